What follows belongs to an exercise in optimizing a design on an open flow for small area, a short achievable clock period and few clock cycles per item; a production flow would make more cautious choices. Where RTL was checked, it was by simulation tests only, not by an equivalence proof against the original. Order is by start time. A run may have started before the one above it ended, and the first run may already hold edits. Some runs may be left out. An edit can pass the tests and still lose a function that they never use. No functional check of the RTL was part of runs 4 to 6, 9 to 13, 22 to 27, 30 and 35 to 38. No activity file was given, so power comes from the tool's default toggle rates.

**flow/run.sh**
```bash
#!/bin/bash
# synth_recipe.tcl (not shown) runs the flow's synth.tcl, then flattens the netlist and writes it again
# the make line also repeats each setting of config.mk as NAME=value (left out here)
make -C /OpenROAD-flow-scripts/flow DESIGN_CONFIG=/design/flow/config.mk WORK_HOME=/design/flow/orfs CLKGATE_MAP_FILE= SYNTH_SCRIPT=/design/flow/synth_recipe.tcl finish
```
**flow/config.mk**
```make
export PLATFORM = sky130hd
export DESIGN_NAME = rle_codec
export DESIGN_NICKNAME = rle_codec
export VERILOG_FILES = /design/flow/design.v
export SDC_FILE = /design/flow/constraint.sdc
export NUM_CORES = 4
export LEC_CHECK = 0
export CAP_MARGIN = 20
export CORE_MARGIN = 2
export CORE_UTILIZATION = 40
export SLEW_MARGIN = 20
```
**flow/constraint.sdc**
```tcl
create_clock -name core_clock -period 6.0 [get_ports {clk}]
set_input_delay 1.2000 -clock core_clock [delete_from_list [all_inputs] [get_ports {clk}]]
set_output_delay 1.2000 -clock core_clock [all_outputs]
set_load 0.01 [all_outputs]
```
**flow/design.v**
```verilog
module rle_enc (
    input  wire        clk,
    input  wire        rst,
    input  wire        in_valid,
    output wire        in_ready,
    input  wire [31:0] in_data,    
    input  wire [2:0]  in_bytes,   
    input  wire        in_last,    
    output reg         out_valid,
    input  wire        out_ready,
    output reg  [15:0] out_desc,
    output reg         out_last
);
    localparam [10:0] MAX_RUN = 11'd2047;
    reg [31:0] buf_data;
    reg [2:0]  buf_cnt;
    reg        buf_last;
    reg        run_active;
    reg        run_bit;
    reg [10:0] run_len;
    wire [7:0] cur_byte  = buf_data[31:24];
    wire       have_byte = (buf_cnt != 3'd0);
    wire       last_byte = buf_last && (buf_cnt == 3'd1);
    wire       solid     = (cur_byte == 8'h00) || (cur_byte == 8'hFF);
    wire       same_run  = solid && (cur_byte[7] == run_bit);
    wire       out_free  = !out_valid || out_ready;
    wire       step      = have_byte && out_free;
    wire       close_run = step && run_active && !same_run;
    wire       consume   = step && !close_run;
    assign in_ready = (buf_cnt == 3'd0) || (consume && buf_cnt == 3'd1);
    always @(posedge clk) begin
        if (rst) begin
            buf_cnt    <= 3'd0;
            buf_last   <= 1'b0;
            run_active <= 1'b0;
            run_len    <= 11'd0;
            out_valid  <= 1'b0;
        end else begin
            if (out_valid && out_ready)
                out_valid <= 1'b0;
            if (close_run) begin
                out_valid  <= 1'b1;
                out_desc   <= {1'b1, run_bit, 3'b000, run_len};
                out_last   <= 1'b0;
                run_active <= 1'b0;
            end else if (consume) begin
                buf_data <= buf_data << 8;
                buf_cnt  <= buf_cnt - 3'd1;
                if (run_active) begin
                    if (run_len + 11'd1 == MAX_RUN || last_byte) begin
                        out_valid  <= 1'b1;
                        out_desc   <= {1'b1, run_bit, 3'b000, run_len + 11'd1};
                        out_last   <= last_byte;
                        run_active <= 1'b0;
                    end
                    run_len <= run_len + 11'd1;
                end else if (solid) begin
                    if (last_byte) begin
                        out_valid <= 1'b1;
                        out_desc  <= {1'b1, cur_byte[7], 3'b000, 11'd1};
                        out_last  <= 1'b1;
                    end else begin
                        run_active <= 1'b1;
                        run_bit    <= cur_byte[7];
                        run_len    <= 11'd1;
                    end
                end else begin
                    out_valid <= 1'b1;
                    out_desc  <= {8'h00, cur_byte};
                    out_last  <= last_byte;
                end
            end
            if (in_valid && in_ready) begin
                buf_data <= in_data;
                buf_cnt  <= in_bytes;
                buf_last <= in_last;
            end
        end
    end
endmodule
module rle_dec (
    input  wire        clk,
    input  wire        rst,
    input  wire        in_valid,
    output wire        in_ready,
    input  wire [15:0] in_desc,
    input  wire        in_last,    
    output reg         out_valid,
    input  wire        out_ready,
    output reg  [31:0] out_data,   
    output reg  [2:0]  out_bytes,  
    output reg         out_last
);
    reg        d_valid;
    reg        d_rle;
    reg [7:0]  d_byte;
    reg [10:0] d_rem;
    reg        d_last;
    reg [31:0] pk_data;
    reg [2:0]  pk_cnt;
    reg        flush_end;    
    wire       out_free = !out_valid || out_ready;
    wire       produce  = d_valid && (!d_rle || d_rem != 11'd0);
    wire       full     = (pk_cnt == 3'd4);
    wire       emit_full = produce && full && out_free;
    wire       add_byte  = produce && (!full || out_free);
    wire       d_done    = d_valid && (!d_rle || d_rem <= 11'd1) && (add_byte || !produce);
    assign in_ready = !flush_end && (!d_valid || (d_done && !d_last));
    always @(posedge clk) begin
        if (rst) begin
            d_valid   <= 1'b0;
            pk_cnt    <= 3'd0;
            flush_end <= 1'b0;
            out_valid <= 1'b0;
        end else begin
            if (out_valid && out_ready)
                out_valid <= 1'b0;
            if (emit_full) begin
                out_valid <= 1'b1;
                out_data  <= pk_data;
                out_bytes <= 3'd4;
                out_last  <= 1'b0;
            end
            if (add_byte) begin
                if (full) begin
                    pk_data <= {d_byte, 24'd0};
                    pk_cnt  <= 3'd1;
                end else begin
                    pk_data[8 * (3 - pk_cnt) +: 8] <= d_byte;
                    pk_cnt  <= pk_cnt + 3'd1;
                end
                if (d_rle)
                    d_rem <= d_rem - 11'd1;
            end
            if (flush_end && out_free) begin
                out_valid <= 1'b1;
                out_data  <= pk_data;
                out_bytes <= pk_cnt;
                out_last  <= 1'b1;
                pk_cnt    <= 3'd0;
                flush_end <= 1'b0;
            end
            if (d_done) begin
                d_valid <= 1'b0;
                if (d_last)
                    flush_end <= 1'b1;
            end
            if (in_valid && in_ready) begin
                d_valid <= 1'b1;
                d_rle   <= in_desc[15];
                d_byte  <= in_desc[15] ? {8{in_desc[14]}} : in_desc[7:0];
                d_rem   <= in_desc[10:0];
                d_last  <= in_last;
            end
        end
    end
endmodule
module rle_codec (
    input  wire        clk,
    input  wire        rst,
    input  wire        enc_in_valid,
    output wire        enc_in_ready,
    input  wire [31:0] enc_in_data,
    input  wire [2:0]  enc_in_bytes,
    input  wire        enc_in_last,
    output wire        enc_out_valid,
    input  wire        enc_out_ready,
    output wire [15:0] enc_out_desc,
    output wire        enc_out_last,
    input  wire        dec_in_valid,
    output wire        dec_in_ready,
    input  wire [15:0] dec_in_desc,
    input  wire        dec_in_last,
    output wire        dec_out_valid,
    input  wire        dec_out_ready,
    output wire [31:0] dec_out_data,
    output wire [2:0]  dec_out_bytes,
    output wire        dec_out_last
);
    rle_enc u_enc (
        .clk(clk), .rst(rst),
        .in_valid(enc_in_valid), .in_ready(enc_in_ready),
        .in_data(enc_in_data), .in_bytes(enc_in_bytes), .in_last(enc_in_last),
        .out_valid(enc_out_valid), .out_ready(enc_out_ready),
        .out_desc(enc_out_desc), .out_last(enc_out_last)
    );
    rle_dec u_dec (
        .clk(clk), .rst(rst),
        .in_valid(dec_in_valid), .in_ready(dec_in_ready),
        .in_desc(dec_in_desc), .in_last(dec_in_last),
        .out_valid(dec_out_valid), .out_ready(dec_out_ready),
        .out_data(dec_out_data), .out_bytes(dec_out_bytes), .out_last(dec_out_last)
    );
endmodule
```
==> out/results.ini, run 1 <==
[outcome]
status=finished clean

[clock_tree]
clock_latency_ps=420
path_clk_slew_ps=60
root_buffer=clkbuf_16
cts_made_buffers=17
cts_tree=built
cts_setup_buffers=0
ctsResizeCount=0
hold_buffers=0
clk_path_buf_depth=2
cts_sinks=159
htree_levels=4

[floorplan]
fp.dieH_um=140
die_w_um=140
rows=49
die-area_um2=19600
initial_utilization_pct=40.9
pin_count=116
core_area_um2=18100

[pwr]
power_density_nw_per_um2=342
clkPwrFrac_pct=34.2
irDropWorstVdd_uv=209
power.share.sequential_pct=46.7
internal_power_w=0.00236
power_leakage_nw=3.32
p_comb_share_pct=19.1
p_sw_w=0.000813
switching_share_pct=25.6

[yosys]
yosysSeqAreaShare_pct=61.4
syn-cell-area_um2=7400
ys.flop_type=edfxtp_1
ys_warn_count=2
synth-async-reset-ratio_pct=0
synth_cell_types=63
synthCells=590
ys_seq_elements=159
synth-edff-count=136
syn_avg_cell_area_um2=12.5

[setup_path]
end_kind=primary output
startpoint_type=input port
ff2ff_path_depth=8
cp.arrival_ps=2990
regToRegEndpoint=u_dec.d_byte[2]$_DFFE_PP_
rrSetupSlack_ps=2960
critPathKind=input port to primary output
reg2reg_from=u_dec.d_rem[0]$_DFFE_PP_
cp.required_ps=4800
crit_fanout=9
cp-startpoint=enc_out_ready

[drt]
dr_total_vias=4860
antenna_left=0
wire_per_inst_um=16.4
via_per_inst=5.20
drtIter0Drc=468
drc=0
drt-total-wl_um=15300
dr.pass1.iters=23

[timing]
tns_ps=0
clock_skew_ps=8.17
finalSetupViolCount=0
hold_slack_ps=448
rsz0062_at_grt=false
min_period_over_period_pct=69.9
hold_viol_final=0
tightest_slew_ps=1020
max_slew_margin_pct=32.1
min_period_ps=4190
maxSlewViolCount=0
fmax_ghz=0.238

[grt]
antenna_found_initial=0
grt_pass1_wl_um=24600
grt_max_degree=37
first_global_vias=4689
grt-ovfl-total=0
grt_util_all_layers_pct=16.1

[cells_and_area]
areaGrowthSynthToFinish_pct=25.5
layout-drive-gt1-share_pct=12.6
fin_util_pct=51.3
fin_cells=934
antennaDiodeCount=0
layout_common_cells=edfxtp_1 (136), clkdlybuf4s50_1 (109), nor2_1 (54), mux2i_1 (35), mux2_2 (34)
final_common_cell=edfxtp_1
final_nets=765

[placement]
port_buffers=109
place_inst=902
dp_hpwl_um=10900
gp_congestion=0.910

[hold_path]
hp-class=flip-flop to flip-flop
min_from=u_dec.pk_data[30]$_DFFE_PP_
hold_depth=0
hold_path_end=u_dec.out_data[30]$_DFFE_PP_

[run]
drv_cap=0

[layout make-up]
class                      instances  area (µm²)
fill                            1525        8800
sequential                       159        4540
multi-input combinational        376        2640
timing repair buffer             114        1130
clock buffer                      18         429
tap                              229         287
clock inverter                    13         164
inverter                          25        93.8
[layer usage]
| metal | vias up | routed length, µm | GRT usage, % |
|---|---|---|---|
| li1 | 2386 | - | - |
| met1 | 2327 | 7360 | 22.7 |
| met2 | 131 | 6910 | 24.1 |
| met3 | 16 | 746 | 3.97 |
| met4 | 0 | 290 | 6.33 |
| met5 | - | 0 | 0 |
[power by group through the flow]
| stage | Combinational (W) | Sequential (W) | Clock, W |
|---|---|---|---|
| 2_1_floorplan | 0.000400 | 0.00150 | 0 |
| 3_3_place_gp | 0.000599 | 0.00150 | 0 |
| 3_5_place_dp | 0.000610 | 0.00150 | 0 |
| 4_1_cts | 0.000614 | 0.00148 | 0.00111 |
| 5_1_grt | 0.000668 | 0.00149 | 0.00116 |
| 6_report | 0.000606 | 0.00148 | 0.00108 |
[critical path, stage by stage]
cell and delay, ps:
clkdlybuf4s50_1 450, nand2b_1 190, and2_1 170, o21ai_0 80, nand2b_1 290, clkdlybuf4s50_1 600
[flip-flops by register name (all words and copies together) (netlist names), 3 cells and up]
register,count
u_enc.buf_data,32
u_dec.out_bytes,3
u_enc.run_len,11
u_enc.buf_cnt,3
u_dec.pk_data,32
u_dec.d_rem,11
u_dec.d_byte,8
u_enc.out_desc,13
u_dec.pk_cnt,3
u_dec.out_data,32
[stage by stage]
step | setup slack, ps | cell area (µm²) | power, W
after floorplan | 1420 | 7410 | 0.00190
after global placement | 1830 | 8680 | 0.00210
after detailed placement | 1820 | 8680 | 0.00211
after CTS | 1800 | 9280 | 0.00320
after global routing | 1600 | 9290 | 0.00332
final | 1810 | 9290 | 0.00317
[synth_stat cells, drive strengths merged, types with 3 or more instances]
cell    count  share of area [%]
xor2        8               0.95
a21oi      31                2.1
nand3      15                1.2
mux2       34                5.2
a211oi      5               0.68
buf        15                1.2
edfxtp    136                 55
o22ai       5               0.42
inv        25                1.3
a31oi       9               0.76
nor3       14                1.1
nand2b      7               0.59
nand2      31                1.6
nand4       5               0.51
nor4        7               0.76
nor3b       4               0.56
and3       12                1.0
nor2       58                3.0
a22oi       4               0.41
a32oi       4               0.73
xnor2      10                1.2
a41oi       3               0.36
clkbuf     17               0.86
o21ai      22                1.5
nor2b       5               0.42
dfxtp      23                6.2
mux2i      35                4.7
and2       10               0.90
ha         13                2.2
[worst max-delay path by stage]
stage / endpoint / slack (ps)
after floorplan: u_dec.out_bytes[0]$_SDFFCE_PN0P_ / 1420
after global placement: enc_in_ready / 1830
after detailed placement: enc_in_ready / 1820
after CTS: enc_in_ready / 1800
after global routing: enc_in_ready / 1600
final: enc_in_ready / 1810
[kinds of logic (layout without fill, tap and decap cells)]
logic type	count (synthesis)	count (layout)	synth area share, %
xor+xnor	18	18	2.13
flops	159	159	61.4
simple gates	174	174	12.2
mux	69	69	9.91
other cells	1	3	0.0507
compound gates	99	99	8.76
buf+inv	57	170	3.35
fa+ha+maj	13	13	2.20
Testbench counts, summed over its fixed seeds: cycles 105,470, bytes 104,336.
==> inputs of run 2 (changes only) <==
==> flow/design.v (replaced) <==
module rle_enc (
    input  wire        clk,
    input  wire        rst,
    input  wire        in_valid,
    output wire        in_ready,
    input  wire [31:0] in_data,    
    input  wire [2:0]  in_bytes,   
    input  wire        in_last,    
    output reg         out_valid,
    input  wire        out_ready,
    output reg  [15:0] out_desc,
    output reg         out_last
);
    reg        s_valid;
    reg [31:0] s_data;
    reg [2:0]  s_bytes;
    reg        s_last;
    reg [31:0] b_data;
    reg [3:0]  v;
    reg        b_last;
    reg        run_act;
    reg        run_bit;
    reg [10:0] run_len;
    assign in_ready = !s_valid;
    wire in_fire  = in_valid && !s_valid;
    wire out_free = !out_valid || out_ready;
    function [3:0] lanes_of;
        input [2:0] nb;
        case (nb)
            3'd1: lanes_of = 4'b0001;
            3'd2: lanes_of = 4'b0011;
            3'd3: lanes_of = 4'b0111;
            default: lanes_of = 4'b1111;
        endcase
    endfunction
    wire [7:0] byt [0:3];
    wire [3:0] sol, bt, rl, first;
    wire [3:0] vv = v;
    genvar g;
    generate
        for (g = 0; g < 4; g = g + 1) begin : lane
            assign byt[g]   = b_data[31 - 8 * g -: 8];
            assign sol[g]   = (byt[g] == 8'h00) || (byt[g] == 8'hFF);
            assign bt[g]    = byt[g][7];
            assign rl[g]    = b_last && v[g] && (g == 3 || !v[(g + 1) % 4]);
            assign first[g] = v[g] && (g == 0 || !v[(g + 3) % 4]);
        end
    endgenerate
    wire [2:0] pos0 = {2'b00, v[0]};
    wire [2:0] pos1 = pos0 + v[1];
    wire [2:0] pos2 = pos1 + v[2];
    wire [2:0] pos3 = pos2 + v[3];
    wire       near_cap = &run_len[10:2];
    wire [2:0] cap_room = {1'b0, ~run_len[1:0]};    
    wire [3:0] cap_ok;
    assign cap_ok[0] = !run_act || !near_cap || pos0 <= cap_room;
    assign cap_ok[1] = !run_act || !near_cap || pos1 <= cap_room;
    assign cap_ok[2] = !run_act || !near_cap || pos2 <= cap_room;
    assign cap_ok[3] = !run_act || !near_cap || pos3 <= cap_room;
    wire       p_sol   = |(first & sol);
    wire       p_bit   = |(first & bt);
    wire [7:0] p_byte  = ({8{first[0]}} & byt[0]) | ({8{first[1]}} & byt[1]) |
                         ({8{first[2]}} & byt[2]) | ({8{first[3]}} & byt[3]);
    wire       p_last  = |(first & rl);
    wire       r1      = run_act || p_sol;
    wire       r1_bit  = run_act ? run_bit : p_bit;
    wire [3:0] match   = sol & ~(bt ^ {4{r1_bit}}) & cap_ok;
    wire [3:0] pass    = ~v | match;
    wire [3:0] cov;
    assign cov[0] = r1 && pass[0];
    assign cov[1] = cov[0] && pass[1];
    assign cov[2] = cov[1] && pass[2];
    assign cov[3] = cov[2] && pass[3];
    wire [3:0] cov1    = cov & v;
    wire       all_cov = cov[3];
    wire [2:0] j1      = cov1[0] + cov1[1] + cov1[2] + cov1[3];
    wire [10:0] len1   = (run_act ? run_len : 11'd0) + {8'd0, j1};
    wire [3:0] brk     = v & ~cov & {cov[2:0], r1};
    wire [3:0] t       = r1 ? brk : {first[2:0], 1'b0};
    wire [3:0] ge_t    = {t[3] | t[2] | t[1] | t[0], t[2] | t[1] | t[0], t[1] | t[0], t[0]};
    wire       t_bit   = |(t & bt);
    wire       t_sol   = |(t & sol);
    wire [3:0] m3      = v & sol & ~(bt ^ {4{t_bit}}) & ~rl;
    wire [3:0] c3;
    assign c3[0] = t_sol && ge_t[0] && m3[0];
    assign c3[1] = t_sol && ge_t[1] && (c3[0] || t[1]) && m3[1];
    assign c3[2] = t_sol && ge_t[2] && (c3[1] || t[2]) && m3[2];
    assign c3[3] = t_sol && ge_t[3] && (c3[2] || t[3]) && m3[3];
    wire [2:0] j3      = c3[0] + c3[1] + c3[2] + c3[3];
    wire       busy    = |v;
    wire       quiet   = r1 && all_cov && !b_last;    
    wire       go      = busy && (quiet || out_free);
    wire [3:0] v_next  = quiet ? 4'b0000 :
                         (r1 && all_cov) ? 4'b0000 :
                         v & ~cov1 & ~c3 & ~(r1 ? 4'b0000 : first);
    wire       b_free  = !busy || (go && v_next == 4'b0000);
    always @(posedge clk) begin
        if (rst) begin
            s_valid   <= 1'b0;
            v         <= 4'b0000;
            run_act   <= 1'b0;
            out_valid <= 1'b0;
        end else begin
            if (out_valid && out_ready)
                out_valid <= 1'b0;
            if (go) begin
                v <= v_next;
                if (quiet) begin
                    run_act <= 1'b1;
                    run_bit <= r1_bit;
                    run_len <= len1;
                end else begin
                    out_valid <= 1'b1;
                    if (r1) begin
                        out_desc <= {1'b1, r1_bit, 3'b000, len1};
                        out_last <= all_cov;
                    end else begin
                        out_desc <= {8'h00, p_byte};
                        out_last <= p_last;
                    end
                    run_act <= |c3;
                    run_bit <= t_bit;
                    run_len <= {8'd0, j3};
                end
            end
            if (b_free) begin
                if (s_valid) begin
                    b_data  <= s_data;
                    v       <= lanes_of(s_bytes);
                    b_last  <= s_last;
                    s_valid <= 1'b0;
                end else if (in_fire) begin
                    b_data  <= in_data;
                    v       <= lanes_of(in_bytes);
                    b_last  <= in_last;
                end
            end else if (in_fire) begin
                s_valid <= 1'b1;
                s_data  <= in_data;
                s_bytes <= in_bytes;
                s_last  <= in_last;
            end
        end
    end
endmodule
module rle_dec (
    input  wire        clk,
    input  wire        rst,
    input  wire        in_valid,
    output wire        in_ready,
    input  wire [15:0] in_desc,
    input  wire        in_last,    
    output reg         out_valid,
    input  wire        out_ready,
    output reg  [31:0] out_data,   
    output reg  [2:0]  out_bytes,  
    output reg         out_last
);
    reg        s_valid;
    reg        s_rle;
    reg        s_bit;
    reg [10:0] s_len;       
    reg        s_last;
    reg        d_valid;
    reg        d_rle;
    reg        d_bit;
    reg [10:0] d_rem;
    reg        d_last;
    reg [2:0]  cnt;
    assign in_ready = !s_valid;
    wire in_fire = in_valid && !s_valid;
    wire stall   = out_valid && !out_ready;
    wire       in_prod = !in_desc[15] || (in_desc[10:0] != 11'd0);
    wire       s_prod  = !s_rle || (s_len != 11'd0);
    wire       next_prod = s_valid ? s_prod : (in_fire && in_prod);
    wire       full    = cnt[2];
    wire [2:0] room    = 3'd4 - cnt;
    wire       d_prod  = d_valid && (!d_rle || d_rem != 11'd0);
    wire       fits    = (d_rem[10:3] == 8'd0) && (d_rem[2:0] <= room);
    wire [2:0] take    = (full || !d_valid) ? 3'd0 :
                         !d_rle ? 3'd1 :
                         fits ? d_rem[2:0] : room;
    wire       d_done  = d_valid && (full ? !d_prod : (!d_rle || fits));
    wire [2:0] n       = cnt + take;
    wire [7:0] d_byte  = d_rle ? {8{d_bit}} : d_rem[7:0];
    wire       emit_last = d_done && d_last;
    wire       emit_full = full ? d_prod : ((n == 3'd4) && (!d_done || next_prod));
    wire       emit      = emit_last || emit_full;
    wire       d_free    = !d_valid || d_done;
    integer i;
    always @(posedge clk) begin
        if (rst) begin
            s_valid   <= 1'b0;
            d_valid   <= 1'b0;
            cnt       <= 3'd0;
            out_valid <= 1'b0;
        end else if (!stall) begin
            out_valid <= emit;
            if (emit) begin
                out_bytes <= n;
                out_last  <= emit_last;
                cnt       <= 3'd0;
            end else begin
                cnt       <= n;
            end
            for (i = 0; i < 4; i = i + 1)
                if (i >= cnt && i < n)
                    out_data[31 - 8 * i -: 8] <= d_byte;
            if (d_rle)
                d_rem <= d_rem - {8'd0, take};
            if (d_free) begin
                if (s_valid) begin
                    d_valid <= 1'b1;
                    d_rle   <= s_rle;
                    d_bit   <= s_bit;
                    d_rem   <= s_len;
                    d_last  <= s_last;
                    s_valid <= 1'b0;
                end else begin
                    d_valid <= in_fire;
                    d_rle   <= in_desc[15];
                    d_bit   <= in_desc[14];
                    d_rem   <= in_desc[10:0];
                    d_last  <= in_last;
                end
            end else if (in_fire) begin
                s_valid <= 1'b1;
                s_rle   <= in_desc[15];
                s_bit   <= in_desc[14];
                s_len   <= in_desc[10:0];
                s_last  <= in_last;
            end
        end else if (in_fire) begin
            s_valid <= 1'b1;
            s_rle   <= in_desc[15];
            s_bit   <= in_desc[14];
            s_len   <= in_desc[10:0];
            s_last  <= in_last;
        end
    end
endmodule
module rle_codec (
    input  wire        clk,
    input  wire        rst,
    input  wire        enc_in_valid,
    output wire        enc_in_ready,
    input  wire [31:0] enc_in_data,
    input  wire [2:0]  enc_in_bytes,
    input  wire        enc_in_last,
    output wire        enc_out_valid,
    input  wire        enc_out_ready,
    output wire [15:0] enc_out_desc,
    output wire        enc_out_last,
    input  wire        dec_in_valid,
    output wire        dec_in_ready,
    input  wire [15:0] dec_in_desc,
    input  wire        dec_in_last,
    output wire        dec_out_valid,
    input  wire        dec_out_ready,
    output wire [31:0] dec_out_data,
    output wire [2:0]  dec_out_bytes,
    output wire        dec_out_last
);
    rle_enc u_enc (
        .clk(clk), .rst(rst),
        .in_valid(enc_in_valid), .in_ready(enc_in_ready),
        .in_data(enc_in_data), .in_bytes(enc_in_bytes), .in_last(enc_in_last),
        .out_valid(enc_out_valid), .out_ready(enc_out_ready),
        .out_desc(enc_out_desc), .out_last(enc_out_last)
    );
    rle_dec u_dec (
        .clk(clk), .rst(rst),
        .in_valid(dec_in_valid), .in_ready(dec_in_ready),
        .in_desc(dec_in_desc), .in_last(dec_in_last),
        .out_valid(dec_out_valid), .out_ready(dec_out_ready),
        .out_data(dec_out_data), .out_bytes(dec_out_bytes), .out_last(dec_out_last)
    );
endmodule
==> out/results.ini, run 2 <==
[grt]
antenna_found_initial=0  ; unchanged
grt-ovfl-total=0  ; unchanged
grt_max_degree=40  ; was 37
grt_pass1_wl_um=34000  ; was 24,600 µm
grt_util_all_layers_pct=18.4  ; was 16.1%
first_global_vias=6229  ; was 4,689

[floorplan]
fp.dieH_um=153  ; was 140 µm
die-area_um2=23500  ; was 19,600 µm²
core_area_um2=21800  ; was 18,100 µm²
initial_utilization_pct=40.8  ; was 40.9%
rows=54  ; was 49
die_w_um=153  ; was 140 µm
pin_count=116  ; unchanged

[timing]
min_period_over_period_pct=86.1  ; was 69.9%
fin_ws_ps=835  ; was 1810 ps
maxSlewViolCount=0  ; unchanged
clock_skew_ps=15.1  ; was 8.17 ps
rsz0062_at_grt=false  ; unchanged
tns_ps=0  ; unchanged
min_period_ps=5170  ; was 4190 ps
fmax_ghz=0.194  ; was 0.238 GHz
tightest_slew_ps=872  ; was 1020 ps
max_slew_margin_pct=41.6  ; was 32.1%
finalSetupViolCount=0  ; unchanged
hold_viol_final=0  ; unchanged

[yosys]
synth-edff-count=159  ; was 136
synthCells=728  ; was 590
ys_warn_count=2  ; unchanged
syn_avg_cell_area_um2=12.2  ; was 12.5 µm²
synth.top_cell.area_share_pct=53.7  ; was 55.2%
netlist_top_cells_area=edfxtp_1 (54%), mux2_2 (4.8%), ha_1 (4.4%)  ; was edfxtp_1 (55%), dfxtp_1 (6.2%), mux2_2 (5.2%)
ys_seq_elements=172  ; was 159
synth-async-reset-ratio_pct=0  ; unchanged
yosysSeqAreaShare_pct=56.6  ; was 61.4%
synth_top_area_cell=edfxtp_1  ; unchanged
synth_most_common_cell=edfxtp_1  ; unchanged
syn-cell-area_um2=8900  ; was 7400 µm²
synth_cell_types=81  ; was 63
synth_top_cells_by_count=edfxtp_1 (159), nand2_1 (55), nor2_1 (49)  ; was edfxtp_1 (136), nor2_1 (56), mux2i_1 (35)
ys.flop_type=edfxtp_1  ; unchanged

[drt]
drc=0  ; unchanged
antenna_left=0  ; unchanged
drtIter0Drc=447  ; was 468
via_per_inst=5.46  ; was 5.20
drt-total-wl_um=21200  ; was 15,300 µm
dr.pass1.iters=8  ; was 23
dr_total_vias=6233  ; was 4,860
wire_per_inst_um=18.6  ; was 16.4 µm

[clock_tree]
htree_levels=4  ; unchanged
hold_buffers=0  ; unchanged
cts_setup_buffers=0  ; unchanged
ctsResizeCount=0  ; unchanged
cts_tree=built  ; unchanged
path_clk_slew_ps=70  ; was 60 ps
root_buffer=clkbuf_16  ; unchanged
clock_latency_ps=430  ; was 420 ps
cts_sinks=172  ; was 159
clk_path_buf_depth=2  ; unchanged
cts_made_buffers=17  ; unchanged

[setup_path]
crit_fanout=33  ; was 9
startpoint_type=flip-flop  ; was input port
end_kind=flip-flop  ; was primary output
critPathKind=flip-flop to flip-flop  ; was input port to primary output
cp.arrival_ps=5250  ; was 2990 ps
cp.required_ps=6080  ; was 4800 ps

[pwr]
power_density_nw_per_um2=416  ; was 342 nW/µm²
power_leakage_nw=3.90  ; was 3.32 nW
irDropWorstVdd_uv=223  ; was 209 µV

[cells_and_area]
layout_common_cells=edfxtp_1 (159), clkdlybuf4s50_1 (109), nand2_1 (55), nor2_1 (49), mux2_2 (38)  ; was edfxtp_1 (136), clkdlybuf4s50_1 (109), nor2_1 (54), mux2i_1 (35), mux2_2 (34)
fillers=1880  ; was 1,525
final_common_cell=edfxtp_1  ; unchanged
antennaDiodeCount=0  ; unchanged
reg_top3=u_dec.out_data (32), u_enc.b_data (32), u_enc.s_data (32)  ; was u_dec.out_data (32), u_dec.pk_data (32), u_enc.buf_data (32)
layout-drive-gt1-share_pct=13.7  ; was 12.6%
areaGrowthSynthToFinish_pct=23.8  ; was 25.5%
final_nets=945  ; was 765

[placement]
port_buffers=109  ; unchanged
dp_slack_ps=826  ; was 1820 ps
gp_congestion=0.914  ; was 0.910
dp_hpwl_um=15900  ; was 10,900 µm

[hold_path]
hp-class=flip-flop to flip-flop  ; unchanged

[outcome]
status=finished clean  ; unchanged

[run]
drv_cap=0  ; unchanged

## run 2: cell types whose count changed after synthesis, sizes merged, moves of 8 or more
cell    previous run  this run
edfxtp           136       159
dfxtp             23        13
nand2             31        55
inv               25        36
mux2i             35        12
nor2              58        50
o21ai             22        30
ha                13        31
## run 2: path summary, 6_finish.rpt
check | start | to | slack, ps | cells after the start
max reg2reg | u_enc.v[1]$_SDFF_PP0_ | u_enc.b_data[14]$_DFFE_PP_ | 830 | 16
max | u_enc.v[1]$_SDFF_PP0_ | u_enc.b_data[14]$_DFFE_PP_ | 830 | 16
min reg2reg | u_dec.cnt[0]$_SDFFE_PP0N_ | u_dec.cnt[0]$_SDFFE_PP0N_ | 540 | 2
min | u_dec.cnt[0]$_SDFFE_PP0N_ | u_dec.cnt[0]$_SDFFE_PP0N_ | 540 | 2
## run 2: final cells by class
class,instances,area (µm²),area share [%]
clock inverter,13,176,1.60
sequential,172,5030,45.7
inverter,37,165,1.50
clock buffer,19,433,3.93
multi-input combinational,490,3600,32.7
timing repair buffer,131,1260,11.4
tap,280,350,3.18
## run 2: logic make-up (layout without fill, tap and decap cells)
family                     count (synthesis)  count (layout)  synth area share [%]
adders and majority gates                 37              37                  5.71
buffers and inverters                     68             200                  3.39
and+or+nand+nor                          228             228                  13.8
AOI/OAI and AO/OA                        149             149                  11.9
xor gates and xnor gates                  22              22                  2.25
muxes                                     51              51                  6.33
DFF                                      172             172                  56.6
other                                      1               3                0.0421
## run 2: layer usage
metal	GRT usage [%]	vias up	part of all wire, %
li1	-	3010	-
met1	26.3	3006	48
met2	28.1	194	45
met3	3.94	23	5.3
met4	5.51	0	1.4
met5	0	-	0
## run 2: stage by stage
step | util [%] | hold WS, ps | instances | area [µm²] | power [W]
finish | 50.5 | 543 | 1142 | 11000 | 0.00458
global placement | 47.7 | 493 | 1110 | 10400 | 0.00341
detailed placement | 47.7 | 503 | 1110 | 10400 | 0.00345
floorplan | - | 465 | 730 | 8910 | 0.00284
CTS | 50.5 | 543 | 1142 | 11000 | 0.00461
global route | 50.5 | 568 | 1142 | 11000 | 0.00483
## run 2: report_power, final
part / total (W) / switching (W) / internal (W)
Combinational: 0.00160 / 0.000906 / 0.000693
Clock: 0.00115 / 0.000481 / 0.000667
Sequential: 0.00183 / 0.000173 / 0.00166
## run 2: worst max-delay path, cell delays in order (launching register included)
cell	delay, ps
dfxtp_1	430
fa_1	470
ha_1	210
ha_1	280
ha_1	290
nor2b_1	130
o21ai_0	170
a21oi_1	130
o31ai_4	300
nor3_1	120
and3_1	230
or4_4	490
a21o_1	190
o211a_1	250
o41a_1	540
nor3_4	190
buf_4	390
Testbench counts for the RTL of run 2, summed over its fixed seeds: cycles 28,096, bytes 104,336.
==> inputs of run 3 (changes only) <==
--- a/flow/config.mk
+++ b/flow/config.mk
@@ -8,4 +8,5 @@
 export CAP_MARGIN = 20
 export CORE_MARGIN = 2
 export CORE_UTILIZATION = 40
+export SETUP_SLACK_MARGIN = 3.0
 export SLEW_MARGIN = 20
==> out/results.ini, run 3 <==
[outcome]
status=finished clean  ; unchanged

[cells_and_area]
layout_common_cells=edfxtp_1 (159), clkdlybuf4s50_1 (108), buf_4 (73), nand2_1 (50), mux2_2 (38)  ; was edfxtp_1 (159), clkdlybuf4s50_1 (109), nand2_1 (55), nor2_1 (49), mux2_2 (38)
final_nets=1042  ; was 945
layout-drive-gt1-share_pct=34.5  ; was 13.7%
fin_util_pct=58.8  ; was 50.5%
reg_top3=u_dec.out_data (32), u_enc.b_data (32), u_enc.s_data (32)  ; unchanged
final_common_cell=edfxtp_1  ; unchanged
areaGrowthSynthToFinish_pct=44.1  ; was 23.8%

[yosys]
synth-edff-count=159  ; unchanged
synth_top_cells_by_count=edfxtp_1 (159), nand2_1 (55), nor2_1 (49)  ; unchanged
synth_comb_area_leader=simple AND/OR/NAND/NOR gates  ; unchanged
synth_most_common_cell=edfxtp_1  ; unchanged
ys.flop_type=edfxtp_1  ; unchanged
netlist_top_cells_area=edfxtp_1 (54%), mux2_2 (4.8%), ha_1 (4.4%)  ; unchanged
synth.top_cell.area_share_pct=53.7  ; unchanged
yosys.area_share.simple_pct=13.8  ; unchanged
syn-cell-area_um2=8900  ; unchanged
muxShareOfSynthArea_pct=6.33  ; unchanged
ys_warn_count=2  ; unchanged
synth_xor_xnor_area_share_pct=2.25  ; unchanged
synth_top_area_cell=edfxtp_1  ; unchanged
ys_seq_elements=172  ; unchanged
synthAdderAreaFrac_pct=5.71  ; unchanged
synth_compound_area_share_pct=11.9  ; unchanged
synth-async-reset-ratio_pct=0  ; unchanged
yosysSeqAreaShare_pct=56.6  ; unchanged
synth_cell_types=81  ; unchanged
synthCells=728  ; unchanged
syn_avg_cell_area_um2=12.2  ; unchanged

[timing]
finalSetupViolCount=0  ; unchanged
min_period_over_period_pct=78.3  ; was 86.1%
tns_ps=0  ; unchanged
rsz0062_at_grt=true  ; was false
tightest_slew_ps=924  ; was 872 ps
hold_viol_final=0  ; unchanged
fmax_ghz=0.213  ; was 0.194 GHz
hold_slack_ps=553  ; was 543 ps
max_slew_margin_pct=38.4  ; was 41.6%
min_period_ps=4700  ; was 5170 ps
maxSlewViolCount=0  ; unchanged
clock_skew_ps=9.87  ; was 15.1 ps

[setup_path]
startpoint_type=flip-flop  ; unchanged
cp.required_ps=6150  ; was 6080 ps
reg2reg_from=u_enc.v[0]$_SDFF_PP0_  ; was u_enc.v[1]$_SDFF_PP0_
critPathMostFrequentCell=ha_4  ; was ha_1
cp.arrival_ps=4850  ; was 5250 ps
cp_slowest_cell=fa_2  ; was o41a_1
cp_cell_sequence=buf_12, fa_2, ha_4, ha_4, ha_4, nor2b_4, o21ai_2, a21oi_2, o31ai_4, nor3_2, and3_4, or4_4, a21o_1, o211a_1, o41a_1, nor3_4, buf_6, clkbuf_16  ; was fa_1, ha_1, ha_1, ha_1, nor2b_1, o21ai_0, a21oi_1, o31ai_4, nor3_1, and3_1, or4_4, a21o_1, o211a_1, o41a_1, nor3_4, buf_4
slowest_delay_ps=590  ; was 540 ps
ff2ff_path_depth=18  ; was 16
end_kind=flip-flop  ; unchanged
critPathKind=flip-flop to flip-flop  ; unchanged
crit_fanout=4  ; was 33
regToRegEndpoint=u_enc.b_data[20]$_DFFE_PP_  ; was u_enc.b_data[14]$_DFFE_PP_
rrSetupSlack_ps=1300  ; was 830 ps

[drt]
drt-total-wl_um=25500  ; was 21,200 µm
dr_total_vias=6966  ; was 6,233
dr.pass1.iters=6  ; was 8
wire_per_inst_um=20.6  ; was 18.6 µm
drc=0  ; unchanged
antenna_left=0  ; unchanged
drtIter0Drc=504  ; was 447
via_per_inst=5.62  ; was 5.46

[clock_tree]
htree_levels=4  ; unchanged
root_buffer=clkbuf_16  ; unchanged
clk_path_buf_depth=2  ; unchanged
clock_latency_ps=430  ; about the same
cts_sinks=172  ; unchanged
path_clk_slew_ps=70  ; about the same
cts_tree=built  ; unchanged
hold_buffers=0  ; unchanged
cts_made_buffers=17  ; unchanged

[floorplan]
fp.dieH_um=153  ; unchanged
pin_count=116  ; unchanged
die_w_um=153  ; unchanged
core_area_um2=21800  ; unchanged
rows=54  ; unchanged
die-area_um2=23500  ; unchanged
initial_utilization_pct=40.8  ; unchanged

[grt]
grt_pass1_wl_um=38600  ; was 34,000 µm
grt_util_all_layers_pct=21.1  ; was 18.4%
grt_max_degree=40  ; unchanged
first_global_vias=6832  ; was 6,229
antenna_found_initial=1  ; was 0
grt-ovfl-total=0  ; unchanged

[run]
drv_cap=0  ; unchanged

[hold_path]
min_from=u_enc.s_data[25]$_DFFE_PP_  ; was u_dec.cnt[0]$_SDFFE_PP0N_
hold_depth=1  ; was 2
hp-class=flip-flop to flip-flop  ; unchanged
hold_path_end=u_enc.b_data[25]$_DFFE_PP_  ; was u_dec.cnt[0]$_SDFFE_PP0N_

[pwr]
irDropWorstVdd_uv=286  ; was 223 µV
p_total_w=0.00551  ; was 0.00458 W
power_density_nw_per_um2=429  ; was 416 nW/µm²
power_leakage_nw=4.55  ; was 3.90 nW

[placement]
gp_congestion=0.916  ; was 0.914
port_buffers=109  ; unchanged
dp_hpwl_um=15900  ; about the same

[run 3: cell counts after synthesis]
No cell type changed its count.
[run 3: final cells by class]
type / count / area, µm²
repair buffers: 220 / 2180
flip-flops and latches: 172 / 5060
fillers: 1754 / 9000
inverters: 37 / 181
diodes: 1 / 2.50
clock inverters: 14 / 180
clock buffers: 18 / 429
multi-input cells: 498 / 4440
well taps: 280 / 350
[run 3: logic make-up (layout without fill, tap and decap cells)]
kind of cell | after synthesis | after routing
flip-flops | 172 | 172
multiplexers | 51 | 51
other | 1 | 4
XOR/XNOR | 22 | 22
AO/OA/AOI/OAI | 149 | 149
buffers and inverters | 68 | 289
AND/OR/NAND/NOR | 228 | 236
adder cells (fa/ha/maj) | 37 | 37
[run 3: metrics by stage]
step | instance area [µm²] | cells | setup slack, ps
finish | 12800 | 1240 | 1300
floorplan | 9250 | 730 | 1040
global placement | 10600 | 1101 | 783
detailed placement | 10600 | 1101 | 726
global route | 12800 | 1239 | 1200
CTS | 12300 | 1209 | 1300
[run 3: what timing repair did]
| item | 4_1_cts | 5_1_grt |
|---|---|---|
| pin swaps | 27 | 24 |
| gates cloned | 12 | 1 |
| endpoints found under the setup margin | 207 | 206 |
| setup buffers | 64 | 29 |
| resized for setup | 101 | 62 |
[run 3: critical path: cells and delay by family (launching register included)]
kind	cells	cell delay (ps)
buf+inv	3	460
flops	1	360
simple gates	5	1110
fa+ha+maj	4	1190
compound gates	6	1300
[run 3: report_power, final]
part | internal [W] | switching, W
logic | 0.00124 | 0.00125
registers | 0.00166 | 0.000189
clock network | 0.000665 | 0.000492
total | 0.00357 | 0.00194
[run 3: layer usage]
layer	track usage [%]	vias to the layer above	part of all wire [%]
li1	-	3230	-
met1	29.5	3429	45
met2	33.6	262	48
met3	3.52	45	5.2
met4	6.83	0	2.1
met5	0	-	0
[run 3: worst max path at each step]
stage                     startpoint                         end  slack [ps]  cells past startpoint
2_1_floorplan  u_enc.v[1]$_SDFF_PP0_   u_enc.b_data[0]$_DFFE_PP_        1040                     15
3_3_place_gp   u_enc.v[2]$_SDFF_PP0_  u_enc.s_data[11]$_DFFE_PP_         780                     15
3_5_place_dp   u_enc.v[2]$_SDFF_PP0_  u_enc.s_data[19]$_DFFE_PP_         730                     15
4_1_cts        u_enc.v[0]$_SDFF_PP0_  u_enc.b_data[15]$_DFFE_PP_        1300                     18
5_1_grt        u_enc.v[0]$_SDFF_PP0_  u_enc.b_data[20]$_DFFE_PP_        1200                     18
6_report       u_enc.v[0]$_SDFF_PP0_  u_enc.b_data[20]$_DFFE_PP_        1300                     18
==> inputs of run 4 (changes only) <==
==> flow/design.v (replaced) <==
module rle_enc (
    input  wire        clk,
    input  wire        rst,
    input  wire        in_valid,
    output wire        in_ready,
    input  wire [31:0] in_data,    
    input  wire [2:0]  in_bytes,   
    input  wire        in_last,    
    output reg         out_valid,
    input  wire        out_ready,
    output reg  [15:0] out_desc,
    output reg         out_last
);
    reg        s_valid;
    reg [31:0] s_data;
    reg [2:0]  s_bytes;
    reg        s_last;
    reg [31:0] b_data;
    reg [3:0]  v;
    reg [3:0]  sol;
    reg [3:0]  ev;
    reg        b_last;
    reg        run_act;
    reg        run_bit;
    reg [10:0] run_len;
    assign in_ready = !s_valid;
    wire in_fire  = in_valid && !s_valid;
    wire out_free = !out_valid || out_ready;
    wire [31:0] n_data  = s_valid ? s_data  : in_data;
    wire [2:0]  n_bytes = s_valid ? s_bytes : in_bytes;
    wire        n_last  = s_valid ? s_last  : in_last;
    wire [3:0]  n_v     = (n_bytes == 3'd1) ? 4'b0001 :
                          (n_bytes == 3'd2) ? 4'b0011 :
                          (n_bytes == 3'd3) ? 4'b0111 : 4'b1111;
    wire [3:0]  n_sol, n_bt, n_ev;
    genvar g;
    generate
        for (g = 0; g < 4; g = g + 1) begin : cls
            wire [7:0] b = n_data[31 - 8 * g -: 8];
            assign n_sol[g] = (b == 8'h00) || (b == 8'hFF);
            assign n_bt[g]  = b[7];
        end
        for (g = 0; g < 3; g = g + 1) begin : brk
            wire same = n_sol[g + 1] && (n_bt[g + 1] == n_bt[g]);
            assign n_ev[g] = !n_sol[g] || (n_v[g + 1] ? !same : n_last);
        end
    endgenerate
    assign n_ev[3] = !n_sol[3] || n_last;
    wire [3:0] bt = {b_data[7], b_data[15], b_data[23], b_data[31]};
    wire [3:0] first = v & ~{v[2:0], 1'b0};
    wire [3:0] lastv = v & ~{1'b0, v[3:1]};
    wire       busy  = |v;
    wire       p_sol = |(first & sol);
    wire       p_bit = |(first & bt);
    wire [7:0] p_byte = ({8{first[0]}} & b_data[31:24]) | ({8{first[1]}} & b_data[23:16]) |
                        ({8{first[2]}} & b_data[15:8])  | ({8{first[3]}} & b_data[7:0]);
    wire       near  = &run_len[10:2];             
    wire       at_cap = near && (&run_len[1:0]);   
    wire       cont  = run_act && p_sol && (p_bit == run_bit) && !at_cap;
    wire       oc    = run_act && !cont;           
    wire       slow  = cont && near;               
    wire [3:0] evv   = ev & v;
    wire [3:0] f1    = evv & ~{evv[2:0], 1'b0} & ~{evv[1:0], 2'b0} & ~{evv[0], 3'b0};
    wire [3:0] ev2   = evv & ~f1;
    wire [3:0] f2    = ev2 & ~{ev2[2:0], 1'b0} & ~{ev2[1:0], 2'b0} & ~{ev2[0], 3'b0};
    wire       has1  = |evv;
    wire       has2  = |ev2;
    wire [3:0] le1   = has1 ? {f1[3], f1[3] | f1[2], f1[3] | f1[2] | f1[1], 1'b1} : 4'b1111;
    wire [3:0] stop  = oc ? f1 : f2;
    wire [3:0] ge_st = {stop[3] | stop[2] | stop[1] | stop[0], stop[2] | stop[1] | stop[0],
                        stop[1] | stop[0], stop[0]};
    wire [3:0] cm    = slow ? first : (v & le1);
    wire [2:0] pc    = cm[0] + cm[1] + cm[2] + cm[3];
    wire [10:0] base = run_act ? run_len : 11'd0;
    wire [2:0] lo    = {1'b0, base[1:0]} + pc;
    wire [8:0] hi1   = base[10:2] + 9'd1;
    wire [10:0] sum  = {lo[2] ? hi1 : base[10:2], lo[1:0]};
    wire       e_slow = ev[0] & first[0] | ev[1] & first[1] | ev[2] & first[2] | ev[3] & first[3];
    wire       quiet = slow ? !(e_slow || run_len[1:0] == 2'd2) : (!oc && !has1);
    wire       go    = busy && (quiet || out_free);
    wire [3:0] v_nxt = slow ? (v & ~first) : (v & ge_st);
    wire       b_free = !busy || (go && v_nxt == 4'b0000);
    wire [3:0] absb  = slow ? 4'b0000 : (v & ~ge_st & (oc ? 4'b1111 : ~le1));
    wire [3:0] afirst = absb & ~{absb[2:0], 1'b0};
    wire [2:0] apc   = absb[0] + absb[1] + absb[2] + absb[3];
    wire       e_raw = !oc && !slow && !p_sol;   
    wire       e_last = b_last && (slow ? |(first & lastv) : !oc && |(f1 & lastv));
    always @(posedge clk) begin
        if (rst) begin
            s_valid   <= 1'b0;
            v         <= 4'b0000;
            run_act   <= 1'b0;
            out_valid <= 1'b0;
        end else begin
            if (out_valid && out_ready)
                out_valid <= 1'b0;
            if (go) begin
                v <= v_nxt;
                if (quiet) begin
                    run_act <= 1'b1;
                    run_bit <= run_act ? run_bit : p_bit;
                    run_len <= sum;
                end else begin
                    out_valid <= 1'b1;
                    out_last  <= e_last;
                    if (e_raw)
                        out_desc <= {8'h00, p_byte};
                    else
                        out_desc <= {1'b1, run_act ? run_bit : p_bit, 3'b000, oc ? run_len : sum};
                    run_act <= |absb;
                    run_bit <= |(afirst & bt);
                    run_len <= {8'd0, apc};
                end
            end
            if (b_free) begin
                if (s_valid || in_fire) begin
                    b_data  <= n_data;
                    v       <= n_v;
                    sol     <= n_sol;
                    ev      <= n_ev;
                    b_last  <= n_last;
                end
                s_valid <= 1'b0;
            end else if (in_fire) begin
                s_valid <= 1'b1;
                s_data  <= in_data;
                s_bytes <= in_bytes;
                s_last  <= in_last;
            end
        end
    end
endmodule
module rle_dec (
    input  wire        clk,
    input  wire        rst,
    input  wire        in_valid,
    output wire        in_ready,
    input  wire [15:0] in_desc,
    input  wire        in_last,    
    output reg         out_valid,
    input  wire        out_ready,
    output reg  [31:0] out_data,   
    output reg  [2:0]  out_bytes,  
    output reg         out_last
);
    reg        s_valid;
    reg        s_rle;
    reg        s_bit;
    reg [10:0] s_len;       
    reg        s_last;
    reg        d_valid;
    reg        d_rle;
    reg        d_bit;
    reg [10:0] d_rem;
    reg        d_last;
    reg [1:0]  cnt;
    reg        full;
    assign in_ready = !s_valid;
    wire in_fire = in_valid && !s_valid;
    wire stall   = out_valid && !out_ready;
    wire       in_prod   = !in_desc[15] || (in_desc[10:0] != 11'd0);
    wire       s_prod    = !s_rle || (s_len != 11'd0);
    wire       next_prod = s_valid ? s_prod : (in_fire && in_prod);
    wire       d_prod = d_valid && (!d_rle || d_rem != 11'd0);
    wire [3:0] s_end  = {1'b0, d_rem[2:0]} + {2'b00, cnt};
    wire       fits   = (d_rem[10:3] == 8'd0) && (s_end <= 4'd4);
    wire [3:0] ge_c   = {1'b1, cnt != 2'd3 ? 1'b1 : 1'b0, cnt[1] == 1'b0, cnt == 2'd0};
    wire [3:0] lt_e   = {s_end > 4'd3, s_end > 4'd2, s_end > 4'd1, s_end > 4'd0};
    wire [3:0] at_c   = {cnt == 2'd3, cnt == 2'd2, cnt == 2'd1, cnt == 2'd0};
    wire [3:0] wr     = (full || !d_valid) ? 4'b0000 :
                        !d_rle ? at_c :
                        fits ? (ge_c & lt_e) : ge_c;
    wire       n4     = d_valid && !full && (d_rle ? (!fits || s_end == 4'd4) : cnt == 2'd3);
    wire [2:0] n      = full ? 3'd4 : !d_valid ? {1'b0, cnt} :
                        !d_rle ? {1'b0, cnt} + 3'd1 :
                        fits ? s_end[2:0] : 3'd4;
    wire       d_done = d_valid && (full ? !d_prod : (!d_rle || fits));
    wire [2:0] lo     = {1'b0, d_rem[1:0]} + {1'b0, cnt};
    wire [8:0] hi_m1  = d_rem[10:2] - 9'd1;
    wire [10:0] rem_n = {lo[2] ? d_rem[10:2] : hi_m1, lo[1:0]};
    wire [7:0] d_byte = d_rle ? {8{d_bit}} : d_rem[7:0];
    wire       emit_last = d_done && d_last;
    wire       emit_full = full ? d_prod : (n4 && (!d_done || next_prod));
    wire       emit      = emit_last || emit_full;
    wire       d_free    = !d_valid || d_done;
    always @(posedge clk) begin
        if (rst) begin
            s_valid   <= 1'b0;
            d_valid   <= 1'b0;
            cnt       <= 2'd0;
            full      <= 1'b0;
            out_valid <= 1'b0;
        end else if (!stall) begin
            out_valid <= emit;
            if (emit) begin
                out_bytes <= n;
                out_last  <= emit_last;
                cnt       <= 2'd0;
                full      <= 1'b0;
            end else begin
                cnt       <= n[1:0];
                full      <= n[2];
            end
            if (wr[0]) out_data[31:24] <= d_byte;
            if (wr[1]) out_data[23:16] <= d_byte;
            if (wr[2]) out_data[15:8]  <= d_byte;
            if (wr[3]) out_data[7:0]   <= d_byte;
            if (d_rle && !full && !fits)
                d_rem <= rem_n;
            if (d_free) begin
                if (s_valid) begin
                    d_valid <= 1'b1;
                    d_rle   <= s_rle;
                    d_bit   <= s_bit;
                    d_rem   <= s_len;
                    d_last  <= s_last;
                    s_valid <= 1'b0;
                end else begin
                    d_valid <= in_fire;
                    d_rle   <= in_desc[15];
                    d_bit   <= in_desc[14];
                    d_rem   <= in_desc[10:0];
                    d_last  <= in_last;
                end
            end else if (in_fire) begin
                s_valid <= 1'b1;
                s_rle   <= in_desc[15];
                s_bit   <= in_desc[14];
                s_len   <= in_desc[10:0];
                s_last  <= in_last;
            end
        end else if (in_fire) begin
            s_valid <= 1'b1;
            s_rle   <= in_desc[15];
            s_bit   <= in_desc[14];
            s_len   <= in_desc[10:0];
            s_last  <= in_last;
        end
    end
endmodule
module rle_codec (
    input  wire        clk,
    input  wire        rst,
    input  wire        enc_in_valid,
    output wire        enc_in_ready,
    input  wire [31:0] enc_in_data,
    input  wire [2:0]  enc_in_bytes,
    input  wire        enc_in_last,
    output wire        enc_out_valid,
    input  wire        enc_out_ready,
    output wire [15:0] enc_out_desc,
    output wire        enc_out_last,
    input  wire        dec_in_valid,
    output wire        dec_in_ready,
    input  wire [15:0] dec_in_desc,
    input  wire        dec_in_last,
    output wire        dec_out_valid,
    input  wire        dec_out_ready,
    output wire [31:0] dec_out_data,
    output wire [2:0]  dec_out_bytes,
    output wire        dec_out_last
);
    rle_enc u_enc (
        .clk(clk), .rst(rst),
        .in_valid(enc_in_valid), .in_ready(enc_in_ready),
        .in_data(enc_in_data), .in_bytes(enc_in_bytes), .in_last(enc_in_last),
        .out_valid(enc_out_valid), .out_ready(enc_out_ready),
        .out_desc(enc_out_desc), .out_last(enc_out_last)
    );
    rle_dec u_dec (
        .clk(clk), .rst(rst),
        .in_valid(dec_in_valid), .in_ready(dec_in_ready),
        .in_desc(dec_in_desc), .in_last(dec_in_last),
        .out_valid(dec_out_valid), .out_ready(dec_out_ready),
        .out_data(dec_out_data), .out_bytes(dec_out_bytes), .out_last(dec_out_last)
    );
endmodule
--- a/flow/config.mk
+++ b/flow/config.mk
@@ -8,5 +8,5 @@
 export CAP_MARGIN = 20
 export CORE_MARGIN = 2
 export CORE_UTILIZATION = 40
-export SETUP_SLACK_MARGIN = 3.0
+export SETUP_SLACK_MARGIN = 3.5
 export SLEW_MARGIN = 20
==> out/results.ini, run 4 <==
[yosys]
synth.top_cell.area_share_pct=55.4  ; was 53.7%
ys_seq_elements=180  ; was 172
synth_top_cells_by_count=edfxtp_1 (167), inv_1 (73), nand2_1 (54), nor2_1 (54), mux2i_1 (47)  ; was edfxtp_1 (159), nand2_1 (55), nor2_1 (49)
yosysSeqAreaShare_pct=58.3  ; was 56.6%
synth-async-reset-ratio_pct=0  ; unchanged
synth_cell_types=69  ; was 81
synth_most_common_cell=edfxtp_1  ; unchanged
netlist_top_cells_area=edfxtp_1 (55%), mux2i_1 (5.2%), inv_1 (3.0%)  ; was edfxtp_1 (54%), mux2_2 (4.8%), ha_1 (4.4%)
ys_warn_count=2  ; unchanged
ys.flop_type=edfxtp_1  ; unchanged
syn-cell-area_um2=9050  ; was 8900 µm²
synth-edff-count=167  ; was 159
syn_avg_cell_area_um2=11.5  ; was 12.2 µm²
synth_top_area_cell=edfxtp_1  ; unchanged
synthCells=784  ; was 728

[run]
drv_cap=0  ; unchanged

[setup_path]
end_kind=flip-flop  ; unchanged
rrSetupSlack_ps=1870  ; was 1300 ps
crit_buf_inv=3  ; unchanged
startpoint_type=flip-flop  ; unchanged
cp.required_ps=6200  ; was 6150 ps
crit_cells=19  ; was 18
regToRegEndpoint=u_enc.out_desc[7]$_DFFE_PP_  ; was u_enc.b_data[20]$_DFFE_PP_
slowest_delay_ps=560  ; was 590 ps
critPathTopFamily=simple AND/OR/NAND/NOR gates  ; was compound AO/OA/AOI/OAI gates
cp_cell_sequence=nand3_2, or4_4, o21ai_4, nor3_4, o21ai_1, and2_1, ha_1, inv_2, fa_1, inv_2, ha_4, inv_2, fa_2, xnor2_4, and4_4, nand3_2, or3_1, xor2_1, o21ai_1  ; was buf_12, fa_2, ha_4, ha_4, ha_4, nor2b_4, o21ai_2, a21oi_2, o31ai_4, nor3_2, and3_4, or4_4, a21o_1, o211a_1, o41a_1, nor3_4, buf_6, clkbuf_16
cp.arrival_ps=4330  ; was 4850 ps
ff2ff_path_depth=19  ; was 18
critPathKind=flip-flop to flip-flop  ; unchanged
cp_slowest_cell=or4_4  ; was fa_2
critPathMostFrequentCell=inv_2  ; was ha_4
crit_fanout=3  ; was 4
reg2reg_from=u_enc.run_len[10]$_SDFFCE_PP0P_  ; was u_enc.v[0]$_SDFF_PP0_

[clock_tree]
root_buffer=clkbuf_16  ; unchanged
clock_latency_ps=440  ; was 430 ps
cts_tree=built  ; unchanged
htree_levels=4  ; unchanged
cts_made_buffers=17  ; unchanged
path_clk_slew_ps=80  ; was 70 ps
cts_sinks=180  ; was 172
hold_buffers=0  ; unchanged
clk_path_buf_depth=2  ; unchanged

[hold_path]
hold_depth=2  ; was 1
min_from=u_dec.s_valid$_SDFF_PP0_  ; was u_enc.s_data[25]$_DFFE_PP_
hold_path_end=u_dec.s_valid$_SDFF_PP0_  ; was u_enc.b_data[25]$_DFFE_PP_
hp-class=flip-flop to flip-flop  ; unchanged

[drt]
dr_total_vias=7111  ; was 6,966
wire_per_inst_um=19.1  ; was 20.6 µm
dr.pass1.iters=5  ; was 6
drc=0  ; unchanged
via_per_inst=5.50  ; was 5.62
drtIter0Drc=744  ; was 504
drt-total-wl_um=24700  ; was 25,500 µm
antenna_left=0  ; unchanged

[cells_and_area]
multi_input_area_um2=4370  ; was 4440 µm²
layout_common_cells=edfxtp_1 (167), inv_1 (66), buf_4 (60), dlygate4sd2_1 (51), clkdlybuf4s50_1 (49)  ; was edfxtp_1 (159), clkdlybuf4s50_1 (108), buf_4 (73), nand2_1 (50), mux2_2 (38)
regArea_um2=5290  ; was 5060 µm²
antennaDiodeCount=0  ; was 1
final_nets=1073  ; was 1,042
final_common_cell=edfxtp_1  ; unchanged
layout-drive-gt1-share_pct=31.2  ; was 34.5%
reg_top3=u_dec.out_data (32), u_enc.b_data (32), u_enc.s_data (32)  ; unchanged
fin_cells=1292  ; was 1,240
areaGrowthSynthToFinish_pct=45.7  ; was 44.1%
fillers=1826  ; was 1,754

[placement]
port_buffers=109  ; unchanged
gp_congestion=0.887  ; was 0.916
dp_hpwl_um=15300  ; was 15,900 µm
place_inst=1158  ; was 1,101

[grt]
antenna_found_initial=0  ; was 1
grt-ovfl-total=0  ; unchanged
grt_max_degree=42  ; was 40
grt_util_all_layers_pct=20.6  ; was 21.1%
grt_pass1_wl_um=38100  ; was 38,600 µm
first_global_vias=6870  ; was 6,832

[timing]
rsz0062_at_grt=true  ; unchanged
fmax_ghz=0.242  ; was 0.213 GHz
finalSetupViolCount=0  ; unchanged
min_period_over_period_pct=68.8  ; was 78.3%
tns_ps=0  ; unchanged
tightest_slew_ps=755  ; was 924 ps
clock_skew_ps=17.2  ; was 9.87 ps
maxSlewViolCount=0  ; unchanged
min_period_ps=4130  ; was 4700 ps
hold_viol_final=0  ; unchanged
max_slew_margin_pct=49.1  ; was 38.4%

[floorplan]
core_area_um2=22400  ; was 21,800 µm²
die-area_um2=23800  ; was 23,500 µm²
die_w_um=154  ; was 153 µm
fp.dieH_um=154  ; was 153 µm
pin_count=116  ; unchanged
rows=55  ; was 54
initial_utilization_pct=40.3  ; was 40.8%

[pwr]
power_leakage_nw=4.82  ; was 4.55 nW
p_sw_w=0.00206  ; was 0.00194 W
power.share.sequential_pct=33.8  ; was 33.6%
power_density_nw_per_um2=412  ; was 429 nW/µm²
internal_power_w=0.00337  ; was 0.00357 W
clkPwrFrac_pct=20.5  ; was 21.0%
switching_share_pct=37.9  ; was 35.2%
p_comb_share_pct=45.7  ; was 45.3%
irDropWorstVdd_uv=213  ; was 286 µV

[outcome]
status=finished clean  ; unchanged

run 4: changes by cell type after synthesis, sizes merged, moves of 9 or more:
cell | previous run | this run
mux2i | 12 | 47
nor3 | 11 | 24
ha | 31 | 16
mux2 | 39 | 8
inv | 36 | 73
a22oi | 2 | 11
o21ai | 30 | 48
run 4: per-stage QoR:
stage,area (µm²),power [W],hold slack (ps),setup WS (ps),util (%)
floorplan,9370,0.00299,523,1650,-
global placement,10700,0.00352,539,1060,47.8
detailed placement,10700,0.00353,537,1060,47.8
CTS,12600,0.00520,552,1860,56.2
global route,13200,0.00568,563,1690,58.8
finish,13200,0.00543,534,1870,58.8
run 4: cell families after synthesis:
group / after synthesis / synth area share [%]
AOI/OAI and AO/OA: 164 / 11.7
muxes: 55 / 6.20
DFF: 180 / 58.3
adders and majority gates: 20 / 3.10
buffers and inverters: 108 / 4.79
other: 1 / 0.0415
xor gates and xnor gates: 25 / 2.71
and+or+nand+nor: 231 / 13.2
run 4: cell type report:
cell class                      count  share of cell area [%]
Inverter                           74                    2.15
Timing Repair Buffer              218                    17.5
Multi-Input combinational cell    503                    33.1
Clock buffer                       18                    3.26
Clock inverter                     14                    1.15
Tap cell                          285                    2.71
Sequential cell                   180                    40.2
run 4: worst reg2reg max path: stages, from the launching register on:
cell,delay (ps)
edfxtp_1,440
nand3_2,110
or4_4,560
o21ai_4,110
nor3_4,60
o21ai_1,100
and2_1,140
ha_1,230
inv_2,60
fa_1,390
inv_2,80
ha_4,120
inv_2,30
fa_2,370
xnor2_4,200
and4_4,250
nand3_2,90
or3_1,320
xor2_1,140
o21ai_1,70
run 4: worst max-delay path by stage:
stage                                          from                               end  slack (ps)
floorplan            u_enc.run_len[6]$_SDFFCE_PP0P_       u_enc.out_desc[7]$_DFFE_PP_        1650
global placement              u_enc.v[3]$_SDFF_PP0_       u_enc.out_desc[7]$_DFFE_PP_        1060
detailed placement            u_enc.v[3]$_SDFF_PP0_       u_enc.out_desc[7]$_DFFE_PP_        1060
CTS                 u_enc.run_len[10]$_SDFFCE_PP0P_       u_enc.out_desc[7]$_DFFE_PP_        1860
global route         u_enc.run_len[8]$_SDFFCE_PP0P_  u_enc.out_desc[10]$_SDFFCE_PP0P_        1690
finish              u_enc.run_len[10]$_SDFFCE_PP0P_       u_enc.out_desc[7]$_DFFE_PP_        1870
run 4: layer usage:
layer  vias up  part of all wire (%)  track usage, %
li1       3372                     -               -
met1      3431                    45            28.9
met2       270                    47            32.7
met3        38                   5.6            3.87
met4         0                   1.9            6.13
met5         -                     0               0
run 4: what timing repair did:
item	in CTS	in global routing
endpoints found under the setup margin	272	208
cloned	10	2
pin swaps	35	33
resized for setup	194	79
setup buffers	63	27
run 4: power groups by stage:
stage / combinational [W] / sequential (W) / clock (W)
global route: 0.00264 / 0.00186 / 0.00118
finish: 0.00248 / 0.00184 / 0.00111
floorplan: 0.00115 / 0.00183 / 0
CTS: 0.00224 / 0.00183 / 0.00113
global placement: 0.00167 / 0.00185 / 0
detailed placement: 0.00168 / 0.00185 / 0
==> inputs of run 5 (changes only) <==
--- a/flow/design.v
+++ b/flow/design.v
@@ -12,6 +12,7 @@
     output reg         out_last
 );
     reg        s_valid;
+    reg        s_free;      
     reg [31:0] s_data;
     reg [2:0]  s_bytes;
     reg        s_last;
@@ -23,9 +24,20 @@
     reg        run_act;
     reg        run_bit;
     reg [10:0] run_len;
-    assign in_ready = !s_valid;
+    reg        near;        
+    reg        at_cap;      
+    assign in_ready = s_free;
     wire in_fire  = in_valid && !s_valid;
     wire out_free = !out_valid || out_ready;
+    function [8:0] inc9;
+        input [8:0] x;
+        integer k;
+        begin
+            inc9[0] = ~x[0];
+            for (k = 1; k < 9; k = k + 1)
+                inc9[k] = x[k] ^ (&(x | ~((9'd1 << k) - 9'd1)));
+        end
+    endfunction
     wire [31:0] n_data  = s_valid ? s_data  : in_data;
     wire [2:0]  n_bytes = s_valid ? s_bytes : in_bytes;
     wire        n_last  = s_valid ? s_last  : in_last;
@@ -52,10 +64,10 @@
     wire       busy  = |v;
     wire       p_sol = |(first & sol);
     wire       p_bit = |(first & bt);
+    wire       p_ev  = |(first & ev);
+    wire       p_rl  = b_last && |(first & lastv);
     wire [7:0] p_byte = ({8{first[0]}} & b_data[31:24]) | ({8{first[1]}} & b_data[23:16]) |
                         ({8{first[2]}} & b_data[15:8])  | ({8{first[3]}} & b_data[7:0]);
-    wire       near  = &run_len[10:2];             
-    wire       at_cap = near && (&run_len[1:0]);   
     wire       cont  = run_act && p_sol && (p_bit == run_bit) && !at_cap;
     wire       oc    = run_act && !cont;           
     wire       slow  = cont && near;               
@@ -65,29 +77,42 @@
     wire [3:0] f2    = ev2 & ~{ev2[2:0], 1'b0} & ~{ev2[1:0], 2'b0} & ~{ev2[0], 3'b0};
     wire       has1  = |evv;
     wire       has2  = |ev2;
-    wire [3:0] le1   = has1 ? {f1[3], f1[3] | f1[2], f1[3] | f1[2] | f1[1], 1'b1} : 4'b1111;
+    wire [3:0] le1   = {~|f1[2:0], ~|f1[1:0], ~f1[0], 1'b1};
     wire [3:0] stop  = oc ? f1 : f2;
-    wire [3:0] ge_st = {stop[3] | stop[2] | stop[1] | stop[0], stop[2] | stop[1] | stop[0],
-                        stop[1] | stop[0], stop[0]};
-    wire [3:0] cm    = slow ? first : (v & le1);
-    wire [2:0] pc    = cm[0] + cm[1] + cm[2] + cm[3];
-    wire [10:0] base = run_act ? run_len : 11'd0;
-    wire [2:0] lo    = {1'b0, base[1:0]} + pc;
-    wire [8:0] hi1   = base[10:2] + 9'd1;
-    wire [10:0] sum  = {lo[2] ? hi1 : base[10:2], lo[1:0]};
-    wire       e_slow = ev[0] & first[0] | ev[1] & first[1] | ev[2] & first[2] | ev[3] & first[3];
-    wire       quiet = slow ? !(e_slow || run_len[1:0] == 2'd2) : (!oc && !has1);
+    wire [3:0] ge_st = {|stop, |stop[2:0], |stop[1:0], stop[0]};
+    wire [3:0] cm    = v & le1;
+    wire       pc4   = &cm;
+    wire       pc3   = (cm == 4'b0111) || (cm == 4'b1110);
+    wire       pc2   = (cm == 4'b0011) || (cm == 4'b0110) || (cm == 4'b1100);
+    wire       pc1   = !pc4 && !pc3 && !pc2;
+    wire [1:0] rl    = run_len[1:0];
+    wire [1:0] lo    = pc4 ? rl : pc3 ? rl + 2'd3 : pc2 ? rl + 2'd2 : rl + 2'd1;
+    wire       cy    = pc4 || (pc3 && rl != 2'd0) || (pc2 && rl[1]) || (pc1 && rl == 2'd3);
+    wire [8:0] up    = run_len[10:2];
+    wire [8:0] up1   = inc9(up);
+    wire [10:0] sum_act = {cy ? up1 : up, lo};
+    wire [10:0] sum_new = {8'd0, pc4, pc2 | pc3, pc1 | pc3};
+    wire [10:0] sum  = run_act ? sum_act : sum_new;
+    wire [10:0] len_p1 = {(&rl) ? up1 : up, rl + 2'd1};    
+    wire       quiet = slow ? !(p_ev || rl == 2'd2) : (!oc && !has1);
     wire       go    = busy && (quiet || out_free);
     wire [3:0] v_nxt = slow ? (v & ~first) : (v & ge_st);
     wire       b_free = !busy || (go && v_nxt == 4'b0000);
-    wire [3:0] absb  = slow ? 4'b0000 : (v & ~ge_st & (oc ? 4'b1111 : ~le1));
+    wire [3:0] absb  = v & ~ge_st & (oc ? 4'b1111 : ~le1);
     wire [3:0] afirst = absb & ~{absb[2:0], 1'b0};
-    wire [2:0] apc   = absb[0] + absb[1] + absb[2] + absb[3];
-    wire       e_raw = !oc && !slow && !p_sol;   
-    wire       e_last = b_last && (slow ? |(first & lastv) : !oc && |(f1 & lastv));
+    wire       a4    = &absb;
+    wire       a3    = (absb == 4'b0111) || (absb == 4'b1110);
+    wire       a2    = (absb == 4'b0011) || (absb == 4'b0110) || (absb == 4'b1100);
+    wire       a1    = (absb == 4'b0001) || (absb == 4'b0010) || (absb == 4'b0100) || (absb == 4'b1000);
+    wire [2:0] apc   = {a4, a2 | a3, a1 | a3};
+    wire       e_raw = !oc && !p_sol;   
+    wire       e_last = b_last && !oc && |(f1 & lastv);
+    wire       r_bit = run_act ? run_bit : p_bit;
+    wire       near_q = slow || (run_act && (cy ? (up == 9'h1FE) : (&up)));
     always @(posedge clk) begin
         if (rst) begin
             s_valid   <= 1'b0;
+            s_free    <= 1'b1;
             v         <= 4'b0000;
             run_act   <= 1'b0;
             out_valid <= 1'b0;
@@ -98,18 +123,28 @@
                 v <= v_nxt;
                 if (quiet) begin
                     run_act <= 1'b1;
-                    run_bit <= run_act ? run_bit : p_bit;
-                    run_len <= sum;
+                    run_bit <= r_bit;
+                    run_len <= slow ? len_p1 : sum;
+                    near    <= near_q;
+                    at_cap  <= !slow && near_q && (&lo);
                 end else begin
                     out_valid <= 1'b1;
-                    out_last  <= e_last;
-                    if (e_raw)
-                        out_desc <= {8'h00, p_byte};
-                    else
-                        out_desc <= {1'b1, run_act ? run_bit : p_bit, 3'b000, oc ? run_len : sum};
-                    run_act <= |absb;
+                    if (slow) begin
+                        out_last <= p_rl;
+                        out_desc <= {1'b1, run_bit, 3'b000, len_p1};
+                        run_act  <= 1'b0;
+                    end else begin
+                        out_last <= e_last;
+                        if (e_raw)
+                            out_desc <= {8'h00, p_byte};
+                        else
+                            out_desc <= {1'b1, r_bit, 3'b000, oc ? run_len : sum};
+                        run_act  <= |absb;
+                    end
                     run_bit <= |(afirst & bt);
                     run_len <= {8'd0, apc};
+                    near    <= 1'b0;
+                    at_cap  <= 1'b0;
                 end
             end
             if (b_free) begin
@@ -121,8 +156,12 @@
                     b_last  <= n_last;
                 end
                 s_valid <= 1'b0;
+                s_free  <= 1'b1;
             end else if (in_fire) begin
                 s_valid <= 1'b1;
+                s_free  <= 1'b0;
+            end
+            if (!s_valid) begin
                 s_data  <= in_data;
                 s_bytes <= in_bytes;
                 s_last  <= in_last;
@@ -144,10 +183,12 @@
     output reg         out_last
 );
     reg        s_valid;
+    reg        s_free;      
     reg        s_rle;
     reg        s_bit;
     reg [10:0] s_len;       
     reg        s_last;
+    reg        s_prod;      
     reg        d_valid;
     reg        d_rle;
     reg        d_bit;
@@ -155,30 +196,48 @@
     reg        d_last;
     reg [1:0]  cnt;
     reg        full;
-    assign in_ready = !s_valid;
+    function [8:0] dec9;
+        input [8:0] x;
+        integer k;
+        begin
+            dec9[0] = ~x[0];
+            for (k = 1; k < 9; k = k + 1)
+                dec9[k] = x[k] ^ ~(|(x & ((9'd1 << k) - 9'd1)));
+        end
+    endfunction
+    assign in_ready = s_free;
     wire in_fire = in_valid && !s_valid;
     wire stall   = out_valid && !out_ready;
-    wire       in_prod   = !in_desc[15] || (in_desc[10:0] != 11'd0);
-    wire       s_prod    = !s_rle || (s_len != 11'd0);
-    wire       next_prod = s_valid ? s_prod : (in_fire && in_prod);
+    wire in_prod = !in_desc[15] || (in_desc[10:0] != 11'd0);
     wire       d_prod = d_valid && (!d_rle || d_rem != 11'd0);
-    wire [3:0] s_end  = {1'b0, d_rem[2:0]} + {2'b00, cnt};
-    wire       fits   = (d_rem[10:3] == 8'd0) && (s_end <= 4'd4);
-    wire [3:0] ge_c   = {1'b1, cnt != 2'd3 ? 1'b1 : 1'b0, cnt[1] == 1'b0, cnt == 2'd0};
-    wire [3:0] lt_e   = {s_end > 4'd3, s_end > 4'd2, s_end > 4'd1, s_end > 4'd0};
+    wire       d_short  = d_rem[10:3] == 8'd0;
+    wire [2:0] r      = d_rem[2:0];
+    wire       lt1    = (cnt == 2'd0) && (r == 3'd0);
+    wire       lt2    = (cnt == 2'd0) ? (r <= 3'd1) : (cnt == 2'd1) ? (r == 3'd0) : 1'b0;
+    wire       lt3    = (cnt == 2'd0) ? (r <= 3'd2) : (cnt == 2'd1) ? (r <= 3'd1) :
+                        (cnt == 2'd2) ? (r == 3'd0) : 1'b0;
+    wire       le4    = (cnt == 2'd0) ? (r <= 3'd4) : (cnt == 2'd1) ? (r <= 3'd3) :
+                        (cnt == 2'd2) ? (r <= 3'd2) : (r <= 3'd1);
+    wire       eq4    = (cnt == 2'd0) ? (r == 3'd4) : (cnt == 2'd1) ? (r == 3'd3) :
+                        (cnt == 2'd2) ? (r == 3'd2) : (r == 3'd1);
+    wire       fits   = d_short && le4;
+    wire [3:0] ge_c   = {1'b1, cnt != 2'd3, !cnt[1], cnt == 2'd0};
     wire [3:0] at_c   = {cnt == 2'd3, cnt == 2'd2, cnt == 2'd1, cnt == 2'd0};
     wire [3:0] wr     = (full || !d_valid) ? 4'b0000 :
                         !d_rle ? at_c :
-                        fits ? (ge_c & lt_e) : ge_c;
-    wire       n4     = d_valid && !full && (d_rle ? (!fits || s_end == 4'd4) : cnt == 2'd3);
+                        fits ? (ge_c & {eq4, !lt3, !lt2, !lt1}) : ge_c;
+    wire       n4     = d_valid && !full && (d_rle ? (!fits || eq4) : cnt == 2'd3);
+    wire [2:0] n_run  = eq4 ? 3'd4 : (!lt3 && !lt2 && !lt1) ? 3'd3 : (!lt2 && !lt1) ? 3'd2 :
+                        !lt1 ? 3'd1 : 3'd0;
     wire [2:0] n      = full ? 3'd4 : !d_valid ? {1'b0, cnt} :
                         !d_rle ? {1'b0, cnt} + 3'd1 :
-                        fits ? s_end[2:0] : 3'd4;
+                        fits ? n_run : 3'd4;
     wire       d_done = d_valid && (full ? !d_prod : (!d_rle || fits));
     wire [2:0] lo     = {1'b0, d_rem[1:0]} + {1'b0, cnt};
-    wire [8:0] hi_m1  = d_rem[10:2] - 9'd1;
+    wire [8:0] hi_m1  = dec9(d_rem[10:2]);
     wire [10:0] rem_n = {lo[2] ? d_rem[10:2] : hi_m1, lo[1:0]};
     wire [7:0] d_byte = d_rle ? {8{d_bit}} : d_rem[7:0];
+    wire       next_prod = s_valid ? s_prod : (in_fire && in_prod);
     wire       emit_last = d_done && d_last;
     wire       emit_full = full ? d_prod : (n4 && (!d_done || next_prod));
     wire       emit      = emit_last || emit_full;
@@ -186,6 +245,7 @@
     always @(posedge clk) begin
         if (rst) begin
             s_valid   <= 1'b0;
+            s_free    <= 1'b1;
             d_valid   <= 1'b0;
             cnt       <= 2'd0;
             full      <= 1'b0;
@@ -215,6 +275,7 @@
                     d_rem   <= s_len;
                     d_last  <= s_last;
                     s_valid <= 1'b0;
+                    s_free  <= 1'b1;
                 end else begin
                     d_valid <= in_fire;
                     d_rle   <= in_desc[15];
@@ -224,17 +285,18 @@
                 end
             end else if (in_fire) begin
                 s_valid <= 1'b1;
-                s_rle   <= in_desc[15];
-                s_bit   <= in_desc[14];
-                s_len   <= in_desc[10:0];
-                s_last  <= in_last;
+                s_free  <= 1'b0;
             end
         end else if (in_fire) begin
             s_valid <= 1'b1;
-            s_rle   <= in_desc[15];
-            s_bit   <= in_desc[14];
-            s_len   <= in_desc[10:0];
-            s_last  <= in_last;
+            s_free  <= 1'b0;
+        end
+        if (!s_valid) begin
+            s_rle  <= in_desc[15];
+            s_bit  <= in_desc[14];
+            s_len  <= in_desc[10:0];
+            s_last <= in_last;
+            s_prod <= in_prod;
         end
     end
 endmodule
--- a/flow/config.mk
+++ b/flow/config.mk
@@ -8,5 +8,4 @@
 export CAP_MARGIN = 20
 export CORE_MARGIN = 2
 export CORE_UTILIZATION = 40
-export SETUP_SLACK_MARGIN = 3.5
 export SLEW_MARGIN = 20
==> out/results.ini, run 5 <==
[outcome]
status=finished clean  ; unchanged

[clock_tree]
clock_latency_ps=430  ; was 440 ps
path_clk_slew_ps=70  ; was 80 ps
cts_tree=built  ; unchanged
hold_buffers=0  ; unchanged
clk_path_buf_depth=2  ; unchanged
ctsResizeCount=0  ; was 194
cts_sinks=185  ; was 180
cts_setup_buffers=0  ; was 63
htree_levels=4  ; unchanged
cts_made_buffers=17  ; unchanged
root_buffer=clkbuf_16  ; unchanged

[placement]
port_buffers=109  ; unchanged
dp_hpwl_um=17000  ; was 15,300 µm
gp_congestion=0.887  ; about the same

[yosys]
synth-edff-count=156  ; was 167
synth.top_cell.area_share_pct=48.8  ; was 55.4%
synth_most_common_cell=edfxtp_1  ; unchanged
synth-async-reset-ratio_pct=0  ; unchanged
ys_warn_count=2  ; unchanged
synth_top_cells_by_count=edfxtp_1 (156), nand2_1 (66), inv_1 (63)  ; was edfxtp_1 (167), inv_1 (73), nand2_1 (54), nor2_1 (54), mux2i_1 (47)
synth_cell_types=88  ; was 69
yosysSeqAreaShare_pct=54.9  ; was 58.3%
syn-cell-area_um2=9600  ; was 9050 µm²
ys_seq_elements=185  ; was 180
syn_avg_cell_area_um2=11.1  ; was 11.5 µm²
ys.flop_type=edfxtp_1  ; unchanged
synth_top_area_cell=edfxtp_1  ; unchanged
synthCells=862  ; was 784
netlist_top_cells_area=edfxtp_1 (49%), dfxtp_1 (6.0%), mux2i_1 (4.4%)  ; was edfxtp_1 (55%), mux2i_1 (5.2%), inv_1 (3.0%)

[pwr]
internal_power_w=0.00306  ; was 0.00337 W
p_sw_w=0.00197  ; was 0.00206 W
power_leakage_nw=4.01  ; was 4.82 nW
power.share.sequential_pct=40.2  ; was 33.8%
power_density_nw_per_um2=435  ; was 412 nW/µm²
switching_share_pct=39.1  ; was 37.9%
irDropWorstVdd_uv=235  ; was 213 µV
p_comb_share_pct=38.0  ; was 45.7%
clkPwrFrac_pct=21.7  ; was 20.5%

[setup_path]
cp.arrival_ps=4600  ; was 4330 ps
cp_slowest_cell=dfxtp_1  ; was or4_4
startpoint_type=flip-flop  ; unchanged
end_kind=flip-flop  ; unchanged
critPathKind=flip-flop to flip-flop  ; unchanged
slowest_delay_ps=780  ; was 560 ps
cp_cell_sequence=nor2b_1, a2111oi_4, mux2i_1, nor2_1, a211o_1, nand4_2, a211o_1, inv_1, buf_4  ; was nand3_2, or4_4, o21ai_4, nor3_4, o21ai_1, and2_1, ha_1, inv_2, fa_1, inv_2, ha_4, inv_2, fa_2, xnor2_4, and4_4, nand3_2, or3_1, xor2_1, o21ai_1
crit_buf_inv=2  ; was 3
critPathMostFrequentCell=a211o_1  ; was inv_2
crit_fanout=41  ; was 3
cp.required_ps=6060  ; was 6200 ps
critPathTopFamily=compound AO/OA/AOI/OAI gates  ; was simple AND/OR/NAND/NOR gates

[drt]
wl_met3_um=1270  ; was 1390 µm
dr_wl_met2_um=10700  ; was 11,700 µm
drtIter0Drc=664  ; was 744
via_per_inst=5.53  ; was 5.50
drc=0  ; unchanged
dr.pass1.iters=5  ; unchanged
dr_total_vias=7101  ; was 7,111
drt-total-wl_um=23600  ; was 24,700 µm
antenna_left=0  ; unchanged
topRoutingLayerUsed=met4  ; unchanged
wire_per_inst_um=18.3  ; was 19.1 µm
wl_met1_um=11300  ; was 11,100 µm

[cells_and_area]
layout_common_cells=edfxtp_1 (156), clkdlybuf4s50_1 (109), nand2_1 (66), inv_1 (63), nor2_1 (53)  ; was edfxtp_1 (167), inv_1 (66), buf_4 (60), dlygate4sd2_1 (51), clkdlybuf4s50_1 (49)
fin_util_pct=49.0  ; was 58.8%
reg_top3=u_dec.out_data (32), u_enc.b_data (32), u_enc.s_data (32)  ; unchanged
antennaDiodeCount=0  ; unchanged
final_nets=1029  ; was 1,073
final_common_cell=edfxtp_1  ; unchanged
areaGrowthSynthToFinish_pct=20.3  ; was 45.7%
layout-drive-gt1-share_pct=9.32  ; was 31.2%

[timing]
tns_ps=0  ; unchanged
finalSetupViolCount=0  ; unchanged
min_period_ps=4540  ; was 4130 ps
fmax_ghz=0.220  ; was 0.242 GHz
maxSlewViolCount=0  ; unchanged
tightest_slew_ps=1050  ; was 755 ps
clock_skew_ps=14.4  ; was 17.2 ps
min_period_over_period_pct=75.7  ; was 68.8%
rsz0062_at_grt=false  ; was true
hold_viol_final=0  ; unchanged
max_slew_margin_pct=29.9  ; was 49.1%

[floorplan]
fp.dieH_um=159  ; was 154 µm
die_w_um=159  ; was 154 µm
rows=56  ; was 55
core_area_um2=23500  ; was 22,400 µm²
pin_count=116  ; unchanged
die-area_um2=25200  ; was 23,800 µm²
initial_utilization_pct=40.8  ; was 40.3%

[hold_path]
hp-class=flip-flop to flip-flop  ; unchanged

[grt]
grt_pass1_wl_um=37500  ; was 38,100 µm
antenna_found_initial=0  ; unchanged
first_global_vias=6709  ; was 6,870
grt_util_all_layers_pct=18.7  ; was 20.6%
grt-ovfl-total=0  ; unchanged
grt_max_degree=42  ; unchanged

[run]
drv_cap=0  ; unchanged

run 5: cell count changes in the layout (fill, tap and decap cells not counted), moves of 18 or more:
cell	change
dfxtp_1	+23
buf_6	-25
mux2_2	+18
buf_4	-50
a21oi_1	+18
dlygate4sd2_1	-51
nand2_1	+21
clkdlybuf4s50_1	+60
run 5: power by group through the flow:
stage	sequential, W	combinational (W)	clock [W]
6_report	0.00202	0.00191	0.00109
3_5_place_dp	0.00205	0.00189	0
2_1_floorplan	0.00192	0.00138	0
4_1_cts	0.00202	0.00190	0.00112
5_1_grt	0.00206	0.00208	0.00117
3_3_place_gp	0.00204	0.00188	0
run 5: final timing paths:
path                            slack, ps                    from  cells after the start                   endpoint
worst min register to register        480  u_dec.s_len[7]$_DFF_P_                      1     u_dec.s_len[7]$_DFF_P_
worst max-delay path                 1460   u_enc.v[2]$_SDFF_PP0_                      9  u_enc.b_data[6]$_DFFE_PP_
worst min-delay path                  480  u_dec.s_len[7]$_DFF_P_                      1     u_dec.s_len[7]$_DFF_P_
worst max register to register       1460   u_enc.v[2]$_SDFF_PP0_                      9  u_enc.b_data[6]$_DFFE_PP_
run 5: metrics by stage:
| step | hold slack [ps] | power, W | setup WS (ps) | cells | area (µm²) |
|---|---|---|---|---|---|
| finish | 476 | 0.00502 | 1460 | 1285 | 11500 |
| global route | 493 | 0.00532 | 1200 | 1285 | 11500 |
| CTS | 479 | 0.00504 | 1540 | 1285 | 11500 |
| detailed placement | 461 | 0.00394 | 1550 | 1253 | 11000 |
| global placement | 453 | 0.00392 | 1570 | 1253 | 11000 |
| floorplan | 445 | 0.00330 | 2300 | 864 | 9610 |
run 5: layout make-up:
class,count,area (µm²)
Inverter,64,240
Fill cell,2194,12000
Clock inverter,15,158
Tap cell,319,399
Sequential cell,185,5270
Multi-Input combinational cell,566,3890
Timing Repair Buffer,119,1170
Clock buffer,17,425
run 5: layer usage:
metal	track usage, %	up-vias
li1	-	3430
met1	27.7	3421
met2	28.5	228
met3	3.16	22
met4	5.04	0
met5	0	-
run 5: cells by family (layout without fill, tap and decap cells):
family          count (synthesis)  count (layout)  synth area share (%)
other cells                     1               3                0.0391
compound gates                217             217                  16.0
fa+ha+maj                      18              18                  2.40
flops                         185             185                  54.9
xor+xnor                       19              19                  1.73
mux                            69              69                  7.59
simple gates                  240             240                  12.7
buf+inv                       113             215                  4.72
run 5: worst reg2reg max path, stage by stage (launching register included):
cell       delay, ps
dfxtp_1          780
nor2b_1          400
a2111oi_4        680
mux2i_1          290
nor2_1           700
a211o_1          240
nand4_2          180
a211o_1          400
inv_1             70
buf_4            440
==> inputs of run 6 (changes only) <==
--- a/flow/config.mk
+++ b/flow/config.mk
@@ -8,4 +8,5 @@
 export CAP_MARGIN = 20
 export CORE_MARGIN = 2
 export CORE_UTILIZATION = 40
+export SETUP_SLACK_MARGIN = 3.5
 export SLEW_MARGIN = 20
==> out/results.ini, run 6 <==
[floorplan]
core_area_um2=23500  ; unchanged
die-area_um2=25200  ; unchanged
fp.dieH_um=159  ; unchanged
initial_utilization_pct=40.8  ; unchanged
rows=56  ; unchanged
pin_count=116  ; unchanged
die_w_um=159  ; unchanged

[yosys]
yosys.area_share.simple_pct=12.7  ; unchanged
syn_avg_cell_area_um2=11.1  ; unchanged
synthCells=862  ; unchanged
synth.top_cell.area_share_pct=48.8  ; unchanged
synth-edff-count=156  ; unchanged
ys_warn_count=2  ; unchanged
synth_comb_area_leader=compound AO/OA/AOI/OAI gates  ; unchanged
synthAdderAreaFrac_pct=2.40  ; unchanged
muxShareOfSynthArea_pct=7.59  ; unchanged
netlist_top_cells_area=edfxtp_1 (49%), dfxtp_1 (6.0%), mux2i_1 (4.4%)  ; unchanged
synth-async-reset-ratio_pct=0  ; unchanged
ys_seq_elements=185  ; unchanged
synth_compound_area_share_pct=16.0  ; unchanged
synth_most_common_cell=edfxtp_1  ; unchanged
ys.flop_type=edfxtp_1  ; unchanged
yosysSeqAreaShare_pct=54.9  ; unchanged
synth_xor_xnor_area_share_pct=1.73  ; unchanged
syn-cell-area_um2=9600  ; unchanged
synth_top_area_cell=edfxtp_1  ; unchanged
synth_top_cells_by_count=edfxtp_1 (156), nand2_1 (66), inv_1 (63)  ; unchanged
synth_cell_types=88  ; unchanged

[cells_and_area]
final_common_cell=edfxtp_1  ; unchanged
reg_top3=u_dec.out_data (32), u_enc.b_data (32), u_enc.s_data (32)  ; unchanged
fillers=2007  ; was 2,194
antennaDiodeCount=0  ; unchanged
final_cell_area_um2=13200  ; was 11,500 µm²
layout_common_cells=edfxtp_1 (156), buf_4 (79), dlygate4sd2_1 (64), inv_1 (61), nand2_1 (59)  ; was edfxtp_1 (156), clkdlybuf4s50_1 (109), nand2_1 (66), inv_1 (63), nor2_1 (53)
areaGrowthSynthToFinish_pct=37.0  ; was 20.3%
final_nets=1128  ; was 1,029
layout-drive-gt1-share_pct=26.5  ; was 9.32%

[setup_path]
critPathKind=flip-flop to flip-flop  ; unchanged
cp.required_ps=6150  ; was 6060 ps
ff2ff_path_depth=10  ; was 9
end_kind=flip-flop  ; unchanged
cp.arrival_ps=3220  ; was 4600 ps
startpoint_type=flip-flop  ; unchanged
crit_fanout=8  ; was 41

[clock_tree]
hold_buffers=0  ; unchanged
cts_tree=built  ; unchanged
htree_levels=4  ; unchanged
path_clk_slew_ps=80  ; was 70 ps
root_buffer=clkbuf_16  ; unchanged
clk_path_buf_depth=2  ; unchanged
cts_sinks=185  ; unchanged
clock_latency_ps=450  ; was 430 ps
cts_made_buffers=17  ; unchanged

[placement]
dp_hpwl_um=17200  ; was 17,000 µm
port_buffers=109  ; unchanged
dp_slack_ps=1810  ; was 1550 ps
placed_area_um2=11100  ; was 11,000 µm²
gp_congestion=0.911  ; was 0.887

[pwr]
internal_power_w=0.00354  ; was 0.00306 W
switching_share_pct=40.1  ; was 39.1%
p_total_w=0.00592  ; was 0.00502 W
p_comb_share_pct=46.4  ; was 38.0%
power.share.sequential_pct=33.8  ; was 40.2%
power_leakage_nw=4.85  ; was 4.01 nW
irDropWorstVdd_uv=277  ; was 235 µV
power_density_nw_per_um2=450  ; was 435 nW/µm²
p_sw_w=0.00237  ; was 0.00197 W
clkPwrFrac_pct=19.8  ; was 21.7%

[hold_path]
hp-class=flip-flop to flip-flop  ; unchanged
hold_depth=1  ; unchanged

[timing]
tightest_slew_ps=880  ; was 1050 ps
maxSlewViolCount=0  ; unchanged
fin_ws_ps=2940  ; was 1460 ps
fmax_ghz=0.326  ; was 0.220 GHz
min_period_ps=3060  ; was 4540 ps
clock_skew_ps=24.6  ; was 14.4 ps
hold_slack_ps=483  ; was 476 ps
rsz0062_at_grt=true  ; was false
min_period_over_period_pct=51.1  ; was 75.7%
finalSetupViolCount=0  ; unchanged
hold_viol_final=0  ; unchanged
tns_ps=0  ; unchanged
max_slew_margin_pct=41.3  ; was 29.9%

[drt]
drt-total-wl_um=27200  ; was 23,600 µm
dr.pass1.iters=5  ; unchanged
antenna_left=0  ; unchanged
drtIter0Drc=664  ; unchanged
drc=0  ; unchanged
wire_per_inst_um=19.6  ; was 18.3 µm
via_per_inst=5.65  ; was 5.53
dr_total_vias=7814  ; was 7,101

[grt]
grt_pass1_wl_um=41500  ; was 37,500 µm
antenna_found_initial=0  ; unchanged
grt-ovfl-total=0  ; unchanged
grt_util_all_layers_pct=20.7  ; was 18.7%
grt_max_degree=41  ; was 42
first_global_vias=7408  ; was 6,709

[run]
drv_cap=0  ; unchanged

[outcome]
status=finished clean  ; unchanged

run 6: cell counts after synthesis:
Identical to the previous run, type by type.
run 6: repair_timing:
action,in CTS,in global routing
cloned,10,2
pin swaps,35,33
setup buffers,64,25
resized for setup,164,63
setup endpoints to repair,263,168
run 6: per-layer routing:
layer	vias to the layer above	track usage [%]	share of wire, %
li1	3649	-	-
met1	3774	29.1	45
met2	337	32.6	47
met3	54	4.02	7.2
met4	0	6.32	1.7
met5	-	0	0
run 6: power by group through the flow:
stage          Clock (W)  Combinational, W  Sequential (W)
6_report         0.00117           0.00274         0.00200
5_1_grt          0.00124           0.00293         0.00203
3_3_place_gp           0           0.00195         0.00203
4_1_cts          0.00120           0.00243         0.00199
2_1_floorplan          0           0.00144         0.00192
3_5_place_dp           0           0.00195         0.00203
run 6: final timing paths:
check / to / startpoint / slack [ps]
worst min register to register: u_dec.s_len[7]$_DFF_P_ / u_dec.s_len[7]$_DFF_P_ / 480
worst min-delay path: u_dec.s_len[7]$_DFF_P_ / u_dec.s_len[7]$_DFF_P_ / 480
worst max-delay path: u_enc.ev[3]$_DFFE_PP_ / u_enc.ev[0]$_DFFE_PP_ / 2940
worst max register to register: u_enc.ev[3]$_DFFE_PP_ / u_enc.ev[0]$_DFFE_PP_ / 2940
run 6: final cells by class:
cell class	instances	area [µm²]	share of cell area [%]
Sequential cell	185	5290	40.2
Tap cell	319	399	3.03
Clock buffer	17	425	3.23
Clock inverter	15	209	1.59
Timing Repair inverter	7	50.0	0.381
Inverter	64	248	1.88
Timing Repair Buffer	208	1900	14.4
Multi-Input combinational cell	569	4640	35.3
run 6: stage by stage:
step                      cells  utilization [%]
after global placement     1251             47.1
final                      1384             55.9
after floorplan             864                -
after CTS                  1357             53.9
after detailed placement   1251             47.1
after global routing       1384             55.9
run 6: kinds of logic after synthesis:
| family | Yosys count |
|---|---|
| other | 1 |
| buffers and inverters | 113 |
| flip-flops | 185 |
| XOR/XNOR | 19 |
| multiplexers | 69 |
| AO/OA/AOI/OAI | 217 |
| AND/OR/NAND/NOR | 240 |
| adder cells (fa/ha/maj) | 18 |
run 6: critical path: stages, from the launching register on:
cell and delay [ps]:
edfxtp_1 480, a222oi_1 490, buf_4 210, nand2_4 90, a21oi_2 180, o21ai_2 90, a2111oi_4 320, nand4_2 210
a211o_4 390, buf_4 180, clkinvlp_4 130
==> inputs of run 7 (changes only) <==
--- a/flow/design.v
+++ b/flow/design.v
@@ -24,8 +24,8 @@
     reg        run_act;
     reg        run_bit;
     reg [10:0] run_len;
-    reg        near;        
     reg        at_cap;      
+    reg [3:0]  cap;         
     assign in_ready = s_free;
     wire in_fire  = in_valid && !s_valid;
     wire out_free = !out_valid || out_ready;
@@ -38,6 +38,10 @@
                 inc9[k] = x[k] ^ (&(x | ~((9'd1 << k) - 9'd1)));
         end
     endfunction
+    function [3:0] first_of;
+        input [3:0] m;
+        first_of = m & ~{m[2:0], 1'b0} & ~{m[1:0], 2'b0} & ~{m[0], 3'b0};
+    endfunction
     wire [31:0] n_data  = s_valid ? s_data  : in_data;
     wire [2:0]  n_bytes = s_valid ? s_bytes : in_bytes;
     wire        n_last  = s_valid ? s_last  : in_last;
@@ -58,63 +62,63 @@
         end
     endgenerate
     assign n_ev[3] = !n_sol[3] || n_last;
-    wire [3:0] bt = {b_data[7], b_data[15], b_data[23], b_data[31]};
+    wire [3:0] bt    = {b_data[7], b_data[15], b_data[23], b_data[31]};
     wire [3:0] first = v & ~{v[2:0], 1'b0};
     wire [3:0] lastv = v & ~{1'b0, v[3:1]};
     wire       busy  = |v;
     wire       p_sol = |(first & sol);
     wire       p_bit = |(first & bt);
-    wire       p_ev  = |(first & ev);
-    wire       p_rl  = b_last && |(first & lastv);
     wire [7:0] p_byte = ({8{first[0]}} & b_data[31:24]) | ({8{first[1]}} & b_data[23:16]) |
                         ({8{first[2]}} & b_data[15:8])  | ({8{first[3]}} & b_data[7:0]);
-    wire       cont  = run_act && p_sol && (p_bit == run_bit) && !at_cap;
-    wire       oc    = run_act && !cont;           
-    wire       slow  = cont && near;               
-    wire [3:0] evv   = ev & v;
-    wire [3:0] f1    = evv & ~{evv[2:0], 1'b0} & ~{evv[1:0], 2'b0} & ~{evv[0], 3'b0};
-    wire [3:0] ev2   = evv & ~f1;
-    wire [3:0] f2    = ev2 & ~{ev2[2:0], 1'b0} & ~{ev2[1:0], 2'b0} & ~{ev2[0], 3'b0};
-    wire       has1  = |evv;
+    wire       oc    = v[0] && run_act && (at_cap || !sol[0] || (bt[0] != run_bit));
+    wire [3:0] evr   = ev & v;
+    wire [3:0] evc   = (ev | cap) & v;
+    wire [3:0] f1c   = first_of(evc);
+    wire [3:0] f1r   = first_of(evr);
+    wire [3:0] le1   = {~|f1c[2:0], ~|f1c[1:0], ~f1c[0], 1'b1};    
+    wire [3:0] ev2   = evr & ~le1;
+    wire [3:0] f2r   = first_of(ev2);
+    wire       has1c = |evc;
+    wire       has1r = |evr;
     wire       has2  = |ev2;
-    wire [3:0] le1   = {~|f1[2:0], ~|f1[1:0], ~f1[0], 1'b1};
-    wire [3:0] stop  = oc ? f1 : f2;
+    wire [3:0] stop  = oc ? f1r : f2r;
     wire [3:0] ge_st = {|stop, |stop[2:0], |stop[1:0], stop[0]};
-    wire [3:0] cm    = v & le1;
-    wire       pc4   = &cm;
-    wire       pc3   = (cm == 4'b0111) || (cm == 4'b1110);
-    wire       pc2   = (cm == 4'b0011) || (cm == 4'b0110) || (cm == 4'b1100);
-    wire       pc1   = !pc4 && !pc3 && !pc2;
+    wire       quiet = !oc && !has1c;    
+    wire       go    = busy && (quiet || out_free);
+    wire [3:0] v_nxt = quiet ? 4'b0000 : (v & ge_st);
+    wire       b_free = !busy || (oc ? (out_free && !has1r) : (!has1c || (out_free && !has2)));
     wire [1:0] rl    = run_len[1:0];
-    wire [1:0] lo    = pc4 ? rl : pc3 ? rl + 2'd3 : pc2 ? rl + 2'd2 : rl + 2'd1;
-    wire       cy    = pc4 || (pc3 && rl != 2'd0) || (pc2 && rl[1]) || (pc1 && rl == 2'd3);
     wire [8:0] up    = run_len[10:2];
     wire [8:0] up1   = inc9(up);
-    wire [10:0] sum_act = {cy ? up1 : up, lo};
-    wire [10:0] sum_new = {8'd0, pc4, pc2 | pc3, pc1 | pc3};
-    wire [10:0] sum  = run_act ? sum_act : sum_new;
-    wire [10:0] len_p1 = {(&rl) ? up1 : up, rl + 2'd1};    
-    wire       quiet = slow ? !(p_ev || rl == 2'd2) : (!oc && !has1);
-    wire       go    = busy && (quiet || out_free);
-    wire [3:0] v_nxt = slow ? (v & ~first) : (v & ge_st);
-    wire       b_free = !busy || (go && v_nxt == 4'b0000);
+    wire [10:0] sum0 = {(rl == 2'd3) ? up1 : up, rl + 2'd1};
+    wire [10:0] sum1 = {rl[1]        ? up1 : up, rl + 2'd2};
+    wire [10:0] sum2 = {(rl != 2'd0) ? up1 : up, rl + 2'd3};
+    wire [10:0] sum3 = {up1, rl};
+    wire [3:0] sel   = quiet ? lastv : f1c;
+    wire [10:0] sum  = ({11{sel[0]}} & sum0) | ({11{sel[1]}} & sum1) |
+                       ({11{sel[2]}} & sum2) | ({11{sel[3]}} & sum3);
+    wire [1:0] lo_q  = rl + {lastv[3] | lastv[2], lastv[3] | lastv[1]} + 2'd1;
+    wire       cy_q  = lastv[3] || (lastv[2] && rl != 2'd0) || (lastv[1] && rl[1]) ||
+                       (lastv[0] && rl == 2'd3);
+    wire       near_q = cy_q ? (up == 9'h1FE) : (&up);    
+    wire [3:0] afirst = oc ? first : {f1c[2:0], 1'b0};
     wire [3:0] absb  = v & ~ge_st & (oc ? 4'b1111 : ~le1);
-    wire [3:0] afirst = absb & ~{absb[2:0], 1'b0};
-    wire       a4    = &absb;
-    wire       a3    = (absb == 4'b0111) || (absb == 4'b1110);
-    wire       a2    = (absb == 4'b0011) || (absb == 4'b0110) || (absb == 4'b1100);
-    wire       a1    = (absb == 4'b0001) || (absb == 4'b0010) || (absb == 4'b0100) || (absb == 4'b1000);
-    wire [2:0] apc   = {a4, a2 | a3, a1 | a3};
+    wire       has_st = |stop;
+    wire [2:0] a_idx = oc ? 3'd0 : {1'b0, f1c[3] | f1c[2], f1c[3] | f1c[1]} + 3'd1;
+    wire [2:0] b_cnt = {1'b0, lastv[3] | lastv[2], lastv[3] | lastv[1]} + 3'd1;
+    wire [10:0] len_a = has_st ? (11'd0 - {8'd0, a_idx}) : {8'd0, b_cnt - a_idx};
     wire       e_raw = !oc && !p_sol;   
-    wire       e_last = b_last && !oc && |(f1 & lastv);
+    wire       e_last = b_last && !oc && |(f1c & lastv);
     wire       r_bit = run_act ? run_bit : p_bit;
-    wire       near_q = slow || (run_act && (cy ? (up == 9'h1FE) : (&up)));
     always @(posedge clk) begin
         if (rst) begin
             s_valid   <= 1'b0;
             s_free    <= 1'b1;
             v         <= 4'b0000;
             run_act   <= 1'b0;
+            run_len   <= 11'd0;
+            at_cap    <= 1'b0;
+            cap       <= 4'b0000;
             out_valid <= 1'b0;
         end else begin
             if (out_valid && out_ready)
@@ -124,37 +128,30 @@
                 if (quiet) begin
                     run_act <= 1'b1;
                     run_bit <= r_bit;
-                    run_len <= slow ? len_p1 : sum;
-                    near    <= near_q;
-                    at_cap  <= !slow && near_q && (&lo);
+                    run_len <= sum;
+                    at_cap  <= near_q && lo_q == 2'd3;
+                    cap     <= {1'b0, near_q && lo_q == 2'd0, near_q && lo_q == 2'd1,
+                                near_q && lo_q == 2'd2};
                 end else begin
                     out_valid <= 1'b1;
-                    if (slow) begin
-                        out_last <= p_rl;
-                        out_desc <= {1'b1, run_bit, 3'b000, len_p1};
-                        run_act  <= 1'b0;
-                    end else begin
-                        out_last <= e_last;
-                        if (e_raw)
-                            out_desc <= {8'h00, p_byte};
-                        else
-                            out_desc <= {1'b1, r_bit, 3'b000, oc ? run_len : sum};
-                        run_act  <= |absb;
-                    end
+                    out_last  <= e_last;
+                    if (e_raw)
+                        out_desc <= {8'h00, p_byte};
+                    else
+                        out_desc <= {1'b1, r_bit, 3'b000, oc ? run_len : sum};
+                    run_act <= |absb;
                     run_bit <= |(afirst & bt);
-                    run_len <= {8'd0, apc};
-                    near    <= 1'b0;
+                    run_len <= len_a;
                     at_cap  <= 1'b0;
+                    cap     <= 4'b0000;
                 end
             end
             if (b_free) begin
-                if (s_valid || in_fire) begin
-                    b_data  <= n_data;
-                    v       <= n_v;
-                    sol     <= n_sol;
-                    ev      <= n_ev;
-                    b_last  <= n_last;
-                end
+                b_data  <= n_data;
+                v       <= (s_valid || in_fire) ? n_v : 4'b0000;
+                sol     <= n_sol;
+                ev      <= n_ev;
+                b_last  <= n_last;
                 s_valid <= 1'b0;
                 s_free  <= 1'b1;
             end else if (in_fire) begin
--- a/flow/config.mk
+++ b/flow/config.mk
@@ -8,5 +8,5 @@
 export CAP_MARGIN = 20
 export CORE_MARGIN = 2
 export CORE_UTILIZATION = 40
-export SETUP_SLACK_MARGIN = 3.5
+export SETUP_SLACK_MARGIN = 3.8
 export SLEW_MARGIN = 20
==> out/results.ini, run 7 <==
[outcome]
status=finished clean  ; unchanged

[placement]
placed_area_um2=10800  ; was 11,100 µm²
dp_hpwl_um=15500  ; was 17,200 µm
port_buffers=109  ; unchanged
gp_congestion=0.842  ; was 0.911

[clock_tree]
hold_buffers=0  ; unchanged
root_buffer=clkbuf_16  ; unchanged
cts_sinks=187  ; was 185
cts_tree=built  ; unchanged
path_clk_slew_ps=80  ; about the same
cts_made_buffers=17  ; unchanged
clock_latency_ps=440  ; was 450 ps
clk_path_buf_depth=2  ; unchanged
htree_levels=4  ; unchanged

[timing]
clock_skew_ps=16.1  ; was 24.6 ps
rsz0062_at_grt=true  ; unchanged
hold_viol_final=0  ; unchanged
tns_ps=0  ; unchanged
max_slew_margin_pct=48.7  ; was 41.3%
tightest_slew_ps=768  ; was 880 ps
fmax_ghz=0.395  ; was 0.326 GHz
finalSetupViolCount=0  ; unchanged
min_period_over_period_pct=42.2  ; was 51.1%
maxSlewViolCount=0  ; unchanged
min_period_ps=2530  ; was 3060 ps

[setup_path]
critPathKind=flip-flop to flip-flop  ; unchanged
cp_cell_sequence=nand2_4, a21oi_4, ha_4, and2_4, ha_4, inv_2, ha_4, xnor2_2, a21o_1, a21oi_2, o32ai_1  ; was a222oi_1, buf_4, nand2_4, a21oi_2, o21ai_2, a2111oi_4, nand4_2, a211o_4, buf_4, clkinvlp_4
cp_slowest_cell=edfxtp_1  ; was a222oi_1
cp.arrival_ps=2880  ; was 3220 ps
startpoint_type=flip-flop  ; unchanged
critPathMostFrequentCell=ha_4  ; was buf_4
crit_fanout=10  ; was 8
critPathTopFamily=compound AO/OA/AOI/OAI gates  ; unchanged
cp.required_ps=6350  ; was 6150 ps
crit_buf_inv=1  ; was 3
slowest_delay_ps=560  ; was 490 ps
end_kind=flip-flop  ; unchanged

[yosys]
yosysSeqAreaShare_pct=56.3  ; was 54.9%
ys.flop_type=edfxtp_1  ; unchanged
synth_cell_types=93  ; was 88
synth.top_cell.area_share_pct=46.7  ; was 48.8%
synth_most_common_cell=edfxtp_1  ; unchanged
synthCells=774  ; was 862
synth_top_cells_by_count=edfxtp_1 (143), nor2_1 (53), dfxtp_1 (44)  ; was edfxtp_1 (156), nand2_1 (66), inv_1 (63)
synth-edff-count=143  ; was 156
ys_seq_elements=187  ; was 185
netlist_top_cells_area=edfxtp_1 (47%), dfxtp_1 (9.6%), mux2_2 (4.9%)  ; was edfxtp_1 (49%), dfxtp_1 (6.0%), mux2i_1 (4.4%)
ys_warn_count=2  ; unchanged
syn-cell-area_um2=9200  ; was 9600 µm²
syn_avg_cell_area_um2=11.9  ; was 11.1 µm²
synth_top_area_cell=edfxtp_1  ; unchanged
synth-async-reset-ratio_pct=0  ; unchanged

[pwr]
power_leakage_nw=5.12  ; was 4.85 nW
internal_power_w=0.00293  ; was 0.00354 W
power.share.sequential_pct=38.6  ; was 33.8%
power_density_nw_per_um2=330  ; was 450 nW/µm²
p_comb_share_pct=35.9  ; was 46.4%
clkPwrFrac_pct=25.4  ; was 19.8%
switching_share_pct=34.2  ; was 40.1%
irDropWorstVdd_uv=197  ; was 277 µV
p_sw_w=0.00152  ; was 0.00237 W

[run]
drv_cap=0  ; unchanged

[cells_and_area]
antennaDiodeCount=0  ; unchanged
layout_common_cells=edfxtp_1 (143), buf_4 (102), buf_2 (62), buf_6 (45), nand2_1 (37)  ; was edfxtp_1 (156), buf_4 (79), dlygate4sd2_1 (64), inv_1 (61), nand2_1 (59)
final_cell_area_um2=13500  ; was 13,200 µm²
final_common_cell=edfxtp_1  ; unchanged
final_nets=1111  ; was 1,128
fillers=1735  ; was 2,007
areaGrowthSynthToFinish_pct=46.7  ; was 37.0%
reg_top3=u_dec.out_data (32), u_enc.b_data (32), u_enc.s_data (32)  ; unchanged
layout-drive-gt1-share_pct=46.6  ; was 26.5%

[grt]
first_global_vias=7257  ; was 7,408
grt-ovfl-total=0  ; unchanged
grt_pass1_wl_um=40600  ; was 41,500 µm
grt_max_degree=40  ; was 41
grt_util_all_layers_pct=21.7  ; was 20.7%
antenna_found_initial=0  ; unchanged

[drt]
wire_per_inst_um=20.5  ; was 19.6 µm
antenna_left=0  ; unchanged
dr_total_vias=7489  ; was 7,814
drc=0  ; unchanged
dr.pass1.iters=5  ; unchanged
drt-total-wl_um=27300  ; was 27,200 µm
drtIter0Drc=686  ; was 664
via_per_inst=5.64  ; was 5.65

[floorplan]
pin_count=116  ; unchanged
die-area_um2=24200  ; was 25,200 µm²
initial_utilization_pct=40.7  ; was 40.8%
die_w_um=156  ; was 159 µm
rows=55  ; was 56
core_area_um2=22600  ; was 23,500 µm²
fp.dieH_um=156  ; was 159 µm

[hold_path]
hp-class=flip-flop to flip-flop  ; unchanged

[run 7: cell types whose count changed after synthesis, moves of 9 or more]
cell | before | now
dfxtp_1 | 29 | 44
o21ai_0 | 37 | 26
mux2i_1 | 42 | 17
nand2_1 | 66 | 41
edfxtp_1 | 156 | 143
mux2_2 | 25 | 40
clkbuf_1 | 39 | 10
a31oi_1 | 10 | 1
nor3_1 | 14 | 24
nand4_1 | 12 | 3
inv_1 | 63 | 41
nor4_1 | 13 | 4
[run 7: path summary, 6_finish.rpt]
path,start,endpoint,slack (ps),depth (start not counted)
setup / recovery,u_enc.ev[3]$_DFFE_PP_,u_enc.run_len[2]$_SDFFE_PP0P_,3470,11
hold / removal,u_dec.s_len[8]$_DFF_P_,u_dec.s_len[8]$_DFF_P_,480,1
setup reg to reg,u_enc.ev[3]$_DFFE_PP_,u_enc.run_len[2]$_SDFFE_PP0P_,3470,11
hold reg to reg,u_dec.s_len[8]$_DFF_P_,u_dec.s_len[8]$_DFF_P_,480,1
[run 7: per-stage QoR]
step / util [%] / total power, W / hold WS, ps / worst slack [ps] / std cells
global placement: 48.0 / 0.00275 / 453 / 2250 / 1139
floorplan: - / 0.00245 / 446 / 3340 / 776
finish: 59.8 / 0.00446 / 480 / 3470 / 1329
detailed placement: 48.0 / 0.00276 / 461 / 2250 / 1139
global route: 59.8 / 0.00464 / 491 / 3430 / 1329
CTS: 57.0 / 0.00426 / 481 / 3510 / 1299
[run 7: what timing repair did]
action                     4_1_cts  5_1_grt
gates resized for setup        470       86
pin swaps                       77       57
setup endpoints to repair      258      168
setup buffers                  119       29
cloned                           9        1
[run 7: kinds of logic after synthesis]
group / Yosys count / synth area share, %
other: 1 / 0.0408
AND/OR/NAND/NOR: 217 / 12.4
adder cells (fa/ha/maj): 21 / 2.94
AO/OA/AOI/OAI: 203 / 16.4
XOR/XNOR: 12 / 1.22
multiplexers: 57 / 6.75
buffers and inverters: 76 / 3.97
flip-flops: 187 / 56.3
[run 7: cell type report]
cell class	count	area, µm²	share of cell area (%)
timing repair inverter	1	8.76	0.0649
multi-input combinational	521	4920	36.5
timing repair buffer	261	2240	16.6
sequential	187	5210	38.6
tap	285	357	2.64
clock inverter	15	155	1.15
clock buffer	17	425	3.15
inverter	42	180	1.34
[run 7: layer usage]
| metal | GRT usage, % | up-vias | share of wire (%) |
|---|---|---|---|
| met1 | 29.7 | 3673 | 45 |
| met2 | 33.9 | 280 | 47 |
| met5 | 0 | - | 0 |
| met3 | 4.72 | 51 | 5.5 |
| met4 | 8.13 | 0 | 2.6 |
| li1 | - | 3485 | - |
[run 7: worst register-to-register path: stages (launching register included)]
cell and delay (ps):
edfxtp_1 560, nand2_4 210, a21oi_4 240, ha_4 220
and2_4 140, ha_4 250, inv_2 40, ha_4 150
xnor2_2 170, a21o_1 150, a21oi_2 70, o32ai_1 260
[run 7: power by group through the flow]
stage | logic, W | clock network [W] | registers (W)
4_1_cts | 0.00139 | 0.00115 | 0.00171
3_3_place_gp | 0.00100 | 0 | 0.00175
6_report | 0.00160 | 0.00113 | 0.00172
3_5_place_dp | 0.00101 | 0 | 0.00175
2_1_floorplan | 0.000739 | 0 | 0.00171
5_1_grt | 0.00170 | 0.00120 | 0.00174
Testbench counts for the RTL of run 7, summed over its fixed seeds: cycles 28,096, bytes 104,336.
==> inputs of run 8 (changes only) <==
--- a/flow/config.mk
+++ b/flow/config.mk
@@ -8,5 +8,5 @@
 export CAP_MARGIN = 20
 export CORE_MARGIN = 2
 export CORE_UTILIZATION = 40
-export SETUP_SLACK_MARGIN = 3.8
+export SETUP_SLACK_MARGIN = 3.5
 export SLEW_MARGIN = 20
==> out/results.ini, run 8 <==
[cells_and_area]
fin_util_pct=54.6  ; was 59.8%
final_common_cell=edfxtp_1  ; unchanged
final_nets=1036  ; was 1,111
final_cell_area_um2=12300  ; was 13,500 µm²
layout_common_cells=edfxtp_1 (143), buf_4 (71), dlygate4sd2_1 (66), nor2_1 (42)  ; was edfxtp_1 (143), buf_4 (102), buf_2 (62), buf_6 (45), nand2_1 (37)
areaGrowthSynthToFinish_pct=34.0  ; was 46.7%
layout-drive-gt1-share_pct=29.4  ; was 46.6%
reg_top3=u_dec.out_data (32), u_enc.b_data (32), u_enc.s_data (32)  ; unchanged

[grt]
grt_util_all_layers_pct=19.9  ; was 21.7%
antenna_found_initial=1  ; was 0
grt_pass1_wl_um=37200  ; was 40,600 µm
grt-ovfl-total=0  ; unchanged
grt_max_degree=26  ; was 40
first_global_vias=6655  ; was 7,257

[yosys]
syn-cell-area_um2=9200  ; unchanged
ys.flop_type=edfxtp_1  ; unchanged
synth-edff-count=143  ; unchanged
yosysSeqAreaShare_pct=56.3  ; unchanged
synth.top_cell.area_share_pct=46.7  ; unchanged
netlist_top_cells_area=edfxtp_1 (47%), dfxtp_1 (9.6%), mux2_2 (4.9%)  ; unchanged
synth_cell_types=93  ; unchanged
synthCells=774  ; unchanged
ys_seq_elements=187  ; unchanged
synth_most_common_cell=edfxtp_1  ; unchanged
ys_warn_count=2  ; unchanged
synth_top_area_cell=edfxtp_1  ; unchanged
synth-async-reset-ratio_pct=0  ; unchanged
synth_top_cells_by_count=edfxtp_1 (143), nor2_1 (53), dfxtp_1 (44)  ; unchanged
syn_avg_cell_area_um2=11.9  ; unchanged

[pwr]
power.share.sequential_pct=41.5  ; was 38.6%
p_sw_w=0.00134  ; was 0.00152 W
clkPwrFrac_pct=29.8  ; was 25.4%
power_leakage_nw=4.61  ; was 5.12 nW
internal_power_w=0.00281  ; was 0.00293 W
irDropWorstVdd_uv=246  ; was 197 µV
switching_share_pct=32.2  ; was 34.2%
p_comb_share_pct=28.8  ; was 35.9%
p_total_w=0.00414  ; was 0.00446 W
power_density_nw_per_um2=336  ; was 330 nW/µm²

[floorplan]
initial_utilization_pct=40.7  ; unchanged
fp.dieH_um=156  ; unchanged
pin_count=116  ; unchanged
die-area_um2=24200  ; unchanged
core_area_um2=22600  ; unchanged
die_w_um=156  ; unchanged
rows=55  ; unchanged

[hold_path]
hp-class=flip-flop to flip-flop  ; unchanged
hold_path_end=u_dec.s_last$_DFF_P_  ; was u_dec.s_len[8]$_DFF_P_
hold_depth=1  ; unchanged
min_from=u_dec.s_last$_DFF_P_  ; was u_dec.s_len[8]$_DFF_P_

[drt]
dr_total_vias=7055  ; was 7,489
antenna_left=0  ; unchanged
wire_per_inst_um=19.4  ; was 20.5 µm
drt-total-wl_um=24300  ; was 27,300 µm
drc=0  ; unchanged
via_per_inst=5.62  ; was 5.64
dr.pass1.iters=7  ; was 5
drtIter0Drc=529  ; was 686

[timing]
hold_viol_final=0  ; unchanged
tightest_slew_ps=797  ; was 768 ps
max_slew_margin_pct=46.8  ; was 48.7%
clock_skew_ps=14.7  ; was 16.1 ps
fmax_ghz=0.402  ; was 0.395 GHz
min_period_ps=2490  ; was 2530 ps
rsz0062_at_grt=true  ; unchanged
min_period_over_period_pct=41.4  ; was 42.2%
finalSetupViolCount=0  ; unchanged
fin_ws_ps=3510  ; was 3470 ps
tns_ps=0  ; unchanged
maxSlewViolCount=0  ; unchanged

[setup_path]
crit_fanout=3  ; was 10
cp.required_ps=6360  ; was 6350 ps
crit_buf_inv=1  ; unchanged
reg2reg_from=u_enc.ev[0]$_DFFE_PP_  ; was u_enc.ev[3]$_DFFE_PP_
cp.arrival_ps=2840  ; was 2880 ps
cp_slowest_cell=edfxtp_1  ; unchanged
critPathKind=flip-flop to flip-flop  ; unchanged
ff2ff_path_depth=12  ; was 11
critPathMostFrequentCell=ha_4  ; unchanged
startpoint_type=flip-flop  ; unchanged
rrSetupSlack_ps=3510  ; was 3470 ps
cp_cell_sequence=o21ai_4, nand2_4, a21oi_4, ha_4, and2_1, ha_1, inv_1, ha_4, xnor2_2, a21o_1, a21oi_2, o32ai_1  ; was nand2_4, a21oi_4, ha_4, and2_4, ha_4, inv_2, ha_4, xnor2_2, a21o_1, a21oi_2, o32ai_1
regToRegEndpoint=u_enc.run_len[2]$_SDFFE_PP0P_  ; unchanged
critPathTopFamily=compound AO/OA/AOI/OAI gates  ; unchanged
crit_cells=12  ; was 11
end_kind=flip-flop  ; unchanged
slowest_delay_ps=500  ; was 560 ps

[run]
drv_cap=0  ; unchanged

[clock_tree]
htree_levels=4  ; unchanged
clk_path_buf_depth=2  ; unchanged
cts_sinks=187  ; unchanged
cts_made_buffers=17  ; unchanged
clock_latency_ps=450  ; was 440 ps
root_buffer=clkbuf_16  ; unchanged
cts_tree=built  ; unchanged
path_clk_slew_ps=80  ; about the same

[placement]
placed_area_um2=10600  ; was 10,800 µm²
dp_hpwl_um=15600  ; was 15,500 µm
gp_congestion=0.861  ; was 0.842
port_buffers=109  ; unchanged
dp_slack_ps=2270  ; was 2250 ps

[outcome]
status=finished clean  ; unchanged

## run 8: cell counts after synthesis
No cell type changed its count.
## run 8: power by group through the flow
stage	registers [W]	clock network, W	logic, W
floorplan	0.00170	0	0.000687
global placement	0.00174	0	0.000957
detailed placement	0.00174	0	0.000963
CTS	0.00171	0.00125	0.00108
global route	0.00174	0.00129	0.00130
finish	0.00172	0.00123	0.00119
## run 8: worst reg2reg max path, cell delays in order (launching register included)
cell and delay [ps]:
edfxtp_1 500, o21ai_4 230, nand2_4 80, a21oi_4 180, ha_4 220, and2_1 130
ha_1 260, inv_1 60, ha_4 160, xnor2_2 180, a21o_1 150, a21oi_2 50
o32ai_1 210
## run 8: cells by family (layout without fill, tap and decap cells)
logic type / Yosys count / in the layout / share of synthesized area [%]
fa+ha+maj: 21 / 21 / 2.94
flops: 187 / 187 / 56.3
mux: 57 / 57 / 6.75
buf+inv: 76 / 264 / 3.97
compound gates: 203 / 205 / 16.4
xor+xnor: 12 / 12 / 1.22
simple gates: 217 / 220 / 12.4
other cells: 1 / 4 / 0.0408
## run 8: what timing repair did
| item | CTS | global route |
|---|---|---|
| cloned | 5 | 1 |
| hold buffers | 0 | 0 |
| setup buffers | 43 | 32 |
| endpoints found under the hold margin | 0 | 0 |
| gates resized for setup | 166 | 70 |
| endpoints found under the setup margin | 241 | 114 |
| pin swaps | 34 | 39 |
## run 8: cell type report
type | instances | area [µm²]
fill | 1976 | 10200
antenna | 1 | 2.50
clock inverter | 15 | 214
multi-input combinational | 518 | 4320
tap | 285 | 357
timing repair inverter | 1 | 8.76
timing repair buffer | 189 | 1630
clock buffer | 17 | 425
sequential | 187 | 5200
inverter | 42 | 170
## run 8: how the worst max path moves through the flow
stage / from / to / slack [ps]
detailed placement: rst / u_dec.out_data[4]$_DFFE_PP_ / 2270
global route: u_enc.ev[0]$_DFFE_PP_ / u_enc.run_len[2]$_SDFFE_PP0P_ / 3420
global placement: rst / u_dec.d_rem[10]$_DFFE_PP_ / 2330
finish: u_enc.ev[0]$_DFFE_PP_ / u_enc.run_len[2]$_SDFFE_PP0P_ / 3510
floorplan: enc_in_data[1] / u_enc.ev[2]$_DFFE_PP_ / 3340
CTS: u_enc.ev[0]$_DFFE_PP_ / u_enc.run_len[2]$_SDFFE_PP0P_ / 3500
## run 8: metal layers
| layer | GRT usage (%) | share of wire [%] |
|---|---|---|
| met1 | 28.6 | 46 |
| met2 | 30.6 | 47 |
| met3 | 3.14 | 5.1 |
| met4 | 7.21 | 2.1 |
| met5 | 0 | 0 |
## run 8: through the flow
step                cells  hold slack [ps]
floorplan             776              446
global placement     1141              453
detailed placement   1141              459
CTS                  1221              476
global route         1255              489
finish               1255              471
==> inputs of run 9 (changes only) <==
--- a/flow/design.v
+++ b/flow/design.v
@@ -1,4 +1,4 @@
-module rle_enc (
+module rle_enc #(parameter SMART = 1) (
     input  wire        clk,
     input  wire        rst,
     input  wire        in_valid,
@@ -11,11 +11,7 @@
     output reg  [15:0] out_desc,
     output reg         out_last
 );
-    reg        s_valid;
-    reg        s_free;      
-    reg [31:0] s_data;
-    reg [2:0]  s_bytes;
-    reg        s_last;
+    reg        rdy;
     reg [31:0] b_data;
     reg [3:0]  v;
     reg [3:0]  sol;
@@ -26,8 +22,8 @@
     reg [10:0] run_len;
     reg        at_cap;      
     reg [3:0]  cap;         
-    assign in_ready = s_free;
-    wire in_fire  = in_valid && !s_valid;
+    assign in_ready = rdy;
+    wire in_fire  = in_valid && rdy;
     wire out_free = !out_valid || out_ready;
     function [8:0] inc9;
         input [8:0] x;
@@ -42,9 +38,9 @@
         input [3:0] m;
         first_of = m & ~{m[2:0], 1'b0} & ~{m[1:0], 2'b0} & ~{m[0], 3'b0};
     endfunction
-    wire [31:0] n_data  = s_valid ? s_data  : in_data;
-    wire [2:0]  n_bytes = s_valid ? s_bytes : in_bytes;
-    wire        n_last  = s_valid ? s_last  : in_last;
+    wire [31:0] n_data  = in_data;
+    wire [2:0]  n_bytes = in_bytes;
+    wire        n_last  = in_last;
     wire [3:0]  n_v     = (n_bytes == 3'd1) ? 4'b0001 :
                           (n_bytes == 3'd2) ? 4'b0011 :
                           (n_bytes == 3'd3) ? 4'b0111 : 4'b1111;
@@ -86,7 +82,6 @@
     wire       quiet = !oc && !has1c;    
     wire       go    = busy && (quiet || out_free);
     wire [3:0] v_nxt = quiet ? 4'b0000 : (v & ge_st);
-    wire       b_free = !busy || (oc ? (out_free && !has1r) : (!has1c || (out_free && !has2)));
     wire [1:0] rl    = run_len[1:0];
     wire [8:0] up    = run_len[10:2];
     wire [8:0] up1   = inc9(up);
@@ -110,10 +105,22 @@
     wire       e_raw = !oc && !p_sol;   
     wire       e_last = b_last && !oc && |(f1c & lastv);
     wire       r_bit = run_act ? run_bit : p_bit;
+    wire       act_n  = go ? (quiet ? 1'b1 : |absb) : run_act;
+    wire       bit_n  = go ? (quiet ? r_bit : |(afirst & bt)) : run_bit;
+    wire       cap_n  = go && quiet && near_q && lo_q == 2'd3 || !go && at_cap;
+    wire [3:0] capm_n = go ? (quiet ? {1'b0, near_q && lo_q == 2'd0, near_q && lo_q == 2'd1,
+                                       near_q && lo_q == 2'd2} : 4'b0000) : cap;
+    wire       oc_n   = act_n && (cap_n || !n_sol[0] || (n_bt[0] != bit_n));
+    wire [3:0] nevc   = (n_ev | capm_n) & n_v;
+    wire       n_none = !oc_n && nevc == 4'b0000;
+    wire       n_one  = oc_n ? ((n_ev & n_v) == 4'b0000) : (first_of(nevc) == nevc);
+    wire       emit_now = go && !quiet;
+    wire       bud_sure = !emit_now && !(out_valid && !out_ready);
+    wire       sure   = n_none || (SMART && n_one && bud_sure);
+    wire       left   = busy && !(go && v_nxt == 4'b0000);
     always @(posedge clk) begin
         if (rst) begin
-            s_valid   <= 1'b0;
-            s_free    <= 1'b1;
+            rdy       <= 1'b1;
             v         <= 4'b0000;
             run_act   <= 1'b0;
             run_len   <= 11'd0;
@@ -146,23 +153,14 @@
                     cap     <= 4'b0000;
                 end
             end
-            if (b_free) begin
+            if (in_fire) begin
                 b_data  <= n_data;
-                v       <= (s_valid || in_fire) ? n_v : 4'b0000;
+                v       <= n_v;
                 sol     <= n_sol;
                 ev      <= n_ev;
                 b_last  <= n_last;
-                s_valid <= 1'b0;
-                s_free  <= 1'b1;
-            end else if (in_fire) begin
-                s_valid <= 1'b1;
-                s_free  <= 1'b0;
-            end
-            if (!s_valid) begin
-                s_data  <= in_data;
-                s_bytes <= in_bytes;
-                s_last  <= in_last;
             end
+            rdy <= in_fire ? sure : !left;
         end
     end
 endmodule
==> out/results.ini, run 9 <==
[clock_tree]
cts_tree=built  ; unchanged
cts_made_buffers=17  ; unchanged
htree_levels=4  ; unchanged
hold_buffers=0  ; unchanged
path_clk_slew_ps=60  ; was 80 ps
root_buffer=clkbuf_16  ; unchanged
cts_sinks=151  ; was 187
clk_path_buf_depth=2  ; unchanged
clock_latency_ps=430  ; was 450 ps

[drt]
antenna_left=0  ; unchanged
drtIter0Drc=765  ; was 529
drc=0  ; unchanged
drt-total-wl_um=22900  ; was 24,300 µm
wire_per_inst_um=19.9  ; was 19.4 µm
dr.pass1.iters=6  ; was 7
dr_total_vias=6686  ; was 7,055
via_per_inst=5.81  ; was 5.62

[timing]
rsz0062_at_grt=true  ; unchanged
min_period_ps=2640  ; was 2490 ps
tns_ps=0  ; unchanged
fmax_ghz=0.379  ; was 0.402 GHz
maxSlewViolCount=0  ; unchanged
max_slew_margin_pct=43.6  ; was 46.8%
finalSetupViolCount=0  ; unchanged
tightest_slew_ps=845  ; was 797 ps
min_period_over_period_pct=44.0  ; was 41.4%
clock_skew_ps=10.5  ; was 14.7 ps
hold_viol_final=0  ; unchanged

[setup_path]
regToRegEndpoint=u_enc.out_desc[0]$_DFFE_PP_  ; was u_enc.run_len[2]$_SDFFE_PP0P_
cp_cell_sequence=buf_4, buf_4, nor2b_1, a22o_1, a221o_1, a21oi_1, a211oi_1, a21oi_1  ; was o21ai_4, nand2_4, a21oi_4, ha_4, and2_1, ha_1, inv_1, ha_4, xnor2_2, a21o_1, a21oi_2, o32ai_1
crit_end=u_enc.out_desc[0]$_DFFE_PP_  ; was u_enc.run_len[2]$_SDFFE_PP0P_
cp_slowest_cell=nor2b_1  ; was edfxtp_1
end_kind=flip-flop  ; unchanged
ff2ff_path_depth=8  ; was 12
critPathTopFamily=compound AO/OA/AOI/OAI gates  ; unchanged
cp.arrival_ps=2800  ; was 2840 ps
rrSetupSlack_ps=3360  ; was 3510 ps
crit_fanout=8  ; was 3
slowest_delay_ps=460  ; was 500 ps
critPathKind=flip-flop to flip-flop  ; unchanged
startpoint_type=flip-flop  ; unchanged
crit_cells=8  ; was 12
crit_buf_inv=2  ; was 1
cp.required_ps=6160  ; was 6360 ps
cp-startpoint=u_enc.v[1]$_SDFFE_PP0P_  ; was u_enc.ev[0]$_DFFE_PP_
reg2reg_from=u_enc.v[1]$_SDFFE_PP0P_  ; was u_enc.ev[0]$_DFFE_PP_

[pwr]
power_density_nw_per_um2=346  ; was 336 nW/µm²
irDropWorstVdd_uv=223  ; was 246 µV
power_leakage_nw=4.45  ; was 4.61 nW

[grt]
grt_util_all_layers_pct=22.0  ; was 19.9%
grt_max_degree=23  ; was 26
first_global_vias=6297  ; was 6,655
grt-ovfl-total=0  ; unchanged
antenna_found_initial=0  ; was 1
grt_pass1_wl_um=34000  ; was 37,200 µm

[outcome]
status=finished clean  ; unchanged

[hold_path]
hp-class=flip-flop to flip-flop  ; unchanged

[run]
drv_cap=0  ; unchanged

[yosys]
synth-edff-count=107  ; was 143
synth_cell_types=82  ; was 93
syn-cell-area_um2=7610  ; was 9200 µm²
synth.top_cell.area_share_pct=42.2  ; was 46.7%
synthCells=697  ; was 774
synth-async-reset-ratio_pct=0  ; unchanged
ys.flop_type=edfxtp_1  ; unchanged
ys_seq_elements=151  ; was 187
synth_top_area_cell=edfxtp_1  ; unchanged
netlist_top_cells_area=edfxtp_1 (42%), dfxtp_1 (12%), mux2_2 (3.7%)  ; was edfxtp_1 (47%), dfxtp_1 (9.6%), mux2_2 (4.9%)
yosysSeqAreaShare_pct=53.8  ; was 56.3%
synth_top_cells_by_count=edfxtp_1 (107), a21oi_1 (47), nor2_1 (46)  ; was edfxtp_1 (143), nor2_1 (53), dfxtp_1 (44)
synth_most_common_cell=edfxtp_1  ; unchanged
syn_avg_cell_area_um2=10.9  ; was 11.9 µm²
ys_warn_count=2  ; unchanged

[cells_and_area]
layout_common_cells=edfxtp_1 (107), buf_4 (86), dlygate4sd2_1 (50), nor2_1 (40), nand2_1 (39)  ; was edfxtp_1 (143), buf_4 (71), dlygate4sd2_1 (66), nor2_1 (42)
fin_util_pct=60.2  ; was 54.6%
areaGrowthSynthToFinish_pct=47.9  ; was 34.0%
final_cell_area_um2=11300  ; was 12,300 µm²
reg_top3=u_dec.out_data (32), u_enc.b_data (32), u_enc.out_desc (13)  ; was u_dec.out_data (32), u_enc.b_data (32), u_enc.s_data (32)
antennaDiodeCount=0  ; was 1
final_nets=984  ; was 1,036
final_common_cell=edfxtp_1  ; unchanged
layout-drive-gt1-share_pct=35.9  ; was 29.4%

[placement]
gp_congestion=0.843  ; was 0.861
placed_area_um2=9000  ; was 10,600 µm²
port_buffers=109  ; unchanged
dp_hpwl_um=14200  ; was 15,600 µm

[floorplan]
initial_utilization_pct=40.7  ; about the same
pin_count=116  ; unchanged
core_area_um2=18700  ; was 22,600 µm²
rows=50  ; was 55
die_w_um=142  ; was 156 µm
die-area_um2=20200  ; was 24,200 µm²
fp.dieH_um=142  ; was 156 µm

-- run 9: logic make-up (layout without fill, tap and decap cells) --
kind of cell,count (synthesis),count (layout),synth area share (%)
mux,27,27,3.96
compound gates,197,198,18.3
fa+ha+maj,22,22,3.68
flops,151,151,53.8
other cells,1,3,0.0493
xor+xnor,13,13,1.50
simple gates,212,214,14.6
buf+inv,74,289,4.17
-- run 9: how the worst min path moves through the flow --
| stage | from | endpoint | slack [ps] | depth (start not counted) |
|---|---|---|---|---|
| 3_3_place_gp | u_dec.s_rle$_DFF_P_ | u_dec.s_rle$_DFF_P_ | 460 | 1 |
| 6_report | u_dec.s_rle$_DFF_P_ | u_dec.s_rle$_DFF_P_ | 470 | 1 |
| 4_1_cts | u_dec.s_rle$_DFF_P_ | u_dec.s_rle$_DFF_P_ | 480 | 1 |
| 5_1_grt | u_dec.s_len[0]$_DFF_P_ | u_dec.s_len[0]$_DFF_P_ | 490 | 1 |
| 3_5_place_dp | u_dec.s_rle$_DFF_P_ | u_dec.s_rle$_DFF_P_ | 460 | 1 |
| 2_1_floorplan | u_dec.s_len[0]$_DFF_P_ | u_dec.s_len[0]$_DFF_P_ | 450 | 1 |
-- run 9: what timing repair did --
action,in CTS,in global routing
endpoints found under the hold margin,0,0
endpoints found under the setup margin,181,151
resized for setup,220,122
gates cloned,9,2
setup buffers,47,46
pin swaps,49,68
-- run 9: area by class of cell --
type / count / area (µm²)
Fill cell: 1474 / 7450
Clock buffer: 18 / 429
Inverter: 42 / 178
Tap cell: 234 / 293
Timing Repair inverter: 4 / 30.0
Multi-Input combinational cell: 477 / 4060
Clock inverter: 14 / 163
Timing Repair Buffer: 211 / 1980
Sequential cell: 151 / 4120
-- run 9: stage by stage --
step / setup WS, ps / std cells / power, W / hold slack [ps]
floorplan: 3330 / 699 / 0.00207 / 445
global placement: 2150 / 1015 / 0.00237 / 456
detailed placement: 2110 / 1015 / 0.00239 / 462
CTS: 3400 / 1103 / 0.00366 / 477
global route: 3290 / 1151 / 0.00408 / 485
finish: 3360 / 1151 / 0.00389 / 474
-- run 9: routing by layer --
layer	GRT usage, %	vias up	share of wire (%)
met2	35.0	324	48
met5	0	-	0
met1	30.0	3238	43
li1	-	3067	-
met3	4.58	57	6.8
met4	7.84	0	2.7
-- run 9: power by group --
part	internal [W]	leakage [nW]	switching, W
Sequential	0.00128	1.36	0.000133
Clock	0.000623	0.282	0.000449
Combinational	0.000638	2.81	0.000771
==> inputs of run 10 (changes only) <==
--- a/flow/config.mk
+++ b/flow/config.mk
@@ -8,5 +8,5 @@
 export CAP_MARGIN = 20
 export CORE_MARGIN = 2
 export CORE_UTILIZATION = 40
-export SETUP_SLACK_MARGIN = 3.5
+export SETUP_SLACK_MARGIN = 3.3
 export SLEW_MARGIN = 20
==> out/results.ini, run 10 <==
[cells_and_area]
reg_top3=u_dec.out_data (32), u_enc.b_data (32), u_enc.out_desc (13)  ; unchanged
areaGrowthSynthToFinish_pct=37.0  ; was 47.9%
layout-drive-gt1-share_pct=26.0  ; was 35.9%
multi_input_area_um2=3720  ; was 4060 µm²
final_common_cell=edfxtp_1  ; unchanged
layout_common_cells=edfxtp_1 (107), clkdlybuf4s50_1 (71), buf_4 (46), a21oi_1 (45), nand2_1 (40)  ; was edfxtp_1 (107), buf_4 (86), dlygate4sd2_1 (50), nor2_1 (40), nand2_1 (39)
final_nets=929  ; was 984
regArea_um2=4110  ; was 4120 µm²
fillers=1540  ; was 1,474
antennaDiodeCount=0  ; unchanged

[yosys]
netlist_top_cells_area=edfxtp_1 (42%), dfxtp_1 (12%), mux2_2 (3.7%)  ; unchanged
synth-edff-count=107  ; unchanged
ys_warn_count=2  ; unchanged
ys_seq_elements=151  ; unchanged
synth_top_area_cell=edfxtp_1  ; unchanged
syn_avg_cell_area_um2=10.9  ; unchanged
syn-cell-area_um2=7610  ; unchanged
synth.top_cell.area_share_pct=42.2  ; unchanged
yosysSeqAreaShare_pct=53.8  ; unchanged
synth_top_cells_by_count=edfxtp_1 (107), a21oi_1 (47), nor2_1 (46)  ; unchanged
synth_most_common_cell=edfxtp_1  ; unchanged
synthCells=697  ; unchanged
ys.flop_type=edfxtp_1  ; unchanged
synth_cell_types=82  ; unchanged
synth-async-reset-ratio_pct=0  ; unchanged

[floorplan]
pin_count=116  ; unchanged
rows=50  ; unchanged
die_w_um=142  ; unchanged
initial_utilization_pct=40.7  ; unchanged
die-area_um2=20200  ; unchanged
core_area_um2=18700  ; unchanged
fp.dieH_um=142  ; unchanged

[hold_path]
hp-class=flip-flop to flip-flop  ; unchanged

[setup_path]
crit_fanout=10  ; was 8
critPathKind=flip-flop to flip-flop  ; unchanged
cp.arrival_ps=2920  ; was 2800 ps
end_kind=flip-flop  ; unchanged
cp.required_ps=6190  ; was 6160 ps
startpoint_type=flip-flop  ; unchanged

[drt]
via_per_inst=5.81  ; about the same
dr.pass1.iters=6  ; unchanged
dr_total_vias=6368  ; was 6,686
drt-total-wl_um=21200  ; was 22,900 µm
drtIter0Drc=586  ; was 765
drc=0  ; unchanged
wire_per_inst_um=19.3  ; was 19.9 µm
antenna_left=0  ; unchanged

[clock_tree]
root_buffer=clkbuf_16  ; unchanged
cts_sinks=151  ; unchanged
path_clk_slew_ps=60  ; about the same
cts_made_buffers=17  ; unchanged
htree_levels=4  ; unchanged
cts_tree=built  ; unchanged
clk_path_buf_depth=2  ; unchanged
clock_latency_ps=440  ; was 430 ps

[pwr]
p_comb_share_pct=31.5  ; was 36.2%
irDropWorstVdd_uv=269  ; was 223 µV
switching_share_pct=34.3  ; was 34.7%
power.share.sequential_pct=38.1  ; was 36.3%
clkPwrFrac_pct=30.4  ; was 27.5%
power_density_nw_per_um2=354  ; was 346 nW/µm²
power_leakage_nw=3.94  ; was 4.45 nW
internal_power_w=0.00242  ; was 0.00254 W
p_sw_w=0.00126  ; was 0.00135 W

[timing]
rsz0062_at_grt=true  ; unchanged
maxSlewViolCount=0  ; unchanged
min_period_ps=2730  ; was 2640 ps
finalSetupViolCount=0  ; unchanged
fin_ws_ps=3270  ; was 3360 ps
tightest_slew_ps=860  ; was 845 ps
tns_ps=0  ; unchanged
hold_viol_final=0  ; unchanged
fmax_ghz=0.366  ; was 0.379 GHz
clock_skew_ps=10.8  ; was 10.5 ps
max_slew_margin_pct=42.6  ; was 43.6%
min_period_over_period_pct=45.5  ; was 44.0%

[placement]
dp_slack_ps=2190  ; was 2110 ps
dp_hpwl_um=14300  ; was 14,200 µm
port_buffers=109  ; unchanged
gp_congestion=0.889  ; was 0.843

[outcome]
status=finished clean  ; unchanged

[grt]
grt_max_degree=42  ; was 23
grt_util_all_layers_pct=20.4  ; was 22.0%
first_global_vias=5964  ; was 6,297
antenna_found_initial=0  ; unchanged
grt_pass1_wl_um=31800  ; was 34,000 µm
grt-ovfl-total=0  ; unchanged

[run]
drv_cap=0  ; unchanged

run 10: cell families (layout without fill, tap and decap cells):
logic type	Yosys count	in the layout	synth area share, %
AO/OA/AOI/OAI	197	199	18.3
XOR/XNOR	13	13	1.50
adder cells (fa/ha/maj)	22	22	3.68
buffers and inverters	74	234	4.17
flip-flops	151	151	53.8
multiplexers	27	27	3.96
other	1	3	0.0493
AND/OR/NAND/NOR	212	213	14.6
run 10: path summary, 6_finish.rpt:
check,startpoint,end,slack (ps),cells past startpoint
min reg2reg,u_dec.s_rle$_DFF_P_,u_dec.s_rle$_DFF_P_,470,1
max,u_enc.run_bit$_DFFE_PN_,u_enc.out_desc[4]$_DFFE_PP_,3270,9
max reg2reg,u_enc.run_bit$_DFFE_PN_,u_enc.out_desc[4]$_DFFE_PP_,3270,9
min,u_dec.s_rle$_DFF_P_,u_dec.s_rle$_DFF_P_,470,1
run 10: power by group through the flow:
stage	clock, W	sequential (W)	combinational (W)
2_1_floorplan	0	0.00138	0.000652
3_3_place_gp	0	0.00141	0.000933
3_5_place_dp	0	0.00142	0.000955
4_1_cts	0.00113	0.00140	0.00101
5_1_grt	0.00118	0.00142	0.00125
6_report	0.00112	0.00141	0.00116
run 10: layout make-up:
cell class	count	share of cell area [%]
Inverter	42	1.55
Multi-Input combinational cell	477	35.7
Sequential cell	151	39.4
Clock inverter	14	1.74
Tap cell	234	2.81
Timing Repair Buffer	160	14.6
Clock buffer	18	4.21
run 10: worst max-delay path: stages (launching register included):
cell,delay (ps)
edfxtp_1,460
xor2_2,320
o311ai_4,180
buf_12,200
a32o_2,300
a221oi_4,370
nand2_2,150
a22o_1,280
o21ai_1,120
a21oi_1,90
run 10: repair_timing:
item	in CTS	in global routing
gates resized for setup	83	98
endpoints found under the hold margin	0	0
setup buffers	13	29
pin swaps	19	43
endpoints found under the setup margin	133	51
hold buffers	0	0
cloned	1	3
run 10: metrics by stage:
stage	cells	utilization [%]	hold slack, ps	cell area, µm²	total power, W
floorplan	699	-	445	7660	0.00204
detailed placement	1018	47.8	455	8950	0.00237
CTS	1064	52.8	474	9880	0.00355
finish	1096	55.8	472	10400	0.00369
global placement	1018	47.8	458	8950	0.00235
global route	1096	55.8	489	10400	0.00386
run 10: routing by layer:
metal  track usage [%]  up-vias  routed length, µm
met5                 0        -                  0
met4              6.11        0                328
met3              4.88       30               1470
met2              32.0      266               9840
met1              28.3     3125               9520
li1                  -     2947                  -
==> inputs of run 11 (changes only) <==
--- a/flow/config.mk
+++ b/flow/config.mk
@@ -8,5 +8,5 @@
 export CAP_MARGIN = 20
 export CORE_MARGIN = 2
 export CORE_UTILIZATION = 40
-export SETUP_SLACK_MARGIN = 3.3
+export SETUP_SLACK_MARGIN = 2.6
 export SLEW_MARGIN = 20
==> out/results.ini, run 11 <==
[yosys]
yosysSeqAreaShare_pct=53.8  ; unchanged
synth_top_cells_by_count=edfxtp_1 (107), a21oi_1 (47), nor2_1 (46)  ; unchanged
syn_avg_cell_area_um2=10.9  ; unchanged
synth.top_cell.area_share_pct=42.2  ; unchanged
synth_most_common_cell=edfxtp_1  ; unchanged
synth_top_area_cell=edfxtp_1  ; unchanged
synth_cell_types=82  ; unchanged
synth-edff-count=107  ; unchanged
syn-cell-area_um2=7610  ; unchanged
synthCells=697  ; unchanged
ys_seq_elements=151  ; unchanged
synth-async-reset-ratio_pct=0  ; unchanged
ys.flop_type=edfxtp_1  ; unchanged
netlist_top_cells_area=edfxtp_1 (42%), dfxtp_1 (12%), mux2_2 (3.7%)  ; unchanged
ys_warn_count=2  ; unchanged

[clock_tree]
cts_tree=built  ; unchanged
clk_path_buf_depth=2  ; unchanged
clock_latency_ps=430  ; was 440 ps
cts_sinks=151  ; unchanged
path_clk_slew_ps=70  ; was 60 ps
cts_made_buffers=17  ; unchanged
root_buffer=clkbuf_16  ; unchanged
htree_levels=4  ; unchanged

[drt]
antenna_left=0  ; unchanged
dr_total_vias=6117  ; was 6,368
drtIter0Drc=575  ; was 586
drt-total-wl_um=19800  ; was 21,200 µm
wire_per_inst_um=18.9  ; was 19.3 µm
drc=0  ; unchanged
dr.pass1.iters=5  ; was 6
via_per_inst=5.82  ; was 5.81

[cells_and_area]
layout_common_cells=clkdlybuf4s50_1 (109), edfxtp_1 (107), a21oi_1 (47), nand2_1 (45), nor2_1 (45)  ; was edfxtp_1 (107), clkdlybuf4s50_1 (71), buf_4 (46), a21oi_1 (45), nand2_1 (40)
final_common_cell=clkdlybuf4s50_1  ; was edfxtp_1
antennaDiodeCount=0  ; unchanged
areaGrowthSynthToFinish_pct=25.5  ; was 37.0%
reg_top3=u_dec.out_data (32), u_enc.b_data (32), u_enc.out_desc (13)  ; unchanged
final_nets=884  ; was 929
layout-drive-gt1-share_pct=11.9  ; was 26.0%

[setup_path]
reg2reg_from=u_enc.v[1]$_SDFFE_PP0P_  ; was u_enc.run_bit$_DFFE_PN_
crit_fanout=18  ; was 10
regToRegEndpoint=u_enc.run_len[2]$_SDFFE_PP0N_  ; was u_enc.out_desc[4]$_DFFE_PP_
cp.required_ps=6300  ; was 6190 ps
startpoint_type=flip-flop  ; unchanged
end_kind=flip-flop  ; unchanged
cp.arrival_ps=3520  ; was 2920 ps
ff2ff_path_depth=13  ; was 9
rrSetupSlack_ps=2780  ; was 3270 ps
critPathKind=flip-flop to flip-flop  ; unchanged

[floorplan]
die_w_um=142  ; unchanged
core_area_um2=18700  ; unchanged
rows=50  ; unchanged
die-area_um2=20200  ; unchanged
initial_utilization_pct=40.7  ; unchanged
pin_count=116  ; unchanged
fp.dieH_um=142  ; unchanged

[placement]
gp_congestion=0.908  ; was 0.889
port_buffers=109  ; unchanged
dp_hpwl_um=14900  ; was 14,300 µm

[timing]
min_period_ps=3220  ; was 2730 ps
tns_ps=0  ; unchanged
max_slew_margin_pct=29.9  ; was 42.6%
maxSlewViolCount=0  ; unchanged
fmax_ghz=0.311  ; was 0.366 GHz
hold_slack_ps=475  ; was 472 ps
min_period_over_period_pct=53.7  ; was 45.5%
tightest_slew_ps=1050  ; was 860 ps
clock_skew_ps=11.0  ; was 10.8 ps
finalSetupViolCount=0  ; unchanged
rsz0062_at_grt=false  ; was true
hold_viol_final=0  ; unchanged

[hold_path]
hold_depth=1  ; unchanged
hp-class=flip-flop to flip-flop  ; unchanged
min_from=u_dec.s_len[0]$_DFF_P_  ; was u_dec.s_rle$_DFF_P_
hold_path_end=u_dec.s_len[0]$_DFF_P_  ; was u_dec.s_rle$_DFF_P_

[pwr]
p_total_w=0.00352  ; was 0.00369 W
power_leakage_nw=3.43  ; was 3.94 nW
irDropWorstVdd_uv=270  ; was 269 µV
power_density_nw_per_um2=368  ; was 354 nW/µm²

[outcome]
status=finished clean  ; unchanged

[grt]
grt-ovfl-total=0  ; unchanged
first_global_vias=5860  ; was 5,964
grt_pass1_wl_um=31800  ; about the same
grt_util_all_layers_pct=20.3  ; was 20.4%
grt_max_degree=42  ; unchanged
antenna_found_initial=0  ; unchanged

[run]
drv_cap=0  ; unchanged

run 11: cell types whose count changed in the layout (fill, tap and decap cells not counted), sizes merged:
cell           previous run  this run
bufinv                    2         3
clkdlybuf4s15             2         0
dlygate4sd2               8         0
dlymetal6s2s             19         0
clkbuf                   27        17
and2                     10         9
clkdlybuf4s50            71       109
a221o                     3         2
buf                      51         9
o311a                     3         2
run 11: logic make-up after synthesis:
| logic type | after synthesis | synth area share, % |
|---|---|---|
| flops | 151 | 53.8 |
| fa+ha+maj | 22 | 3.68 |
| other cells | 1 | 0.0493 |
| buf+inv | 74 | 4.17 |
| xor+xnor | 13 | 1.50 |
| compound gates | 197 | 18.3 |
| simple gates | 212 | 14.6 |
| mux | 27 | 3.96 |
run 11: layer usage:
metal	track usage, %	vias to the layer above	routed length [µm]
met5	0	-	0
met4	6.74	0	359
met3	3.47	27	1200
met2	30.6	287	8830
met1	29.7	2948	9450
li1	-	2855	-
run 11: timing repair:
item                       in CTS  in global routing
resized for setup               2                  3
hold buffers                    0                  0
setup buffers                   0                  0
setup endpoints to repair      15                 18
run 11: stage by stage:
stage / setup WS, ps / utilization [%] / instance area (µm²) / instances
after CTS: 2630 / 51.1 / 9550 / 1051
final: 2780 / 51.1 / 9550 / 1051
after floorplan: 3240 / - / 7620 / 699
after global routing: 2630 / 51.1 / 9550 / 1051
after detailed placement: 2140 / 47.6 / 8910 / 1019
after global placement: 2200 / 47.6 / 8910 / 1019
run 11: worst max path at each step:
| stage | end | startpoint | slack [ps] |
|---|---|---|---|
| 2_1_floorplan | u_dec.out_data[24]$_DFFE_PP_ | dec_out_ready | 3240 |
| 3_3_place_gp | u_enc.run_len[2]$_SDFFE_PP0N_ | enc_out_ready | 2200 |
| 3_5_place_dp | u_enc.rdy$_SDFF_PP1_ | enc_out_ready | 2140 |
| 4_1_cts | u_enc.out_desc[9]$_SDFFCE_PP0P_ | u_enc.v[2]$_SDFFE_PP0P_ | 2630 |
| 5_1_grt | u_enc.rdy$_SDFF_PP1_ | enc_in_data[9] | 2630 |
| 6_report | u_enc.run_len[2]$_SDFFE_PP0N_ | u_enc.v[1]$_SDFFE_PP0P_ | 2780 |
run 11: area by class of cell:
class | instances | area, µm²
clock inverters | 15 | 208
repair buffers | 118 | 1160
fillers | 1637 | 9150
multi-input cells | 474 | 3210
well taps | 234 | 293
clock buffers | 17 | 425
inverters | 42 | 158
flip-flops and latches | 151 | 4100
run 11: power breakdown:
part | switching [W] | internal, W | total, W | leakage (nW)
Combinational | 0.000583 | 0.000395 | 0.000978 | 1.77
Clock | 0.000468 | 0.000672 | 0.00114 | 0.304
Sequential | 0.000123 | 0.00128 | 0.00140 | 1.35
run 11: critical path, cell delays in order, from the launching register on:
cell and delay, ps:
dfxtp_1 780, o21ai_1 370, nand2_1 250, a21oi_1 90, ha_1 330, and2_1 140, ha_1 260, inv_1 40
ha_1 190, xnor2_1 130, xnor2_1 210, nor3_1 70, a31oi_1 150, a21oi_1 80
==> inputs of run 12 (changes only) <==
--- a/flow/config.mk
+++ b/flow/config.mk
@@ -8,5 +8,5 @@
 export CAP_MARGIN = 20
 export CORE_MARGIN = 2
 export CORE_UTILIZATION = 40
-export SETUP_SLACK_MARGIN = 2.6
+export SETUP_SLACK_MARGIN = 3.0
 export SLEW_MARGIN = 20
==> out/results.ini, run 12 <==
[run]
drv_cap=0  ; unchanged

[setup_path]
crit_fanout=22  ; was 18
cp.required_ps=6140  ; was 6300 ps
critPathKind=input port to flip-flop  ; was flip-flop to flip-flop
cp.arrival_ps=3060  ; was 3520 ps
cp_cell_sequence=clkdlybuf4s50_1, buf_4, clkinvlp_4, nand3_1, nor3_1, buf_4  ; was o21ai_1, nand2_1, a21oi_1, ha_1, and2_1, ha_1, inv_1, ha_1, xnor2_1, xnor2_1, nor3_1, a31oi_1, a21oi_1
rrSetupSlack_ps=3090  ; was 2780 ps
critPathTopFamily=buffers and inverters  ; was flip-flops
startpoint_type=input port  ; was flip-flop
crit_buf_inv=4  ; was 1
cp_slowest_cell=nor3_1  ; was dfxtp_1
slowest_delay_ps=430  ; was 780 ps
critPathMostFrequentCell=buf_4  ; was ha_1
end_kind=flip-flop  ; unchanged

[drt]
drtIter0Drc=645  ; was 575
antenna_left=0  ; unchanged
via_per_inst=5.79  ; was 5.82
dr_total_vias=6122  ; was 6,117
wire_per_inst_um=19.2  ; was 18.9 µm
drt-total-wl_um=20300  ; was 19,800 µm
drc=0  ; unchanged
dr.pass1.iters=5  ; unchanged

[yosys]
synthCells=697  ; unchanged
ys_seq_elements=151  ; unchanged
synth_top_cells_by_count=edfxtp_1 (107), a21oi_1 (47), nor2_1 (46)  ; unchanged
synth_most_common_cell=edfxtp_1  ; unchanged
synth-edff-count=107  ; unchanged
ys.flop_type=edfxtp_1  ; unchanged
netlist_top_cells_area=edfxtp_1 (42%), dfxtp_1 (12%), mux2_2 (3.7%)  ; unchanged
yosysSeqAreaShare_pct=53.8  ; unchanged
syn_avg_cell_area_um2=10.9  ; unchanged
ys_warn_count=2  ; unchanged
synth_top_area_cell=edfxtp_1  ; unchanged
syn-cell-area_um2=7610  ; unchanged
synth_cell_types=82  ; unchanged
synth-async-reset-ratio_pct=0  ; unchanged
synth.top_cell.area_share_pct=42.2  ; unchanged

[grt]
grt_pass1_wl_um=32000  ; was 31,800 µm
grt_max_degree=42  ; unchanged
grt-ovfl-total=0  ; unchanged
first_global_vias=5884  ; was 5,860
grt_util_all_layers_pct=20.4  ; was 20.3%
antenna_found_initial=0  ; unchanged

[timing]
tns_ps=0  ; unchanged
hold_viol_final=0  ; unchanged
tightest_slew_ps=1050  ; about the same
maxSlewViolCount=0  ; unchanged
fmax_ghz=0.342  ; was 0.311 GHz
clock_skew_ps=10.2  ; was 11.0 ps
rsz0062_at_grt=true  ; was false
finalSetupViolCount=0  ; unchanged
min_period_over_period_pct=48.7  ; was 53.7%
max_slew_margin_pct=29.6  ; was 29.9%
min_period_ps=2920  ; was 3220 ps
fin_ws_ps=3080  ; was 2780 ps

[cells_and_area]
antennaDiodeCount=0  ; unchanged
reg_top3=u_dec.out_data (32), u_enc.b_data (32), u_enc.out_desc (13)  ; unchanged
final_cell_area_um2=9760  ; was 9550 µm²
layout-drive-gt1-share_pct=15.4  ; was 11.9%
fin_cells=1057  ; was 1,051
final_nets=890  ; was 884
layout_common_cells=edfxtp_1 (107), clkdlybuf4s50_1 (93), a21oi_1 (45), nand2_1 (44), nor2_1 (43)  ; was clkdlybuf4s50_1 (109), edfxtp_1 (107), a21oi_1 (47), nand2_1 (45), nor2_1 (45)
final_common_cell=edfxtp_1  ; was clkdlybuf4s50_1
fin_util_pct=52.2  ; was 51.1%
areaGrowthSynthToFinish_pct=28.1  ; was 25.5%

[clock_tree]
clock_latency_ps=430  ; about the same
root_buffer=clkbuf_16  ; unchanged
htree_levels=4  ; unchanged
path_clk_slew_ps=60  ; was 70 ps
cts_sinks=151  ; unchanged
cts_tree=built  ; unchanged
clk_path_buf_depth=2  ; unchanged
cts_made_buffers=17  ; unchanged

[hold_path]
hp-class=flip-flop to flip-flop  ; unchanged

[placement]
dp_slack_ps=2140  ; unchanged
port_buffers=109  ; unchanged
place_inst=1019  ; unchanged
placed_area_um2=8910  ; unchanged
gp_congestion=0.908  ; unchanged
dp_hpwl_um=14900  ; unchanged

[pwr]
power_leakage_nw=3.54  ; was 3.43 nW
irDropWorstVdd_uv=272  ; was 270 µV
power_density_nw_per_um2=366  ; was 368 nW/µm²

[floorplan]
die-area_um2=20200  ; unchanged
initial_utilization_pct=40.7  ; unchanged
fp.dieH_um=142  ; unchanged
die_w_um=142  ; unchanged
core_area_um2=18700  ; unchanged
rows=50  ; unchanged
pin_count=116  ; unchanged

[outcome]
status=finished clean  ; unchanged

run 12: cell counts after synthesis:
Identical to the previous run, type by type.
run 12: area by class of cell:
| class | instances | area (µm²) |
|---|---|---|
| Clock buffer | 17 | 425 |
| Clock inverter | 15 | 208 |
| Fill cell | 1615 | 8950 |
| Inverter | 42 | 161 |
| Multi-Input combinational cell | 475 | 3370 |
| Sequential cell | 151 | 4110 |
| Tap cell | 234 | 293 |
| Timing Repair Buffer | 123 | 1190 |
run 12: cells by family after synthesis:
family | count (synthesis) | share of synthesized area [%]
XOR/XNOR | 13 | 1.50
AO/OA/AOI/OAI | 197 | 18.3
other | 1 | 0.0493
buffers and inverters | 74 | 4.17
multiplexers | 27 | 3.96
AND/OR/NAND/NOR | 212 | 14.6
flip-flops | 151 | 53.8
adder cells (fa/ha/maj) | 22 | 3.68
run 12: power by group:
group,switching (W),internal [W]
clock network,0.000473,0.000673
registers,0.000130,0.00128
logic,0.000602,0.000417
total,0.00121,0.00237
run 12: what timing repair did:
action	in CTS	in global routing
gates resized for setup	34	26
cloned	0	1
hold buffers	0	0
pin swaps	5	6
setup buffers	1	4
endpoints found under the setup margin	65	34
run 12: worst reg2reg max path, stage by stage, from the launching register on:
cell,delay [ps]
edfxtp_1,490
xor2_4,250
o311ai_4,320
buf_6,290
nand2_2,260
nor4_2,470
o31ai_1,160
maj3_1,370
nand2_1,80
a31oi_1,100
run 12: path summary, 6_finish.rpt:
check	from	to	cells after the start
max	rst	u_dec.out_data[1]$_DFFE_PP_	6
max reg2reg	u_enc.run_bit$_DFFE_PN_	u_enc.rdy$_SDFF_PP1_	9
min	u_dec.s_len[0]$_DFF_P_	u_dec.s_len[0]$_DFF_P_	1
min reg2reg	u_dec.s_len[0]$_DFF_P_	u_dec.s_len[0]$_DFF_P_	1
run 12: per-layer routing:
metal  track usage (%)  part of all wire [%]
met5                 0                     0
met4              6.53                   1.4
met1              29.6                    48
met3              3.47                   5.3
met2              31.2                    45
run 12: per-stage QoR:
step / hold WS [ps] / power (W)
floorplan: 445 / 0.00204
global placement: 453 / 0.00235
detailed placement: 460 / 0.00238
CTS: 476 / 0.00353
global route: 486 / 0.00375
finish: 477 / 0.00357
==> inputs of run 13 (changes only) <==
==> flow/flow/run.sh (new file) <==
#!/bin/bash
set -euo pipefail
export BUFFER_PORTS_ARGS="-buffer_cell sky130_fd_sc_hd__buf_2"
bash standard.sh > standard_make.log 2>&1
==> flow/standard.sh (new file) <==
#!/bin/bash
# synth_recipe.tcl (not shown) runs the flow's synth.tcl, then flattens the netlist and writes it again
# the make line also repeats each setting of config.mk as NAME=value (left out here)
make -C /OpenROAD-flow-scripts/flow DESIGN_CONFIG=/design/flow/config.mk WORK_HOME=/design/flow/orfs CLKGATE_MAP_FILE= SYNTH_SCRIPT=/design/flow/synth_recipe.tcl "${@:-finish}"
--- a/flow/config.mk
+++ b/flow/config.mk
@@ -8,5 +8,5 @@
 export CAP_MARGIN = 20
 export CORE_MARGIN = 2
 export CORE_UTILIZATION = 40
-export SETUP_SLACK_MARGIN = 3.0
+export SETUP_SLACK_MARGIN = 3.3
 export SLEW_MARGIN = 20
removed: flow/run.sh
==> out/results.ini, run 13 <==
[cells_and_area]
layout_common_cells=buf_2 (109), edfxtp_1 (107), a21oi_1 (44), nor2_1 (42)  ; was edfxtp_1 (107), clkdlybuf4s50_1 (93), a21oi_1 (45), nand2_1 (44), nor2_1 (43)
reg_top3=u_dec.out_data (32), u_enc.b_data (32), u_enc.out_desc (13)  ; unchanged
final_cell_area_um2=9740  ; was 9760 µm²
antennaDiodeCount=0  ; unchanged
areaGrowthSynthToFinish_pct=28.0  ; was 28.1%
final_common_cell=buf_2  ; was edfxtp_1
fillers=1643  ; was 1,615
fin_util_pct=52.1  ; was 52.2%
layout-drive-gt1-share_pct=35.1  ; was 15.4%
final_nets=925  ; was 890

[pwr]
irDropWorstVdd_uv=203  ; was 272 µV
power.share.sequential_pct=38.8  ; was 39.4%
internal_power_w=0.00236  ; was 0.00237 W
p_sw_w=0.00127  ; was 0.00121 W
switching_share_pct=35.0  ; was 33.7%
power_leakage_nw=3.72  ; was 3.54 nW
p_comb_share_pct=30.7  ; was 28.5%
power_density_nw_per_um2=373  ; was 366 nW/µm²
clkPwrFrac_pct=30.4  ; was 32.1%

[yosys]
synth-edff-count=107  ; unchanged
synth_most_common_cell=edfxtp_1  ; unchanged
synthCells=697  ; unchanged
yosysSeqAreaShare_pct=53.8  ; unchanged
netlist_top_cells_area=edfxtp_1 (42%), dfxtp_1 (12%), mux2_2 (3.7%)  ; unchanged
synth-async-reset-ratio_pct=0  ; unchanged
ys.flop_type=edfxtp_1  ; unchanged
ys_warn_count=2  ; unchanged
ys_seq_elements=151  ; unchanged
synth_top_area_cell=edfxtp_1  ; unchanged
synth.top_cell.area_share_pct=42.2  ; unchanged
synth_top_cells_by_count=edfxtp_1 (107), a21oi_1 (47), nor2_1 (46)  ; unchanged
syn_avg_cell_area_um2=10.9  ; unchanged
synth_cell_types=82  ; unchanged
syn-cell-area_um2=7610  ; unchanged

[setup_path]
cp.arrival_ps=3060  ; about the same
crit_buf_inv=1  ; was 4
cp.required_ps=6300  ; was 6140 ps
end_kind=flip-flop  ; unchanged
slowest_delay_ps=500  ; was 430 ps
critPathTopFamily=compound AO/OA/AOI/OAI gates  ; was buffers and inverters
critPathKind=flip-flop to flip-flop  ; was input port to flip-flop
startpoint_type=flip-flop  ; was input port
crit_fanout=13  ; was 22
cp_slowest_cell=edfxtp_1  ; was nor3_1
cp_cell_sequence=xor2_4, o311ai_4, buf_12, nand2_2, o221ai_1, o211ai_1, a41o_1, o31ai_1, a31oi_1  ; was clkdlybuf4s50_1, buf_4, clkinvlp_4, nand3_1, nor3_1, buf_4

[timing]
min_period_ps=2750  ; was 2920 ps
rsz0062_at_grt=true  ; unchanged
clock_skew_ps=10.3  ; was 10.2 ps
fin_ws_ps=3250  ; was 3080 ps
fmax_ghz=0.363  ; was 0.342 GHz
tightest_slew_ps=769  ; was 1050 ps
tns_ps=0  ; unchanged
finalSetupViolCount=0  ; unchanged
min_period_over_period_pct=45.9  ; was 48.7%
hold_viol_final=0  ; unchanged
max_slew_margin_pct=48.7  ; was 29.6%
maxSlewViolCount=0  ; unchanged

[clock_tree]
root_buffer=clkbuf_16  ; unchanged
clk_path_buf_depth=2  ; unchanged
cts_made_buffers=17  ; unchanged
clock_latency_ps=430  ; about the same
path_clk_slew_ps=60  ; about the same
cts_sinks=151  ; unchanged
htree_levels=4  ; unchanged
cts_tree=built  ; unchanged

[drt]
antenna_left=0  ; unchanged
wire_per_inst_um=19.1  ; was 19.2 µm
via_per_inst=5.79  ; about the same
dr.pass1.iters=5  ; unchanged
drc=0  ; unchanged
dr_total_vias=6323  ; was 6,122
drtIter0Drc=676  ; was 645
drt-total-wl_um=20900  ; was 20,300 µm

[floorplan]
core_area_um2=18700  ; unchanged
fp.dieH_um=142  ; unchanged
pin_count=116  ; unchanged
die_w_um=142  ; unchanged
die-area_um2=20200  ; unchanged
rows=50  ; unchanged
initial_utilization_pct=40.7  ; unchanged

[grt]
antenna_found_initial=0  ; unchanged
grt-ovfl-total=0  ; unchanged
first_global_vias=5943  ; was 5,884
grt_max_degree=42  ; unchanged
grt_pass1_wl_um=31700  ; was 32,000 µm
grt_util_all_layers_pct=20.3  ; was 20.4%

[hold_path]
hp-class=flip-flop to flip-flop  ; unchanged

[placement]
port_buffers=109  ; unchanged
dp_hpwl_um=14300  ; was 14,900 µm
dp_slack_ps=2400  ; was 2140 ps
placed_area_um2=8390  ; was 8910 µm²
gp_congestion=0.884  ; was 0.908

[outcome]
status=finished clean  ; unchanged

[run]
drv_cap=0  ; unchanged

[run 13: cell counts after synthesis]
Identical to the previous run, type by type.
[run 13: worst register-to-register path, delay by kind of cell (launching register included)]
kind | cells | cell delay, ps
xor+xnor | 1 | 240
buf+inv | 1 | 170
flops | 1 | 500
compound gates | 6 | 1510
simple gates | 1 | 210
[run 13: area by class of cell]
cell class	count	area [µm²]	area share [%]
inverter	42	166	1.71
clock buffer	18	429	4.40
multi-input combinational	477	3600	36.9
tap	234	293	3.01
clock inverter	14	178	1.82
sequential	151	4110	42.2
timing repair buffer	156	966	9.91
[run 13: metrics by stage]
step / hold WS [ps] / std cells / total power [W]
after global placement: 452 / 1017 / 0.00229
after CTS: 474 / 1058 / 0.00347
after detailed placement: 459 / 1017 / 0.00232
after global routing: 484 / 1092 / 0.00380
final: 470 / 1092 / 0.00363
after floorplan: 445 / 699 / 0.00204
[run 13: power by group through the flow]
stage | Combinational [W] | Clock, W | Sequential, W
after global routing | 0.00121 | 0.00117 | 0.00142
after floorplan | 0.000652 | 0 | 0.00138
final | 0.00112 | 0.00111 | 0.00141
after global placement | 0.000882 | 0 | 0.00141
after CTS | 0.000951 | 0.00112 | 0.00140
after detailed placement | 0.000908 | 0 | 0.00141
[run 13: timing repair]
item,4_1_cts,5_1_grt
gates resized for setup,37,53
endpoints found under the hold margin,0,0
setup endpoints to repair,133,123
hold buffers,0,0
setup buffers,8,30
cloned,1,4
pin swaps,4,27
[run 13: path summary, 6_finish.rpt]
check                                        startpoint                endpoint  slack (ps)  depth (start not counted)
worst min register to register   u_dec.s_len[8]$_DFF_P_  u_dec.s_len[8]$_DFF_P_         470                          1
worst max register to register  u_enc.run_bit$_DFFE_PN_    u_enc.rdy$_SDFF_PP1_        3250                          9
worst max-delay path            u_enc.run_bit$_DFFE_PN_    u_enc.rdy$_SDFF_PP1_        3250                          9
worst min-delay path             u_dec.s_len[8]$_DFF_P_  u_dec.s_len[8]$_DFF_P_         470                          1
[run 13: cells by family (layout without fill, tap and decap cells)]
| group | after synthesis | in the layout | share of synthesized area (%) |
|---|---|---|---|
| and+or+nand+nor | 212 | 213 | 14.6 |
| AOI/OAI and AO/OA | 197 | 199 | 18.3 |
| DFF | 151 | 151 | 53.8 |
| buffers and inverters | 74 | 230 | 4.17 |
| muxes | 27 | 27 | 3.96 |
| adders and majority gates | 22 | 22 | 3.68 |
| xor gates and xnor gates | 13 | 13 | 1.50 |
| other | 1 | 3 | 0.0493 |
[run 13: per-layer routing]
metal / routed length, µm / GRT usage, % / part of all wire, %
met4: 361 / 6.53 / 1.7
met1: 9360 / 27.8 / 45
met3: 1310 / 4.24 / 6.3
met5: 0 / 0 / 0
met2: 9860 / 32.5 / 47
==> inputs of run 14 (changes only) <==
--- a/flow/design.v
+++ b/flow/design.v
@@ -98,25 +98,35 @@
     wire       near_q = cy_q ? (up == 9'h1FE) : (&up);    
     wire [3:0] afirst = oc ? first : {f1c[2:0], 1'b0};
     wire [3:0] absb  = v & ~ge_st & (oc ? 4'b1111 : ~le1);
+    wire [2:0] b_cnt = {lastv[3], lastv[2] | lastv[1], lastv[2] | lastv[0]};    
     wire       has_st = |stop;
-    wire [2:0] a_idx = oc ? 3'd0 : {1'b0, f1c[3] | f1c[2], f1c[3] | f1c[1]} + 3'd1;
-    wire [2:0] b_cnt = {1'b0, lastv[3] | lastv[2], lastv[3] | lastv[1]} + 3'd1;
-    wire [10:0] len_a = has_st ? (11'd0 - {8'd0, a_idx}) : {8'd0, b_cnt - a_idx};
+    wire [1:0] e_idx = {f1c[3] | f1c[2], f1c[3] | f1c[1]};
+    wire [1:0] l_idx = {lastv[3] | lastv[2], lastv[3] | lastv[1]};
+    reg  [1:0] l_m_e;    
+    always @* begin
+        case ({l_idx, e_idx})
+            4'b01_00, 4'b10_01, 4'b11_10: l_m_e = 2'd1;
+            4'b10_00, 4'b11_01:           l_m_e = 2'd2;
+            4'b11_00:                     l_m_e = 2'd3;
+            default:                      l_m_e = 2'd0;
+        endcase
+    end
+    wire [10:0] len_a = has_st ? (oc ? 11'd0 : {9'h1FF, ~e_idx}) :
+                        (oc ? {8'd0, b_cnt} : {9'd0, l_m_e});
     wire       e_raw = !oc && !p_sol;   
     wire       e_last = b_last && !oc && |(f1c & lastv);
     wire       r_bit = run_act ? run_bit : p_bit;
-    wire       act_n  = go ? (quiet ? 1'b1 : |absb) : run_act;
-    wire       bit_n  = go ? (quiet ? r_bit : |(afirst & bt)) : run_bit;
-    wire       cap_n  = go && quiet && near_q && lo_q == 2'd3 || !go && at_cap;
-    wire [3:0] capm_n = go ? (quiet ? {1'b0, near_q && lo_q == 2'd0, near_q && lo_q == 2'd1,
-                                       near_q && lo_q == 2'd2} : 4'b0000) : cap;
-    wire       oc_n   = act_n && (cap_n || !n_sol[0] || (n_bt[0] != bit_n));
-    wire [3:0] nevc   = (n_ev | capm_n) & n_v;
+    wire       ev_last = |(lastv & ev);
+    wire       act_n  = busy ? !ev_last : run_act;
+    wire       bit_n  = busy ? |(lastv & bt) : run_bit;
+    wire       capish = (busy && near_q) || at_cap || (|cap);
+    wire       oc_n   = act_n && (!n_sol[0] || (n_bt[0] != bit_n));
+    wire [3:0] nevc   = n_ev & n_v;
     wire       n_none = !oc_n && nevc == 4'b0000;
-    wire       n_one  = oc_n ? ((n_ev & n_v) == 4'b0000) : (first_of(nevc) == nevc);
+    wire       n_one  = oc_n ? (nevc == 4'b0000) : (first_of(nevc) == nevc);
     wire       emit_now = go && !quiet;
     wire       bud_sure = !emit_now && !(out_valid && !out_ready);
-    wire       sure   = n_none || (SMART && n_one && bud_sure);
+    wire       sure   = !capish && (n_none || (SMART && n_one && bud_sure));
     wire       left   = busy && !(go && v_nxt == 4'b0000);
     always @(posedge clk) begin
         if (rst) begin
--- a/flow/config.mk
+++ b/flow/config.mk
@@ -8,5 +8,5 @@
 export CAP_MARGIN = 20
 export CORE_MARGIN = 2
 export CORE_UTILIZATION = 40
-export SETUP_SLACK_MARGIN = 3.3
+export SETUP_SLACK_MARGIN = 3.6
 export SLEW_MARGIN = 20
==> out/results.ini, run 14 <==
[yosys]
synth_comb_area_leader=compound AO/OA/AOI/OAI gates  ; unchanged
synthAdderAreaFrac_pct=3.07  ; was 3.68%
syn_avg_cell_area_um2=10.6  ; was 10.9 µm²
synth.top_cell.area_share_pct=42.8  ; was 42.2%
synthCells=707  ; was 697
ys_seq_elements=150  ; was 151
synth_top_area_cell=edfxtp_1  ; unchanged
synth_most_common_cell=edfxtp_1  ; unchanged
synth-async-reset-ratio_pct=0  ; unchanged
synth_compound_area_share_pct=18.7  ; was 18.3%
yosysSeqAreaShare_pct=54.3  ; was 53.8%
synth_cell_types=72  ; was 82
syn-cell-area_um2=7510  ; was 7610 µm²
yosys.area_share.simple_pct=14.8  ; was 14.6%
synth-edff-count=107  ; unchanged
muxShareOfSynthArea_pct=4.15  ; was 3.96%
synth_top_cells_by_count=edfxtp_1 (107), nor2_1 (63), nand2_1 (53)  ; was edfxtp_1 (107), a21oi_1 (47), nor2_1 (46)
netlist_top_cells_area=edfxtp_1 (43%), dfxtp_1 (11%), nor2_1 (3.2%)  ; was edfxtp_1 (42%), dfxtp_1 (12%), mux2_2 (3.7%)
ys_warn_count=2  ; unchanged
ys.flop_type=edfxtp_1  ; unchanged
synth_xor_xnor_area_share_pct=1.40  ; was 1.50%

[grt]
first_global_vias=6152  ; was 5,943
grt-ovfl-total=0  ; unchanged
grt_max_degree=34  ; was 42
grt_util_all_layers_pct=20.7  ; was 20.3%
antenna_found_initial=1  ; was 0
grt_pass1_wl_um=32400  ; was 31,700 µm

[placement]
gp_congestion=0.918  ; was 0.884
port_buffers=109  ; unchanged
place_inst=1027  ; was 1,017
dp_hpwl_um=14200  ; was 14,300 µm

[timing]
clock_skew_ps=14.1  ; was 10.3 ps
tightest_slew_ps=817  ; was 769 ps
min_period_ps=2710  ; was 2750 ps
maxSlewViolCount=0  ; unchanged
rsz0062_at_grt=true  ; unchanged
min_period_over_period_pct=45.1  ; was 45.9%
hold_viol_final=0  ; unchanged
max_slew_margin_pct=45.5  ; was 48.7%
finalSetupViolCount=0  ; unchanged
fmax_ghz=0.370  ; was 0.363 GHz
tns_ps=0  ; unchanged

[floorplan]
pin_count=116  ; unchanged
die_w_um=141  ; was 142 µm
die-area_um2=19900  ; was 20,200 µm²
initial_utilization_pct=40.4  ; was 40.7%
rows=50  ; unchanged
core_area_um2=18600  ; was 18,700 µm²
fp.dieH_um=141  ; was 142 µm

[setup_path]
ff2ff_path_depth=11  ; was 9
rrSetupSlack_ps=3380  ; was 3250 ps
startpoint_type=input port  ; was flip-flop
crit_fanout=3  ; was 13
reg2reg_from=u_dec.cnt[0]$_SDFFE_PP0N_  ; was u_enc.run_bit$_DFFE_PN_
end_kind=flip-flop  ; unchanged
cp.arrival_ps=3080  ; was 3060 ps
regToRegEndpoint=u_dec.out_bytes[1]$_DFFE_PP_  ; was u_enc.rdy$_SDFF_PP1_
cp.required_ps=6370  ; was 6300 ps
critPathKind=input port to flip-flop  ; was flip-flop to flip-flop

[clock_tree]
cts_tree=built  ; unchanged
clk_path_buf_depth=2  ; unchanged
cts_sinks=150  ; was 151
cts_made_buffers=17  ; unchanged
root_buffer=clkbuf_16  ; unchanged
htree_levels=4  ; unchanged
path_clk_slew_ps=70  ; was 60 ps
clock_latency_ps=430  ; about the same

[drt]
via_per_inst=5.85  ; was 5.79
antenna_left=0  ; unchanged
wire_per_inst_um=19.0  ; was 19.1 µm
drtIter0Drc=662  ; was 676
dr_total_vias=6483  ; was 6,323
drc=0  ; unchanged
dr.pass1.iters=5  ; unchanged
drt-total-wl_um=21000  ; was 20,900 µm

[cells_and_area]
fin_cells=1108  ; was 1,092
areaGrowthSynthToFinish_pct=32.7  ; was 28.0%
final_common_cell=edfxtp_1  ; was buf_2
final_nets=936  ; was 925
layout_common_cells=edfxtp_1 (107), buf_2 (106), nor2_1 (54), nand2_1 (50), buf_4 (38)  ; was buf_2 (109), edfxtp_1 (107), a21oi_1 (44), nor2_1 (42)
fin_util_pct=53.6  ; was 52.1%
reg_top3=u_dec.out_data (32), u_enc.b_data (32), u_enc.out_desc (13)  ; unchanged
layout-drive-gt1-share_pct=36.8  ; was 35.1%

[pwr]
power_density_nw_per_um2=322  ; was 373 nW/µm²
clkPwrFrac_pct=33.8  ; was 30.4%
p_sw_w=0.00106  ; was 0.00127 W
power.share.sequential_pct=41.0  ; was 38.8%
switching_share_pct=33.1  ; was 35.0%
p_total_w=0.00320  ; was 0.00363 W
p_comb_share_pct=25.2  ; was 30.7%
internal_power_w=0.00215  ; was 0.00236 W
power_leakage_nw=3.69  ; was 3.72 nW
irDropWorstVdd_uv=213  ; was 203 µV

[hold_path]
hp-class=flip-flop to flip-flop  ; unchanged
min_from=u_dec.s_rle$_DFF_P_  ; was u_dec.s_len[8]$_DFF_P_
hold_depth=1  ; unchanged
hold_path_end=u_dec.s_rle$_DFF_P_  ; was u_dec.s_len[8]$_DFF_P_

[outcome]
status=finished clean  ; unchanged

[run]
drv_cap=0  ; unchanged

## run 14: cell types whose count changed in the layout (fill, tap and decap cells not counted), sizes merged, moves of 6 or more
cell   delta
buf       +6
a21oi     -7
o21ai     +9
nand2     +8
inv       -8
nand3    -15
or4       +9
nor2     +18
o21a      +8
## run 14: per-layer routing
metal | wire length (µm) | up-vias | track usage, %
li1 | - | 3011 | -
met1 | 9360 | 3176 | 28.5
met2 | 9980 | 266 | 32.6
met3 | 1280 | 30 | 4.38
met4 | 408 | 0 | 7.47
met5 | 0 | - | 0
## run 14: cell families (layout without fill, tap and decap cells)
group | after synthesis | count (layout)
multiplexers | 28 | 28
flip-flops | 150 | 150
AND/OR/NAND/NOR | 223 | 225
buffers and inverters | 65 | 227
XOR/XNOR | 12 | 12
other | 1 | 4
adder cells (fa/ha/maj) | 18 | 18
AO/OA/AOI/OAI | 210 | 210
## run 14: worst max-delay path by stage
| stage | start | depth (start not counted) | slack [ps] | endpoint |
|---|---|---|---|---|
| finish | enc_in_data[28] | 9 | 3290 | u_enc.rdy$_SDFF_PP1_ |
| global route | enc_in_data[9] | 9 | 3180 | u_enc.rdy$_SDFF_PP1_ |
| CTS | enc_in_data[28] | 9 | 3300 | u_enc.rdy$_SDFF_PP1_ |
| detailed placement | u_enc.v[0]$_SDFFE_PP0P_ | 6 | 2370 | u_enc.out_last$_DFFE_PP_ |
| global placement | u_enc.v[0]$_SDFFE_PP0P_ | 6 | 2460 | u_enc.out_desc[14]$_SDFFCE_PP0P_ |
| floorplan | enc_in_data[17] | 8 | 3100 | u_enc.rdy$_SDFF_PP1_ |
## run 14: final cells by class
type	count	area, µm²
well taps	234	293
multi-input cells	496	3810
diodes	1	2.50
inverters	35	136
clock buffers	17	425
clock inverters	15	183
fillers	1622	8620
flip-flops and latches	150	4090
repair buffers	160	1020
## run 14: metrics by stage
stage	hold WS [ps]	setup WS (ps)	area, µm²
5_1_grt	487	3180	9960
3_3_place_gp	456	2460	8370
2_1_floorplan	441	3100	7660
3_5_place_dp	459	2370	8370
6_report	472	3290	9960
4_1_cts	474	3300	9510
## run 14: worst max-delay path, cell delays in order
cell and delay, ps:
buf_6 90, or4_4 530, nor4_4 210, nor2_1 110
a221oi_2 270, or4_1 170, nand4_1 90, maj3_2 300
o21ai_1 100
## run 14: power groups by stage
stage,combinational [W],clock (W),sequential (W)
floorplan,0.000439,0,0.00130
global placement,0.000610,0,0.00132
detailed placement,0.000626,0,0.00133
CTS,0.000699,0.00110,0.00131
global route,0.000874,0.00114,0.00132
finish,0.000808,0.00108,0.00131
## run 14: repair_timing
item / 4_1_cts / 5_1_grt
hold buffers: 0 / 0
gates resized for setup: 65 / 66
gates cloned: 2 / 0
pin swaps: 23 / 34
endpoints found under the setup margin: 153 / 102
setup buffers: 27 / 19
Testbench counts for the RTL of run 14, summed over its fixed seeds: cycles 28,743, bytes 104,336.
==> inputs of run 15 (changes only) <==
--- a/flow/config.mk
+++ b/flow/config.mk
@@ -8,5 +8,5 @@
 export CAP_MARGIN = 20
 export CORE_MARGIN = 2
 export CORE_UTILIZATION = 40
-export SETUP_SLACK_MARGIN = 3.6
+export SETUP_SLACK_MARGIN = 3.3
 export SLEW_MARGIN = 20
==> out/results.ini, run 15 <==
[outcome]
status=finished clean  ; unchanged

[cells_and_area]
layout_common_cells=buf_2 (107), edfxtp_1 (107), nor2_1 (56), nand2_1 (51)  ; was edfxtp_1 (107), buf_2 (106), nor2_1 (54), nand2_1 (50), buf_4 (38)
regArea_um2=4090  ; about the same
antennaDiodeCount=0  ; was 1
multi_input_area_um2=3430  ; was 3810 µm²
fillers=1674  ; was 1,622
layout-drive-gt1-share_pct=29.8  ; was 36.8%
reg_top3=u_dec.out_data (32), u_enc.b_data (32), u_enc.out_desc (13)  ; unchanged
final_nets=916  ; was 936
areaGrowthSynthToFinish_pct=25.6  ; was 32.7%

[clock_tree]
cts_made_buffers=17  ; unchanged
clk_path_buf_depth=2  ; unchanged
htree_levels=4  ; unchanged
cts_tree=built  ; unchanged
clock_latency_ps=430  ; about the same
root_buffer=clkbuf_16  ; unchanged
path_clk_slew_ps=70  ; about the same
cts_sinks=150  ; unchanged

[grt]
grt_pass1_wl_um=32400  ; about the same
antenna_found_initial=0  ; was 1
grt_util_all_layers_pct=20.8  ; was 20.7%
grt-ovfl-total=0  ; unchanged
first_global_vias=6168  ; was 6,152
grt_max_degree=42  ; was 34

[yosys]
syn_avg_cell_area_um2=10.6  ; unchanged
synth.top_cell.area_share_pct=42.8  ; unchanged
synth-async-reset-ratio_pct=0  ; unchanged
ys.flop_type=edfxtp_1  ; unchanged
ys_seq_elements=150  ; unchanged
syn-cell-area_um2=7510  ; unchanged
yosysSeqAreaShare_pct=54.3  ; unchanged
synth-edff-count=107  ; unchanged
synth_cell_types=72  ; unchanged
synth_top_area_cell=edfxtp_1  ; unchanged
synthCells=707  ; unchanged
synth_most_common_cell=edfxtp_1  ; unchanged
synth_top_cells_by_count=edfxtp_1 (107), nor2_1 (63), nand2_1 (53)  ; unchanged
ys_warn_count=2  ; unchanged
netlist_top_cells_area=edfxtp_1 (43%), dfxtp_1 (11%), nor2_1 (3.2%)  ; unchanged

[floorplan]
initial_utilization_pct=40.4  ; unchanged
die_w_um=141  ; unchanged
rows=50  ; unchanged
core_area_um2=18600  ; unchanged
fp.dieH_um=141  ; unchanged
die-area_um2=19900  ; unchanged
pin_count=116  ; unchanged

[setup_path]
regToRegEndpoint=u_dec.out_last$_DFFE_PP_  ; was u_dec.out_bytes[1]$_DFFE_PP_
startpoint_type=input port  ; unchanged
ff2ff_path_depth=9  ; was 11
crit_fanout=3  ; unchanged
slowest_delay_ps=530  ; about the same
cp.arrival_ps=3060  ; was 3080 ps
rrSetupSlack_ps=3330  ; was 3380 ps
cp_cell_sequence=buf_2, or4_1, nor2_1, o21ai_1, nor3_1, or4_1, nand4_1, maj3_2, o21ai_2  ; was buf_6, or4_4, nor4_4, nor2_1, a221oi_2, or4_1, nand4_1, maj3_2, o21ai_1
reg2reg_from=u_dec.cnt[0]$_SDFFE_PP0N_  ; unchanged
cp_slowest_cell=or4_1  ; was or4_4
cp-startpoint=enc_in_data[9]  ; was enc_in_data[28]
critPathKind=input port to flip-flop  ; unchanged
critPathMostFrequentCell=or4_1
cp.required_ps=6360  ; was 6370 ps
end_kind=flip-flop  ; unchanged
crit_end=u_enc.rdy$_SDFF_PP1_  ; unchanged

[timing]
min_period_over_period_pct=44.9  ; was 45.1%
maxSlewViolCount=0  ; unchanged
hold_viol_final=0  ; unchanged
tns_ps=0  ; unchanged
finalSetupViolCount=0  ; unchanged
max_slew_margin_pct=33.5  ; was 45.5%
tightest_slew_ps=988  ; was 817 ps
clock_skew_ps=10.8  ; was 14.1 ps
min_period_ps=2690  ; was 2710 ps
fin_ws_ps=3310  ; was 3290 ps
rsz0062_at_grt=true  ; unchanged
fmax_ghz=0.371  ; was 0.370 GHz

[placement]
dp_hpwl_um=14600  ; was 14,200 µm
port_buffers=109  ; unchanged
dp_slack_ps=2460  ; was 2370 ps
gp_congestion=0.919  ; was 0.918

[drt]
via_per_inst=5.82  ; was 5.85
dr_total_vias=6325  ; was 6,483
drc=0  ; unchanged
drt-total-wl_um=20600  ; was 21,000 µm
antenna_left=0  ; unchanged
wire_per_inst_um=18.9  ; was 19.0 µm
dr.pass1.iters=5  ; unchanged
drtIter0Drc=650  ; was 662

[pwr]
power_density_nw_per_um2=336  ; was 322 nW/µm²
irDropWorstVdd_uv=211  ; was 213 µV
power_leakage_nw=3.51  ; was 3.69 nW

[hold_path]
min_from=u_dec.s_len[6]$_DFF_P_  ; was u_dec.s_rle$_DFF_P_
hp-class=flip-flop to flip-flop  ; unchanged

[run]
drv_cap=0  ; unchanged

==> run 15: how the worst min path moves through the flow <==
| stage | slack, ps | cells after the start | end |
|---|---|---|---|
| after floorplan | 440 | 2 | u_enc.at_cap$_SDFFE_PP0P_ |
| after global placement | 460 | 1 | u_dec.s_len[10]$_DFF_P_ |
| after detailed placement | 460 | 1 | u_dec.s_len[6]$_DFF_P_ |
| after CTS | 470 | 1 | u_dec.s_len[6]$_DFF_P_ |
| after global routing | 490 | 1 | u_dec.s_len[2]$_DFF_P_ |
| final | 470 | 1 | u_dec.s_len[6]$_DFF_P_ |
==> run 15: logic make-up (layout without fill, tap and decap cells) <==
| kind of cell | count (synthesis) | count (layout) | synth area share (%) |
|---|---|---|---|
| XOR/XNOR | 12 | 12 | 1.40 |
| other | 1 | 3 | 0.0500 |
| AND/OR/NAND/NOR | 223 | 224 | 14.8 |
| flip-flops | 150 | 150 | 54.3 |
| adder cells (fa/ha/maj) | 18 | 18 | 3.07 |
| buffers and inverters | 65 | 208 | 3.55 |
| multiplexers | 28 | 28 | 4.15 |
| AO/OA/AOI/OAI | 210 | 210 | 18.7 |
==> run 15: routing by layer <==
metal,wire (µm),GRT usage (%)
met1,9450,28.1
met2,9690,33.7
met3,1080,3.97
met4,379,7.11
met5,0,0
==> run 15: report_power, final <==
part	total, W	internal (W)	switching (W)
logic	0.000710	0.000275	0.000435
clock network	0.00115	0.000676	0.000478
registers	0.00131	0.00122	0.0000847
==> run 15: layout make-up <==
| class | count | share of cell area, % |
|---|---|---|
| flip-flops and latches | 150 | 43.4 |
| clock inverters | 15 | 2.22 |
| inverters | 35 | 1.43 |
| clock buffers | 17 | 4.51 |
| repair buffers | 141 | 8.97 |
| well taps | 234 | 3.11 |
| multi-input cells | 495 | 36.4 |
==> run 15: worst max-delay path, delay by kind of cell <==
kind / cells / cell delay [ps]
AO/OA/AOI/OAI: 2 / 270
buffers and inverters: 1 / 120
adder cells (fa/ha/maj): 1 / 310
AND/OR/NAND/NOR: 5 / 1160
==> run 15: stage by stage <==
stage / instances / util, % / power [W] / area, µm² / hold WS (ps)
finish: 1087 / 50.7 / 0.00317 / 9430 / 473
global route: 1087 / 50.7 / 0.00330 / 9430 / 490
CTS: 1077 / 49.5 / 0.00314 / 9190 / 473
detailed placement: 1029 / 44.7 / 0.00195 / 8310 / 458
global placement: 1028 / 44.6 / 0.00193 / 8300 / 457
floorplan: 709 / - / 0.00173 / 7550 / 441
==> run 15: what timing repair did <==
action | 4_1_cts | 5_1_grt
hold endpoints to repair | 0 | 0
gates resized for setup | 34 | 34
setup buffers | 16 | 8
pin swaps | 17 | 17
cloned | 0 | 1
hold buffers | 0 | 0
setup endpoints to repair | 98 | 91
==> inputs of run 16 (changes only) <==
==> flow/flow/run.sh (replaced) <==
#!/bin/bash
set -euo pipefail
export BUFFER_PORTS_ARGS="-buffer_cell sky130_fd_sc_hd__buf_1"
bash standard.sh > standard_make.log 2>&1
--- a/flow/config.mk
+++ b/flow/config.mk
@@ -8,5 +8,6 @@
 export CAP_MARGIN = 20
 export CORE_MARGIN = 2
 export CORE_UTILIZATION = 40
+export CTS_BUF_LIST = sky130_fd_sc_hd__clkbuf_4 sky130_fd_sc_hd__clkbuf_8
 export SETUP_SLACK_MARGIN = 3.3
 export SLEW_MARGIN = 20
==> out/results.ini, run 16 <==
[outcome]
status=finished clean  ; unchanged

[clock_tree]
cts_sinks=150  ; unchanged
path_clk_slew_ps=90  ; was 70 ps
clk_path_buf_depth=2  ; unchanged
root_buffer=clkbuf_8  ; was clkbuf_16
cts_made_buffers=17  ; unchanged
hold_buffers=0  ; unchanged
htree_levels=4  ; unchanged
cts_tree=built  ; unchanged
clock_latency_ps=470  ; was 430 ps

[timing]
fin_ws_ps=3290  ; was 3310 ps
min_period_over_period_pct=45.2  ; was 44.9%
tns_ps=0  ; unchanged
tightest_slew_ps=805  ; was 988 ps
hold_viol_final=0  ; unchanged
fmax_ghz=0.369  ; was 0.371 GHz
hold_slack_ps=478  ; was 473 ps
rsz0062_at_grt=true  ; unchanged
min_period_ps=2710  ; was 2690 ps
max_slew_margin_pct=46.1  ; was 33.5%
maxSlewViolCount=0  ; unchanged
finalSetupViolCount=0  ; unchanged
clock_skew_ps=16.0  ; was 10.8 ps

[floorplan]
initial_utilization_pct=40.4  ; unchanged
die_w_um=141  ; unchanged
fp.dieH_um=141  ; unchanged
pin_count=116  ; unchanged
core_area_um2=18600  ; unchanged
die-area_um2=19900  ; unchanged
rows=50  ; unchanged

[drt]
via_per_inst=5.67  ; was 5.82
drt-total-wl_um=19000  ; was 20,600 µm
antenna_left=0  ; unchanged
dr_total_vias=6130  ; was 6,325
topRoutingLayerUsed=met4  ; unchanged
wire_per_inst_um=17.6  ; was 18.9 µm
drtIter0Drc=448  ; was 650
drc=0  ; unchanged
dr.pass1.iters=6  ; was 5
dr_wl_met2_um=8610  ; was 9690 µm
wl_met3_um=1160  ; was 1080 µm
wl_met1_um=8940  ; was 9450 µm

[yosys]
synth_most_common_cell=edfxtp_1  ; unchanged
synth-edff-count=107  ; unchanged
synth_cell_types=72  ; unchanged
synthCells=707  ; unchanged
synth-async-reset-ratio_pct=0  ; unchanged
synth.top_cell.area_share_pct=42.8  ; unchanged
ys_seq_elements=150  ; unchanged
yosysSeqAreaShare_pct=54.3  ; unchanged
netlist_top_cells_area=edfxtp_1 (43%), dfxtp_1 (11%), nor2_1 (3.2%)  ; unchanged
ys_warn_count=2  ; unchanged
syn-cell-area_um2=7510  ; unchanged
ys.flop_type=edfxtp_1  ; unchanged
synth_top_area_cell=edfxtp_1  ; unchanged
syn_avg_cell_area_um2=10.6  ; unchanged
synth_top_cells_by_count=edfxtp_1 (107), nor2_1 (63), nand2_1 (53)  ; unchanged

[grt]
grt-ovfl-total=0  ; unchanged
grt_util_all_layers_pct=19.0  ; was 20.8%
first_global_vias=5668  ; was 6,168
grt_pass1_wl_um=29800  ; was 32,400 µm
grt_max_degree=42  ; unchanged
antenna_found_initial=0  ; unchanged

[setup_path]
startpoint_type=flip-flop  ; was input port
critPathKind=flip-flop to flip-flop  ; was input port to flip-flop
end_kind=flip-flop  ; unchanged
cp.arrival_ps=2880  ; was 3060 ps
cp.required_ps=6170  ; was 6360 ps
crit_fanout=5  ; was 3

[cells_and_area]
areaGrowthSynthToFinish_pct=19.8  ; was 25.6%
final_common_cell=edfxtp_1
final_nets=911  ; was 916
antennaDiodeCount=0  ; unchanged
fin_cells=1082  ; was 1,087
fin_util_pct=48.4  ; was 50.7%
layout-drive-gt1-share_pct=16.7  ; was 29.8%
layout_common_cells=edfxtp_1 (107), buf_1 (104), nor2_1 (56), nand2_1 (52), a21oi_1 (38)  ; was buf_2 (107), edfxtp_1 (107), nor2_1 (56), nand2_1 (51)
reg_top3=u_dec.out_data (32), u_enc.b_data (32), u_enc.out_desc (13)  ; unchanged

[pwr]
power_density_nw_per_um2=305  ; was 336 nW/µm²
irDropWorstVdd_uv=175  ; was 211 µV
power_leakage_nw=3.09  ; was 3.51 nW

[run]
drv_cap=0  ; unchanged

[hold_path]
hp-class=flip-flop to flip-flop  ; unchanged

[placement]
dp_hpwl_um=13500  ; was 14,600 µm
dp_slack_ps=2270  ; was 2460 ps
gp_congestion=0.919  ; about the same
place_inst=1030  ; was 1,029
port_buffers=109  ; unchanged

run 16: routing by layer:
metal | vias to the layer above | track usage, %
met4 | 0 | 6.42
li1 | 2959 | -
met5 | - | 0
met2 | 206 | 29.1
met3 | 26 | 4.18
met1 | 2939 | 26.9
run 16: area by class of cell:
type,count,area [µm²]
fill,1724,9580
sequential,150,4090
multi-input combinational,494,3430
timing repair buffer,137,657
tap,234,293
clock buffer,17,234
clock inverter,15,159
inverter,35,134
run 16: cell families (layout without fill, tap and decap cells):
group	after synthesis	after routing	share of synthesized area [%]
compound gates	210	210	18.7
xor+xnor	12	12	1.40
fa+ha+maj	18	18	3.07
buf+inv	65	204	3.55
flops	150	150	54.3
mux	28	28	4.15
other cells	1	3	0.0500
simple gates	223	223	14.8
run 16: stage by stage:
step	area (µm²)	total power, W
after floorplan	7550	0.00173
after global placement	8170	0.00193
after detailed placement	8170	0.00193
after CTS	8750	0.00273
after global routing	9000	0.00288
final	9000	0.00274
run 16: repair_timing:
| item | CTS | global route |
|---|---|---|
| resized for setup | 31 | 38 |
| pin swaps | 9 | 11 |
| setup endpoints to repair | 106 | 84 |
| gates cloned | 0 | 0 |
| setup buffers | 10 | 9 |
run 16: report_power, final:
| part | internal [W] | switching, W | total [W] |
|---|---|---|---|
| sequential | 0.00122 | 0.0000843 | 0.00130 |
| combinational | 0.000254 | 0.000416 | 0.000670 |
| clock | 0.000345 | 0.000425 | 0.000770 |
| total | 0.00182 | 0.000925 | 0.00274 |
run 16: worst max-delay path, stage by stage, from the launching register on:
cell and delay [ps]:
dfxtp_4 380, inv_1 110, ha_4 200, or4_4 420, a21oi_2 160, o21ai_1 70
and3_4 170, or3_4 380, o31a_1 380, nor2_4 160
run 16: path summary, 6_finish.rpt:
| check | startpoint | to | slack, ps | cells past startpoint |
|---|---|---|---|---|
| max | u_dec.cnt[0]$_SDFFE_PP0N_ | u_dec.out_bytes[0]$_DFFE_PP_ | 3290 | 9 |
| min | u_dec.s_last$_DFF_P_ | u_dec.s_last$_DFF_P_ | 480 | 1 |
| max reg2reg | u_dec.cnt[0]$_SDFFE_PP0N_ | u_dec.out_bytes[0]$_DFFE_PP_ | 3290 | 9 |
| min reg2reg | u_dec.s_last$_DFF_P_ | u_dec.s_last$_DFF_P_ | 480 | 1 |
==> inputs of run 17 (changes only) <==
--- a/flow/config.mk
+++ b/flow/config.mk
@@ -5,6 +5,7 @@
 export SDC_FILE = /design/flow/constraint.sdc
 export NUM_CORES = 4
 export LEC_CHECK = 0
+export ABC_AREA = 1
 export CAP_MARGIN = 20
 export CORE_MARGIN = 2
 export CORE_UTILIZATION = 40
==> out/results.ini, run 17 <==
[floorplan]
pin_count=116  ; unchanged
die-area_um2=21100  ; was 19,900 µm²
core_area_um2=19500  ; was 18,600 µm²
initial_utilization_pct=40.9  ; was 40.4%
rows=51  ; was 50
fp.dieH_um=145  ; was 141 µm
die_w_um=145  ; was 141 µm

[drt]
via_per_inst=5.08  ; was 5.67
dr.pass1.iters=5  ; was 6
antenna_left=0  ; unchanged
drc=0  ; unchanged
drt-total-wl_um=19600  ; was 19,000 µm
dr_total_vias=6726  ; was 6,130
wire_per_inst_um=14.8  ; was 17.6 µm
drtIter0Drc=621  ; was 448

[grt]
grt_util_all_layers_pct=18.8  ; was 19.0%
grt_pass1_wl_um=32000  ; was 29,800 µm
grt_max_degree=42  ; unchanged
antenna_found_initial=0  ; unchanged
first_global_vias=6164  ; was 5,668
grt-ovfl-total=0  ; unchanged

[run]
drv_cap=0  ; unchanged

[pwr]
p_sw_w=0.00111  ; was 0.000925 W
p_comb_share_pct=28.7  ; was 24.4%
p_total_w=0.00296  ; was 0.00274 W
power_density_nw_per_um2=324  ; was 305 nW/µm²
power.share.sequential_pct=44.8  ; was 47.5%
power_leakage_nw=3.62  ; was 3.09 nW
switching_share_pct=37.6  ; was 33.7%
clkPwrFrac_pct=26.5  ; was 28.1%
irDropWorstVdd_uv=160  ; was 175 µV
internal_power_w=0.00185  ; was 0.00182 W

[yosys]
synth-edff-count=107  ; unchanged
synth_top_cells_by_count=nand2_1 (242), edfxtp_1 (107), inv_1 (105)  ; was edfxtp_1 (107), nor2_1 (63), nand2_1 (53)
syn-cell-area_um2=7990  ; was 7510 µm²
ys_seq_elements=150  ; unchanged
synth-async-reset-ratio_pct=0  ; unchanged
ys.flop_type=edfxtp_1  ; unchanged
synth_most_common_cell=nand2_1  ; was edfxtp_1
ys_warn_count=2  ; unchanged
synthCells=933  ; was 707
yosysSeqAreaShare_pct=51.0  ; was 54.3%
synth_cell_types=48  ; was 72
synth_top_area_cell=edfxtp_1  ; unchanged
syn_avg_cell_area_um2=8.56  ; was 10.6 µm²
synth.top_cell.area_share_pct=40.2  ; was 42.8%
netlist_top_cells_area=edfxtp_1 (40%), nand2_1 (11%), dfxtp_1 (11%)  ; was edfxtp_1 (43%), dfxtp_1 (11%), nor2_1 (3.2%)

[clock_tree]
path_clk_slew_ps=80  ; was 90 ps
clock_latency_ps=460  ; was 470 ps
clk_path_buf_depth=2  ; unchanged
cts_tree=built  ; unchanged
cts_made_buffers=17  ; unchanged
root_buffer=clkbuf_8  ; unchanged
hold_buffers=0  ; unchanged
cts_sinks=150  ; unchanged
htree_levels=4  ; unchanged

[setup_path]
startpoint_type=input port  ; was flip-flop
crit_fanout=18  ; was 5
critPathKind=input port to flip-flop  ; was flip-flop to flip-flop
end_kind=flip-flop  ; unchanged
cp.required_ps=6320  ; was 6170 ps
cp_slowest_cell=buf_1  ; was or4_4
cp.arrival_ps=3010  ; was 2880 ps
cp_cell_sequence=buf_1, inv_1, o21ai_0, o32ai_1  ; was inv_1, ha_4, or4_4, a21oi_2, o21ai_1, and3_4, or3_4, o31a_1, nor2_4
slowest_delay_ps=700  ; was 420 ps

[cells_and_area]
layout_common_cells=nand2_1 (242), buf_1 (109), edfxtp_1 (107), inv_1 (102), nor2_1 (75)  ; was edfxtp_1 (107), buf_1 (104), nor2_1 (56), nand2_1 (52), a21oi_1 (38)
fin_util_pct=46.8  ; was 48.4%
final_nets=1122  ; was 911
layout-drive-gt1-share_pct=8.78  ; was 16.7%
areaGrowthSynthToFinish_pct=14.4  ; was 19.8%
final_common_cell=nand2_1  ; was edfxtp_1
reg_top3=u_dec.out_data (32), u_enc.b_data (32), u_enc.out_desc (13)  ; unchanged
antennaDiodeCount=0  ; unchanged

[timing]
min_period_ps=2680  ; was 2710 ps
rsz0062_at_grt=true  ; unchanged
clock_skew_ps=16.1  ; was 16.0 ps
finalSetupViolCount=0  ; unchanged
maxSlewViolCount=0  ; unchanged
max_slew_margin_pct=35.1  ; was 46.1%
min_period_over_period_pct=44.7  ; was 45.2%
hold_viol_final=0  ; unchanged
tns_ps=0  ; unchanged
tightest_slew_ps=973  ; was 805 ps
fmax_ghz=0.373  ; was 0.369 GHz

[placement]
port_buffers=109  ; unchanged
gp_congestion=0.852  ; was 0.919
dp_hpwl_um=14200  ; was 13,500 µm

[outcome]
status=finished clean  ; unchanged

[hold_path]
hp-class=flip-flop to flip-flop  ; unchanged

-- run 17: area by class of cell --
class,instances,area (µm²)
Sequential cell,150,4080
Clock inverter,15,160
Timing Repair Buffer,117,494
Timing Repair inverter,1,7.51
Fill cell,1950,10400
Clock buffer,17,234
Tap cell,265,332
Multi-Input combinational cell,644,3380
Inverter,115,450
-- run 17: metrics by stage --
stage               hold WS [ps]  area [µm²]  worst slack (ps)  cells
global route                 487        9140              3200   1324
detailed placement           450        8610              2780   1283
global placement             446        8610              2800   1283
finish                       462        9140              3320   1324
floorplan                    418        8010              3530    935
CTS                          469        9060              3280   1318
-- run 17: layer usage --
metal	part of all wire [%]	GRT usage (%)	wire, µm
met1	48	27.7	9490
met5	0	0	0
met4	1.4	5.39	281
met2	45	28.9	8820
met3	5.4	3.05	1060
-- run 17: final timing paths --
check	start	endpoint	slack, ps	depth (start not counted)
worst max-delay path	rst	u_dec.d_valid$_SDFFE_PP0P_	3320	4
worst min-delay path	u_dec.s_bit$_DFF_P_	u_dec.s_bit$_DFF_P_	460	2
worst max register to register	u_enc.run_len[1]$_SDFFE_PP0P_	u_enc.rdy$_SDFF_PP1_	3440	12
worst min register to register	u_dec.s_bit$_DFF_P_	u_dec.s_bit$_DFF_P_	460	2
-- run 17: kinds of logic (layout without fill, tap and decap cells) --
group	Yosys count	in the layout	share of synthesized area, %
XOR/XNOR	13	13	1.43
adder cells (fa/ha/maj)	17	17	2.76
other	1	3	0.0469
AO/OA/AOI/OAI	161	161	12.0
buffers and inverters	141	265	7.20
AND/OR/NAND/NOR	450	450	25.6
flip-flops	150	150	51.0
-- run 17: critical path, delay by kind of cell --
| kind | cells | cell delay (ps) |
|---|---|---|
| compound gates | 2 | 470 |
| buf+inv | 2 | 1330 |
-- run 17: power groups by stage --
stage	combinational [W]	sequential (W)	clock, W
finish	0.000849	0.00133	0.000784
detailed placement	0.000813	0.00135	0
floorplan	0.000613	0.00132	0
global placement	0.000803	0.00135	0
global route	0.000955	0.00134	0.000841
CTS	0.000828	0.00133	0.000801
-- run 17: timing repair --
item | in CTS | in global routing
endpoints found under the setup margin | 33 | 59
gates resized for setup | 7 | 8
setup buffers | 2 | 5
cloned | 1 | 0
pin swaps | 0 | 2
==> inputs of run 18 (changes only) <==
--- a/flow/config.mk
+++ b/flow/config.mk
@@ -5,10 +5,9 @@
 export SDC_FILE = /design/flow/constraint.sdc
 export NUM_CORES = 4
 export LEC_CHECK = 0
-export ABC_AREA = 1
 export CAP_MARGIN = 20
 export CORE_MARGIN = 2
-export CORE_UTILIZATION = 40
+export CORE_UTILIZATION = 60
 export CTS_BUF_LIST = sky130_fd_sc_hd__clkbuf_4 sky130_fd_sc_hd__clkbuf_8
 export SETUP_SLACK_MARGIN = 3.3
 export SLEW_MARGIN = 20
==> out/results.ini, run 18 <==
[outcome]
status=finished clean  ; unchanged

[setup_path]
startpoint_type=input port  ; unchanged
cp.required_ps=6380  ; was 6320 ps
cp_cell_sequence=buf_1, or4_4, nor2_2, o22ai_1, a221oi_2, or4_4, nand4_1, maj3_2, o21ai_2  ; was buf_1, inv_1, o21ai_0, o32ai_1
critPathTopFamily=simple AND/OR/NAND/NOR gates  ; was buffers and inverters
cp_slowest_cell=or4_4  ; was buf_1
end_kind=flip-flop  ; unchanged
ff2ff_path_depth=9  ; was 12
crit_buf_inv=1  ; was 2
critPathKind=input port to flip-flop  ; unchanged
critPathMostFrequentCell=or4_4
slowest_delay_ps=550  ; was 700 ps
crit_cells=9  ; was 4
cp.arrival_ps=3200  ; was 3010 ps
crit_fanout=3  ; was 18

[timing]
finalSetupViolCount=0  ; unchanged
tightest_slew_ps=931  ; was 973 ps
maxSlewViolCount=0  ; unchanged
min_period_over_period_pct=47.1  ; was 44.7%
hold_viol_final=0  ; unchanged
fin_ws_ps=3170  ; was 3320 ps
min_period_ps=2830  ; was 2680 ps
tns_ps=0  ; unchanged
max_slew_margin_pct=37.9  ; was 35.1%
clock_skew_ps=10.3  ; was 16.1 ps
rsz0062_at_grt=true  ; unchanged
fmax_ghz=0.354  ; was 0.373 GHz

[drt]
antenna_left=0  ; unchanged
dr.pass1.iters=6  ; was 5
drt-total-wl_um=19400  ; was 19,600 µm
via_per_inst=6.22  ; was 5.08
dr_total_vias=6321  ; was 6,726
drtIter0Drc=724  ; was 621
drc=0  ; unchanged
wire_per_inst_um=19.1  ; was 14.8 µm

[floorplan]
fp.dieH_um=116  ; was 145 µm
die_w_um=116  ; was 145 µm
pin_count=116  ; unchanged
die-area_um2=13400  ; was 21,100 µm²
initial_utilization_pct=62.0  ; was 40.9%
core_area_um2=12100  ; was 19,500 µm²
rows=40  ; was 51

[placement]
gp_congestion=0.892  ; was 0.852
dp_slack_ps=2610  ; was 2780 ps
dp_hpwl_um=13500  ; was 14,200 µm
placed_area_um2=8090  ; was 8610 µm²
port_buffers=109  ; unchanged
place_inst=964  ; was 1,283

[cells_and_area]
reg_top3=u_dec.out_data (32), u_enc.b_data (32), u_enc.out_desc (13)  ; unchanged
layout-drive-gt1-share_pct=17.2  ; was 8.78%
areaGrowthSynthToFinish_pct=19.6  ; was 14.4%
final_common_cell=edfxtp_1  ; was nand2_1
antennaDiodeCount=0  ; unchanged
final_cell_area_um2=8980  ; was 9140 µm²
fillers=909  ; was 1,950
final_nets=911  ; was 1,122
regArea_um2=4080  ; about the same
layout_common_cells=edfxtp_1 (107), buf_1 (106), nor2_1 (57), nand2_1 (52)  ; was nand2_1 (242), buf_1 (109), edfxtp_1 (107), inv_1 (102), nor2_1 (75)
multi_input_area_um2=3430  ; was 3380 µm²
fin_cells=1016  ; was 1,324

[clock_tree]
clock_latency_ps=450  ; was 460 ps
clk_path_buf_depth=2  ; unchanged
cts_made_buffers=17  ; unchanged
root_buffer=clkbuf_8  ; unchanged
htree_levels=4  ; unchanged
cts_sinks=150  ; unchanged
path_clk_slew_ps=80  ; about the same
cts_tree=built  ; unchanged

[yosys]
syn_avg_cell_area_um2=10.6  ; was 8.56 µm²
netlist_top_cells_area=edfxtp_1 (43%), dfxtp_1 (11%), nor2_1 (3.2%)  ; was edfxtp_1 (40%), nand2_1 (11%), dfxtp_1 (11%)
ys_seq_elements=150  ; unchanged
syn-cell-area_um2=7510  ; was 7990 µm²
yosysSeqAreaShare_pct=54.3  ; was 51.0%
synth_most_common_cell=edfxtp_1  ; was nand2_1
synth_cell_types=72  ; was 48
synth-async-reset-ratio_pct=0  ; unchanged
synth_top_cells_by_count=edfxtp_1 (107), nor2_1 (63), nand2_1 (53)  ; was nand2_1 (242), edfxtp_1 (107), inv_1 (105)
synth-edff-count=107  ; unchanged
ys.flop_type=edfxtp_1  ; unchanged
synthCells=707  ; was 933
synth_top_area_cell=edfxtp_1  ; unchanged
ys_warn_count=2  ; unchanged
synth.top_cell.area_share_pct=42.8  ; was 40.2%

[run]
drv_cap=0  ; unchanged

[pwr]
power_leakage_nw=3.10  ; was 3.62 nW
irDropWorstVdd_uv=163  ; was 160 µV
p_total_w=0.00285  ; was 0.00296 W
power_density_nw_per_um2=317  ; was 324 nW/µm²

[grt]
antenna_found_initial=0  ; unchanged
first_global_vias=5811  ; was 6,164
grt_max_degree=42  ; unchanged
grt_pass1_wl_um=30100  ; was 32,000 µm
grt_util_all_layers_pct=29.3  ; was 18.8%
grt-ovfl-total=0  ; unchanged

[hold_path]
hp-class=flip-flop to flip-flop  ; unchanged
hold_depth=1  ; was 2

-- run 18: cell count changes after synthesis, sizes merged, moves of 11 or more --
cell,previous run,this run
nand2,259,53
inv,115,34
nand3,63,9
mux2,0,25
o21ai,78,53
nor2,86,63
o21a,0,14
a22oi,0,13
nand2b,0,13
nand4,24,12
nor4,0,12
clkbuf,11,22
-- run 18: path summary, 6_finish.rpt --
| path | from | slack, ps | to |
|---|---|---|---|
| max reg2reg | u_dec.cnt[0]$_SDFFE_PP0N_ | 3250 | u_dec.out_bytes[0]$_DFFE_PP_ |
| min reg2reg | u_dec.s_len[6]$_DFF_P_ | 480 | u_dec.s_len[6]$_DFF_P_ |
| min | u_dec.s_len[6]$_DFF_P_ | 480 | u_dec.s_len[6]$_DFF_P_ |
| max | enc_in_data[17] | 3170 | u_enc.rdy$_SDFF_PP1_ |
-- run 18: cell families after synthesis --
| family | Yosys count | synth area share, % |
|---|---|---|
| fa+ha+maj | 18 | 3.07 |
| compound gates | 210 | 18.7 |
| mux | 28 | 4.15 |
| other cells | 1 | 0.0500 |
| simple gates | 223 | 14.8 |
| xor+xnor | 12 | 1.40 |
| flops | 150 | 54.3 |
| buf+inv | 65 | 3.55 |
-- run 18: worst reg2reg max path, delay by kind of cell, from the launching register on --
family | cells | cell delay [ps]
compound gates | 3 | 600
fa+ha+maj | 1 | 220
buf+inv | 1 | 170
flops | 1 | 390
simple gates | 4 | 1090
-- run 18: where the power goes --
| group | leakage (nW) | switching (W) | internal, W |
|---|---|---|---|
| combinational | 1.54 | 0.000429 | 0.000254 |
| clock | 0.223 | 0.000371 | 0.000486 |
| sequential | 1.34 | 0.0000863 | 0.00122 |
-- run 18: stage by stage --
stage | utilization, % | hold WS [ps]
3_5_place_dp | 66.8 | 462
5_1_grt | 74.1 | 494
3_3_place_gp | 66.7 | 456
6_report | 74.1 | 478
2_1_floorplan | - | 441
4_1_cts | 72.3 | 480
-- run 18: timing repair --
| item | 4_1_cts | 5_1_grt |
|---|---|---|
| endpoints found under the setup margin | 95 | 89 |
| hold buffers | 0 | 0 |
| setup buffers | 12 | 7 |
| gates resized for setup | 36 | 33 |
| pin swaps | 16 | 14 |
-- run 18: cell type report --
cell class                      count  share of cell area, %
Sequential cell                   150                   45.5
Multi-Input combinational cell    494                   38.2
Timing Repair Buffer              137                   7.50
Clock buffer                       21                   3.08
Tap cell                          168                   2.34
Clock inverter                     11                   1.91
Inverter                           35                   1.51
-- run 18: per-layer routing --
| layer | vias to the layer above | track usage [%] | part of all wire [%] | wire, µm |
|---|---|---|---|---|
| met2 | 331 | 44.1 | 45 | 8770 |
| met5 | - | 0 | 0 | 0 |
| li1 | 2962 | - | - | - |
| met4 | 0 | 9.13 | 1.5 | 296 |
| met1 | 2994 | 42.9 | 45 | 8690 |
| met3 | 34 | 6.22 | 8.4 | 1620 |
==> inputs of run 19 (changes only) <==
--- a/flow/design.v
+++ b/flow/design.v
@@ -194,11 +194,14 @@
     reg [10:0] s_len;       
     reg        s_last;
     reg        s_prod;      
+    reg        s_short;     
     reg        d_valid;
     reg        d_rle;
     reg        d_bit;
     reg [10:0] d_rem;
     reg        d_last;
+    reg        d_short;     
+    reg        d_z;         
     reg [1:0]  cnt;
     reg        full;
     function [8:0] dec9;
@@ -214,8 +217,8 @@
     wire in_fire = in_valid && !s_valid;
     wire stall   = out_valid && !out_ready;
     wire in_prod = !in_desc[15] || (in_desc[10:0] != 11'd0);
-    wire       d_prod = d_valid && (!d_rle || d_rem != 11'd0);
-    wire       d_short  = d_rem[10:3] == 8'd0;
+    wire       in_short = in_desc[10:3] == 8'd0;
+    wire       d_prod = d_valid && (!d_rle || !d_z);
     wire [2:0] r      = d_rem[2:0];
     wire       lt1    = (cnt == 2'd0) && (r == 3'd0);
     wire       lt2    = (cnt == 2'd0) ? (r <= 3'd1) : (cnt == 2'd1) ? (r == 3'd0) : 1'b0;
@@ -235,14 +238,15 @@
     wire [2:0] n_run  = eq4 ? 3'd4 : (!lt3 && !lt2 && !lt1) ? 3'd3 : (!lt2 && !lt1) ? 3'd2 :
                         !lt1 ? 3'd1 : 3'd0;
     wire [2:0] n      = full ? 3'd4 : !d_valid ? {1'b0, cnt} :
-                        !d_rle ? {1'b0, cnt} + 3'd1 :
+                        !d_rle ? {cnt == 2'd3, cnt == 2'd1 || cnt == 2'd2, !cnt[0]} :
                         fits ? n_run : 3'd4;
     wire       d_done = d_valid && (full ? !d_prod : (!d_rle || fits));
     wire [2:0] lo     = {1'b0, d_rem[1:0]} + {1'b0, cnt};
     wire [8:0] hi_m1  = dec9(d_rem[10:2]);
     wire [10:0] rem_n = {lo[2] ? d_rem[10:2] : hi_m1, lo[1:0]};
     wire [7:0] d_byte = d_rle ? {8{d_bit}} : d_rem[7:0];
-    wire       next_prod = s_valid ? s_prod : (in_fire && in_prod);
+    wire       in_prod_q = !in_desc[15] || (in_desc[3:0] != 4'd0);
+    wire       next_prod = s_valid ? s_prod : (in_fire && in_prod_q);
     wire       emit_last = d_done && d_last;
     wire       emit_full = full ? d_prod : (n4 && (!d_done || next_prod));
     wire       emit      = emit_last || emit_full;
@@ -270,14 +274,19 @@
             if (wr[1]) out_data[23:16] <= d_byte;
             if (wr[2]) out_data[15:8]  <= d_byte;
             if (wr[3]) out_data[7:0]   <= d_byte;
-            if (d_rle && !full && !fits)
-                d_rem <= rem_n;
+            if (d_rle && !full && !fits) begin
+                d_rem   <= rem_n;
+                d_short <= rem_n[10:3] == 8'd0;
+                d_z     <= 1'b0;
+            end
             if (d_free) begin
                 if (s_valid) begin
                     d_valid <= 1'b1;
                     d_rle   <= s_rle;
                     d_bit   <= s_bit;
                     d_rem   <= s_len;
+                    d_short <= s_short;
+                    d_z     <= !s_prod;
                     d_last  <= s_last;
                     s_valid <= 1'b0;
                     s_free  <= 1'b1;
@@ -286,6 +295,8 @@
                     d_rle   <= in_desc[15];
                     d_bit   <= in_desc[14];
                     d_rem   <= in_desc[10:0];
+                    d_short <= in_short;
+                    d_z     <= in_desc[10:0] == 11'd0;
                     d_last  <= in_last;
                 end
             end else if (in_fire) begin
@@ -302,6 +313,7 @@
             s_len  <= in_desc[10:0];
             s_last <= in_last;
             s_prod <= in_prod;
+            s_short <= in_short;
         end
     end
 endmodule
--- a/flow/config.mk
+++ b/flow/config.mk
@@ -7,7 +7,7 @@
 export LEC_CHECK = 0
 export CAP_MARGIN = 20
 export CORE_MARGIN = 2
-export CORE_UTILIZATION = 60
+export CORE_UTILIZATION = 40
 export CTS_BUF_LIST = sky130_fd_sc_hd__clkbuf_4 sky130_fd_sc_hd__clkbuf_8
 export SETUP_SLACK_MARGIN = 3.3
 export SLEW_MARGIN = 20
==> out/results.ini, run 19 <==
[grt]
grt_max_degree=42  ; unchanged
grt-ovfl-total=0  ; unchanged
first_global_vias=5701  ; was 5,811
grt_pass1_wl_um=30400  ; was 30,100 µm
antenna_found_initial=0  ; unchanged
grt_util_all_layers_pct=19.0  ; was 29.3%

[drt]
dr.pass1.iters=5  ; was 6
wire_per_inst_um=17.3  ; was 19.1 µm
drtIter0Drc=448  ; was 724
via_per_inst=5.51  ; was 6.22
drt-total-wl_um=19500  ; was 19,400 µm
drc=0  ; unchanged
dr_total_vias=6192  ; was 6,321
antenna_left=0  ; unchanged

[yosys]
ys.flop_type=edfxtp_1  ; unchanged
synth.top_cell.area_share_pct=41.7  ; was 42.8%
netlist_top_cells_area=edfxtp_1 (42%), dfxtp_1 (11%), mux2_2 (3.4%)  ; was edfxtp_1 (43%), dfxtp_1 (11%), nor2_1 (3.2%)
muxShareOfSynthArea_pct=4.56  ; was 4.15%
syn_avg_cell_area_um2=10.7  ; was 10.6 µm²
synth_most_common_cell=edfxtp_1  ; unchanged
yosys.area_share.simple_pct=16.4  ; was 14.8%
synth_xor_xnor_area_share_pct=1.55  ; was 1.40%
synth_cell_types=89  ; was 72
synth_comb_area_leader=compound AO/OA/AOI/OAI gates  ; unchanged
ys_warn_count=2  ; unchanged
synthAdderAreaFrac_pct=2.80  ; was 3.07%
synth_top_area_cell=edfxtp_1  ; unchanged
syn-cell-area_um2=7850  ; was 7510 µm²
synthCells=736  ; was 707
synth_compound_area_share_pct=18.3  ; was 18.7%
ys_seq_elements=153  ; was 150
yosysSeqAreaShare_pct=52.9  ; was 54.3%
synth-edff-count=109  ; was 107
synth-async-reset-ratio_pct=0  ; unchanged
synth_top_cells_by_count=edfxtp_1 (109), nand2_1 (61), nor2_1 (60)  ; was edfxtp_1 (107), nor2_1 (63), nand2_1 (53)

[clock_tree]
root_buffer=clkbuf_8  ; unchanged
clock_latency_ps=470  ; was 450 ps
clk_path_buf_depth=2  ; unchanged
path_clk_slew_ps=90  ; was 80 ps
cts_made_buffers=17  ; unchanged
cts_tree=built  ; unchanged
cts_sinks=153  ; was 150
htree_levels=4  ; unchanged

[timing]
maxSlewViolCount=0  ; unchanged
rsz0062_at_grt=true  ; unchanged
tns_ps=0  ; unchanged
fin_ws_ps=3410  ; was 3170 ps
clock_skew_ps=14.3  ; was 10.3 ps
min_period_over_period_pct=43.1  ; was 47.1%
hold_viol_final=0  ; unchanged
tightest_slew_ps=854  ; was 931 ps
fmax_ghz=0.387  ; was 0.354 GHz
min_period_ps=2590  ; was 2830 ps
finalSetupViolCount=0  ; unchanged
max_slew_margin_pct=42.6  ; was 37.9%

[placement]
port_buffers=109  ; unchanged
dp_slack_ps=2760  ; was 2610 ps
placed_area_um2=8520  ; was 8090 µm²
gp_congestion=0.872  ; was 0.892
dp_hpwl_um=14200  ; was 13,500 µm

[cells_and_area]
fillers=1816  ; was 909
final_nets=921  ; was 911
layout_common_cells=buf_1 (109), edfxtp_1 (109), nand2_1 (61), nor2_1 (57), o21ai_0 (48)  ; was edfxtp_1 (107), buf_1 (106), nor2_1 (57), nand2_1 (52)
antennaDiodeCount=0  ; unchanged
layout-drive-gt1-share_pct=14.1  ; was 17.2%
areaGrowthSynthToFinish_pct=15.5  ; was 19.6%
reg_top3=u_dec.out_data (32), u_enc.b_data (32), u_enc.out_desc (13)  ; unchanged
final_cell_area_um2=9070  ; was 8980 µm²
regArea_um2=4160  ; was 4080 µm²
multi_input_area_um2=3560  ; was 3430 µm²

[pwr]
p_total_w=0.00282  ; was 0.00285 W
power.share.sequential_pct=47.0  ; was 45.9%
power_density_nw_per_um2=311  ; was 317 nW/µm²
internal_power_w=0.00186  ; was 0.00196 W
clkPwrFrac_pct=28.0  ; was 30.1%
power_leakage_nw=3.08  ; was 3.10 nW
p_sw_w=0.000963  ; was 0.000886 W
irDropWorstVdd_uv=168  ; was 163 µV
p_comb_share_pct=25.0  ; was 24.0%
switching_share_pct=34.1  ; was 31.1%

[setup_path]
rrSetupSlack_ps=3410  ; was 3250 ps
cp.required_ps=6160  ; was 6380 ps
regToRegEndpoint=u_dec.out_bytes[1]$_DFFE_PP_  ; was u_dec.out_bytes[0]$_DFFE_PP_
end_kind=flip-flop  ; unchanged
startpoint_type=flip-flop  ; was input port
crit_fanout=5  ; was 3
critPathKind=flip-flop to flip-flop  ; was input port to flip-flop
ff2ff_path_depth=9  ; unchanged
cp.arrival_ps=2750  ; was 3200 ps
reg2reg_from=u_dec.cnt[1]$_SDFFE_PP0N_  ; was u_dec.cnt[0]$_SDFFE_PP0N_
cp-startpoint=u_dec.cnt[1]$_SDFFE_PP0N_  ; was enc_in_data[17]
crit_end=u_dec.out_bytes[1]$_DFFE_PP_  ; was u_enc.rdy$_SDFF_PP1_

[floorplan]
rows=51  ; was 40
fp.dieH_um=144  ; was 116 µm
pin_count=116  ; unchanged
core_area_um2=19300  ; was 12,100 µm²
die-area_um2=20800  ; was 13,400 µm²
die_w_um=144  ; was 116 µm
initial_utilization_pct=40.6  ; was 62.0%

[hold_path]
hp-class=flip-flop to flip-flop  ; unchanged

[outcome]
status=finished clean  ; unchanged

[run]
drv_cap=0  ; unchanged

[run 19: cell types whose count changed after synthesis, moves of 8 or more]
cell,delta
nand3_1,+15
o21ai_0,+20
o21a_1,-8
o21ai_1,-16
nand2_1,+8
[run 19: final cells by class]
class                      instances  share of cell area (%)
clock buffer                      18                    2.66
clock inverter                    14                    1.68
inverter                          28                    1.16
multi-input combinational        523                    39.2
sequential                       153                    45.9
tap                              265                    3.65
timing repair buffer             122                    5.76
[run 19: metal layers]
layer,vias up,share of wire (%),GRT usage (%)
met5,-,0,0
met4,0,1.6,6.09
met3,26,6.3,3.71
met2,215,45,28.8
met1,2944,47,27.5
li1,3007,-,-
[run 19: metrics by stage]
stage          std cells  hold slack, ps  util, %
2_1_floorplan        738             427        -
3_3_place_gp        1084             447     44.1
3_5_place_dp        1084             458     44.1
4_1_cts             1120             482     46.4
5_1_grt             1123             499     46.9
6_report            1123             478     46.9
[run 19: cell families after synthesis]
logic type,after synthesis
AOI/OAI and AO/OA,207
buffers and inverters,62
muxes,31
adders and majority gates,17
and+or+nand+nor,252
xor gates and xnor gates,13
DFF,153
other,1
[run 19: repair_timing]
item	4_1_cts	5_1_grt
endpoints found under the setup margin	65	68
hold buffers	0	0
gates cloned	0	0
setup buffers	4	2
gates resized for setup	8	17
pin swaps	2	3
[run 19: power groups by stage]
stage / clock network [W] / logic (W) / registers (W)
global placement: 0 / 0.000662 / 0.00135
detailed placement: 0 / 0.000663 / 0.00135
finish: 0.000789 / 0.000707 / 0.00133
floorplan: 0 / 0.000484 / 0.00133
CTS: 0.000810 / 0.000686 / 0.00132
global route: 0.000847 / 0.000782 / 0.00134
[run 19: worst max-delay path: stages (launching register included)]
cell and delay, ps:
dfxtp_2 400, inv_1 110, ha_1 250, inv_1 160, a31oi_1 120, o21ai_1 230
nand2_1 150, o2111a_1 200, o32a_1 420, nor2_2 250
[run 19: worst min path at each step]
stage                                        from                 endpoint  depth (start not counted)  slack [ps]
after CTS                  u_dec.s_len[9]$_DFF_P_   u_dec.s_len[9]$_DFF_P_                          1         480
after detailed placement   u_dec.s_len[9]$_DFF_P_   u_dec.s_len[9]$_DFF_P_                          1         460
after global routing      u_dec.s_len[10]$_DFF_P_  u_dec.s_len[10]$_DFF_P_                          1         500
after floorplan             u_dec.s_short$_DFF_P_    u_dec.s_short$_DFF_P_                          2         430
after global placement      u_dec.s_short$_DFF_P_    u_dec.s_short$_DFF_P_                          2         450
final                      u_dec.s_len[9]$_DFF_P_   u_dec.s_len[9]$_DFF_P_                          1         480
Testbench counts for the RTL of run 19, summed over its fixed seeds: cycles 28,756, bytes 104,336.
==> inputs of run 20 (changes only) <==
--- a/flow/config.mk
+++ b/flow/config.mk
@@ -9,5 +9,5 @@
 export CORE_MARGIN = 2
 export CORE_UTILIZATION = 40
 export CTS_BUF_LIST = sky130_fd_sc_hd__clkbuf_4 sky130_fd_sc_hd__clkbuf_8
-export SETUP_SLACK_MARGIN = 3.3
+export SETUP_SLACK_MARGIN = 3.5
 export SLEW_MARGIN = 20
==> out/results.ini, run 20 <==
[outcome]
status=finished clean  ; unchanged

[clock_tree]
clk_path_buf_depth=2  ; unchanged
cts_tree=built  ; unchanged
cts_sinks=153  ; unchanged
htree_levels=4  ; unchanged
root_buffer=clkbuf_8  ; unchanged
hold_buffers=0  ; unchanged
cts_made_buffers=17  ; unchanged
path_clk_slew_ps=100  ; was 90 ps
clock_latency_ps=480  ; was 470 ps

[pwr]
power_density_nw_per_um2=306  ; was 311 nW/µm²
irDropWorstVdd_uv=177  ; was 168 µV
power_leakage_nw=3.23  ; was 3.08 nW

[timing]
max_slew_margin_pct=37.7  ; was 42.6%
tightest_slew_ps=933  ; was 854 ps
rsz0062_at_grt=true  ; unchanged
hold_viol_final=0  ; unchanged
tns_ps=0  ; unchanged
fmax_ghz=0.404  ; was 0.387 GHz
finalSetupViolCount=0  ; unchanged
maxSlewViolCount=0  ; unchanged
min_period_ps=2470  ; was 2590 ps
min_period_over_period_pct=41.2  ; was 43.1%
clock_skew_ps=14.7  ; was 14.3 ps
hold_slack_ps=467  ; was 478 ps

[run]
drv_cap=0  ; unchanged

[yosys]
synthCells=736  ; unchanged
synth-async-reset-ratio_pct=0  ; unchanged
ys.flop_type=edfxtp_1  ; unchanged
synth_compound_area_share_pct=18.3  ; unchanged
synthAdderAreaFrac_pct=2.80  ; unchanged
yosys.area_share.simple_pct=16.4  ; unchanged
syn-cell-area_um2=7850  ; unchanged
synth-edff-count=109  ; unchanged
synth_cell_types=89  ; unchanged
muxShareOfSynthArea_pct=4.56  ; unchanged
netlist_top_cells_area=edfxtp_1 (42%), dfxtp_1 (11%), mux2_2 (3.4%)  ; unchanged
syn_avg_cell_area_um2=10.7  ; unchanged
synth.top_cell.area_share_pct=41.7  ; unchanged
ys_warn_count=2  ; unchanged
ys_seq_elements=153  ; unchanged
synth_xor_xnor_area_share_pct=1.55  ; unchanged
synth_most_common_cell=edfxtp_1  ; unchanged
synth_top_area_cell=edfxtp_1  ; unchanged
yosysSeqAreaShare_pct=52.9  ; unchanged
synth_comb_area_leader=compound AO/OA/AOI/OAI gates  ; unchanged
synth_top_cells_by_count=edfxtp_1 (109), nand2_1 (61), nor2_1 (60)  ; unchanged

[drt]
drc=0  ; unchanged
via_per_inst=5.49  ; was 5.51
antenna_left=0  ; unchanged
wire_per_inst_um=17.5  ; was 17.3 µm
drt-total-wl_um=20100  ; was 19,500 µm
drtIter0Drc=484  ; was 448
dr_total_vias=6300  ; was 6,192
dr.pass1.iters=4  ; was 5

[grt]
first_global_vias=5804  ; was 5,701
grt_pass1_wl_um=31400  ; was 30,400 µm
grt-ovfl-total=0  ; unchanged
antenna_found_initial=0  ; unchanged
grt_max_degree=42  ; unchanged
grt_util_all_layers_pct=19.5  ; was 19.0%

[cells_and_area]
antennaDiodeCount=0  ; unchanged
fin_util_pct=48.9  ; was 46.9%
fillers=1801  ; was 1,816
reg_top3=u_dec.out_data (32), u_enc.b_data (32), u_enc.out_desc (13)  ; unchanged
areaGrowthSynthToFinish_pct=20.4  ; was 15.5%
final_nets=946  ; was 921
layout_common_cells=edfxtp_1 (109), buf_1 (108), nand2_1 (56), nor2_1 (53), o21ai_0 (47)  ; was buf_1 (109), edfxtp_1 (109), nand2_1 (61), nor2_1 (57), o21ai_0 (48)
final_common_cell=edfxtp_1
layout-drive-gt1-share_pct=20.0  ; was 14.1%

[floorplan]
die-area_um2=20800  ; unchanged
pin_count=116  ; unchanged
core_area_um2=19300  ; unchanged
rows=51  ; unchanged
initial_utilization_pct=40.6  ; unchanged
die_w_um=144  ; unchanged
fp.dieH_um=144  ; unchanged

[setup_path]
cp.arrival_ps=2880  ; was 2750 ps
cp_slowest_cell=or4_4  ; was o32a_1
crit_fanout=3  ; was 5
slowest_delay_ps=570  ; was 420 ps
cp.required_ps=6410  ; was 6160 ps
startpoint_type=input port  ; was flip-flop
critPathKind=input port to flip-flop  ; was flip-flop to flip-flop
cp_cell_sequence=buf_1, or4_4, nor2_4, o211ai_1, a21bo_4, a21bo_1, a211oi_2, o21ai_1, nand4_1  ; was inv_1, ha_1, inv_1, a31oi_1, o21ai_1, nand2_1, o2111a_1, o32a_1, nor2_2
end_kind=flip-flop  ; unchanged
ff2ff_path_depth=8  ; was 9

[hold_path]
hp-class=flip-flop to flip-flop  ; unchanged
hold_depth=2  ; was 1

[placement]
port_buffers=109  ; unchanged
gp_congestion=0.866  ; was 0.872
dp_hpwl_um=14200  ; about the same

==> run 20: kinds of logic after synthesis <==
family,after synthesis
simple gates,252
fa+ha+maj,17
buf+inv,62
flops,153
mux,31
compound gates,207
xor+xnor,13
other cells,1
==> run 20: layout make-up <==
cell class	instances	area (µm²)	area share (%)
inverters	28	105	1.11
well taps	265	332	3.51
clock buffers	18	248	2.62
multi-input cells	523	3700	39.2
repair buffers	147	744	7.87
flip-flops and latches	153	4170	44.1
clock inverters	14	150	1.59
==> run 20: repair_timing <==
item                       4_1_cts  5_1_grt
pin swaps                        8       10
gates resized for setup         23       42
setup endpoints to repair       79       88
setup buffers                   12       19
==> run 20: path summary, 6_finish.rpt <==
path / from / to / slack [ps]
worst max-delay path: enc_in_data[9] / u_enc.rdy$_SDFF_PP1_ / 3530
worst max register to register: u_enc.b_data[31]$_DFFE_PP_ / u_enc.out_desc[7]$_DFFE_PP_ / 3560
worst min register to register: u_dec.s_short$_DFF_P_ / u_dec.s_short$_DFF_P_ / 470
worst min-delay path: u_dec.s_short$_DFF_P_ / u_dec.s_short$_DFF_P_ / 470
==> run 20: critical path: cells and delay by family <==
family	cells	cell delay [ps]
buffers and inverters	1	100
and+or+nand+nor	3	800
AOI/OAI and AO/OA	5	780
==> run 20: report_power, final <==
part / total [W] / leakage [nW] / switching, W / internal, W
sequential: 0.00133 / 1.38 / 0.0000831 / 0.00125
clock: 0.000789 / 0.196 / 0.000466 / 0.000323
combinational: 0.000774 / 1.66 / 0.000466 / 0.000309
total: 0.00289 / 3.23 / 0.00102 / 0.00188
==> run 20: per-layer routing <==
metal	GRT usage, %	vias to the layer above	share of wire, %
met5	0	-	0
met4	5.83	0	1.7
met3	4.07	26	6.6
met2	29.7	217	45
met1	27.9	2991	47
li1	-	3066	-
==> run 20: metrics by stage <==
stage | area [µm²] | std cells | setup WS, ps | total power (W)
floorplan | 7960 | 738 | 3320 | 0.00182
global placement | 8550 | 1084 | 2530 | 0.00201
detailed placement | 8550 | 1084 | 2530 | 0.00201
CTS | 9140 | 1128 | 3470 | 0.00284
global route | 9460 | 1148 | 3400 | 0.00304
finish | 9460 | 1148 | 3530 | 0.00289
==> inputs of run 21 (changes only) <==
--- a/flow/config.mk
+++ b/flow/config.mk
@@ -9,5 +9,6 @@
 export CORE_MARGIN = 2
 export CORE_UTILIZATION = 40
 export CTS_BUF_LIST = sky130_fd_sc_hd__clkbuf_4 sky130_fd_sc_hd__clkbuf_8
-export SETUP_SLACK_MARGIN = 3.5
+export GPL_TIMING_DRIVEN = 1
+export SETUP_SLACK_MARGIN = 3.4
 export SLEW_MARGIN = 20
==> out/results.ini, run 21 <==
[setup_path]
regToRegEndpoint=u_enc.out_desc[7]$_DFFE_PP_  ; unchanged
critPathTopFamily=compound AO/OA/AOI/OAI gates  ; was simple AND/OR/NAND/NOR gates
rrSetupSlack_ps=3470  ; was 3560 ps
critPathKind=flip-flop to flip-flop  ; was input port to flip-flop
crit_buf_inv=0  ; was 1
startpoint_type=flip-flop  ; was input port
ff2ff_path_depth=8  ; unchanged
cp_slowest_cell=edfxtp_1  ; was or4_4
end_kind=flip-flop  ; unchanged
crit_end=u_enc.out_desc[7]$_DFFE_PP_  ; was u_enc.rdy$_SDFF_PP1_
cp.arrival_ps=2740  ; was 2880 ps
slowest_delay_ps=530  ; was 570 ps
cp.required_ps=6200  ; was 6410 ps
crit_cells=8  ; was 9
cp-startpoint=u_enc.ev[1]$_DFFE_PP_  ; was enc_in_data[9]
crit_fanout=8  ; was 3
reg2reg_from=u_enc.ev[1]$_DFFE_PP_  ; was u_enc.b_data[31]$_DFFE_PP_
cp_cell_sequence=o21a_1, a31oi_1, o21ai_1, nor3_1, nor2_1, o21a_1, nor4_1, nor2_1  ; was buf_1, or4_4, nor2_4, o211ai_1, a21bo_4, a21bo_1, a211oi_2, o21ai_1, nand4_1

[cells_and_area]
areaGrowthSynthToFinish_pct=18.2  ; was 20.4%
fin_cells=1138  ; was 1,148
antennaDiodeCount=0  ; unchanged
final_cell_area_um2=9290  ; was 9460 µm²
layout-drive-gt1-share_pct=16.4  ; was 20.0%
layout_common_cells=buf_1 (109), edfxtp_1 (109), nand2_1 (61), nor2_1 (55), o21ai_0 (47)  ; was edfxtp_1 (109), buf_1 (108), nand2_1 (56), nor2_1 (53), o21ai_0 (47)
fin_util_pct=48.0  ; was 48.9%
reg_top3=u_dec.out_data (32), u_enc.b_data (32), u_enc.out_desc (13)  ; unchanged
final_nets=936  ; was 946

[yosys]
synth-async-reset-ratio_pct=0  ; unchanged
synth_top_area_cell=edfxtp_1  ; unchanged
synth_top_cells_by_count=edfxtp_1 (109), nand2_1 (61), nor2_1 (60)  ; unchanged
synth_most_common_cell=edfxtp_1  ; unchanged
yosysSeqAreaShare_pct=52.9  ; unchanged
netlist_top_cells_area=edfxtp_1 (42%), dfxtp_1 (11%), mux2_2 (3.4%)  ; unchanged
synthCells=736  ; unchanged
syn-cell-area_um2=7850  ; unchanged
ys.flop_type=edfxtp_1  ; unchanged
ys_warn_count=2  ; unchanged
ys_seq_elements=153  ; unchanged
synth.top_cell.area_share_pct=41.7  ; unchanged
syn_avg_cell_area_um2=10.7  ; unchanged
synth-edff-count=109  ; unchanged
synth_cell_types=89  ; unchanged

[timing]
clock_skew_ps=19.4  ; was 14.7 ps
fmax_ghz=0.395  ; was 0.404 GHz
hold_viol_final=0  ; unchanged
min_period_over_period_pct=42.2  ; was 41.2%
maxSlewViolCount=0  ; unchanged
rsz0062_at_grt=true  ; unchanged
tns_ps=0  ; unchanged
tightest_slew_ps=885  ; was 933 ps
max_slew_margin_pct=41.0  ; was 37.7%
finalSetupViolCount=0  ; unchanged
min_period_ps=2530  ; was 2470 ps

[hold_path]
hold_depth=2  ; unchanged
hp-class=flip-flop to flip-flop  ; unchanged

[pwr]
p_comb_share_pct=25.8  ; was 26.8%
switching_share_pct=34.3  ; was 35.1%
power_leakage_nw=3.17  ; was 3.23 nW
p_sw_w=0.000984  ; was 0.00102 W
power.share.sequential_pct=46.3  ; was 46.0%
power_density_nw_per_um2=309  ; was 306 nW/µm²
p_total_w=0.00287  ; was 0.00289 W
internal_power_w=0.00189  ; was 0.00188 W
irDropWorstVdd_uv=146  ; was 177 µV
clkPwrFrac_pct=27.9  ; was 27.3%

[drt]
via_per_inst=5.52  ; was 5.49
drt-total-wl_um=19900  ; was 20,100 µm
dr.pass1.iters=5  ; was 4
drtIter0Drc=454  ; was 484
dr_total_vias=6279  ; was 6,300
wire_per_inst_um=17.4  ; was 17.5 µm
drc=0  ; unchanged
antenna_left=0  ; unchanged

[floorplan]
die-area_um2=20800  ; unchanged
pin_count=116  ; unchanged
rows=51  ; unchanged
die_w_um=144  ; unchanged
fp.dieH_um=144  ; unchanged
core_area_um2=19300  ; unchanged
initial_utilization_pct=40.6  ; unchanged

[run]
drv_cap=0  ; unchanged

[grt]
first_global_vias=5688  ; was 5,804
grt-ovfl-total=0  ; unchanged
grt_pass1_wl_um=30200  ; was 31,400 µm
grt_max_degree=42  ; unchanged
antenna_found_initial=0  ; unchanged
grt_util_all_layers_pct=18.8  ; was 19.5%

[placement]
place_inst=1084  ; unchanged
gp_congestion=0.901  ; was 0.866
dp_hpwl_um=14200  ; about the same
port_buffers=109  ; unchanged
placed_area_um2=8530  ; was 8550 µm²

[clock_tree]
htree_levels=4  ; unchanged
clk_path_buf_depth=2  ; unchanged
cts_sinks=153  ; unchanged
cts_made_buffers=17  ; unchanged
clock_latency_ps=460  ; was 480 ps
path_clk_slew_ps=90  ; was 100 ps
cts_tree=built  ; unchanged
root_buffer=clkbuf_8  ; unchanged

[outcome]
status=finished clean  ; unchanged

[run 21: cell types whose count changed in the layout (fill, tap and decap cells not counted), sizes merged]
| cell | before | now |
|---|---|---|
| buf | 146 | 135 |
| inv | 37 | 40 |
| clkbuf | 19 | 17 |
| clkinv | 3 | 1 |
| bufinv | 0 | 1 |
| clkinvlp | 2 | 1 |
| nand2b | 15 | 16 |
| or3 | 3 | 4 |
[run 21: power by group through the flow]
stage	Clock [W]	Combinational, W	Sequential, W
finish	0.000801	0.000739	0.00133
global placement	0	0.000659	0.00135
CTS	0.000824	0.000692	0.00133
detailed placement	0	0.000663	0.00135
global route	0.000858	0.000814	0.00134
floorplan	0	0.000485	0.00133
[run 21: how the worst min path moves through the flow]
stage,to,start,slack [ps]
4_1_cts,u_dec.s_short$_DFF_P_,u_dec.s_short$_DFF_P_,470
5_1_grt,u_dec.s_len[9]$_DFF_P_,u_dec.s_len[9]$_DFF_P_,500
3_5_place_dp,u_dec.s_short$_DFF_P_,u_dec.s_short$_DFF_P_,450
2_1_floorplan,u_dec.s_short$_DFF_P_,u_dec.s_short$_DFF_P_,430
6_report,u_dec.s_short$_DFF_P_,u_dec.s_short$_DFF_P_,470
3_3_place_gp,u_dec.s_short$_DFF_P_,u_dec.s_short$_DFF_P_,440
[run 21: cell type report]
class	count	area [µm²]
Sequential cell	153	4160
Inverter	28	105
Clock inverter	15	169
Clock buffer	17	234
Fill cell	1818	10000
Timing Repair Buffer	135	658
Multi-Input combinational cell	525	3630
Tap cell	265	332
[run 21: repair_timing]
action | 4_1_cts | 5_1_grt
hold buffers | 0 | 0
cloned | 0 | 2
setup buffers | 6 | 13
endpoints found under the setup margin | 94 | 86
resized for setup | 15 | 26
pin swaps | 4 | 10
[run 21: logic make-up after synthesis]
kind of cell / after synthesis / synth area share, %
buffers and inverters: 62 / 3.39
multiplexers: 31 / 4.56
other: 1 / 0.0477
AND/OR/NAND/NOR: 252 / 16.4
flip-flops: 153 / 52.9
AO/OA/AOI/OAI: 207 / 18.3
adder cells (fa/ha/maj): 17 / 2.80
XOR/XNOR: 13 / 1.55
[run 21: per-stage QoR]
step,setup slack [ps],hold WS [ps]
5_1_grt,3300,497
4_1_cts,3280,470
6_report,3470,471
2_1_floorplan,3320,427
3_5_place_dp,2760,448
3_3_place_gp,2730,441
[run 21: tightest hold or removal path, stage by stage (launching register included)]
cell     delay [ps]
dfxtp_1         320
nand2_1          50
o31ai_1          70
[run 21: per-layer routing]
| metal | routed length [µm] | share of wire [%] | GRT usage [%] |
|---|---|---|---|
| met1 | 8930 | 45 | 25.5 |
| met2 | 9280 | 47 | 30.3 |
| met3 | 1250 | 6.3 | 3.51 |
| met4 | 384 | 1.9 | 6.71 |
| met5 | 0 | 0 | 0 |
==> inputs of run 22 (changes only) <==
--- a/flow/design.v
+++ b/flow/design.v
@@ -144,35 +144,43 @@
                 v <= v_nxt;
                 if (quiet) begin
                     run_act <= 1'b1;
-                    run_bit <= r_bit;
                     run_len <= sum;
                     at_cap  <= near_q && lo_q == 2'd3;
                     cap     <= {1'b0, near_q && lo_q == 2'd0, near_q && lo_q == 2'd1,
                                 near_q && lo_q == 2'd2};
                 end else begin
                     out_valid <= 1'b1;
-                    out_last  <= e_last;
-                    if (e_raw)
-                        out_desc <= {8'h00, p_byte};
-                    else
-                        out_desc <= {1'b1, r_bit, 3'b000, oc ? run_len : sum};
                     run_act <= |absb;
-                    run_bit <= |(afirst & bt);
                     run_len <= len_a;
                     at_cap  <= 1'b0;
                     cap     <= 4'b0000;
                 end
             end
-            if (in_fire) begin
-                b_data  <= n_data;
-                v       <= n_v;
-                sol     <= n_sol;
-                ev      <= n_ev;
-                b_last  <= n_last;
-            end
+            if (in_fire)
+                v <= n_v;
             rdy <= in_fire ? sure : !left;
         end
     end
+    always @(posedge clk) begin
+        if (go) begin
+            if (quiet) begin
+                run_bit <= r_bit;
+            end else begin
+                out_last <= e_last;
+                if (e_raw)
+                    out_desc <= {8'h00, p_byte};
+                else
+                    out_desc <= {1'b1, r_bit, 3'b000, oc ? run_len : sum};
+                run_bit <= |(afirst & bt);
+            end
+        end
+        if (in_fire) begin
+            b_data <= n_data;
+            sol    <= n_sol;
+            ev     <= n_ev;
+            b_last <= n_last;
+        end
+    end
 endmodule
 module rle_dec (
     input  wire        clk,
@@ -262,13 +270,34 @@
         end else if (!stall) begin
             out_valid <= emit;
             if (emit) begin
+                cnt  <= 2'd0;
+                full <= 1'b0;
+            end else begin
+                cnt  <= n[1:0];
+                full <= n[2];
+            end
+            if (d_free) begin
+                if (s_valid) begin
+                    d_valid <= 1'b1;
+                    s_valid <= 1'b0;
+                    s_free  <= 1'b1;
+                end else begin
+                    d_valid <= in_fire;
+                end
+            end else if (in_fire) begin
+                s_valid <= 1'b1;
+                s_free  <= 1'b0;
+            end
+        end else if (in_fire) begin
+            s_valid <= 1'b1;
+            s_free  <= 1'b0;
+        end
+    end
+    always @(posedge clk) begin
+        if (!stall) begin
+            if (emit) begin
                 out_bytes <= n;
                 out_last  <= emit_last;
-                cnt       <= 2'd0;
-                full      <= 1'b0;
-            end else begin
-                cnt       <= n[1:0];
-                full      <= n[2];
             end
             if (wr[0]) out_data[31:24] <= d_byte;
             if (wr[1]) out_data[23:16] <= d_byte;
@@ -281,17 +310,13 @@
             end
             if (d_free) begin
                 if (s_valid) begin
-                    d_valid <= 1'b1;
                     d_rle   <= s_rle;
                     d_bit   <= s_bit;
                     d_rem   <= s_len;
                     d_short <= s_short;
                     d_z     <= !s_prod;
                     d_last  <= s_last;
-                    s_valid <= 1'b0;
-                    s_free  <= 1'b1;
                 end else begin
-                    d_valid <= in_fire;
                     d_rle   <= in_desc[15];
                     d_bit   <= in_desc[14];
                     d_rem   <= in_desc[10:0];
@@ -299,20 +324,14 @@
                     d_z     <= in_desc[10:0] == 11'd0;
                     d_last  <= in_last;
                 end
-            end else if (in_fire) begin
-                s_valid <= 1'b1;
-                s_free  <= 1'b0;
             end
-        end else if (in_fire) begin
-            s_valid <= 1'b1;
-            s_free  <= 1'b0;
         end
         if (!s_valid) begin
-            s_rle  <= in_desc[15];
-            s_bit  <= in_desc[14];
-            s_len  <= in_desc[10:0];
-            s_last <= in_last;
-            s_prod <= in_prod;
+            s_rle   <= in_desc[15];
+            s_bit   <= in_desc[14];
+            s_len   <= in_desc[10:0];
+            s_last  <= in_last;
+            s_prod  <= in_prod;
             s_short <= in_short;
         end
     end
--- a/flow/config.mk
+++ b/flow/config.mk
@@ -9,6 +9,5 @@
 export CORE_MARGIN = 2
 export CORE_UTILIZATION = 40
 export CTS_BUF_LIST = sky130_fd_sc_hd__clkbuf_4 sky130_fd_sc_hd__clkbuf_8
-export GPL_TIMING_DRIVEN = 1
-export SETUP_SLACK_MARGIN = 3.4
+export SETUP_SLACK_MARGIN = 3.5
 export SLEW_MARGIN = 20
==> out/results.ini, run 22 <==
[setup_path]
ff2ff_path_depth=9  ; was 8
cp.required_ps=6370  ; was 6200 ps
critPathKind=input port to flip-flop  ; was flip-flop to flip-flop
startpoint_type=input port  ; was flip-flop
end_kind=flip-flop  ; unchanged
crit_fanout=5  ; was 8
cp.arrival_ps=2970  ; was 2740 ps

[pwr]
power_leakage_nw=3.24  ; was 3.17 nW
clkPwrFrac_pct=21.7  ; was 27.9%
power_density_nw_per_um2=366  ; was 309 nW/µm²
internal_power_w=0.00220  ; was 0.00189 W
switching_share_pct=36.8  ; was 34.3%
p_comb_share_pct=34.9  ; was 25.8%
p_sw_w=0.00128  ; was 0.000984 W
irDropWorstVdd_uv=191  ; was 146 µV
power.share.sequential_pct=43.5  ; was 46.3%

[clock_tree]
cts_tree=built  ; unchanged
htree_levels=4  ; unchanged
hold_buffers=0  ; unchanged
clk_path_buf_depth=2  ; unchanged
root_buffer=clkbuf_8  ; unchanged
clock_latency_ps=460  ; about the same
cts_made_buffers=17  ; unchanged
path_clk_slew_ps=90  ; about the same
cts_sinks=153  ; unchanged

[drt]
via_per_inst=5.61  ; was 5.52
wire_per_inst_um=17.4  ; about the same
dr.pass1.iters=6  ; was 5
drtIter0Drc=512  ; was 454
drt-total-wl_um=19500  ; was 19,900 µm
drc=0  ; unchanged
dr_total_vias=6304  ; was 6,279
antenna_left=0  ; unchanged

[yosys]
synth_top_area_cell=edfxtp_1  ; unchanged
synth.top_cell.area_share_pct=42.5  ; was 41.7%
synth-edff-count=109  ; unchanged
synth-async-reset-ratio_pct=0  ; unchanged
ys_seq_elements=153  ; unchanged
synth_cell_types=74  ; was 89
synth_top_cells_by_count=edfxtp_1 (109), nor2_1 (69), a21oi_1 (44), dfxtp_1 (44), nand2_1 (38)  ; was edfxtp_1 (109), nand2_1 (61), nor2_1 (60)
synthCells=715  ; was 736
ys.flop_type=edfxtp_1  ; unchanged
netlist_top_cells_area=edfxtp_1 (42%), dfxtp_1 (11%), mux2_2 (3.7%)  ; was edfxtp_1 (42%), dfxtp_1 (11%), mux2_2 (3.4%)
syn_avg_cell_area_um2=10.8  ; was 10.7 µm²
synth_most_common_cell=edfxtp_1  ; unchanged
syn-cell-area_um2=7710  ; was 7850 µm²
ys_warn_count=2  ; unchanged
yosysSeqAreaShare_pct=53.9  ; was 52.9%

[timing]
hold_slack_ps=483  ; was 471 ps
maxSlewViolCount=0  ; unchanged
tns_ps=0  ; unchanged
hold_viol_final=0  ; unchanged
min_period_ps=2590  ; was 2530 ps
tightest_slew_ps=1010  ; was 885 ps
finalSetupViolCount=0  ; unchanged
max_slew_margin_pct=32.4  ; was 41.0%
fmax_ghz=0.386  ; was 0.395 GHz
clock_skew_ps=14.9  ; was 19.4 ps
min_period_over_period_pct=43.2  ; was 42.2%
rsz0062_at_grt=true  ; unchanged

[placement]
gp_congestion=0.866  ; was 0.901
dp_hpwl_um=13400  ; was 14,200 µm
port_buffers=109  ; unchanged

[grt]
first_global_vias=5736  ; was 5,688
antenna_found_initial=0  ; unchanged
grt-ovfl-total=0  ; unchanged
grt_max_degree=43  ; was 42
grt_pass1_wl_um=30200  ; about the same
grt_util_all_layers_pct=18.8  ; about the same

[floorplan]
die_w_um=143  ; was 144 µm
fp.dieH_um=143  ; was 144 µm
die-area_um2=20400  ; was 20,800 µm²
pin_count=116  ; unchanged
initial_utilization_pct=40.9  ; was 40.6%
rows=50  ; was 51
core_area_um2=18800  ; was 19,300 µm²

[hold_path]
hold_depth=1  ; was 2
hp-class=flip-flop to flip-flop  ; unchanged

[outcome]
status=finished clean  ; unchanged

[cells_and_area]
layout-drive-gt1-share_pct=21.5  ; was 16.4%
final_nets=928  ; was 936
final_common_cell=edfxtp_1
reg_top3=u_dec.out_data (32), u_enc.b_data (32), u_enc.out_desc (13)  ; unchanged
fin_util_pct=50.6  ; was 48.0%
areaGrowthSynthToFinish_pct=23.5  ; was 18.2%
layout_common_cells=edfxtp_1 (109), buf_1 (106), nor2_1 (59)  ; was buf_1 (109), edfxtp_1 (109), nand2_1 (61), nor2_1 (55), o21ai_0 (47)
antennaDiodeCount=0  ; unchanged

[run]
drv_cap=0  ; unchanged

run 22: logic make-up (layout without fill, tap and decap cells):
logic type               Yosys count  count (layout)  synth area share, %
AND/OR/NAND/NOR                  225             225                 14.5
AO/OA/AOI/OAI                    207             208                 18.8
flip-flops                       153             153                 53.9
buffers and inverters             66             212                 3.60
multiplexers                      33              33                 4.69
adder cells (fa/ha/maj)           17              17                 2.86
XOR/XNOR                          13              13                 1.57
other                              1               3               0.0487
run 22: final timing paths:
| check | slack [ps] | start | endpoint |
|---|---|---|---|
| setup / recovery | 3410 | enc_in_data[15] | u_enc.rdy$_SDFF_PP1_ |
| hold reg to reg | 480 | u_dec.s_len[10]$_DFF_P_ | u_dec.s_len[10]$_DFF_P_ |
| setup reg to reg | 3460 | u_enc.run_len[1]$_SDFFE_PP0P_ | u_enc.rdy$_SDFF_PP1_ |
| hold / removal | 480 | u_dec.s_len[10]$_DFF_P_ | u_dec.s_len[10]$_DFF_P_ |
run 22: repair_timing:
action	CTS	global route
gates resized for setup	55	58
gates cloned	1	1
endpoints found under the setup margin	73	100
pin swaps	16	28
setup buffers	8	26
run 22: stage by stage:
step / area [µm²] / total power [W] / instances / setup slack [ps]
after floorplan: 7780 / 0.00220 / 717 / 3210
after global placement: 8400 / 0.00250 / 1057 / 2010
after detailed placement: 8400 / 0.00251 / 1057 / 2000
after CTS: 9050 / 0.00335 / 1097 / 3390
after global routing: 9520 / 0.00368 / 1124 / 3340
final: 9520 / 0.00348 / 1124 / 3410
run 22: cell type report:
type                       instances  area, µm²
fill                            1732       9310
sequential                       153       4170
multi-input combinational        499       3780
timing repair buffer             149        746
tap                              260        325
clock buffer                      17        234
clock inverter                    14        139
inverter                          31        121
timing repair inverter             1       7.51
run 22: per-layer routing:
metal | track usage [%] | part of all wire (%)
met1 | 27.3 | 47
met2 | 28.0 | 45
met3 | 3.92 | 6.4
met4 | 6.04 | 1.9
met5 | 0 | 0
run 22: worst max-delay path, cell delays in order:
cell      delay (ps)
buf_8            110
or4_4            540
nor2_4           180
nor2_2            80
nor3_2           220
nor3_1            90
o32a_1           330
o311ai_2         220
run 22: power by group through the flow:
stage	registers (W)	clock network [W]	logic, W
floorplan	0.00151	0	0.000695
global placement	0.00153	0	0.000968
detailed placement	0.00153	0	0.000974
CTS	0.00151	0.000768	0.00107
global route	0.00154	0.000814	0.00133
finish	0.00151	0.000755	0.00121
==> inputs of run 23 (changes only) <==
--- a/flow/config.mk
+++ b/flow/config.mk
@@ -9,5 +9,5 @@
 export CORE_MARGIN = 2
 export CORE_UTILIZATION = 40
 export CTS_BUF_LIST = sky130_fd_sc_hd__clkbuf_4 sky130_fd_sc_hd__clkbuf_8
-export SETUP_SLACK_MARGIN = 3.5
+export SETUP_SLACK_MARGIN = 3.7
 export SLEW_MARGIN = 20
==> out/results.ini, run 23 <==
[clock_tree]
cts_tree=built  ; unchanged
clk_path_buf_depth=2  ; unchanged
hold_buffers=0  ; unchanged
htree_levels=4  ; unchanged
cts_made_buffers=17  ; unchanged
clock_latency_ps=460  ; about the same
path_clk_slew_ps=90  ; about the same
cts_sinks=153  ; unchanged
root_buffer=clkbuf_8  ; unchanged

[drt]
dr_total_vias=6543  ; was 6,304
drtIter0Drc=708  ; was 512
antenna_left=0  ; unchanged
drc=0  ; unchanged
via_per_inst=5.66  ; was 5.61
dr.pass1.iters=6  ; unchanged
wire_per_inst_um=18.0  ; was 17.4 µm
drt-total-wl_um=20800  ; was 19,500 µm

[timing]
fmax_ghz=0.391  ; was 0.386 GHz
maxSlewViolCount=0  ; unchanged
max_slew_margin_pct=46.3  ; was 32.4%
rsz0062_at_grt=true  ; unchanged
tightest_slew_ps=804  ; was 1010 ps
clock_skew_ps=13.1  ; was 14.9 ps
min_period_ps=2560  ; was 2590 ps
min_period_over_period_pct=42.6  ; was 43.2%
tns_ps=0  ; unchanged
hold_viol_final=0  ; unchanged
finalSetupViolCount=0  ; unchanged

[pwr]
power.share.sequential_pct=41.3  ; was 43.5%
power_density_nw_per_um2=367  ; was 366 nW/µm²
power_leakage_nw=3.45  ; was 3.24 nW
irDropWorstVdd_uv=175  ; was 191 µV
clkPwrFrac_pct=20.8  ; was 21.7%
p_comb_share_pct=37.9  ; was 34.9%
switching_share_pct=37.3  ; was 36.8%
internal_power_w=0.00231  ; was 0.00220 W
p_total_w=0.00369  ; was 0.00348 W
p_sw_w=0.00137  ; was 0.00128 W

[yosys]
synth_top_cells_by_count=edfxtp_1 (109), nor2_1 (69), a21oi_1 (44), dfxtp_1 (44), nand2_1 (38)  ; unchanged
synth.top_cell.area_share_pct=42.5  ; unchanged
synth_most_common_cell=edfxtp_1  ; unchanged
synth_cell_types=74  ; unchanged
syn-cell-area_um2=7710  ; unchanged
netlist_top_cells_area=edfxtp_1 (42%), dfxtp_1 (11%), mux2_2 (3.7%)  ; unchanged
ys_warn_count=2  ; unchanged
synthCells=715  ; unchanged
synth-edff-count=109  ; unchanged
syn_avg_cell_area_um2=10.8  ; unchanged
synth_top_area_cell=edfxtp_1  ; unchanged
ys_seq_elements=153  ; unchanged
yosysSeqAreaShare_pct=53.9  ; unchanged
ys.flop_type=edfxtp_1  ; unchanged
synth-async-reset-ratio_pct=0  ; unchanged

[placement]
port_buffers=109  ; unchanged
gp_congestion=0.887  ; was 0.866
place_inst=1057  ; unchanged
dp_hpwl_um=13400  ; about the same

[run]
drv_cap=0  ; unchanged

[floorplan]
pin_count=116  ; unchanged
fp.dieH_um=143  ; unchanged
core_area_um2=18800  ; unchanged
initial_utilization_pct=40.9  ; unchanged
rows=50  ; unchanged
die-area_um2=20400  ; unchanged
die_w_um=143  ; unchanged

[setup_path]
cp.required_ps=6370  ; about the same
critPathKind=input port to flip-flop  ; unchanged
critPathMostFrequentCell=nor2_4
startpoint_type=input port  ; unchanged
cp.arrival_ps=2920  ; was 2970 ps
cp_slowest_cell=or4_4  ; unchanged
end_kind=flip-flop  ; unchanged
cp_cell_sequence=buf_6, or4_4, nor2_4, nor2_4, nor3_4, buf_4, a2111oi_1, o32a_1, o311ai_1  ; was buf_8, or4_4, nor2_4, nor2_2, nor3_2, nor3_1, o32a_1, o311ai_2
slowest_delay_ps=540  ; about the same
crit_fanout=5  ; unchanged

[cells_and_area]
final_common_cell=edfxtp_1  ; unchanged
layout_common_cells=edfxtp_1 (109), buf_1 (104), nor2_1 (57), buf_4 (51), dfxtp_1 (37)  ; was edfxtp_1 (109), buf_1 (106), nor2_1 (59)
reg_top3=u_dec.out_data (32), u_enc.b_data (32), u_enc.out_desc (13)  ; unchanged
final_nets=959  ; was 928
antennaDiodeCount=0  ; unchanged
layout-drive-gt1-share_pct=27.2  ; was 21.5%
fin_cells=1155  ; was 1,124
areaGrowthSynthToFinish_pct=30.4  ; was 23.5%

[grt]
antenna_found_initial=0  ; unchanged
grt_max_degree=43  ; unchanged
grt-ovfl-total=0  ; unchanged
grt_util_all_layers_pct=19.4  ; was 18.8%
grt_pass1_wl_um=30800  ; was 30,200 µm
first_global_vias=5775  ; was 5,736

[outcome]
status=finished clean  ; unchanged

[hold_path]
hp-class=flip-flop to flip-flop  ; unchanged

[run 23: cell counts after synthesis]
No cell type changed its count.
[run 23: worst max-delay path, delay by kind of cell]
family,cells,cell delay (ps)
simple gates,4,1010
compound gates,3,470
buf+inv,2,250
[run 23: power by group through the flow]
stage / Sequential (W) / Clock [W] / Combinational, W
2_1_floorplan: 0.00151 / 0 / 0.000705
3_3_place_gp: 0.00153 / 0 / 0.000979
3_5_place_dp: 0.00153 / 0 / 0.000985
4_1_cts: 0.00151 / 0.000783 / 0.00117
5_1_grt: 0.00154 / 0.000823 / 0.00151
6_report: 0.00152 / 0.000767 / 0.00140
[run 23: what timing repair did]
item / 4_1_cts / 5_1_grt
endpoints found under the setup margin: 87 / 120
gates resized for setup: 95 / 69
gates cloned: 1 / 4
pin swaps: 30 / 55
hold endpoints to repair: 0 / 0
setup buffers: 36 / 26
[run 23: metrics by stage]
step / area [µm²] / hold WS [ps] / utilization [%] / setup WS, ps
3_3_place_gp: 8440 / 449 / 44.8 / 1900
3_5_place_dp: 8440 / 450 / 44.8 / 1870
6_report: 10000 / 468 / 53.4 / 3440
2_1_floorplan: 7830 / 429 / - / 3210
4_1_cts: 9490 / 472 / 50.4 / 3420
5_1_grt: 10000 / 497 / 53.4 / 3360
[run 23: final timing paths]
| kind | start | to | slack (ps) | cells after the start |
|---|---|---|---|---|
| max | enc_in_data[15] | u_enc.rdy$_SDFF_PP1_ | 3440 | 9 |
| max reg2reg | u_enc.v[2]$_SDFFE_PP0P_ | u_enc.out_desc[10]$_SDFFCE_PP0P_ | 3450 | 7 |
| min reg2reg | u_dec.s_short$_DFF_P_ | u_dec.s_short$_DFF_P_ | 470 | 2 |
| min | u_dec.s_short$_DFF_P_ | u_dec.s_short$_DFF_P_ | 470 | 2 |
[run 23: area by class of cell]
type / instances / area [µm²]
sequential: 153 / 4180
fill: 1648 / 8780
clock inverter: 13 / 139
clock buffer: 18 / 241
tap: 260 / 325
multi-input combinational: 499 / 3920
timing repair inverter: 3 / 25.0
timing repair buffer: 178 / 1080
inverter: 31 / 136
[run 23: per-layer routing]
layer / share of wire [%] / up-vias / track usage [%]
met5: 0 / - / 0
met4: 1.4 / 0 / 5.99
met3: 6.1 / 31 / 3.62
met2: 46 / 268 / 28.6
met1: 46 / 3178 / 28.9
li1: - / 3066 / -
[run 23: cells by family (layout without fill, tap and decap cells)]
| logic type | count (synthesis) | after routing | synth area share (%) |
|---|---|---|---|
| other | 1 | 3 | 0.0487 |
| and+or+nand+nor | 225 | 225 | 14.5 |
| muxes | 33 | 33 | 4.69 |
| AOI/OAI and AO/OA | 207 | 208 | 18.8 |
| DFF | 153 | 153 | 53.9 |
| xor gates and xnor gates | 13 | 13 | 1.57 |
| adders and majority gates | 17 | 17 | 2.86 |
| buffers and inverters | 66 | 243 | 3.60 |
==> inputs of run 24 (changes only) <==
--- a/flow/design.v
+++ b/flow/design.v
@@ -22,6 +22,7 @@
     reg [10:0] run_len;
     reg        at_cap;      
     reg [3:0]  cap;         
+    reg        oc;          
     assign in_ready = rdy;
     wire in_fire  = in_valid && rdy;
     wire out_free = !out_valid || out_ready;
@@ -49,7 +50,8 @@
     generate
         for (g = 0; g < 4; g = g + 1) begin : cls
             wire [7:0] b = n_data[31 - 8 * g -: 8];
-            assign n_sol[g] = (b == 8'h00) || (b == 8'hFF);
+            wire hz = ~|b[7:4], hf = &b[7:4], lz = ~|b[3:0], lf = &b[3:0];
+            assign n_sol[g] = (hz && lz) || (hf && lf);
             assign n_bt[g]  = b[7];
         end
         for (g = 0; g < 3; g = g + 1) begin : brk
@@ -66,7 +68,6 @@
     wire       p_bit = |(first & bt);
     wire [7:0] p_byte = ({8{first[0]}} & b_data[31:24]) | ({8{first[1]}} & b_data[23:16]) |
                         ({8{first[2]}} & b_data[15:8])  | ({8{first[3]}} & b_data[7:0]);
-    wire       oc    = v[0] && run_act && (at_cap || !sol[0] || (bt[0] != run_bit));
     wire [3:0] evr   = ev & v;
     wire [3:0] evc   = (ev | cap) & v;
     wire [3:0] f1c   = first_of(evc);
@@ -116,11 +117,11 @@
     wire       e_raw = !oc && !p_sol;   
     wire       e_last = b_last && !oc && |(f1c & lastv);
     wire       r_bit = run_act ? run_bit : p_bit;
-    wire       ev_last = |(lastv & ev);
-    wire       act_n  = busy ? !ev_last : run_act;
+    wire       act_n  = busy ? (oc || !(|(evc & lastv))) : run_act;
     wire       bit_n  = busy ? |(lastv & bt) : run_bit;
+    wire       atc_n  = busy ? (quiet && near_q && lo_q == 2'd3) : at_cap;
     wire       capish = (busy && near_q) || at_cap || (|cap);
-    wire       oc_n   = act_n && (!n_sol[0] || (n_bt[0] != bit_n));
+    wire       oc_n   = act_n && (atc_n || !n_sol[0] || (n_bt[0] != bit_n));
     wire [3:0] nevc   = n_ev & n_v;
     wire       n_none = !oc_n && nevc == 4'b0000;
     wire       n_one  = oc_n ? (nevc == 4'b0000) : (first_of(nevc) == nevc);
@@ -131,6 +132,7 @@
     always @(posedge clk) begin
         if (rst) begin
             rdy       <= 1'b1;
+            oc        <= 1'b0;
             v         <= 4'b0000;
             run_act   <= 1'b0;
             run_len   <= 11'd0;
@@ -159,6 +161,7 @@
             if (in_fire)
                 v <= n_v;
             rdy <= in_fire ? sure : !left;
+            oc  <= in_fire ? oc_n : (oc && !go);
         end
     end
     always @(posedge clk) begin
==> out/results.ini, run 24 <==
[outcome]
status=finished clean  ; unchanged

[cells_and_area]
layout_common_cells=buf_1 (109), edfxtp_1 (109), nor2_1 (58), nand2_1 (50)  ; was edfxtp_1 (109), buf_1 (104), nor2_1 (57), buf_4 (51), dfxtp_1 (37)
fin_cells=1158  ; was 1,155
reg_top3=u_dec.out_data (32), u_enc.b_data (32), u_enc.out_desc (13)  ; unchanged
final_cell_area_um2=9800  ; was 10,000 µm²
layout-drive-gt1-share_pct=23.9  ; was 27.2%
antennaDiodeCount=0  ; unchanged
final_nets=957  ; was 959
areaGrowthSynthToFinish_pct=25.9  ; was 30.4%

[pwr]
clkPwrFrac_pct=27.8  ; was 20.8%
power_density_nw_per_um2=325  ; was 367 nW/µm²
power.share.sequential_pct=44.8  ; was 41.3%
irDropWorstVdd_uv=156  ; was 175 µV
p_comb_share_pct=27.5  ; was 37.9%
p_sw_w=0.00106  ; was 0.00137 W
switching_share_pct=33.2  ; was 37.3%
internal_power_w=0.00213  ; was 0.00231 W
power_leakage_nw=3.42  ; was 3.45 nW

[yosys]
synth-edff-count=109  ; unchanged
ys.flop_type=edfxtp_1  ; unchanged
synthCells=744  ; was 715
synth_most_common_cell=edfxtp_1  ; unchanged
syn_avg_cell_area_um2=10.5  ; was 10.8 µm²
ys_warn_count=2  ; unchanged
yosysSeqAreaShare_pct=53.6  ; was 53.9%
synth-async-reset-ratio_pct=0  ; unchanged
syn-cell-area_um2=7780  ; was 7710 µm²
synth_cell_types=74  ; unchanged
synth_top_cells_by_count=edfxtp_1 (109), nor2_1 (64), nand2_1 (55)  ; was edfxtp_1 (109), nor2_1 (69), a21oi_1 (44), dfxtp_1 (44), nand2_1 (38)
ys_seq_elements=154  ; was 153
netlist_top_cells_area=edfxtp_1 (42%), dfxtp_1 (12%), mux2_2 (3.2%)  ; was edfxtp_1 (42%), dfxtp_1 (11%), mux2_2 (3.7%)
synth.top_cell.area_share_pct=42.1  ; was 42.5%
synth_top_area_cell=edfxtp_1  ; unchanged

[drt]
dr_total_vias=6502  ; was 6,543
antenna_left=0  ; unchanged
drc=0  ; unchanged
drtIter0Drc=568  ; was 708
wire_per_inst_um=17.9  ; was 18.0 µm
via_per_inst=5.61  ; was 5.66
dr.pass1.iters=5  ; was 6
drt-total-wl_um=20800  ; about the same

[timing]
hold_slack_ps=479  ; was 468 ps
maxSlewViolCount=0  ; unchanged
hold_viol_final=0  ; unchanged
clock_skew_ps=20.6  ; was 13.1 ps
tns_ps=0  ; unchanged
min_period_ps=2660  ; was 2560 ps
min_period_over_period_pct=44.4  ; was 42.6%
rsz0062_at_grt=true  ; unchanged
tightest_slew_ps=997  ; was 804 ps
max_slew_margin_pct=33.4  ; was 46.3%
fin_ws_ps=3340  ; was 3440 ps
fmax_ghz=0.375  ; was 0.391 GHz
finalSetupViolCount=0  ; unchanged

[setup_path]
slowest_delay_ps=510  ; was 540 ps
cp_cell_sequence=ha_4, and3_4, and3_4, and3_4, ha_4, nor2b_4, mux2i_4, or4_4, a221o_1, a21oi_1, o211ai_1  ; was buf_6, or4_4, nor2_4, nor2_4, nor3_4, buf_4, a2111oi_1, o32a_1, o311ai_1
cp-startpoint=u_enc.run_len[3]$_SDFFE_PP0P_  ; was enc_in_data[15]
cp_slowest_cell=or4_4  ; unchanged
critPathTopFamily=simple AND/OR/NAND/NOR gates  ; unchanged
crit_fanout=3  ; was 5
ff2ff_path_depth=11  ; was 7
end_kind=flip-flop  ; unchanged
startpoint_type=flip-flop  ; was input port
cp.required_ps=6350  ; was 6370 ps
reg2reg_from=u_enc.run_len[3]$_SDFFE_PP0P_  ; was u_enc.v[2]$_SDFFE_PP0P_
regToRegEndpoint=u_enc.rdy$_SDFF_PP1_  ; was u_enc.out_desc[10]$_SDFFCE_PP0P_
critPathMostFrequentCell=and3_4  ; was nor2_4
crit_buf_inv=0  ; was 2
cp.arrival_ps=3010  ; was 2920 ps
crit_end=u_enc.rdy$_SDFF_PP1_  ; unchanged
crit_cells=11  ; was 9
critPathKind=flip-flop to flip-flop  ; was input port to flip-flop
rrSetupSlack_ps=3340  ; was 3450 ps

[placement]
place_inst=1077  ; was 1,057
dp_slack_ps=2690  ; was 1870 ps
port_buffers=109  ; unchanged
gp_congestion=0.841  ; was 0.887
placed_area_um2=8460  ; was 8440 µm²
dp_hpwl_um=13400  ; about the same

[grt]
grt-ovfl-total=0  ; unchanged
grt_use_met1_pct=28.7  ; was 28.9%
gr-usage-met2_pct=30.5  ; was 28.6%
grt_max_degree=38  ; was 43
first_global_vias=5908  ; was 5,775
busiest_layer=met2  ; was met1
antenna_found_initial=0  ; unchanged
grt_util_all_layers_pct=20.0  ; was 19.4%
met3_usage_pct=4.47  ; was 3.62%
grt_pass1_wl_um=32000  ; was 30,800 µm

[clock_tree]
root_buffer=clkbuf_8  ; unchanged
cts_tree=built  ; unchanged
path_clk_slew_ps=100  ; was 90 ps
clk_path_buf_depth=2  ; unchanged
cts_made_buffers=17  ; unchanged
clock_latency_ps=460  ; about the same
cts_sinks=154  ; was 153
htree_levels=4  ; unchanged

[floorplan]
die_w_um=143  ; about the same
fp.dieH_um=143  ; about the same
rows=51  ; was 50
initial_utilization_pct=40.4  ; was 40.9%
pin_count=116  ; unchanged
die-area_um2=20600  ; was 20,400 µm²
core_area_um2=19300  ; was 18,800 µm²

[run]
drv_cap=0  ; unchanged

[hold_path]
hp-class=flip-flop to flip-flop  ; unchanged

## run 24: changes by cell type after synthesis, sizes merged, moves of 5 or more
cell	previous run	this run
clkbuf	21	30
nand2	38	55
nand3	18	11
nor4	8	14
inv	29	40
nor2	69	64
or4	11	1
o21ai	39	53
a22oi	17	11
## run 24: layer usage
| layer | up-vias | share of wire (%) |
|---|---|---|
| li1 | 3071 | - |
| met1 | 3143 | 47 |
| met2 | 261 | 45 |
| met3 | 27 | 6.5 |
| met4 | 0 | 1.3 |
| met5 | - | 0 |
## run 24: worst min-delay path by stage
stage,from,end,slack (ps),cells past startpoint
global placement,u_dec.s_last$_DFF_P_,u_dec.s_last$_DFF_P_,450,1
finish,u_dec.s_rle$_DFF_P_,u_dec.s_rle$_DFF_P_,480,1
floorplan,u_dec.s_short$_DFF_P_,u_dec.s_short$_DFF_P_,430,2
detailed placement,u_dec.s_rle$_DFF_P_,u_dec.s_rle$_DFF_P_,460,1
CTS,u_dec.s_rle$_DFF_P_,u_dec.s_rle$_DFF_P_,480,1
global route,u_dec.s_last$_DFF_P_,u_dec.s_last$_DFF_P_,500,1
## run 24: through the flow
stage	total power, W	util [%]
5_1_grt	0.00334	50.8
6_report	0.00318	50.8
3_3_place_gp	0.00213	43.9
4_1_cts	0.00312	49.2
3_5_place_dp	0.00214	43.9
2_1_floorplan	0.00193	-
## run 24: cells by family (layout without fill, tap and decap cells)
logic type	after synthesis	in the layout	synth area share (%)
flip-flops	154	154	53.6
AO/OA/AOI/OAI	217	218	19.1
AND/OR/NAND/NOR	225	225	14.1
other	1	3	0.0482
adder cells (fa/ha/maj)	17	17	2.83
XOR/XNOR	12	12	1.35
multiplexers	31	31	4.34
buffers and inverters	87	233	4.58
## run 24: area by class of cell
class                      count  area, µm²
fill                        1797       9470
sequential                   154       4210
clock buffer                  17        234
timing repair buffer         161        842
clock inverter                14        208
multi-input combinational    506       3800
inverter                      40        164
timing repair inverter         1       7.51
tap                          265        332
## run 24: what timing repair did
item,4_1_cts,5_1_grt
cloned,2,0
gates resized for setup,86,37
endpoints found under the setup margin,109,95
setup buffers,30,18
hold buffers,0,0
pin swaps,23,17
hold endpoints to repair,0,0
## run 24: power groups by stage
stage / Sequential (W) / Combinational [W] / Clock, W
global route: 0.00144 / 0.000956 / 0.000942
CTS: 0.00142 / 0.000796 / 0.000897
detailed placement: 0.00145 / 0.000688 / 0
floorplan: 0.00142 / 0.000510 / 0
finish: 0.00143 / 0.000874 / 0.000884
global placement: 0.00145 / 0.000684 / 0
## run 24: worst register-to-register path: stages, from the launching register on
cell      delay, ps
dfxtp_2         370
ha_4            130
and3_4          180
and3_4          190
and3_4          200
ha_4            120
nor2b_4         140
mux2i_4          90
or4_4           510
a221o_1         380
a21oi_1         150
o211ai_1        100
==> inputs of run 25 (changes only) <==
--- a/flow/config.mk
+++ b/flow/config.mk
@@ -9,5 +9,5 @@
 export CORE_MARGIN = 2
 export CORE_UTILIZATION = 40
 export CTS_BUF_LIST = sky130_fd_sc_hd__clkbuf_4 sky130_fd_sc_hd__clkbuf_8
-export SETUP_SLACK_MARGIN = 3.7
+export SETUP_SLACK_MARGIN = 3.5
 export SLEW_MARGIN = 20
==> out/results.ini, run 25 <==
[timing]
min_period_ps=2730  ; was 2660 ps
fin_ws_ps=3270  ; was 3340 ps
max_slew_margin_pct=43.3  ; was 33.4%
hold_viol_final=0  ; unchanged
rsz0062_at_grt=true  ; unchanged
maxSlewViolCount=0  ; unchanged
tns_ps=0  ; unchanged
fmax_ghz=0.366  ; was 0.375 GHz
clock_skew_ps=11.7  ; was 20.6 ps
min_period_over_period_pct=45.6  ; was 44.4%
tightest_slew_ps=850  ; was 997 ps
finalSetupViolCount=0  ; unchanged

[pwr]
power.share.sequential_pct=47.0  ; was 44.8%
irDropWorstVdd_uv=157  ; was 156 µV
power_density_nw_per_um2=322  ; was 325 nW/µm²
clkPwrFrac_pct=26.4  ; was 27.8%
internal_power_w=0.00201  ; was 0.00213 W
p_comb_share_pct=26.6  ; was 27.5%
p_sw_w=0.00103  ; was 0.00106 W
power_leakage_nw=3.27  ; was 3.42 nW
switching_share_pct=33.9  ; was 33.2%

[yosys]
ys_warn_count=2  ; unchanged
synth_cell_types=74  ; unchanged
synth_top_area_cell=edfxtp_1  ; unchanged
synthCells=744  ; unchanged
synth-async-reset-ratio_pct=0  ; unchanged
synth.top_cell.area_share_pct=42.1  ; unchanged
yosysSeqAreaShare_pct=53.6  ; unchanged
synth_top_cells_by_count=edfxtp_1 (109), nor2_1 (64), nand2_1 (55)  ; unchanged
synth_most_common_cell=edfxtp_1  ; unchanged
netlist_top_cells_area=edfxtp_1 (42%), dfxtp_1 (12%), mux2_2 (3.2%)  ; unchanged
ys.flop_type=edfxtp_1  ; unchanged
ys_seq_elements=154  ; unchanged
syn-cell-area_um2=7780  ; unchanged
synth-edff-count=109  ; unchanged
syn_avg_cell_area_um2=10.5  ; unchanged

[clock_tree]
htree_levels=4  ; unchanged
path_clk_slew_ps=90  ; was 100 ps
root_buffer=clkbuf_8  ; unchanged
hold_buffers=0  ; unchanged
cts_sinks=154  ; unchanged
clk_path_buf_depth=2  ; unchanged
cts_tree=built  ; unchanged
clock_latency_ps=460  ; about the same
cts_made_buffers=17  ; unchanged

[placement]
gp_congestion=0.849  ; was 0.841
port_buffers=109  ; unchanged
placed_area_um2=8400  ; was 8460 µm²
dp_slack_ps=2670  ; was 2690 ps
dp_hpwl_um=13300  ; was 13,400 µm
place_inst=1079  ; was 1,077

[cells_and_area]
fin_cells=1141  ; was 1,158
fillers=1812  ; was 1,797
final_cell_area_um2=9430  ; was 9800 µm²
areaGrowthSynthToFinish_pct=21.2  ; was 25.9%
antennaDiodeCount=0  ; unchanged
final_nets=940  ; was 957
layout-drive-gt1-share_pct=19.4  ; was 23.9%
layout_common_cells=buf_1 (109), edfxtp_1 (109), nor2_1 (60), nand2_1 (53), o21ai_0 (46)  ; was buf_1 (109), edfxtp_1 (109), nor2_1 (58), nand2_1 (50)
reg_top3=u_dec.out_data (32), u_enc.b_data (32), u_enc.out_desc (13)  ; unchanged

[setup_path]
slowest_delay_ps=510  ; about the same
critPathKind=flip-flop to flip-flop  ; unchanged
cp_cell_sequence=ha_4, and3_4, and3_4, and3_4, ha_4, nor2b_4, mux2i_4, or4_4, a221o_1, o2111ai_1, o211ai_1  ; was ha_4, and3_4, and3_4, and3_4, ha_4, nor2b_4, mux2i_4, or4_4, a221o_1, a21oi_1, o211ai_1
critPathTopFamily=simple AND/OR/NAND/NOR gates  ; unchanged
cp.arrival_ps=3070  ; was 3010 ps
rrSetupSlack_ps=3270  ; was 3340 ps
startpoint_type=flip-flop  ; unchanged
cp_slowest_cell=or4_4  ; unchanged
critPathMostFrequentCell=and3_4  ; unchanged
crit_buf_inv=0  ; unchanged
end_kind=flip-flop  ; unchanged
cp.required_ps=6340  ; was 6350 ps
crit_fanout=3  ; unchanged

[run]
drv_cap=0  ; unchanged

[floorplan]
fp.dieH_um=143  ; unchanged
rows=51  ; unchanged
pin_count=116  ; unchanged
core_area_um2=19300  ; unchanged
die_w_um=143  ; unchanged
die-area_um2=20600  ; unchanged
initial_utilization_pct=40.4  ; unchanged

[drt]
drt-total-wl_um=20000  ; was 20,800 µm
dr_total_vias=6378  ; was 6,502
antenna_left=0  ; unchanged
via_per_inst=5.59  ; was 5.61
dr.pass1.iters=5  ; unchanged
drtIter0Drc=511  ; was 568
drc=0  ; unchanged
wire_per_inst_um=17.6  ; was 17.9 µm

[outcome]
status=finished clean  ; unchanged

[grt]
grt_max_degree=38  ; unchanged
grt_util_all_layers_pct=19.1  ; was 20.0%
antenna_found_initial=0  ; unchanged
grt_pass1_wl_um=30700  ; was 32,000 µm
first_global_vias=5820  ; was 5,908
grt-ovfl-total=0  ; unchanged

[hold_path]
hp-class=flip-flop to flip-flop  ; unchanged

-- run 25: cell types whose count changed in the layout (fill, tap and decap cells not counted), sizes merged --
| cell | previous run | this run |
|---|---|---|
| clkinvlp | 3 | 6 |
| bufinv | 4 | 2 |
| clkbuf | 19 | 18 |
| buf | 159 | 142 |
-- run 25: per-stage QoR --
stage	utilization (%)	hold slack [ps]	total power, W
2_1_floorplan	-	427	0.00192
3_3_place_gp	43.6	459	0.00212
3_5_place_dp	43.6	464	0.00213
4_1_cts	47.5	485	0.00298
5_1_grt	48.9	495	0.00320
6_report	48.9	480	0.00304
-- run 25: cells by family (layout without fill, tap and decap cells) --
group | count (synthesis) | in the layout | share of synthesized area [%]
AOI/OAI and AO/OA | 217 | 218 | 19.1
xor gates and xnor gates | 12 | 12 | 1.35
adders and majority gates | 17 | 17 | 2.83
buffers and inverters | 87 | 216 | 4.58
DFF | 154 | 154 | 53.6
muxes | 31 | 31 | 4.34
other | 1 | 3 | 0.0482
and+or+nand+nor | 225 | 225 | 14.1
-- run 25: final timing paths --
| path | startpoint | end | cells after the start |
|---|---|---|---|
| max | u_enc.run_len[3]$_SDFFE_PP0P_ | u_enc.rdy$_SDFF_PP1_ | 11 |
| min | u_dec.s_short$_DFF_P_ | u_dec.s_short$_DFF_P_ | 2 |
| max reg2reg | u_enc.run_len[3]$_SDFFE_PP0P_ | u_enc.rdy$_SDFF_PP1_ | 11 |
| min reg2reg | u_dec.s_short$_DFF_P_ | u_dec.s_short$_DFF_P_ | 2 |
-- run 25: cell type report --
cell class              count  area, µm²  share of cell area (%)
flip-flops and latches    154       4200                    44.6
multi-input cells         506       3630                    38.5
repair buffers            143        698                    7.40
well taps                 265        332                    3.52
clock buffers              17        234                    2.48
clock inverters            14        163                    1.73
inverters                  40        156                    1.66
repair inverters            2       12.5                   0.133
-- run 25: repair_timing --
action | 4_1_cts | 5_1_grt
gates cloned | 1 | 2
endpoints found under the setup margin | 135 | 56
resized for setup | 58 | 41
pin swaps | 10 | 15
hold endpoints to repair | 0 | 0
setup buffers | 17 | 11
-- run 25: metal layers --
layer / share of wire [%] / GRT usage [%] / wire length (µm)
met5: 0 / 0 / 0
met3: 6.5 / 3.50 / 1300
met2: 46 / 29.1 / 9200
met1: 46 / 27.6 / 9260
met4: 1.5 / 5.83 / 292
-- run 25: worst register-to-register path: stages (launching register included) --
cell	delay, ps
dfxtp_2	360
ha_4	130
and3_4	190
and3_4	180
and3_4	190
ha_4	120
nor2b_4	150
mux2i_4	100
or4_4	510
a221o_1	410
o2111ai_1	120
o211ai_1	130
-- run 25: power by group through the flow --
stage | clock network, W | logic (W) | registers, W
final | 0.000802 | 0.000809 | 0.00143
after global routing | 0.000865 | 0.000891 | 0.00144
after CTS | 0.000820 | 0.000737 | 0.00142
after detailed placement | 0 | 0.000680 | 0.00145
after global placement | 0 | 0.000675 | 0.00145
after floorplan | 0 | 0.000497 | 0.00142
==> inputs of run 26 (changes only) <==
--- a/flow/design.v
+++ b/flow/design.v
@@ -119,8 +119,10 @@
     wire       r_bit = run_act ? run_bit : p_bit;
     wire       act_n  = busy ? (oc || !(|(evc & lastv))) : run_act;
     wire       bit_n  = busy ? |(lastv & bt) : run_bit;
-    wire       atc_n  = busy ? (quiet && near_q && lo_q == 2'd3) : at_cap;
-    wire       capish = (busy && near_q) || at_cap || (|cap);
+    wire [3:0] hit47  = {run_len == 11'd2043, run_len == 11'd2044, run_len == 11'd2045,
+                         run_len == 11'd2046};
+    wire       atc_n  = busy ? (quiet && |(lastv & hit47)) : at_cap;
+    wire       capish = (busy && &run_len[10:5]) || at_cap || (|cap);    
     wire       oc_n   = act_n && (atc_n || !n_sol[0] || (n_bt[0] != bit_n));
     wire [3:0] nevc   = n_ev & n_v;
     wire       n_none = !oc_n && nevc == 4'b0000;
--- a/flow/config.mk
+++ b/flow/config.mk
@@ -9,5 +9,5 @@
 export CORE_MARGIN = 2
 export CORE_UTILIZATION = 40
 export CTS_BUF_LIST = sky130_fd_sc_hd__clkbuf_4 sky130_fd_sc_hd__clkbuf_8
-export SETUP_SLACK_MARGIN = 3.5
+export SETUP_SLACK_MARGIN = 3.7
 export SLEW_MARGIN = 20
==> out/results.ini, run 26 <==
[pwr]
clkPwrFrac_pct=26.7  ; was 26.4%
power.share.sequential_pct=44.2  ; was 47.0%
p_comb_share_pct=29.0  ; was 26.6%
power_leakage_nw=3.53  ; was 3.27 nW
p_sw_w=0.00109  ; was 0.00103 W
switching_share_pct=34.2  ; was 33.9%
internal_power_w=0.00209  ; was 0.00201 W
power_density_nw_per_um2=319  ; was 322 nW/µm²
irDropWorstVdd_uv=137  ; was 157 µV

[setup_path]
cp_cell_sequence=buf_1, nand2b_1, nand3_1, nor2_2  ; was ha_4, and3_4, and3_4, and3_4, ha_4, nor2b_4, mux2i_4, or4_4, a221o_1, o2111ai_1, o211ai_1
critPathKind=input port to flip-flop  ; was flip-flop to flip-flop
slowest_delay_ps=490  ; was 510 ps
cp.required_ps=6110  ; was 6340 ps
startpoint_type=input port  ; was flip-flop
critPathTopFamily=simple AND/OR/NAND/NOR gates  ; unchanged
cp.arrival_ps=2430  ; was 3070 ps
end_kind=flip-flop  ; unchanged
crit_fanout=8  ; was 3
cp_slowest_cell=nor2_2  ; was or4_4
crit_buf_inv=1  ; was 0

[timing]
max_slew_margin_pct=44.5  ; was 43.3%
rsz0062_at_grt=true  ; unchanged
min_period_over_period_pct=38.6  ; was 45.6%
finalSetupViolCount=0  ; unchanged
clock_skew_ps=22.2  ; was 11.7 ps
min_period_ps=2320  ; was 2730 ps
fmax_ghz=0.432  ; was 0.366 GHz
hold_slack_ps=474  ; was 480 ps
maxSlewViolCount=0  ; unchanged
tns_ps=0  ; unchanged
tightest_slew_ps=832  ; was 850 ps
hold_viol_final=0  ; unchanged

[clock_tree]
clock_latency_ps=470  ; was 460 ps
clk_path_buf_depth=2  ; unchanged
cts_tree=built  ; unchanged
root_buffer=clkbuf_8  ; unchanged
cts_made_buffers=17  ; unchanged
cts_sinks=154  ; unchanged
hold_buffers=0  ; unchanged
path_clk_slew_ps=100  ; was 90 ps
htree_levels=4  ; unchanged

[yosys]
synth_top_area_cell=edfxtp_1  ; unchanged
synth_cell_types=82  ; was 74
syn-cell-area_um2=7810  ; was 7780 µm²
syn_avg_cell_area_um2=10.8  ; was 10.5 µm²
synth-edff-count=109  ; unchanged
synthCells=726  ; was 744
synth-async-reset-ratio_pct=0  ; unchanged
yosysSeqAreaShare_pct=53.4  ; was 53.6%
synth.top_cell.area_share_pct=41.9  ; was 42.1%
ys.flop_type=edfxtp_1  ; unchanged
ys_warn_count=2  ; unchanged
netlist_top_cells_area=edfxtp_1 (42%), dfxtp_1 (12%), mux2_2 (3.3%)  ; was edfxtp_1 (42%), dfxtp_1 (12%), mux2_2 (3.2%)
ys_seq_elements=154  ; unchanged
synth_top_cells_by_count=edfxtp_1 (109), nor2_1 (63), nand2_1 (51)  ; was edfxtp_1 (109), nor2_1 (64), nand2_1 (55)
synth_most_common_cell=edfxtp_1  ; unchanged

[run]
drv_cap=0  ; unchanged

[outcome]
status=finished clean  ; unchanged

[drt]
drc=0  ; unchanged
antenna_left=0  ; unchanged
drt-total-wl_um=20100  ; was 20,000 µm
dr_total_vias=6432  ; was 6,378
wire_per_inst_um=17.4  ; was 17.6 µm
drtIter0Drc=742  ; was 511
via_per_inst=5.56  ; was 5.59
dr.pass1.iters=5  ; unchanged

[cells_and_area]
final_nets=956  ; was 940
fillers=1769  ; was 1,812
reg_top3=u_dec.out_data (32), u_enc.b_data (32), u_enc.out_desc (13)  ; unchanged
areaGrowthSynthToFinish_pct=27.6  ; was 21.2%
fin_util_pct=51.6  ; was 48.9%
antennaDiodeCount=0  ; unchanged
multi_input_area_um2=3890  ; was 3630 µm²
final_common_cell=edfxtp_1
layout_common_cells=edfxtp_1 (109), buf_1 (92), nor2_1 (57), buf_4 (52), nand2_1 (47)  ; was buf_1 (109), edfxtp_1 (109), nor2_1 (60), nand2_1 (53), o21ai_0 (46)
regArea_um2=4200  ; about the same
layout-drive-gt1-share_pct=27.0  ; was 19.4%

[floorplan]
pin_count=116  ; unchanged
core_area_um2=19300  ; about the same
die-area_um2=20700  ; was 20,600 µm²
rows=51  ; unchanged
initial_utilization_pct=40.4  ; about the same
fp.dieH_um=144  ; was 143 µm
die_w_um=144  ; was 143 µm

[grt]
grt_util_all_layers_pct=18.6  ; was 19.1%
grt_pass1_wl_um=30100  ; was 30,700 µm
first_global_vias=5800  ; was 5,820
grt_max_degree=23  ; was 38
antenna_found_initial=0  ; unchanged
grt-ovfl-total=0  ; unchanged

[placement]
dp_hpwl_um=13200  ; was 13,300 µm
port_buffers=109  ; unchanged
gp_congestion=0.872  ; was 0.849

[hold_path]
hp-class=flip-flop to flip-flop  ; unchanged

run 26: cell count changes after synthesis, sizes merged, moves of 5 or more:
| cell | change |
|---|---|
| a21oi | -5 |
| a32oi | +6 |
| buf | +7 |
| clkbuf | -11 |
| inv | -12 |
| nand3 | +9 |
| o211ai | -5 |
| o21a | -5 |
| o21ai | -7 |
run 26: final timing paths:
kind / from / end / slack, ps / cells after the start
hold reg to reg: u_dec.s_short$_DFF_P_ / u_dec.s_short$_DFF_P_ / 470 / 2
setup reg to reg: u_enc.ev[2]$_DFFE_PP_ / u_enc.out_desc[5]$_DFFE_PP_ / 3710 / 7
setup / recovery: dec_out_ready / u_dec.out_data[22]$_DFFE_PP_ / 3680 / 4
hold / removal: u_dec.s_short$_DFF_P_ / u_dec.s_short$_DFF_P_ / 470 / 2
run 26: repair_timing:
item                                    in CTS  in global routing
gates resized for setup                     82                 55
pin swaps                                   22                 19
setup buffers                               22                 35
cloned                                       4                  1
endpoints found under the setup margin     101                 81
run 26: per-stage QoR:
step,instance area (µm²),total power [W],worst slack [ps],instances
finish,9970,0.00318,3680,1156
global route,9970,0.00333,3590,1156
CTS,9410,0.00307,3700,1120
detailed placement,8460,0.00213,2370,1062
global placement,8460,0.00212,2340,1062
floorplan,7930,0.00193,3380,728
run 26: power by group through the flow:
| stage | clock (W) | combinational (W) | sequential, W |
|---|---|---|---|
| after floorplan | 0 | 0.000518 | 0.00142 |
| after global placement | 0 | 0.000690 | 0.00143 |
| final | 0.000850 | 0.000923 | 0.00141 |
| after CTS | 0.000866 | 0.000788 | 0.00141 |
| after global routing | 0.000906 | 0.00100 | 0.00142 |
| after detailed placement | 0 | 0.000696 | 0.00143 |
run 26: kinds of logic (layout without fill, tap and decap cells):
group                      count (synthesis)  count (layout)  synth area share, %
buffers and inverters                     72             233                 4.29
other                                      1               3               0.0480
xor gates and xnor gates                  13              13                 1.46
and+or+nand+nor                          228             230                 14.3
AOI/OAI and AO/OA                        205             205                 18.5
adders and majority gates                 19              19                 3.14
DFF                                      154             154                 53.4
muxes                                     34              34                 4.92
run 26: layout make-up:
| type | count | share of cell area (%) |
|---|---|---|
| Sequential cell | 154 | 42.1 |
| Multi-Input combinational cell | 504 | 39.0 |
| Timing Repair Buffer | 170 | 9.83 |
| Tap cell | 265 | 3.33 |
| Clock buffer | 17 | 2.35 |
| Clock inverter | 15 | 2.02 |
| Inverter | 29 | 1.22 |
| Timing Repair inverter | 2 | 0.126 |
run 26: layer usage:
layer	vias to the layer above	GRT usage, %	wire (µm)
li1	3063	-	-
met1	3120	25.3	9040
met2	222	29.4	9490
met3	27	4.80	1240
met4	0	5.73	333
met5	-	0	0
run 26: worst min-delay path, cell delays in order (launching register included):
cell,delay [ps]
dfxtp_1,320
nand2_1,50
o31ai_1,70
==> inputs of run 27 (changes only) <==
--- a/flow/config.mk
+++ b/flow/config.mk
@@ -9,5 +9,5 @@
 export CORE_MARGIN = 2
 export CORE_UTILIZATION = 40
 export CTS_BUF_LIST = sky130_fd_sc_hd__clkbuf_4 sky130_fd_sc_hd__clkbuf_8
-export SETUP_SLACK_MARGIN = 3.7
+export SETUP_SLACK_MARGIN = 3.5
 export SLEW_MARGIN = 20
==> out/results.ini, run 27 <==
[outcome]
status=finished clean  ; unchanged

[placement]
place_inst=1062  ; unchanged
port_buffers=109  ; unchanged
dp_hpwl_um=13000  ; was 13,200 µm
gp_congestion=0.867  ; was 0.872
placed_area_um2=8390  ; was 8460 µm²

[setup_path]
crit_fanout=3  ; was 8
cp.arrival_ps=2870  ; was 2430 ps
crit_buf_inv=1  ; unchanged
reg2reg_from=u_enc.oc$_SDFF_PP0_  ; was u_enc.ev[2]$_DFFE_PP_
cp.required_ps=6380  ; was 6110 ps
startpoint_type=input port  ; unchanged
slowest_delay_ps=380  ; was 490 ps
end_kind=flip-flop  ; unchanged
ff2ff_path_depth=8  ; was 7
critPathTopFamily=compound AO/OA/AOI/OAI gates  ; was simple AND/OR/NAND/NOR gates
crit_cells=8  ; was 4
critPathKind=input port to flip-flop  ; unchanged
rrSetupSlack_ps=3540  ; was 3710 ps
regToRegEndpoint=u_enc.out_desc[5]$_DFFE_PP_  ; unchanged
cp-startpoint=enc_in_data[17]  ; was dec_out_ready
cp_slowest_cell=a2111oi_2  ; was nor2_2
cp_cell_sequence=buf_1, nor4_2, nand2_1, a2111oi_2, a211oi_1, a2111oi_1, a21oi_1, o211ai_1  ; was buf_1, nand2b_1, nand3_1, nor2_2
crit_end=u_enc.rdy$_SDFF_PP1_  ; was u_dec.out_data[22]$_DFFE_PP_

[timing]
max_slew_margin_pct=36.4  ; was 44.5%
clock_skew_ps=14.4  ; was 22.2 ps
min_period_over_period_pct=41.4  ; was 38.6%
fmax_ghz=0.402  ; was 0.432 GHz
maxSlewViolCount=0  ; unchanged
min_period_ps=2490  ; was 2320 ps
finalSetupViolCount=0  ; unchanged
hold_viol_final=0  ; unchanged
tightest_slew_ps=949  ; was 832 ps
tns_ps=0  ; unchanged
rsz0062_at_grt=true  ; unchanged

[yosys]
synth_top_cells_by_count=edfxtp_1 (109), nor2_1 (63), nand2_1 (51)  ; unchanged
netlist_top_cells_area=edfxtp_1 (42%), dfxtp_1 (12%), mux2_2 (3.3%)  ; unchanged
syn-cell-area_um2=7810  ; unchanged
synth.top_cell.area_share_pct=41.9  ; unchanged
yosysSeqAreaShare_pct=53.4  ; unchanged
synth-edff-count=109  ; unchanged
ys.flop_type=edfxtp_1  ; unchanged
synth_cell_types=82  ; unchanged
syn_avg_cell_area_um2=10.8  ; unchanged
ys_seq_elements=154  ; unchanged
synthCells=726  ; unchanged
synth_most_common_cell=edfxtp_1  ; unchanged
synth_top_area_cell=edfxtp_1  ; unchanged
synth-async-reset-ratio_pct=0  ; unchanged
ys_warn_count=2  ; unchanged

[cells_and_area]
areaGrowthSynthToFinish_pct=17.3  ; was 27.6%
antennaDiodeCount=0  ; unchanged
layout-drive-gt1-share_pct=17.1  ; was 27.0%
fin_cells=1114  ; was 1,156
multi_input_area_um2=3530  ; was 3890 µm²
reg_top3=u_dec.out_data (32), u_enc.b_data (32), u_enc.out_desc (13)  ; unchanged
final_nets=915  ; was 956
layout_common_cells=edfxtp_1 (109), buf_1 (108), nor2_1 (58), nand2_1 (50)  ; was edfxtp_1 (109), buf_1 (92), nor2_1 (57), buf_4 (52), nand2_1 (47)
final_cell_area_um2=9160  ; was 9970 µm²
fillers=1793  ; was 1,769
fin_util_pct=47.4  ; was 51.6%
final_common_cell=edfxtp_1  ; unchanged
regArea_um2=4190  ; was 4200 µm²

[clock_tree]
clk_path_buf_depth=2  ; unchanged
root_buffer=clkbuf_8  ; unchanged
path_clk_slew_ps=100  ; about the same
cts_tree=built  ; unchanged
htree_levels=4  ; unchanged
clock_latency_ps=460  ; was 470 ps
cts_made_buffers=17  ; unchanged
cts_sinks=154  ; unchanged
hold_buffers=0  ; unchanged

[pwr]
power_leakage_nw=3.16  ; was 3.53 nW
irDropWorstVdd_uv=142  ; was 137 µV
power_density_nw_per_um2=321  ; was 319 nW/µm²

[grt]
first_global_vias=5746  ; was 5,800
grt_util_all_layers_pct=18.6  ; about the same
grt_max_degree=24  ; was 23
antenna_found_initial=0  ; unchanged
grt_pass1_wl_um=29900  ; was 30,100 µm
grt-ovfl-total=0  ; unchanged

[floorplan]
rows=51  ; unchanged
die_w_um=144  ; unchanged
core_area_um2=19300  ; unchanged
pin_count=116  ; unchanged
initial_utilization_pct=40.4  ; unchanged
fp.dieH_um=144  ; unchanged
die-area_um2=20700  ; unchanged

[drt]
wire_per_inst_um=17.2  ; was 17.4 µm
drtIter0Drc=563  ; was 742
dr.pass1.iters=5  ; unchanged
antenna_left=0  ; unchanged
drt-total-wl_um=19100  ; was 20,100 µm
drc=0  ; unchanged
via_per_inst=5.54  ; was 5.56
dr_total_vias=6171  ; was 6,432

[hold_path]
hp-class=flip-flop to flip-flop  ; unchanged

[run]
drv_cap=0  ; unchanged

==> run 27: changes by cell type in the layout (fill, tap and decap cells not counted), moves of 4 or more <==
cell	previous run	this run
a21oi_2	4	0
clkinvlp_4	2	6
buf_4	52	21
buf_1	92	108
a21oi_1	35	39
o21ai_0	31	36
o21ai_1	7	2
clkbuf_2	4	0
buf_2	13	1
buf_12	5	1
==> run 27: cell families (layout without fill, tap and decap cells) <==
kind of cell    count (synthesis)  after routing  share of synthesized area (%)
flops                         154            154                           53.4
simple gates                  228            228                           14.3
mux                            34             34                           4.92
fa+ha+maj                      19             19                           3.14
other cells                     1              3                         0.0480
compound gates                205            205                           18.5
xor+xnor                       13             13                           1.46
buf+inv                        72            193                           4.29
==> run 27: power breakdown <==
part / switching (W) / internal [W] / leakage [nW]
logic: 0.000472 / 0.000298 / 1.57
registers: 0.000102 / 0.00131 / 1.42
clock network: 0.000424 / 0.000336 / 0.178
==> run 27: cell type report <==
| class | instances | area share (%) |
|---|---|---|
| Timing Repair Buffer | 132 | 6.58 |
| Inverter | 29 | 1.32 |
| Clock inverter | 14 | 1.54 |
| Sequential cell | 154 | 45.8 |
| Multi-Input combinational cell | 502 | 38.6 |
| Clock buffer | 17 | 2.55 |
| Tap cell | 265 | 3.62 |
| Timing Repair inverter | 1 | 0.0546 |
==> run 27: per-stage QoR <==
step                total power, W  hold slack, ps  worst slack (ps)
floorplan                  0.00192             427              3340
global placement           0.00211             440              2410
detailed placement         0.00212             441              2400
CTS                        0.00290             465              3500
global route               0.00310             493              3350
finish                     0.00294             463              3510
==> run 27: how the worst min path moves through the flow <==
stage / start / end / slack [ps] / cells after the start
final: u_dec.s_short$_DFF_P_ / u_dec.s_short$_DFF_P_ / 460 / 2
after global routing: u_dec.s_rle$_DFF_P_ / u_dec.s_rle$_DFF_P_ / 490 / 1
after CTS: u_dec.s_short$_DFF_P_ / u_dec.s_short$_DFF_P_ / 470 / 2
after detailed placement: u_dec.s_short$_DFF_P_ / u_dec.s_short$_DFF_P_ / 440 / 2
after global placement: u_dec.s_short$_DFF_P_ / u_dec.s_short$_DFF_P_ / 440 / 2
after floorplan: u_dec.s_short$_DFF_P_ / u_dec.s_short$_DFF_P_ / 430 / 2
==> run 27: worst register-to-register path: cells and delay by family, from the launching register on <==
family / cells / cell delay (ps)
and+or+nand+nor: 2 / 370
buffers and inverters: 2 / 320
DFF: 1 / 410
AOI/OAI and AO/OA: 4 / 1080
==> run 27: layer usage <==
layer	track usage (%)	part of all wire, %
met1	25.7	45
met3	4.30	6.8
met5	0	0
met2	29.1	46
met4	5.47	1.5
==> run 27: what timing repair did <==
action / in CTS / in global routing
pin swaps: 3 / 7
gates resized for setup: 40 / 25
endpoints found under the setup margin: 96 / 87
setup buffers: 5 / 15
cloned: 1 / 0
==> inputs of run 28 (changes only) <==
--- a/flow/design.v
+++ b/flow/design.v
@@ -179,7 +179,7 @@
                 run_bit <= |(afirst & bt);
             end
         end
-        if (in_fire) begin
+        if (rdy) begin
             b_data <= n_data;
             sol    <= n_sol;
             ev     <= n_ev;
--- a/flow/config.mk
+++ b/flow/config.mk
@@ -9,5 +9,5 @@
 export CORE_MARGIN = 2
 export CORE_UTILIZATION = 40
 export CTS_BUF_LIST = sky130_fd_sc_hd__clkbuf_4 sky130_fd_sc_hd__clkbuf_8
-export SETUP_SLACK_MARGIN = 3.5
+export SETUP_SLACK_MARGIN = 3.7
 export SLEW_MARGIN = 20
==> out/results.ini, run 28 <==
[grt]
antenna_found_initial=0  ; unchanged
grt-ovfl-total=0  ; unchanged
grt_util_all_layers_pct=19.8  ; was 18.6%
grt_max_degree=23  ; was 24
grt_pass1_wl_um=31500  ; was 29,900 µm
first_global_vias=5841  ; was 5,746

[setup_path]
rrSetupSlack_ps=3550  ; was 3540 ps
crit_fanout=8  ; was 3
crit_buf_inv=2  ; was 1
end_kind=flip-flop  ; unchanged
cp.arrival_ps=2640  ; was 2870 ps
cp_cell_sequence=buf_4, buf_6, o21ai_4, a211oi_4, a211oi_2, nand2_4, a221oi_4, a31oi_1  ; was buf_1, nor4_2, nand2_1, a2111oi_2, a211oi_1, a2111oi_1, a21oi_1, o211ai_1
cp.required_ps=6190  ; was 6380 ps
cp_slowest_cell=edfxtp_1  ; was a2111oi_2
startpoint_type=flip-flop  ; was input port
slowest_delay_ps=500  ; was 380 ps
reg2reg_from=u_enc.ev[2]$_DFFE_PP_  ; was u_enc.oc$_SDFF_PP0_
critPathTopFamily=compound AO/OA/AOI/OAI gates  ; unchanged
critPathKind=flip-flop to flip-flop  ; was input port to flip-flop
ff2ff_path_depth=8  ; unchanged
regToRegEndpoint=u_enc.out_desc[6]$_DFFE_PP_  ; was u_enc.out_desc[5]$_DFFE_PP_

[drt]
via_per_inst=5.60  ; was 5.54
antenna_left=0  ; unchanged
dr_total_vias=6614  ; was 6,171
drc=0  ; unchanged
drt-total-wl_um=21100  ; was 19,100 µm
dr.pass1.iters=7  ; was 5
drtIter0Drc=685  ; was 563
wire_per_inst_um=17.9  ; was 17.2 µm

[cells_and_area]
layout_common_cells=edfxtp_1 (109), buf_1 (103), buf_4 (72), nor2_1 (40)  ; was edfxtp_1 (109), buf_1 (108), nor2_1 (58), nand2_1 (50)
final_nets=988  ; was 915
final_common_cell=edfxtp_1  ; unchanged
layout-drive-gt1-share_pct=27.9  ; was 17.1%
fin_util_pct=54.0  ; was 47.4%
antennaDiodeCount=0  ; unchanged
final_cell_area_um2=10200  ; was 9160 µm²
reg_top3=u_dec.out_data (32), u_enc.b_data (32), u_enc.out_desc (13)  ; unchanged
areaGrowthSynthToFinish_pct=31.4  ; was 17.3%

[yosys]
synth_cell_types=68  ; was 82
synth_top_cells_by_count=edfxtp_1 (109), o21ai_0 (53), nor2_1 (52)  ; was edfxtp_1 (109), nor2_1 (63), nand2_1 (51)
synth-edff-count=109  ; unchanged
syn_avg_cell_area_um2=10.6  ; was 10.8 µm²
synth-async-reset-ratio_pct=0  ; unchanged
netlist_top_cells_area=edfxtp_1 (42%), dfxtp_1 (12%), o21ai_0 (3.4%)  ; was edfxtp_1 (42%), dfxtp_1 (12%), mux2_2 (3.3%)
synthCells=731  ; was 726
synth_top_area_cell=edfxtp_1  ; unchanged
ys.flop_type=edfxtp_1  ; unchanged
ys_seq_elements=154  ; unchanged
synth.top_cell.area_share_pct=42.1  ; was 41.9%
yosysSeqAreaShare_pct=53.7  ; was 53.4%
synth_most_common_cell=edfxtp_1  ; unchanged
syn-cell-area_um2=7770  ; was 7810 µm²
ys_warn_count=2  ; unchanged

[floorplan]
initial_utilization_pct=41.1  ; was 40.4%
pin_count=116  ; unchanged
rows=50  ; was 51
fp.dieH_um=143  ; was 144 µm
die-area_um2=20600  ; was 20,700 µm²
core_area_um2=18900  ; was 19,300 µm²
die_w_um=143  ; was 144 µm

[clock_tree]
hold_buffers=0  ; unchanged
clk_path_buf_depth=2  ; unchanged
clock_latency_ps=460  ; about the same
cts_tree=built  ; unchanged
cts_made_buffers=17  ; unchanged
root_buffer=clkbuf_8  ; unchanged
cts_sinks=154  ; unchanged
path_clk_slew_ps=80  ; was 100 ps
htree_levels=4  ; unchanged

[timing]
tns_ps=0  ; unchanged
clock_skew_ps=13.4  ; was 14.4 ps
rsz0062_at_grt=true  ; unchanged
min_period_over_period_pct=40.9  ; was 41.4%
hold_viol_final=0  ; unchanged
maxSlewViolCount=0  ; unchanged
max_slew_margin_pct=28.5  ; was 36.4%
tightest_slew_ps=1060  ; was 949 ps
fmax_ghz=0.408  ; was 0.402 GHz
min_period_ps=2450  ; was 2490 ps
finalSetupViolCount=0  ; unchanged

[hold_path]
hold_depth=2  ; unchanged
hold_path_end=u_dec.s_short$_DFF_P_  ; unchanged
min_from=u_dec.s_short$_DFF_P_  ; unchanged
hp-class=flip-flop to flip-flop  ; unchanged

[placement]
port_buffers=109  ; unchanged
dp_hpwl_um=13600  ; was 13,000 µm
placed_area_um2=8460  ; was 8390 µm²
gp_congestion=0.888  ; was 0.867

[run]
drv_cap=0  ; unchanged

[pwr]
power_leakage_nw=3.66  ; was 3.16 nW
power_density_nw_per_um2=322  ; was 321 nW/µm²
irDropWorstVdd_uv=164  ; was 142 µV

[outcome]
status=finished clean  ; unchanged

run 28: cell count changes in the layout (fill, tap and decap cells not counted), moves of 6 or more:
cell,before,now
or4_4,0,6
dfxtp_1,39,33
buf_4,21,72
inv_1,25,33
nand2_1,50,39
o21ai_1,2,8
nor3_2,1,7
buf_12,1,7
nor2_1,58,40
run 28: report_power, final:
group	internal, W	leakage (nW)	total (W)	switching [W]
clock network	0.000376	0.193	0.000799	0.000422
registers	0.00134	1.45	0.00145	0.000115
logic	0.000447	2.02	0.00104	0.000593
run 28: worst max-delay path by stage:
stage,startpoint,to,slack (ps),cells after the start
after floorplan,enc_in_data[9],u_enc.rdy$_SDFF_PP1_,3390,7
after global placement,u_enc.v[3]$_SDFFE_PP0P_,u_enc.out_desc[7]$_DFFE_PP_,2700,7
after detailed placement,u_enc.v[2]$_SDFFE_PP0P_,u_enc.out_desc[6]$_DFFE_PP_,2690,7
after CTS,enc_in_data[9],u_enc.rdy$_SDFF_PP1_,3640,8
after global routing,u_enc.ev[2]$_DFFE_PP_,u_enc.run_len[5]$_SDFFE_PP0P_,3460,10
final,u_enc.ev[2]$_DFFE_PP_,u_enc.out_desc[6]$_DFFE_PP_,3550,8
run 28: routing by layer:
layer  vias up  wire (µm)  global-route usage [%]
li1       3159          -                       -
met1      3146       9590                    29.1
met2       272       9610                    29.2
met3        37       1530                    3.67
met4         0        401                    7.07
met5         -          0                       0
run 28: logic make-up (layout without fill, tap and decap cells):
group / Yosys count / after routing / synth area share (%)
other: 1 / 3 / 0.0483
adder cells (fa/ha/maj): 19 / 19 / 3.16
AO/OA/AOI/OAI: 222 / 223 / 18.9
AND/OR/NAND/NOR: 214 / 216 / 14.1
buffers and inverters: 78 / 264 / 4.33
flip-flops: 154 / 154 / 53.7
XOR/XNOR: 14 / 14 / 1.58
multiplexers: 29 / 29 / 4.09
run 28: repair_timing:
| item | in CTS | in global routing |
|---|---|---|
| gates cloned | 5 | 1 |
| resized for setup | 84 | 67 |
| hold endpoints to repair | 0 | 0 |
| endpoints found under the setup margin | 101 | 87 |
| setup buffers | 25 | 54 |
| pin swaps | 14 | 38 |
run 28: area by class of cell:
cell class	instances	area [µm²]
tap	260	325
sequential	154	4210
timing repair buffer	194	1230
clock inverter	14	160
multi-input combinational	504	3890
clock buffer	17	234
fill	1697	8680
inverter	39	153
run 28: metrics by stage:
stage	hold slack (ps)	worst slack, ps	std cells	power (W)
finish	472	3550	1182	0.00329
global route	493	3460	1182	0.00345
detailed placement	457	2690	1066	0.00220
global placement	455	2700	1066	0.00219
floorplan	427	3390	733	0.00197
CTS	479	3640	1127	0.00313
run 28: worst min-delay path: stages (launching register included):
cell and delay, ps:
dfxtp_1 320, nand2_1 50, o31ai_1 80
Testbench counts for the RTL of run 28, summed over its fixed seeds: cycles 28,756, bytes 104,336.
==> inputs of run 29 (changes only) <==
--- a/flow/config.mk
+++ b/flow/config.mk
@@ -9,5 +9,5 @@
 export CORE_MARGIN = 2
 export CORE_UTILIZATION = 40
 export CTS_BUF_LIST = sky130_fd_sc_hd__clkbuf_4 sky130_fd_sc_hd__clkbuf_8
-export SETUP_SLACK_MARGIN = 3.7
+export SETUP_SLACK_MARGIN = 3.5
 export SLEW_MARGIN = 20
==> out/results.ini, run 29 <==
[clock_tree]
cts_tree=built  ; unchanged
clock_latency_ps=450  ; was 460 ps
htree_levels=4  ; unchanged
path_clk_slew_ps=90  ; was 80 ps
root_buffer=clkbuf_8  ; unchanged
cts_made_buffers=17  ; unchanged
cts_sinks=154  ; unchanged
clk_path_buf_depth=2  ; unchanged
hold_buffers=0  ; unchanged

[floorplan]
pin_count=116  ; unchanged
die-area_um2=20600  ; unchanged
initial_utilization_pct=41.1  ; unchanged
fp.dieH_um=143  ; unchanged
die_w_um=143  ; unchanged
core_area_um2=18900  ; unchanged
rows=50  ; unchanged

[yosys]
synth_top_area_cell=edfxtp_1  ; unchanged
synth_cell_types=68  ; unchanged
muxShareOfSynthArea_pct=4.09  ; unchanged
syn-cell-area_um2=7770  ; unchanged
synth_top_cells_by_count=edfxtp_1 (109), o21ai_0 (53), nor2_1 (52)  ; unchanged
ys_seq_elements=154  ; unchanged
netlist_top_cells_area=edfxtp_1 (42%), dfxtp_1 (12%), o21ai_0 (3.4%)  ; unchanged
synth_comb_area_leader=compound AO/OA/AOI/OAI gates  ; unchanged
synth-edff-count=109  ; unchanged
synth_most_common_cell=edfxtp_1  ; unchanged
ys_warn_count=2  ; unchanged
syn_avg_cell_area_um2=10.6  ; unchanged
synth_xor_xnor_area_share_pct=1.58  ; unchanged
yosysSeqAreaShare_pct=53.7  ; unchanged
synth.top_cell.area_share_pct=42.1  ; unchanged
synth_compound_area_share_pct=18.9  ; unchanged
yosys.area_share.simple_pct=14.1  ; unchanged
ys.flop_type=edfxtp_1  ; unchanged
synthCells=731  ; unchanged
synth-async-reset-ratio_pct=0  ; unchanged
synthAdderAreaFrac_pct=3.16  ; unchanged

[cells_and_area]
regArea_um2=4200  ; was 4210 µm²
final_nets=935  ; was 988
layout-drive-gt1-share_pct=18.0  ; was 27.9%
antennaDiodeCount=0  ; unchanged
areaGrowthSynthToFinish_pct=20.1  ; was 31.4%
reg_top3=u_dec.out_data (32), u_enc.b_data (32), u_enc.out_desc (13)  ; unchanged
fillers=1782  ; was 1,697
layout_common_cells=edfxtp_1 (109), buf_1 (108), o21ai_0 (44), nor2_1 (44), a21oi_1 (40)  ; was edfxtp_1 (109), buf_1 (103), buf_4 (72), nor2_1 (40)
multi_input_area_um2=3580  ; was 3890 µm²
final_common_cell=edfxtp_1  ; unchanged
final_cell_area_um2=9330  ; was 10,200 µm²

[grt]
grt_pass1_wl_um=29500  ; was 31,500 µm
grt_max_degree=45  ; was 23
grt-ovfl-total=0  ; unchanged
grt_util_all_layers_pct=18.4  ; was 19.8%
antenna_found_initial=0  ; unchanged
first_global_vias=5528  ; was 5,841

[pwr]
power_leakage_nw=3.26  ; was 3.66 nW
internal_power_w=0.00197  ; was 0.00216 W
switching_share_pct=35.2  ; was 34.3%
p_comb_share_pct=28.0  ; was 31.6%
clkPwrFrac_pct=24.3  ; about the same
p_sw_w=0.00107  ; was 0.00113 W
power.share.sequential_pct=47.7  ; was 44.1%
power_density_nw_per_um2=326  ; was 322 nW/µm²
irDropWorstVdd_uv=163  ; was 164 µV

[timing]
tns_ps=0  ; unchanged
finalSetupViolCount=0  ; unchanged
fin_ws_ps=3560  ; was 3550 ps
clock_skew_ps=11.8  ; was 13.4 ps
min_period_ps=2440  ; was 2450 ps
rsz0062_at_grt=true  ; unchanged
min_period_over_period_pct=40.7  ; was 40.9%
fmax_ghz=0.409  ; was 0.408 GHz
hold_viol_final=0  ; unchanged
hold_slack_ps=475  ; was 472 ps
tightest_slew_ps=1100  ; was 1060 ps
max_slew_margin_pct=25.9  ; was 28.5%
maxSlewViolCount=0  ; unchanged

[drt]
drtIter0Drc=519  ; was 685
wire_per_inst_um=17.4  ; was 17.9 µm
dr.pass1.iters=7  ; unchanged
dr_total_vias=6325  ; was 6,614
drc=0  ; unchanged
via_per_inst=5.60  ; about the same
drt-total-wl_um=19600  ; was 21,100 µm
antenna_left=0  ; unchanged

[setup_path]
end_kind=flip-flop  ; unchanged
startpoint_type=flip-flop  ; unchanged
crit_fanout=14  ; was 8
ff2ff_path_depth=7  ; was 8
rrSetupSlack_ps=3560  ; was 3550 ps
regToRegEndpoint=u_enc.out_desc[7]$_DFFE_PP_  ; was u_enc.out_desc[6]$_DFFE_PP_
cp.required_ps=6170  ; was 6190 ps
cp-startpoint=u_enc.oc$_SDFF_PP0_  ; was u_enc.ev[2]$_DFFE_PP_
cp.arrival_ps=2610  ; was 2640 ps
critPathKind=flip-flop to flip-flop  ; unchanged
reg2reg_from=u_enc.oc$_SDFF_PP0_  ; was u_enc.ev[2]$_DFFE_PP_

[placement]
port_buffers=109  ; unchanged
dp_hpwl_um=13700  ; was 13,600 µm
placed_area_um2=8440  ; was 8460 µm²
dp_slack_ps=2610  ; was 2690 ps
gp_congestion=0.870  ; was 0.888

[hold_path]
min_from=u_dec.s_len[8]$_DFF_P_  ; was u_dec.s_short$_DFF_P_
hold_path_end=u_dec.s_len[8]$_DFF_P_  ; was u_dec.s_short$_DFF_P_
hp-class=flip-flop to flip-flop  ; unchanged
hold_depth=2  ; unchanged

[run]
drv_cap=0  ; unchanged

[outcome]
status=finished clean  ; unchanged

==> run 29: changes by cell type in the layout (fill, tap and decap cells not counted), sizes merged <==
cell and change:
buf -48, bufbuf -3, bufinv -2, clkinv +2, clkinvlp -1, inv +1
nand2b -1, o21ai -1
==> run 29: kinds of logic after synthesis <==
family | Yosys count
mux | 29
simple gates | 214
xor+xnor | 14
flops | 154
other cells | 1
fa+ha+maj | 19
buf+inv | 78
compound gates | 222
==> run 29: final cells by class <==
| cell class | instances | share of cell area (%) |
|---|---|---|
| well taps | 260 | 3.49 |
| clock inverters | 14 | 1.46 |
| multi-input cells | 502 | 38.3 |
| inverters | 39 | 1.61 |
| clock buffers | 17 | 2.51 |
| repair buffers | 143 | 7.59 |
| flip-flops and latches | 154 | 45.0 |
==> run 29: power by group through the flow <==
stage	clock network (W)	logic [W]	registers [W]
2_1_floorplan	0	0.000496	0.00147
5_1_grt	0.000796	0.000933	0.00147
6_report	0.000740	0.000851	0.00145
3_5_place_dp	0	0.000731	0.00147
3_3_place_gp	0	0.000723	0.00146
4_1_cts	0.000755	0.000770	0.00145
==> run 29: per-layer routing <==
metal  part of all wire, %  track usage [%]
met2                    46             27.5
met5                     0                0
met4                   1.3             4.80
met1                    47             27.4
met3                   6.5             3.47
==> run 29: how the worst max path moves through the flow <==
stage | end | slack, ps
after floorplan | u_enc.rdy$_SDFF_PP1_ | 3380
after global placement | u_enc.out_desc[5]$_DFFE_PP_ | 2670
after detailed placement | u_enc.out_desc[5]$_DFFE_PP_ | 2610
after CTS | u_enc.run_len[8]$_SDFFE_PP0P_ | 3410
after global routing | u_enc.out_desc[6]$_DFFE_PP_ | 3450
final | u_enc.out_desc[7]$_DFFE_PP_ | 3560
==> run 29: per-stage QoR <==
step           std cells  util, %  total power, W
6_report            1129     49.4         0.00304
5_1_grt             1129     49.4         0.00320
4_1_cts             1110     47.4         0.00297
3_5_place_dp        1073     44.7         0.00220
3_3_place_gp        1073     44.7         0.00219
2_1_floorplan        733        -         0.00196
==> run 29: worst max-delay path, cell delays in order, from the launching register on <==
cell and delay (ps):
dfxtp_4 400, buf_12 170, clkinvlp_4 180, o311ai_0 350, a21boi_1 200, or3_4 420
a221oi_4 350, a31oi_1 80
==> run 29: timing repair <==
action,in CTS,in global routing
cloned,0,2
hold endpoints to repair,0,0
pin swaps,2,12
setup buffers,6,17
endpoints found under the setup margin,66,52
gates resized for setup,35,50
==> inputs of run 30 (changes only) <==
--- a/flow/design.v
+++ b/flow/design.v
@@ -11,7 +11,8 @@
     output reg  [15:0] out_desc,
     output reg         out_last
 );
-    reg        rdy;
+    reg        rdy;         
+    reg        nrdy;        
     reg [31:0] b_data;
     reg [3:0]  v;
     reg [3:0]  sol;
@@ -24,7 +25,7 @@
     reg [3:0]  cap;         
     reg        oc;          
     assign in_ready = rdy;
-    wire in_fire  = in_valid && rdy;
+    wire in_fire  = in_valid && !nrdy;
     wire out_free = !out_valid || out_ready;
     function [8:0] inc9;
         input [8:0] x;
@@ -134,6 +135,7 @@
     always @(posedge clk) begin
         if (rst) begin
             rdy       <= 1'b1;
+            nrdy      <= 1'b0;
             oc        <= 1'b0;
             v         <= 4'b0000;
             run_act   <= 1'b0;
@@ -162,7 +164,8 @@
             end
             if (in_fire)
                 v <= n_v;
-            rdy <= in_fire ? sure : !left;
+            rdy  <= in_fire ? sure : !left;
+            nrdy <= in_fire ? !sure : left;
             oc  <= in_fire ? oc_n : (oc && !go);
         end
     end
@@ -179,7 +182,7 @@
                 run_bit <= |(afirst & bt);
             end
         end
-        if (rdy) begin
+        if (!nrdy) begin
             b_data <= n_data;
             sol    <= n_sol;
             ev     <= n_ev;
==> out/results.ini, run 30 <==
[outcome]
status=finished clean  ; unchanged

[drt]
antenna_left=0  ; unchanged
via_per_inst=5.44  ; was 5.60
dr.pass1.iters=5  ; was 7
wire_per_inst_um=16.6  ; was 17.4 µm
dr_total_vias=6212  ; was 6,325
drtIter0Drc=593  ; was 519
drt-total-wl_um=18900  ; was 19,600 µm
drc=0  ; unchanged

[timing]
finalSetupViolCount=0  ; unchanged
hold_viol_final=0  ; unchanged
tightest_slew_ps=919  ; was 1100 ps
min_period_ps=2510  ; was 2440 ps
fmax_ghz=0.398  ; was 0.409 GHz
hold_slack_ps=472  ; was 475 ps
min_period_over_period_pct=41.8  ; was 40.7%
tns_ps=0  ; unchanged
max_slew_margin_pct=38.6  ; was 25.9%
maxSlewViolCount=0  ; unchanged
clock_skew_ps=10.7  ; was 11.8 ps
rsz0062_at_grt=true  ; unchanged

[placement]
port_buffers=109  ; unchanged
dp_hpwl_um=13100  ; was 13,700 µm
place_inst=1072  ; was 1,073
gp_congestion=0.882  ; was 0.870
placed_area_um2=8440  ; about the same

[yosys]
synth-edff-count=109  ; unchanged
synth_most_common_cell=edfxtp_1  ; unchanged
synth_cell_types=80  ; was 68
synth_top_area_cell=edfxtp_1  ; unchanged
ys.flop_type=edfxtp_1  ; unchanged
yosysSeqAreaShare_pct=53.6  ; was 53.7%
synth_top_cells_by_count=edfxtp_1 (109), nor2_1 (72), nand2_1 (49)  ; was edfxtp_1 (109), o21ai_0 (53), nor2_1 (52)
synthCells=734  ; was 731
netlist_top_cells_area=edfxtp_1 (42%), dfxtp_1 (12%), mux2_2 (3.6%)  ; was edfxtp_1 (42%), dfxtp_1 (12%), o21ai_0 (3.4%)
syn-cell-area_um2=7820  ; was 7770 µm²
ys_warn_count=2  ; unchanged
synth.top_cell.area_share_pct=41.9  ; was 42.1%
synth-async-reset-ratio_pct=0  ; unchanged
syn_avg_cell_area_um2=10.7  ; was 10.6 µm²
ys_seq_elements=155  ; was 154

[setup_path]
crit_end=u_enc.run_len[2]$_SDFFE_PP0P_  ; was u_enc.out_desc[7]$_DFFE_PP_
critPathMostFrequentCell=a32o_1
slowest_delay_ps=550  ; was 420 ps
cp_cell_sequence=buf_4, a32o_1, a32o_1, a311oi_4, or2_1, nand2_4, a311oi_2, a211oi_1  ; was buf_12, clkinvlp_4, o311ai_0, a21boi_1, or3_4, a221oi_4, a31oi_1
reg2reg_from=u_enc.ev[1]$_DFFE_PN_  ; was u_enc.oc$_SDFF_PP0_
cp_slowest_cell=edfxtp_1  ; was or3_4
rrSetupSlack_ps=3490  ; was 3560 ps
ff2ff_path_depth=8  ; was 7
crit_fanout=9  ; was 14
cp.required_ps=6310  ; was 6170 ps
critPathKind=flip-flop to flip-flop  ; unchanged
cp.arrival_ps=2820  ; was 2610 ps
regToRegEndpoint=u_enc.run_len[2]$_SDFFE_PP0P_  ; was u_enc.out_desc[7]$_DFFE_PP_
cp-startpoint=u_enc.ev[1]$_DFFE_PN_  ; was u_enc.oc$_SDFF_PP0_
startpoint_type=flip-flop  ; unchanged
end_kind=flip-flop  ; unchanged

[pwr]
p_comb_share_pct=28.6  ; was 28.0%
irDropWorstVdd_uv=156  ; was 163 µV
clkPwrFrac_pct=24.8  ; was 24.3%
power.share.sequential_pct=46.6  ; was 47.7%
switching_share_pct=33.3  ; was 35.2%
power_density_nw_per_um2=333  ; was 326 nW/µm²
p_sw_w=0.00105  ; was 0.00107 W
internal_power_w=0.00209  ; was 0.00197 W
power_leakage_nw=3.36  ; was 3.26 nW

[grt]
grt_max_degree=43  ; was 45
first_global_vias=5675  ; was 5,528
grt-ovfl-total=0  ; unchanged
antenna_found_initial=0  ; unchanged
grt_pass1_wl_um=29300  ; was 29,500 µm
grt_util_all_layers_pct=18.2  ; was 18.4%

[clock_tree]
clk_path_buf_depth=2  ; unchanged
path_clk_slew_ps=80  ; was 90 ps
cts_sinks=155  ; was 154
root_buffer=clkbuf_8  ; unchanged
hold_buffers=0  ; unchanged
cts_tree=built  ; unchanged
htree_levels=4  ; unchanged
clock_latency_ps=440  ; was 450 ps
cts_made_buffers=17  ; unchanged

[floorplan]
fp.dieH_um=144  ; was 143 µm
pin_count=116  ; unchanged
die_w_um=144  ; was 143 µm
core_area_um2=19300  ; was 18,900 µm²
rows=51  ; was 50
initial_utilization_pct=40.4  ; was 41.1%
die-area_um2=20700  ; was 20,600 µm²

[cells_and_area]
final_cell_area_um2=9420  ; was 9330 µm²
final_nets=943  ; was 935
antennaDiodeCount=0  ; unchanged
fin_cells=1142  ; was 1,129
areaGrowthSynthToFinish_pct=20.4  ; was 20.1%
layout_common_cells=edfxtp_1 (109), buf_1 (106), nor2_1 (64), nand2_1 (49)  ; was edfxtp_1 (109), buf_1 (108), o21ai_0 (44), nor2_1 (44), a21oi_1 (40)
reg_top3=u_dec.out_data (32), u_enc.b_data (32), u_enc.out_desc (13)  ; unchanged
final_common_cell=edfxtp_1  ; unchanged
layout-drive-gt1-share_pct=19.2  ; was 18.0%

[hold_path]
hold_depth=2  ; unchanged
hp-class=flip-flop to flip-flop  ; unchanged

[run]
drv_cap=0  ; unchanged

==> run 30: changes by cell type after synthesis, moves of 4 or more <==
| cell | change |
|---|---|
| a32o_1 | +5 |
| and2_1 | -5 |
| a211oi_1 | -5 |
| clkbuf_1 | +5 |
| nand3_1 | -4 |
| mux2i_1 | +4 |
| or3_1 | -5 |
| a31oi_1 | -8 |
| o21ai_1 | +9 |
| nor2_1 | +20 |
| o21ai_0 | -28 |
| nand2_1 | +8 |
==> run 30: what timing repair did <==
action	4_1_cts	5_1_grt
resized for setup	30	39
setup buffers	17	22
setup endpoints to repair	86	51
pin swaps	5	13
==> run 30: critical path: cells and delay by family (launching register included) <==
kind / cells / cell delay, ps
compound gates: 5 / 1240
flops: 1 / 550
simple gates: 2 / 360
buf+inv: 1 / 210
==> run 30: layout make-up <==
| class | count | area (µm²) |
|---|---|---|
| Timing Repair Buffer | 154 | 785 |
| Clock buffer | 19 | 249 |
| Tap cell | 265 | 332 |
| Fill cell | 1820 | 9920 |
| Multi-Input combinational cell | 498 | 3550 |
| Sequential cell | 155 | 4210 |
| Inverter | 39 | 150 |
| Clock inverter | 12 | 139 |
==> run 30: power by group through the flow <==
stage / Sequential [W] / Combinational (W) / Clock, W
2_1_floorplan: 0.00146 / 0.000557 / 0
3_3_place_gp: 0.00149 / 0.000749 / 0
3_5_place_dp: 0.00149 / 0.000757 / 0
4_1_cts: 0.00146 / 0.000822 / 0.000801
5_1_grt: 0.00149 / 0.000997 / 0.000837
6_report: 0.00146 / 0.000898 / 0.000779
==> run 30: stage by stage <==
step	worst slack (ps)	power, W	utilization [%]
finish	3490	0.00314	48.7
global route	3400	0.00332	48.7
CTS	3490	0.00308	46.9
detailed placement	2690	0.00224	43.7
global placement	2660	0.00223	43.7
floorplan	3370	0.00201	-
==> run 30: kinds of logic after synthesis <==
logic type	share of synthesized area (%)
and+or+nand+nor	14.3
AOI/OAI and AO/OA	18.2
DFF	53.6
buffers and inverters	4.35
muxes	5.01
adders and majority gates	3.14
xor gates and xnor gates	1.34
other	0.0480
==> run 30: worst min-delay path by stage <==
stage                           from                     to  slack, ps
3_5_place_dp   u_dec.s_short$_DFF_P_  u_dec.s_short$_DFF_P_        450
2_1_floorplan  u_dec.s_short$_DFF_P_  u_dec.s_short$_DFF_P_        430
5_1_grt          u_dec.s_rle$_DFF_P_    u_dec.s_rle$_DFF_P_        490
3_3_place_gp   u_dec.s_short$_DFF_P_  u_dec.s_short$_DFF_P_        440
4_1_cts        u_dec.s_short$_DFF_P_  u_dec.s_short$_DFF_P_        480
6_report       u_dec.s_short$_DFF_P_  u_dec.s_short$_DFF_P_        470
==> run 30: per-layer routing <==
| metal | vias to the layer above | track usage (%) | routed length, µm |
|---|---|---|---|
| met1 | 2976 | 25.2 | 8740 |
| met3 | 23 | 3.33 | 971 |
| met2 | 188 | 28.7 | 8920 |
| li1 | 3025 | - | - |
| met4 | 0 | 6.14 | 289 |
| met5 | - | 0 | 0 |
==> inputs of run 31 (changes only) <==
--- a/flow/design.v
+++ b/flow/design.v
@@ -11,8 +11,7 @@
     output reg  [15:0] out_desc,
     output reg         out_last
 );
-    reg        rdy;         
-    reg        nrdy;        
+    reg        rdy;
     reg [31:0] b_data;
     reg [3:0]  v;
     reg [3:0]  sol;
@@ -25,7 +24,7 @@
     reg [3:0]  cap;         
     reg        oc;          
     assign in_ready = rdy;
-    wire in_fire  = in_valid && !nrdy;
+    wire in_fire  = in_valid && rdy;
     wire out_free = !out_valid || out_ready;
     function [8:0] inc9;
         input [8:0] x;
@@ -135,7 +134,6 @@
     always @(posedge clk) begin
         if (rst) begin
             rdy       <= 1'b1;
-            nrdy      <= 1'b0;
             oc        <= 1'b0;
             v         <= 4'b0000;
             run_act   <= 1'b0;
@@ -164,8 +162,7 @@
             end
             if (in_fire)
                 v <= n_v;
-            rdy  <= in_fire ? sure : !left;
-            nrdy <= in_fire ? !sure : left;
+            rdy <= in_fire ? sure : !left;
             oc  <= in_fire ? oc_n : (oc && !go);
         end
     end
@@ -182,7 +179,7 @@
                 run_bit <= |(afirst & bt);
             end
         end
-        if (!nrdy) begin
+        if (rdy) begin
             b_data <= n_data;
             sol    <= n_sol;
             ev     <= n_ev;
--- a/flow/config.mk
+++ b/flow/config.mk
@@ -7,7 +7,7 @@
 export LEC_CHECK = 0
 export CAP_MARGIN = 20
 export CORE_MARGIN = 2
-export CORE_UTILIZATION = 40
+export CORE_UTILIZATION = 45
 export CTS_BUF_LIST = sky130_fd_sc_hd__clkbuf_4 sky130_fd_sc_hd__clkbuf_8
 export SETUP_SLACK_MARGIN = 3.5
 export SLEW_MARGIN = 20
==> out/results.ini, run 31 <==
[outcome]
status=finished clean  ; unchanged

[pwr]
power_density_nw_per_um2=329  ; was 333 nW/µm²
power_leakage_nw=3.28  ; was 3.36 nW
irDropWorstVdd_uv=155  ; was 156 µV

[timing]
tightest_slew_ps=1180  ; was 919 ps
fin_ws_ps=3530  ; was 3490 ps
maxSlewViolCount=0  ; unchanged
clock_skew_ps=14.2  ; was 10.7 ps
fmax_ghz=0.406  ; was 0.398 GHz
tns_ps=0  ; unchanged
min_period_ps=2470  ; was 2510 ps
finalSetupViolCount=0  ; unchanged
hold_viol_final=0  ; unchanged
min_period_over_period_pct=41.1  ; was 41.8%
rsz0062_at_grt=false  ; was true
max_slew_margin_pct=20.4  ; was 38.6%

[clock_tree]
htree_levels=4  ; unchanged
clock_latency_ps=460  ; was 440 ps
cts_made_buffers=17  ; unchanged
cts_sinks=154  ; was 155
path_clk_slew_ps=90  ; was 80 ps
root_buffer=clkbuf_8  ; unchanged
hold_buffers=0  ; unchanged
clk_path_buf_depth=2  ; unchanged
cts_tree=built  ; unchanged

[hold_path]
hold_depth=2  ; unchanged
hp-class=flip-flop to flip-flop  ; unchanged
min_from=u_dec.s_len[8]$_DFF_P_  ; was u_dec.s_short$_DFF_P_
hold_path_end=u_dec.s_len[8]$_DFF_P_  ; was u_dec.s_short$_DFF_P_

[cells_and_area]
final_nets=936  ; was 943
fillers=1529  ; was 1,820
layout-drive-gt1-share_pct=18.6  ; was 19.2%
layout_common_cells=buf_1 (109), edfxtp_1 (109), o21ai_0 (46), nor2_1 (45), a21oi_1 (40)  ; was edfxtp_1 (109), buf_1 (106), nor2_1 (64), nand2_1 (49)
antennaDiodeCount=0  ; unchanged
fin_util_pct=54.5  ; was 48.7%
areaGrowthSynthToFinish_pct=19.7  ; was 20.4%
reg_top3=u_dec.out_data (32), u_enc.b_data (32), u_enc.out_desc (13)  ; unchanged

[floorplan]
fp.dieH_um=135  ; was 144 µm
initial_utilization_pct=45.5  ; was 40.4%
rows=48  ; was 51
die_w_um=135  ; was 144 µm
die-area_um2=18300  ; was 20,700 µm²
core_area_um2=17100  ; was 19,300 µm²
pin_count=116  ; unchanged

[setup_path]
end_kind=flip-flop  ; unchanged
regToRegEndpoint=u_enc.rdy$_SDFF_PP1_  ; was u_enc.run_len[2]$_SDFFE_PP0P_
cp.required_ps=6350  ; was 6310 ps
cp.arrival_ps=2820  ; about the same
crit_fanout=10  ; was 9
rrSetupSlack_ps=3530  ; was 3490 ps
reg2reg_from=u_enc.ev[0]$_DFFE_PP_  ; was u_enc.ev[1]$_DFFE_PN_
startpoint_type=flip-flop  ; unchanged
critPathKind=flip-flop to flip-flop  ; unchanged
ff2ff_path_depth=7  ; was 8

[yosys]
ys.flop_type=edfxtp_1  ; unchanged
syn_avg_cell_area_um2=10.6  ; was 10.7 µm²
syn-cell-area_um2=7770  ; was 7820 µm²
synth_most_common_cell=edfxtp_1  ; unchanged
synthCells=731  ; was 734
ys_seq_elements=154  ; was 155
ys_warn_count=2  ; unchanged
yosysSeqAreaShare_pct=53.7  ; was 53.6%
netlist_top_cells_area=edfxtp_1 (42%), dfxtp_1 (12%), o21ai_0 (3.4%)  ; was edfxtp_1 (42%), dfxtp_1 (12%), mux2_2 (3.6%)
synth.top_cell.area_share_pct=42.1  ; was 41.9%
synth_cell_types=68  ; was 80
synth_top_area_cell=edfxtp_1  ; unchanged
synth_top_cells_by_count=edfxtp_1 (109), o21ai_0 (53), nor2_1 (52)  ; was edfxtp_1 (109), nor2_1 (72), nand2_1 (49)
synth-async-reset-ratio_pct=0  ; unchanged
synth-edff-count=109  ; unchanged

[drt]
drc=0  ; unchanged
wire_per_inst_um=19.0  ; was 16.6 µm
dr_total_vias=6514  ; was 6,212
drt-total-wl_um=20900  ; was 18,900 µm
via_per_inst=5.94  ; was 5.44
antenna_left=0  ; unchanged
drtIter0Drc=494  ; was 593
dr.pass1.iters=5  ; unchanged

[placement]
dp_hpwl_um=14500  ; was 13,100 µm
gp_congestion=0.957  ; was 0.882
dp_slack_ps=2740  ; was 2690 ps
port_buffers=109  ; unchanged

[run]
drv_cap=0  ; unchanged

[grt]
antenna_found_initial=0  ; unchanged
first_global_vias=6178  ; was 5,675
grt_max_degree=45  ; was 43
grt-ovfl-total=0  ; unchanged
grt_pass1_wl_um=31800  ; was 29,300 µm
grt_util_all_layers_pct=22.6  ; was 18.2%

[run 31: changes by cell type in the layout (fill, tap and decap cells not counted), sizes merged, moves of 5 or more]
cell	change
a32o	-5
nor2	-20
nand2	-9
or3	+5
and2	+6
a31oi	+7
o21ai	+17
buf	-7
[run 31: how the worst max path moves through the flow]
| stage | start | to | slack (ps) | cells after the start |
|---|---|---|---|---|
| after global routing | u_enc.ev[0]$_DFFE_PP_ | u_enc.rdy$_SDFF_PP1_ | 3480 | 7 |
| after CTS | u_dec.d_rem[0]$_DFFE_PP_ | u_dec.d_rem[10]$_DFFE_PP_ | 3360 | 7 |
| after detailed placement | u_enc.v[2]$_SDFFE_PP0P_ | u_enc.out_desc[7]$_DFFE_PP_ | 2740 | 7 |
| after floorplan | enc_in_data[9] | u_enc.rdy$_SDFF_PP1_ | 3380 | 7 |
| after global placement | u_enc.v[3]$_SDFFE_PP0P_ | u_enc.out_desc[7]$_DFFE_PP_ | 2700 | 7 |
| final | u_enc.ev[0]$_DFFE_PP_ | u_enc.rdy$_SDFF_PP1_ | 3530 | 7 |
[run 31: cells by family (layout without fill, tap and decap cells)]
logic type               Yosys count  count (layout)  share of synthesized area (%)
flip-flops                       154             154                           53.7
AO/OA/AOI/OAI                    222             222                           18.9
buffers and inverters             78             216                           4.33
multiplexers                      29              29                           4.09
adder cells (fa/ha/maj)           19              19                           3.16
other                              1               3                         0.0483
AND/OR/NAND/NOR                  214             214                           14.1
XOR/XNOR                          14              14                           1.58
[run 31: where the power goes]
part           total, W  leakage (nW)  internal (W)  switching [W]
sequential      0.00145          1.45       0.00134       0.000115
clock          0.000743         0.190      0.000324       0.000418
combinational  0.000864          1.64      0.000329       0.000535
total           0.00306          3.28       0.00199        0.00107
[run 31: per-layer routing]
metal  wire length, µm  share of wire (%)  track usage (%)
met1              8290                 40             27.1
met2             10700                 51             40.0
met3              1320                6.3             4.64
met4               547                2.6             8.28
met5                 0                  0                0
[run 31: what timing repair did]
action | CTS | global route
setup buffers | 11 | 15
pin swaps | 3 | 10
cloned | 1 | 0
gates resized for setup | 49 | 38
endpoints found under the setup margin | 82 | 59
[run 31: final cells by class]
type	instances	area [µm²]	area share, %
clock buffer	20	269	2.89
clock inverter	12	104	1.12
inverter	39	150	1.61
multi-input combinational	501	3560	38.3
sequential	154	4200	45.2
tap	225	282	3.03
timing repair buffer	145	729	7.84
[run 31: through the flow]
step	total power, W	std cells	hold slack (ps)	area, µm²
after floorplan	0.00196	733	427	7820
after global placement	0.00219	1037	445	8390
after detailed placement	0.00221	1037	452	8390
after CTS	0.00301	1081	475	9030
after global routing	0.00322	1096	502	9300
final	0.00306	1096	470	9300
[run 31: worst max-delay path, cell delays in order (launching register included)]
cell,delay (ps)
edfxtp_1,490
o21a_4,310
or4_4,650
nor2_1,130
o21ai_0,160
a31oi_1,270
o22ai_1,100
a31o_2,250
Testbench counts for the RTL of run 31, summed over its fixed seeds: cycles 28,756, bytes 104,336.
==> inputs of run 32 (changes only) <==
--- a/flow/config.mk
+++ b/flow/config.mk
@@ -7,7 +7,7 @@
 export LEC_CHECK = 0
 export CAP_MARGIN = 20
 export CORE_MARGIN = 2
-export CORE_UTILIZATION = 45
+export CORE_UTILIZATION = 40
 export CTS_BUF_LIST = sky130_fd_sc_hd__clkbuf_4 sky130_fd_sc_hd__clkbuf_8
-export SETUP_SLACK_MARGIN = 3.5
+export SETUP_SLACK_MARGIN = 3.6
 export SLEW_MARGIN = 20
==> out/results.ini, run 32 <==
[yosys]
synth_cell_types=68  ; unchanged
synth.top_cell.area_share_pct=42.1  ; unchanged
yosysSeqAreaShare_pct=53.7  ; unchanged
synth_compound_area_share_pct=18.9  ; unchanged
synth-async-reset-ratio_pct=0  ; unchanged
synth_comb_area_leader=compound AO/OA/AOI/OAI gates  ; unchanged
syn_avg_cell_area_um2=10.6  ; unchanged
synthCells=731  ; unchanged
netlist_top_cells_area=edfxtp_1 (42%), dfxtp_1 (12%), o21ai_0 (3.4%)  ; unchanged
synth_top_area_cell=edfxtp_1  ; unchanged
ys_warn_count=2  ; unchanged
synth_most_common_cell=edfxtp_1  ; unchanged
synthAdderAreaFrac_pct=3.16  ; unchanged
yosys.area_share.simple_pct=14.1  ; unchanged
syn-cell-area_um2=7770  ; unchanged
muxShareOfSynthArea_pct=4.09  ; unchanged
ys_seq_elements=154  ; unchanged
synth_top_cells_by_count=edfxtp_1 (109), o21ai_0 (53), nor2_1 (52)  ; unchanged
ys.flop_type=edfxtp_1  ; unchanged
synth-edff-count=109  ; unchanged
synth_xor_xnor_area_share_pct=1.58  ; unchanged

[clock_tree]
root_buffer=clkbuf_8  ; unchanged
path_clk_slew_ps=90  ; about the same
cts_tree=built  ; unchanged
cts_sinks=154  ; unchanged
hold_buffers=0  ; unchanged
cts_made_buffers=17  ; unchanged
clock_latency_ps=480  ; was 460 ps
clk_path_buf_depth=2  ; unchanged
htree_levels=4  ; unchanged

[drt]
drtIter0Drc=661  ; was 494
antenna_left=0  ; unchanged
drc=0  ; unchanged
dr.pass1.iters=5  ; unchanged
dr_total_vias=6746  ; was 6,514
wire_per_inst_um=18.3  ; was 19.0 µm
via_per_inst=5.76  ; was 5.94
drt-total-wl_um=21500  ; was 20,900 µm

[setup_path]
cp_slowest_cell=edfxtp_1  ; was or4_4
crit_fanout=8  ; was 10
crit_buf_inv=1  ; was 0
cp.arrival_ps=2790  ; was 2820 ps
startpoint_type=flip-flop  ; unchanged
cp_cell_sequence=buf_4, o21ai_4, nand3_1, o211ai_1, o211a_4, a211oi_1, a211oi_1, o32ai_1  ; was o21a_4, or4_4, nor2_1, o21ai_0, a31oi_1, o22ai_1, a31o_2
critPathTopFamily=compound AO/OA/AOI/OAI gates  ; unchanged
critPathKind=flip-flop to flip-flop  ; unchanged
ff2ff_path_depth=8  ; was 7
cp.required_ps=6340  ; was 6350 ps
critPathMostFrequentCell=a211oi_1
slowest_delay_ps=530  ; was 650 ps
end_kind=flip-flop  ; unchanged
crit_cells=8  ; was 7

[floorplan]
die_w_um=143  ; was 135 µm
rows=50  ; was 48
fp.dieH_um=143  ; was 135 µm
core_area_um2=18900  ; was 17,100 µm²
pin_count=116  ; unchanged
die-area_um2=20600  ; was 18,300 µm²
initial_utilization_pct=41.1  ; was 45.5%

[placement]
dp_hpwl_um=13600  ; was 14,500 µm
gp_congestion=0.867  ; was 0.957
dp_slack_ps=2490  ; was 2740 ps
port_buffers=109  ; unchanged

[timing]
max_slew_margin_pct=27.7  ; was 20.4%
hold_viol_final=0  ; unchanged
min_period_over_period_pct=40.9  ; was 41.1%
fmax_ghz=0.407  ; was 0.406 GHz
finalSetupViolCount=0  ; unchanged
fin_ws_ps=3540  ; was 3530 ps
tightest_slew_ps=1080  ; was 1180 ps
rsz0062_at_grt=true  ; was false
maxSlewViolCount=0  ; unchanged
clock_skew_ps=14.3  ; was 14.2 ps
min_period_ps=2460  ; was 2470 ps
tns_ps=0  ; unchanged

[cells_and_area]
reg_top3=u_dec.out_data (32), u_enc.b_data (32), u_enc.out_desc (13)  ; unchanged
layout-drive-gt1-share_pct=24.9  ; was 18.6%
antennaDiodeCount=0  ; unchanged
final_nets=976  ; was 936
final_common_cell=edfxtp_1
layout_common_cells=edfxtp_1 (109), buf_1 (107), buf_4 (67), o21ai_0 (44), nor2_1 (40)  ; was buf_1 (109), edfxtp_1 (109), o21ai_0 (46), nor2_1 (45), a21oi_1 (40)
areaGrowthSynthToFinish_pct=27.7  ; was 19.7%

[pwr]
power_density_nw_per_um2=324  ; was 329 nW/µm²
power_leakage_nw=3.54  ; was 3.28 nW
irDropWorstVdd_uv=160  ; was 155 µV

[run]
drv_cap=0  ; unchanged

[hold_path]
hp-class=flip-flop to flip-flop  ; unchanged
hold_depth=2  ; unchanged

[grt]
grt-ovfl-total=0  ; unchanged
grt_max_degree=28  ; was 45
antenna_found_initial=0  ; unchanged
grt_pass1_wl_um=31500  ; was 31,800 µm
grt_util_all_layers_pct=19.7  ; was 22.6%
first_global_vias=5929  ; was 6,178

[outcome]
status=finished clean  ; unchanged

[run 32: timing repair]
action,CTS,global route
cloned,2,3
setup endpoints to repair,96,67
pin swaps,11,25
setup buffers,19,47
resized for setup,57,62
[run 32: worst paths after layout]
path,start,to,slack (ps)
worst max register to register,u_enc.ev[2]$_DFFE_PP_,u_enc.run_len[0]$_SDFFE_PP0P_,3540
worst min-delay path,u_dec.s_short$_DFF_P_,u_dec.s_short$_DFF_P_,470
worst max-delay path,u_enc.ev[2]$_DFFE_PP_,u_enc.run_len[0]$_SDFFE_PP0P_,3540
worst min register to register,u_dec.s_short$_DFF_P_,u_dec.s_short$_DFF_P_,470
[run 32: metrics by stage]
stage	instances	power, W	instance area [µm²]	util, %	hold slack (ps)
floorplan	733	0.00197	7870	-	427
global placement	1068	0.00219	8450	44.7	448
detailed placement	1068	0.00220	8450	44.7	458
CTS	1121	0.00308	9230	48.8	480
global route	1171	0.00336	9920	52.5	497
finish	1171	0.00322	9920	52.5	472
[run 32: worst reg2reg max path, cell delays in order (launching register included)]
cell and delay (ps):
edfxtp_1 530, buf_4 200, o21ai_4 250, nand3_1 280, o211ai_1 210, o211a_4 280
a211oi_1 70, a211oi_1 320, o32ai_1 170
[run 32: cell type report]
type | instances | area, µm²
Clock inverter | 14 | 161
Clock buffer | 18 | 241
Inverter | 39 | 150
Multi-Input combinational cell | 503 | 3760
Timing Repair Buffer | 183 | 1080
Sequential cell | 154 | 4210
Fill cell | 1700 | 8970
Tap cell | 260 | 325
[run 32: logic make-up after synthesis]
family                   count (synthesis)
buffers and inverters                   78
adder cells (fa/ha/maj)                 19
other                                    1
AND/OR/NAND/NOR                        214
XOR/XNOR                                14
multiplexers                            29
flip-flops                             154
AO/OA/AOI/OAI                          222
[run 32: power by group]
group          leakage, nW  switching (W)  internal [W]  total (W)
logic                 1.89       0.000575      0.000397   0.000972
clock network        0.197       0.000443      0.000350   0.000793
registers             1.45       0.000113       0.00134    0.00145
total                 3.54        0.00113       0.00208    0.00322
[run 32: routing by layer]
| metal | track usage, % | wire length (µm) | vias to the layer above |
|---|---|---|---|
| met1 | 27.9 | 9420 | 3222 |
| met4 | 7.07 | 635 | 0 |
| li1 | - | - | 3145 |
| met5 | 0 | 0 | - |
| met2 | 29.7 | 9790 | 311 |
| met3 | 4.33 | 1630 | 68 |
==> inputs of run 33 (changes only) <==
--- a/flow/config.mk
+++ b/flow/config.mk
@@ -5,9 +5,10 @@
 export SDC_FILE = /design/flow/constraint.sdc
 export NUM_CORES = 4
 export LEC_CHECK = 0
+export ABC_CLOCK_PERIOD_IN_PS = 2500
 export CAP_MARGIN = 20
 export CORE_MARGIN = 2
 export CORE_UTILIZATION = 40
 export CTS_BUF_LIST = sky130_fd_sc_hd__clkbuf_4 sky130_fd_sc_hd__clkbuf_8
-export SETUP_SLACK_MARGIN = 3.6
+export SETUP_SLACK_MARGIN = 3.5
 export SLEW_MARGIN = 20
==> out/results.ini, run 33 <==
[outcome]
status=finished clean  ; unchanged

[placement]
gp_congestion=0.870  ; was 0.867
dp_slack_ps=2610  ; was 2490 ps
dp_hpwl_um=13700  ; was 13,600 µm
port_buffers=109  ; unchanged
place_inst=1073  ; was 1,068

[yosys]
synth_cell_types=68  ; unchanged
ys.flop_type=edfxtp_1  ; unchanged
syn-cell-area_um2=7770  ; unchanged
ys_warn_count=2  ; unchanged
synth-async-reset-ratio_pct=0  ; unchanged
synth_top_area_cell=edfxtp_1  ; unchanged
ys_seq_elements=154  ; unchanged
synth_top_cells_by_count=edfxtp_1 (109), o21ai_0 (53), nor2_1 (52)  ; unchanged
synth_most_common_cell=edfxtp_1  ; unchanged
synth-edff-count=109  ; unchanged
netlist_top_cells_area=edfxtp_1 (42%), dfxtp_1 (12%), o21ai_0 (3.4%)  ; unchanged
synthCells=731  ; unchanged
synth.top_cell.area_share_pct=42.1  ; unchanged
yosysSeqAreaShare_pct=53.7  ; unchanged
syn_avg_cell_area_um2=10.6  ; unchanged

[timing]
clock_skew_ps=11.8  ; was 14.3 ps
maxSlewViolCount=0  ; unchanged
fmax_ghz=0.409  ; was 0.407 GHz
finalSetupViolCount=0  ; unchanged
min_period_ps=2440  ; was 2460 ps
hold_slack_ps=475  ; was 472 ps
max_slew_margin_pct=25.9  ; was 27.7%
tns_ps=0  ; unchanged
tightest_slew_ps=1100  ; was 1080 ps
fin_ws_ps=3560  ; was 3540 ps
hold_viol_final=0  ; unchanged
rsz0062_at_grt=true  ; unchanged
min_period_over_period_pct=40.7  ; was 40.9%

[grt]
grt_pass1_wl_um=29500  ; was 31,500 µm
first_global_vias=5528  ; was 5,929
grt-ovfl-total=0  ; unchanged
grt_max_degree=45  ; was 28
antenna_found_initial=0  ; unchanged
grt_util_all_layers_pct=18.4  ; was 19.7%

[pwr]
power_density_nw_per_um2=326  ; was 324 nW/µm²
irDropWorstVdd_uv=163  ; was 160 µV
internal_power_w=0.00197  ; was 0.00208 W
p_sw_w=0.00107  ; was 0.00113 W
power.share.sequential_pct=47.7  ; was 45.1%
power_leakage_nw=3.26  ; was 3.54 nW
clkPwrFrac_pct=24.3  ; was 24.7%
p_total_w=0.00304  ; was 0.00322 W
p_comb_share_pct=28.0  ; was 30.2%
switching_share_pct=35.2  ; about the same

[floorplan]
rows=50  ; unchanged
die_w_um=143  ; unchanged
fp.dieH_um=143  ; unchanged
pin_count=116  ; unchanged
core_area_um2=18900  ; unchanged
initial_utilization_pct=41.1  ; unchanged
die-area_um2=20600  ; unchanged

[setup_path]
rrSetupSlack_ps=3560  ; was 3540 ps
cp.required_ps=6170  ; was 6340 ps
end_kind=flip-flop  ; unchanged
cp.arrival_ps=2610  ; was 2790 ps
regToRegEndpoint=u_enc.out_desc[7]$_DFFE_PP_  ; was u_enc.run_len[0]$_SDFFE_PP0P_
ff2ff_path_depth=7  ; was 8
reg2reg_from=u_enc.oc$_SDFF_PP0_  ; was u_enc.ev[2]$_DFFE_PP_
crit_fanout=14  ; was 8
startpoint_type=flip-flop  ; unchanged
critPathKind=flip-flop to flip-flop  ; unchanged

[clock_tree]
htree_levels=4  ; unchanged
clk_path_buf_depth=2  ; unchanged
cts_sinks=154  ; unchanged
clock_latency_ps=450  ; was 480 ps
root_buffer=clkbuf_8  ; unchanged
hold_buffers=0  ; unchanged
cts_tree=built  ; unchanged
path_clk_slew_ps=90  ; about the same
cts_made_buffers=17  ; unchanged

[cells_and_area]
layout_common_cells=edfxtp_1 (109), buf_1 (108), o21ai_0 (44), nor2_1 (44), a21oi_1 (40)  ; was edfxtp_1 (109), buf_1 (107), buf_4 (67), o21ai_0 (44), nor2_1 (40)
areaGrowthSynthToFinish_pct=20.1  ; was 27.7%
layout-drive-gt1-share_pct=18.0  ; was 24.9%
final_nets=935  ; was 976
fillers=1782  ; was 1,700
final_common_cell=edfxtp_1  ; unchanged
fin_cells=1129  ; was 1,171
reg_top3=u_dec.out_data (32), u_enc.b_data (32), u_enc.out_desc (13)  ; unchanged
multi_input_area_um2=3580  ; was 3760 µm²
antennaDiodeCount=0  ; unchanged
regArea_um2=4200  ; was 4210 µm²

[run]
drv_cap=0  ; unchanged

[hold_path]
hold_depth=2  ; unchanged
hold_path_end=u_dec.s_len[8]$_DFF_P_  ; was u_dec.s_short$_DFF_P_
hp-class=flip-flop to flip-flop  ; unchanged
min_from=u_dec.s_len[8]$_DFF_P_  ; was u_dec.s_short$_DFF_P_

[drt]
drtIter0Drc=519  ; was 661
antenna_left=0  ; unchanged
drt-total-wl_um=19600  ; was 21,500 µm
via_per_inst=5.60  ; was 5.76
wire_per_inst_um=17.4  ; was 18.3 µm
dr.pass1.iters=7  ; was 5
drc=0  ; unchanged
dr_total_vias=6325  ; was 6,746

run 33: what timing repair did:
| action | CTS | global route |
|---|---|---|
| pin swaps | 2 | 12 |
| setup buffers | 6 | 17 |
| setup endpoints to repair | 66 | 52 |
| resized for setup | 35 | 50 |
| cloned | 0 | 2 |
run 33: cells by family (layout without fill, tap and decap cells):
group,count (synthesis),in the layout,share of synthesized area (%)
flip-flops,154,154,53.7
other,1,3,0.0483
adder cells (fa/ha/maj),19,19,3.16
AND/OR/NAND/NOR,214,215,14.1
multiplexers,29,29,4.09
buffers and inverters,78,213,4.33
AO/OA/AOI/OAI,222,222,18.9
XOR/XNOR,14,14,1.58
run 33: area by class of cell:
| type | count | area share (%) |
|---|---|---|
| Clock buffer | 17 | 2.51 |
| Clock inverter | 14 | 1.46 |
| Inverter | 39 | 1.61 |
| Multi-Input combinational cell | 502 | 38.3 |
| Sequential cell | 154 | 45.0 |
| Tap cell | 260 | 3.49 |
| Timing Repair Buffer | 143 | 7.59 |
run 33: power groups by stage:
stage                     Sequential, W  Combinational (W)  Clock (W)
after floorplan                 0.00147           0.000496          0
after global placement          0.00146           0.000723          0
after detailed placement        0.00147           0.000731          0
after CTS                       0.00145           0.000770   0.000755
after global routing            0.00147           0.000933   0.000796
final                           0.00145           0.000851   0.000740
run 33: critical path: stages, from the launching register on:
cell and delay [ps]:
dfxtp_4 400, buf_12 170, clkinvlp_4 180, o311ai_0 350, a21boi_1 200, or3_4 420, a221oi_4 350, a31oi_1 80
run 33: worst max-delay path by stage:
stage	slack [ps]	to	startpoint
after floorplan	3380	u_enc.rdy$_SDFF_PP1_	enc_in_data[9]
after global routing	3450	u_enc.out_desc[6]$_DFFE_PP_	u_enc.ev[0]$_DFFE_PP_
after CTS	3410	u_enc.run_len[8]$_SDFFE_PP0P_	u_enc.v[2]$_SDFFE_PP0P_
after global placement	2670	u_enc.out_desc[5]$_DFFE_PP_	u_enc.v[3]$_SDFFE_PP0P_
final	3560	u_enc.out_desc[7]$_DFFE_PP_	u_enc.oc$_SDFF_PP0_
after detailed placement	2610	u_enc.out_desc[5]$_DFFE_PP_	u_enc.v[2]$_SDFFE_PP0P_
run 33: stage by stage:
stage                     cell area [µm²]  utilization (%)
after floorplan                      7820                -
after global placement               8440             44.7
after detailed placement             8440             44.7
after CTS                            8960             47.4
after global routing                 9330             49.4
final                                9330             49.4
run 33: routing by layer:
metal / vias up / wire, µm / GRT usage, %
li1: 3048 / - / -
met1: 3031 / 9150 / 27.4
met2: 226 / 8950 / 27.5
met3: 20 / 1270 / 3.47
met4: 0 / 254 / 4.80
met5: - / 0 / 0
==> inputs of run 34 (changes only) <==
--- a/flow/config.mk
+++ b/flow/config.mk
@@ -5,7 +5,7 @@
 export SDC_FILE = /design/flow/constraint.sdc
 export NUM_CORES = 4
 export LEC_CHECK = 0
-export ABC_CLOCK_PERIOD_IN_PS = 2500
+export ABC_CLOCK_PERIOD_IN_PS = 1800
 export CAP_MARGIN = 20
 export CORE_MARGIN = 2
 export CORE_UTILIZATION = 40
==> out/results.ini, run 34 <==
[drt]
wire_per_inst_um=17.4  ; unchanged
drtIter0Drc=519  ; unchanged
wl_met3_um=1270  ; unchanged
dr_wl_met2_um=8950  ; unchanged
wl_met1_um=9150  ; unchanged
via_per_inst=5.60  ; unchanged
dr_total_vias=6325  ; unchanged
antenna_left=0  ; unchanged
dr.pass1.iters=7  ; unchanged
drc=0  ; unchanged
topRoutingLayerUsed=met4  ; unchanged
drt-total-wl_um=19600  ; unchanged

[timing]
tns_ps=0  ; unchanged
finalSetupViolCount=0  ; unchanged
min_period_ps=2440  ; unchanged
maxSlewViolCount=0  ; unchanged
min_period_over_period_pct=40.7  ; unchanged
max_slew_margin_pct=25.9  ; unchanged
hold_viol_final=0  ; unchanged
rsz0062_at_grt=true  ; unchanged
fmax_ghz=0.409  ; unchanged
tightest_slew_ps=1100  ; unchanged
clock_skew_ps=11.8  ; unchanged

[pwr]
p_comb_share_pct=28.0  ; about the same
switching_share_pct=35.2  ; unchanged
irDropWorstVdd_uv=163  ; unchanged
power_density_nw_per_um2=326  ; unchanged
internal_power_w=0.00197  ; unchanged
power_leakage_nw=3.26  ; unchanged
power.share.sequential_pct=47.7  ; about the same
clkPwrFrac_pct=24.3  ; about the same
p_sw_w=0.00107  ; unchanged

[grt]
first_global_vias=5528  ; unchanged
grt_util_all_layers_pct=18.4  ; unchanged
grt_max_degree=45  ; unchanged
grt-ovfl-total=0  ; unchanged
antenna_found_initial=0  ; unchanged
grt_pass1_wl_um=29500  ; unchanged

[cells_and_area]
antennaDiodeCount=0  ; unchanged
final_nets=935  ; unchanged
fillers=1782  ; unchanged
reg_top3=u_dec.out_data (32), u_enc.b_data (32), u_enc.out_desc (13)  ; unchanged
areaGrowthSynthToFinish_pct=20.1  ; unchanged
fin_cells=1129  ; unchanged
fin_util_pct=49.4  ; unchanged
layout_common_cells=edfxtp_1 (109), buf_1 (108), o21ai_0 (44), nor2_1 (44), a21oi_1 (40)  ; unchanged
layout-drive-gt1-share_pct=18.0  ; unchanged
final_common_cell=edfxtp_1  ; unchanged

[yosys]
synth.top_cell.area_share_pct=42.1  ; unchanged
yosysSeqAreaShare_pct=53.7  ; unchanged
ys_warn_count=2  ; unchanged
synth_cell_types=68  ; unchanged
synth-edff-count=109  ; unchanged
syn-cell-area_um2=7770  ; unchanged
synth-async-reset-ratio_pct=0  ; unchanged
netlist_top_cells_area=edfxtp_1 (42%), dfxtp_1 (12%), o21ai_0 (3.4%)  ; unchanged
synth_most_common_cell=edfxtp_1  ; unchanged
ys_seq_elements=154  ; unchanged
ys.flop_type=edfxtp_1  ; unchanged
syn_avg_cell_area_um2=10.6  ; unchanged
synthCells=731  ; unchanged
synth_top_cells_by_count=edfxtp_1 (109), o21ai_0 (53), nor2_1 (52)  ; unchanged
synth_top_area_cell=edfxtp_1  ; unchanged

[setup_path]
crit_fanout=14  ; unchanged
crit_end=u_enc.out_desc[7]$_DFFE_PP_  ; unchanged
ff2ff_path_depth=7  ; unchanged
cp.arrival_ps=2610  ; about the same
rrSetupSlack_ps=3560  ; about the same
regToRegEndpoint=u_enc.out_desc[7]$_DFFE_PP_  ; unchanged
cp-startpoint=u_enc.oc$_SDFF_PP0_  ; unchanged
critPathTopFamily=compound AO/OA/AOI/OAI gates  ; unchanged
reg2reg_from=u_enc.oc$_SDFF_PP0_  ; unchanged
cp_cell_sequence=buf_12, clkinvlp_4, o311ai_0, a21boi_1, or3_4, a221oi_4, a31oi_1  ; unchanged
critPathKind=flip-flop to flip-flop  ; unchanged
cp.required_ps=6170  ; about the same
end_kind=flip-flop  ; unchanged
slowest_delay_ps=420  ; about the same
crit_cells=7  ; unchanged
crit_buf_inv=2  ; unchanged
startpoint_type=flip-flop  ; unchanged
cp_slowest_cell=or3_4  ; unchanged

[clock_tree]
root_buffer=clkbuf_8  ; unchanged
cts_tree=built  ; unchanged
clock_latency_ps=450  ; about the same
hold_buffers=0  ; unchanged
clk_path_buf_depth=2  ; unchanged
path_clk_slew_ps=90  ; about the same
cts_made_buffers=17  ; unchanged
htree_levels=4  ; unchanged
cts_sinks=154  ; unchanged

[outcome]
status=finished clean  ; unchanged

[floorplan]
initial_utilization_pct=41.1  ; unchanged
pin_count=116  ; unchanged
fp.dieH_um=143  ; unchanged
core_area_um2=18900  ; unchanged
die_w_um=143  ; unchanged
rows=50  ; unchanged
die-area_um2=20600  ; unchanged

[placement]
gp_congestion=0.870  ; unchanged
dp_hpwl_um=13700  ; unchanged
place_inst=1073  ; unchanged
port_buffers=109  ; unchanged

[run]
drv_cap=0  ; unchanged

[hold_path]
hp-class=flip-flop to flip-flop  ; unchanged

==> run 34: power by group through the flow <==
stage	Sequential (W)	Combinational (W)	Clock, W
after global placement	0.00146	0.000723	0
final	0.00145	0.000851	0.000740
after floorplan	0.00147	0.000496	0
after global routing	0.00147	0.000933	0.000796
after detailed placement	0.00147	0.000731	0
after CTS	0.00145	0.000770	0.000755
==> run 34: worst min-delay path: stages, from the launching register on <==
cell and delay, ps:
dfxtp_1 320, mux2i_1 80, inv_1 50
==> run 34: stage by stage <==
stage / power [W] / setup WS [ps] / area, µm² / hold WS [ps]
6_report: 0.00304 / 3560 / 9330 / 475
3_3_place_gp: 0.00219 / 2670 / 8440 / 448
5_1_grt: 0.00320 / 3450 / 9330 / 505
3_5_place_dp: 0.00220 / 2610 / 8440 / 455
4_1_cts: 0.00297 / 3410 / 8960 / 479
2_1_floorplan: 0.00196 / 3380 / 7820 / 427
==> run 34: worst min path at each step <==
stage                      startpoint                      to  slack (ps)  cells past startpoint
2_1_floorplan   u_dec.s_short$_DFF_P_   u_dec.s_short$_DFF_P_         430                      2
3_3_place_gp   u_dec.s_len[8]$_DFF_P_  u_dec.s_len[8]$_DFF_P_         450                      2
3_5_place_dp   u_dec.s_len[8]$_DFF_P_  u_dec.s_len[8]$_DFF_P_         460                      2
4_1_cts        u_dec.s_len[8]$_DFF_P_  u_dec.s_len[8]$_DFF_P_         480                      2
5_1_grt        u_dec.s_len[0]$_DFF_P_  u_dec.s_len[0]$_DFF_P_         500                      1
6_report       u_dec.s_len[8]$_DFF_P_  u_dec.s_len[8]$_DFF_P_         470                      2
==> run 34: final cells by class <==
class,count,area (µm²),area share [%]
well taps,260,325,3.49
multi-input cells,502,3580,38.3
repair buffers,143,708,7.59
clock inverters,14,136,1.46
inverters,39,150,1.61
clock buffers,17,234,2.51
flip-flops and latches,154,4200,45.0
==> run 34: routing by layer <==
metal,track usage [%],vias up
met5,0,-
met4,4.80,0
met3,3.47,20
met2,27.5,226
met1,27.4,3031
li1,-,3048
==> run 34: kinds of logic after synthesis <==
| kind of cell | after synthesis | share of synthesized area (%) |
|---|---|---|
| compound gates | 222 | 18.9 |
| xor+xnor | 14 | 1.58 |
| fa+ha+maj | 19 | 3.16 |
| buf+inv | 78 | 4.33 |
| flops | 154 | 53.7 |
| mux | 29 | 4.09 |
| other cells | 1 | 0.0483 |
| simple gates | 214 | 14.1 |
==> run 34: timing repair <==
action | in CTS | in global routing
gates cloned | 0 | 2
endpoints found under the setup margin | 66 | 52
setup buffers | 6 | 17
resized for setup | 35 | 50
pin swaps | 2 | 12
==> inputs of run 35 (changes only) <==
--- a/flow/design.v
+++ b/flow/design.v
@@ -11,7 +11,8 @@
     output reg  [15:0] out_desc,
     output reg         out_last
 );
-    reg        rdy;
+    reg        rdy;         
+    reg        nrdy;        
     reg [31:0] b_data;
     reg [3:0]  v;
     reg [3:0]  sol;
@@ -24,7 +25,7 @@
     reg [3:0]  cap;         
     reg        oc;          
     assign in_ready = rdy;
-    wire in_fire  = in_valid && rdy;
+    wire in_fire  = in_valid && !nrdy;
     wire out_free = !out_valid || out_ready;
     function [8:0] inc9;
         input [8:0] x;
@@ -127,13 +128,16 @@
     wire [3:0] nevc   = n_ev & n_v;
     wire       n_none = !oc_n && nevc == 4'b0000;
     wire       n_one  = oc_n ? (nevc == 4'b0000) : (first_of(nevc) == nevc);
-    wire       emit_now = go && !quiet;
+    wire       early  = in_fire && oc_n && !capish && (!busy || quiet) && out_free;
+    wire       emit_now = go && !quiet || early;
     wire       bud_sure = !emit_now && !(out_valid && !out_ready);
-    wire       sure   = !capish && (n_none || (SMART && n_one && bud_sure));
+    wire       e_none = nevc == 4'b0000;
+    wire       sure   = !capish && (early ? e_none : (n_none || (SMART && n_one && bud_sure)));
     wire       left   = busy && !(go && v_nxt == 4'b0000);
     always @(posedge clk) begin
         if (rst) begin
             rdy       <= 1'b1;
+            nrdy      <= 1'b0;
             oc        <= 1'b0;
             v         <= 4'b0000;
             run_act   <= 1'b0;
@@ -160,10 +164,18 @@
                     cap     <= 4'b0000;
                 end
             end
+            if (early) begin
+                out_valid <= 1'b1;
+                run_act   <= 1'b0;
+                run_len   <= 11'd0;
+                at_cap    <= 1'b0;
+                cap       <= 4'b0000;
+            end
             if (in_fire)
                 v <= n_v;
-            rdy <= in_fire ? sure : !left;
-            oc  <= in_fire ? oc_n : (oc && !go);
+            rdy  <= in_fire ? sure : !left;
+            nrdy <= in_fire ? !sure : left;
+            oc  <= in_fire ? (oc_n && !early) : (oc && !go);
         end
     end
     always @(posedge clk) begin
@@ -179,7 +191,11 @@
                 run_bit <= |(afirst & bt);
             end
         end
-        if (rdy) begin
+        if (early) begin
+            out_last <= 1'b0;
+            out_desc <= {1'b1, bit_n, 3'b000, busy ? sum : run_len};
+        end
+        if (!nrdy) begin
             b_data <= n_data;
             sol    <= n_sol;
             ev     <= n_ev;
--- a/flow/config.mk
+++ b/flow/config.mk
@@ -5,7 +5,6 @@
 export SDC_FILE = /design/flow/constraint.sdc
 export NUM_CORES = 4
 export LEC_CHECK = 0
-export ABC_CLOCK_PERIOD_IN_PS = 1800
 export CAP_MARGIN = 20
 export CORE_MARGIN = 2
 export CORE_UTILIZATION = 40
==> out/results.ini, run 35 <==
[outcome]
status=finished clean  ; unchanged

[pwr]
power_density_nw_per_um2=331  ; was 326 nW/µm²
irDropWorstVdd_uv=162  ; was 163 µV
power_leakage_nw=3.44  ; was 3.26 nW

[clock_tree]
clock_latency_ps=470  ; was 450 ps
htree_levels=4  ; unchanged
path_clk_slew_ps=90  ; about the same
root_buffer=clkbuf_8  ; unchanged
clk_path_buf_depth=2  ; unchanged
cts_made_buffers=17  ; unchanged
cts_tree=built  ; unchanged
hold_buffers=0  ; unchanged
cts_sinks=155  ; was 154

[setup_path]
startpoint_type=flip-flop  ; unchanged
cp.required_ps=6230  ; was 6170 ps
end_kind=flip-flop  ; unchanged
cp.arrival_ps=2720  ; was 2610 ps
critPathTopFamily=compound AO/OA/AOI/OAI gates  ; unchanged
crit_buf_inv=3  ; was 2
rrSetupSlack_ps=3520  ; was 3560 ps
regToRegEndpoint=u_enc.out_desc[5]$_DFFE_PP_  ; was u_enc.out_desc[7]$_DFFE_PP_
slowest_delay_ps=470  ; was 420 ps
crit_fanout=7  ; was 14
cp_slowest_cell=edfxtp_1  ; was or3_4
cp_cell_sequence=o21ai_1, buf_4, nand4_1, buf_6, a311o_1, o2111ai_4, nand4_4, buf_12, mux2i_1, a221o_1  ; was buf_12, clkinvlp_4, o311ai_0, a21boi_1, or3_4, a221oi_4, a31oi_1
ff2ff_path_depth=10  ; was 7
reg2reg_from=u_enc.ev[0]$_DFFE_PN_  ; was u_enc.oc$_SDFF_PP0_
critPathKind=flip-flop to flip-flop  ; unchanged

[yosys]
muxShareOfSynthArea_pct=4.82  ; was 4.09%
synth_xor_xnor_area_share_pct=1.19  ; was 1.58%
synth-async-reset-ratio_pct=0  ; unchanged
synth_comb_area_leader=compound AO/OA/AOI/OAI gates  ; unchanged
netlist_top_cells_area=edfxtp_1 (40%), dfxtp_1 (12%), mux2_2 (3.5%)  ; was edfxtp_1 (42%), dfxtp_1 (12%), o21ai_0 (3.4%)
synth-edff-count=107  ; was 109
synth_top_area_cell=edfxtp_1  ; unchanged
syn_avg_cell_area_um2=10.5  ; was 10.6 µm²
synthAdderAreaFrac_pct=3.02  ; was 3.16%
synthCells=771  ; was 731
ys_warn_count=2  ; unchanged
ys.flop_type=edfxtp_1  ; unchanged
synth_most_common_cell=edfxtp_1  ; unchanged
yosys.area_share.simple_pct=15.5  ; was 14.1%
syn-cell-area_um2=8130  ; was 7770 µm²
synth_cell_types=79  ; was 68
synth.top_cell.area_share_pct=39.5  ; was 42.1%
yosysSeqAreaShare_pct=51.3  ; was 53.7%
synth_compound_area_share_pct=19.4  ; was 18.9%
synth_top_cells_by_count=edfxtp_1 (107), nor2_1 (60), a21oi_1 (49)  ; was edfxtp_1 (109), o21ai_0 (53), nor2_1 (52)
ys_seq_elements=155  ; was 154

[cells_and_area]
reg_top3=u_dec.out_data (32), u_enc.b_data (32), u_enc.out_desc (13)  ; unchanged
regArea_um2=4190  ; was 4200 µm²
areaGrowthSynthToFinish_pct=20.1  ; about the same
layout-drive-gt1-share_pct=20.2  ; was 18.0%
final_common_cell=edfxtp_1  ; unchanged
layout_common_cells=edfxtp_1 (107), buf_1 (99), nor2_1 (55), a21oi_1 (44), nand2_1 (42)  ; was edfxtp_1 (109), buf_1 (108), o21ai_0 (44), nor2_1 (44), a21oi_1 (40)
antennaDiodeCount=0  ; unchanged
multi_input_area_um2=3930  ; was 3580 µm²
fin_util_pct=48.5  ; was 49.4%
fillers=1869  ; was 1,782
final_nets=980  ; was 935
final_cell_area_um2=9760  ; was 9330 µm²

[timing]
maxSlewViolCount=0  ; unchanged
hold_viol_final=0  ; unchanged
hold_slack_ps=481  ; was 475 ps
tns_ps=0  ; unchanged
min_period_over_period_pct=41.4  ; was 40.7%
max_slew_margin_pct=42.2  ; was 25.9%
fmax_ghz=0.403  ; was 0.409 GHz
fin_ws_ps=3520  ; was 3560 ps
rsz0062_at_grt=true  ; unchanged
tightest_slew_ps=866  ; was 1100 ps
finalSetupViolCount=0  ; unchanged
min_period_ps=2480  ; was 2440 ps
clock_skew_ps=15.0  ; was 11.8 ps

[drt]
antenna_left=0  ; unchanged
dr_total_vias=6812  ; was 6,325
drt-total-wl_um=22200  ; was 19,600 µm
dr.pass1.iters=5  ; was 7
drc=0  ; unchanged
via_per_inst=5.75  ; was 5.60
wire_per_inst_um=18.7  ; was 17.4 µm
drtIter0Drc=646  ; was 519

[floorplan]
pin_count=116  ; unchanged
initial_utilization_pct=40.4  ; was 41.1%
die_w_um=147  ; was 143 µm
rows=52  ; was 50
core_area_um2=20100  ; was 18,900 µm²
die-area_um2=21500  ; was 20,600 µm²
fp.dieH_um=147  ; was 143 µm

[placement]
placed_area_um2=8780  ; was 8440 µm²
gp_congestion=0.903  ; was 0.870
dp_slack_ps=2150  ; was 2610 ps
port_buffers=109  ; unchanged
dp_hpwl_um=14600  ; was 13,700 µm

[grt]
grt_pass1_wl_um=34600  ; was 29,500 µm
antenna_found_initial=1  ; was 0
first_global_vias=6222  ; was 5,528
grt_util_all_layers_pct=20.6  ; was 18.4%
grt_max_degree=42  ; was 45
grt-ovfl-total=0  ; unchanged

[hold_path]
hp-class=flip-flop to flip-flop  ; unchanged
min_from=u_dec.s_len[9]$_DFF_P_  ; was u_dec.s_len[8]$_DFF_P_
hold_path_end=u_dec.s_len[9]$_DFF_P_  ; was u_dec.s_len[8]$_DFF_P_
hold_depth=1  ; was 2

[run]
drv_cap=0  ; unchanged

run 35: metal layers:
| layer | up-vias | wire length [µm] | share of wire [%] | GRT usage [%] |
|---|---|---|---|---|
| met1 | 3291 | 10400 | 47 | 31.0 |
| met4 | 2 | 435 | 2.0 | 6.99 |
| met5 | - | 15 | 0.068 | 0 |
| met3 | 36 | 1640 | 7.4 | 4.59 |
| met2 | 274 | 9690 | 44 | 29.2 |
| li1 | 3209 | - | - | - |
run 35: power by group:
part           switching (W)  internal (W)  total (W)  leakage (nW)
logic               0.000609      0.000380   0.000989          1.82
registers           0.000117       0.00136    0.00148          1.45
clock network       0.000428      0.000339   0.000767         0.172
run 35: logic make-up after synthesis:
| family | count (synthesis) |
|---|---|
| XOR/XNOR | 11 |
| buffers and inverters | 78 |
| multiplexers | 36 |
| AND/OR/NAND/NOR | 243 |
| other | 1 |
| flip-flops | 155 |
| adder cells (fa/ha/maj) | 19 |
| AO/OA/AOI/OAI | 228 |
run 35: layout make-up:
type	instances	share of cell area, %
Clock inverter	14	1.37
Multi-Input combinational cell	544	40.3
Inverter	33	1.35
Sequential cell	155	43.0
Tap cell	270	3.46
Timing Repair Buffer	151	8.10
Clock buffer	18	2.47
run 35: worst max path at each step:
| stage | startpoint | to | slack (ps) | depth (start not counted) |
|---|---|---|---|---|
| after floorplan | enc_in_data[26] | u_enc.out_desc[5]$_DFFE_PP_ | 3360 | 7 |
| after global placement | u_enc.ev[1]$_DFFE_PN_ | u_enc.run_len[4]$_SDFFE_PP0P_ | 2210 | 7 |
| after detailed placement | u_enc.ev[1]$_DFFE_PN_ | u_enc.run_len[4]$_SDFFE_PP0P_ | 2150 | 7 |
| after CTS | u_enc.ev[0]$_DFFE_PN_ | u_enc.out_desc[5]$_DFFE_PP_ | 3450 | 10 |
| after global routing | dec_out_ready | u_dec.out_data[16]$_DFFE_PP_ | 3400 | 4 |
| final | u_enc.ev[0]$_DFFE_PN_ | u_enc.out_desc[5]$_DFFE_PP_ | 3520 | 10 |
run 35: what timing repair did:
item                                    CTS  global route
resized for setup                        47            37
endpoints found under the setup margin   91            83
setup buffers                            27             8
pin swaps                                11            11
cloned                                    2             2
run 35: stage by stage:
stage                     std cells  total power [W]
after floorplan                 773          0.00209
after global placement         1114          0.00233
after detailed placement       1114          0.00234
after CTS                      1175          0.00319
after global routing           1185          0.00342
final                          1185          0.00323
==> inputs of run 36 (changes only) <==
--- a/flow/design.v
+++ b/flow/design.v
@@ -128,11 +128,9 @@
     wire [3:0] nevc   = n_ev & n_v;
     wire       n_none = !oc_n && nevc == 4'b0000;
     wire       n_one  = oc_n ? (nevc == 4'b0000) : (first_of(nevc) == nevc);
-    wire       early  = in_fire && oc_n && !capish && (!busy || quiet) && out_free;
-    wire       emit_now = go && !quiet || early;
+    wire       emit_now = go && !quiet;
     wire       bud_sure = !emit_now && !(out_valid && !out_ready);
-    wire       e_none = nevc == 4'b0000;
-    wire       sure   = !capish && (early ? e_none : (n_none || (SMART && n_one && bud_sure)));
+    wire       sure   = !capish && (n_none || (SMART && n_one && bud_sure));
     wire       left   = busy && !(go && v_nxt == 4'b0000);
     always @(posedge clk) begin
         if (rst) begin
@@ -164,18 +162,11 @@
                     cap     <= 4'b0000;
                 end
             end
-            if (early) begin
-                out_valid <= 1'b1;
-                run_act   <= 1'b0;
-                run_len   <= 11'd0;
-                at_cap    <= 1'b0;
-                cap       <= 4'b0000;
-            end
             if (in_fire)
                 v <= n_v;
             rdy  <= in_fire ? sure : !left;
             nrdy <= in_fire ? !sure : left;
-            oc  <= in_fire ? (oc_n && !early) : (oc && !go);
+            oc  <= in_fire ? oc_n : (oc && !go);
         end
     end
     always @(posedge clk) begin
@@ -191,10 +182,6 @@
                 run_bit <= |(afirst & bt);
             end
         end
-        if (early) begin
-            out_last <= 1'b0;
-            out_desc <= {1'b1, bit_n, 3'b000, busy ? sum : run_len};
-        end
         if (!nrdy) begin
             b_data <= n_data;
             sol    <= n_sol;
--- a/flow/config.mk
+++ b/flow/config.mk
@@ -7,7 +7,7 @@
 export LEC_CHECK = 0
 export CAP_MARGIN = 20
 export CORE_MARGIN = 2
-export CORE_UTILIZATION = 40
+export CORE_UTILIZATION = 45
 export CTS_BUF_LIST = sky130_fd_sc_hd__clkbuf_4 sky130_fd_sc_hd__clkbuf_8
 export SETUP_SLACK_MARGIN = 3.5
 export SLEW_MARGIN = 20
==> out/results.ini, run 36 <==
[yosys]
synth-edff-count=109  ; was 107
synth-async-reset-ratio_pct=0  ; unchanged
synth_cell_types=80  ; was 79
synth_top_cells_by_count=edfxtp_1 (109), nor2_1 (72), nand2_1 (49)  ; was edfxtp_1 (107), nor2_1 (60), a21oi_1 (49)
netlist_top_cells_area=edfxtp_1 (42%), dfxtp_1 (12%), mux2_2 (3.6%)  ; was edfxtp_1 (40%), dfxtp_1 (12%), mux2_2 (3.5%)
ys_warn_count=2  ; unchanged
ys_seq_elements=155  ; unchanged
synthCells=734  ; was 771
synth_top_area_cell=edfxtp_1  ; unchanged
syn-cell-area_um2=7820  ; was 8130 µm²
yosysSeqAreaShare_pct=53.6  ; was 51.3%
synth.top_cell.area_share_pct=41.9  ; was 39.5%
ys.flop_type=edfxtp_1  ; unchanged
synth_most_common_cell=edfxtp_1  ; unchanged
syn_avg_cell_area_um2=10.7  ; was 10.5 µm²

[hold_path]
hold_depth=2  ; was 1
hp-class=flip-flop to flip-flop  ; unchanged

[grt]
antenna_found_initial=0  ; was 1
grt_util_all_layers_pct=21.4  ; was 20.6%
grt-ovfl-total=0  ; unchanged
first_global_vias=5972  ; was 6,222
grt_pass1_wl_um=30500  ; was 34,600 µm
grt_max_degree=44  ; was 42

[timing]
fmax_ghz=0.400  ; was 0.403 GHz
tns_ps=0  ; unchanged
min_period_over_period_pct=41.7  ; was 41.4%
max_slew_margin_pct=38.7  ; was 42.2%
fin_ws_ps=3500  ; was 3520 ps
hold_slack_ps=469  ; was 481 ps
tightest_slew_ps=911  ; was 866 ps
rsz0062_at_grt=true  ; unchanged
finalSetupViolCount=0  ; unchanged
hold_viol_final=0  ; unchanged
maxSlewViolCount=0  ; unchanged
clock_skew_ps=16.7  ; was 15.0 ps
min_period_ps=2500  ; was 2480 ps

[clock_tree]
cts_sinks=155  ; unchanged
htree_levels=4  ; unchanged
root_buffer=clkbuf_8  ; unchanged
path_clk_slew_ps=90  ; about the same
clk_path_buf_depth=2  ; unchanged
cts_tree=built  ; unchanged
cts_made_buffers=17  ; unchanged
hold_buffers=0  ; unchanged
clock_latency_ps=460  ; was 470 ps

[cells_and_area]
areaGrowthSynthToFinish_pct=18.0  ; was 20.1%
antennaDiodeCount=0  ; unchanged
final_cell_area_um2=9230  ; was 9760 µm²
layout-drive-gt1-share_pct=17.2  ; was 20.2%
final_nets=935  ; was 980
final_common_cell=edfxtp_1  ; unchanged
reg_top3=u_dec.out_data (32), u_enc.b_data (32), u_enc.out_desc (13)  ; unchanged
layout_common_cells=edfxtp_1 (109), buf_1 (108), nor2_1 (67), nand2_1 (49)  ; was edfxtp_1 (107), buf_1 (99), nor2_1 (55), a21oi_1 (44), nand2_1 (42)

[setup_path]
end_kind=flip-flop  ; unchanged
cp.required_ps=6320  ; was 6230 ps
crit_fanout=4  ; was 7
critPathKind=input port to flip-flop  ; was flip-flop to flip-flop
ff2ff_path_depth=9  ; was 10
cp.arrival_ps=2820  ; was 2720 ps
startpoint_type=input port  ; was flip-flop

[floorplan]
die_w_um=136  ; was 147 µm
core_area_um2=17100  ; was 20,100 µm²
die-area_um2=18400  ; was 21,500 µm²
rows=48  ; was 52
fp.dieH_um=136  ; was 147 µm
initial_utilization_pct=45.7  ; was 40.4%
pin_count=116  ; unchanged

[drt]
antenna_left=0  ; unchanged
dr.pass1.iters=6  ; was 5
drt-total-wl_um=19600  ; was 22,200 µm
drtIter0Drc=624  ; was 646
drc=0  ; unchanged
via_per_inst=5.77  ; was 5.75
wire_per_inst_um=17.9  ; was 18.7 µm
dr_total_vias=6321  ; was 6,812

[placement]
dp_slack_ps=2640  ; was 2150 ps
placed_area_um2=8390  ; was 8780 µm²
gp_congestion=0.920  ; was 0.903
dp_hpwl_um=13600  ; was 14,600 µm
port_buffers=109  ; unchanged

[pwr]
power_leakage_nw=3.28  ; was 3.44 nW
irDropWorstVdd_uv=147  ; was 162 µV
power_density_nw_per_um2=332  ; was 331 nW/µm²
p_total_w=0.00306  ; was 0.00323 W

[outcome]
status=finished clean  ; unchanged

[run]
drv_cap=0  ; unchanged

-- run 36: cell types whose count changed in the layout (fill, tap and decap cells not counted), sizes merged, moves of 6 or more --
cell	change
a21oi	-7
a22oi	+9
inv	+6
nand2	+6
nand3	-8
nor2	+12
nor2b	-6
nor3	+7
nor4	-7
o21ai	-12
or2	-6
or4	+6
-- run 36: power breakdown --
group	internal, W	switching [W]	leakage, nW	total [W]
logic	0.000344	0.000527	1.65	0.000871
clock network	0.000305	0.000417	0.173	0.000722
registers	0.00135	0.000117	1.45	0.00147
-- run 36: layout make-up --
class	instances	area, µm²
sequential	155	4210
tap	225	282
clock inverter	13	111
multi-input combinational	498	3470
fill	1550	7890
inverter	39	150
clock buffer	19	249
timing repair buffer	146	748
-- run 36: kinds of logic after synthesis --
| family | synth area share [%] |
|---|---|
| other | 0.0480 |
| AND/OR/NAND/NOR | 14.3 |
| XOR/XNOR | 1.34 |
| buffers and inverters | 4.35 |
| adder cells (fa/ha/maj) | 3.14 |
| flip-flops | 53.6 |
| multiplexers | 5.01 |
| AO/OA/AOI/OAI | 18.2 |
-- run 36: final timing paths --
check | startpoint | endpoint | slack (ps)
setup / recovery | enc_in_data[17] | u_enc.nrdy$_SDFF_PP0_ | 3500
hold reg to reg | u_dec.s_short$_DFF_P_ | u_dec.s_short$_DFF_P_ | 470
setup reg to reg | u_enc.oc$_SDFF_PP0_ | u_enc.out_desc[5]$_DFFE_PP_ | 3540
hold / removal | u_dec.s_short$_DFF_P_ | u_dec.s_short$_DFF_P_ | 470
-- run 36: repair_timing --
item                                    in CTS  in global routing
pin swaps                                    9                  3
endpoints found under the setup margin      83                 40
gates resized for setup                     34                 22
cloned                                       0                  1
setup buffers                               17                 13
-- run 36: metrics by stage --
stage	util, %	cells
floorplan	-	736
global placement	49.0	1032
detailed placement	49.0	1032
CTS	52.7	1081
global route	53.9	1095
finish	53.9	1095
-- run 36: metal layers --
metal / wire length, µm / track usage, %
met1: 8140 / 26.1
met2: 9660 / 37.1
met3: 1350 / 4.33
met4: 505 / 8.62
met5: 0 / 0
-- run 36: worst max-delay path: stages --
cell and delay (ps):
buf_1 90, or4_1 560, nor2_1 140, o211ai_1 110, a21oi_2 250, a311o_1 170, nand3_1 80, nand3_1 100
a311oi_1 110
==> inputs of run 37 (changes only) <==
--- a/flow/design.v
+++ b/flow/design.v
@@ -1,4 +1,4 @@
-module rle_enc #(parameter SMART = 1) (
+module rle_enc #(parameter SMART = 0) (
     input  wire        clk,
     input  wire        rst,
     input  wire        in_valid,
--- a/flow/config.mk
+++ b/flow/config.mk
@@ -7,7 +7,7 @@
 export LEC_CHECK = 0
 export CAP_MARGIN = 20
 export CORE_MARGIN = 2
-export CORE_UTILIZATION = 45
+export CORE_UTILIZATION = 40
 export CTS_BUF_LIST = sky130_fd_sc_hd__clkbuf_4 sky130_fd_sc_hd__clkbuf_8
-export SETUP_SLACK_MARGIN = 3.5
+export SETUP_SLACK_MARGIN = 3.6
 export SLEW_MARGIN = 20
==> out/results.ini, run 37 <==
[cells_and_area]
final_cell_area_um2=9690  ; was 9230 µm²
layout-drive-gt1-share_pct=23.7  ; was 17.2%
fin_cells=1156  ; was 1,095
multi_input_area_um2=3770  ; was 3470 µm²
layout_common_cells=edfxtp_1 (109), buf_1 (100), nand2_1 (54), nor2_1 (50), buf_4 (45)  ; was edfxtp_1 (109), buf_1 (108), nor2_1 (67), nand2_1 (49)
areaGrowthSynthToFinish_pct=24.0  ; was 18.0%
final_common_cell=edfxtp_1  ; unchanged
reg_top3=u_dec.out_data (32), u_enc.b_data (32), u_enc.out_desc (13)  ; unchanged
regArea_um2=4220  ; was 4210 µm²
antennaDiodeCount=0  ; unchanged
fillers=1776  ; was 1,550
final_nets=956  ; was 935

[drt]
wire_per_inst_um=17.4  ; was 17.9 µm
via_per_inst=5.57  ; was 5.77
drtIter0Drc=709  ; was 624
dr_total_vias=6440  ; was 6,321
antenna_left=0  ; unchanged
drt-total-wl_um=20200  ; was 19,600 µm
dr.pass1.iters=7  ; was 6
drc=0  ; unchanged

[timing]
hold_viol_final=0  ; unchanged
max_slew_margin_pct=42.4  ; was 38.7%
maxSlewViolCount=0  ; unchanged
min_period_over_period_pct=40.4  ; was 41.7%
tns_ps=0  ; unchanged
min_period_ps=2420  ; was 2500 ps
fin_ws_ps=3580  ; was 3500 ps
fmax_ghz=0.413  ; was 0.400 GHz
tightest_slew_ps=864  ; was 911 ps
rsz0062_at_grt=true  ; unchanged
finalSetupViolCount=0  ; unchanged
clock_skew_ps=22.3  ; was 16.7 ps

[hold_path]
min_from=u_dec.s_short$_DFF_P_  ; unchanged
hold_path_end=u_dec.s_short$_DFF_P_  ; unchanged
hold_depth=2  ; unchanged
hp-class=flip-flop to flip-flop  ; unchanged

[yosys]
synth_xor_xnor_area_share_pct=1.35  ; was 1.34%
syn_avg_cell_area_um2=10.6  ; was 10.7 µm²
synth_top_cells_by_count=edfxtp_1 (109), nand2_1 (56), nor2_1 (52)  ; was edfxtp_1 (109), nor2_1 (72), nand2_1 (49)
synthAdderAreaFrac_pct=3.14  ; about the same
netlist_top_cells_area=edfxtp_1 (42%), dfxtp_1 (12%), mux2_2 (3.3%)  ; was edfxtp_1 (42%), dfxtp_1 (12%), mux2_2 (3.6%)
syn-cell-area_um2=7810  ; was 7820 µm²
synth.top_cell.area_share_pct=41.9  ; about the same
ys.flop_type=edfxtp_1  ; unchanged
yosysSeqAreaShare_pct=53.7  ; was 53.6%
synth_cell_types=83  ; was 80
synth_compound_area_share_pct=17.8  ; was 18.2%
muxShareOfSynthArea_pct=3.70  ; was 5.01%
yosys.area_share.simple_pct=16.3  ; was 14.3%
synth-async-reset-ratio_pct=0  ; unchanged
ys_warn_count=2  ; unchanged
ys_seq_elements=155  ; unchanged
synth_comb_area_leader=compound AO/OA/AOI/OAI gates  ; unchanged
synth_most_common_cell=edfxtp_1  ; unchanged
synth-edff-count=109  ; unchanged
synth_top_area_cell=edfxtp_1  ; unchanged
synthCells=738  ; was 734

[setup_path]
regToRegEndpoint=u_enc.rdy$_SDFF_PP1_  ; was u_enc.out_desc[5]$_DFFE_PP_
critPathMostFrequentCell=buf_6  ; was nand3_1
cp_cell_sequence=buf_6, o21ai_4, buf_6, nand4_1, buf_4, a211oi_2, nor4_4, o22ai_2, a2111oi_4, or3_1  ; was buf_1, or4_1, nor2_1, o211ai_1, a21oi_2, a311o_1, nand3_1, nand3_1, a311oi_1
ff2ff_path_depth=10  ; was 9
crit_buf_inv=3  ; was 1
cp_slowest_cell=edfxtp_1  ; was or4_1
crit_fanout=4  ; unchanged
rrSetupSlack_ps=3580  ; was 3540 ps
critPathKind=flip-flop to flip-flop  ; was input port to flip-flop
cp.arrival_ps=2760  ; was 2820 ps
cp.required_ps=6340  ; was 6320 ps
slowest_delay_ps=480  ; was 560 ps
critPathTopFamily=compound AO/OA/AOI/OAI gates  ; was simple AND/OR/NAND/NOR gates
end_kind=flip-flop  ; unchanged
startpoint_type=flip-flop  ; was input port
reg2reg_from=u_enc.ev[0]$_DFFE_PN_  ; was u_enc.oc$_SDFF_PP0_

[placement]
dp_hpwl_um=13700  ; was 13,600 µm
gp_congestion=0.915  ; was 0.920
placed_area_um2=8500  ; was 8390 µm²
dp_slack_ps=2260  ; was 2640 ps
place_inst=1081  ; was 1,032
port_buffers=109  ; unchanged

[clock_tree]
clk_path_buf_depth=2  ; unchanged
hold_buffers=0  ; unchanged
cts_made_buffers=17  ; unchanged
path_clk_slew_ps=90  ; about the same
cts_sinks=155  ; unchanged
htree_levels=4  ; unchanged
root_buffer=clkbuf_8  ; unchanged
clock_latency_ps=460  ; about the same
cts_tree=built  ; unchanged

[floorplan]
fp.dieH_um=144  ; was 136 µm
initial_utilization_pct=40.4  ; was 45.7%
pin_count=116  ; unchanged
rows=51  ; was 48
die_w_um=144  ; was 136 µm
die-area_um2=20700  ; was 18,400 µm²
core_area_um2=19300  ; was 17,100 µm²

[run]
drv_cap=0  ; unchanged

[grt]
first_global_vias=5727  ; was 5,972
grt-ovfl-total=0  ; unchanged
grt_pass1_wl_um=30500  ; about the same
grt_util_all_layers_pct=19.1  ; was 21.4%
grt_max_degree=43  ; was 44
antenna_found_initial=0  ; unchanged

[pwr]
irDropWorstVdd_uv=181  ; was 147 µV
power_density_nw_per_um2=328  ; was 332 nW/µm²
power_leakage_nw=3.34  ; was 3.28 nW

[outcome]
status=finished clean  ; unchanged

-- run 37: cell count changes after synthesis, moves of 5 or more --
cell      delta
a21oi_1     +10
a221oi_1     -5
a22o_1       -5
a32o_1       -5
and2_1       +5
inv_1        -8
mux2i_1      -8
nand2_1      +7
nor2_1      -20
nor4_1       +6
o21ai_0      +6
or3_1        +8
-- run 37: logic make-up (layout without fill, tap and decap cells) --
family          count (synthesis)  in the layout
simple gates                  248            248
compound gates                205            205
flops                         155            155
buf+inv                        72            223
mux                            26             26
fa+ha+maj                      19             19
xor+xnor                       12             12
other cells                     1              3
-- run 37: worst reg2reg max path: stages, from the launching register on --
cell,delay [ps]
edfxtp_1,480
buf_6,170
o21ai_4,210
buf_6,130
nand4_1,160
buf_4,200
a211oi_2,270
nor4_4,90
o22ai_2,190
a2111oi_4,60
or3_1,350
-- run 37: per-layer routing --
metal	track usage [%]	share of wire (%)	vias up
met5	0	0	-
met4	5.68	1.2	0
met3	4.23	6.4	19
met2	28.9	46	223
met1	27.3	46	3091
li1	-	-	3107
-- run 37: stage by stage --
stage,hold WS [ps],util [%],total power (W)
detailed placement,460,44.0,0.00226
finish,475,50.1,0.00318
global placement,455,44.0,0.00225
floorplan,427,-,0.00201
global route,489,50.1,0.00335
CTS,482,47.4,0.00309
-- run 37: how the worst max path moves through the flow --
stage / startpoint / end / depth (start not counted) / slack (ps)
6_report: u_enc.ev[0]$_DFFE_PN_ / u_enc.rdy$_SDFF_PP1_ / 10 / 3580
4_1_cts: enc_in_data[25] / u_enc.nrdy$_SDFF_PP0_ / 8 / 3500
2_1_floorplan: enc_in_data[29] / u_enc.rdy$_SDFF_PP1_ / 7 / 3460
5_1_grt: u_enc.ev[0]$_DFFE_PN_ / u_enc.rdy$_SDFF_PP1_ / 10 / 3490
3_5_place_dp: u_enc.v[1]$_SDFFE_PP0P_ / u_enc.rdy$_SDFF_PP1_ / 8 / 2260
3_3_place_gp: u_enc.v[1]$_SDFFE_PP0P_ / u_enc.rdy$_SDFF_PP1_ / 8 / 2300
-- run 37: timing repair --
item,in CTS,in global routing
endpoints found under the setup margin,99,80
setup buffers,16,26
pin swaps,8,20
gates cloned,0,1
gates resized for setup,42,87
-- run 37: power by group --
| part | switching [W] | total [W] | internal, W | leakage, nW |
|---|---|---|---|---|
| registers | 0.000107 | 0.00147 | 0.00136 | 1.45 |
| clock network | 0.000424 | 0.000778 | 0.000354 | 0.189 |
| logic | 0.000570 | 0.000933 | 0.000362 | 1.70 |
| total | 0.00110 | 0.00318 | 0.00208 | 3.34 |
-- run 37: final cells by class --
type	count	share of cell area [%]
clock buffer	19	2.63
clock inverter	13	1.36
inverter	30	1.28
multi-input combinational	513	38.9
sequential	155	43.5
tap	265	3.42
timing repair buffer	161	8.87
==> inputs of run 38 (changes only) <==
--- a/flow/config.mk
+++ b/flow/config.mk
@@ -9,5 +9,5 @@
 export CORE_MARGIN = 2
 export CORE_UTILIZATION = 40
 export CTS_BUF_LIST = sky130_fd_sc_hd__clkbuf_4 sky130_fd_sc_hd__clkbuf_8
-export SETUP_SLACK_MARGIN = 3.6
+export SETUP_SLACK_MARGIN = 3.5
 export SLEW_MARGIN = 20
==> out/results.ini, run 38 <==
[drt]
via_per_inst=5.60  ; was 5.57
drt-total-wl_um=19700  ; was 20,200 µm
dr_total_vias=6329  ; was 6,440
wire_per_inst_um=17.4  ; about the same
drc=0  ; unchanged
antenna_left=0  ; unchanged
dr.pass1.iters=6  ; was 7
drtIter0Drc=624  ; was 709

[grt]
grt_max_degree=43  ; unchanged
antenna_found_initial=0  ; unchanged
grt_pass1_wl_um=30200  ; was 30,500 µm
first_global_vias=5583  ; was 5,727
grt-ovfl-total=0  ; unchanged
grt_util_all_layers_pct=18.8  ; was 19.1%

[pwr]
power_density_nw_per_um2=332  ; was 328 nW/µm²
power_leakage_nw=3.13  ; was 3.34 nW
irDropWorstVdd_uv=137  ; was 181 µV

[yosys]
synth_most_common_cell=edfxtp_1  ; unchanged
synth.top_cell.area_share_pct=41.9  ; unchanged
ys_seq_elements=155  ; unchanged
synth-async-reset-ratio_pct=0  ; unchanged
synth_cell_types=83  ; unchanged
syn-cell-area_um2=7810  ; unchanged
netlist_top_cells_area=edfxtp_1 (42%), dfxtp_1 (12%), mux2_2 (3.3%)  ; unchanged
synth_compound_area_share_pct=17.8  ; unchanged
synth_comb_area_leader=compound AO/OA/AOI/OAI gates  ; unchanged
yosysSeqAreaShare_pct=53.7  ; unchanged
synthAdderAreaFrac_pct=3.14  ; unchanged
ys_warn_count=2  ; unchanged
muxShareOfSynthArea_pct=3.70  ; unchanged
synth_top_area_cell=edfxtp_1  ; unchanged
synthCells=738  ; unchanged
yosys.area_share.simple_pct=16.3  ; unchanged
synth_xor_xnor_area_share_pct=1.35  ; unchanged
synth-edff-count=109  ; unchanged
syn_avg_cell_area_um2=10.6  ; unchanged
ys.flop_type=edfxtp_1  ; unchanged
synth_top_cells_by_count=edfxtp_1 (109), nand2_1 (56), nor2_1 (52)  ; unchanged

[hold_path]
hp-class=flip-flop to flip-flop  ; unchanged

[cells_and_area]
final_nets=931  ; was 956
regArea_um2=4210  ; was 4220 µm²
reg_top3=u_dec.out_data (32), u_enc.b_data (32), u_enc.out_desc (13)  ; unchanged
final_cell_area_um2=9200  ; was 9690 µm²
fin_cells=1131  ; was 1,156
multi_input_area_um2=3550  ; was 3770 µm²
final_common_cell=edfxtp_1  ; unchanged
areaGrowthSynthToFinish_pct=17.7  ; was 24.0%
antennaDiodeCount=0  ; unchanged
layout-drive-gt1-share_pct=17.3  ; was 23.7%
fillers=1802  ; was 1,776
layout_common_cells=edfxtp_1 (109), buf_1 (108), nand2_1 (54), nor2_1 (50), a21oi_1 (48)  ; was edfxtp_1 (109), buf_1 (100), nand2_1 (54), nor2_1 (50), buf_4 (45)

[timing]
rsz0062_at_grt=true  ; unchanged
hold_viol_final=0  ; unchanged
hold_slack_ps=472  ; was 475 ps
fmax_ghz=0.395  ; was 0.413 GHz
tightest_slew_ps=827  ; was 864 ps
min_period_over_period_pct=42.2  ; was 40.4%
max_slew_margin_pct=44.8  ; was 42.4%
min_period_ps=2530  ; was 2420 ps
fin_ws_ps=3470  ; was 3580 ps
tns_ps=0  ; unchanged
maxSlewViolCount=0  ; unchanged
clock_skew_ps=13.9  ; was 22.3 ps
finalSetupViolCount=0  ; unchanged

[setup_path]
cp.arrival_ps=2870  ; was 2760 ps
critPathKind=flip-flop to flip-flop  ; unchanged
cp-startpoint=u_enc.v[1]$_SDFFE_PP0P_  ; was u_enc.ev[0]$_DFFE_PN_
cp.required_ps=6330  ; was 6340 ps
regToRegEndpoint=u_enc.rdy$_SDFF_PP1_  ; unchanged
startpoint_type=flip-flop  ; unchanged
crit_fanout=17  ; was 4
rrSetupSlack_ps=3470  ; was 3580 ps
ff2ff_path_depth=8  ; was 10
reg2reg_from=u_enc.v[1]$_SDFFE_PP0P_  ; was u_enc.ev[0]$_DFFE_PN_
crit_end=u_enc.rdy$_SDFF_PP1_  ; unchanged
end_kind=flip-flop  ; unchanged

[placement]
port_buffers=109  ; unchanged
gp_congestion=0.908  ; was 0.915
dp_slack_ps=2160  ; was 2260 ps
place_inst=1080  ; was 1,081
dp_hpwl_um=13600  ; was 13,700 µm
placed_area_um2=8480  ; was 8500 µm²

[clock_tree]
path_clk_slew_ps=90  ; about the same
root_buffer=clkbuf_8  ; unchanged
htree_levels=4  ; unchanged
cts_tree=built  ; unchanged
hold_buffers=0  ; unchanged
cts_made_buffers=17  ; unchanged
clk_path_buf_depth=2  ; unchanged
clock_latency_ps=450  ; was 460 ps
cts_sinks=155  ; unchanged

[floorplan]
core_area_um2=19300  ; unchanged
die_w_um=144  ; unchanged
fp.dieH_um=144  ; unchanged
pin_count=116  ; unchanged
initial_utilization_pct=40.4  ; unchanged
rows=51  ; unchanged
die-area_um2=20700  ; unchanged

[outcome]
status=finished clean  ; unchanged

[run]
drv_cap=0  ; unchanged

run 38: cell counts after synthesis:
No cell type changed its count.
run 38: power by group:
part	switching (W)	leakage [nW]	internal [W]
Clock	0.000434	0.178	0.000300
Sequential	0.000112	1.45	0.00136
Combinational	0.000538	1.50	0.000307
Total	0.00108	3.13	0.00197
run 38: worst min path at each step:
stage | from | end | slack [ps] | cells after the start
3_5_place_dp | u_dec.s_short$_DFF_P_ | u_dec.s_short$_DFF_P_ | 460 | 2
6_report | u_dec.s_short$_DFF_P_ | u_dec.s_short$_DFF_P_ | 470 | 2
3_3_place_gp | u_dec.s_short$_DFF_P_ | u_dec.s_short$_DFF_P_ | 450 | 2
4_1_cts | u_dec.s_short$_DFF_P_ | u_dec.s_short$_DFF_P_ | 480 | 2
5_1_grt | u_dec.s_last$_DFF_P_ | u_dec.s_last$_DFF_P_ | 490 | 1
2_1_floorplan | u_dec.s_short$_DFF_P_ | u_dec.s_short$_DFF_P_ | 430 | 2
run 38: logic make-up (layout without fill, tap and decap cells):
group	after synthesis	after routing
and+or+nand+nor	248	248
AOI/OAI and AO/OA	205	205
DFF	155	155
buffers and inverters	72	198
muxes	26	26
adders and majority gates	19	19
xor gates and xnor gates	12	12
other	1	3
run 38: worst max-delay path, stage by stage (launching register included):
cell and delay [ps]:
dfxtp_2 600, o21a_1 410, nor3_2 130, and2_2 290, o21ai_4 190, clkinvlp_4 200
nand3_1 150, a21oi_1 100, or3_1 340
run 38: metrics by stage:
stage | total power (W) | util [%]
after CTS | 0.00303 | 46.6
final | 0.00305 | 47.6
after detailed placement | 0.00225 | 43.8
after global routing | 0.00322 | 47.6
after global placement | 0.00224 | 43.8
after floorplan | 0.00200 | -
run 38: timing repair:
item | CTS | global route
endpoints found under the setup margin | 92 | 76
gates resized for setup | 28 | 31
setup buffers | 9 | 10
pin swaps | 4 | 7
run 38: area by class of cell:
| class | count | share of cell area, % |
|---|---|---|
| clock inverters | 15 | 1.43 |
| inverters | 30 | 1.31 |
| well taps | 265 | 3.61 |
| clock buffers | 17 | 2.54 |
| repair buffers | 136 | 6.78 |
| flip-flops and latches | 155 | 45.8 |
| multi-input cells | 513 | 38.6 |
run 38: per-layer routing:
metal | global-route usage [%] | routed length (µm)
met5 | 0 | 0
met4 | 5.11 | 276
met3 | 3.83 | 1110
met2 | 28.5 | 8960
met1 | 27.4 | 9350
==> inputs of run 39 (changes only) <==
--- a/flow/design.v
+++ b/flow/design.v
@@ -1,4 +1,4 @@
-module rle_enc #(parameter SMART = 0) (
+module rle_enc #(parameter SMART = 1) (
     input  wire        clk,
     input  wire        rst,
     input  wire        in_valid,
@@ -11,8 +11,7 @@
     output reg  [15:0] out_desc,
     output reg         out_last
 );
-    reg        rdy;         
-    reg        nrdy;        
+    reg        rdy;
     reg [31:0] b_data;
     reg [3:0]  v;
     reg [3:0]  sol;
@@ -25,7 +24,7 @@
     reg [3:0]  cap;         
     reg        oc;          
     assign in_ready = rdy;
-    wire in_fire  = in_valid && !nrdy;
+    wire in_fire  = in_valid && rdy;
     wire out_free = !out_valid || out_ready;
     function [8:0] inc9;
         input [8:0] x;
@@ -135,7 +134,6 @@
     always @(posedge clk) begin
         if (rst) begin
             rdy       <= 1'b1;
-            nrdy      <= 1'b0;
             oc        <= 1'b0;
             v         <= 4'b0000;
             run_act   <= 1'b0;
@@ -164,8 +162,7 @@
             end
             if (in_fire)
                 v <= n_v;
-            rdy  <= in_fire ? sure : !left;
-            nrdy <= in_fire ? !sure : left;
+            rdy <= in_fire ? sure : !left;
             oc  <= in_fire ? oc_n : (oc && !go);
         end
     end
@@ -182,7 +179,7 @@
                 run_bit <= |(afirst & bt);
             end
         end
-        if (!nrdy) begin
+        if (rdy) begin
             b_data <= n_data;
             sol    <= n_sol;
             ev     <= n_ev;
--- a/flow/config.mk
+++ b/flow/config.mk
@@ -9,5 +9,7 @@
 export CORE_MARGIN = 2
 export CORE_UTILIZATION = 40
 export CTS_BUF_LIST = sky130_fd_sc_hd__clkbuf_4 sky130_fd_sc_hd__clkbuf_8
+export CTS_CLUSTER_DIAMETER = 100
+export CTS_CLUSTER_SIZE = 40
 export SETUP_SLACK_MARGIN = 3.5
 export SLEW_MARGIN = 20
==> out/results.ini, run 39 <==
[yosys]
synth_cell_types=68  ; was 83
yosysSeqAreaShare_pct=53.7  ; about the same
syn_avg_cell_area_um2=10.6  ; about the same
synthCells=731  ; was 738
synth_most_common_cell=edfxtp_1  ; unchanged
synth_top_cells_by_count=edfxtp_1 (109), o21ai_0 (53), nor2_1 (52)  ; was edfxtp_1 (109), nand2_1 (56), nor2_1 (52)
ys.flop_type=edfxtp_1  ; unchanged
synth.top_cell.area_share_pct=42.1  ; was 41.9%
synth-async-reset-ratio_pct=0  ; unchanged
synth_top_area_cell=edfxtp_1  ; unchanged
ys_warn_count=2  ; unchanged
synth-edff-count=109  ; unchanged
syn-cell-area_um2=7770  ; was 7810 µm²
netlist_top_cells_area=edfxtp_1 (42%), dfxtp_1 (12%), o21ai_0 (3.4%)  ; was edfxtp_1 (42%), dfxtp_1 (12%), mux2_2 (3.3%)
ys_seq_elements=154  ; was 155

[clock_tree]
cts_sinks=154  ; was 155
htree_levels=4  ; unchanged
clk_path_buf_depth=2  ; unchanged
path_clk_slew_ps=90  ; about the same
root_buffer=clkbuf_8  ; unchanged
cts_made_buffers=17  ; unchanged
clock_latency_ps=450  ; about the same
hold_buffers=0  ; unchanged
cts_tree=built  ; unchanged

[setup_path]
end_kind=flip-flop  ; unchanged
critPathKind=flip-flop to flip-flop  ; unchanged
cp-startpoint=u_enc.oc$_SDFF_PP0_  ; was u_enc.v[1]$_SDFFE_PP0P_
startpoint_type=flip-flop  ; unchanged
crit_fanout=14  ; was 17
reg2reg_from=u_enc.oc$_SDFF_PP0_  ; was u_enc.v[1]$_SDFFE_PP0P_
ff2ff_path_depth=7  ; was 8
crit_end=u_enc.out_desc[7]$_DFFE_PP_  ; was u_enc.rdy$_SDFF_PP1_
cp.required_ps=6170  ; was 6330 ps
regToRegEndpoint=u_enc.out_desc[7]$_DFFE_PP_  ; was u_enc.rdy$_SDFF_PP1_
cp.arrival_ps=2610  ; was 2870 ps
rrSetupSlack_ps=3560  ; was 3470 ps

[grt]
antenna_found_initial=0  ; unchanged
first_global_vias=5528  ; was 5,583
grt-ovfl-total=0  ; unchanged
grt_util_all_layers_pct=18.4  ; was 18.8%
grt_pass1_wl_um=29500  ; was 30,200 µm
grt_max_degree=45  ; was 43

[cells_and_area]
layout-drive-gt1-share_pct=18.0  ; was 17.3%
final_nets=935  ; was 931
areaGrowthSynthToFinish_pct=20.1  ; was 17.7%
final_common_cell=edfxtp_1  ; unchanged
reg_top3=u_dec.out_data (32), u_enc.b_data (32), u_enc.out_desc (13)  ; unchanged
layout_common_cells=edfxtp_1 (109), buf_1 (108), o21ai_0 (44), nor2_1 (44), a21oi_1 (40)  ; was edfxtp_1 (109), buf_1 (108), nand2_1 (54), nor2_1 (50), a21oi_1 (48)
antennaDiodeCount=0  ; unchanged

[timing]
tns_ps=0  ; unchanged
finalSetupViolCount=0  ; unchanged
rsz0062_at_grt=true  ; unchanged
max_slew_margin_pct=25.9  ; was 44.8%
hold_slack_ps=475  ; was 472 ps
tightest_slew_ps=1100  ; was 827 ps
hold_viol_final=0  ; unchanged
clock_skew_ps=11.8  ; was 13.9 ps
min_period_ps=2440  ; was 2530 ps
maxSlewViolCount=0  ; unchanged
min_period_over_period_pct=40.7  ; was 42.2%
fmax_ghz=0.409  ; was 0.395 GHz

[placement]
gp_congestion=0.870  ; was 0.908
dp_hpwl_um=13700  ; was 13,600 µm
port_buffers=109  ; unchanged

[pwr]
power_leakage_nw=3.26  ; was 3.13 nW
p_total_w=0.00304  ; was 0.00305 W
irDropWorstVdd_uv=163  ; was 137 µV
power_density_nw_per_um2=326  ; was 332 nW/µm²

[floorplan]
pin_count=116  ; unchanged
core_area_um2=18900  ; was 19,300 µm²
fp.dieH_um=143  ; was 144 µm
die_w_um=143  ; was 144 µm
rows=50  ; was 51
die-area_um2=20600  ; was 20,700 µm²
initial_utilization_pct=41.1  ; was 40.4%

[drt]
wire_per_inst_um=17.4  ; about the same
antenna_left=0  ; unchanged
drt-total-wl_um=19600  ; was 19,700 µm
drtIter0Drc=519  ; was 624
via_per_inst=5.60  ; about the same
dr_total_vias=6325  ; was 6,329
dr.pass1.iters=7  ; was 6
drc=0  ; unchanged

[outcome]
status=finished clean  ; unchanged

[hold_path]
hold_depth=2  ; unchanged
hp-class=flip-flop to flip-flop  ; unchanged

[run]
drv_cap=0  ; unchanged

run 39: through the flow:
| step | std cells | setup WS, ps | cell area [µm²] | utilization [%] |
|---|---|---|---|---|
| 2_1_floorplan | 733 | 3380 | 7820 | - |
| 3_3_place_gp | 1073 | 2670 | 8440 | 44.7 |
| 3_5_place_dp | 1073 | 2610 | 8440 | 44.7 |
| 4_1_cts | 1110 | 3410 | 8960 | 47.4 |
| 5_1_grt | 1129 | 3450 | 9330 | 49.4 |
| 6_report | 1129 | 3560 | 9330 | 49.4 |
run 39: timing repair:
action,in CTS,in global routing
setup endpoints to repair,66,52
setup buffers,6,17
gates cloned,0,2
pin swaps,2,12
gates resized for setup,35,50
run 39: cell families after synthesis:
group | Yosys count | synth area share [%]
DFF | 154 | 53.7
other | 1 | 0.0483
buffers and inverters | 78 | 4.33
AOI/OAI and AO/OA | 222 | 18.9
muxes | 29 | 4.09
and+or+nand+nor | 214 | 14.1
xor gates and xnor gates | 14 | 1.58
adders and majority gates | 19 | 3.16
run 39: area by class of cell:
cell class / instances / area, µm²
tap: 260 / 325
inverter: 39 / 150
fill: 1782 / 9560
timing repair buffer: 143 / 708
clock inverter: 14 / 136
clock buffer: 17 / 234
sequential: 154 / 4200
multi-input combinational: 502 / 3580
run 39: worst max-delay path: stages (launching register included):
cell        delay (ps)
dfxtp_4            400
buf_12             170
clkinvlp_4         180
o311ai_0           350
a21boi_1           200
or3_4              420
a221oi_4           350
a31oi_1             80
run 39: routing by layer:
layer	global-route usage, %	up-vias	part of all wire (%)
met3	3.47	20	6.5
met2	27.5	226	46
met4	4.80	0	1.3
met1	27.4	3031	47
li1	-	3048	-
met5	0	-	0
run 39: how the worst min path moves through the flow:
stage | to | slack [ps] | start
floorplan | u_dec.s_short$_DFF_P_ | 430 | u_dec.s_short$_DFF_P_
global placement | u_dec.s_len[8]$_DFF_P_ | 450 | u_dec.s_len[8]$_DFF_P_
detailed placement | u_dec.s_len[8]$_DFF_P_ | 460 | u_dec.s_len[8]$_DFF_P_
CTS | u_dec.s_len[8]$_DFF_P_ | 480 | u_dec.s_len[8]$_DFF_P_
global route | u_dec.s_len[0]$_DFF_P_ | 500 | u_dec.s_len[0]$_DFF_P_
finish | u_dec.s_len[8]$_DFF_P_ | 470 | u_dec.s_len[8]$_DFF_P_
run 39: power by group:
group	switching (W)	internal, W
Combinational	0.000518	0.000333
Clock	0.000438	0.000302
Sequential	0.000114	0.00134
Testbench counts for the RTL of run 39, summed over its fixed seeds: cycles 28,756, bytes 104,336.

what the ideal ports hide:
In the flow no input, the clock included, has a driving cell. The finished layouts below were timed again as built, in two steps.
Step 1: set_driving_cell puts a clkbuf_16 on clk and a buf_2 on each other input, an assumption about the parent block.
Step 2 adds t to the input delays and takes it off the output delays; t is the mean of the earliest and latest rising clock arrival at the registers after step 1. Input paths then give back, and output paths get back, about the clock's delay inside the block.
Slacks: ideal ports / drivers / drivers and shift; pairs: ideal ports / drivers.
run | t (ns) | slack for setup (ns) | hold WS [ns]
run 1 | 0.457 | 1.807 / 1.781 / 1.782 | 0.448 / 0.448 / 0.448
run 2 | 0.465 | 0.835 / 0.835 / 0.835 | 0.543 / 0.543 / 0.543
run 3 | 0.470 | 1.303 / 1.303 / 1.303 | 0.553 / 0.553 / 0.553
run 4 | 0.480 | 1.871 / 1.871 / 1.871 | 0.534 / 0.534 / 0.534
run 5 | 0.474 | 1.459 / 1.459 / 1.459 | 0.476 / 0.476 / 0.476
run 6 | 0.483 | 2.936 / 2.936 / 2.680 | 0.483 / 0.483 / 0.483
run 7 | 0.482 | 3.471 / 3.471 / 3.101 | 0.480 / 0.480 / 0.480
run 8 | 0.485 | 3.515 / 3.503 / 3.017 | 0.471 / 0.471 / 0.471
run 9 | 0.475 | 3.360 / 3.360 / 3.010 | 0.474 / 0.474 / 0.474
run 10 | 0.482 | 3.268 / 3.268 / 2.917 | 0.472 / 0.472 / 0.472
run 11 | 0.466 | 2.781 / 2.781 / 2.343 | 0.475 / 0.475 / 0.475
run 12 | 0.469 | 3.078 / 3.088 / 2.623 | 0.477 / 0.477 / 0.477
run 13 | 0.470 | 3.246 / 3.246 / 2.861 | 0.470 / 0.470 / 0.470
run 14 | 0.475 | 3.295 / 3.312 / 2.837 | 0.472 / 0.472 / 0.472
run 15 | 0.471 | 3.306 / 3.331 / 2.861 | 0.473 / 0.473 / 0.473
run 16 | 0.502 | 3.287 / 3.287 / 2.812 | 0.478 / 0.478 / 0.478
run 17 | 0.495 | 3.319 / 3.333 / 2.838 | 0.462 / 0.462 / 0.462
run 18 | 0.476 | 3.173 / 3.190 / 2.714 | 0.478 / 0.478 / 0.478
run 19 | 0.498 | 3.413 / 3.413 / 2.972 | 0.478 / 0.478 / 0.478
run 20 | 0.505 | 3.527 / 3.545 / 3.040 | 0.467 / 0.467 / 0.467
run 21 | 0.483 | 3.466 / 3.466 / 3.005 | 0.471 / 0.471 / 0.471
run 22 | 0.494 | 3.408 / 3.413 / 2.918 | 0.483 / 0.483 / 0.483
run 23 | 0.495 | 3.444 / 3.451 / 2.957 | 0.468 / 0.468 / 0.468
run 24 | 0.488 | 3.335 / 3.335 / 3.008 | 0.479 / 0.479 / 0.479
run 25 | 0.494 | 3.265 / 3.265 / 3.002 | 0.480 / 0.480 / 0.480
run 26 | 0.499 | 3.683 / 3.705 / 3.205 | 0.474 / 0.474 / 0.474
run 27 | 0.493 | 3.514 / 3.535 / 3.041 | 0.463 / 0.463 / 0.463
run 28 | 0.498 | 3.548 / 3.548 / 3.154 | 0.472 / 0.472 / 0.472
run 29 | 0.492 | 3.557 / 3.530 / 3.104 | 0.475 / 0.475 / 0.475
run 30 | 0.480 | 3.489 / 3.489 / 3.117 | 0.472 / 0.472 / 0.472
run 31 | 0.490 | 3.534 / 3.534 / 3.112 | 0.470 / 0.470 / 0.470
run 32 | 0.508 | 3.543 / 3.543 / 3.135 | 0.472 / 0.472 / 0.472
run 33 | 0.492 | 3.557 / 3.530 / 3.104 | 0.475 / 0.475 / 0.475
run 34 | 0.492 | 3.557 / 3.530 / 3.104 | 0.475 / 0.475 / 0.475
run 35 | 0.506 | 3.517 / 3.517 / 3.032 | 0.481 / 0.481 / 0.481
run 36 | 0.492 | 3.498 / 3.517 / 3.025 | 0.469 / 0.469 / 0.469
run 37 | 0.495 | 3.578 / 3.578 / 3.120 | 0.475 / 0.475 / 0.475
run 38 | 0.488 | 3.465 / 3.465 / 3.099 | 0.472 / 0.472 / 0.472
run 39 | 0.492 | 3.557 / 3.530 / 3.104 | 0.475 / 0.475 / 0.475
After both steps setup and hold are still met in every run listed. The setup slack of run 8, which loses most, moves by -0.012 ns with the drivers and by -0.498 ns with both steps.
